Background: an optimization exercise with open tools, aiming at small area, a short achievable clock period and few clock cycles. Do not read the settings as production practice. At most, simulation tests tie the RTL to the original design; equivalence was not proved. Order is by start time. A run may have started before the one above it ended, and the first run may already hold edits. The series may have gaps, and a smaller design here may also do less where the tests do not look. For runs 5, 6 and 9, only the layout was checked, not whether the RTL still works. No activity file was given, so power comes from the tool's default toggle rates.

File: flow/run.sh
#!/bin/bash
# synth_recipe.tcl (not shown) runs the flow's synth.tcl, then flattens the netlist and writes it again
# the make line also repeats each setting of config.mk as NAME=value (left out here)
make -C /OpenROAD-flow-scripts/flow DESIGN_CONFIG=/design/flow/config.mk WORK_HOME=/design/flow/orfs CLKGATE_MAP_FILE= SYNTH_SCRIPT=/design/flow/synth_recipe.tcl finish
File: flow/config.mk
export PLATFORM = sky130hd
export DESIGN_NAME = lorenc
export DESIGN_NICKNAME = lorenc
export VERILOG_FILES = /design/flow/design.v
export SDC_FILE = /design/flow/constraint.sdc
export NUM_CORES = 4
export LEC_CHECK = 0
export CAP_MARGIN = 20
export CORE_MARGIN = 2
export CORE_UTILIZATION = 25
export PLACE_DENSITY = 0.45
export SLEW_MARGIN = 20
File: flow/constraint.sdc
create_clock -name core_clock -period 10.0 [get_ports {clk}]
set_input_delay 2.0000 -clock core_clock [delete_from_list [all_inputs] [get_ports {clk}]]
set_output_delay 2.0000 -clock core_clock [all_outputs]
set_load 0.01 [all_outputs]
File: flow/design.v
module lorenc (
    input  wire        clk,
    input  wire        rst,
    input  wire        op_valid,
    input  wire [1:0]  op_code,
    input  wire [7:0]  op_start,
    input  wire [8:0]  op_src_len,
    output wire        busy,
    output reg         done,
    output reg  [1:0]  status,
    input  wire        en,
    input  wire        tp_present,
    input  wire        ok,
    input  wire        tx_empty,
    output reg  [7:0]  tx_data,
    output reg         tx_valid,
    output reg         tx_last,
    output wire [8:0]  src_addr,
    output wire        src_re,
    input  wire [7:0]  src_data,
    input  wire        cfg_we,
    input  wire [1:0]  cfg_idx,
    input  wire [20:0] cfg_wdata,
    input  wire [2:0]  cfg_count,
    output reg         hb_req,
    output reg         log_evt,
    output reg  [2:0]  fault,
    output wire [8:0]  total,
    input  wire [7:0]  occ_idx,
    output wire        occ_bit
);
    localparam MAX_CH = 128;
    localparam SETTLE = 16;
    localparam OP_NOP = 2'd0, OP_INIT = 2'd1, OP_FRAME = 2'd2;
    localparam ST_DONE = 2'd0, ST_NOTREADY = 2'd1, ST_BACKP = 2'd2, ST_FAULTED = 2'd3;
    localparam S_IDLE     = 4'd0,
               S_INIT     = 4'd1,
               S_FCHK     = 4'd2,
               S_CTRL     = 4'd3,
               S_PASS     = 4'd4,
               S_BANK     = 4'd5,
               S_READ     = 4'd6,
               S_EMIT     = 4'd7,
               S_SCAN     = 4'd8,
               S_OUT      = 4'd9,
               S_BANKEND  = 4'd10,
               S_PASSEND  = 4'd11,
               S_HB       = 4'd12,
               S_SETTLE   = 4'd13,
               S_FIN      = 4'd14,
               S_ACHK     = 4'd15;
    reg [20:0]   stage [0:3];        
    reg [20:0]   cfg   [0:3];        
    reg [2:0]    n_ctrl;
    reg [1023:0] last;               
    reg          force_chg;
    reg [13:0]   total_r;
    reg [254:0]  occ;
    assign total   = total_r[8:0];
    assign occ_bit = (occ_idx == 8'd255) ? 1'b0 : occ[occ_idx];
    always @(posedge clk)
        if (cfg_we && !busy)
            stage[cfg_idx] <= cfg_wdata;
    reg [3:0]  st;
    reg [3:0]  ret_st;           
    reg        is_alloff;
    reg [7:0]  start_r;
    reg [8:0]  src_len_r;
    reg        en_r, tp_r, ok_r, txe_r;
    reg [2:0]  ci;
    reg [4:0]  pi;
    reg [8:0]  eff_r;
    reg [7:0]  cpp_r;
    reg [4:0]  npass_r;
    reg [12:0] rem;              
    reg [8:0]  base;             
    reg [8:0]  g0;               
    reg [7:0]  unit;
    reg [7:0]  len;
    reg [3:0]  bk;
    reg        pass_chg;
    reg [4:0]  settle_cnt;
    reg [4:0]   bn;              
    reg [4:0]   k;               
    reg         rd_pend;
    reg [3:0]   rd_k;
    reg [127:0] gval;            
    reg [255:0] gmask;           
    reg [4:0]   ngrp;
    reg         color;
    reg         chg;
    reg [1:0]   phase;           
    reg [4:0]   j;
    reg [55:0]  cmd;             
    reg [2:0]   clen;
    reg [2:0]   oidx;
    reg         cterm;           
    assign busy = (st != S_IDLE);
    wire [20:0] d       = cfg[ci[1:0]];
    wire [2:0]  d_type  = d[20:18];
    wire [1:0]  d_amode = d[17:16];
    wire [7:0]  d_unit  = d[15:8];
    wire [7:0]  d_n     = d[7:0];
    reg [11:0] p_eff;
    reg [7:0]  p_cpp;
    reg [4:0]  p_npass;
    always @* begin
        if (d_type == 3'd7 || d_n == 8'd0) begin
            p_eff = 12'd0; p_cpp = 8'd0; p_npass = 5'd0;
        end else if (d_type == 3'd4) begin
            p_eff = {2'b0, d_n, 2'b0}; p_cpp = d_n; p_npass = 5'd4;
        end else if (d_type == 3'd5) begin
            p_eff = {1'b0, d_n, 3'b0}; p_cpp = d_n; p_npass = 5'd8;
        end else if (d_type == 3'd6) begin
            p_eff = {d_n, 4'b0}; p_cpp = d_n; p_npass = 5'd16;
        end else if (d_amode == 2'd1) begin
            p_eff = {4'b0, d_n}; p_cpp = 8'd16; p_npass = d_n[7:4] + {4'b0, (d_n[3:0] != 4'd0)};
        end else if (d_amode == 2'd2) begin
            p_eff = {4'b0, d_n}; p_cpp = {1'b0, d_n[7:1]}; p_npass = 5'd2;
        end else begin
            p_eff = {4'b0, d_n}; p_cpp = d_n; p_npass = 5'd1;
        end
    end
    wire [8:0] p_last_unit = {1'b0, d_unit} + {4'b0, p_npass} - 9'd1;
    wire       p_unit_bad  = (p_npass != 5'd0) &&
                             (d_unit == 8'd0 || p_last_unit > 9'd254);
    wire [7:0] pass_len  = ({5'b0, cpp_r} < rem) ? cpp_r : rem[7:0];
    wire [4:0] pass_nb   = {1'b0, pass_len[7:4]} + {4'b0, (pass_len[3:0] != 4'd0)};
    wire [8:0] bank_base = g0 + {1'b0, bk, 4'b0};
    wire [7:0] bank_rest = len - {bk, 4'b0};
    wire [4:0] bank_n    = (bank_rest > 8'd16) ? 5'd16 : bank_rest[4:0];
    assign src_re   = (st == S_READ) && (k < bn);
    assign src_addr = bank_base + {4'b0, k};
    wire [6:0] g_idx   = bank_base[6:0] + {3'b0, rd_k};
    wire [7:0] old_val = last[{g_idx, 3'b0} +: 8];
    reg [15:0] match;
    integer m;
    always @* begin
        for (m = 0; m < 16; m = m + 1)
            match[m] = (m < ngrp) && (gval[8*m +: 8] == src_data);
    end
    wire [7:0]  cur_val  = gval[{j[3:0], 3'b0} +: 8];
    wire [15:0] cur_mask = gmask[{j[3:0], 4'b0} +: 16];
    reg         cur_sel;
    always @* begin
        case (phase)
            2'd1:    cur_sel = (cur_val == 8'h00);
            2'd2:    cur_sel = (cur_val == 8'hFF);
            default: cur_sel = (cur_val != 8'h00) && (cur_val != 8'hFF);
        endcase
    end
    wire        gen_vb = (phase != 2'd2);
    wire [7:0]  lsb    = cur_mask[7:0];
    wire [7:0]  msb    = cur_mask[15:8];
    reg  [55:0] gen_cmd;
    reg  [2:0]  gen_len;
    reg  [7:0]  gen_op;
    reg  [7:0]  gen_bb;
    always @* begin
        gen_cmd = 56'd0;
        gen_cmd[7:0]  = 8'h00;
        gen_cmd[15:8] = unit;
        gen_len = 3'd3;
        if (bk == 4'd0) begin
            if (lsb != 8'd0 && msb != 8'd0) gen_op = 8'h31;
            else if (lsb == 8'd0)           gen_op = 8'h21;
            else                            gen_op = 8'h11;
        end else begin
            gen_op = 8'h51;
        end
        if (gen_vb) gen_op = gen_op | 8'h02;
        gen_cmd[23:16] = gen_op;
        if (gen_vb) begin
            gen_cmd[8*gen_len +: 8] = cur_val;
            gen_len = gen_len + 3'd1;
        end
        gen_bb = {4'b0, bk};
        if (msb == 8'd0) gen_bb = gen_bb | 8'h40;
        if (lsb == 8'd0) gen_bb = gen_bb | 8'h80;
        if (bk != 4'd0) begin
            gen_cmd[8*gen_len +: 8] = gen_bb;
            gen_len = gen_len + 3'd1;
        end
        if (lsb != 8'd0) begin
            gen_cmd[8*gen_len +: 8] = lsb;
            gen_len = gen_len + 3'd1;
        end
        if (msb != 8'd0) begin
            gen_cmd[8*gen_len +: 8] = msb;
            gen_len = gen_len + 3'd1;
        end
    end
    wire [55:0] off_cmd = (bk == 4'd0) ? {32'd0, 8'h41, unit, 8'h00}
                                       : {24'd0, 8'hC0 | {4'b0, bk}, 8'h51, unit, 8'h00};
    wire [2:0]  off_len = (bk == 4'd0) ? 3'd3 : 3'd4;
    integer u;
    reg [14:0] frame_end;
    always @* frame_end = {7'd0, start_r} + {1'b0, total_r};
    always @(posedge clk) begin
        if (rst) begin
            st        <= S_IDLE;
            n_ctrl    <= 3'd0;
            last      <= {1024{1'b1}};
            force_chg <= 1'b1;
            fault     <= 3'd0;
            total_r   <= 14'd0;
            occ       <= {{254{1'b0}}, 1'b1};
            done      <= 1'b0;
            tx_valid  <= 1'b0;
            tx_last   <= 1'b0;
            hb_req    <= 1'b0;
            log_evt   <= 1'b0;
        end else begin
            done     <= 1'b0;
            tx_valid <= 1'b0;
            tx_last  <= 1'b0;
            hb_req   <= 1'b0;
            log_evt  <= 1'b0;
            case (st)
            S_IDLE: begin
                if (op_valid) begin
                    start_r   <= op_start;
                    src_len_r <= op_src_len;
                    en_r      <= en;
                    tp_r      <= tp_present;
                    ok_r      <= ok;
                    txe_r     <= tx_empty;
                    status    <= ST_DONE;
                    ci        <= 3'd0;
                    case (op_code)
                    OP_NOP: st <= S_FIN;
                    OP_INIT: begin
                        n_ctrl    <= cfg_count;
                        cfg[0]    <= stage[0];
                        cfg[1]    <= stage[1];
                        cfg[2]    <= stage[2];
                        cfg[3]    <= stage[3];
                        last      <= {1024{1'b1}};
                        force_chg <= 1'b1;
                        fault     <= 3'd0;
                        total_r   <= 14'd0;
                        occ       <= {{254{1'b0}}, 1'b1};
                        st        <= S_INIT;
                    end
                    OP_FRAME: begin
                        is_alloff <= 1'b0;
                        st        <= S_FCHK;
                    end
                    default: begin
                        is_alloff <= 1'b1;
                        st        <= S_ACHK;
                    end
                    endcase
                end
            end
            S_INIT: begin
                if (ci == n_ctrl) begin
                    if (fault == 3'd0 && total_r > MAX_CH)
                        fault <= 3'd4;
                    if (fault != 3'd0 || total_r > MAX_CH)
                        status <= ST_FAULTED;
                    st <= S_FIN;
                end else begin
                    total_r <= total_r + {2'b0, p_eff};
                    for (u = 1; u < 255; u = u + 1)
                        if (u >= d_unit && u <= p_last_unit && p_npass != 5'd0)
                            occ[u] <= 1'b1;
                    if (fault == 3'd0 && p_unit_bad)
                        fault <= 3'd3;
                    ci <= ci + 3'd1;
                end
            end
            S_FCHK: begin
                if (fault != 3'd0) begin
                    status <= ST_FAULTED;
                    st     <= S_FIN;
                end else if (!(en_r && tp_r && ok_r)) begin
                    status <= ST_NOTREADY;
                    st     <= S_FIN;
                end else if (!txe_r) begin
                    log_evt <= 1'b1;
                    status  <= ST_BACKP;
                    st      <= S_FIN;
                end else if (frame_end > {6'd0, src_len_r} || frame_end > MAX_CH) begin
                    fault  <= 3'd4;
                    status <= ST_FAULTED;
                    st     <= S_FIN;
                end else begin
                    base <= {1'b0, start_r};
                    st   <= S_CTRL;
                end
            end
            S_ACHK: begin
                if (fault != 3'd0) begin
                    status <= ST_FAULTED;
                    st     <= S_FIN;
                end else if (!(en_r && tp_r && ok_r)) begin
                    status <= ST_NOTREADY;
                    st     <= S_FIN;
                end else begin
                    base <= 9'd0;
                    st   <= S_CTRL;
                end
            end
            S_CTRL: begin
                if (ci == n_ctrl) begin
                    if (is_alloff) begin
                        st <= S_HB;
                    end else begin
                        force_chg <= 1'b0;
                        st        <= S_FIN;
                    end
                end else begin
                    eff_r   <= p_eff[8:0];
                    cpp_r   <= p_cpp;
                    npass_r <= p_npass;
                    rem     <= {1'b0, p_eff};
                    g0      <= base;
                    unit    <= d_unit;
                    pi      <= 5'd0;
                    st      <= S_PASS;
                end
            end
            S_PASS: begin
                if (pi == npass_r) begin
                    base <= base + eff_r;
                    ci   <= ci + 3'd1;
                    st   <= S_CTRL;
                end else if (pass_nb == 5'd0) begin
                    st <= S_PASSEND;
                end else begin
                    len      <= pass_len;
                    bk       <= pass_nb[3:0] - 4'd1;
                    pass_chg <= 1'b0;
                    st       <= S_BANK;
                end
            end
            S_BANK: begin
                if (is_alloff) begin
                    cmd      <= off_cmd;
                    clen     <= off_len;
                    cterm    <= 1'b0;
                    oidx     <= 3'd0;
                    pass_chg <= 1'b1;
                    ret_st   <= S_BANKEND;
                    st       <= S_OUT;
                end else begin
                    bn      <= bank_n;
                    k       <= 5'd0;
                    rd_pend <= 1'b0;
                    ngrp    <= 5'd0;
                    color   <= 1'b0;
                    chg     <= force_chg;
                    st      <= S_READ;
                end
            end
            S_READ: begin
                if (k < bn) begin
                    k       <= k + 5'd1;
                    rd_k    <= k[3:0];
                    rd_pend <= 1'b1;
                end else begin
                    rd_pend <= 1'b0;
                end
                if (rd_pend) begin
                    if (|match) begin
                        for (u = 0; u < 16; u = u + 1)
                            if (match[u])
                                gmask[16*u + {28'd0, rd_k}] <= 1'b1;
                    end else begin
                        gval[{ngrp[3:0], 3'b0} +: 8]   <= src_data;
                        gmask[{ngrp[3:0], 4'b0} +: 16] <= 16'd1 << rd_k;
                        ngrp <= ngrp + 5'd1;
                    end
                    if (src_data != 8'h00 && src_data != 8'hFF)
                        color <= 1'b1;
                    if (src_data != old_val)
                        chg <= 1'b1;
                    last[{g_idx, 3'b0} +: 8] <= src_data;
                end
                if (k == bn && !rd_pend)
                    st <= S_EMIT;
            end
            S_EMIT: begin
                if (!chg) begin
                    st <= S_BANKEND;
                end else if (ngrp == 5'd1 && gval[7:0] == 8'h00) begin
                    cmd      <= off_cmd;
                    clen     <= off_len;
                    cterm    <= 1'b0;
                    oidx     <= 3'd0;
                    pass_chg <= 1'b1;
                    ret_st   <= S_BANKEND;
                    st       <= S_OUT;
                end else begin
                    pass_chg <= 1'b1;
                    phase    <= color ? 2'd1 : 2'd2;
                    j        <= 5'd0;
                    st       <= S_SCAN;
                end
            end
            S_SCAN: begin
                if (j == ngrp) begin
                    j <= 5'd0;
                    if (phase == 2'd3)
                        st <= S_BANKEND;
                    else
                        phase <= phase + 2'd1;
                end else begin
                    j <= j + 5'd1;
                    if (cur_sel) begin
                        cmd    <= gen_cmd;
                        clen   <= gen_len;
                        cterm  <= 1'b0;
                        oidx   <= 3'd0;
                        ret_st <= S_SCAN;
                        st     <= S_OUT;
                    end
                end
            end
            S_OUT: begin
                tx_valid <= 1'b1;
                tx_data  <= cmd[{oidx, 3'b0} +: 8];
                tx_last  <= cterm && (oidx == clen - 3'd1);
                oidx     <= oidx + 3'd1;
                if (oidx == clen - 3'd1)
                    st <= ret_st;
            end
            S_BANKEND: begin
                if (bk == 4'd0) begin
                    if (pass_chg) begin
                        cmd    <= 56'd0;
                        clen   <= 3'd2;
                        cterm  <= 1'b1;
                        oidx   <= 3'd0;
                        ret_st <= S_PASSEND;
                        st     <= S_OUT;
                    end else begin
                        st <= S_PASSEND;
                    end
                end else begin
                    bk <= bk - 4'd1;
                    st <= S_BANK;
                end
            end
            S_PASSEND: begin
                pi   <= pi + 5'd1;
                unit <= unit + 8'd1;
                g0   <= g0 + {1'b0, cpp_r};
                rem  <= rem - {5'b0, cpp_r};
                st   <= S_PASS;
            end
            S_HB: begin
                hb_req     <= 1'b1;
                settle_cnt <= 5'd0;
                st         <= S_SETTLE;
            end
            S_SETTLE: begin
                settle_cnt <= settle_cnt + 5'd1;
                if (settle_cnt == SETTLE - 1)
                    st <= S_FIN;
            end
            S_FIN: begin
                done <= 1'b1;
                st   <= S_IDLE;
            end
            default: st <= S_IDLE;
            endcase
        end
    end
endmodule
==> results of run 1 <==
==> how the worst min path moves through the flow <==
| stage | from | endpoint | slack [ns] | depth (start not counted) |
|---|---|---|---|---|
| 5_1_grt | stage[0][6]$_DFFE_PP_ | cfg[0][6]$_DFFE_PP_ | 0.42 | 0 |
| 2_1_floorplan | stage[0][0]$_DFFE_PP_ | cfg[0][0]$_DFFE_PP_ | 0.40 | 0 |
| 6_report | stage[0][15]$_DFFE_PP_ | cfg[0][15]$_DFFE_PP_ | 0.40 | 0 |
| 3_3_place_gp | stage[3][17]$_DFFE_PP_ | cfg[3][17]$_DFFE_PP_ | 0.40 | 0 |
| 4_1_cts | stage[1][15]$_DFFE_PP_ | cfg[1][15]$_DFFE_PP_ | 0.41 | 0 |
| 3_5_place_dp | stage[0][1]$_DFFE_PP_ | cfg[0][1]$_DFFE_PP_ | 0.40 | 0 |
==> cell families (layout without fill, tap and decap cells) <==
kind of cell             Yosys count  after routing  synth area share
AO/OA/AOI/OAI                   4566           4566             0.248
AND/OR/NAND/NOR                 3240           3240             0.122
other                              2             17         0.0000672
buffers and inverters           1215            986            0.0425
adder cells (fa/ha/maj)          147            147            0.0172
multiplexers                     630            630             0.111
XOR/XNOR                         251            251            0.0197
flip-flops                      2072           2072             0.440
==> power by group <==
group	leakage (uW)	total (uW)	switching [uW]	internal, uW
registers	0.0175	9770	378	9390
logic	0.0192	14400	10900	3450
clock network	0.00392	9120	3940	5180
total	0.0406	33300	15300	18000
==> placed cells by master, fill, tap and decap left out, drive strengths merged, types with 161 or more instances in the layout <==
master  count
dfxtp    1307
clkbuf    346
a21oi    1586
a31oi     198
o221ai    181
a221o     179
nor2     1674
o21ai    1469
a211o     249
buf       286
edfxtp    765
nand2     933
inv       161
mux4      483
==> sequential cells by signal, indices dropped and copies added (netlist names), 9 cells and up <==
register   flops
eff_r          9
rem           13
total_r       14
cmd           56
gval         128
stage         84
occ          254
last        1024
cfg           84
base           9
gmask        256
src_len_r      9
g0             9
==> final cells by class <==
type                    instances  share of cell area
inverters                     159             0.00478
flip-flops and latches       2072               0.387
multi-input cells            8843               0.461
repair buffers                383              0.0263
diodes                          8            0.000158
well taps                    5928              0.0585
clock inverters               100             0.00773
clock buffers                 344              0.0545
==> metrics by stage <==
step	hold slack, ns	setup slack, ns	total power, uW
CTS	0.412	2.02	32700
floorplan	0.400	0.322	17400
global placement	0.401	2.06	23700
finish	0.399	2.08	33300
detailed placement	0.405	2.04	23600
global route	0.420	1.65	34200
==> routing by layer <==
| metal | global-route usage | up-vias | part of all wire |
|---|---|---|---|
| met5 | 0 | - | 0.00015 |
| met3 | 0.0326 | 1011 | 0.075 |
| met1 | 0.278 | 50100 | 0.43 |
| met2 | 0.313 | 4377 | 0.44 |
| li1 | - | 44600 | - |
| met4 | 0.0840 | 10 | 0.047 |
==> worst max-delay path: cells and delay by family <==
kind / cells / cell delay [ns]
multiplexers: 4 / 2.16
buffers and inverters: 3 / 1.71
==> flow_metrics.py, run 1 <==
metrics = {
    "timing": {
        "finalCritPeriodShare": 0.792,
        "achievable-frequency_mhz": 126,
        "hold_viol_final": 0,
        "fin_tns_setup_ns": 0,
        "final-setup-viol-count": 0,
        "final_setup_skew_ns": 0.0462,
        "max-slew-margin-rel": 0.146,
        "report.final.slew_viol_count": 0,
        "timing_worst_slew_pin_value_ns": 1.28,
        "finalCriticalPeriod_ns": 7.92,
        "rsz0062_at_grt": "false",
    },
    "power_and_ir_drop": {
        "power-per-cell-area_nw_per_um2": 262,
        "p_leak_uw": 0.0406,
        "vdd.ir_drop.worst_uv": 847,
    },
    "global_routing": {
        "antenna_found_initial": 26,
        "globalRoute.totalOverflow": 0,
        "grt_pass1_vias": 94900,
        "grt_pass1_wl_um": 693000,
        "grt.total_usage": 0.202,
        "grt_start_max_net_pins": 221,
    },
    "final_layout": {
        "areaGrowthSynthToFinish_pct": 13.5,
        "multi_input_area_sq_um": 58400,
        "final_core_utilization": 0.285,
        "final_net_count": 11900,
        "final_cell_area_sq_um": 127000,
        "filler_cell_count": 46900,
        "register_area_sq_um": 49100,
        "final-instance-count-excl-fill": 17800,
        "final_layout_size_suffix_gt1_frac": 0.116,
    },
    "logic_synthesis": {
        "synthesis.area_sq_um": 112000,
        "synth.most_common_cell": "sky130_fd_sc_hd__nor2_1",
        "synth.cells.most_frequent": "sky130_fd_sc_hd__nor2_1, sky130_fd_sc_hd__a21oi_1, sky130_fd_sc_hd__o21ai_0, sky130_fd_sc_hd__dfxtp_1, sky130_fd_sc_hd__nand2_1",
        "synth.ff_latch_count": 2072,
        "postSynth.asyncResetShare": 0,
        "yosysSeqAreaShare": 0.440,
        "yosys.cell_types.count": 94,
        "synth_enable_flop_cells": 765,
        "postSynthCellCount": 12100,
        "synth_area_leader_cell": "sky130_fd_sc_hd__dfxtp_1",
        "synth_area_leaders": "sky130_fd_sc_hd__dfxtp_1, sky130_fd_sc_hd__edfxtp_1, sky130_fd_sc_hd__mux4_2",
        "yosysTopAreaCellShare": 0.234,
        "yosysWarnings": 2,
        "syn-mean-instance-area_sq_um": 9.22,
        "ys_flop_type": "sky130_fd_sc_hd__dfxtp_1",
    },
    "detailed_routing": {
        "dr.first_iter.drc_count": 11800,
        "detail_route.first_pass.iterations": 11,
        "wirelength_um": 478000,
        "drcViolationCount": 0,
        "vias_per_cell": 5.61,
        "count_of_vias_placed_by_the_detailed_router": 100000,
        "detail_route.wl_per_cell_um": 26.8,
        "number_of_routed_nets_with_antenna_violations": 0,
    },
    "critical_path": {
        "setup.worst_path.start": "occ_idx[0]",
        "cp-end-kind": "output port",
        "worstPathCellList": "buf_4 > buf_4 > mux4_2 > mux4_2 > mux4_2 > mux4_2 > clkdlybuf4s50_1",
        "worst-setup-path-type": "in2out",
        "reg2reg_setup_slack_ns": 2.14,
        "cpMostUsedCell": "sky130_fd_sc_hd__mux4_2",
        "crit_path_max_fanout": 43,
        "rr_startpoint": "ci[0]$_SDFFCE_PN0P_",
        "worst-endpoint-required_ns": 8.00,
        "worstSetupStartpointType": "input pin",
        "max_stage_delay_on_crit_path_ns": 0.64,
        "rr_endpoint": "occ[173]$_SDFFE_PP0P_",
        "reg2reg_depth": 28,
        "crit_path_top_delay_cell": "sky130_fd_sc_hd__buf_4",
        "data_arrival_time_of_the_critical_path_ns": 5.92,
        "timing.critical_path.to": "occ_bit",
    },
    "clock_network": {
        "htreeDepth": 4,
        "clk_latency_ns": 0.97,
        "hold_buffers": 0,
        "tritoncts_clock_tree": "built",
        "max-clock-path-buffers": 4,
        "clock-root-buffer": "sky130_fd_sc_hd__clkbuf_16",
        "clock_transition_at_the_register_clock_pins_on_the_worst_setup_and_hold_paths_after_cts_ns": 0.06,
        "cts_inserted_buffers": 239,
        "post_cts.resized_instances": 0,
        "cts_num_sinks": 2072,
        "post_cts_buffers": 0,
    },
    "floorplan": {
        "effective_utilization_at_floorplan": 0.251,
        "rows": 245,
        "die-width_um": 673,
        "placeableCoreArea_sq_um": 445000,
        "pin_count": 108,
        "floorplan.die.height_um": 673,
        "die-area_sq_um": 452000,
    },
    "job": {
        "max-cap-violations": 0,
    },
    "placement": {
        "placed_cells_incl_taps": 17400,
        "i_o_buffers": 107,
        "routabilityCongestion": 0.942,
        "post_dp_hpwl_um": 306000,
        "dpl_cell_area_sq_um": 119000,
    },
    "worst_hold_path": {
        "worstHoldPathType": "reg2reg",
    },
    "status": {
        "run_status": "complete, no violations",
    },
}
Testbench counts, summed over its fixed seeds: cycles 128,686.
==> inputs of run 2 (changes only) <==
==> flow/design.v (replaced) <==
module lorenc (
    input  wire        clk,
    input  wire        rst,
    input  wire        op_valid,
    input  wire [1:0]  op_code,
    input  wire [7:0]  op_start,
    input  wire [8:0]  op_src_len,
    output wire        busy,
    output reg         done,
    output reg  [1:0]  status,
    input  wire        en,
    input  wire        tp_present,
    input  wire        ok,
    input  wire        tx_empty,
    output reg  [7:0]  tx_data,
    output reg         tx_valid,
    output reg         tx_last,
    output wire [8:0]  src_addr,
    output reg         src_re,
    input  wire [7:0]  src_data,
    input  wire        cfg_we,
    input  wire [1:0]  cfg_idx,
    input  wire [20:0] cfg_wdata,
    input  wire [2:0]  cfg_count,
    output reg         hb_req,
    output reg         log_evt,
    output reg  [2:0]  fault,
    output wire [8:0]  total,
    input  wire [7:0]  occ_idx,
    output wire        occ_bit
);
    localparam ST_DONE = 2'd0, ST_NOTREADY = 2'd1, ST_BACKP = 2'd2, ST_FAULTED = 2'd3;
    localparam S_IDLE   = 3'd0,
               S_INIT   = 3'd1,      
               S_IFIN   = 3'd2,
               S_CHK    = 3'd3,      
               S_RUN    = 3'd4,
               S_HB     = 3'd5,
               S_SETTLE = 3'd6,
               S_FIN    = 3'd7;
    integer i;
    reg  [18:0] stg [0:3];
    reg  [18:0] cfg [0:3];
    reg  [2:0]  n_ctrl;
    reg         force_chg;
    reg  [13:0] total_r;
    wire [2:0] w_dt = cfg_wdata[20:18];
    wire [1:0] w_am = cfg_wdata[17:16];
    wire [2:0] w_et = w_dt[2] ? {1'b1, w_dt[1:0]} :
                      (w_am == 2'd1) ? 3'd1 : (w_am == 2'd2) ? 3'd2 : 3'd0;
    wire [7:0] w_n  = (w_dt == 3'd7) ? 8'd0 : cfg_wdata[7:0];
    always @(posedge clk)
        if (cfg_we && !busy)
            stg[cfg_idx] <= {w_et, cfg_wdata[15:8], w_n};
    assign total = total_r[8:0];
    reg        occ_hit;
    reg [3:0]  o_np1;
    reg [8:0]  o_hi;
    reg [18:0] o_w;
    integer    oc;
    always @* begin
        occ_hit = 1'b0;
        for (oc = 0; oc < 4; oc = oc + 1) begin
            o_w = cfg[oc];
            case (o_w[18:16])
                3'd1:    o_np1 = o_w[7:4] - {3'd0, (o_w[3:0] == 4'd0)};
                3'd2:    o_np1 = 4'd1;
                3'd4:    o_np1 = 4'd3;
                3'd5:    o_np1 = 4'd7;
                3'd6:    o_np1 = 4'd15;
                default: o_np1 = 4'd0;
            endcase
            o_hi = {1'b0, o_w[15:8]} + {5'd0, o_np1};
            if (n_ctrl > oc && o_w[7:0] != 8'd0 &&
                occ_idx >= o_w[15:8] && {1'b0, occ_idx} <= o_hi)
                occ_hit = 1'b1;
        end
    end
    assign occ_bit = (occ_idx == 8'd0) | (occ_hit & (occ_idx != 8'd255));
    reg [2:0]  st;
    reg        is_alloff;
    reg        rst_fill;
    reg [7:0]  start_r;
    reg [8:0]  src_len_r;
    reg        en_r, tp_r, ok_r, txe_r;
    reg [3:0]  cnt;
    reg [2:0]  ci;
    reg        op_exh;           
    assign busy = (st != S_IDLE);
    reg  [2:0]  cu_c;
    wire [1:0]  pl_i   = (st == S_INIT) ? ci[1:0] : cu_c[1:0];
    wire [18:0] pl_w   = cfg[pl_i];
    wire [2:0]  pl_et  = pl_w[18:16];
    wire [7:0]  pl_u   = pl_w[15:8];
    wire [7:0]  pl_n   = pl_w[7:0];
    reg  [11:0] pl_eff;
    reg  [7:0]  pl_cpp;
    reg  [4:0]  pl_np;
    always @* begin
        if (pl_n == 8'd0) begin
            pl_eff = 12'd0; pl_cpp = 8'd0; pl_np = 5'd0;
        end else case (pl_et)
            3'd4: begin pl_eff = {2'b0, pl_n, 2'b0}; pl_cpp = pl_n; pl_np = 5'd4; end
            3'd5: begin pl_eff = {1'b0, pl_n, 3'b0}; pl_cpp = pl_n; pl_np = 5'd8; end
            3'd6: begin pl_eff = {pl_n, 4'b0};       pl_cpp = pl_n; pl_np = 5'd16; end
            3'd1: begin pl_eff = {4'b0, pl_n}; pl_cpp = 8'd16;
                        pl_np = {1'b0, pl_n[7:4]} + {4'b0, (pl_n[3:0] != 4'd0)}; end
            3'd2: begin pl_eff = {4'b0, pl_n}; pl_cpp = {1'b0, pl_n[7:1]}; pl_np = 5'd2; end
            default: begin pl_eff = {4'b0, pl_n}; pl_cpp = pl_n; pl_np = 5'd1; end
        endcase
    end
    wire [8:0] pl_last = {1'b0, pl_u} + {4'b0, pl_np} - 9'd1;
    wire       pl_bad  = (pl_np != 5'd0) && (pl_u == 8'd0 || pl_last > 9'd254);
    localparam CU_CTRL = 2'd0, CU_PASS = 2'd1, CU_RDY = 2'd2;
    reg [1:0]  cu_st;
    reg [4:0]  cu_p, cu_np;
    reg [7:0]  cu_cpp, cu_rem, cu_g0, cu_base, cu_unit, cu_len;
    reg [2:0]  cu_b;
    wire [7:0] cu_lenc  = (cu_cpp < cu_rem) ? cu_cpp : cu_rem;
    wire [3:0] cu_nb    = cu_lenc[7:4] + {3'b0, (cu_lenc[3:0] != 4'd0)};
    wire [7:0] cu_bbrel = cu_g0 + {1'b0, cu_b, 4'b0};
    wire [7:0] cu_brest = cu_len - {1'b0, cu_b, 4'b0};
    wire [4:0] cu_bn    = (cu_brest[7:4] != 4'd0) ? 5'd16 : {1'b0, cu_brest[3:0]};
    wire       cu_exh   = (cu_st == CU_CTRL) && (cu_c == n_ctrl);
    wire       cu_take;
    wire       cu_restart;
    always @(posedge clk) begin
        if (cu_restart) begin
            cu_st   <= CU_CTRL;
            cu_c    <= 3'd0;
            cu_base <= 8'd0;
        end else case (cu_st)
            CU_CTRL: begin
                if (cu_c == n_ctrl) begin
                    cu_c    <= 3'd0;
                    cu_base <= 8'd0;
                end else begin
                    cu_np   <= pl_np;
                    cu_cpp  <= pl_cpp;
                    cu_rem  <= pl_eff[7:0];
                    cu_g0   <= cu_base;
                    cu_base <= cu_base + pl_eff[7:0];
                    cu_unit <= pl_u;
                    cu_p    <= 5'd0;
                    cu_st   <= CU_PASS;
                end
            end
            CU_PASS: begin
                if (cu_p == cu_np) begin
                    cu_c  <= cu_c + 3'd1;
                    cu_st <= CU_CTRL;
                end else if (cu_lenc == 8'd0) begin
                    cu_p    <= cu_p + 5'd1;
                    cu_unit <= cu_unit + 8'd1;
                    cu_g0   <= cu_g0 + cu_cpp;
                    cu_rem  <= cu_rem - cu_cpp;
                end else begin
                    cu_len <= cu_lenc;
                    cu_b   <= cu_nb[2:0] - 3'd1;
                    cu_st  <= CU_RDY;
                end
            end
            default: begin
                if (cu_take) begin
                    if (cu_b == 3'd0) begin
                        cu_p    <= cu_p + 5'd1;
                        cu_unit <= cu_unit + 8'd1;
                        cu_g0   <= cu_g0 + cu_cpp;
                        cu_rem  <= cu_rem - cu_cpp;
                        cu_st   <= CU_PASS;
                    end else begin
                        cu_b <= cu_b - 3'd1;
                    end
                end
            end
        endcase
    end
    reg  [6:0]    ph;
    reg  [1023:0] ring;
    reg  [7:0]    tap_wr;
    reg  [7:0]    tap_wd;
    reg  [1023:0] ring_nx;
    always @* begin
        ring_nx = {ring[7:0], ring[1023:8]};
        for (i = 0; i < 8; i = i + 1)
            if (tap_wr[(i + 1) % 8])
                ring_nx[(16 * i + 15) * 8 +: 8] = tap_wd;
    end
    always @(posedge clk)
        ring <= ring_nx;
    reg        ib_act;
    reg [6:0]  ib_bb;
    reg [4:0]  ib_n, ib_cnt;
    reg [2:0]  ib_bk;
    reg [7:0]  ib_unit;
    reg        ib_plast;
    wire       issuing = (st == S_RUN) || (st == S_CHK && !is_alloff);
    wire [6:0] ph3     = ph + 7'd3;
    wire [3:0] is_j    = ph3[3:0] - ib_bb[3:0];
    wire [6:0] is_g    = ib_bb + {3'b0, is_j};
    wire       is_go   = ib_act && (is_alloff || ({1'b0, is_j} < ib_n));
    wire       is_fin  = is_go && (is_alloff || (ib_cnt == ib_n - 5'd1));
    wire       e_idle_nx;
    reg  [1:0] nout;
    wire       rb_full_w;
    wire [1:0] n_ahead = nout + {1'b0, rb_full_w};
    wire       ib_load = issuing && !op_exh && (cu_st == CU_RDY) &&
                         (!ib_act || is_fin) &&
                         (n_ahead == 2'd0 || (n_ahead == 2'd1 && e_idle_nx));
    assign cu_take = ib_load;
    reg        abort;
    reg        s1_v, s2_v, s3_v;
    reg [3:0]  s1_j, s2_j, s3_j;
    reg [2:0]  s1_m, s2_m, s3_m;
    reg        s1_f, s2_f, s3_f;    
    reg        s1_l, s2_l, s3_l;    
    reg [2:0]  s1_bk, s2_bk, s3_bk;
    reg [7:0]  s1_u, s2_u, s3_u;
    reg        s1_pl, s2_pl, s3_pl;
    reg [6:0]  src_a;
    reg [7:0]  sd_r;
    assign src_addr = {2'b0, src_a};
    always @(posedge clk) begin
        sd_r <= src_data;
        if (rst) begin
            ib_act <= 1'b0;
            nout   <= 2'd0;
            s1_v <= 1'b0; s2_v <= 1'b0; s3_v <= 1'b0;
            src_re <= 1'b0;
        end else begin
            s1_v  <= is_go && !abort;
            src_re <= is_go && !is_alloff;
            src_a <= is_g;
            s1_j  <= is_j;
            s1_m  <= is_g[6:4] - ph3[6:4];
            s1_f  <= (ib_cnt == 5'd0);
            s1_l  <= is_fin;
            s1_bk <= ib_bk;
            s1_u  <= ib_unit;
            s1_pl <= ib_plast;
            s2_v <= s1_v && !abort; s2_j <= s1_j; s2_m <= s1_m; s2_f <= s1_f; s2_l <= s1_l;
            s2_bk <= s1_bk; s2_u <= s1_u; s2_pl <= s1_pl;
            s3_v <= s2_v && !abort; s3_j <= s2_j; s3_m <= s2_m; s3_f <= s2_f; s3_l <= s2_l;
            s3_bk <= s2_bk; s3_u <= s2_u; s3_pl <= s2_pl;
            if (is_go)
                ib_cnt <= ib_cnt + 5'd1;
            if (abort)
                nout <= 2'd0;
            else
                nout <= nout + {1'b0, ib_load} - {1'b0, s3_v && s3_l};
            if (abort) begin
                ib_act <= 1'b0;
            end else if (ib_load) begin
                ib_act   <= 1'b1;
                ib_bb    <= start_r[6:0] + cu_bbrel[6:0];
                ib_n     <= cu_bn;
                ib_cnt   <= 5'd0;
                ib_bk    <= cu_b;
                ib_unit  <= cu_unit;
                ib_plast <= (cu_b == 3'd0);
            end else if (is_fin) begin
                ib_act <= 1'b0;
            end
        end
    end
    wire [7:0] tap_old = ring[{s3_m, 4'b0, 3'b0} +: 8];
    wire       p_off   = is_alloff;
    wire       p_ch    = (sd_r != tap_old) && !p_off;
    reg [127:0] rbV;
    reg [15:0]  rb_vm;
    reg         rb_chg, rb_full, rb_term, rb_off;
    reg [2:0]   rb_bk;
    reg [7:0]   rb_unit;
    reg         pchg;
    assign rb_full_w = rb_full;
    wire [15:0] p_jbit   = 16'd1 << s3_j;
    wire [15:0] vm_nx    = s3_v ? ((s3_f ? 16'd0 : rb_vm) | p_jbit) : rb_vm;
    wire        chg_nx   = (s3_f ? 1'b0 : rb_chg) | p_ch;
    wire        bank_chg = force_chg | chg_nx | p_off;
    wire        bank_trm = s3_pl && (pchg | bank_chg);
    wire        p_cmpl   = s3_v && s3_l && (bank_chg || bank_trm);
    wire        rb_avail = rb_full || p_cmpl;
    reg [127:0] rbV_nx;
    always @* begin
        rbV_nx = rbV;
        if (s3_v && !p_off)
            rbV_nx[{s3_j, 3'b0} +: 8] = sd_r;
    end
    always @* begin
        tap_wr = 8'd0;
        tap_wd = sd_r;
        if (st == S_INIT) begin
            tap_wr = 8'hFF;
            tap_wd = 8'hFF;
        end else if (s3_v && !p_off && st == S_RUN) begin
            tap_wr[s3_m] = 1'b1;
        end
    end
    wire e_load = e_idle_nx && rb_avail;
    always @(posedge clk) begin
        rbV   <= rbV_nx;
        rb_vm <= vm_nx;
        if (s3_v)
            rb_chg <= chg_nx;
        if (s3_v && s3_l) begin
            rb_term <= bank_trm;
            rb_off  <= p_off;
            rb_bk   <= s3_bk;
            rb_unit <= s3_u;
        end
        if (rst) begin
            rb_full <= 1'b0;
            pchg    <= 1'b0;
        end else begin
            if (e_load)
                rb_full <= 1'b0;
            else if (p_cmpl)
                rb_full <= 1'b1;
            if (st == S_IDLE)
                pchg <= 1'b0;
            else if (s3_v && s3_l)
                pchg <= s3_pl ? 1'b0 : (pchg | bank_chg);
        end
    end
    localparam E_O = 3'd0, E_Z = 3'd1, E_F = 3'd2, E_C = 3'd3, E_T = 3'd4, E_PRE = 3'd5;
    reg         e_act;
    reg [2:0]   e_ph;
    reg [2:0]   e_f;
    reg [7:0]   e_cval;
    reg [15:0]  e_pend;
    reg [127:0] eV;
    reg [15:0]  e_vm;
    reg         e_term, e_off;
    reg [2:0]   e_bk;
    reg [7:0]   e_unit;
    reg [15:0] z_v, f_v, c_v, mask;
    always @* begin
        for (i = 0; i < 16; i = i + 1) begin
            z_v[i]  = e_vm[i] && (eV[8*i +: 8] == 8'h00);
            f_v[i]  = e_vm[i] && (eV[8*i +: 8] == 8'hFF);
            c_v[i]  = e_vm[i] && (eV[8*i +: 8] != 8'h00) && (eV[8*i +: 8] != 8'hFF);
            mask[i] = e_vm[i] && (eV[8*i +: 8] == e_cval);
        end
    end
    wire has0  = |z_v;
    wire hasFF = |f_v;
    wire col   = |c_v;
    wire [2:0]  first_ph = (e_off || (!hasFF && !col)) ? E_O :
                           (col && has0) ? E_Z : hasFF ? E_F : E_C;
    wire [2:0]  r_ph     = (e_ph == E_PRE) ? first_ph : e_ph;
    wire [15:0] r_pend   = (e_ph == E_PRE) ? c_v : e_pend;
    reg [3:0] pri;
    always @* begin
        pri = 4'd0;
        for (i = 15; i >= 0; i = i - 1)
            if (r_pend[i]) pri = i[3:0];
    end
    wire [7:0] r_cval = (r_ph == E_Z) ? 8'h00 : (r_ph == E_F) ? 8'hFF : eV[{pri, 3'b0} +: 8];
    wire [7:0] lsb = mask[7:0];
    wire [7:0] msb = mask[15:8];
    wire       lz  = (lsb == 8'd0);
    wire       mz  = (msb == 8'd0);
    wire       bk0 = (e_bk == 3'd0);
    wire       e_set = (e_ph == E_Z) || (e_ph == E_C);
    reg [7:0] e_byte;
    reg [2:0] e_fnx;
    reg       e_lastf;
    always @* begin
        e_byte  = 8'h00;
        e_fnx   = e_f + 3'd1;
        e_lastf = 1'b0;
        case (e_f)
            3'd0: e_byte = 8'h00;
            3'd1: begin
                e_byte = (e_ph == E_T) ? 8'h00 : e_unit;
                e_lastf = (e_ph == E_T);
            end
            3'd2: begin
                if (e_ph == E_O) begin
                    e_byte  = bk0 ? 8'h41 : 8'h51;
                    e_lastf = bk0;
                    e_fnx   = 3'd4;
                end else begin
                    e_byte = bk0 ? ((!lz && !mz) ? 8'h31 : lz ? 8'h21 : 8'h11) : 8'h51;
                    if (e_set) e_byte = e_byte | 8'h02;
                    e_fnx = e_set ? 3'd3 : !bk0 ? 3'd4 : !lz ? 3'd5 : 3'd6;
                end
            end
            3'd3: begin
                e_byte = e_cval;
                e_fnx  = !bk0 ? 3'd4 : !lz ? 3'd5 : 3'd6;
            end
            3'd4: begin
                if (e_ph == E_O) begin
                    e_byte  = {5'b11000, e_bk};
                    e_lastf = 1'b1;
                end else begin
                    e_byte = {lz, mz, 3'b000, e_bk};
                    e_fnx  = !lz ? 3'd5 : 3'd6;
                end
            end
            3'd5: begin
                e_byte  = lsb;
                e_lastf = mz;
            end
            default: begin
                e_byte  = msb;
                e_lastf = 1'b1;
            end
        endcase
    end
    wire [15:0] pend_rest = e_pend & ~mask;
    reg  [2:0]  e_next;              
    always @* begin
        case (e_ph)
            E_Z:     e_next = hasFF ? E_F : (|e_pend) ? E_C : e_term ? E_T : E_PRE;
            E_F:     e_next = (|e_pend) ? E_C : e_term ? E_T : E_PRE;
            E_C:     e_next = (|pend_rest) ? E_C : e_term ? E_T : E_PRE;
            E_O:     e_next = e_term ? E_T : E_PRE;
            default: e_next = E_PRE;
        endcase
    end
    wire e_end = e_act && e_lastf && (e_next == E_PRE);
    assign e_idle_nx = !e_act || e_end;
    always @(posedge clk) begin
        if (rst) begin
            e_act    <= 1'b0;
            tx_valid <= 1'b0;
            tx_last  <= 1'b0;
        end else begin
            tx_valid <= 1'b0;
            tx_last  <= 1'b0;
            if (e_act) begin
                tx_valid <= 1'b1;
                tx_data  <= e_byte;
                tx_last  <= (e_ph == E_T) && (e_f == 3'd1);
                if (e_f[2:1] == 2'b00) begin
                    e_cval <= r_cval;
                    if (e_ph == E_PRE) begin
                        e_ph   <= first_ph;
                        e_pend <= c_v;
                    end
                end
                if (e_lastf) begin
                    e_f <= 3'd0;
                    if (e_ph == E_C)
                        e_pend <= pend_rest;
                    if (e_next == E_PRE)
                        e_act <= 1'b0;
                    else
                        e_ph <= e_next;
                end else begin
                    e_f <= e_fnx;
                end
            end
            if (e_load) begin
                e_act  <= 1'b1;
                eV     <= rbV_nx;
                e_vm   <= vm_nx;
                e_term <= p_cmpl ? bank_trm : rb_term;
                e_off  <= p_cmpl ? p_off : rb_off;
                e_bk   <= p_cmpl ? s3_bk : rb_bk;
                e_unit <= p_cmpl ? s3_u : rb_unit;
                e_ph   <= (p_cmpl ? !bank_chg : !rb_chg && !rb_off && !force_chg) ? E_T : E_PRE;
                if (e_act) begin
                    e_f <= 3'd0;
                end else begin
                    tx_valid <= 1'b1;
                    tx_data  <= 8'h00;
                    e_f      <= 3'd1;
                end
            end
        end
    end
    wire [14:0] frame_end = {7'd0, start_r} + {1'b0, total_r};
    wire        all_idle  = op_exh && !ib_act && !s1_v && !s2_v && !s3_v && !rb_full && !e_act;
    always @* begin
        abort = 1'b0;
        if (st == S_CHK) begin
            if (fault != 3'd0 || !(en_r && tp_r && ok_r))
                abort = 1'b1;
            else if (!is_alloff && (!txe_r || frame_end > {6'd0, src_len_r} || frame_end > 15'd128))
                abort = 1'b1;
        end
    end
    assign cu_restart = rst || (st == S_INIT) || abort;
    always @(posedge clk) begin
        if (rst) begin
            st        <= S_INIT;
            rst_fill  <= 1'b1;
            cnt       <= 4'd0;
            ci        <= 3'd0;
            ph        <= 7'd0;
            n_ctrl    <= 3'd0;
            force_chg <= 1'b1;
            fault     <= 3'd0;
            total_r   <= 14'd0;
            done      <= 1'b0;
            hb_req    <= 1'b0;
            log_evt   <= 1'b0;
            op_exh    <= 1'b0;
        end else begin
            ph      <= ph + 7'd1;
            done    <= 1'b0;
            hb_req  <= 1'b0;
            log_evt <= 1'b0;
            if (issuing && cu_exh)
                op_exh <= 1'b1;
            case (st)
            S_IDLE: begin
                if (op_valid) begin
                    start_r   <= op_start;
                    src_len_r <= op_src_len;
                    en_r      <= en;
                    tp_r      <= tp_present;
                    ok_r      <= ok;
                    txe_r     <= tx_empty;
                    status    <= ST_DONE;
                    op_exh    <= 1'b0;
                    is_alloff <= op_code[0];
                    case (op_code)
                    2'd0: st <= S_FIN;
                    2'd1: begin
                        n_ctrl    <= cfg_count;
                        cfg[0]    <= stg[0];
                        cfg[1]    <= stg[1];
                        cfg[2]    <= stg[2];
                        cfg[3]    <= stg[3];
                        force_chg <= 1'b1;
                        fault     <= 3'd0;
                        total_r   <= 14'd0;
                        rst_fill  <= 1'b0;
                        cnt       <= 4'd0;
                        ci        <= 3'd0;
                        st        <= S_INIT;
                    end
                    default: st <= S_CHK;
                    endcase
                end
            end
            S_INIT: begin
                cnt <= cnt + 4'd1;
                if (ci != n_ctrl) begin
                    total_r <= total_r + {2'b0, pl_eff};
                    if (fault == 3'd0 && pl_bad)
                        fault <= 3'd3;
                    ci <= ci + 3'd1;
                end
                if (cnt == 4'd15)
                    st <= rst_fill ? S_IDLE : S_IFIN;
            end
            S_IFIN: begin
                if (fault == 3'd0 && total_r > 14'd128)
                    fault <= 3'd4;
                if (fault != 3'd0 || total_r > 14'd128)
                    status <= ST_FAULTED;
                done <= 1'b1;
                st   <= S_IDLE;
            end
            S_CHK: begin
                if (fault != 3'd0) begin
                    status <= ST_FAULTED;
                    done   <= 1'b1;
                    st     <= S_IDLE;
                end else if (!(en_r && tp_r && ok_r)) begin
                    status <= ST_NOTREADY;
                    done   <= 1'b1;
                    st     <= S_IDLE;
                end else if (!is_alloff && !txe_r) begin
                    log_evt <= 1'b1;
                    status  <= ST_BACKP;
                    st      <= S_FIN;
                end else if (!is_alloff && (frame_end > {6'd0, src_len_r} || frame_end > 15'd128)) begin
                    fault  <= 3'd4;
                    status <= ST_FAULTED;
                    done   <= 1'b1;
                    st     <= S_IDLE;
                end else begin
                    st <= S_RUN;
                end
            end
            S_RUN: begin
                if (all_idle) begin
                    if (is_alloff) begin
                        st <= S_HB;
                    end else begin
                        force_chg <= 1'b0;
                        done      <= 1'b1;
                        st        <= S_IDLE;
                    end
                end
            end
            S_HB: begin
                hb_req <= 1'b1;
                cnt    <= 4'd0;
                st     <= S_SETTLE;
            end
            S_SETTLE: begin
                cnt <= cnt + 4'd1;
                if (cnt == 4'd15)
                    st <= S_FIN;
            end
            default: begin       
                done <= 1'b1;
                st   <= S_IDLE;
            end
            endcase
        end
    end
endmodule
==> run 2 against run 1 <==
  * Still clean on timing, DRC and antenna
  * Total power is 48% lower
  * Sequential power is 11% lower
  * Flip-flop and latch count is 294 lower
  * Critical path type is now reg2out
==> flow_metrics.py, run 2 <==
metrics = {
    "critical_path": {
        "cp-end-kind": "output port",
        "worst-endpoint-required_ns": 8.00,
        "worst-setup-path-type": "reg2out",
        "crit_path_max_fanout": 2,
        "data_arrival_time_of_the_critical_path_ns": 5.87,
        "worstSetupStartpointType": "register",
    },
    "logic_synthesis": {
        "synth.cells.most_frequent": "sky130_fd_sc_hd__dfxtp_1, sky130_fd_sc_hd__edfxtp_1, sky130_fd_sc_hd__nand2_1, sky130_fd_sc_hd__ha_1, sky130_fd_sc_hd__xnor2_1",
        "synth_enable_flop_cells": 536,
        "synth_area_leaders": "sky130_fd_sc_hd__dfxtp_1, sky130_fd_sc_hd__edfxtp_1, sky130_fd_sc_hd__ha_1",
        "synth.most_common_cell": "sky130_fd_sc_hd__dfxtp_1",
        "synth_area_leader_cell": "sky130_fd_sc_hd__dfxtp_1",
        "yosys.cell_types.count": 85,
        "synthesis.area_sq_um": 60200,
        "postSynthCellCount": 4532,
        "yosysWarnings": 2,
        "syn-mean-instance-area_sq_um": 13.3,
        "ys_flop_type": "sky130_fd_sc_hd__dfxtp_1",
        "yosysSeqAreaShare": 0.680,
        "postSynth.asyncResetShare": 0,
        "yosysTopAreaCellShare": 0.413,
        "synth.ff_latch_count": 1778,
    },
    "final_layout": {
        "filler_cell_count": 24300,
        "largest_register": "ring",
        "final_layout_size_suffix_gt1_frac": 0.118,
        "layout_commonest_cell": "sky130_fd_sc_hd__dfxtp_1",
        "areaGrowthSynthToFinish_pct": 18.8,
        "mostFrequentLayoutCells": "sky130_fd_sc_hd__dfxtp_1, sky130_fd_sc_hd__edfxtp_1, sky130_fd_sc_hd__nand2_1",
        "largest_registers": "ring (1024), eV (128), rbV (128)",
        "final_net_count": 5038,
        "largest_register_ffs": 1024,
    },
    "detailed_routing": {
        "wirelength_um": 147000,
        "dr.first_iter.drc_count": 2364,
        "drcViolationCount": 0,
        "detail_route.first_pass.iterations": 6,
        "detail_route.wl_per_cell_um": 18.2,
        "number_of_routed_nets_with_antenna_violations": 0,
        "count_of_vias_placed_by_the_detailed_router": 34600,
        "vias_per_cell": 4.28,
    },
    "floorplan": {
        "rows": 180,
        "die-width_um": 495,
        "effective_utilization_at_floorplan": 0.251,
        "pin_count": 108,
        "placeableCoreArea_sq_um": 240000,
        "die-area_sq_um": 245000,
        "floorplan.die.height_um": 495,
    },
    "clock_network": {
        "cts_num_sinks": 1778,
        "htreeDepth": 4,
        "cts_inserted_buffers": 184,
        "post_cts.resized_instances": 0,
        "post_cts_buffers": 0,
        "clock_transition_at_the_register_clock_pins_on_the_worst_setup_and_hold_paths_after_cts_ns": 0.06,
        "clk_latency_ns": 0.85,
        "tritoncts_clock_tree": "built",
        "clock-root-buffer": "sky130_fd_sc_hd__clkbuf_16",
        "hold_buffers": 0,
        "max-clock-path-buffers": 3,
    },
    "power_and_ir_drop": {
        "power-per-cell-area_nw_per_um2": 243,
        "total_power_uw": 17400,
        "vdd.ir_drop.worst_uv": 154,
        "p_leak_uw": 0.0273,
    },
    "timing": {
        "timing_worst_slew_pin_value_ns": 1.10,
        "rsz0062_at_grt": "false",
        "achievable-frequency_mhz": 127,
        "finalCritPeriodShare": 0.787,
        "final.hold.worst_slack_ns": 0.270,
        "hold_viol_final": 0,
        "finalCriticalPeriod_ns": 7.87,
        "max-slew-margin-rel": 0.257,
        "final-setup-viol-count": 0,
        "final_setup_skew_ns": 0.0897,
        "fin_tns_setup_ns": 0,
        "report.final.slew_viol_count": 0,
    },
    "status": {
        "run_status": "complete, no violations",
    },
    "global_routing": {
        "globalRoute.totalOverflow": 0,
        "antenna_found_initial": 4,
        "grt_pass1_vias": 34800,
        "grt_pass1_wl_um": 222000,
        "grt_start_max_net_pins": 114,
        "grt.total_usage": 0.119,
    },
    "job": {
        "max-cap-violations": 0,
    },
    "placement": {
        "routabilityCongestion": 0.939,
        "i_o_buffers": 105,
        "post_dp_hpwl_um": 103000,
    },
    "worst_hold_path": {
        "worstHoldPathType": "reg2reg",
    },
}
## run 2: critical path, cell delays in order (launching register included)
cell,delay (ns)
sky130_fd_sc_hd__edfxtp_1,0.38
sky130_fd_sc_hd__nor4_1,0.75
sky130_fd_sc_hd__ha_1,0.31
sky130_fd_sc_hd__ha_1,0.23
sky130_fd_sc_hd__inv_1,0.05
sky130_fd_sc_hd__a21oi_1,0.05
sky130_fd_sc_hd__a21oi_1,0.25
sky130_fd_sc_hd__fa_1,0.46
sky130_fd_sc_hd__inv_1,0.09
sky130_fd_sc_hd__ha_1,0.23
sky130_fd_sc_hd__nor2b_1,0.13
sky130_fd_sc_hd__o21a_1,0.16
sky130_fd_sc_hd__o21a_1,0.17
sky130_fd_sc_hd__o21a_1,0.16
sky130_fd_sc_hd__o21a_1,0.16
sky130_fd_sc_hd__o21a_1,0.17
sky130_fd_sc_hd__o211ai_1,0.17
sky130_fd_sc_hd__nand4_1,0.18
sky130_fd_sc_hd__and4_1,0.26
sky130_fd_sc_hd__o21ai_0,0.16
sky130_fd_sc_hd__clkdlybuf4s50_1,0.56
## run 2: kinds of logic after synthesis
group	after synthesis	synth area share
compound gates	658	0.0718
xor+xnor	271	0.0394
fa+ha+maj	221	0.0478
buf+inv	337	0.0232
flops	1778	0.680
mux	329	0.0613
other cells	1	0.0000622
simple gates	937	0.0767
## run 2: path summary, 6_finish.rpt
check        slack, ns                     to  cells after the start           startpoint
max               2.13                occ_bit                     20  cfg[0][0]$_DFFE_PP_
min               0.27      ring[233]$_DFF_P_                      0    ring[241]$_DFF_P_
max reg2reg       3.19  fault[1]$_SDFFE_PP0P_                     24   st[2]$_SDFFE_PP0P_
min reg2reg       0.27      ring[233]$_DFF_P_                      0    ring[241]$_DFF_P_
## run 2: per-layer routing
metal  vias to the layer above  global-route usage  wire length (um)
li1                      16600                   -                 -
met1                     17000               0.164             70000
met2                       768               0.191             67500
met3                       233              0.0212              6100
met4                         0              0.0357              3620
met5                         -                   0                 0
## run 2: cell type report
class,count,area [sq um],share of cell area
Timing Repair Buffer,170,1570,0.0219
Sequential cell,1778,41000,0.572
Multi-Input combinational cell,2418,18000,0.252
Tap cell,3185,3990,0.0557
Clock inverter,89,1140,0.0159
Inverter,196,738,0.0103
Clock buffer,249,5160,0.0721
Antenna cell,1,2.50,0.0000350
## run 2: metrics by stage
stage | cell area, sq um | utilization | std cells | worst slack [ns]
after floorplan | 60300 | - | 4533 | 0.769
after global placement | 65200 | 0.272 | 7745 | 2.50
after detailed placement | 65200 | 0.272 | 7745 | 2.56
after CTS | 71500 | 0.298 | 8083 | 1.99
after global routing | 71600 | 0.298 | 8086 | 1.70
final | 71600 | 0.298 | 8086 | 2.13
## run 2: report_power, final
group          internal (uW)  total [uW]  switching [uW]
combinational            669        1750            1080
clock                   4020        6940            2910
sequential              8380        8710             331
Testbench counts for the RTL of run 2, summed over its fixed seeds: cycles 73,799.
==> inputs of run 3 (changes only) <==
--- a/flow/design.v
+++ b/flow/design.v
@@ -55,6 +55,4 @@
     assign total = total_r[8:0];
+    reg  [7:0] hi8 [0:3];
     reg        occ_hit;
-    reg [3:0]  o_np1;
-    reg [8:0]  o_hi;
-    reg [18:0] o_w;
     integer    oc;
@@ -62,19 +60,30 @@
         occ_hit = 1'b0;
-        for (oc = 0; oc < 4; oc = oc + 1) begin
-            o_w = cfg[oc];
-            case (o_w[18:16])
-                3'd1:    o_np1 = o_w[7:4] - {3'd0, (o_w[3:0] == 4'd0)};
-                3'd2:    o_np1 = 4'd1;
-                3'd4:    o_np1 = 4'd3;
-                3'd5:    o_np1 = 4'd7;
-                3'd6:    o_np1 = 4'd15;
-                default: o_np1 = 4'd0;
-            endcase
-            o_hi = {1'b0, o_w[15:8]} + {5'd0, o_np1};
-            if (n_ctrl > oc && o_w[7:0] != 8'd0 &&
-                occ_idx >= o_w[15:8] && {1'b0, occ_idx} <= o_hi)
+        for (oc = 0; oc < 4; oc = oc + 1)
+            if (occ_idx >= cfg[oc][15:8] && occ_idx <= hi8[oc])
                 occ_hit = 1'b1;
-        end
     end
-    assign occ_bit = (occ_idx == 8'd0) | (occ_hit & (occ_idx != 8'd255));
+    assign occ_bit = (occ_idx == 8'd0) | occ_hit;
+    reg [3:0]  h_np1;
+    reg [8:0]  h_hi;
+    reg [18:0] h_w;
+    always @(posedge clk)
+        if (st == S_INIT)
+            for (oc = 0; oc < 4; oc = oc + 1) begin
+                h_w = cfg[oc];
+                case (h_w[18:16])
+                    3'd1:    h_np1 = h_w[7:4] - {3'd0, (h_w[3:0] == 4'd0)};
+                    3'd2:    h_np1 = 4'd1;
+                    3'd4:    h_np1 = 4'd3;
+                    3'd5:    h_np1 = 4'd7;
+                    3'd6:    h_np1 = 4'd15;
+                    default: h_np1 = 4'd0;
+                endcase
+                h_hi = {1'b0, h_w[15:8]} + {5'd0, h_np1};
+                if (n_ctrl <= oc || h_w[7:0] == 8'd0)
+                    hi8[oc] <= 8'd0;
+                else if (h_hi > 9'd254)
+                    hi8[oc] <= 8'd254;
+                else
+                    hi8[oc] <= h_hi[7:0];
+            end
     reg [2:0]  st;
@@ -87,2 +96,3 @@
     reg [2:0]  ci;
+    reg        init_f;           
     reg        op_exh;           
@@ -90,3 +100,6 @@
     reg  [2:0]  cu_c;
-    wire [1:0]  pl_i   = (st == S_INIT) ? ci[1:0] : cu_c[1:0];
+    reg  [1:0]  cu_st;
+    wire [2:0]  cu_c1 = cu_c + 3'd1;
+    localparam CU_CTRL = 2'd0, CU_PASS = 2'd1, CU_RDY = 2'd2;
+    wire [1:0]  pl_i   = init_f ? ci[1:0] : (cu_st == CU_RDY) ? cu_c1[1:0] : cu_c[1:0];
     wire [18:0] pl_w   = cfg[pl_i];
@@ -113,4 +126,2 @@
     wire       pl_bad  = (pl_np != 5'd0) && (pl_u == 8'd0 || pl_last > 9'd254);
-    localparam CU_CTRL = 2'd0, CU_PASS = 2'd1, CU_RDY = 2'd2;
-    reg [1:0]  cu_st;
     reg [4:0]  cu_p, cu_np;
@@ -126,2 +137,8 @@
     wire       cu_restart;
+    wire [4:0] cu_p1    = cu_p + 5'd1;
+    wire [7:0] cu_rem1  = cu_rem - cu_cpp;
+    wire [7:0] cu_len1  = (cu_cpp < cu_rem1) ? cu_cpp : cu_rem1;
+    wire [3:0] cu_nb1   = cu_len1[7:4] + {3'b0, (cu_len1[3:0] != 4'd0)};
+    wire [7:0] cu_len0  = (pl_cpp < pl_eff[7:0]) ? pl_cpp : pl_eff[7:0];
+    wire [3:0] cu_nb0   = cu_len0[7:4] + {3'b0, (cu_len0[3:0] != 4'd0)};
     always @(posedge clk) begin
@@ -152,6 +169,6 @@
                 end else if (cu_lenc == 8'd0) begin
-                    cu_p    <= cu_p + 5'd1;
+                    cu_p    <= cu_p1;
                     cu_unit <= cu_unit + 8'd1;
                     cu_g0   <= cu_g0 + cu_cpp;
-                    cu_rem  <= cu_rem - cu_cpp;
+                    cu_rem  <= cu_rem1;
                 end else begin
@@ -164,10 +181,27 @@
                 if (cu_take) begin
-                    if (cu_b == 3'd0) begin
-                        cu_p    <= cu_p + 5'd1;
+                    if (cu_b != 3'd0) begin
+                        cu_b <= cu_b - 3'd1;
+                    end else if (cu_p1 != cu_np) begin
+                        cu_p    <= cu_p1;
                         cu_unit <= cu_unit + 8'd1;
                         cu_g0   <= cu_g0 + cu_cpp;
-                        cu_rem  <= cu_rem - cu_cpp;
-                        cu_st   <= CU_PASS;
+                        cu_rem  <= cu_rem1;
+                        cu_len  <= cu_len1;
+                        cu_b    <= cu_nb1[2:0] - 3'd1;
+                        if (cu_len1 == 8'd0)
+                            cu_st <= CU_PASS;
+                    end else if (cu_c1 != n_ctrl && cu_len0 != 8'd0) begin
+                        cu_c    <= cu_c1;
+                        cu_np   <= pl_np;
+                        cu_cpp  <= pl_cpp;
+                        cu_rem  <= pl_eff[7:0];
+                        cu_g0   <= cu_base;
+                        cu_base <= cu_base + pl_eff[7:0];
+                        cu_unit <= pl_u;
+                        cu_p    <= 5'd0;
+                        cu_len  <= cu_len0;
+                        cu_b    <= cu_nb0[2:0] - 3'd1;
                     end else begin
-                        cu_b <= cu_b - 3'd1;
+                        cu_c  <= cu_c1;
+                        cu_st <= CU_CTRL;
                     end
@@ -179,3 +213,7 @@
     reg  [1023:0] ring;
-    reg  [7:0]    tap_wr;
+    localparam TB = 3;               
+    localparam TS = 1 << TB;
+    localparam NT = 128 / TS;
+    localparam MW = 7 - TB;
+    reg  [NT-1:0] tap_wr;
     reg  [7:0]    tap_wd;
@@ -184,5 +222,5 @@
         ring_nx = {ring[7:0], ring[1023:8]};
-        for (i = 0; i < 8; i = i + 1)
-            if (tap_wr[(i + 1) % 8])
-                ring_nx[(16 * i + 15) * 8 +: 8] = tap_wd;
+        for (i = 0; i < NT; i = i + 1)
+            if (tap_wr[(i + 1) % NT])
+                ring_nx[(TS * i + TS - 1) * 8 +: 8] = tap_wd;
     end
@@ -193,2 +231,3 @@
     reg [4:0]  ib_n, ib_cnt;
+    reg [15:0] ib_iss;
     reg [2:0]  ib_bk;
@@ -198,5 +237,17 @@
     wire [6:0] ph3     = ph + 7'd3;
-    wire [3:0] is_j    = ph3[3:0] - ib_bb[3:0];
+    wire [TB-1:0] is_j0 = ph3[TB-1:0] - ib_bb[TB-1:0];
+    reg  [3:0] is_j;
+    reg        is_ok;
+    integer    kk;
+    always @* begin
+        is_j  = 4'd0;
+        is_ok = 1'b0;
+        for (kk = 16 / TS - 1; kk >= 0; kk = kk - 1)
+            if ({1'b0, is_j0} + TS * kk < ib_n && !ib_iss[is_j0 + TS * kk]) begin
+                is_j  = is_j0 + TS * kk;
+                is_ok = 1'b1;
+            end
+    end
     wire [6:0] is_g    = ib_bb + {3'b0, is_j};
-    wire       is_go   = ib_act && (is_alloff || ({1'b0, is_j} < ib_n));
+    wire       is_go   = ib_act && (is_alloff || is_ok);
     wire       is_fin  = is_go && (is_alloff || (ib_cnt == ib_n - 5'd1));
@@ -204,7 +255,7 @@
     reg  [1:0] nout;
-    wire       rb_full_w;
-    wire [1:0] n_ahead = nout + {1'b0, rb_full_w};
+    wire       rb_full_w, rq_full_w;
+    wire [2:0] n_ahead = {1'b0, nout} + {2'b0, rb_full_w} + {2'b0, rq_full_w};
     wire       ib_load = issuing && !op_exh && (cu_st == CU_RDY) &&
                          (!ib_act || is_fin) &&
-                         (n_ahead == 2'd0 || (n_ahead == 2'd1 && e_idle_nx));
+                         (n_ahead[2:1] == 2'd0 || (n_ahead == 3'd2 && !e_act));
     assign cu_take = ib_load;
@@ -213,3 +264,3 @@
     reg [3:0]  s1_j, s2_j, s3_j;
-    reg [2:0]  s1_m, s2_m, s3_m;
+    reg [MW-1:0] s1_m, s2_m, s3_m;
     reg        s1_f, s2_f, s3_f;    
@@ -234,3 +285,3 @@
             s1_j  <= is_j;
-            s1_m  <= is_g[6:4] - ph3[6:4];
+            s1_m  <= is_g[6:TB] - ph3[6:TB];
             s1_f  <= (ib_cnt == 5'd0);
@@ -244,4 +295,6 @@
             s3_bk <= s2_bk; s3_u <= s2_u; s3_pl <= s2_pl;
-            if (is_go)
+            if (is_go) begin
                 ib_cnt <= ib_cnt + 5'd1;
+                ib_iss[is_j] <= 1'b1;
+            end
             if (abort)
@@ -257,2 +310,3 @@
                 ib_cnt   <= 5'd0;
+                ib_iss   <= 16'd0;
                 ib_bk    <= cu_b;
@@ -265,3 +319,3 @@
     end
-    wire [7:0] tap_old = ring[{s3_m, 4'b0, 3'b0} +: 8];
+    wire [7:0] tap_old = ring[{s3_m, {TB{1'b0}}, 3'b0} +: 8];
     wire       p_off   = is_alloff;
@@ -289,6 +343,6 @@
     always @* begin
-        tap_wr = 8'd0;
+        tap_wr = {NT{1'b0}};
         tap_wd = sd_r;
         if (st == S_INIT) begin
-            tap_wr = 8'hFF;
+            tap_wr = {NT{1'b1}};
             tap_wd = 8'hFF;
@@ -298,3 +352,27 @@
     end
-    wire e_load = e_idle_nx && rb_avail;
+    reg [127:0] rqV;
+    reg [15:0]  rq_vm;
+    reg         rq_full, rq_term, rq_off, rq_tonly;
+    reg [2:0]   rq_bk;
+    reg [7:0]   rq_unit;
+    assign rq_full_w = rq_full;
+    wire e_load  = e_idle_nx && rq_full;
+    wire rq_load = rb_avail && (!rq_full || e_load);
+    always @(posedge clk) begin
+        if (rq_load) begin
+            rqV      <= rbV_nx;
+            rq_vm    <= vm_nx;
+            rq_term  <= p_cmpl ? bank_trm : rb_term;
+            rq_off   <= p_cmpl ? p_off : rb_off;
+            rq_bk    <= p_cmpl ? s3_bk : rb_bk;
+            rq_unit  <= p_cmpl ? s3_u : rb_unit;
+            rq_tonly <= p_cmpl ? !bank_chg : (!rb_chg && !rb_off && !force_chg);
+        end
+        if (rst)
+            rq_full <= 1'b0;
+        else if (rq_load)
+            rq_full <= 1'b1;
+        else if (e_load)
+            rq_full <= 1'b0;
+    end
     always @(posedge clk) begin
@@ -314,3 +392,3 @@
         end else begin
-            if (e_load)
+            if (rq_load)
                 rb_full <= 1'b0;
@@ -335,9 +413,9 @@
     reg [7:0]   e_unit;
-    reg [15:0] z_v, f_v, c_v, mask;
+    reg [15:0] z_v, f_v, c_v, mask_c, mask;
     always @* begin
         for (i = 0; i < 16; i = i + 1) begin
-            z_v[i]  = e_vm[i] && (eV[8*i +: 8] == 8'h00);
-            f_v[i]  = e_vm[i] && (eV[8*i +: 8] == 8'hFF);
-            c_v[i]  = e_vm[i] && (eV[8*i +: 8] != 8'h00) && (eV[8*i +: 8] != 8'hFF);
-            mask[i] = e_vm[i] && (eV[8*i +: 8] == e_cval);
+            z_v[i]    = e_vm[i] && (eV[8*i +: 8] == 8'h00);
+            f_v[i]    = e_vm[i] && (eV[8*i +: 8] == 8'hFF);
+            c_v[i]    = e_vm[i] && (eV[8*i +: 8] != 8'h00) && (eV[8*i +: 8] != 8'hFF);
+            mask_c[i] = e_vm[i] && (eV[8*i +: 8] == e_cval);
         end
@@ -436,3 +514,3 @@
                 tx_last  <= (e_ph == E_T) && (e_f == 3'd1);
-                if (e_f[2:1] == 2'b00) begin
+                if (e_f == 3'd0) begin
                     e_cval <= r_cval;
@@ -443,2 +521,4 @@
                 end
+                if (e_f == 3'd1)
+                    mask <= mask_c;
                 if (e_lastf) begin
@@ -457,16 +537,10 @@
                 e_act  <= 1'b1;
-                eV     <= rbV_nx;
-                e_vm   <= vm_nx;
-                e_term <= p_cmpl ? bank_trm : rb_term;
-                e_off  <= p_cmpl ? p_off : rb_off;
-                e_bk   <= p_cmpl ? s3_bk : rb_bk;
-                e_unit <= p_cmpl ? s3_u : rb_unit;
-                e_ph   <= (p_cmpl ? !bank_chg : !rb_chg && !rb_off && !force_chg) ? E_T : E_PRE;
-                if (e_act) begin
-                    e_f <= 3'd0;
-                end else begin
-                    tx_valid <= 1'b1;
-                    tx_data  <= 8'h00;
-                    e_f      <= 3'd1;
-                end
+                eV     <= rqV;
+                e_vm   <= rq_vm;
+                e_term <= rq_term;
+                e_off  <= rq_off;
+                e_bk   <= rq_bk;
+                e_unit <= rq_unit;
+                e_ph   <= rq_tonly ? E_T : E_PRE;
+                e_f    <= 3'd0;
             end
@@ -475,3 +549,3 @@
     wire [14:0] frame_end = {7'd0, start_r} + {1'b0, total_r};
-    wire        all_idle  = op_exh && !ib_act && !s1_v && !s2_v && !s3_v && !rb_full && !e_act;
+    wire        all_idle  = op_exh && !ib_act && !s1_v && !s2_v && !s3_v && !rb_full && !rq_full && !e_act;
     always @* begin
@@ -489,2 +563,3 @@
             st        <= S_INIT;
+            init_f    <= 1'b1;
             rst_fill  <= 1'b1;
@@ -535,2 +610,3 @@
                         st        <= S_INIT;
+                        init_f    <= 1'b1;
                     end
@@ -548,4 +624,6 @@
                 end
-                if (cnt == 4'd15)
-                    st <= rst_fill ? S_IDLE : S_IFIN;
+                if (cnt == 4'd15) begin
+                    st     <= rst_fill ? S_IDLE : S_IFIN;
+                    init_f <= 1'b0;
+                end
             end
==> run 3 against run 2 <==
  * Still clean on timing, DRC and antenna
  * Total power decreased by 1.0%
  * Worst setup slack better by 0.34 ns
  * Worst hold slack better by 0.022 ns
  * Sequential share of layout area is 0.32 points higher
  * Maximum frequency up 4.6%
  * Critical path depth down 5
  * Non-clock buffer count shrank 6
==> flow_metrics.py, run 3 <==
metrics = {
    "logic_synthesis": {
        "yosys.cell_types.count": 88,
        "postSynthCellCount": 5378,
        "yosysWarnings": 3,
        "postSynth.asyncResetShare": 0,
        "syn-mean-instance-area_sq_um": 13.1,
        "synth.ff_latch_count": 2005,
        "synth_area_leader_cell": "sky130_fd_sc_hd__dfxtp_1",
        "ys_flop_type": "sky130_fd_sc_hd__dfxtp_1",
        "synthesis.area_sq_um": 70300,
        "yosysSeqAreaShare": 0.679,
        "synth_area_leaders": "sky130_fd_sc_hd__dfxtp_1, sky130_fd_sc_hd__edfxtp_1, sky130_fd_sc_hd__ha_1",
        "yosysTopAreaCellShare": 0.354,
        "synth.most_common_cell": "sky130_fd_sc_hd__dfxtp_1",
        "synth.cells.most_frequent": "sky130_fd_sc_hd__dfxtp_1, sky130_fd_sc_hd__edfxtp_1, sky130_fd_sc_hd__nand2_1, sky130_fd_sc_hd__nor2_1, sky130_fd_sc_hd__ha_1",
        "synth_enable_flop_cells": 761,
    },
    "critical_path": {
        "data_arrival_time_of_the_critical_path_ns": 5.53,
        "cp_num_buf_inv": 3,
        "max_stage_delay_on_crit_path_ns": 0.54,
        "cpLargestDelayFamily": "compound AO/OA/AOI/OAI gates",
        "worstPathCellList": "clkdlybuf4s50_1 > inv_1 > ha_1 > nand2b_1 > a21o_1 > a21o_1 > a21o_1 > a21o_1 > a21o_1 > a21oi_1 > nor2b_1 > o21ai_0 > o21ai_0 > a2111o_1 > clkdlybuf4s50_1",
        "reg2reg_depth": 20,
        "worstSetupStartpointType": "input pin",
        "worst-endpoint-required_ns": 8.00,
        "cp-end-kind": "output port",
        "crit_path_top_delay_cell": "sky130_fd_sc_hd__clkdlybuf4s50_1",
        "crit_cells": 15,
        "crit_path_max_fanout": 8,
        "worst-setup-path-type": "in2out",
        "cpMostUsedCell": "sky130_fd_sc_hd__a21o_1",
    },
    "timing": {
        "achievable-frequency_mhz": 133,
        "final_setup_skew_ns": 0.0486,
        "report.final.slew_viol_count": 0,
        "fin_tns_setup_ns": 0,
        "finalWorstSetupSlack_ns": 2.47,
        "hold_viol_final": 0,
        "finalCritPeriodShare": 0.753,
        "timing_worst_slew_pin_value_ns": 1.36,
        "finalCriticalPeriod_ns": 7.53,
        "max-slew-margin-rel": 0.0930,
        "final-setup-viol-count": 0,
        "rsz0062_at_grt": "false",
        "final.hold.worst_slack_ns": 0.291,
    },
    "clock_network": {
        "htreeDepth": 4,
        "tritoncts_clock_tree": "built",
        "cts_num_sinks": 2005,
        "max-clock-path-buffers": 3,
        "post_cts.resized_instances": 0,
        "clk_latency_ns": 0.85,
        "hold_buffers": 0,
        "clock_transition_at_the_register_clock_pins_on_the_worst_setup_and_hold_paths_after_cts_ns": 0.06,
        "clock-root-buffer": "sky130_fd_sc_hd__clkbuf_16",
        "cts_inserted_buffers": 206,
        "post_cts_buffers": 0,
    },
    "detailed_routing": {
        "count_of_vias_placed_by_the_detailed_router": 41000,
        "dr.first_iter.drc_count": 2901,
        "vias_per_cell": 4.33,
        "detail_route.first_pass.iterations": 6,
        "drcViolationCount": 0,
        "number_of_routed_nets_with_antenna_violations": 0,
        "detail_route.wl_per_cell_um": 19.6,
        "wirelength_um": 185000,
    },
    "global_routing": {
        "grt.total_usage": 0.127,
        "grt_pass1_wl_um": 273000,
        "globalRoute.totalOverflow": 0,
        "antenna_found_initial": 25,
        "grt_pass1_vias": 40600,
        "grt_start_max_net_pins": 159,
    },
    "placement": {
        "routabilityCongestion": 0.894,
        "dpl_cell_area_sq_um": 75900,
        "worst_slack_after_detailed_placement_ns": 2.32,
        "post_dp_hpwl_um": 131000,
        "i_o_buffers": 105,
    },
    "final_layout": {
        "final_layout_size_suffix_gt1_frac": 0.107,
        "final_cell_area_sq_um": 83000,
        "largest_register": "ring",
        "final_net_count": 5878,
        "layout_commonest_cell": "sky130_fd_sc_hd__dfxtp_1",
        "largest_register_ffs": 1024,
        "mostFrequentLayoutCells": "sky130_fd_sc_hd__dfxtp_1, sky130_fd_sc_hd__edfxtp_1, sky130_fd_sc_hd__nand2_1",
        "final_core_utilization": 0.297,
        "areaGrowthSynthToFinish_pct": 18.0,
    },
    "job": {
        "max-cap-violations": 0,
    },
    "floorplan": {
        "rows": 194,
        "placeableCoreArea_sq_um": 280000,
        "effective_utilization_at_floorplan": 0.252,
        "pin_count": 108,
        "die-area_sq_um": 286000,
        "die-width_um": 534,
        "floorplan.die.height_um": 534,
    },
    "worst_hold_path": {
        "worstHoldPathCells": 0,
        "worstHoldPathType": "reg2reg",
    },
    "power_and_ir_drop": {
        "vdd.ir_drop.worst_uv": 181,
        "power-per-cell-area_nw_per_um2": 207,
        "p_leak_uw": 0.0311,
    },
    "status": {
        "run_status": "complete, no violations",
    },
}
[run 3: cell count changes after synthesis, sizes merged, moves of 35 or more]
cell / previous run / this run
edfxtp: 536 / 761
nand2: 270 / 476
nor2: 185 / 265
nand3: 79 / 156
a21oi: 145 / 214
clkbuf: 81 / 150
o21ai: 151 / 186
[run 3: worst register-to-register path, delay by kind of cell (launching register included)]
family                   cells  cell delay [ns]
AO/OA/AOI/OAI                8             1.66
multiplexers                 2             0.62
AND/OR/NAND/NOR              6             2.95
flip-flops                   1             0.62
adder cells (fa/ha/maj)      1             0.23
buffers and inverters        3             0.99
[run 3: metal layers]
layer | vias up | GRT usage | share of wire
met5 | - | 0 | 0.00033
met3 | 303 | 0.0215 | 0.044
met2 | 988 | 0.196 | 0.44
met4 | 12 | 0.0427 | 0.029
met1 | 20100 | 0.180 | 0.49
li1 | 19600 | - | -
[run 3: cell families after synthesis]
group	Yosys count	synth area share
compound gates	752	0.0682
xor+xnor	274	0.0341
fa+ha+maj	248	0.0459
buf+inv	408	0.0228
flops	2005	0.679
mux	342	0.0588
other cells	1	0.0000533
simple gates	1348	0.0911
[run 3: final cells by class]
class                      count  area, sq um
clock inverter                94         1230
multi-input combinational   2966        21100
clock buffer                 281         5880
antenna                        5         12.5
inverter                     218          821
tap                         3724         4660
fill                       28200       197000
sequential                  2005        47800
timing repair buffer         164         1510
[run 3: through the flow]
stage / power (uW) / instances
global route: 17900 / 9455
floorplan: 9210 / 5379
global placement: 9520 / 9077
finish: 17200 / 9457
CTS: 17500 / 9452
detailed placement: 9520 / 9077
[run 3: final timing paths]
path | slack [ns] | endpoint | start
setup / recovery | 2.47 | occ_bit | occ_idx[0]
hold / removal | 0.29 | ring[753]$_DFF_P_ | ring[761]$_DFF_P_
setup reg to reg | 2.59 | cu_g0[1]$_DFFE_PP_ | cu_st[1]$_SDFFE_PP0P_
hold reg to reg | 0.29 | ring[753]$_DFF_P_ | ring[761]$_DFF_P_
[run 3: where the power goes]
part	total [uW]	internal [uW]	switching (uW)
registers	8530	8490	43.4
clock network	7880	4670	3210
logic	810	301	509
total	17200	13500	3760
Testbench counts for the RTL of run 3, summed over its fixed seeds: cycles 58,493.
==> inputs of run 4 (changes only) <==
--- a/flow/config.mk
+++ b/flow/config.mk
@@ -9,4 +9,4 @@
 export CORE_MARGIN = 2
-export CORE_UTILIZATION = 25
-export PLACE_DENSITY = 0.45
+export CORE_UTILIZATION = 45
+export PLACE_DENSITY = 0.6
 export SLEW_MARGIN = 20
==> run 4 against run 3 <==
  * Critical path type unchanged
  * Sequential share of layout area up 1.8 points
  * Critical endpoint unchanged
  * Worst hold slack got worse by 0.0021 ns
  * Die area down 44%
  * Critical path depth is the same
  * Sequential power hardly changed
  * Largest cell class unchanged
  * Via count shrank 0.75%
  * Clock-buffer cell count down 17
  * Cell count decreased by 18%
==> flow_metrics.py, run 4 <==
metrics = {
    "status": {
        "run_status": "complete, no violations",
    },
    "detailed_routing": {
        "wl_met2_um": 76600,
        "met3WireLength_um": 7970,
        "drt-met1-wl_um": 73600,
        "maxUsedRoutingLayer": "met4",
        "wirelength_um": 164000,
        "number_of_routed_nets_with_antenna_violations": 0,
        "vias_per_cell": 5.23,
        "detail_route.wl_per_cell_um": 21.1,
        "count_of_vias_placed_by_the_detailed_router": 40700,
        "dr.first_iter.drc_count": 3230,
        "detail_route.first_pass.iterations": 6,
        "drcViolationCount": 0,
    },
    "logic_synthesis": {
        "syn-mean-instance-area_sq_um": 13.1,
        "synth_area_leaders": "sky130_fd_sc_hd__dfxtp_1, sky130_fd_sc_hd__edfxtp_1, sky130_fd_sc_hd__ha_1",
        "synth.cells.most_frequent": "sky130_fd_sc_hd__dfxtp_1, sky130_fd_sc_hd__edfxtp_1, sky130_fd_sc_hd__nand2_1, sky130_fd_sc_hd__nor2_1, sky130_fd_sc_hd__ha_1",
        "yosysSeqAreaShare": 0.679,
        "synthesis.area_sq_um": 70300,
        "postSynthCellCount": 5378,
        "synth_enable_flop_cells": 761,
        "synth.most_common_cell": "sky130_fd_sc_hd__dfxtp_1",
        "ys_flop_type": "sky130_fd_sc_hd__dfxtp_1",
        "synth_area_leader_cell": "sky130_fd_sc_hd__dfxtp_1",
        "yosysTopAreaCellShare": 0.354,
        "postSynth.asyncResetShare": 0,
        "yosys.cell_types.count": 88,
        "yosysWarnings": 3,
        "synth.ff_latch_count": 2005,
    },
    "global_routing": {
        "grt.total_usage": 0.206,
        "grt_pass1_wl_um": 247000,
        "grt_pass1_vias": 39600,
        "globalRoute.totalOverflow": 0,
        "antenna_found_initial": 8,
        "grt_start_max_net_pins": 158,
    },
    "power_and_ir_drop": {
        "total_power_uw": 16700,
        "p_leak_uw": 0.0309,
        "vdd.ir_drop.worst_uv": 207,
        "power-per-cell-area_nw_per_um2": 208,
    },
    "clock_network": {
        "cts_num_sinks": 2005,
        "post_cts.resized_instances": 0,
        "tritoncts_clock_tree": "built",
        "clk_latency_ns": 0.86,
        "htreeDepth": 4,
        "max-clock-path-buffers": 3,
        "clock_transition_at_the_register_clock_pins_on_the_worst_setup_and_hold_paths_after_cts_ns": 0.06,
        "hold_buffers": 0,
        "clock-root-buffer": "sky130_fd_sc_hd__clkbuf_16",
        "cts_inserted_buffers": 191,
        "post_cts_buffers": 0,
    },
    "critical_path": {
        "worstPathCellList": "clkdlybuf4s50_1 > inv_1 > ha_1 > nand2b_1 > a21o_1 > a21o_1 > a21o_1 > a21o_1 > a21o_1 > a21oi_1 > nor2b_1 > o21ai_0 > o21ai_0 > a2111o_1 > clkdlybuf4s50_1",
        "cpMostUsedCell": "sky130_fd_sc_hd__a21o_1",
        "data_arrival_time_of_the_critical_path_ns": 5.43,
        "worst-endpoint-required_ns": 8.00,
        "worstSetupStartpointType": "input pin",
        "worst-setup-path-type": "in2out",
        "crit_path_top_delay_cell": "sky130_fd_sc_hd__clkdlybuf4s50_1",
        "cp-end-kind": "output port",
        "max_stage_delay_on_crit_path_ns": 0.51,
        "crit_path_max_fanout": 8,
    },
    "timing": {
        "timing_worst_slew_pin_value_ns": 1.21,
        "finalCriticalPeriod_ns": 7.43,
        "fin_tns_setup_ns": 0,
        "hold_viol_final": 0,
        "final_setup_skew_ns": 0.0715,
        "report.final.slew_viol_count": 0,
        "achievable-frequency_mhz": 135,
        "rsz0062_at_grt": "false",
        "final-setup-viol-count": 0,
        "finalCritPeriodShare": 0.743,
        "max-slew-margin-rel": 0.184,
    },
    "placement": {
        "routabilityCongestion": 0.951,
        "post_dp_hpwl_um": 116000,
        "i_o_buffers": 105,
    },
    "floorplan": {
        "effective_utilization_at_floorplan": 0.452,
        "die-area_sq_um": 159000,
        "floorplan.die.height_um": 399,
        "die-width_um": 399,
        "placeableCoreArea_sq_um": 156000,
        "pin_count": 108,
        "rows": 145,
    },
    "final_layout": {
        "mostFrequentLayoutCells": "sky130_fd_sc_hd__dfxtp_1, sky130_fd_sc_hd__edfxtp_1, sky130_fd_sc_hd__nand2_1",
        "final_net_count": 5866,
        "largest_register_ffs": 1024,
        "final_layout_size_suffix_gt1_frac": 0.104,
        "largest_register": "ring",
        "areaGrowthSynthToFinish_pct": 14.4,
        "layout_commonest_cell": "sky130_fd_sc_hd__dfxtp_1",
    },
    "worst_hold_path": {
        "worstHoldPathType": "reg2reg",
    },
    "job": {
        "max-cap-violations": 0,
    },
}
## run 4: cell families after synthesis
family                     after synthesis  synth area share
DFF                                   2005             0.679
AOI/OAI and AO/OA                      752            0.0682
and+or+nand+nor                       1348            0.0911
buffers and inverters                  408            0.0228
adders and majority gates              248            0.0459
xor gates and xnor gates               274            0.0341
muxes                                  342            0.0588
other                                    1         0.0000533
## run 4: critical path, delay by kind of cell
kind	cells	cell delay [ns]
adder cells (fa/ha/maj)	1	0.29
buffers and inverters	3	1.25
AND/OR/NAND/NOR	2	0.19
AO/OA/AOI/OAI	9	1.68
## run 4: metrics by stage
step                area [sq um]  hold slack (ns)  cells   util  worst slack [ns]
floorplan                  70300            0.310   5379      -             0.376
global placement           73800            0.310   7414  0.474              2.46
detailed placement         73800            0.312   7414  0.474              2.48
CTS                        80500            0.287   7772  0.517              2.46
global route               80500            0.298   7772  0.517              2.06
finish                     80500            0.289   7773  0.517              2.57
## run 4: final timing paths
kind,from,endpoint,slack (ns),cells past startpoint
max reg2reg,cu_st[1]$_SDFFE_PP0P_,cu_rem[1]$_DFFE_PP_,2.71,20
min reg2reg,ring[435]$_DFF_P_,ring[427]$_DFF_P_,0.29,0
min,ring[435]$_DFF_P_,ring[427]$_DFF_P_,0.29,0
max,occ_idx[0],occ_bit,2.57,15
## run 4: final cells by class
cell class	instances	area, sq um
antenna	1	2.50
clock buffer	264	5470
clock inverter	94	1220
fill	13100	75200
inverter	218	821
multi-input combinational	2966	21100
sequential	2005	47800
tap	2058	2570
timing repair buffer	167	1520
## run 4: where the power goes
part | internal (uW) | switching (uW)
clock network | 4250 | 3160
logic | 303 | 488
registers | 8480 | 35.1
total | 13000 | 3680
## run 4: metal layers
| metal | vias to the layer above | GRT usage |
|---|---|---|
| li1 | 19600 | - |
| met1 | 19800 | 0.278 |
| met2 | 1033 | 0.330 |
| met3 | 284 | 0.0343 |
| met4 | 0 | 0.0827 |
| met5 | - | 0 |
==> inputs of run 5 (changes only) <==
--- a/flow/design.v
+++ b/flow/design.v
@@ -56,2 +56,16 @@
     reg  [7:0] hi8 [0:3];
+    function ge8;
+        input [7:0] a, b;
+        integer k;
+        reg gt, eq;
+        begin
+            gt = 1'b0;
+            eq = 1'b1;
+            for (k = 7; k >= 0; k = k - 1) begin
+                gt = gt | (eq & a[k] & ~b[k]);
+                eq = eq & (a[k] ~^ b[k]);
+            end
+            ge8 = gt | eq;
+        end
+    endfunction
     reg        occ_hit;
@@ -61,3 +75,3 @@
         for (oc = 0; oc < 4; oc = oc + 1)
-            if (occ_idx >= cfg[oc][15:8] && occ_idx <= hi8[oc])
+            if (ge8(occ_idx, cfg[oc][15:8]) && ge8(hi8[oc], occ_idx))
                 occ_hit = 1'b1;
@@ -97,2 +111,4 @@
     reg        init_f;           
+    reg        i_v, i_bad;       
+    reg [11:0] i_eff;
     reg        op_exh;           
@@ -102,3 +118,3 @@
     wire [2:0]  cu_c1 = cu_c + 3'd1;
-    localparam CU_CTRL = 2'd0, CU_PASS = 2'd1, CU_RDY = 2'd2;
+    localparam CU_CTRL = 2'd0, CU_RDY = 2'd2;
     wire [1:0]  pl_i   = init_f ? ci[1:0] : (cu_st == CU_RDY) ? cu_c1[1:0] : cu_c[1:0];
@@ -111,3 +127,5 @@
     reg  [4:0]  pl_np;
+    reg  [7:0]  pl_lastl;
     always @* begin
+        pl_lastl = pl_n;
         if (pl_n == 8'd0) begin
@@ -119,4 +137,6 @@
             3'd1: begin pl_eff = {4'b0, pl_n}; pl_cpp = 8'd16;
-                        pl_np = {1'b0, pl_n[7:4]} + {4'b0, (pl_n[3:0] != 4'd0)}; end
-            3'd2: begin pl_eff = {4'b0, pl_n}; pl_cpp = {1'b0, pl_n[7:1]}; pl_np = 5'd2; end
+                        pl_np = {1'b0, pl_n[7:4]} + {4'b0, (pl_n[3:0] != 4'd0)};
+                        pl_lastl = (pl_n[3:0] == 4'd0) ? 8'd16 : {4'd0, pl_n[3:0]}; end
+            3'd2: begin pl_eff = {4'b0, pl_n}; pl_cpp = {1'b0, pl_n[7:1]}; pl_np = 5'd2;
+                        pl_lastl = {1'b0, pl_n[7:1]}; end
             default: begin pl_eff = {4'b0, pl_n}; pl_cpp = pl_n; pl_np = 5'd1; end
@@ -124,12 +144,22 @@
     end
-    wire [8:0] pl_last = {1'b0, pl_u} + {4'b0, pl_np} - 9'd1;
-    wire       pl_bad  = (pl_np != 5'd0) && (pl_u == 8'd0 || pl_last > 9'd254);
+    wire [8:0] pl_last  = {1'b0, pl_u} + {4'b0, pl_np} - 9'd1;
+    wire       pl_bad   = (pl_np != 5'd0) && (pl_u == 8'd0 || pl_last > 9'd254);
+    wire       pl_empty = (pl_np == 5'd0) || (pl_cpp == 8'd0);
+    wire [3:0] pl_nbc   = pl_cpp[7:4] + {3'b0, (pl_cpp[3:0] != 4'd0)};
+    wire [3:0] pl_nbl   = pl_lastl[7:4] + {3'b0, (pl_lastl[3:0] != 4'd0)};
+    wire [4:0] pl_tnc   = (pl_cpp[3:0] == 4'd0) ? 5'd16 : {1'b0, pl_cpp[3:0]};
+    wire [4:0] pl_tnl   = (pl_lastl[3:0] == 4'd0) ? 5'd16 : {1'b0, pl_lastl[3:0]};
     reg [4:0]  cu_p, cu_np;
-    reg [7:0]  cu_cpp, cu_rem, cu_g0, cu_base, cu_unit, cu_len;
+    reg [7:0]  cu_cpp, cu_g0, cu_base, cu_unit;
+    reg [3:0]  cu_nbc, cu_nbl;
+    reg [4:0]  cu_tnc, cu_tnl;
     reg [2:0]  cu_b;
-    wire [7:0] cu_lenc  = (cu_cpp < cu_rem) ? cu_cpp : cu_rem;
-    wire [3:0] cu_nb    = cu_lenc[7:4] + {3'b0, (cu_lenc[3:0] != 4'd0)};
+    reg        cu_islast, cu_top;
+    reg [4:0]  nx_np;
+    reg [7:0]  nx_cpp, nx_eff, nx_unit;
+    reg [3:0]  nx_nbc, nx_nbl;
+    reg [4:0]  nx_tnc, nx_tnl;
+    reg        nx_empty, nx_v;
     wire [7:0] cu_bbrel = cu_g0 + {1'b0, cu_b, 4'b0};
-    wire [7:0] cu_brest = cu_len - {1'b0, cu_b, 4'b0};
-    wire [4:0] cu_bn    = (cu_brest[7:4] != 4'd0) ? 5'd16 : {1'b0, cu_brest[3:0]};
+    wire [4:0] cu_bn    = cu_top ? (cu_islast ? cu_tnl : cu_tnc) : 5'd16;
     wire       cu_exh   = (cu_st == CU_CTRL) && (cu_c == n_ctrl);
@@ -138,8 +168,18 @@
     wire [4:0] cu_p1    = cu_p + 5'd1;
-    wire [7:0] cu_rem1  = cu_rem - cu_cpp;
-    wire [7:0] cu_len1  = (cu_cpp < cu_rem1) ? cu_cpp : cu_rem1;
-    wire [3:0] cu_nb1   = cu_len1[7:4] + {3'b0, (cu_len1[3:0] != 4'd0)};
-    wire [7:0] cu_len0  = (pl_cpp < pl_eff[7:0]) ? pl_cpp : pl_eff[7:0];
-    wire [3:0] cu_nb0   = cu_len0[7:4] + {3'b0, (cu_len0[3:0] != 4'd0)};
+    wire       cu_last1 = (cu_p1 == cu_np - 5'd1);
+    wire       cu_pdone = (cu_b == 3'd0) && (cu_p1 == cu_np);
+    wire       nx_ok    = nx_v && (cu_c1 != n_ctrl) && !nx_empty;
+    wire       cu_cchg  = cu_restart || (cu_st == CU_RDY && cu_take && cu_pdone) ||
+                          (cu_st == CU_CTRL && (cu_c == n_ctrl || pl_empty));
     always @(posedge clk) begin
+        nx_np    <= pl_np;
+        nx_cpp   <= pl_cpp;
+        nx_eff   <= pl_eff[7:0];
+        nx_unit  <= pl_u;
+        nx_nbc   <= pl_nbc;
+        nx_nbl   <= pl_nbl;
+        nx_tnc   <= pl_tnc;
+        nx_tnl   <= pl_tnl;
+        nx_empty <= pl_empty;
+        nx_v     <= (cu_st == CU_RDY) && !cu_cchg && !init_f;
         if (cu_restart) begin
@@ -148,64 +188,56 @@
             cu_base <= 8'd0;
-        end else case (cu_st)
-            CU_CTRL: begin
-                if (cu_c == n_ctrl) begin
-                    cu_c    <= 3'd0;
-                    cu_base <= 8'd0;
-                end else begin
-                    cu_np   <= pl_np;
-                    cu_cpp  <= pl_cpp;
-                    cu_rem  <= pl_eff[7:0];
-                    cu_g0   <= cu_base;
-                    cu_base <= cu_base + pl_eff[7:0];
-                    cu_unit <= pl_u;
-                    cu_p    <= 5'd0;
-                    cu_st   <= CU_PASS;
-                end
+        end else if (cu_st == CU_CTRL) begin
+            if (cu_c == n_ctrl) begin
+                cu_c    <= 3'd0;
+                cu_base <= 8'd0;
+            end else if (pl_empty) begin
+                cu_c    <= cu_c1;
+                cu_base <= cu_base + pl_eff[7:0];
+            end else begin
+                cu_np     <= pl_np;
+                cu_cpp    <= pl_cpp;
+                cu_nbc    <= pl_nbc;
+                cu_nbl    <= pl_nbl;
+                cu_tnc    <= pl_tnc;
+                cu_tnl    <= pl_tnl;
+                cu_unit   <= pl_u;
+                cu_g0     <= cu_base;
+                cu_base   <= cu_base + pl_eff[7:0];
+                cu_p      <= 5'd0;
+                cu_islast <= (pl_np == 5'd1);
+                cu_b      <= ((pl_np == 5'd1) ? pl_nbl[2:0] : pl_nbc[2:0]) - 3'd1;
+                cu_top    <= 1'b1;
+                cu_st     <= CU_RDY;
+            end
+        end else if (cu_take) begin
+            if (cu_b != 3'd0) begin
+                cu_b   <= cu_b - 3'd1;
+                cu_top <= 1'b0;
+            end else if (!cu_pdone) begin
+                cu_p      <= cu_p1;
+                cu_unit   <= cu_unit + 8'd1;
+                cu_g0     <= cu_g0 + cu_cpp;
+                cu_islast <= cu_last1;
+                cu_b      <= (cu_last1 ? cu_nbl[2:0] : cu_nbc[2:0]) - 3'd1;
+                cu_top    <= 1'b1;
+            end else if (nx_ok) begin
+                cu_c      <= cu_c1;
+                cu_np     <= nx_np;
+                cu_cpp    <= nx_cpp;
+                cu_nbc    <= nx_nbc;
+                cu_nbl    <= nx_nbl;
+                cu_tnc    <= nx_tnc;
+                cu_tnl    <= nx_tnl;
+                cu_unit   <= nx_unit;
+                cu_g0     <= cu_base;
+                cu_base   <= cu_base + nx_eff;
+                cu_p      <= 5'd0;
+                cu_islast <= (nx_np == 5'd1);
+                cu_b      <= ((nx_np == 5'd1) ? nx_nbl[2:0] : nx_nbc[2:0]) - 3'd1;
+                cu_top    <= 1'b1;
+            end else begin
+                cu_c  <= cu_c1;
+                cu_st <= CU_CTRL;
             end
-            CU_PASS: begin
-                if (cu_p == cu_np) begin
-                    cu_c  <= cu_c + 3'd1;
-                    cu_st <= CU_CTRL;
-                end else if (cu_lenc == 8'd0) begin
-                    cu_p    <= cu_p1;
-                    cu_unit <= cu_unit + 8'd1;
-                    cu_g0   <= cu_g0 + cu_cpp;
-                    cu_rem  <= cu_rem1;
-                end else begin
-                    cu_len <= cu_lenc;
-                    cu_b   <= cu_nb[2:0] - 3'd1;
-                    cu_st  <= CU_RDY;
-                end
-            end
-            default: begin
-                if (cu_take) begin
-                    if (cu_b != 3'd0) begin
-                        cu_b <= cu_b - 3'd1;
-                    end else if (cu_p1 != cu_np) begin
-                        cu_p    <= cu_p1;
-                        cu_unit <= cu_unit + 8'd1;
-                        cu_g0   <= cu_g0 + cu_cpp;
-                        cu_rem  <= cu_rem1;
-                        cu_len  <= cu_len1;
-                        cu_b    <= cu_nb1[2:0] - 3'd1;
-                        if (cu_len1 == 8'd0)
-                            cu_st <= CU_PASS;
-                    end else if (cu_c1 != n_ctrl && cu_len0 != 8'd0) begin
-                        cu_c    <= cu_c1;
-                        cu_np   <= pl_np;
-                        cu_cpp  <= pl_cpp;
-                        cu_rem  <= pl_eff[7:0];
-                        cu_g0   <= cu_base;
-                        cu_base <= cu_base + pl_eff[7:0];
-                        cu_unit <= pl_u;
-                        cu_p    <= 5'd0;
-                        cu_len  <= cu_len0;
-                        cu_b    <= cu_nb0[2:0] - 3'd1;
-                    end else begin
-                        cu_c  <= cu_c1;
-                        cu_st <= CU_CTRL;
-                    end
-                end
-            end
-        endcase
+        end
     end
@@ -235,3 +267,4 @@
     reg        ib_plast;
-    wire       issuing = (st == S_RUN) || (st == S_CHK && !is_alloff);
+    wire       frame_acc = (st == S_IDLE) && op_valid && (op_code == 2'd2);
+    wire       issuing = (st == S_RUN) || (st == S_CHK && !is_alloff) || frame_acc;
     wire [6:0] ph3     = ph + 7'd3;
@@ -257,3 +290,3 @@
     wire [2:0] n_ahead = {1'b0, nout} + {2'b0, rb_full_w} + {2'b0, rq_full_w};
-    wire       ib_load = issuing && !op_exh && (cu_st == CU_RDY) &&
+    wire       ib_load = issuing && (!op_exh || frame_acc) && (cu_st == CU_RDY) &&
                          (!ib_act || is_fin) &&
@@ -307,3 +340,3 @@
                 ib_act   <= 1'b1;
-                ib_bb    <= start_r[6:0] + cu_bbrel[6:0];
+                ib_bb    <= (frame_acc ? op_start[6:0] : start_r[6:0]) + cu_bbrel[6:0];
                 ib_n     <= cu_bn;
@@ -565,2 +598,3 @@
             rst_fill  <= 1'b1;
+            i_v       <= 1'b0;
             cnt       <= 4'd0;
@@ -611,2 +645,3 @@
                         init_f    <= 1'b1;
+                        i_v       <= 1'b0;
                     end
@@ -617,8 +652,12 @@
             S_INIT: begin
-                cnt <= cnt + 4'd1;
-                if (ci != n_ctrl) begin
-                    total_r <= total_r + {2'b0, pl_eff};
-                    if (fault == 3'd0 && pl_bad)
-                        fault <= 3'd3;
+                cnt  <= cnt + 4'd1;
+                i_v  <= (ci != n_ctrl);
+                i_eff <= pl_eff;
+                i_bad <= pl_bad;
+                if (ci != n_ctrl)
                     ci <= ci + 3'd1;
+                if (i_v) begin
+                    total_r <= total_r + {2'b0, i_eff};
+                    if (fault == 3'd0 && i_bad)
+                        fault <= 3'd3;
                 end
--- a/flow/config.mk
+++ b/flow/config.mk
@@ -11,2 +11,3 @@
 export PLACE_DENSITY = 0.6
+export SETUP_SLACK_MARGIN = 4.5
 export SLEW_MARGIN = 20
==> run 5 against run 4 <==
  * Clock power is 2% higher
  * Critical path type unchanged
  * Via count is 1.1% lower
  * Flip-flop and latch count is 59 higher
  * Sequential share of layout area is 0.75 points higher
  * Sequential power is 4.3% higher
  * Largest power group unchanged
  * Still clean on timing, DRC and antenna
==> flow_metrics.py, run 5 <==
metrics = {
    "clock_network": {
        "clock_transition_at_the_register_clock_pins_on_the_worst_setup_and_hold_paths_after_cts_ns": 0.06,
        "cts_num_sinks": 2064,
        "cts_inserted_buffers": 196,
        "clk_latency_ns": 0.83,
        "htreeDepth": 4,
        "hold_buffers": 0,
        "max-clock-path-buffers": 3,
        "clock-root-buffer": "sky130_fd_sc_hd__clkbuf_16",
        "tritoncts_clock_tree": "built",
    },
    "critical_path": {
        "worstSetupStartpointType": "input pin",
        "worst-setup-path-type": "in2out",
        "crit_path_max_fanout": 5,
        "rr_endpoint": "i_bad$_DFFE_PP_",
        "data_arrival_time_of_the_critical_path_ns": 4.87,
        "rr_startpoint": "cu_c[0]$_SDFFE_PP0P_",
        "cp-end-kind": "output port",
        "worst-endpoint-required_ns": 8.00,
        "reg2reg_setup_slack_ns": 4.74,
        "reg2reg_depth": 24,
    },
    "logic_synthesis": {
        "synth.cells.most_frequent": "sky130_fd_sc_hd__dfxtp_1, sky130_fd_sc_hd__edfxtp_1, sky130_fd_sc_hd__nand2_1, sky130_fd_sc_hd__nor2_1, sky130_fd_sc_hd__mux2i_1",
        "synthesis.area_sq_um": 71000,
        "syn-mean-instance-area_sq_um": 13.7,
        "synth.ff_latch_count": 2064,
        "yosysSeqAreaShare": 0.691,
        "dominant_combinational_cell_family_by_area_after_synthesis": "simple AND/OR/NAND/NOR gates",
        "synth-adder-area-share": 0.0378,
        "synth.most_common_cell": "sky130_fd_sc_hd__dfxtp_1",
        "synth_enable_flop_cells": 775,
        "yosys.cell_types.count": 102,
        "synth_xor_area_frac": 0.0334,
        "ys_flop_type": "sky130_fd_sc_hd__dfxtp_1",
        "postSynth.asyncResetShare": 0,
        "synth_area_leaders": "sky130_fd_sc_hd__dfxtp_1, sky130_fd_sc_hd__edfxtp_1, sky130_fd_sc_hd__mux2i_1",
        "share_of_the_synthesized_area_in_compound_gates_ao_oa_aoi_oai": 0.0653,
        "yosysWarnings": 3,
        "synth_area_leader_cell": "sky130_fd_sc_hd__dfxtp_1",
        "postSynthCellCount": 5198,
        "yosys.area_share.simple": 0.0755,
        "yosysTopAreaCellShare": 0.363,
        "post_synth_mux_area_share": 0.0739,
    },
    "worst_hold_path": {
        "worstHoldPathCells": 0,
        "hold_end": "ring[501]$_DFF_P_",
        "worstHoldPathType": "reg2reg",
        "hp-start": "ring[509]$_DFF_P_",
    },
    "floorplan": {
        "rows": 145,
        "effective_utilization_at_floorplan": 0.454,
        "floorplan.die.height_um": 401,
        "pin_count": 108,
        "die-area_sq_um": 161000,
        "die-width_um": 401,
        "placeableCoreArea_sq_um": 157000,
    },
    "final_layout": {
        "final_net_count": 5625,
        "final_layout_size_suffix_gt1_frac": 0.130,
        "largest_register": "ring",
        "filler_cell_count": 13000,
        "mostFrequentLayoutCells": "sky130_fd_sc_hd__dfxtp_1, sky130_fd_sc_hd__edfxtp_1, sky130_fd_sc_hd__nand2_1",
        "largest_register_ffs": 1024,
        "areaGrowthSynthToFinish_pct": 15.0,
        "layout_commonest_cell": "sky130_fd_sc_hd__dfxtp_1",
    },
    "timing": {
        "report.final.slew_viol_count": 0,
        "rsz0062_at_grt": "true",
        "timing_worst_slew_pin_value_ns": 1.14,
        "fin_tns_setup_ns": 0,
        "achievable-frequency_mhz": 145,
        "finalCriticalPeriod_ns": 6.87,
        "max-slew-margin-rel": 0.237,
        "finalCritPeriodShare": 0.687,
        "hold_viol_final": 0,
        "final_setup_skew_ns": 0.0684,
        "finalWorstSetupSlack_ns": 3.13,
        "final-setup-viol-count": 0,
        "final.hold.worst_slack_ns": 0.281,
    },
    "detailed_routing": {
        "dr.first_iter.drc_count": 3176,
        "number_of_routed_nets_with_antenna_violations": 0,
        "drcViolationCount": 0,
        "count_of_vias_placed_by_the_detailed_router": 40200,
        "detail_route.first_pass.iterations": 6,
        "wirelength_um": 163000,
        "detail_route.wl_per_cell_um": 21.4,
        "vias_per_cell": 5.28,
    },
    "power_and_ir_drop": {
        "total_power_uw": 17400,
        "vdd.ir_drop.worst_uv": 183,
        "p_leak_uw": 0.0310,
        "power-per-cell-area_nw_per_um2": 214,
    },
    "global_routing": {
        "grt_start_max_net_pins": 138,
        "grt.total_usage": 0.199,
        "grt_pass1_wl_um": 244000,
        "grt_pass1_vias": 39200,
        "antenna_found_initial": 2,
        "globalRoute.totalOverflow": 0,
    },
    "job": {
        "max-cap-violations": 0,
    },
    "placement": {
        "i_o_buffers": 105,
        "post_dp_hpwl_um": 112000,
        "worst_slack_after_detailed_placement_ns": 2.02,
        "routabilityCongestion": 0.939,
    },
    "status": {
        "run_status": "complete, no violations",
    },
}
-- run 5: cell count changes in the layout (fill, tap and decap cells not counted), sizes merged, moves of 20 or more --
cell	delta
mux2	+59
nand2	-162
a21oi	-31
dfxtp	+45
nand3	-83
ha	-78
o211ai	+22
maj3	+41
o21ai	-45
mux2i	+38
nor2	+29
inv	-20
-- run 5: how the worst max path moves through the flow --
| stage | from | end | cells past startpoint |
|---|---|---|---|
| after floorplan | occ_idx[0] | occ_bit | 10 |
| after global placement | occ_idx[0] | occ_bit | 12 |
| after detailed placement | occ_idx[0] | occ_bit | 12 |
| after CTS | occ_idx[0] | occ_bit | 12 |
| after global routing | occ_idx[1] | occ_bit | 13 |
| final | occ_idx[0] | occ_bit | 13 |
-- run 5: layer usage --
layer	GRT usage	share of wire	vias up
met2	0.318	0.46	1056
li1	-	-	19100
met5	0	0.000080	-
met4	0.0575	0.024	2
met1	0.277	0.46	19800
met3	0.0370	0.055	252
-- run 5: kinds of logic (layout without fill, tap and decap cells) --
| kind of cell | after synthesis | after routing |
|---|---|---|
| fa+ha+maj | 211 | 211 |
| mux | 442 | 442 |
| buf+inv | 407 | 759 |
| simple gates | 1107 | 1108 |
| xor+xnor | 269 | 269 |
| compound gates | 697 | 700 |
| other cells | 1 | 3 |
| flops | 2064 | 2064 |
-- run 5: timing repair --
action / 4_1_cts / 5_1_grt
resized for setup: 46 / 30
pin swaps: 14 / 7
cloned: 4 / 3
setup buffers: 9 / 8
setup endpoints to repair: 69 / 306
-- run 5: cell type report --
cell class              instances  area [sq um]  area share
inverters                     211           805     0.00985
well taps                    2058          2570      0.0315
repair buffers                181          1740      0.0213
clock buffers                 279          5560      0.0681
clock inverters                88          1230      0.0151
diodes                          1          2.50   0.0000306
multi-input cells            2732         20700       0.253
flip-flops and latches       2064         49100       0.601
-- run 5: metrics by stage --
| step | util | cell area, sq um | std cells |
|---|---|---|---|
| after detailed placement | 0.475 | 74400 | 7221 |
| after CTS | 0.520 | 81400 | 7601 |
| after global placement | 0.475 | 74300 | 7220 |
| after global routing | 0.522 | 81700 | 7613 |
| after floorplan | - | 71200 | 5199 |
| final | 0.522 | 81700 | 7614 |
-- run 5: power by group --
group / internal [uW] / switching [uW]
clock network: 4370 / 3190
registers: 8820 / 62.8
logic: 394 / 608
-- run 5: critical path, cell delays in order --
cell                       delay (ns)
sky130_fd_sc_hd__buf_12          0.10
sky130_fd_sc_hd__buf_4           0.11
sky130_fd_sc_hd__nand2b_4        0.04
sky130_fd_sc_hd__maj3_2          0.31
sky130_fd_sc_hd__maj3_2          0.30
sky130_fd_sc_hd__maj3_2          0.29
sky130_fd_sc_hd__maj3_2          0.29
sky130_fd_sc_hd__maj3_2          0.29
sky130_fd_sc_hd__maj3_2          0.29
sky130_fd_sc_hd__a21oi_1         0.11
sky130_fd_sc_hd__o21ba_1         0.16
sky130_fd_sc_hd__or4_4           0.44
sky130_fd_sc_hd__buf_6           0.14
==> inputs of run 6 (changes only) <==
--- a/flow/config.mk
+++ b/flow/config.mk
@@ -11,3 +11,2 @@
 export PLACE_DENSITY = 0.6
-export SETUP_SLACK_MARGIN = 4.5
 export SLEW_MARGIN = 20
==> run 6 against run 5 <==
  * Still clean on timing, DRC and antenna
  * Clock-buffer cell count decreased by 9
  * Combinational power about the same
  * Critical path depth decreased by 1
  * Cell count fell by 0.43%
  * Clock skew is 0.0091 ns lower
  * Cell area shrank 0.70%
  * Global-route usage rose by 0.10 points
==> flow_metrics.py, run 6 <==
metrics = {
    "floorplan": {
        "floorplan.die.height_um": 401,
        "effective_utilization_at_floorplan": 0.454,
        "die-area_sq_um": 161000,
        "rows": 145,
        "pin_count": 108,
        "die-width_um": 401,
        "placeableCoreArea_sq_um": 157000,
    },
    "clock_network": {
        "post_cts_buffers": 0,
        "htreeDepth": 4,
        "hold_buffers": 0,
        "cts_num_sinks": 2064,
        "post_cts.resized_instances": 0,
        "clock_transition_at_the_register_clock_pins_on_the_worst_setup_and_hold_paths_after_cts_ns": 0.06,
        "clk_latency_ns": 0.82,
        "clock-root-buffer": "sky130_fd_sc_hd__clkbuf_16",
        "cts_inserted_buffers": 195,
        "max-clock-path-buffers": 3,
        "tritoncts_clock_tree": "built",
    },
    "logic_synthesis": {
        "yosysSeqAreaShare": 0.691,
        "synth.ff_latch_count": 2064,
        "yosysTopAreaCellShare": 0.363,
        "syn-mean-instance-area_sq_um": 13.7,
        "synth.cells.most_frequent": "sky130_fd_sc_hd__dfxtp_1, sky130_fd_sc_hd__edfxtp_1, sky130_fd_sc_hd__nand2_1, sky130_fd_sc_hd__nor2_1, sky130_fd_sc_hd__mux2i_1",
        "synth_area_leader_cell": "sky130_fd_sc_hd__dfxtp_1",
        "ys_flop_type": "sky130_fd_sc_hd__dfxtp_1",
        "postSynth.asyncResetShare": 0,
        "synth_enable_flop_cells": 775,
        "synth_area_leaders": "sky130_fd_sc_hd__dfxtp_1, sky130_fd_sc_hd__edfxtp_1, sky130_fd_sc_hd__mux2i_1",
        "yosysWarnings": 3,
        "postSynthCellCount": 5198,
        "synth.most_common_cell": "sky130_fd_sc_hd__dfxtp_1",
        "synthesis.area_sq_um": 71000,
        "yosys.cell_types.count": 102,
    },
    "detailed_routing": {
        "detail_route.wl_per_cell_um": 21.4,
        "vias_per_cell": 5.29,
        "drcViolationCount": 0,
        "detail_route.first_pass.iterations": 6,
        "count_of_vias_placed_by_the_detailed_router": 40100,
        "number_of_routed_nets_with_antenna_violations": 0,
        "dr.first_iter.drc_count": 3224,
        "wirelength_um": 162000,
    },
    "job": {
        "max-cap-violations": 0,
    },
    "timing": {
        "report.final.slew_viol_count": 0,
        "finalCriticalPeriod_ns": 8.01,
        "hold_viol_final": 0,
        "max-slew-margin-rel": 0.213,
        "achievable-frequency_mhz": 125,
        "final-setup-viol-count": 0,
        "final_setup_skew_ns": 0.0594,
        "rsz0062_at_grt": "false",
        "finalCritPeriodShare": 0.801,
        "fin_tns_setup_ns": 0,
        "timing_worst_slew_pin_value_ns": 1.18,
    },
    "power_and_ir_drop": {
        "p_switching_uw": 3840,
        "switching_share": 0.221,
        "p_int_uw": 13500,
        "p_leak_uw": 0.0308,
        "power.share.combinational": 0.056,
        "power-per-cell-area_nw_per_um2": 214,
        "seq_power_share": 0.511,
        "clock_group_share_of_total_power": 0.433,
        "vdd.ir_drop.worst_uv": 177,
    },
    "global_routing": {
        "grt.total_usage": 0.200,
        "grt_pass1_wl_um": 246000,
        "grt_pass1_vias": 39500,
        "grt_start_max_net_pins": 146,
        "antenna_found_initial": 3,
        "globalRoute.totalOverflow": 0,
    },
    "worst_hold_path": {
        "worstHoldPathCells": 0,
        "worstHoldPathType": "reg2reg",
    },
    "final_layout": {
        "layout_commonest_cell": "sky130_fd_sc_hd__dfxtp_1",
        "largest_register": "ring",
        "mostFrequentLayoutCells": "sky130_fd_sc_hd__dfxtp_1, sky130_fd_sc_hd__edfxtp_1, sky130_fd_sc_hd__nand2_1",
        "final_layout_size_suffix_gt1_frac": 0.119,
        "final_core_utilization": 0.518,
        "final_net_count": 5602,
        "largest_register_ffs": 1024,
        "areaGrowthSynthToFinish_pct": 14.2,
    },
    "placement": {
        "post_dp_hpwl_um": 113000,
        "routabilityCongestion": 0.935,
        "i_o_buffers": 105,
    },
    "status": {
        "run_status": "complete, no violations",
    },
    "critical_path": {
        "cp-end-kind": "output port",
        "data_arrival_time_of_the_critical_path_ns": 6.01,
        "worstSetupStartpointType": "input pin",
        "reg2reg_depth": 17,
        "worst-endpoint-required_ns": 8.00,
        "worst-setup-path-type": "in2out",
        "crit_path_max_fanout": 9,
    },
}
run 6: worst max-delay path, cell delays in order:
cell	delay, ns
sky130_fd_sc_hd__clkdlybuf4s50_1	0.69
sky130_fd_sc_hd__nand2b_1	0.11
sky130_fd_sc_hd__maj3_2	0.32
sky130_fd_sc_hd__maj3_2	0.31
sky130_fd_sc_hd__maj3_2	0.31
sky130_fd_sc_hd__maj3_2	0.31
sky130_fd_sc_hd__maj3_2	0.31
sky130_fd_sc_hd__maj3_2	0.30
sky130_fd_sc_hd__a21oi_1	0.13
sky130_fd_sc_hd__o21ba_1	0.15
sky130_fd_sc_hd__or4_1	0.56
sky130_fd_sc_hd__clkdlybuf4s50_1	0.51
run 6: metrics by stage:
step                      total power, uW  hold WS [ns]  std cells  setup WS, ns  area (sq um)
after floorplan                      9710         0.310       5199         0.381         71000
after global placement              10000         0.310       7223          1.95         74300
after detailed placement            10000         0.312       7223          1.94         74300
after CTS                           17600         0.288       7579          1.95         81100
after global routing                18000         0.291       7581          1.81         81100
final                               17400         0.293       7581          1.99         81100
run 6: area by class of cell:
class,instances,area (sq um)
fill,13200,75500
sequential,2064,49100
multi-input combinational,2728,20400
clock buffer,270,5490
tap,2058,2570
timing repair buffer,163,1510
clock inverter,86,1240
inverter,211,795
antenna,1,2.50
run 6: path summary, 6_finish.rpt:
check                      end  slack (ns)                  from
max                    occ_bit        1.99            occ_idx[0]
min          ring[651]$_DFF_P_        0.29     ring[659]$_DFF_P_
max reg2reg  cu_b[2]$_DFFE_PP_        3.16  cu_c[0]$_SDFFE_PP0P_
min reg2reg  ring[651]$_DFF_P_        0.29     ring[659]$_DFF_P_
run 6: logic make-up (layout without fill, tap and decap cells):
group | Yosys count | after routing | synth area share
AOI/OAI and AO/OA | 697 | 697 | 0.0653
xor gates and xnor gates | 269 | 269 | 0.0334
buffers and inverters | 407 | 730 | 0.0232
adders and majority gates | 211 | 211 | 0.0378
other | 1 | 3 | 0.0000528
DFF | 2064 | 2064 | 0.691
and+or+nand+nor | 1107 | 1107 | 0.0755
muxes | 442 | 442 | 0.0739
run 6: metal layers:
metal | up-vias | GRT usage | wire, um
li1 | 19000 | - | -
met1 | 19800 | 0.283 | 76000
met2 | 1024 | 0.319 | 74900
met3 | 258 | 0.0300 | 7270
met4 | 0 | 0.0615 | 4220
met5 | - | 0 | 0
run 6: power by group through the flow:
stage	combinational, uW	clock, uW	sequential, uW
2_1_floorplan	667	0	9040
3_3_place_gp	946	0	9070
3_5_place_dp	963	0	9070
4_1_cts	971	7690	8890
5_1_grt	1070	8030	8900
6_report	966	7530	8890
==> inputs of run 7 (changes only) <==
--- a/flow/design.v
+++ b/flow/design.v
@@ -56,23 +56,25 @@
     reg  [7:0] hi8 [0:3];
-    function ge8;
-        input [7:0] a, b;
-        integer k;
-        reg gt, eq;
-        begin
-            gt = 1'b0;
-            eq = 1'b1;
-            for (k = 7; k >= 0; k = k - 1) begin
-                gt = gt | (eq & a[k] & ~b[k]);
-                eq = eq & (a[k] ~^ b[k]);
-            end
-            ge8 = gt | eq;
-        end
-    endfunction
-    reg        occ_hit;
-    integer    oc;
+    reg  [3:0] oval;
+    wire [15:0] occ_ld = 16'd1 << occ_idx[3:0];
+    reg         occ_hit;
+    reg  [3:0]  o_loh, o_lol, o_hih, o_hil;
+    reg         o_span;
+    reg  [15:0] o_ge, o_le, o_ma, o_mb;
+    integer     oc;
     always @* begin
         occ_hit = 1'b0;
-        for (oc = 0; oc < 4; oc = oc + 1)
-            if (ge8(occ_idx, cfg[oc][15:8]) && ge8(hi8[oc], occ_idx))
+        for (oc = 0; oc < 4; oc = oc + 1) begin
+            o_loh  = cfg[oc][15:12];
+            o_lol  = cfg[oc][11:8];
+            o_hih  = hi8[oc][7:4];
+            o_hil  = hi8[oc][3:0];
+            o_span = (o_hih != o_loh);
+            o_ge   = ~((16'd1 << o_lol) - 16'd1);
+            o_le   = ~(16'hFFFE << o_hil);
+            o_ma   = o_ge & (o_span ? 16'hFFFF : o_le);
+            o_mb   = o_span ? o_le : 16'h0000;
+            if (oval[oc] && ((occ_idx[7:4] == o_loh && (occ_ld & o_ma) != 16'd0) ||
+                             (occ_idx[7:4] == o_hih && (occ_ld & o_mb) != 16'd0)))
                 occ_hit = 1'b1;
+        end
     end
@@ -95,8 +97,4 @@
                 h_hi = {1'b0, h_w[15:8]} + {5'd0, h_np1};
-                if (n_ctrl <= oc || h_w[7:0] == 8'd0)
-                    hi8[oc] <= 8'd0;
-                else if (h_hi > 9'd254)
-                    hi8[oc] <= 8'd254;
-                else
-                    hi8[oc] <= h_hi[7:0];
+                oval[oc] <= (n_ctrl > oc) && (h_w[7:0] != 8'd0) && (h_w[15:8] != 8'd255);
+                hi8[oc]  <= (h_hi > 9'd254) ? 8'd254 : h_hi[7:0];
             end
@@ -111,4 +109,3 @@
     reg        init_f;           
-    reg        i_v, i_bad;       
-    reg [11:0] i_eff;
+    reg        i_v;              
     reg        op_exh;           
@@ -119,4 +116,11 @@
     localparam CU_CTRL = 2'd0, CU_RDY = 2'd2;
-    wire [1:0]  pl_i   = init_f ? ci[1:0] : (cu_st == CU_RDY) ? cu_c1[1:0] : cu_c[1:0];
-    wire [18:0] pl_w   = cfg[pl_i];
+    wire [2:0]  pl_sel = init_f ? ci : (cu_st == CU_RDY) ? cu_c1 : cu_c;
+    reg  [18:0] pl_w;
+    reg  [2:0]  pl_tag;
+    reg         pl_tv;
+    always @(posedge clk) begin
+        pl_w   <= cfg[pl_sel[1:0]];
+        pl_tag <= pl_sel;
+        pl_tv  <= !init_f;
+    end
     wire [2:0]  pl_et  = pl_w[18:16];
@@ -157,7 +161,2 @@
     reg        cu_islast, cu_top;
-    reg [4:0]  nx_np;
-    reg [7:0]  nx_cpp, nx_eff, nx_unit;
-    reg [3:0]  nx_nbc, nx_nbl;
-    reg [4:0]  nx_tnc, nx_tnl;
-    reg        nx_empty, nx_v;
     wire [7:0] cu_bbrel = cu_g0 + {1'b0, cu_b, 4'b0};
@@ -170,16 +169,5 @@
     wire       cu_pdone = (cu_b == 3'd0) && (cu_p1 == cu_np);
-    wire       nx_ok    = nx_v && (cu_c1 != n_ctrl) && !nx_empty;
-    wire       cu_cchg  = cu_restart || (cu_st == CU_RDY && cu_take && cu_pdone) ||
-                          (cu_st == CU_CTRL && (cu_c == n_ctrl || pl_empty));
+    wire       pl_cur   = pl_tv && (pl_tag == cu_c);
+    wire       nx_ok    = pl_tv && (pl_tag == cu_c1) && (cu_c1 != n_ctrl) && !pl_empty;
     always @(posedge clk) begin
-        nx_np    <= pl_np;
-        nx_cpp   <= pl_cpp;
-        nx_eff   <= pl_eff[7:0];
-        nx_unit  <= pl_u;
-        nx_nbc   <= pl_nbc;
-        nx_nbl   <= pl_nbl;
-        nx_tnc   <= pl_tnc;
-        nx_tnl   <= pl_tnl;
-        nx_empty <= pl_empty;
-        nx_v     <= (cu_st == CU_RDY) && !cu_cchg && !init_f;
         if (cu_restart) begin
@@ -192,2 +180,3 @@
                 cu_base <= 8'd0;
+            end else if (!pl_cur) begin
             end else if (pl_empty) begin
@@ -224,14 +213,14 @@
                 cu_c      <= cu_c1;
-                cu_np     <= nx_np;
-                cu_cpp    <= nx_cpp;
-                cu_nbc    <= nx_nbc;
-                cu_nbl    <= nx_nbl;
-                cu_tnc    <= nx_tnc;
-                cu_tnl    <= nx_tnl;
-                cu_unit   <= nx_unit;
+                cu_np     <= pl_np;
+                cu_cpp    <= pl_cpp;
+                cu_nbc    <= pl_nbc;
+                cu_nbl    <= pl_nbl;
+                cu_tnc    <= pl_tnc;
+                cu_tnl    <= pl_tnl;
+                cu_unit   <= pl_u;
                 cu_g0     <= cu_base;
-                cu_base   <= cu_base + nx_eff;
+                cu_base   <= cu_base + pl_eff[7:0];
                 cu_p      <= 5'd0;
-                cu_islast <= (nx_np == 5'd1);
-                cu_b      <= ((nx_np == 5'd1) ? nx_nbl[2:0] : nx_nbc[2:0]) - 3'd1;
+                cu_islast <= (pl_np == 5'd1);
+                cu_b      <= ((pl_np == 5'd1) ? pl_nbl[2:0] : pl_nbc[2:0]) - 3'd1;
                 cu_top    <= 1'b1;
@@ -305,5 +294,34 @@
     reg [7:0]  sd_r;
+    reg [7:0]  tap_old;             
     assign src_addr = {2'b0, src_a};
     always @(posedge clk) begin
-        sd_r <= src_data;
+        sd_r  <= src_data;
+        src_a <= is_g;
+        s1_j  <= is_j;
+        s1_m  <= is_g[6:TB] - ph3[6:TB];
+        s1_f  <= (ib_cnt == 5'd0);
+        s1_l  <= is_fin;
+        s1_bk <= ib_bk;
+        s1_u  <= ib_unit;
+        s1_pl <= ib_plast;
+        s2_j <= s1_j; s2_m <= s1_m; s2_f <= s1_f; s2_l <= s1_l;
+        s2_bk <= s1_bk; s2_u <= s1_u; s2_pl <= s1_pl;
+        s3_j <= s2_j; s3_m <= s2_m; s3_f <= s2_f; s3_l <= s2_l;
+        s3_bk <= s2_bk; s3_u <= s2_u; s3_pl <= s2_pl;
+        tap_old <= ring[{s2_m, {TB{1'b0}}, 3'b0} + 8 +: 8];
+        if (is_go) begin
+            ib_cnt <= ib_cnt + 5'd1;
+            ib_iss[is_j] <= 1'b1;
+        end
+        if (ib_load) begin
+            ib_bb    <= (frame_acc ? op_start[6:0] : start_r[6:0]) + cu_bbrel[6:0];
+            ib_n     <= cu_bn;
+            ib_cnt   <= 5'd0;
+            ib_iss   <= 16'd0;
+            ib_bk    <= cu_b;
+            ib_unit  <= cu_unit;
+            ib_plast <= (cu_b == 3'd0);
+        end
+    end
+    always @(posedge clk) begin
         if (rst) begin
@@ -314,20 +332,6 @@
         end else begin
-            s1_v  <= is_go && !abort;
+            s1_v   <= is_go && !abort;
             src_re <= is_go && !is_alloff;
-            src_a <= is_g;
-            s1_j  <= is_j;
-            s1_m  <= is_g[6:TB] - ph3[6:TB];
-            s1_f  <= (ib_cnt == 5'd0);
-            s1_l  <= is_fin;
-            s1_bk <= ib_bk;
-            s1_u  <= ib_unit;
-            s1_pl <= ib_plast;
-            s2_v <= s1_v && !abort; s2_j <= s1_j; s2_m <= s1_m; s2_f <= s1_f; s2_l <= s1_l;
-            s2_bk <= s1_bk; s2_u <= s1_u; s2_pl <= s1_pl;
-            s3_v <= s2_v && !abort; s3_j <= s2_j; s3_m <= s2_m; s3_f <= s2_f; s3_l <= s2_l;
-            s3_bk <= s2_bk; s3_u <= s2_u; s3_pl <= s2_pl;
-            if (is_go) begin
-                ib_cnt <= ib_cnt + 5'd1;
-                ib_iss[is_j] <= 1'b1;
-            end
+            s2_v   <= s1_v && !abort;
+            s3_v   <= s2_v && !abort;
             if (abort)
@@ -336,19 +340,10 @@
                 nout <= nout + {1'b0, ib_load} - {1'b0, s3_v && s3_l};
-            if (abort) begin
+            if (abort)
                 ib_act <= 1'b0;
-            end else if (ib_load) begin
-                ib_act   <= 1'b1;
-                ib_bb    <= (frame_acc ? op_start[6:0] : start_r[6:0]) + cu_bbrel[6:0];
-                ib_n     <= cu_bn;
-                ib_cnt   <= 5'd0;
-                ib_iss   <= 16'd0;
-                ib_bk    <= cu_b;
-                ib_unit  <= cu_unit;
-                ib_plast <= (cu_b == 3'd0);
-            end else if (is_fin) begin
+            else if (ib_load)
+                ib_act <= 1'b1;
+            else if (is_fin)
                 ib_act <= 1'b0;
-            end
         end
     end
-    wire [7:0] tap_old = ring[{s3_m, {TB{1'b0}}, 3'b0} +: 8];
     wire       p_off   = is_alloff;
@@ -357,3 +352,3 @@
     reg [15:0]  rb_vm;
-    reg         rb_chg, rb_full, rb_term, rb_off;
+    reg         rb_chg, rb_full, rb_term, rb_off, rb_bchg;
     reg [2:0]   rb_bk;
@@ -363,3 +358,2 @@
     wire [15:0] p_jbit   = 16'd1 << s3_j;
-    wire [15:0] vm_nx    = s3_v ? ((s3_f ? 16'd0 : rb_vm) | p_jbit) : rb_vm;
     wire        chg_nx   = (s3_f ? 1'b0 : rb_chg) | p_ch;
@@ -368,9 +362,2 @@
     wire        p_cmpl   = s3_v && s3_l && (bank_chg || bank_trm);
-    wire        rb_avail = rb_full || p_cmpl;
-    reg [127:0] rbV_nx;
-    always @* begin
-        rbV_nx = rbV;
-        if (s3_v && !p_off)
-            rbV_nx[{s3_j, 3'b0} +: 8] = sd_r;
-    end
     always @* begin
@@ -392,12 +379,12 @@
     wire e_load  = e_idle_nx && rq_full;
-    wire rq_load = rb_avail && (!rq_full || e_load);
+    wire rq_load = rb_full && (!rq_full || e_load);
     always @(posedge clk) begin
         if (rq_load) begin
-            rqV      <= rbV_nx;
-            rq_vm    <= vm_nx;
-            rq_term  <= p_cmpl ? bank_trm : rb_term;
-            rq_off   <= p_cmpl ? p_off : rb_off;
-            rq_bk    <= p_cmpl ? s3_bk : rb_bk;
-            rq_unit  <= p_cmpl ? s3_u : rb_unit;
-            rq_tonly <= p_cmpl ? !bank_chg : (!rb_chg && !rb_off && !force_chg);
+            rqV      <= rbV;
+            rq_vm    <= rb_vm;
+            rq_term  <= rb_term;
+            rq_off   <= rb_off;
+            rq_bk    <= rb_bk;
+            rq_unit  <= rb_unit;
+            rq_tonly <= !rb_bchg;
         end
@@ -410,7 +397,11 @@
     end
+    integer sl;
     always @(posedge clk) begin
-        rbV   <= rbV_nx;
-        rb_vm <= vm_nx;
-        if (s3_v)
+        if (s3_v) begin
+            for (sl = 0; sl < 16; sl = sl + 1)
+                if (s3_j == sl && !p_off)
+                    rbV[8 * sl +: 8] <= sd_r;
+            rb_vm  <= (s3_f ? 16'd0 : rb_vm) | p_jbit;
             rb_chg <= chg_nx;
+        end
         if (s3_v && s3_l) begin
@@ -420,2 +411,3 @@
             rb_unit <= s3_u;
+            rb_bchg <= bank_chg;
         end
@@ -425,6 +417,6 @@
         end else begin
-            if (rq_load)
-                rb_full <= 1'b0;
-            else if (p_cmpl)
+            if (p_cmpl)
                 rb_full <= 1'b1;
+            else if (rq_load)
+                rb_full <= 1'b0;
             if (st == S_IDLE)
@@ -654,4 +646,2 @@
                 i_v  <= (ci != n_ctrl);
-                i_eff <= pl_eff;
-                i_bad <= pl_bad;
                 if (ci != n_ctrl)
@@ -659,4 +649,4 @@
                 if (i_v) begin
-                    total_r <= total_r + {2'b0, i_eff};
-                    if (fault == 3'd0 && i_bad)
+                    total_r <= total_r + {2'b0, pl_eff};
+                    if (fault == 3'd0 && pl_bad)
                         fault <= 3'd3;
--- a/flow/config.mk
+++ b/flow/config.mk
@@ -11,2 +11,3 @@
 export PLACE_DENSITY = 0.6
+export SETUP_SLACK_MARGIN = 4.7
 export SLEW_MARGIN = 20
==> run 7 against run 6 <==
  * First-iteration DRC count grew 3.0%
  * Register-to-register slack gained 1.8 ns
  * Die area grew 0.61%
  * Non-clock buffer count grew 72
  * Critical path depth grew 2
  * Clock skew shrank 0.018 ns
  * Synthesized cell count grew 3.8%
  * Sequential power shrank 0.6%
  * Critical endpoint unchanged
  * Highest routed layer is now met5
==> flow_metrics.py, run 7 <==
metrics = {
    "timing": {
        "final-setup-viol-count": 0,
        "max-slew-margin-rel": 0.154,
        "finalCriticalPeriod_ns": 6.37,
        "final_setup_skew_ns": 0.0416,
        "rsz0062_at_grt": "true",
        "fin_tns_setup_ns": 0,
        "finalCritPeriodShare": 0.637,
        "timing_worst_slew_pin_value_ns": 1.26,
        "finalWorstSetupSlack_ns": 3.63,
        "achievable-frequency_mhz": 157,
        "final.hold.worst_slack_ns": 0.310,
        "report.final.slew_viol_count": 0,
        "hold_viol_final": 0,
    },
    "floorplan": {
        "die-area_sq_um": 162000,
        "pin_count": 108,
        "effective_utilization_at_floorplan": 0.452,
        "rows": 146,
        "placeableCoreArea_sq_um": 158000,
        "floorplan.die.height_um": 403,
        "die-width_um": 403,
    },
    "critical_path": {
        "cp-end-kind": "output port",
        "max_stage_delay_on_crit_path_ns": 0.38,
        "crit_path_max_fanout": 14,
        "worst-endpoint-required_ns": 8.00,
        "reg2reg_depth": 19,
        "timing.critical_path.to": "occ_bit",
        "worst-setup-path-type": "in2out",
        "reg2reg_setup_slack_ns": 4.91,
        "crit_path_top_delay_cell": "sky130_fd_sc_hd__or3_4",
        "rr_endpoint": "s1_m[3]$_DFF_P_",
        "data_arrival_time_of_the_critical_path_ns": 4.37,
        "setup.worst_path.start": "occ_idx[2]",
        "worstPathCellList": "buf_6 > buf_12 > nand2_4 > nor3_1 > buf_4 > o2111ai_1 > o211ai_1 > a311oi_2 > and3_1 > o211ai_1 > a32oi_1 > o21ai_1 > or3_4 > buf_6",
        "rr_startpoint": "ph[0]$_SDFF_PP0_",
        "worstSetupStartpointType": "input pin",
    },
    "detailed_routing": {
        "number_of_routed_nets_with_antenna_violations": 0,
        "met3WireLength_um": 10300,
        "detail_route.wl_per_cell_um": 21.8,
        "wirelength_um": 171000,
        "wl_met2_um": 77900,
        "vias_per_cell": 5.36,
        "dr.first_iter.drc_count": 3322,
        "maxUsedRoutingLayer": "met5",
        "count_of_vias_placed_by_the_detailed_router": 42000,
        "drt-met1-wl_um": 78500,
        "drcViolationCount": 0,
        "detail_route.first_pass.iterations": 6,
    },
    "global_routing": {
        "grt.total_usage": 0.208,
        "antenna_found_initial": 9,
        "grt_pass1_wl_um": 257000,
        "globalRoute.totalOverflow": 0,
        "grt_pass1_vias": 41100,
        "grt_start_max_net_pins": 84,
    },
    "power_and_ir_drop": {
        "p_leak_uw": 0.0304,
        "power-per-cell-area_nw_per_um2": 213,
        "vdd.ir_drop.worst_uv": 196,
    },
    "final_layout": {
        "filler_cell_count": 13200,
        "multi_input_area_sq_um": 21100,
        "mostFrequentLayoutCells": "sky130_fd_sc_hd__dfxtp_1, sky130_fd_sc_hd__edfxtp_1, sky130_fd_sc_hd__nand2_1",
        "areaGrowthSynthToFinish_pct": 15.5,
        "final_layout_size_suffix_gt1_frac": 0.120,
        "largest_register": "ring",
        "final_net_count": 5816,
        "final_core_utilization": 0.522,
        "largest_register_ffs": 1024,
        "register_area_sq_um": 49100,
        "layout_commonest_cell": "sky130_fd_sc_hd__dfxtp_1",
    },
    "clock_network": {
        "clk_latency_ns": 0.82,
        "clock_transition_at_the_register_clock_pins_on_the_worst_setup_and_hold_paths_after_cts_ns": 0.06,
        "cts_inserted_buffers": 197,
        "htreeDepth": 4,
        "max-clock-path-buffers": 3,
        "hold_buffers": 0,
        "tritoncts_clock_tree": "built",
        "cts_num_sinks": 2042,
        "clock-root-buffer": "sky130_fd_sc_hd__clkbuf_16",
    },
    "logic_synthesis": {
        "syn-mean-instance-area_sq_um": 13.3,
        "synth.most_common_cell": "sky130_fd_sc_hd__dfxtp_1",
        "share_of_the_synthesized_area_in_compound_gates_ao_oa_aoi_oai": 0.0755,
        "yosysWarnings": 3,
        "yosys.area_share.simple": 0.0888,
        "synth_xor_area_frac": 0.0405,
        "synth_area_leader_cell": "sky130_fd_sc_hd__edfxtp_1",
        "synth.ff_latch_count": 2042,
        "yosysSeqAreaShare": 0.686,
        "postSynth.asyncResetShare": 0,
        "dominant_combinational_cell_family_by_area_after_synthesis": "simple AND/OR/NAND/NOR gates",
        "ys_flop_type": "sky130_fd_sc_hd__dfxtp_1",
        "synth_enable_flop_cells": 817,
        "postSynthCellCount": 5394,
        "yosysTopAreaCellShare": 0.343,
        "synth_area_leaders": "sky130_fd_sc_hd__edfxtp_1, sky130_fd_sc_hd__dfxtp_1, sky130_fd_sc_hd__mux2i_1",
        "post_synth_mux_area_share": 0.0545,
        "yosys.cell_types.count": 98,
        "synth.cells.most_frequent": "sky130_fd_sc_hd__dfxtp_1, sky130_fd_sc_hd__edfxtp_1, sky130_fd_sc_hd__nand2_1, sky130_fd_sc_hd__nor2_1, sky130_fd_sc_hd__a21oi_1",
        "synth-adder-area-share": 0.0297,
        "synthesis.area_sq_um": 71500,
    },
    "placement": {
        "i_o_buffers": 105,
        "routabilityCongestion": 0.934,
        "post_dp_hpwl_um": 116000,
        "worst_slack_after_detailed_placement_ns": 2.04,
    },
    "worst_hold_path": {
        "worstHoldPathType": "reg2reg",
    },
    "status": {
        "run_status": "complete, no violations",
    },
    "job": {
        "max-cap-violations": 0,
    },
}
==> run 7: layer usage <==
| metal | vias up | GRT usage |
|---|---|---|
| li1 | 19800 | - |
| met1 | 20800 | 0.295 |
| met2 | 1206 | 0.324 |
| met3 | 274 | 0.0395 |
| met4 | 6 | 0.0638 |
| met5 | - | 0 |
==> run 7: worst max-delay path: cells and delay by family <==
| kind | cells | cell delay, ns |
|---|---|---|
| compound gates | 6 | 0.99 |
| simple gates | 4 | 0.75 |
| buf+inv | 4 | 0.62 |
==> run 7: cells by family after synthesis <==
| group | after synthesis |
|---|---|
| AND/OR/NAND/NOR | 1297 |
| adder cells (fa/ha/maj) | 161 |
| other | 1 |
| flip-flops | 2042 |
| multiplexers | 290 |
| buffers and inverters | 447 |
| AO/OA/AOI/OAI | 829 |
| XOR/XNOR | 327 |
==> run 7: timing repair <==
item / CTS / global route
gates cloned: 2 / 1
gates resized for setup: 82 / 31
setup endpoints to repair: 5 / 117
setup buffers: 35 / 28
pin swaps: 18 / 13
hold endpoints to repair: 0 / 0
==> run 7: area by class of cell <==
cell class | count | area share
timing repair buffer | 235 | 0.0266
tap | 2072 | 0.0314
clock inverter | 98 | 0.0141
inverter | 209 | 0.00959
clock buffer | 271 | 0.0679
sequential | 2042 | 0.594
multi-input combinational | 2907 | 0.256
antenna | 1 | 0.0000303
==> run 7: worst min-delay path by stage <==
stage / startpoint / endpoint / slack (ns) / depth (start not counted)
3_5_place_dp: ring[187]$_DFF_P_ / ring[179]$_DFF_P_ / 0.31 / 0
2_1_floorplan: ring[1008]$_DFF_P_ / ring[1000]$_DFF_P_ / 0.31 / 0
6_report: ring[95]$_DFF_P_ / ring[87]$_DFF_P_ / 0.31 / 0
4_1_cts: ring[118]$_DFF_P_ / ring[110]$_DFF_P_ / 0.31 / 0
3_3_place_gp: ring[807]$_DFF_P_ / ring[799]$_DFF_P_ / 0.31 / 0
5_1_grt: ring[495]$_DFF_P_ / ring[487]$_DFF_P_ / 0.32 / 0
==> run 7: power breakdown <==
group | switching, uW | leakage, uW | internal (uW)
sequential | 124 | 0.0173 | 8720
clock | 3170 | 0.00333 | 4380
combinational | 702 | 0.00974 | 496
total | 3990 | 0.0304 | 13600
==> run 7: per-stage QoR <==
step	power, uW	cell area [sq um]	instances
2_1_floorplan	9760	71600	5395
3_3_place_gp	10200	74800	7397
3_5_place_dp	10200	74800	7398
4_1_cts	17800	82100	7804
5_1_grt	18200	82500	7834
6_report	17600	82500	7835
Testbench counts for the RTL of run 7, summed over its fixed seeds: cycles 58,479.
==> inputs of run 8 (changes only) <==
--- a/flow/config.mk
+++ b/flow/config.mk
@@ -10,2 +10,3 @@
 export CORE_UTILIZATION = 45
+export CTS_BUF_LIST = sky130_fd_sc_hd__clkbuf_8
 export PLACE_DENSITY = 0.6
==> run 8 against run 7 <==
  * Still clean on timing, DRC and antenna
  * Cell area down 0.20%
  * Global-route usage is 0.20 points higher
  * Non-clock buffer count is 1 lower
  * Worst setup slack worse by 0.018 ns
  * Maximum frequency shrank 0.29%
  * Sequential power barely moved
  * Combinational power barely moved
  * Critical path depth unchanged
  * Sequential share of layout area increased by 0.12 points
  * Largest cell class unchanged
==> flow_metrics.py, run 8 <==
metrics = {
    "global_routing": {
        "grt_start_max_net_pins": 84,
        "antenna_found_initial": 9,
        "grt_pass1_vias": 42100,
        "grt.total_usage": 0.210,
        "grt_pass1_wl_um": 259000,
        "globalRoute.totalOverflow": 0,
    },
    "timing": {
        "rsz0062_at_grt": "true",
        "final-setup-viol-count": 0,
        "final_setup_skew_ns": 0.0904,
        "achievable-frequency_mhz": 157,
        "timing_worst_slew_pin_value_ns": 1.21,
        "finalCritPeriodShare": 0.639,
        "final.hold.worst_slack_ns": 0.271,
        "hold_viol_final": 0,
        "finalCriticalPeriod_ns": 6.39,
        "max-slew-margin-rel": 0.189,
        "report.final.slew_viol_count": 0,
        "fin_tns_setup_ns": 0,
        "finalWorstSetupSlack_ns": 3.61,
    },
    "status": {
        "run_status": "complete, no violations",
    },
    "detailed_routing": {
        "met3WireLength_um": 9990,
        "vias_per_cell": 5.31,
        "wirelength_um": 173000,
        "dr.first_iter.drc_count": 3260,
        "number_of_routed_nets_with_antenna_violations": 0,
        "detail_route.first_pass.iterations": 8,
        "drcViolationCount": 0,
        "drt-met1-wl_um": 79300,
        "count_of_vias_placed_by_the_detailed_router": 42700,
        "maxUsedRoutingLayer": "met5",
        "detail_route.wl_per_cell_um": 21.4,
        "wl_met2_um": 78000,
    },
    "logic_synthesis": {
        "synthesis.area_sq_um": 71500,
        "syn-mean-instance-area_sq_um": 13.3,
        "yosysTopAreaCellShare": 0.343,
        "synth.most_common_cell": "sky130_fd_sc_hd__dfxtp_1",
        "ys_flop_type": "sky130_fd_sc_hd__dfxtp_1",
        "synth_area_leader_cell": "sky130_fd_sc_hd__edfxtp_1",
        "yosysWarnings": 3,
        "synth_enable_flop_cells": 817,
        "synth.ff_latch_count": 2042,
        "postSynth.asyncResetShare": 0,
        "postSynthCellCount": 5394,
        "yosys.cell_types.count": 98,
        "yosysSeqAreaShare": 0.686,
        "synth.cells.most_frequent": "sky130_fd_sc_hd__dfxtp_1, sky130_fd_sc_hd__edfxtp_1, sky130_fd_sc_hd__nand2_1, sky130_fd_sc_hd__nor2_1, sky130_fd_sc_hd__a21oi_1",
        "synth_area_leaders": "sky130_fd_sc_hd__edfxtp_1, sky130_fd_sc_hd__dfxtp_1, sky130_fd_sc_hd__mux2i_1",
    },
    "critical_path": {
        "worstSetupStartpointType": "input pin",
        "cp_num_buf_inv": 4,
        "crit_path_top_delay_cell": "sky130_fd_sc_hd__or3_4",
        "worst-setup-path-type": "in2out",
        "crit_path_max_fanout": 14,
        "data_arrival_time_of_the_critical_path_ns": 4.39,
        "cp-end-kind": "output port",
        "cpLargestDelayFamily": "compound AO/OA/AOI/OAI gates",
        "max_stage_delay_on_crit_path_ns": 0.38,
        "worstPathCellList": "buf_6 > buf_12 > buf_4 > nor2b_2 > nand2_2 > o221ai_1 > a222oi_1 > o22ai_1 > a221oi_2 > nor3_1 > o21ai_1 > o21ai_1 > or3_4 > buf_6",
        "worst-endpoint-required_ns": 8.00,
    },
    "floorplan": {
        "floorplan.die.height_um": 403,
        "placeableCoreArea_sq_um": 158000,
        "effective_utilization_at_floorplan": 0.452,
        "die-area_sq_um": 162000,
        "rows": 146,
        "pin_count": 108,
        "die-width_um": 403,
    },
    "clock_network": {
        "cts_num_sinks": 2042,
        "htreeDepth": 5,
        "clock_transition_at_the_register_clock_pins_on_the_worst_setup_and_hold_paths_after_cts_ns": 0.06,
        "max-clock-path-buffers": 4,
        "clock-root-buffer": "sky130_fd_sc_hd__clkbuf_8",
        "clk_latency_ns": 0.98,
        "tritoncts_clock_tree": "built",
        "hold_buffers": 0,
        "cts_inserted_buffers": 332,
    },
    "final_layout": {
        "filler_cell_count": 13300,
        "register_area_sq_um": 49100,
        "areaGrowthSynthToFinish_pct": 15.3,
        "mostFrequentLayoutCells": "sky130_fd_sc_hd__dfxtp_1, sky130_fd_sc_hd__edfxtp_1, sky130_fd_sc_hd__clkbuf_8",
        "largest_register": "ring",
        "layout_commonest_cell": "sky130_fd_sc_hd__dfxtp_1",
        "multi_input_area_sq_um": 21200,
        "final_net_count": 5950,
        "final_core_utilization": 0.521,
        "final_layout_size_suffix_gt1_frac": 0.138,
        "largest_register_ffs": 1024,
    },
    "job": {
        "max-cap-violations": 0,
    },
    "worst_hold_path": {
        "worstHoldPathType": "reg2reg",
    },
    "placement": {
        "routabilityCongestion": 0.934,
        "post_dp_hpwl_um": 116000,
        "worst_slack_after_detailed_placement_ns": 2.04,
        "i_o_buffers": 105,
    },
    "power_and_ir_drop": {
        "vdd.ir_drop.worst_uv": 152,
        "p_leak_uw": 0.0309,
        "power-per-cell-area_nw_per_um2": 207,
    },
}
## run 8: cell counts after synthesis
No cell type changed its count.
## run 8: power by group
group | internal (uW) | total [uW] | switching, uW
Clock | 3920 | 7050 | 3130
Sequential | 8720 | 8840 | 125
Combinational | 496 | 1200 | 701
Total | 13100 | 17100 | 3950
## run 8: timing repair
item	CTS	global route
gates cloned	2	1
endpoints found under the setup margin	5	67
pin swaps	20	14
setup buffers	43	19
endpoints found under the hold margin	0	0
resized for setup	88	31
## run 8: cells by family (layout without fill, tap and decap cells)
| family | count (synthesis) | in the layout | share of synthesized area |
|---|---|---|---|
| multiplexers | 290 | 290 | 0.0545 |
| other | 1 | 6 | 0.0000525 |
| flip-flops | 2042 | 2042 | 0.686 |
| buffers and inverters | 447 | 1020 | 0.0246 |
| AO/OA/AOI/OAI | 829 | 830 | 0.0755 |
| AND/OR/NAND/NOR | 1297 | 1297 | 0.0888 |
| adder cells (fa/ha/maj) | 161 | 161 | 0.0297 |
| XOR/XNOR | 327 | 327 | 0.0405 |
## run 8: path summary, 6_finish.rpt
| path | to | from | cells after the start | slack (ns) |
|---|---|---|---|---|
| max | occ_bit | occ_idx[2] | 14 | 3.61 |
| min | ring[119]$_DFF_P_ | ring[127]$_DFF_P_ | 0 | 0.27 |
| max reg2reg | s1_m[3]$_DFF_P_ | ph[0]$_SDFF_PP0_ | 19 | 4.90 |
| min reg2reg | ring[119]$_DFF_P_ | ring[127]$_DFF_P_ | 0 | 0.27 |
## run 8: routing by layer
metal | track usage | vias to the layer above
li1 | - | 20100
met3 | 0.0407 | 370
met2 | 0.325 | 1297
met5 | 0 | -
met4 | 0.0772 | 4
met1 | 0.294 | 21000
## run 8: worst register-to-register path, cell delays in order (launching register included)
cell and delay, ns:
sky130_fd_sc_hd__dfxtp_2 0.38, sky130_fd_sc_hd__inv_1 0.06, sky130_fd_sc_hd__ha_1 0.32, sky130_fd_sc_hd__fa_1 0.41, sky130_fd_sc_hd__xor2_1 0.18, sky130_fd_sc_hd__xnor2_2 0.30
sky130_fd_sc_hd__mux4_1 0.63, sky130_fd_sc_hd__mux2_2 0.32, sky130_fd_sc_hd__o21ai_4 0.25, sky130_fd_sc_hd__and2_4 0.24, sky130_fd_sc_hd__ha_1 0.24, sky130_fd_sc_hd__a21o_1 0.16
sky130_fd_sc_hd__a21oi_2 0.18, sky130_fd_sc_hd__nor2b_1 0.07, sky130_fd_sc_hd__o21ai_0 0.19, sky130_fd_sc_hd__xnor2_1 0.22, sky130_fd_sc_hd__ha_2 0.38, sky130_fd_sc_hd__a21oi_1 0.17
sky130_fd_sc_hd__xnor2_1 0.16, sky130_fd_sc_hd__xnor2_1 0.10
## run 8: layout make-up
type	instances	share of cell area
Timing Repair Buffer	234	0.0266
Antenna cell	4	0.000122
Multi-Input combinational cell	2907	0.257
Sequential cell	2042	0.596
Tap cell	2072	0.0315
Inverter	209	0.00961
Clock buffer	397	0.0663
Clock inverter	180	0.0133
## run 8: through the flow
stage	cells	area, sq um	total power [uW]
6_report	8045	82400	17100
5_1_grt	8044	82400	17800
4_1_cts	8020	82000	17300
3_5_place_dp	7398	74800	10200
3_3_place_gp	7397	74800	10200
2_1_floorplan	5395	71600	9760
==> inputs of run 9 (changes only) <==
--- a/flow/design.v
+++ b/flow/design.v
@@ -57,26 +57,10 @@
     reg  [3:0] oval;
-    wire [15:0] occ_ld = 16'd1 << occ_idx[3:0];
-    reg         occ_hit;
-    reg  [3:0]  o_loh, o_lol, o_hih, o_hil;
-    reg         o_span;
-    reg  [15:0] o_ge, o_le, o_ma, o_mb;
-    integer     oc;
-    always @* begin
-        occ_hit = 1'b0;
-        for (oc = 0; oc < 4; oc = oc + 1) begin
-            o_loh  = cfg[oc][15:12];
-            o_lol  = cfg[oc][11:8];
-            o_hih  = hi8[oc][7:4];
-            o_hil  = hi8[oc][3:0];
-            o_span = (o_hih != o_loh);
-            o_ge   = ~((16'd1 << o_lol) - 16'd1);
-            o_le   = ~(16'hFFFE << o_hil);
-            o_ma   = o_ge & (o_span ? 16'hFFFF : o_le);
-            o_mb   = o_span ? o_le : 16'h0000;
-            if (oval[oc] && ((occ_idx[7:4] == o_loh && (occ_ld & o_ma) != 16'd0) ||
-                             (occ_idx[7:4] == o_hih && (occ_ld & o_mb) != 16'd0)))
-                occ_hit = 1'b1;
-        end
-    end
-    assign occ_bit = (occ_idx == 8'd0) | occ_hit;
+    integer    oc;
+    lorenc_occ u_occ (
+        .idx(occ_idx),
+        .lo0(cfg[0][15:8]), .lo1(cfg[1][15:8]), .lo2(cfg[2][15:8]), .lo3(cfg[3][15:8]),
+        .hi0(hi8[0]), .hi1(hi8[1]), .hi2(hi8[2]), .hi3(hi8[3]),
+        .val(oval),
+        .hit(occ_bit)
+    );
     reg [3:0]  h_np1;
@@ -717 +701,28 @@
 endmodule
+module lorenc_occ (
+    input  wire [7:0] idx,
+    input  wire [7:0] lo0, lo1, lo2, lo3,
+    input  wire [7:0] hi0, hi1, hi2, hi3,
+    input  wire [3:0] val,
+    output wire       hit
+);
+    function ge8;
+        input [7:0] a, b;
+        integer k;
+        reg gt, eq;
+        begin
+            gt = 1'b0;
+            eq = 1'b1;
+            for (k = 7; k >= 0; k = k - 1) begin
+                gt = gt | (eq & a[k] & ~b[k]);
+                eq = eq & (a[k] ~^ b[k]);
+            end
+            ge8 = gt | eq;
+        end
+    endfunction
+    wire in0 = val[0] && ge8(idx, lo0) && ge8(hi0, idx);
+    wire in1 = val[1] && ge8(idx, lo1) && ge8(hi1, idx);
+    wire in2 = val[2] && ge8(idx, lo2) && ge8(hi2, idx);
+    wire in3 = val[3] && ge8(idx, lo3) && ge8(hi3, idx);
+    assign hit = (idx == 8'd0) | in0 | in1 | in2 | in3;
+endmodule
--- a/flow/config.mk
+++ b/flow/config.mk
@@ -10,3 +10,2 @@
 export CORE_UTILIZATION = 45
-export CTS_BUF_LIST = sky130_fd_sc_hd__clkbuf_8
 export PLACE_DENSITY = 0.6
@@ -14 +13,2 @@
 export SLEW_MARGIN = 20
+export SYNTH_HIERARCHICAL = 1
==> run 9 against run 8 <==
  * Still clean on timing, DRC and antenna
  * Non-clock buffer count fell by 60
  * Combinational power is 47% lower
  * Global-route usage is 0.78 points lower
  * Register-to-register slack improved by 0.08 ns
  * Sequential power down 1%
  * Die area down 3.2%
  * Sequential share of layout area rose by 2.2 points
  * Clock power rose by 5.4%
  * First-iteration DRC count fell by 7.3%
  * Largest cell class unchanged
  * Largest power group unchanged
==> flow_metrics.py, run 9 <==
metrics = {
    "status": {
        "run_status": "complete, no violations",
    },
    "floorplan": {
        "floorplan.die.height_um": 396,
        "die-area_sq_um": 157000,
        "die-width_um": 396,
        "effective_utilization_at_floorplan": 0.454,
        "placeableCoreArea_sq_um": 152000,
        "pin_count": 108,
        "rows": 143,
    },
    "detailed_routing": {
        "detail_route.wl_per_cell_um": 21.6,
        "wirelength_um": 159000,
        "count_of_vias_placed_by_the_detailed_router": 38500,
        "vias_per_cell": 5.23,
        "detail_route.first_pass.iterations": 6,
        "number_of_routed_nets_with_antenna_violations": 0,
        "dr.first_iter.drc_count": 3023,
        "drcViolationCount": 0,
    },
    "clock_network": {
        "cts_inserted_buffers": 194,
        "clk_latency_ns": 0.82,
        "tritoncts_clock_tree": "built",
        "hold_buffers": 0,
        "max-clock-path-buffers": 3,
        "htreeDepth": 4,
        "clock-root-buffer": "sky130_fd_sc_hd__clkbuf_16",
        "clock_transition_at_the_register_clock_pins_on_the_worst_setup_and_hold_paths_after_cts_ns": 0.06,
        "cts_num_sinks": 2042,
    },
    "power_and_ir_drop": {
        "power-per-cell-area_nw_per_um2": 211,
        "clock_group_share_of_total_power": 0.442,
        "p_int_uw": 13200,
        "switching_share": 0.212,
        "p_switching_uw": 3560,
        "vdd.ir_drop.worst_uv": 169,
        "total_power_uw": 16800,
        "p_leak_uw": 0.0292,
        "seq_power_share": 0.519,
        "power.share.combinational": 0.038,
    },
    "final_layout": {
        "layout_commonest_cell": "sky130_fd_sc_hd__dfxtp_1",
        "final_net_count": 5401,
        "final_cell_area_sq_um": 79500,
        "multi_input_area_sq_um": 18800,
        "mostFrequentLayoutCells": "sky130_fd_sc_hd__dfxtp_1, sky130_fd_sc_hd__edfxtp_1, sky130_fd_sc_hd__nand2_1",
        "largest_register": "ring",
        "final_layout_size_suffix_gt1_frac": 0.109,
        "final_core_utilization": 0.522,
        "areaGrowthSynthToFinish_pct": 14.9,
        "filler_cell_count": 12600,
        "register_area_sq_um": 49100,
        "largest_register_ffs": 1024,
    },
    "timing": {
        "rsz0062_at_grt": "true",
        "finalCriticalPeriod_ns": 5.60,
        "fin_tns_setup_ns": 0,
        "final_setup_skew_ns": 0.0535,
        "finalCritPeriodShare": 0.560,
        "achievable-frequency_mhz": 178,
        "hold_viol_final": 0,
        "finalWorstSetupSlack_ns": 4.40,
        "max-slew-margin-rel": 0.289,
        "timing_worst_slew_pin_value_ns": 1.06,
        "final-setup-viol-count": 0,
        "report.final.slew_viol_count": 0,
    },
    "logic_synthesis": {
        "synth.ff_latch_count": 2042,
        "ys_flop_type": "sky130_fd_sc_hd__dfxtp_1",
        "synthesis.area_sq_um": 69200,
        "synth_enable_flop_cells": 817,
        "synth_area_leader_cell": "sky130_fd_sc_hd__edfxtp_1",
        "postSynth.asyncResetShare": 0,
        "synth.cells.most_frequent": "sky130_fd_sc_hd__dfxtp_1, sky130_fd_sc_hd__edfxtp_1, sky130_fd_sc_hd__nand2_1, sky130_fd_sc_hd__nor2_1, sky130_fd_sc_hd__inv_1",
        "syn-mean-instance-area_sq_um": 13.9,
        "yosysSeqAreaShare": 0.709,
        "postSynthCellCount": 4987,
        "synth_area_leaders": "sky130_fd_sc_hd__edfxtp_1, sky130_fd_sc_hd__dfxtp_1, sky130_fd_sc_hd__ha_1",
        "synth.most_common_cell": "sky130_fd_sc_hd__dfxtp_1",
        "yosysTopAreaCellShare": 0.355,
        "yosysWarnings": 12,
        "yosys.cell_types.count": 103,
    },
    "global_routing": {
        "grt_pass1_wl_um": 239000,
        "grt_pass1_vias": 37700,
        "antenna_found_initial": 12,
        "globalRoute.totalOverflow": 0,
        "grt_start_max_net_pins": 77,
        "grt.total_usage": 0.202,
    },
    "critical_path": {
        "setup.worst_path.start": "occ_idx[0]",
        "rr_startpoint": "ph[0]$_SDFF_PP0_",
        "worst-endpoint-required_ns": 8.00,
        "cp-end-kind": "output port",
        "worstSetupStartpointType": "input pin",
        "crit_path_max_fanout": 5,
        "worst-setup-path-type": "in2out",
        "data_arrival_time_of_the_critical_path_ns": 3.60,
    },
    "placement": {
        "routabilityCongestion": 0.947,
        "dpl_cell_area_sq_um": 72500,
        "worst_slack_after_detailed_placement_ns": 3.24,
        "i_o_buffers": 105,
        "post_dp_hpwl_um": 110000,
    },
    "worst_hold_path": {
        "worstHoldPathType": "reg2reg",
        "hp-start": "ring[695]$_DFF_P_",
    },
    "job": {
        "max-cap-violations": 0,
    },
}
run 9: logic make-up (layout without fill, tap and decap cells):
kind of cell	after synthesis	after routing	share of synthesized area
XOR/XNOR	287	287	0.0368
adder cells (fa/ha/maj)	182	182	0.0339
buffers and inverters	398	752	0.0228
AO/OA/AOI/OAI	679	679	0.0661
multiplexers	271	271	0.0515
other	1	3	0.0000542
flip-flops	2042	2042	0.709
AND/OR/NAND/NOR	1127	1127	0.0800
run 9: worst paths after layout:
check	endpoint	slack, ns	depth (start not counted)
setup / recovery	occ_bit	4.40	8
hold / removal	ring[687]$_DFF_P_	0.30	0
setup reg to reg	s1_m[3]$_DFF_P_	4.98	22
hold reg to reg	ring[687]$_DFF_P_	0.30	0
run 9: timing repair:
item,in CTS,in global routing
setup endpoints to repair,57,71
endpoints found under the hold margin,0,0
gates cloned,1,0
pin swaps,12,12
resized for setup,67,23
setup buffers,5,2
run 9: layout make-up:
type,instances,area share
diodes,1,0.0000315
clock buffers,270,0.0695
clock inverters,95,0.0144
inverters,213,0.0103
multi-input cells,2548,0.237
flip-flops and latches,2042,0.617
well taps,2030,0.0320
repair buffers,174,0.0201
run 9: per-module statistics from Yosys (local to each module, per instance):
| module | cells | flops+latches | area, sq um |
|---|---|---|---|
| lorenc | 4836 | 2042 | 68100 |
| lorenc_occ | 151 | 0 | 1080 |
run 9: per-stage QoR:
stage	hold WS, ns	instances
6_report	0.298	7373
5_1_grt	0.315	7372
4_1_cts	0.313	7370
3_5_place_dp	0.312	6999
3_3_place_gp	0.309	6999
2_1_floorplan	0.310	4988
run 9: layer usage:
metal	global-route usage	vias to the layer above	share of wire
li1	-	18200	-
met1	0.296	19000	0.48
met2	0.309	1075	0.44
met3	0.0347	272	0.055
met4	0.0583	8	0.026
met5	0	-	0.00033
run 9: power groups by stage:
| stage | Combinational, uW | Sequential, uW | Clock, uW |
|---|---|---|---|
| after global routing | 709 | 8730 | 7950 |
| after detailed placement | 633 | 8910 | 0 |
| after CTS | 644 | 8720 | 7620 |
| after floorplan | 439 | 8870 | 0 |
| final | 642 | 8730 | 7430 |
| after global placement | 626 | 8900 | 0 |
run 9: worst max-delay path: stages:
cell,delay [ns]
sky130_fd_sc_hd__bufbuf_16,0.23
sky130_fd_sc_hd__nand2b_4,0.04
sky130_fd_sc_hd__maj3_2,0.30
sky130_fd_sc_hd__maj3_2,0.30
sky130_fd_sc_hd__maj3_2,0.30
sky130_fd_sc_hd__o221ai_2,0.15
sky130_fd_sc_hd__nand4_1,0.12
sky130_fd_sc_hd__buf_2,0.16
==> inputs of run 10 (changes only) <==
--- a/flow/design.v
+++ b/flow/design.v
@@ -88,3 +88,2 @@
     reg [7:0]  start_r;
-    reg [8:0]  src_len_r;
     reg        en_r, tp_r, ok_r, txe_r;
@@ -132,4 +131,4 @@
     end
-    wire [8:0] pl_last  = {1'b0, pl_u} + {4'b0, pl_np} - 9'd1;
-    wire       pl_bad   = (pl_np != 5'd0) && (pl_u == 8'd0 || pl_last > 9'd254);
+    wire [5:0] pl_top   = {2'b0, pl_u[3:0]} + {1'b0, pl_np};
+    wire       pl_bad   = (pl_np != 5'd0) && (pl_u == 8'd0 || (pl_u[7:4] == 4'hF && pl_top[5:4] != 2'b00));
     wire       pl_empty = (pl_np == 5'd0) || (pl_cpp == 8'd0);
@@ -242,3 +241,3 @@
     wire       issuing = (st == S_RUN) || (st == S_CHK && !is_alloff) || frame_acc;
-    wire [6:0] ph3     = ph + 7'd3;
+    reg  [6:0] ph3;             
     wire [TB-1:0] is_j0 = ph3[TB-1:0] - ib_bb[TB-1:0];
@@ -270,3 +269,4 @@
     reg [3:0]  s1_j, s2_j, s3_j;
-    reg [MW-1:0] s1_m, s2_m, s3_m;
+    reg [MW-1:0] s2_m, s3_m;
+    wire [6:0]   ph2 = ph3 - 7'd1;
     reg        s1_f, s2_f, s3_f;    
@@ -284,3 +284,2 @@
         s1_j  <= is_j;
-        s1_m  <= is_g[6:TB] - ph3[6:TB];
         s1_f  <= (ib_cnt == 5'd0);
@@ -290,3 +289,4 @@
         s1_pl <= ib_plast;
-        s2_j <= s1_j; s2_m <= s1_m; s2_f <= s1_f; s2_l <= s1_l;
+        s2_m  <= src_a[6:TB] - ph2[6:TB];
+        s2_j <= s1_j; s2_f <= s1_f; s2_l <= s1_l;
         s2_bk <= s1_bk; s2_u <= s1_u; s2_pl <= s1_pl;
@@ -557,3 +557,4 @@
     end
-    wire [14:0] frame_end = {7'd0, start_r} + {1'b0, total_r};
+    wire [14:0] frame_end_in = {7'd0, op_start} + {1'b0, total_r};
+    reg         addr_bad;
     wire        all_idle  = op_exh && !ib_act && !s1_v && !s2_v && !s3_v && !rb_full && !rq_full && !e_act;
@@ -564,3 +565,3 @@
                 abort = 1'b1;
-            else if (!is_alloff && (!txe_r || frame_end > {6'd0, src_len_r} || frame_end > 15'd128))
+            else if (!is_alloff && (!txe_r || addr_bad))
                 abort = 1'b1;
@@ -578,2 +579,3 @@
             ph        <= 7'd0;
+            ph3       <= 7'd3;
             n_ctrl    <= 3'd0;
@@ -588,2 +590,3 @@
             ph      <= ph + 7'd1;
+            ph3     <= ph3 + 7'd1;
             done    <= 1'b0;
@@ -597,3 +600,3 @@
                     start_r   <= op_start;
-                    src_len_r <= op_src_len;
+                    addr_bad  <= (frame_end_in > {6'd0, op_src_len}) || (frame_end_in > 15'd128);
                     en_r      <= en;
@@ -663,3 +666,3 @@
                     st      <= S_FIN;
-                end else if (!is_alloff && (frame_end > {6'd0, src_len_r} || frame_end > 15'd128)) begin
+                end else if (!is_alloff && addr_bad) begin
                     fault  <= 3'd4;
--- a/flow/config.mk
+++ b/flow/config.mk
@@ -10,2 +10,4 @@
 export CORE_UTILIZATION = 45
+export CTS_CLUSTER_DIAMETER = 100
+export CTS_CLUSTER_SIZE = 20
 export PLACE_DENSITY = 0.6
==> run 10 against run 9 <==
  * Sequential power is 1% lower
  * Largest cell class unchanged
  * Critical endpoint unchanged
  * Flip-flop and latch count is 13 lower
  * Area after synthesis is 2.1% lower
==> flow_metrics.py, run 10 <==
metrics = {
    "status": {
        "run_status": "complete, no violations",
    },
    "floorplan": {
        "die-area_sq_um": 154000,
        "rows": 142,
        "effective_utilization_at_floorplan": 0.453,
        "die-width_um": 392,
        "placeableCoreArea_sq_um": 150000,
        "pin_count": 108,
        "floorplan.die.height_um": 392,
    },
    "logic_synthesis": {
        "syn-mean-instance-area_sq_um": 14.1,
        "synth-adder-area-share": 0.0325,
        "dominant_combinational_cell_family_by_area_after_synthesis": "simple AND/OR/NAND/NOR gates",
        "share_of_the_synthesized_area_in_compound_gates_ao_oa_aoi_oai": 0.0597,
        "yosysWarnings": 12,
        "ys_flop_type": "sky130_fd_sc_hd__dfxtp_1",
        "synth.ff_latch_count": 2029,
        "postSynthCellCount": 4820,
        "synth_area_leader_cell": "sky130_fd_sc_hd__dfxtp_1",
        "synth_xor_area_frac": 0.0371,
        "synth_enable_flop_cells": 808,
        "synth.cells.most_frequent": "sky130_fd_sc_hd__dfxtp_1, sky130_fd_sc_hd__edfxtp_1, sky130_fd_sc_hd__nand2_1, sky130_fd_sc_hd__nor2_1, sky130_fd_sc_hd__xnor2_1",
        "yosys.area_share.simple": 0.0789,
        "synth.most_common_cell": "sky130_fd_sc_hd__dfxtp_1",
        "yosysTopAreaCellShare": 0.361,
        "postSynth.asyncResetShare": 0,
        "synth_area_leaders": "sky130_fd_sc_hd__dfxtp_1, sky130_fd_sc_hd__edfxtp_1, sky130_fd_sc_hd__mux2i_1",
        "yosys.cell_types.count": 99,
        "synthesis.area_sq_um": 67800,
        "yosysSeqAreaShare": 0.719,
        "post_synth_mux_area_share": 0.0523,
    },
    "final_layout": {
        "largest_register_ffs": 1024,
        "filler_cell_count": 12800,
        "final_net_count": 5152,
        "mostFrequentLayoutCells": "sky130_fd_sc_hd__dfxtp_1, sky130_fd_sc_hd__edfxtp_1, sky130_fd_sc_hd__nand2_1",
        "areaGrowthSynthToFinish_pct": 10.0,
        "layout_commonest_cell": "sky130_fd_sc_hd__dfxtp_1",
        "largest_register": "ring",
        "final_layout_size_suffix_gt1_frac": 0.0740,
        "final-instance-count-excl-fill": 7015,
    },
    "timing": {
        "final_setup_skew_ns": 0.0719,
        "max-slew-margin-rel": 0.314,
        "final-setup-viol-count": 0,
        "achievable-frequency_mhz": 176,
        "hold_viol_final": 0,
        "report.final.slew_viol_count": 0,
        "finalCriticalPeriod_ns": 5.68,
        "rsz0062_at_grt": "true",
        "finalCritPeriodShare": 0.568,
        "fin_tns_setup_ns": 0,
        "timing_worst_slew_pin_value_ns": 1.03,
    },
    "power_and_ir_drop": {
        "vdd.ir_drop.worst_uv": 165,
        "p_leak_uw": 0.0264,
        "power-per-cell-area_nw_per_um2": 185,
        "total_power_uw": 13800,
    },
    "placement": {
        "i_o_buffers": 105,
        "routabilityCongestion": 0.929,
        "post_dp_hpwl_um": 103000,
        "placed_cells_incl_taps": 6832,
    },
    "detailed_routing": {
        "wirelength_um": 150000,
        "drt-met1-wl_um": 70800,
        "dr.first_iter.drc_count": 2819,
        "count_of_vias_placed_by_the_detailed_router": 36400,
        "number_of_routed_nets_with_antenna_violations": 0,
        "maxUsedRoutingLayer": "met5",
        "drcViolationCount": 0,
        "detail_route.wl_per_cell_um": 21.4,
        "vias_per_cell": 5.19,
        "met3WireLength_um": 7670,
        "wl_met2_um": 68000,
        "detail_route.first_pass.iterations": 5,
    },
    "critical_path": {
        "worstPathCellList": "buf_12 > nand2b_4 > maj3_2 > maj3_2 > maj3_2 > o221ai_2 > nand4_1 > buf_2",
        "max_stage_delay_on_crit_path_ns": 0.32,
        "reg2reg_depth": 11,
        "reg2reg_setup_slack_ns": 5.35,
        "crit_path_max_fanout": 6,
        "cp-end-kind": "output port",
        "cpMostUsedCell": "sky130_fd_sc_hd__maj3_2",
        "rr_endpoint": "e_cval[2]$_SDFFCE_PN0P_",
        "data_arrival_time_of_the_critical_path_ns": 3.68,
        "crit_path_top_delay_cell": "sky130_fd_sc_hd__maj3_2",
        "rr_startpoint": "eV[108]$_DFFE_PP_",
        "worst-endpoint-required_ns": 8.00,
        "worst-setup-path-type": "in2out",
        "worstSetupStartpointType": "input pin",
        "setup.worst_path.start": "occ_idx[0]",
    },
    "worst_hold_path": {
        "worstHoldPathCells": 0,
        "hp-start": "ring[312]$_DFF_P_",
        "worstHoldPathType": "reg2reg",
        "hold_end": "ring[304]$_DFF_P_",
    },
    "global_routing": {
        "grt.total_usage": 0.194,
        "grt_pass1_wl_um": 225000,
        "antenna_found_initial": 6,
        "grt_pass1_vias": 35600,
        "globalRoute.totalOverflow": 0,
        "grt_start_max_net_pins": 159,
    },
    "clock_network": {
        "htreeDepth": 3,
        "tritoncts_clock_tree": "built",
        "clock_transition_at_the_register_clock_pins_on_the_worst_setup_and_hold_paths_after_cts_ns": 0.08,
        "cts_inserted_buffers": 113,
        "cts_num_sinks": 2029,
        "clock-root-buffer": "sky130_fd_sc_hd__clkbuf_16",
        "max-clock-path-buffers": 3,
        "clk_latency_ns": 0.78,
    },
    "job": {
        "max-cap-violations": 0,
    },
}
run 10: cell count changes after synthesis, moves of 20 or more:
cell,previous run,this run
sky130_fd_sc_hd__o211ai_1,8,28
sky130_fd_sc_hd__nand3_1,67,108
sky130_fd_sc_hd__a21oi_1,198,164
sky130_fd_sc_hd__inv_1,207,174
sky130_fd_sc_hd__nand2_1,359,327
run 10: stage by stage:
stage | setup slack, ns | util | hold slack (ns) | area [sq um]
global placement | 3.08 | 0.476 | 0.309 | 71200
finish | 4.32 | 0.498 | 0.298 | 74600
detailed placement | 3.14 | 0.476 | 0.312 | 71200
floorplan | 4.67 | - | 0.310 | 67800
global route | 4.26 | 0.498 | 0.300 | 74600
CTS | 4.29 | 0.498 | 0.282 | 74500
run 10: report_power, final:
part / switching (uW) / internal, uW / leakage [uW]
logic: 269 / 199 / 0.00774
clock network: 2580 / 2120 / 0.00156
registers: 54.0 / 8570 / 0.0171
run 10: logic make-up (layout without fill, tap and decap cells):
family                   Yosys count  count (layout)
AO/OA/AOI/OAI                    619             619
XOR/XNOR                         284             284
adder cells (fa/ha/maj)          171             171
buffers and inverters            351             527
flip-flops                      2029            2029
multiplexers                     271             271
other                              1               4
AND/OR/NAND/NOR                 1094            1094
run 10: area by class of cell:
class / count / area [sq um] / area share
Antenna cell: 2 / 5.00 / 0.0000671
Inverter: 178 / 679 / 0.00911
Clock buffer: 161 / 3020 / 0.0405
Tap cell: 2016 / 2520 / 0.0338
Multi-Input combinational cell: 2441 / 17800 / 0.239
Timing Repair Buffer: 172 / 1570 / 0.0211
Sequential cell: 2029 / 48700 / 0.653
Clock inverter: 16 / 239 / 0.00320
run 10: modules after synthesis, one instance, submodules excluded:
module      times used  cells
lorenc               1   4669
lorenc_occ           1    151
run 10: what timing repair did:
item,4_1_cts,5_1_grt
gates resized for setup,57,10
setup buffers,4,0
pin swaps,10,10
hold buffers,0,0
setup endpoints to repair,1,2
run 10: routing by layer:
| layer | vias up | track usage |
|---|---|---|
| li1 | 17400 | - |
| met1 | 17800 | 0.278 |
| met2 | 966 | 0.306 |
| met3 | 230 | 0.0289 |
| met4 | 8 | 0.0579 |
| met5 | - | 0 |
run 10: how the worst max path moves through the flow:
stage	slack, ns	cells past startpoint	endpoint
3_3_place_gp	3.08	8	occ_bit
5_1_grt	4.26	10	occ_bit
6_report	4.32	8	occ_bit
4_1_cts	4.29	8	occ_bit
3_5_place_dp	3.14	8	occ_bit
2_1_floorplan	4.67	6	occ_bit
run 10: worst max-delay path, delay by kind of cell:
| kind | cells | cell delay, ns |
|---|---|---|
| compound gates | 1 | 0.18 |
| fa+ha+maj | 3 | 0.91 |
| buf+inv | 2 | 0.30 |
| simple gates | 2 | 0.30 |
Testbench counts for the RTL of run 10, summed over its fixed seeds: cycles 58,479.
==> inputs of run 11 (changes only) <==
--- a/flow/config.mk
+++ b/flow/config.mk
@@ -13,3 +13,3 @@
 export PLACE_DENSITY = 0.6
-export SETUP_SLACK_MARGIN = 4.7
+export SETUP_SLACK_MARGIN = 5.0
 export SLEW_MARGIN = 20
==> run 11 against run 10 <==
  * Total power about the same
  * Worst hold slack got worse by 0.013 ns
  * Sequential share of layout area decreased by 0.065 points
  * Utilization increased by 0.054 points
  * Via count increased by 0.50%
  * Wire length increased by 0.53%
  * Cell count about the same
  * Clock power about the same
  * Global-route usage increased by 0.25 points
  * Largest cell class unchanged
  * Still clean
  * Non-clock buffer count increased by 5
  * Clock skew increased by 0.0027 ns
==> flow_metrics.py, run 11 <==
metrics = {
    "logic_synthesis": {
        "yosys.cell_types.count": 99,
        "synth_area_leaders": "sky130_fd_sc_hd__dfxtp_1, sky130_fd_sc_hd__edfxtp_1, sky130_fd_sc_hd__mux2i_1",
        "yosysSeqAreaShare": 0.719,
        "yosysTopAreaCellShare": 0.361,
        "syn-mean-instance-area_sq_um": 14.1,
        "yosysWarnings": 12,
        "synth.ff_latch_count": 2029,
        "ys_flop_type": "sky130_fd_sc_hd__dfxtp_1",
        "synthesis.area_sq_um": 67800,
        "synth.cells.most_frequent": "sky130_fd_sc_hd__dfxtp_1, sky130_fd_sc_hd__edfxtp_1, sky130_fd_sc_hd__nand2_1, sky130_fd_sc_hd__nor2_1, sky130_fd_sc_hd__xnor2_1",
        "postSynth.asyncResetShare": 0,
        "synth.most_common_cell": "sky130_fd_sc_hd__dfxtp_1",
        "synth_area_leader_cell": "sky130_fd_sc_hd__dfxtp_1",
        "postSynthCellCount": 4820,
        "synth_enable_flop_cells": 808,
    },
    "clock_network": {
        "clock-root-buffer": "sky130_fd_sc_hd__clkbuf_16",
        "cts_num_sinks": 2029,
        "max-clock-path-buffers": 3,
        "clock_transition_at_the_register_clock_pins_on_the_worst_setup_and_hold_paths_after_cts_ns": 0.08,
        "htreeDepth": 3,
        "hold_buffers": 0,
        "clk_latency_ns": 0.77,
        "tritoncts_clock_tree": "built",
        "cts_inserted_buffers": 112,
    },
    "placement": {
        "i_o_buffers": 105,
        "worst_slack_after_detailed_placement_ns": 3.11,
        "post_dp_hpwl_um": 104000,
        "routabilityCongestion": 0.921,
    },
    "timing": {
        "timing_worst_slew_pin_value_ns": 1.06,
        "final-setup-viol-count": 0,
        "rsz0062_at_grt": "true",
        "finalCriticalPeriod_ns": 5.70,
        "final.hold.worst_slack_ns": 0.286,
        "report.final.slew_viol_count": 0,
        "finalWorstSetupSlack_ns": 4.30,
        "achievable-frequency_mhz": 175,
        "hold_viol_final": 0,
        "max-slew-margin-rel": 0.292,
        "finalCritPeriodShare": 0.570,
        "fin_tns_setup_ns": 0,
        "final_setup_skew_ns": 0.0746,
    },
    "final_layout": {
        "final_net_count": 5156,
        "final_core_utilization": 0.499,
        "mostFrequentLayoutCells": "sky130_fd_sc_hd__dfxtp_1, sky130_fd_sc_hd__edfxtp_1, sky130_fd_sc_hd__nand2_1",
        "layout_commonest_cell": "sky130_fd_sc_hd__dfxtp_1",
        "largest_register": "ring",
        "final_layout_size_suffix_gt1_frac": 0.0748,
        "areaGrowthSynthToFinish_pct": 10.1,
        "largest_register_ffs": 1024,
    },
    "critical_path": {
        "data_arrival_time_of_the_critical_path_ns": 3.70,
        "worstSetupStartpointType": "input pin",
        "crit_path_max_fanout": 8,
        "worst-endpoint-required_ns": 8.00,
        "cp-end-kind": "output port",
        "worst-setup-path-type": "in2out",
    },
    "detailed_routing": {
        "drcViolationCount": 0,
        "dr.first_iter.drc_count": 2873,
        "wirelength_um": 151000,
        "count_of_vias_placed_by_the_detailed_router": 36600,
        "detail_route.wl_per_cell_um": 21.5,
        "detail_route.first_pass.iterations": 5,
        "vias_per_cell": 5.22,
        "number_of_routed_nets_with_antenna_violations": 0,
    },
    "floorplan": {
        "floorplan.die.height_um": 392,
        "pin_count": 108,
        "effective_utilization_at_floorplan": 0.453,
        "die-width_um": 392,
        "placeableCoreArea_sq_um": 150000,
        "rows": 142,
        "die-area_sq_um": 154000,
    },
    "power_and_ir_drop": {
        "power.share.combinational": 0.034,
        "p_int_uw": 10900,
        "switching_share": 0.209,
        "p_switching_uw": 2880,
        "p_leak_uw": 0.0265,
        "vdd.ir_drop.worst_uv": 167,
        "seq_power_share": 0.625,
        "clock_group_share_of_total_power": 0.342,
        "power-per-cell-area_nw_per_um2": 185,
    },
    "global_routing": {
        "antenna_found_initial": 10,
        "grt.total_usage": 0.197,
        "grt_pass1_wl_um": 228000,
        "grt_pass1_vias": 36000,
        "grt_start_max_net_pins": 125,
        "globalRoute.totalOverflow": 0,
    },
    "worst_hold_path": {
        "worstHoldPathType": "reg2reg",
    },
    "status": {
        "run_status": "complete, no violations",
    },
    "job": {
        "max-cap-violations": 0,
    },
}
==> run 11: cell types whose count changed in the layout (fill, tap and decap cells not counted), moves of 2 or more <==
cell                       delta
sky130_fd_sc_hd__clkinv_4     +2
sky130_fd_sc_hd__o31ai_2      -2
sky130_fd_sc_hd__inv_6        -3
sky130_fd_sc_hd__o31ai_1      +2
sky130_fd_sc_hd__buf_8        +2
sky130_fd_sc_hd__clkbuf_1     +5
sky130_fd_sc_hd__buf_4        +3
sky130_fd_sc_hd__clkinv_2     -5
sky130_fd_sc_hd__dfxtp_1      -3
sky130_fd_sc_hd__dfxtp_2      +3
==> run 11: kinds of logic after synthesis <==
logic type,synth area share
AOI/OAI and AO/OA,0.0597
xor gates and xnor gates,0.0371
adders and majority gates,0.0325
buffers and inverters,0.0206
DFF,0.719
muxes,0.0523
other,0.0000553
and+or+nand+nor,0.0789
==> run 11: power groups by stage <==
| stage | sequential [uW] | clock, uW | combinational, uW |
|---|---|---|---|
| floorplan | 8780 | 0 | 329 |
| global placement | 8820 | 0 | 453 |
| detailed placement | 8820 | 0 | 460 |
| CTS | 8630 | 4860 | 467 |
| global route | 8630 | 5160 | 512 |
| finish | 8630 | 4710 | 463 |
==> run 11: Yosys stat by module (local to each module, per instance) <==
module      cells  copies in the design  cell area [sq um]  flops+latches
lorenc       4669                     1              66700           2029
lorenc_occ    151                     1               1080              0
==> run 11: critical path: stages <==
cell	delay (ns)
sky130_fd_sc_hd__buf_12	0.11
sky130_fd_sc_hd__nand2b_4	0.13
sky130_fd_sc_hd__maj3_2	0.29
sky130_fd_sc_hd__maj3_2	0.30
sky130_fd_sc_hd__maj3_2	0.32
sky130_fd_sc_hd__o221ai_2	0.17
sky130_fd_sc_hd__nand4_1	0.19
sky130_fd_sc_hd__buf_2	0.19
==> run 11: repair_timing <==
action                                  CTS  global route
setup buffers                             6             0
gates resized for setup                  64             7
pin swaps                                14             4
endpoints found under the setup margin    2            72
==> run 11: area by class of cell <==
type,count,area [sq um]
fill,12800,75000
sequential,2029,48700
multi-input combinational,2441,17800
clock buffer,165,3020
tap,2016,2520
timing repair buffer,177,1630
inverter,178,684
clock inverter,11,236
antenna,3,7.51
==> run 11: path summary, 6_finish.rpt <==
kind	start	end	slack (ns)	cells after the start
setup / recovery	occ_idx[0]	occ_bit	4.30	8
hold / removal	ring[876]$_DFF_P_	ring[868]$_DFF_P_	0.29	0
setup reg to reg	ph3[0]$_SDFF_PP1_	ib_iss[10]$_SDFFE_PP0P_	5.33	15
hold reg to reg	ring[876]$_DFF_P_	ring[868]$_DFF_P_	0.29	0
==> run 11: metal layers <==
| metal | part of all wire | GRT usage | vias up |
|---|---|---|---|
| met5 | 0.00032 | 0 | - |
| met4 | 0.035 | 0.0660 | 8 |
| met3 | 0.050 | 0.0306 | 253 |
| met2 | 0.46 | 0.311 | 927 |
| met1 | 0.46 | 0.278 | 18000 |
| li1 | - | - | 17400 |
==> run 11: stage by stage <==
step,std cells,area (sq um),total power (uW)
after global placement,6834,71200,9270
after CTS,7016,74600,14000
final,7020,74600,13800
after floorplan,4821,67800,9110
after global routing,7017,74600,14300
after detailed placement,6834,71200,9280
==> inputs of run 12 (changes only) <==
--- a/flow/design.v
+++ b/flow/design.v
@@ -69,17 +69,16 @@
     always @(posedge clk)
-        if (st == S_INIT)
-            for (oc = 0; oc < 4; oc = oc + 1) begin
-                h_w = cfg[oc];
-                case (h_w[18:16])
-                    3'd1:    h_np1 = h_w[7:4] - {3'd0, (h_w[3:0] == 4'd0)};
-                    3'd2:    h_np1 = 4'd1;
-                    3'd4:    h_np1 = 4'd3;
-                    3'd5:    h_np1 = 4'd7;
-                    3'd6:    h_np1 = 4'd15;
-                    default: h_np1 = 4'd0;
-                endcase
-                h_hi = {1'b0, h_w[15:8]} + {5'd0, h_np1};
-                oval[oc] <= (n_ctrl > oc) && (h_w[7:0] != 8'd0) && (h_w[15:8] != 8'd255);
-                hi8[oc]  <= (h_hi > 9'd254) ? 8'd254 : h_hi[7:0];
-            end
+        for (oc = 0; oc < 4; oc = oc + 1) begin
+            h_w = cfg[oc];
+            case (h_w[18:16])
+                3'd1:    h_np1 = h_w[7:4] - {3'd0, (h_w[3:0] == 4'd0)};
+                3'd2:    h_np1 = 4'd1;
+                3'd4:    h_np1 = 4'd3;
+                3'd5:    h_np1 = 4'd7;
+                3'd6:    h_np1 = 4'd15;
+                default: h_np1 = 4'd0;
+            endcase
+            h_hi = {1'b0, h_w[15:8]} + {5'd0, h_np1};
+            oval[oc] <= (n_ctrl > oc) && (h_w[7:0] != 8'd0) && (h_w[15:8] != 8'd255);
+            hi8[oc]  <= (h_hi > 9'd254) ? 8'd254 : h_hi[7:0];
+        end
     reg [2:0]  st;
@@ -509,3 +508,13 @@
     end
-    wire e_end = e_act && e_lastf && (e_next == E_PRE);
+    reg        e_end_r;
+    reg        e_nlast;              
+    always @* begin
+        case (e_ph)
+            E_T:     e_nlast = (e_fnx == 3'd1);
+            E_O:     e_nlast = (e_fnx == 3'd2 && bk0) || (e_fnx == 3'd4);
+            E_PRE:   e_nlast = 1'b0;
+            default: e_nlast = (e_fnx == 3'd5 && mz) || (e_fnx == 3'd6);
+        endcase
+    end
+    wire e_end = e_end_r;
     assign e_idle_nx = !e_act || e_end;
@@ -514,2 +523,3 @@
             e_act    <= 1'b0;
+            e_end_r  <= 1'b0;
             tx_valid <= 1'b0;
@@ -517,2 +527,3 @@
         end else begin
+            e_end_r  <= e_act && !e_lastf && !e_load && e_nlast && (e_next == E_PRE);
             tx_valid <= 1'b0;
@@ -713,12 +724,18 @@
         input [7:0] a, b;
+        reg [7:0] g, e;
+        reg [3:0] g1, e1;
+        reg [1:0] g2, e2;
         integer k;
-        reg gt, eq;
         begin
-            gt = 1'b0;
-            eq = 1'b1;
-            for (k = 7; k >= 0; k = k - 1) begin
-                gt = gt | (eq & a[k] & ~b[k]);
-                eq = eq & (a[k] ~^ b[k]);
+            g = a & ~b;
+            e = a ~^ b;
+            for (k = 0; k < 4; k = k + 1) begin
+                g1[k] = g[2*k+1] | (e[2*k+1] & g[2*k]);
+                e1[k] = e[2*k+1] & e[2*k];
+            end
+            for (k = 0; k < 2; k = k + 1) begin
+                g2[k] = g1[2*k+1] | (e1[2*k+1] & g1[2*k]);
+                e2[k] = e1[2*k+1] & e1[2*k];
             end
-            ge8 = gt | eq;
+            ge8 = g2[1] | (e2[1] & g2[0]) | (e2[1] & e2[0]);
         end
--- a/flow/config.mk
+++ b/flow/config.mk
@@ -13,3 +13,3 @@
 export PLACE_DENSITY = 0.6
-export SETUP_SLACK_MARGIN = 5.0
+export SETUP_SLACK_MARGIN = 4.7
 export SLEW_MARGIN = 20
==> run 12 against run 11 <==
  * Flip-flop and latch count rose by 1
  * Synthesized cell count rose by 2.9%
  * Clock power fell by 1%
  * Cell count rose by 1.6%
  * Cell area rose by 0.28%
  * Clock skew fell by 0.0058 ns
==> flow_metrics.py, run 12 <==
metrics = {
    "final_layout": {
        "largest_register_ffs": 1024,
        "final_layout_size_suffix_gt1_frac": 0.0717,
        "final_cell_area_sq_um": 74900,
        "register_area_sq_um": 48400,
        "final_net_count": 5333,
        "filler_cell_count": 12900,
        "largest_register": "ring",
        "mostFrequentLayoutCells": "sky130_fd_sc_hd__dfxtp_1, sky130_fd_sc_hd__edfxtp_1, sky130_fd_sc_hd__nand2_1",
        "layout_commonest_cell": "sky130_fd_sc_hd__dfxtp_1",
        "multi_input_area_sq_um": 18600,
        "areaGrowthSynthToFinish_pct": 10.1,
        "final_core_utilization": 0.499,
        "final-instance-count-excl-fill": 7134,
    },
    "timing": {
        "achievable-frequency_mhz": 180,
        "rsz0062_at_grt": "true",
        "timing_worst_slew_pin_value_ns": 1.19,
        "final_setup_skew_ns": 0.0688,
        "hold_viol_final": 0,
        "final-setup-viol-count": 0,
        "report.final.slew_viol_count": 0,
        "max-slew-margin-rel": 0.209,
        "finalCritPeriodShare": 0.557,
        "fin_tns_setup_ns": 0,
        "finalCriticalPeriod_ns": 5.57,
    },
    "critical_path": {
        "cp_num_buf_inv": 3,
        "worst-endpoint-required_ns": 8.00,
        "cpLargestDelayFamily": "compound AO/OA/AOI/OAI gates",
        "cp-end-kind": "output port",
        "data_arrival_time_of_the_critical_path_ns": 3.57,
        "worst-setup-path-type": "in2out",
        "max_stage_delay_on_crit_path_ns": 0.36,
        "worstPathCellList": "buf_12 > clkinvlp_4 > ha_4 > nor3_2 > o21bai_1 > a21oi_2 > o31ai_4 > a221o_1 > buf_2",
        "worstSetupStartpointType": "input pin",
        "crit_path_max_fanout": 5,
        "crit_path_top_delay_cell": "sky130_fd_sc_hd__a221o_1",
    },
    "placement": {
        "i_o_buffers": 105,
        "placed_cells_incl_taps": 6957,
        "post_dp_hpwl_um": 111000,
        "dpl_cell_area_sq_um": 71300,
        "routabilityCongestion": 0.954,
    },
    "detailed_routing": {
        "number_of_routed_nets_with_antenna_violations": 0,
        "detail_route.wl_per_cell_um": 22.3,
        "count_of_vias_placed_by_the_detailed_router": 37500,
        "dr.first_iter.drc_count": 3363,
        "detail_route.first_pass.iterations": 6,
        "wirelength_um": 159000,
        "drcViolationCount": 0,
        "vias_per_cell": 5.26,
    },
    "global_routing": {
        "met3_usage": 0.0238,
        "grt_pass1_wl_um": 238000,
        "global_route.usage.met1": 0.301,
        "globalRoute.totalOverflow": 0,
        "grt_start_max_net_pins": 158,
        "grtUsageMet2": 0.325,
        "grt.total_usage": 0.206,
        "top_usage_layer": "met2",
        "grt_pass1_vias": 36800,
        "antenna_found_initial": 8,
    },
    "logic_synthesis": {
        "synth_area_leader_cell": "sky130_fd_sc_hd__dfxtp_1",
        "yosysWarnings": 12,
        "synth.cells.most_frequent": "sky130_fd_sc_hd__dfxtp_1, sky130_fd_sc_hd__edfxtp_1, sky130_fd_sc_hd__nand2_1, sky130_fd_sc_hd__nor2_1, sky130_fd_sc_hd__ha_1",
        "synth.most_common_cell": "sky130_fd_sc_hd__dfxtp_1",
        "yosysSeqAreaShare": 0.712,
        "synthesis.area_sq_um": 68000,
        "synth_enable_flop_cells": 772,
        "postSynth.asyncResetShare": 0,
        "synth.ff_latch_count": 2030,
        "yosysTopAreaCellShare": 0.371,
        "ys_flop_type": "sky130_fd_sc_hd__dfxtp_1",
        "synth_area_leaders": "sky130_fd_sc_hd__dfxtp_1, sky130_fd_sc_hd__edfxtp_1, sky130_fd_sc_hd__ha_1",
        "postSynthCellCount": 4959,
        "yosys.cell_types.count": 88,
        "syn-mean-instance-area_sq_um": 13.7,
    },
    "clock_network": {
        "hold_buffers": 0,
        "cts_num_sinks": 2030,
        "htreeDepth": 3,
        "max-clock-path-buffers": 3,
        "clock-root-buffer": "sky130_fd_sc_hd__clkbuf_16",
        "tritoncts_clock_tree": "built",
        "clock_transition_at_the_register_clock_pins_on_the_worst_setup_and_hold_paths_after_cts_ns": 0.08,
        "clk_latency_ns": 0.77,
        "cts_inserted_buffers": 112,
    },
    "floorplan": {
        "floorplan.die.height_um": 393,
        "pin_count": 108,
        "die-area_sq_um": 154000,
        "die-width_um": 393,
        "placeableCoreArea_sq_um": 150000,
        "rows": 142,
        "effective_utilization_at_floorplan": 0.453,
    },
    "status": {
        "run_status": "complete, no violations",
    },
    "job": {
        "max-cap-violations": 0,
    },
    "power_and_ir_drop": {
        "p_leak_uw": 0.0274,
        "power-per-cell-area_nw_per_um2": 183,
        "vdd.ir_drop.worst_uv": 145,
    },
    "worst_hold_path": {
        "worstHoldPathType": "reg2reg",
    },
}
[run 12: cell types whose count changed in the layout (fill, tap and decap cells not counted), sizes merged, moves of 22 or more]
cell	before	now
ha	133	189
nand3	108	165
nand2	328	391
nor2b	44	22
dfxtp	1221	1258
mux2i	176	131
o21ai	140	163
maj3	23	0
edfxtp	808	772
[run 12: kinds of logic (layout without fill, tap and decap cells)]
kind of cell,after synthesis,after routing,synth area share
flops,2030,2030,0.712
simple gates,1250,1250,0.0885
compound gates,622,622,0.0583
buf+inv,347,502,0.0203
xor+xnor,277,277,0.0361
mux,228,228,0.0458
fa+ha+maj,204,204,0.0392
other cells,1,5,0.0000552
[run 12: area by class of cell]
type,count,share of cell area
multi-input combinational,2583,0.248
sequential,2030,0.646
antenna,3,0.000100
tap,2016,0.0337
clock buffer,161,0.0405
clock inverter,8,0.00196
timing repair buffer,161,0.0204
inverter,172,0.00873
[run 12: through the flow]
stage / hold WS (ns) / setup WS (ns) / total power (uW)
after floorplan: 0.310 / 4.71 / 9090
after CTS: 0.300 / 4.35 / 13900
after detailed placement: 0.312 / 3.22 / 9270
after global placement: 0.310 / 3.22 / 9270
after global routing: 0.293 / 4.38 / 14200
final: 0.294 / 4.43 / 13700
[run 12: metal layers]
layer,wire length (um),up-vias
li1,-,17800
met1,75800,18600
met2,72600,885
met3,6840,204
met4,3930,2
met5,13,-
[run 12: what timing repair did]
action | 4_1_cts | 5_1_grt
endpoints found under the setup margin | 1 | 22
pin swaps | 9 | 21
setup buffers | 2 | 1
resized for setup | 82 | 36
[run 12: per-module statistics from Yosys (local to each module, per instance)]
module,cells inside,copies in the design
lorenc,4764,1
lorenc_occ,195,1
[run 12: worst reg2reg max path, stage by stage, from the launching register on]
cell                       delay [ns]
sky130_fd_sc_hd__edfxtp_1        0.54
sky130_fd_sc_hd__inv_1           0.58
sky130_fd_sc_hd__and3_1          0.67
sky130_fd_sc_hd__nor2_1          0.11
sky130_fd_sc_hd__nor3_1          0.42
sky130_fd_sc_hd__o21ai_1         0.16
sky130_fd_sc_hd__o21a_1          0.44
sky130_fd_sc_hd__nor2_4          0.65
sky130_fd_sc_hd__buf_16          0.26
sky130_fd_sc_hd__mux2_2          0.36
sky130_fd_sc_hd__o211ai_1        0.22
sky130_fd_sc_hd__a41oi_1         0.15
[run 12: final timing paths]
check             slack (ns)                  start  cells past startpoint                       to
hold reg to reg         0.29       ring[26]$_DFF_P_                      0         ring[18]$_DFF_P_
setup reg to reg        5.19  e_ph[1]$_SDFFCE_PP0P_                     11  e_cval[3]$_SDFFCE_PN0P_
setup / recovery        4.43             occ_idx[0]                      9                  occ_bit
hold / removal          0.29       ring[26]$_DFF_P_                      0         ring[18]$_DFF_P_
[run 12: power breakdown]
part,internal (uW),switching [uW]
combinational,198,285
sequential,8560,49.5
clock,2110,2530
Testbench counts for the RTL of run 12, summed over its fixed seeds: cycles 58,479.
==> inputs of run 13 (changes only) <==
--- a/flow/config.mk
+++ b/flow/config.mk
@@ -9,6 +9,6 @@
 export CORE_MARGIN = 2
-export CORE_UTILIZATION = 45
+export CORE_UTILIZATION = 55
 export CTS_CLUSTER_DIAMETER = 100
 export CTS_CLUSTER_SIZE = 20
-export PLACE_DENSITY = 0.6
+export PLACE_DENSITY = 0.7
 export SETUP_SLACK_MARGIN = 4.7
==> run 13 against run 12 <==
  * Clock power hardly changed
  * Highest routed layer unchanged
  * Critical endpoint unchanged
  * Total power up 0.10%
  * Maximum frequency rose by 0.18%
  * Via count up 0.58%
  * Sequential share of layout area grew 0.59 points
  * Register-to-register slack lost 0.06 ns
  * Utilization rose by 11 points
==> flow_metrics.py, run 13 <==
metrics = {
    "critical_path": {
        "worst-setup-path-type": "in2out",
        "rr_startpoint": "e_ph[1]$_SDFFCE_PP0P_",
        "worst-endpoint-required_ns": 8.00,
        "cp-end-kind": "output port",
        "crit_path_top_delay_cell": "sky130_fd_sc_hd__a221o_1",
        "cpMostUsedCell": "sky130_fd_sc_hd__a211oi_2",
        "reg2reg_setup_slack_ns": 5.13,
        "cp_num_buf_inv": 2,
        "max_stage_delay_on_crit_path_ns": 0.29,
        "worstPathCellList": "buf_12 > ha_4 > a211oi_2 > a211oi_2 > a2111oi_2 > o221ai_1 > a221o_1 > buf_2",
        "setup.worst_path.start": "occ_idx[2]",
        "crit_path_max_fanout": 5,
        "data_arrival_time_of_the_critical_path_ns": 3.56,
        "worstSetupStartpointType": "input pin",
        "cpLargestDelayFamily": "compound AO/OA/AOI/OAI gates",
    },
    "worst_hold_path": {
        "worstHoldPathType": "reg2reg",
        "hp-start": "ring[112]$_DFF_P_",
    },
    "logic_synthesis": {
        "synthesis.area_sq_um": 68000,
        "syn-mean-instance-area_sq_um": 13.7,
        "synth.cells.most_frequent": "sky130_fd_sc_hd__dfxtp_1, sky130_fd_sc_hd__edfxtp_1, sky130_fd_sc_hd__nand2_1, sky130_fd_sc_hd__nor2_1, sky130_fd_sc_hd__ha_1",
        "synth_enable_flop_cells": 772,
        "yosys.cell_types.count": 88,
        "synth_area_leaders": "sky130_fd_sc_hd__dfxtp_1, sky130_fd_sc_hd__edfxtp_1, sky130_fd_sc_hd__ha_1",
        "ys_flop_type": "sky130_fd_sc_hd__dfxtp_1",
        "postSynthCellCount": 4959,
        "synth.ff_latch_count": 2030,
        "yosysSeqAreaShare": 0.712,
        "yosysWarnings": 12,
        "yosysTopAreaCellShare": 0.371,
        "postSynth.asyncResetShare": 0,
        "synth_area_leader_cell": "sky130_fd_sc_hd__dfxtp_1",
        "synth.most_common_cell": "sky130_fd_sc_hd__dfxtp_1",
    },
    "global_routing": {
        "grt_start_max_net_pins": 83,
        "globalRoute.totalOverflow": 0,
        "antenna_found_initial": 4,
        "grt.total_usage": 0.239,
        "grt_pass1_wl_um": 228000,
        "grt_pass1_vias": 36600,
    },
    "final_layout": {
        "antenna_cells": 0,
        "areaGrowthSynthToFinish_pct": 9.14,
        "final_net_count": 5330,
        "final_cell_area_sq_um": 74200,
        "mostFrequentLayoutCells": "sky130_fd_sc_hd__dfxtp_1, sky130_fd_sc_hd__edfxtp_1, sky130_fd_sc_hd__nand2_1",
        "layout_commonest_cell": "sky130_fd_sc_hd__dfxtp_1",
        "largest_register_ffs": 1024,
        "final_layout_size_suffix_gt1_frac": 0.0660,
        "largest_register": "ring",
    },
    "timing": {
        "hold_viol_final": 0,
        "report.final.slew_viol_count": 0,
        "rsz0062_at_grt": "true",
        "fin_tns_setup_ns": 0,
        "achievable-frequency_mhz": 180,
        "finalCritPeriodShare": 0.556,
        "final_setup_skew_ns": 0.0649,
        "finalCriticalPeriod_ns": 5.56,
        "max-slew-margin-rel": 0.230,
        "final-setup-viol-count": 0,
        "timing_worst_slew_pin_value_ns": 1.14,
    },
    "power_and_ir_drop": {
        "p_leak_uw": 0.0273,
        "total_power_uw": 13700,
        "vdd.ir_drop.worst_uv": 151,
        "power-per-cell-area_nw_per_um2": 185,
    },
    "detailed_routing": {
        "count_of_vias_placed_by_the_detailed_router": 37700,
        "detail_route.first_pass.iterations": 6,
        "vias_per_cell": 5.59,
        "dr.first_iter.drc_count": 3493,
        "detail_route.wl_per_cell_um": 22.5,
        "drcViolationCount": 0,
        "number_of_routed_nets_with_antenna_violations": 0,
        "wirelength_um": 152000,
    },
    "clock_network": {
        "htreeDepth": 3,
        "cts_inserted_buffers": 112,
        "clk_latency_ns": 0.76,
        "clock_transition_at_the_register_clock_pins_on_the_worst_setup_and_hold_paths_after_cts_ns": 0.08,
        "clock-root-buffer": "sky130_fd_sc_hd__clkbuf_16",
        "cts_num_sinks": 2030,
        "max-clock-path-buffers": 3,
        "tritoncts_clock_tree": "built",
    },
    "floorplan": {
        "die-width_um": 356,
        "effective_utilization_at_floorplan": 0.556,
        "placeableCoreArea_sq_um": 122000,
        "rows": 128,
        "pin_count": 108,
        "floorplan.die.height_um": 356,
        "die-area_sq_um": 126000,
    },
    "placement": {
        "dpl_cell_area_sq_um": 70800,
        "routabilityCongestion": 0.966,
        "i_o_buffers": 105,
        "post_dp_hpwl_um": 105000,
    },
    "status": {
        "run_status": "complete, no violations",
    },
    "job": {
        "max-cap-violations": 0,
    },
}
## run 13: cell counts after synthesis
No cell type changed its count.
## run 13: where the power goes
part / leakage [uW] / switching [uW] / total (uW) / internal, uW
Clock: 0.00154 / 2550 / 4670 / 2130
Combinational: 0.00872 / 274 / 469 / 195
Sequential: 0.0171 / 49.2 / 8600 / 8560
## run 13: worst register-to-register path, delay by kind of cell (launching register included)
kind / cells / cell delay (ns)
flip-flops: 1 / 0.55
AND/OR/NAND/NOR: 4 / 1.84
buffers and inverters: 2 / 0.84
multiplexers: 1 / 0.42
AO/OA/AOI/OAI: 4 / 0.94
## run 13: final timing paths
path                                                end  cells after the start
worst min register to register        ring[104]$_DFF_P_                      0
worst max register to register  e_cval[2]$_SDFFCE_PN0P_                     11
worst min-delay path                  ring[104]$_DFF_P_                      0
worst max-delay path                            occ_bit                      8
## run 13: layout make-up
cell class                 instances  area (sq um)
sequential                      2030         48400
fill                            9233         48000
multi-input combinational       2583         18400
clock buffer                     166          3050
tap                             1625          2030
timing repair buffer             158          1480
inverter                         172           648
clock inverter                     9           181
## run 13: Yosys stat by module, one instance, submodules excluded
module      cell area, sq um  copies in the design  cells inside
lorenc                 66500                     1          4764
lorenc_occ              1450                     1           195
## run 13: logic make-up (layout without fill, tap and decap cells)
logic type                 after synthesis  in the layout  synth area share
adders and majority gates              204            204            0.0392
buffers and inverters                  347            505            0.0203
and+or+nand+nor                       1250           1250            0.0885
muxes                                  228            228            0.0458
xor gates and xnor gates               277            277            0.0361
AOI/OAI and AO/OA                      622            622            0.0583
other                                    1              2         0.0000552
DFF                                   2030           2030             0.712
## run 13: timing repair
| item | CTS | global route |
|---|---|---|
| endpoints found under the setup margin | 1 | 1 |
| setup buffers | 1 | 0 |
| hold buffers | 0 | 0 |
| pin swaps | 10 | 1 |
| gates resized for setup | 79 | 4 |
## run 13: metal layers
layer,GRT usage,wire length (um),vias up
li1,-,-,17800
met1,0.351,70000,18500
met2,0.370,68300,1183
met3,0.0364,9310,218
met4,0.0674,4030,2
met5,0,8,-
## run 13: stage by stage
step	setup WS, ns	std cells	hold slack [ns]	util
after floorplan	4.71	4960	0.310	-
after CTS	4.45	6741	0.298	0.607
after global routing	4.37	6743	0.287	0.607
after global placement	3.18	6565	0.310	0.579
final	4.44	6743	0.291	0.607
after detailed placement	3.23	6565	0.312	0.579
==> inputs of run 14 (changes only) <==
--- a/flow/config.mk
+++ b/flow/config.mk
@@ -13,3 +13,3 @@
 export PLACE_DENSITY = 0.7
-export SETUP_SLACK_MARGIN = 4.7
+export SETUP_SLACK_MARGIN = 4.3
 export SLEW_MARGIN = 20
==> run 14 against run 13 <==
  * Still clean
  * Cell area fell by 0.15%
  * Sequential power about the same
  * Flip-flop and latch count unchanged
  * Clock power shrank 0.9%
  * Total power shrank 0.35%
  * First-iteration DRC count increased by 0.97%
  * Worst hold slack better by 0.027 ns
  * Global-route usage grew 0.11 points
  * Critical path type unchanged
  * Critical endpoint unchanged
==> flow_metrics.py, run 14 <==
metrics = {
    "timing": {
        "timing_worst_slew_pin_value_ns": 1.11,
        "report.final.slew_viol_count": 0,
        "final_setup_skew_ns": 0.0375,
        "finalCritPeriodShare": 0.567,
        "hold_viol_final": 0,
        "rsz0062_at_grt": "true",
        "fin_tns_setup_ns": 0,
        "max-slew-margin-rel": 0.261,
        "achievable-frequency_mhz": 176,
        "final-setup-viol-count": 0,
        "finalCriticalPeriod_ns": 5.67,
    },
    "critical_path": {
        "crit_path_max_fanout": 6,
        "rr_startpoint": "pl_w[1]$_DFF_P_",
        "worstSetupStartpointType": "input pin",
        "worst-setup-path-type": "in2out",
        "setup.worst_path.start": "occ_idx[0]",
        "crit_path_top_delay_cell": "sky130_fd_sc_hd__ha_1",
        "timing.critical_path.to": "occ_bit",
        "worst-endpoint-required_ns": 8.00,
        "reg2reg_setup_slack_ns": 5.06,
        "cp-end-kind": "output port",
        "reg2reg_depth": 12,
        "data_arrival_time_of_the_critical_path_ns": 3.67,
        "rr_endpoint": "cu_unit[6]$_DFFE_PP_",
        "worstPathCellList": "buf_4 > ha_1 > o211ai_1 > a211oi_2 > a2111oi_2 > o221ai_1 > a221o_1 > buf_2",
        "max_stage_delay_on_crit_path_ns": 0.29,
    },
    "final_layout": {
        "areaGrowthSynthToFinish_pct": 8.97,
        "final_core_utilization": 0.606,
        "final-instance-count-excl-fill": 6738,
        "final_layout_size_suffix_gt1_frac": 0.0653,
        "layout_commonest_cell": "sky130_fd_sc_hd__dfxtp_1",
        "largest_register": "ring",
        "final_net_count": 5331,
        "largest_register_ffs": 1024,
        "final_cell_area_sq_um": 74100,
        "mostFrequentLayoutCells": "sky130_fd_sc_hd__dfxtp_1, sky130_fd_sc_hd__edfxtp_1, sky130_fd_sc_hd__nand2_1",
    },
    "placement": {
        "placed_cells_incl_taps": 6568,
        "post_dp_hpwl_um": 106000,
        "i_o_buffers": 105,
        "routabilityCongestion": 0.960,
        "dpl_cell_area_sq_um": 70800,
    },
    "clock_network": {
        "clock_transition_at_the_register_clock_pins_on_the_worst_setup_and_hold_paths_after_cts_ns": 0.08,
        "tritoncts_clock_tree": "built",
        "clk_latency_ns": 0.73,
        "cts_num_sinks": 2030,
        "cts_inserted_buffers": 113,
        "max-clock-path-buffers": 3,
        "htreeDepth": 3,
        "clock-root-buffer": "sky130_fd_sc_hd__clkbuf_16",
    },
    "power_and_ir_drop": {
        "p_switching_uw": 2840,
        "p_int_uw": 10900,
        "seq_power_share": 0.628,
        "p_leak_uw": 0.0273,
        "switching_share": 0.207,
        "total_power_uw": 13700,
        "power.share.combinational": 0.034,
        "vdd.ir_drop.worst_uv": 161,
        "clock_group_share_of_total_power": 0.338,
        "power-per-cell-area_nw_per_um2": 185,
    },
    "detailed_routing": {
        "detail_route.wl_per_cell_um": 22.6,
        "wirelength_um": 152000,
        "number_of_routed_nets_with_antenna_violations": 0,
        "drcViolationCount": 0,
        "dr.first_iter.drc_count": 3527,
        "count_of_vias_placed_by_the_detailed_router": 37700,
        "detail_route.first_pass.iterations": 8,
        "vias_per_cell": 5.60,
    },
    "logic_synthesis": {
        "ys_flop_type": "sky130_fd_sc_hd__dfxtp_1",
        "synth.most_common_cell": "sky130_fd_sc_hd__dfxtp_1",
        "yosys.cell_types.count": 88,
        "yosysSeqAreaShare": 0.712,
        "postSynth.asyncResetShare": 0,
        "synthesis.area_sq_um": 68000,
        "synth.cells.most_frequent": "sky130_fd_sc_hd__dfxtp_1, sky130_fd_sc_hd__edfxtp_1, sky130_fd_sc_hd__nand2_1, sky130_fd_sc_hd__nor2_1, sky130_fd_sc_hd__ha_1",
        "yosysTopAreaCellShare": 0.371,
        "synth_enable_flop_cells": 772,
        "syn-mean-instance-area_sq_um": 13.7,
        "yosysWarnings": 12,
        "synth_area_leaders": "sky130_fd_sc_hd__dfxtp_1, sky130_fd_sc_hd__edfxtp_1, sky130_fd_sc_hd__ha_1",
        "postSynthCellCount": 4959,
        "synth_area_leader_cell": "sky130_fd_sc_hd__dfxtp_1",
        "synth.ff_latch_count": 2030,
    },
    "global_routing": {
        "grt.total_usage": 0.240,
        "grt_start_max_net_pins": 158,
        "globalRoute.totalOverflow": 0,
        "grt_pass1_wl_um": 228000,
        "grt_pass1_vias": 36700,
        "antenna_found_initial": 4,
    },
    "floorplan": {
        "pin_count": 108,
        "rows": 128,
        "placeableCoreArea_sq_um": 122000,
        "effective_utilization_at_floorplan": 0.556,
        "floorplan.die.height_um": 356,
        "die-area_sq_um": 126000,
        "die-width_um": 356,
    },
    "worst_hold_path": {
        "worstHoldPathType": "reg2reg",
    },
    "status": {
        "run_status": "complete, no violations",
    },
    "job": {
        "max-cap-violations": 0,
    },
}
==> run 14: worst min path at each step <==
stage	from	endpoint	slack [ns]	cells past startpoint
2_1_floorplan	ring[1008]$_DFF_P_	ring[1000]$_DFF_P_	0.31	0
3_3_place_gp	ring[189]$_DFF_P_	ring[181]$_DFF_P_	0.31	0
3_5_place_dp	ring[303]$_DFF_P_	ring[295]$_DFF_P_	0.31	0
4_1_cts	ring[365]$_DFF_P_	ring[357]$_DFF_P_	0.31	0
5_1_grt	ring[365]$_DFF_P_	ring[357]$_DFF_P_	0.31	0
6_report	ring[572]$_DFF_P_	ring[564]$_DFF_P_	0.32	0
==> run 14: area by class of cell <==
cell class | instances | area, sq um
Fill cell | 9329 | 48100
Timing Repair Buffer | 158 | 1450
Inverter | 172 | 646
Clock buffer | 160 | 3010
Clock inverter | 9 | 180
Sequential cell | 2030 | 48400
Multi-Input combinational cell | 2583 | 18400
Antenna cell | 1 | 2.50
Tap cell | 1625 | 2030
==> run 14: critical path, delay by kind of cell <==
kind,cells,cell delay (ns)
AOI/OAI and AO/OA,5,1.08
adders and majority gates,1,0.29
buffers and inverters,2,0.30
==> run 14: logic make-up (layout without fill, tap and decap cells) <==
logic type	Yosys count	count (layout)	synth area share
xor gates and xnor gates	277	277	0.0361
AOI/OAI and AO/OA	622	622	0.0583
DFF	2030	2030	0.712
buffers and inverters	347	499	0.0203
other	1	3	0.0000552
and+or+nand+nor	1250	1250	0.0885
adders and majority gates	204	204	0.0392
muxes	228	228	0.0458
==> run 14: timing repair <==
item                       in CTS  in global routing
resized for setup              64                  1
gates cloned                    0                  0
setup endpoints to repair       1                  1
hold buffers                    0                  0
setup buffers                   0                  0
pin swaps                       4                  0
==> run 14: metal layers <==
layer	up-vias	global-route usage	routed length, um
met4	4	0.0786	5340
met1	18500	0.349	69800
li1	17800	-	-
met3	271	0.0334	8650
met5	-	0	27
met2	1182	0.373	68600
==> run 14: per-module statistics from Yosys (local to each module, per instance) <==
| module | copies in the design | cells | cell area [sq um] |
|---|---|---|---|
| lorenc_occ | 1 | 195 | 1450 |
| lorenc | 1 | 4764 | 66500 |
==> run 14: stage by stage <==
stage | hold WS [ns] | worst slack (ns)
3_3_place_gp | 0.310 | 3.16
3_5_place_dp | 0.312 | 3.19
5_1_grt | 0.313 | 4.26
6_report | 0.318 | 4.33
4_1_cts | 0.308 | 4.33
2_1_floorplan | 0.310 | 4.62
==> run 14: power groups by stage <==
stage	clock, uW	sequential, uW	combinational (uW)
after floorplan	0	8770	317
after global placement	0	8800	456
after detailed placement	0	8800	464
after CTS	4740	8600	469
after global routing	5030	8610	515
final	4630	8600	468
==> inputs of run 15 (changes only) <==
--- a/flow/design.v
+++ b/flow/design.v
@@ -234,3 +234,3 @@
     reg [4:0]  ib_n, ib_cnt;
-    reg [15:0] ib_iss;
+    reg [3:0]  ib_t;            
     reg [2:0]  ib_bk;
@@ -242,14 +242,4 @@
     wire [TB-1:0] is_j0 = ph3[TB-1:0] - ib_bb[TB-1:0];
-    reg  [3:0] is_j;
-    reg        is_ok;
-    integer    kk;
-    always @* begin
-        is_j  = 4'd0;
-        is_ok = 1'b0;
-        for (kk = 16 / TS - 1; kk >= 0; kk = kk - 1)
-            if ({1'b0, is_j0} + TS * kk < ib_n && !ib_iss[is_j0 + TS * kk]) begin
-                is_j  = is_j0 + TS * kk;
-                is_ok = 1'b1;
-            end
-    end
+    wire [3:0] is_j  = {ib_t[3], is_j0};
+    wire       is_ok = ({1'b0, is_j} < ib_n);
     wire [6:0] is_g    = ib_bb + {3'b0, is_j};
@@ -294,5 +284,6 @@
         tap_old <= ring[{s2_m, {TB{1'b0}}, 3'b0} + 8 +: 8];
+        if (!ib_t[3])
+            ib_t <= ib_t + 4'd1;
         if (is_go) begin
             ib_cnt <= ib_cnt + 5'd1;
-            ib_iss[is_j] <= 1'b1;
         end
@@ -302,3 +293,3 @@
             ib_cnt   <= 5'd0;
-            ib_iss   <= 16'd0;
+            ib_t     <= 4'd0;
             ib_bk    <= cu_b;
@@ -334,3 +325,3 @@
     reg [127:0] rbV;
-    reg [15:0]  rb_vm;
+    reg [4:0]   rb_n;            
     reg         rb_chg, rb_full, rb_term, rb_off, rb_bchg;
@@ -340,3 +331,2 @@
     assign rb_full_w = rb_full;
-    wire [15:0] p_jbit   = 16'd1 << s3_j;
     wire        chg_nx   = (s3_f ? 1'b0 : rb_chg) | p_ch;
@@ -356,3 +346,3 @@
     reg [127:0] rqV;
-    reg [15:0]  rq_vm;
+    reg [4:0]   rq_n;
     reg         rq_full, rq_term, rq_off, rq_tonly;
@@ -366,3 +356,3 @@
             rqV      <= rbV;
-            rq_vm    <= rb_vm;
+            rq_n     <= rb_n;
             rq_term  <= rb_term;
@@ -386,3 +376,3 @@
                     rbV[8 * sl +: 8] <= sd_r;
-            rb_vm  <= (s3_f ? 16'd0 : rb_vm) | p_jbit;
+            rb_n   <= (s3_f ? 5'd0 : rb_n) + 5'd1;
             rb_chg <= chg_nx;
@@ -417,3 +407,4 @@
     reg [127:0] eV;
-    reg [15:0]  e_vm;
+    reg [4:0]   e_n;
+    wire [15:0] e_vm = ~(16'hFFFF << e_n);
     reg         e_term, e_off;
@@ -530,5 +521,5 @@
             tx_last  <= 1'b0;
+            tx_data  <= e_byte;
             if (e_act) begin
                 tx_valid <= 1'b1;
-                tx_data  <= e_byte;
                 tx_last  <= (e_ph == E_T) && (e_f == 3'd1);
@@ -558,3 +549,3 @@
                 eV     <= rqV;
-                e_vm   <= rq_vm;
+                e_n    <= rq_n;
                 e_term <= rq_term;
--- a/flow/config.mk
+++ b/flow/config.mk
@@ -13,3 +13,3 @@
 export PLACE_DENSITY = 0.7
-export SETUP_SLACK_MARGIN = 4.3
+export SETUP_SLACK_MARGIN = 4.7
 export SLEW_MARGIN = 20
==> run 15 against run 14 <==
  * Maximum frequency decreased by 0.42%
  * Die area decreased by 2.4%
  * Combinational power is 19% higher
  * Total power fell by 1.1%
  * Sequential share of layout area down 0.60 points
  * Sequential power down 2%
  * Worst setup slack lost 0.024 ns
  * Largest power group unchanged
  * Clock skew rose by 0.014 ns
  * First-iteration DRC count fell by 1.0%
  * Critical path type unchanged
  * Clock power is 2% lower
==> flow_metrics.py, run 15 <==
metrics = {
    "status": {
        "run_status": "complete, no violations",
    },
    "job": {
        "max-cap-violations": 0,
    },
    "logic_synthesis": {
        "synthesis.area_sq_um": 66300,
        "synth_enable_flop_cells": 739,
        "synth_area_leaders": "sky130_fd_sc_hd__dfxtp_1, sky130_fd_sc_hd__edfxtp_1, sky130_fd_sc_hd__mux2i_1",
        "yosys.cell_types.count": 90,
        "ys_flop_type": "sky130_fd_sc_hd__dfxtp_1",
        "synth.ff_latch_count": 1985,
        "syn-mean-instance-area_sq_um": 14.1,
        "synth.most_common_cell": "sky130_fd_sc_hd__dfxtp_1",
        "yosysSeqAreaShare": 0.711,
        "synth_area_leader_cell": "sky130_fd_sc_hd__dfxtp_1",
        "synth.cells.most_frequent": "sky130_fd_sc_hd__dfxtp_1, sky130_fd_sc_hd__edfxtp_1, sky130_fd_sc_hd__nand2_1, sky130_fd_sc_hd__nor2_1, sky130_fd_sc_hd__mux2i_1",
        "postSynth.asyncResetShare": 0,
        "postSynthCellCount": 4695,
        "yosysWarnings": 12,
        "yosysTopAreaCellShare": 0.376,
    },
    "final_layout": {
        "final_layout_size_suffix_gt1_frac": 0.0796,
        "final-instance-count-excl-fill": 6493,
        "mostFrequentLayoutCells": "sky130_fd_sc_hd__dfxtp_1, sky130_fd_sc_hd__edfxtp_1, sky130_fd_sc_hd__nand2_1",
        "layout_commonest_cell": "sky130_fd_sc_hd__dfxtp_1",
        "filler_cell_count": 9093,
        "largest_register": "ring",
        "areaGrowthSynthToFinish_pct": 9.86,
        "register_area_sq_um": 47100,
        "multi_input_area_sq_um": 18300,
        "final_net_count": 5086,
        "final_cell_area_sq_um": 72800,
        "largest_register_ffs": 1024,
    },
    "critical_path": {
        "worstSetupStartpointType": "input pin",
        "worst-setup-path-type": "in2out",
        "worst-endpoint-required_ns": 8.00,
        "data_arrival_time_of_the_critical_path_ns": 3.69,
        "cp-end-kind": "output port",
        "crit_path_max_fanout": 6,
        "max_stage_delay_on_crit_path_ns": 0.43,
        "crit_path_top_delay_cell": "sky130_fd_sc_hd__a221o_1",
        "reg2reg_depth": 15,
        "worstPathCellList": "buf_4 > inv_2 > ha_1 > nand2_1 > nor2_1 > a211oi_1 > o21ai_1 > a221o_1 > buf_2",
    },
    "detailed_routing": {
        "detail_route.wl_per_cell_um": 21.7,
        "drcViolationCount": 0,
        "count_of_vias_placed_by_the_detailed_router": 35700,
        "vias_per_cell": 5.50,
        "dr.first_iter.drc_count": 3490,
        "number_of_routed_nets_with_antenna_violations": 0,
        "detail_route.first_pass.iterations": 6,
        "wirelength_um": 141000,
    },
    "power_and_ir_drop": {
        "power-per-cell-area_nw_per_um2": 186,
        "clock_group_share_of_total_power": 0.336,
        "power.share.combinational": 0.041,
        "seq_power_share": 0.623,
        "p_switching_uw": 2860,
        "vdd.ir_drop.worst_uv": 139,
        "p_leak_uw": 0.0266,
        "switching_share": 0.211,
        "p_int_uw": 10700,
    },
    "worst_hold_path": {
        "worstHoldPathCells": 0,
        "worstHoldPathType": "reg2reg",
    },
    "timing": {
        "final-setup-viol-count": 0,
        "finalCritPeriodShare": 0.569,
        "rsz0062_at_grt": "true",
        "finalCriticalPeriod_ns": 5.69,
        "final_setup_skew_ns": 0.0520,
        "fin_tns_setup_ns": 0,
        "achievable-frequency_mhz": 176,
        "timing_worst_slew_pin_value_ns": 1.05,
        "max-slew-margin-rel": 0.294,
        "hold_viol_final": 0,
        "report.final.slew_viol_count": 0,
    },
    "floorplan": {
        "die-area_sq_um": 123000,
        "rows": 127,
        "effective_utilization_at_floorplan": 0.553,
        "die-width_um": 351,
        "placeableCoreArea_sq_um": 120000,
        "pin_count": 108,
        "floorplan.die.height_um": 351,
    },
    "clock_network": {
        "clock-root-buffer": "sky130_fd_sc_hd__clkbuf_16",
        "clock_transition_at_the_register_clock_pins_on_the_worst_setup_and_hold_paths_after_cts_ns": 0.08,
        "cts_inserted_buffers": 110,
        "htreeDepth": 3,
        "clk_latency_ns": 0.74,
        "max-clock-path-buffers": 3,
        "tritoncts_clock_tree": "built",
        "cts_num_sinks": 1985,
    },
    "placement": {
        "routabilityCongestion": 0.932,
        "i_o_buffers": 105,
        "placed_cells_incl_taps": 6310,
        "post_dp_hpwl_um": 97300,
        "dpl_cell_area_sq_um": 69300,
    },
    "global_routing": {
        "antenna_found_initial": 8,
        "grt_pass1_wl_um": 214000,
        "globalRoute.totalOverflow": 0,
        "grt.total_usage": 0.229,
        "grt_pass1_vias": 34900,
        "grt_start_max_net_pins": 86,
    },
}
-- run 15: layout make-up --
type / count / area share
timing repair buffer: 171 / 0.0218
tap: 1612 / 0.0277
clock buffer: 160 / 0.0408
clock inverter: 12 / 0.00306
sequential: 1985 / 0.647
multi-input combinational: 2388 / 0.251
antenna: 6 / 0.000206
inverter: 159 / 0.00835
-- run 15: per-stage QoR --
stage / worst slack, ns / utilization / power [uW] / hold slack [ns]
after floorplan: 4.71 / - / 8950 / 0.310
after global placement: 3.16 / 0.578 / 9160 / 0.310
after detailed placement: 3.19 / 0.578 / 9170 / 0.312
after CTS: 4.21 / 0.606 / 13700 / 0.307
after global routing: 4.20 / 0.608 / 14000 / 0.319
final: 4.31 / 0.608 / 13500 / 0.303
-- run 15: worst max-delay path, delay by kind of cell --
kind | cells | cell delay [ns]
AOI/OAI and AO/OA | 3 | 0.81
buffers and inverters | 3 | 0.41
adders and majority gates | 1 | 0.33
and+or+nand+nor | 2 | 0.12
-- run 15: final timing paths --
check                           slack (ns)                   end                from
worst max register to register        5.23  cu_unit[7]$_DFFE_PP_  ib_bb[0]$_DFFE_PP_
worst max-delay path                  4.31               occ_bit          occ_idx[7]
worst min-delay path                  0.30     ring[904]$_DFF_P_   ring[912]$_DFF_P_
worst min register to register        0.30     ring[904]$_DFF_P_   ring[912]$_DFF_P_
-- run 15: routing by layer --
metal | track usage | vias up | wire length [um]
met5 | 0 | - | 34
met4 | 0.0664 | 4 | 3580
met3 | 0.0314 | 216 | 8130
met2 | 0.360 | 1058 | 64100
met1 | 0.335 | 17500 | 65400
li1 | - | 17000 | -
-- run 15: kinds of logic (layout without fill, tap and decap cells) --
| group | after synthesis | count (layout) | synth area share |
|---|---|---|---|
| flip-flops | 1985 | 1985 | 0.711 |
| AND/OR/NAND/NOR | 1026 | 1026 | 0.0743 |
| AO/OA/AOI/OAI | 542 | 542 | 0.0556 |
| multiplexers | 334 | 334 | 0.0623 |
| buffers and inverters | 323 | 502 | 0.0196 |
| XOR/XNOR | 282 | 282 | 0.0375 |
| adder cells (fa/ha/maj) | 202 | 202 | 0.0398 |
| other | 1 | 8 | 0.0000566 |
-- run 15: power by group through the flow --
stage,clock network (uW),logic (uW),registers [uW]
final,4560,556,8440
after global routing,4950,614,8440
after CTS,4670,551,8440
after detailed placement,0,545,8620
after global placement,0,535,8620
after floorplan,0,367,8590
-- run 15: what timing repair did --
| item | 4_1_cts | 5_1_grt |
|---|---|---|
| setup buffers | 2 | 1 |
| resized for setup | 73 | 28 |
| hold buffers | 0 | 0 |
| pin swaps | 8 | 14 |
| setup endpoints to repair | 1 | 1 |
-- run 15: modules after synthesis (local to each module, per instance) --
| module | area, sq um | flops+latches | copies in the design | cells |
|---|---|---|---|---|
| lorenc_occ | 1450 | 0 | 1 | 195 |
| lorenc | 64900 | 1985 | 1 | 4500 |
Testbench counts for the RTL of run 15, summed over its fixed seeds: cycles 58,479.
==> inputs of run 16 (changes only) <==
--- a/flow/config.mk
+++ b/flow/config.mk
@@ -10,4 +10,4 @@
 export CORE_UTILIZATION = 55
-export CTS_CLUSTER_DIAMETER = 100
-export CTS_CLUSTER_SIZE = 20
+export CTS_CLUSTER_DIAMETER = 60
+export CTS_CLUSTER_SIZE = 28
 export PLACE_DENSITY = 0.7
==> run 16 against run 15 <==
  * Still clean
  * Via count is 0.12% lower
  * Cell area is 0.99% higher
  * Area after synthesis stayed put
  * Worst hold slack better by 0.0089 ns
  * Total power is 4.4% higher
  * Clock power is 13% higher
  * Clock skew is 0.023 ns lower
  * Sequential share of layout area is 0.63 points lower
  * Combinational power is 0.7% higher
  * Flip-flop and latch count stayed put
  * Critical path type unchanged
  * Critical endpoint unchanged
  * Largest cell class unchanged
==> flow_metrics.py, run 16 <==
metrics = {
    "status": {
        "run_status": "complete, no violations",
    },
    "logic_synthesis": {
        "synth.cells.most_frequent": "sky130_fd_sc_hd__dfxtp_1, sky130_fd_sc_hd__edfxtp_1, sky130_fd_sc_hd__nand2_1, sky130_fd_sc_hd__nor2_1, sky130_fd_sc_hd__mux2i_1",
        "yosysSeqAreaShare": 0.711,
        "post_synth_mux_area_share": 0.0623,
        "synth_enable_flop_cells": 739,
        "share_of_the_synthesized_area_in_compound_gates_ao_oa_aoi_oai": 0.0556,
        "synth.most_common_cell": "sky130_fd_sc_hd__dfxtp_1",
        "yosysWarnings": 12,
        "syn-mean-instance-area_sq_um": 14.1,
        "synthesis.area_sq_um": 66300,
        "synth-adder-area-share": 0.0398,
        "synth_area_leader_cell": "sky130_fd_sc_hd__dfxtp_1",
        "yosysTopAreaCellShare": 0.376,
        "postSynthCellCount": 4695,
        "postSynth.asyncResetShare": 0,
        "synth.ff_latch_count": 1985,
        "dominant_combinational_cell_family_by_area_after_synthesis": "simple AND/OR/NAND/NOR gates",
        "ys_flop_type": "sky130_fd_sc_hd__dfxtp_1",
        "synth_xor_area_frac": 0.0375,
        "synth_area_leaders": "sky130_fd_sc_hd__dfxtp_1, sky130_fd_sc_hd__edfxtp_1, sky130_fd_sc_hd__mux2i_1",
        "yosys.cell_types.count": 90,
        "yosys.area_share.simple": 0.0743,
    },
    "clock_network": {
        "htreeDepth": 3,
        "tritoncts_clock_tree": "built",
        "clk_latency_ns": 0.74,
        "clock_transition_at_the_register_clock_pins_on_the_worst_setup_and_hold_paths_after_cts_ns": 0.10,
        "hold_buffers": 0,
        "cts_inserted_buffers": 112,
        "cts_num_sinks": 1985,
        "max-clock-path-buffers": 3,
        "clock-root-buffer": "sky130_fd_sc_hd__clkbuf_16",
    },
    "floorplan": {
        "effective_utilization_at_floorplan": 0.553,
        "die-width_um": 351,
        "pin_count": 108,
        "rows": 127,
        "die-area_sq_um": 123000,
        "floorplan.die.height_um": 351,
        "placeableCoreArea_sq_um": 120000,
    },
    "detailed_routing": {
        "dr.first_iter.drc_count": 3445,
        "detail_route.wl_per_cell_um": 21.6,
        "detail_route.first_pass.iterations": 5,
        "number_of_routed_nets_with_antenna_violations": 0,
        "wirelength_um": 141000,
        "count_of_vias_placed_by_the_detailed_router": 35700,
        "drcViolationCount": 0,
        "vias_per_cell": 5.48,
    },
    "global_routing": {
        "grt_pass1_wl_um": 214000,
        "antenna_found_initial": 6,
        "grt_start_max_net_pins": 86,
        "globalRoute.totalOverflow": 0,
        "grt.total_usage": 0.229,
        "grt_pass1_vias": 34900,
    },
    "final_layout": {
        "layout_commonest_cell": "sky130_fd_sc_hd__dfxtp_1",
        "final_cell_area_sq_um": 73600,
        "final_net_count": 5088,
        "largest_register_ffs": 1024,
        "mostFrequentLayoutCells": "sky130_fd_sc_hd__dfxtp_1, sky130_fd_sc_hd__edfxtp_1, sky130_fd_sc_hd__nand2_1",
        "register_area_sq_um": 47100,
        "filler_cell_count": 9015,
        "areaGrowthSynthToFinish_pct": 10.9,
        "multi_input_area_sq_um": 18300,
        "largest_register": "ring",
        "final_layout_size_suffix_gt1_frac": 0.0910,
    },
    "placement": {
        "post_dp_hpwl_um": 97300,
        "dpl_cell_area_sq_um": 69300,
        "i_o_buffers": 105,
        "routabilityCongestion": 0.932,
    },
    "worst_hold_path": {
        "hp-start": "ring[623]$_DFF_P_",
        "worstHoldPathType": "reg2reg",
    },
    "power_and_ir_drop": {
        "p_switching_uw": 3230,
        "power-per-cell-area_nw_per_um2": 192,
        "power.share.combinational": 0.040,
        "p_int_uw": 10900,
        "switching_share": 0.228,
        "seq_power_share": 0.596,
        "clock_group_share_of_total_power": 0.364,
        "p_leak_uw": 0.0269,
        "vdd.ir_drop.worst_uv": 207,
    },
    "critical_path": {
        "cp-end-kind": "output port",
        "worstSetupStartpointType": "input pin",
        "data_arrival_time_of_the_critical_path_ns": 3.70,
        "setup.worst_path.start": "occ_idx[1]",
        "worst-setup-path-type": "in2out",
        "rr_startpoint": "ph3[0]$_SDFF_PP1_",
        "worst-endpoint-required_ns": 8.00,
        "crit_path_max_fanout": 6,
    },
    "timing": {
        "finalCriticalPeriod_ns": 5.70,
        "report.final.slew_viol_count": 0,
        "rsz0062_at_grt": "true",
        "max-slew-margin-rel": 0.306,
        "final_setup_skew_ns": 0.0292,
        "fin_tns_setup_ns": 0,
        "timing_worst_slew_pin_value_ns": 1.04,
        "finalCritPeriodShare": 0.570,
        "hold_viol_final": 0,
        "final-setup-viol-count": 0,
        "achievable-frequency_mhz": 175,
    },
    "job": {
        "max-cap-violations": 0,
    },
}
-- run 16: changes by cell type in the layout (fill, tap and decap cells not counted), moves of 3 or more --
cell | previous run | this run
sky130_fd_sc_hd__clkbuf_1 | 48 | 14
sky130_fd_sc_hd__inv_12 | 0 | 13
sky130_fd_sc_hd__inv_16 | 0 | 13
sky130_fd_sc_hd__clkinv_8 | 3 | 12
sky130_fd_sc_hd__inv_6 | 1 | 9
sky130_fd_sc_hd__clkinv_4 | 0 | 5
sky130_fd_sc_hd__inv_8 | 0 | 4
sky130_fd_sc_hd__clkbuf_16 | 111 | 114
sky130_fd_sc_hd__clkinvlp_4 | 3 | 6
-- run 16: critical path, stage by stage --
cell,delay [ns]
sky130_fd_sc_hd__buf_6,0.11
sky130_fd_sc_hd__inv_1,0.11
sky130_fd_sc_hd__ha_1,0.31
sky130_fd_sc_hd__o21ai_0,0.20
sky130_fd_sc_hd__o21bai_1,0.11
sky130_fd_sc_hd__a21oi_2,0.16
sky130_fd_sc_hd__o21ai_1,0.09
sky130_fd_sc_hd__a221o_1,0.43
sky130_fd_sc_hd__buf_2,0.17
-- run 16: path summary, 6_finish.rpt --
check                    endpoint  slack [ns]  cells past startpoint
max                       occ_bit        4.30                      9
min             ring[615]$_DFF_P_        0.31                      0
max reg2reg  cu_unit[2]$_DFFE_PP_        5.21                     16
min reg2reg     ring[615]$_DFF_P_        0.31                      0
-- run 16: cell families after synthesis --
| kind of cell | count (synthesis) |
|---|---|
| DFF | 1985 |
| and+or+nand+nor | 1026 |
| xor gates and xnor gates | 282 |
| other | 1 |
| AOI/OAI and AO/OA | 542 |
| muxes | 334 |
| adders and majority gates | 202 |
| buffers and inverters | 323 |
-- run 16: power groups by stage --
| stage | sequential, uW | clock [uW] | combinational [uW] |
|---|---|---|---|
| finish | 8440 | 5150 | 560 |
| CTS | 8440 | 5260 | 553 |
| floorplan | 8590 | 0 | 367 |
| global placement | 8620 | 0 | 535 |
| detailed placement | 8620 | 0 | 545 |
| global route | 8450 | 5540 | 615 |
-- run 16: final cells by class --
class / instances / share of cell area
sequential: 1985 / 0.641
multi-input combinational: 2388 / 0.249
clock buffer: 129 / 0.0397
tap: 1612 / 0.0274
timing repair buffer: 171 / 0.0216
clock inverter: 68 / 0.0136
inverter: 159 / 0.00827
antenna: 4 / 0.000136
-- run 16: per-stage QoR --
step	hold slack [ns]	setup WS [ns]	cells	power (uW)	util
2_1_floorplan	0.310	4.71	4696	8950	-
3_3_place_gp	0.310	3.16	6310	9160	0.578
3_5_place_dp	0.312	3.19	6310	9170	0.578
4_1_cts	0.312	4.21	6509	14300	0.612
5_1_grt	0.317	4.20	6512	14600	0.614
6_report	0.312	4.30	6516	14100	0.614
-- run 16: metal layers --
metal  global-route usage  routed length (um)  up-vias
li1                     -                   -    17000
met1                0.337               65900    17500
met2                0.360               63800     1032
met3               0.0308                7860      203
met4               0.0634                3470        2
met5                    0                  20        -
-- run 16: per-module statistics from Yosys (local to each module, per instance) --
module      flops+latches  area [sq um]
lorenc_occ              0          1450
lorenc               1985         64900
-- run 16: timing repair --
item                                    in CTS  in global routing
setup buffers                                2                  1
endpoints found under the setup margin       1                  1
pin swaps                                    8                 14
resized for setup                           73                 28
endpoints found under the hold margin        0                  0
==> inputs of run 17 (changes only) <==
--- a/flow/design.v
+++ b/flow/design.v
@@ -56,3 +56,2 @@
     reg  [7:0] hi8 [0:3];
-    reg  [3:0] oval;
     integer    oc;
@@ -62,3 +61,2 @@
         .hi0(hi8[0]), .hi1(hi8[1]), .hi2(hi8[2]), .hi3(hi8[3]),
-        .val(oval),
         .hit(occ_bit)
@@ -80,4 +78,6 @@
             h_hi = {1'b0, h_w[15:8]} + {5'd0, h_np1};
-            oval[oc] <= (n_ctrl > oc) && (h_w[7:0] != 8'd0) && (h_w[15:8] != 8'd255);
-            hi8[oc]  <= (h_hi > 9'd254) ? 8'd254 : h_hi[7:0];
+            if (n_ctrl <= oc || h_w[7:0] == 8'd0)
+                hi8[oc] <= 8'd0;
+            else
+                hi8[oc] <= (h_hi > 9'd254) ? 8'd254 : h_hi[7:0];
         end
@@ -710,3 +710,2 @@
     input  wire [7:0] hi0, hi1, hi2, hi3,
-    input  wire [3:0] val,
     output wire       hit
@@ -733,6 +732,6 @@
     endfunction
-    wire in0 = val[0] && ge8(idx, lo0) && ge8(hi0, idx);
-    wire in1 = val[1] && ge8(idx, lo1) && ge8(hi1, idx);
-    wire in2 = val[2] && ge8(idx, lo2) && ge8(hi2, idx);
-    wire in3 = val[3] && ge8(idx, lo3) && ge8(hi3, idx);
+    wire in0 = ge8(idx, lo0) && ge8(hi0, idx);
+    wire in1 = ge8(idx, lo1) && ge8(hi1, idx);
+    wire in2 = ge8(idx, lo2) && ge8(hi2, idx);
+    wire in3 = ge8(idx, lo3) && ge8(hi3, idx);
     assign hit = (idx == 8'd0) | in0 | in1 | in2 | in3;
--- a/flow/config.mk
+++ b/flow/config.mk
@@ -10,4 +10,4 @@
 export CORE_UTILIZATION = 55
-export CTS_CLUSTER_DIAMETER = 60
-export CTS_CLUSTER_SIZE = 28
+export CTS_CLUSTER_DIAMETER = 100
+export CTS_CLUSTER_SIZE = 20
 export PLACE_DENSITY = 0.7
==> run 17 against run 16 <==
  * Critical endpoint unchanged
  * Largest cell class unchanged
  * First-iteration DRC count decreased by 11%
  * Register-to-register slack about the same
  * Synthesized cell count increased by 0.87%
  * Largest power group unchanged
  * Cell count about the same
  * Critical path depth decreased by 1
  * Combinational power about the same
==> flow_metrics.py, run 17 <==
metrics = {
    "status": {
        "run_status": "complete, no violations",
    },
    "logic_synthesis": {
        "post_synth_mux_area_share": 0.0608,
        "synth-adder-area-share": 0.0398,
        "synth.ff_latch_count": 1981,
        "synth.cells.most_frequent": "sky130_fd_sc_hd__dfxtp_1, sky130_fd_sc_hd__edfxtp_1, sky130_fd_sc_hd__nand2_1, sky130_fd_sc_hd__mux2i_1, sky130_fd_sc_hd__nor2_1",
        "synth_area_leader_cell": "sky130_fd_sc_hd__dfxtp_1",
        "synth_enable_flop_cells": 739,
        "yosysWarnings": 12,
        "ys_flop_type": "sky130_fd_sc_hd__dfxtp_1",
        "synthesis.area_sq_um": 66400,
        "synth_area_leaders": "sky130_fd_sc_hd__dfxtp_1, sky130_fd_sc_hd__edfxtp_1, sky130_fd_sc_hd__mux2i_1",
        "share_of_the_synthesized_area_in_compound_gates_ao_oa_aoi_oai": 0.0558,
        "synth_xor_area_frac": 0.0367,
        "postSynth.asyncResetShare": 0,
        "synth.most_common_cell": "sky130_fd_sc_hd__dfxtp_1",
        "syn-mean-instance-area_sq_um": 14.0,
        "dominant_combinational_cell_family_by_area_after_synthesis": "simple AND/OR/NAND/NOR gates",
        "yosys.area_share.simple": 0.0768,
        "yosysTopAreaCellShare": 0.374,
        "postSynthCellCount": 4736,
        "yosysSeqAreaShare": 0.709,
        "yosys.cell_types.count": 95,
    },
    "clock_network": {
        "max-clock-path-buffers": 3,
        "tritoncts_clock_tree": "built",
        "cts_num_sinks": 1981,
        "clock_transition_at_the_register_clock_pins_on_the_worst_setup_and_hold_paths_after_cts_ns": 0.08,
        "cts_inserted_buffers": 110,
        "post_cts_buffers": 0,
        "clock-root-buffer": "sky130_fd_sc_hd__clkbuf_16",
        "clk_latency_ns": 0.74,
        "htreeDepth": 3,
    },
    "detailed_routing": {
        "met3WireLength_um": 8900,
        "number_of_routed_nets_with_antenna_violations": 0,
        "maxUsedRoutingLayer": "met5",
        "wl_met2_um": 65100,
        "drt-met1-wl_um": 65000,
        "wirelength_um": 143000,
        "detail_route.wl_per_cell_um": 22.0,
        "detail_route.first_pass.iterations": 6,
        "count_of_vias_placed_by_the_detailed_router": 35900,
        "dr.first_iter.drc_count": 3080,
        "vias_per_cell": 5.51,
        "drcViolationCount": 0,
    },
    "floorplan": {
        "die-width_um": 351,
        "die-area_sq_um": 124000,
        "placeableCoreArea_sq_um": 120000,
        "pin_count": 108,
        "rows": 127,
        "floorplan.die.height_um": 351,
        "effective_utilization_at_floorplan": 0.554,
    },
    "critical_path": {
        "crit_path_top_delay_cell": "sky130_fd_sc_hd__or3_4",
        "crit_path_max_fanout": 6,
        "worstSetupStartpointType": "input pin",
        "worst-setup-path-type": "in2out",
        "worst-endpoint-required_ns": 8.00,
        "cp-end-kind": "output port",
        "rr_startpoint": "ib_bb[0]$_DFFE_PP_",
        "worstPathCellList": "buf_6 > ha_1 > a211oi_2 > a211oi_2 > a2111oi_2 > o21ai_1 > or3_4 > buf_6",
        "rr_endpoint": "cu_cpp[2]$_DFFE_PP_",
        "reg2reg_depth": 13,
        "reg2reg_setup_slack_ns": 5.20,
        "data_arrival_time_of_the_critical_path_ns": 3.61,
        "max_stage_delay_on_crit_path_ns": 0.34,
    },
    "final_layout": {
        "filler_cell_count": 9184,
        "areaGrowthSynthToFinish_pct": 9.12,
        "mostFrequentLayoutCells": "sky130_fd_sc_hd__dfxtp_1, sky130_fd_sc_hd__edfxtp_1, sky130_fd_sc_hd__nand2_1",
        "final_cell_area_sq_um": 72500,
        "largest_register_ffs": 1024,
        "final_layout_size_suffix_gt1_frac": 0.0676,
        "largest_register": "ring",
        "final-instance-count-excl-fill": 6518,
        "layout_commonest_cell": "sky130_fd_sc_hd__dfxtp_1",
        "final_net_count": 5109,
    },
    "worst_hold_path": {
        "hp-start": "ring[238]$_DFF_P_",
        "hold_end": "ring[230]$_DFF_P_",
        "worstHoldPathCells": 0,
        "worstHoldPathType": "reg2reg",
    },
    "placement": {
        "routabilityCongestion": 0.937,
        "i_o_buffers": 105,
        "post_dp_hpwl_um": 98800,
        "placed_cells_incl_taps": 6337,
        "dpl_cell_area_sq_um": 69100,
    },
    "timing": {
        "hold_viol_final": 0,
        "report.final.slew_viol_count": 0,
        "rsz0062_at_grt": "true",
        "finalCritPeriodShare": 0.561,
        "finalCriticalPeriod_ns": 5.61,
        "final-setup-viol-count": 0,
        "final.hold.worst_slack_ns": 0.292,
        "final_setup_skew_ns": 0.0514,
        "fin_tns_setup_ns": 0,
        "timing_worst_slew_pin_value_ns": 1.16,
        "achievable-frequency_mhz": 178,
        "max-slew-margin-rel": 0.218,
    },
    "job": {
        "max-cap-violations": 0,
    },
    "global_routing": {
        "grt_start_max_net_pins": 85,
        "antenna_found_initial": 12,
        "grt.total_usage": 0.233,
        "globalRoute.totalOverflow": 0,
        "grt_pass1_vias": 35000,
        "grt_pass1_wl_um": 215000,
    },
    "power_and_ir_drop": {
        "vdd.ir_drop.worst_uv": 160,
        "power-per-cell-area_nw_per_um2": 187,
        "p_leak_uw": 0.0265,
    },
}
[run 17: changes by cell type in the layout (fill, tap and decap cells not counted), moves of 13 or more]
| cell | before | now |
|---|---|---|
| sky130_fd_sc_hd__a21oi_1 | 130 | 167 |
| sky130_fd_sc_hd__a22o_1 | 26 | 6 |
| sky130_fd_sc_hd__clkbuf_1 | 14 | 51 |
| sky130_fd_sc_hd__inv_12 | 13 | 0 |
| sky130_fd_sc_hd__mux2_2 | 38 | 13 |
| sky130_fd_sc_hd__mux2i_1 | 237 | 256 |
| sky130_fd_sc_hd__nand2_1 | 324 | 284 |
| sky130_fd_sc_hd__nor2b_1 | 31 | 48 |
| sky130_fd_sc_hd__nor3_1 | 68 | 103 |
| sky130_fd_sc_hd__o21ai_0 | 71 | 119 |
| sky130_fd_sc_hd__o21ai_1 | 4 | 17 |
| sky130_fd_sc_hd__o31ai_1 | 37 | 10 |
| sky130_fd_sc_hd__xnor2_1 | 183 | 204 |
| sky130_fd_sc_hd__xor2_1 | 98 | 74 |
[run 17: through the flow]
stage	setup WS, ns	total power, uW	util
after floorplan	4.70	8960	-
after global placement	3.12	9160	0.577
after detailed placement	3.12	9170	0.577
after CTS	4.36	13700	0.604
after global routing	4.33	14000	0.605
final	4.39	13600	0.605
[run 17: worst max path at each step]
stage	start	endpoint	slack (ns)	cells after the start
after floorplan	occ_idx[2]	occ_bit	4.70	7
after global placement	occ_idx[2]	occ_bit	3.12	9
after detailed placement	occ_idx[2]	occ_bit	3.12	9
after CTS	occ_idx[2]	occ_bit	4.36	8
after global routing	occ_idx[1]	occ_bit	4.33	8
final	occ_idx[1]	occ_bit	4.39	8
[run 17: per-module statistics from Yosys (local to each module, per instance)]
module | flops+latches | cell area (sq um)
lorenc | 1981 | 65000
lorenc_occ | 0 | 1430
[run 17: layout make-up]
type | instances | area [sq um] | share of cell area
flip-flops and latches | 1981 | 47100 | 0.649
multi-input cells | 2426 | 18100 | 0.250
clock buffers | 163 | 2990 | 0.0413
well taps | 1612 | 2020 | 0.0278
repair buffers | 158 | 1450 | 0.0199
inverters | 161 | 612 | 0.00844
clock inverters | 11 | 198 | 0.00273
diodes | 6 | 15.0 | 0.000207
[run 17: cell families (layout without fill, tap and decap cells)]
group                    count (synthesis)  in the layout
AO/OA/AOI/OAI                          577            577
XOR/XNOR                               278            278
adder cells (fa/ha/maj)                202            202
buffers and inverters                  330            493
flip-flops                            1981           1981
multiplexers                           328            328
other                                    1              8
AND/OR/NAND/NOR                       1039           1039
[run 17: report_power, final]
part	leakage [uW]	switching (uW)	internal (uW)
registers	0.0168	64.2	8360
logic	0.00818	329	234
clock network	0.00154	2460	2120
[run 17: critical path: cells and delay by family]
family | cells | cell delay [ns]
AND/OR/NAND/NOR | 1 | 0.34
adder cells (fa/ha/maj) | 1 | 0.20
buffers and inverters | 2 | 0.25
AO/OA/AOI/OAI | 4 | 0.80
[run 17: repair_timing]
action / CTS / global route
hold buffers: 0 / 0
endpoints found under the setup margin: 1 / 1
pin swaps: 10 / 7
cloned: 0 / 0
gates resized for setup: 75 / 16
[run 17: layer usage]
| layer | track usage | vias up |
|---|---|---|
| met5 | 0 | - |
| met4 | 0.0766 | 8 |
| met1 | 0.332 | 17600 |
| met2 | 0.363 | 1032 |
| li1 | - | 17000 |
| met3 | 0.0409 | 249 |
Testbench counts for the RTL of run 17, summed over its fixed seeds: cycles 58,479.
==> inputs of run 18 (changes only) <==
--- a/flow/config.mk
+++ b/flow/config.mk
@@ -13,3 +13,3 @@
 export PLACE_DENSITY = 0.7
-export SETUP_SLACK_MARGIN = 4.7
+export SETUP_SLACK_MARGIN = 5.0
 export SLEW_MARGIN = 20
==> run 18 against run 17 <==
  * Critical path depth unchanged
  * Via count down 0.33%
  * Sequential share of layout area about the same
  * First-iteration DRC count down 4.1%
==> flow_metrics.py, run 18 <==
metrics = {
    "critical_path": {
        "worst-setup-path-type": "in2out",
        "worstPathCellList": "buf_4 > ha_4 > o211ai_1 > a211oi_2 > a2111oi_4 > o21ai_1 > or3_4 > buf_6",
        "worstSetupStartpointType": "input pin",
        "crit_path_top_delay_cell": "sky130_fd_sc_hd__or3_4",
        "cpLargestDelayFamily": "compound AO/OA/AOI/OAI gates",
        "cp_num_buf_inv": 2,
        "crit_path_max_fanout": 6,
        "max_stage_delay_on_crit_path_ns": 0.34,
        "cp-end-kind": "output port",
        "data_arrival_time_of_the_critical_path_ns": 3.62,
        "worst-endpoint-required_ns": 8.00,
    },
    "logic_synthesis": {
        "postSynthCellCount": 4736,
        "synth.most_common_cell": "sky130_fd_sc_hd__dfxtp_1",
        "synth_area_leader_cell": "sky130_fd_sc_hd__dfxtp_1",
        "synth_enable_flop_cells": 739,
        "yosysSeqAreaShare": 0.709,
        "syn-mean-instance-area_sq_um": 14.0,
        "synthesis.area_sq_um": 66400,
        "yosysWarnings": 12,
        "yosysTopAreaCellShare": 0.374,
        "synth.cells.most_frequent": "sky130_fd_sc_hd__dfxtp_1, sky130_fd_sc_hd__edfxtp_1, sky130_fd_sc_hd__nand2_1, sky130_fd_sc_hd__mux2i_1, sky130_fd_sc_hd__nor2_1",
        "postSynth.asyncResetShare": 0,
        "ys_flop_type": "sky130_fd_sc_hd__dfxtp_1",
        "synth.ff_latch_count": 1981,
        "synth_area_leaders": "sky130_fd_sc_hd__dfxtp_1, sky130_fd_sc_hd__edfxtp_1, sky130_fd_sc_hd__mux2i_1",
        "yosys.cell_types.count": 95,
    },
    "detailed_routing": {
        "drcViolationCount": 0,
        "met3WireLength_um": 8070,
        "dr.first_iter.drc_count": 2955,
        "detail_route.first_pass.iterations": 8,
        "vias_per_cell": 5.49,
        "detail_route.wl_per_cell_um": 22.0,
        "maxUsedRoutingLayer": "met5",
        "drt-met1-wl_um": 66200,
        "wl_met2_um": 65500,
        "number_of_routed_nets_with_antenna_violations": 0,
        "wirelength_um": 144000,
        "count_of_vias_placed_by_the_detailed_router": 35800,
    },
    "power_and_ir_drop": {
        "power-per-cell-area_nw_per_um2": 187,
        "p_leak_uw": 0.0265,
        "vdd.ir_drop.worst_uv": 164,
        "total_power_uw": 13500,
    },
    "floorplan": {
        "die-area_sq_um": 124000,
        "placeableCoreArea_sq_um": 120000,
        "pin_count": 108,
        "rows": 127,
        "floorplan.die.height_um": 351,
        "effective_utilization_at_floorplan": 0.554,
        "die-width_um": 351,
    },
    "clock_network": {
        "clk_latency_ns": 0.73,
        "clock_transition_at_the_register_clock_pins_on_the_worst_setup_and_hold_paths_after_cts_ns": 0.08,
        "cts_num_sinks": 1981,
        "max-clock-path-buffers": 3,
        "tritoncts_clock_tree": "built",
        "htreeDepth": 3,
        "cts_inserted_buffers": 111,
        "clock-root-buffer": "sky130_fd_sc_hd__clkbuf_16",
    },
    "timing": {
        "finalCriticalPeriod_ns": 5.62,
        "final-setup-viol-count": 0,
        "hold_viol_final": 0,
        "final_setup_skew_ns": 0.0615,
        "report.final.slew_viol_count": 0,
        "timing_worst_slew_pin_value_ns": 1.05,
        "achievable-frequency_mhz": 178,
        "fin_tns_setup_ns": 0,
        "finalCritPeriodShare": 0.562,
        "rsz0062_at_grt": "true",
        "max-slew-margin-rel": 0.297,
    },
    "global_routing": {
        "grt.total_usage": 0.233,
        "globalRoute.totalOverflow": 0,
        "grt_start_max_net_pins": 87,
        "antenna_found_initial": 10,
        "grt_pass1_vias": 34800,
        "grt_pass1_wl_um": 217000,
    },
    "final_layout": {
        "filler_cell_count": 9173,
        "mostFrequentLayoutCells": "sky130_fd_sc_hd__dfxtp_1, sky130_fd_sc_hd__edfxtp_1, sky130_fd_sc_hd__nand2_1",
        "largest_register": "ring",
        "register_area_sq_um": 47100,
        "layout_commonest_cell": "sky130_fd_sc_hd__dfxtp_1",
        "final_net_count": 5117,
        "areaGrowthSynthToFinish_pct": 9.20,
        "largest_register_ffs": 1024,
        "multi_input_area_sq_um": 18100,
        "final_layout_size_suffix_gt1_frac": 0.0701,
    },
    "worst_hold_path": {
        "worstHoldPathType": "reg2reg",
    },
    "placement": {
        "i_o_buffers": 105,
        "post_dp_hpwl_um": 98900,
        "routabilityCongestion": 0.930,
    },
    "job": {
        "max-cap-violations": 0,
    },
    "status": {
        "run_status": "complete, no violations",
    },
}
==> run 18: cell counts after synthesis <==
No cell type changed its count.
==> run 18: what timing repair did <==
item | 4_1_cts | 5_1_grt
setup buffers | 0 | 7
hold buffers | 0 | 0
setup endpoints to repair | 1 | 65
gates resized for setup | 62 | 14
pin swaps | 5 | 4
==> run 18: power breakdown <==
| group | internal [uW] | leakage (uW) | switching [uW] | total, uW |
|---|---|---|---|---|
| combinational | 233 | 0.00823 | 325 | 559 |
| sequential | 8360 | 0.0168 | 70.3 | 8430 |
| clock | 2090 | 0.00153 | 2460 | 4550 |
==> run 18: area by class of cell <==
cell class | count | area share
Antenna cell | 5 | 0.000173
Clock buffer | 158 | 0.0410
Clock inverter | 14 | 0.00269
Inverter | 161 | 0.00839
Multi-Input combinational cell | 2426 | 0.250
Sequential cell | 1981 | 0.649
Tap cell | 1612 | 0.0278
Timing Repair Buffer | 165 | 0.0209
==> run 18: per-stage QoR <==
step                hold WS, ns  cell area (sq um)  setup slack [ns]  cells   util
floorplan                 0.310              66500              4.78   4737      -
global placement          0.310              69100              3.21   6337  0.577
detailed placement        0.312              69100              3.18   6337  0.577
CTS                       0.304              72300              4.31   6509  0.604
global route              0.312              72500              4.31   6521  0.605
finish                    0.310              72500              4.38   6522  0.605
==> run 18: modules after synthesis (local to each module, per instance) <==
module,times used,cell area (sq um),flip-flops and latches
lorenc_occ,1,1430,0
lorenc,1,65000,1981
==> run 18: worst register-to-register path: cells and delay by family (launching register included) <==
family          cells  cell delay [ns]
mux                 2             0.59
buf+inv             2             0.51
simple gates        1             0.08
compound gates      6             2.65
flops               1             0.81
==> run 18: kinds of logic (layout without fill, tap and decap cells) <==
logic type / Yosys count / in the layout / share of synthesized area
AO/OA/AOI/OAI: 577 / 577 / 0.0558
XOR/XNOR: 278 / 278 / 0.0367
adder cells (fa/ha/maj): 202 / 202 / 0.0398
buffers and inverters: 330 / 498 / 0.0216
flip-flops: 1981 / 1981 / 0.709
multiplexers: 328 / 328 / 0.0608
other: 1 / 7 / 0.0000565
AND/OR/NAND/NOR: 1039 / 1039 / 0.0768
==> run 18: metal layers <==
metal	track usage	up-vias
met5	0	-
met2	0.367	945
li1	-	17000
met4	0.0657	4
met3	0.0360	240
met1	0.338	17600
==> run 18: worst paths after layout <==
path,from,to,slack (ns),cells after the start
max,occ_idx[0],occ_bit,4.38,8
max reg2reg,e_n[3]$_DFFE_PP_,e_cval[4]$_SDFFCE_PN0P_,5.18,11
min reg2reg,ring[214]$_DFF_P_,ring[206]$_DFF_P_,0.31,0
min,ring[214]$_DFF_P_,ring[206]$_DFF_P_,0.31,0
==> inputs of run 19 (changes only) <==
--- a/flow/design.v
+++ b/flow/design.v
@@ -240,4 +240,4 @@
     wire       issuing = (st == S_RUN) || (st == S_CHK && !is_alloff) || frame_acc;
-    reg  [6:0] ph3;             
-    wire [TB-1:0] is_j0 = ph3[TB-1:0] - ib_bb[TB-1:0];
+    reg  [6:0] ph2;             
+    wire [TB-1:0] is_j0 = ph2[TB-1:0] - ib_bb[TB-1:0];
     wire [3:0] is_j  = {ib_t[3], is_j0};
@@ -256,13 +256,13 @@
     reg        abort;
-    reg        s1_v, s2_v, s3_v;
-    reg [3:0]  s1_j, s2_j, s3_j;
-    reg [MW-1:0] s2_m, s3_m;
-    wire [6:0]   ph2 = ph3 - 7'd1;
-    reg        s1_f, s2_f, s3_f;    
-    reg        s1_l, s2_l, s3_l;    
-    reg [2:0]  s1_bk, s2_bk, s3_bk;
-    reg [7:0]  s1_u, s2_u, s3_u;
-    reg        s1_pl, s2_pl, s3_pl;
+    reg        s1_v, s2_v;
+    reg [3:0]  s1_j, s2_j;
+    reg [MW-1:0] s2_m;
+    reg        s1_f, s2_f;          
+    reg        s1_l, s2_l;          
+    reg [2:0]  s1_bk, s2_bk;
+    reg [7:0]  s1_u, s2_u;
+    reg        s1_pl, s2_pl;
+    wire [6:0]    ph1 = ph2 - 7'd1;
+    wire [MW-1:0] s1_m = src_a[6:TB] - ph1[6:TB];
     reg [6:0]  src_a;
-    reg [7:0]  sd_r;
     reg [7:0]  tap_old;             
@@ -270,3 +270,2 @@
     always @(posedge clk) begin
-        sd_r  <= src_data;
         src_a <= is_g;
@@ -278,8 +277,6 @@
         s1_pl <= ib_plast;
-        s2_m  <= src_a[6:TB] - ph2[6:TB];
+        s2_m  <= s1_m;
         s2_j <= s1_j; s2_f <= s1_f; s2_l <= s1_l;
         s2_bk <= s1_bk; s2_u <= s1_u; s2_pl <= s1_pl;
-        s3_j <= s2_j; s3_m <= s2_m; s3_f <= s2_f; s3_l <= s2_l;
-        s3_bk <= s2_bk; s3_u <= s2_u; s3_pl <= s2_pl;
-        tap_old <= ring[{s2_m, {TB{1'b0}}, 3'b0} + 8 +: 8];
+        tap_old <= ring[{s1_m, {TB{1'b0}}, 3'b0} + 8 +: 8];
         if (!ib_t[3])
@@ -303,3 +300,3 @@
             nout   <= 2'd0;
-            s1_v <= 1'b0; s2_v <= 1'b0; s3_v <= 1'b0;
+            s1_v <= 1'b0; s2_v <= 1'b0;
             src_re <= 1'b0;
@@ -309,3 +306,2 @@
             s2_v   <= s1_v && !abort;
-            s3_v   <= s2_v && !abort;
             if (abort)
@@ -313,3 +309,3 @@
             else
-                nout <= nout + {1'b0, ib_load} - {1'b0, s3_v && s3_l};
+                nout <= nout + {1'b0, ib_load} - {1'b0, s2_v && s2_l};
             if (abort)
@@ -323,3 +319,3 @@
     wire       p_off   = is_alloff;
-    wire       p_ch    = (sd_r != tap_old) && !p_off;
+    wire       p_ch    = (src_data != tap_old) && !p_off;
     reg [127:0] rbV;
@@ -331,9 +327,9 @@
     assign rb_full_w = rb_full;
-    wire        chg_nx   = (s3_f ? 1'b0 : rb_chg) | p_ch;
+    wire        chg_nx   = (s2_f ? 1'b0 : rb_chg) | p_ch;
     wire        bank_chg = force_chg | chg_nx | p_off;
-    wire        bank_trm = s3_pl && (pchg | bank_chg);
-    wire        p_cmpl   = s3_v && s3_l && (bank_chg || bank_trm);
+    wire        bank_trm = s2_pl && (pchg | bank_chg);
+    wire        p_cmpl   = s2_v && s2_l && (bank_chg || bank_trm);
     always @* begin
         tap_wr = {NT{1'b0}};
-        tap_wd = sd_r;
+        tap_wd = src_data;
         if (st == S_INIT) begin
@@ -341,4 +337,4 @@
             tap_wd = 8'hFF;
-        end else if (s3_v && !p_off && st == S_RUN) begin
-            tap_wr[s3_m] = 1'b1;
+        end else if (s2_v && !p_off && st == S_RUN) begin
+            tap_wr[s2_m] = 1'b1;
         end
@@ -372,14 +368,14 @@
     always @(posedge clk) begin
-        if (s3_v) begin
+        if (s2_v) begin
             for (sl = 0; sl < 16; sl = sl + 1)
-                if (s3_j == sl && !p_off)
-                    rbV[8 * sl +: 8] <= sd_r;
-            rb_n   <= (s3_f ? 5'd0 : rb_n) + 5'd1;
+                if (s2_j == sl && !p_off)
+                    rbV[8 * sl +: 8] <= src_data;
+            rb_n   <= (s2_f ? 5'd0 : rb_n) + 5'd1;
             rb_chg <= chg_nx;
         end
-        if (s3_v && s3_l) begin
+        if (s2_v && s2_l) begin
             rb_term <= bank_trm;
             rb_off  <= p_off;
-            rb_bk   <= s3_bk;
-            rb_unit <= s3_u;
+            rb_bk   <= s2_bk;
+            rb_unit <= s2_u;
             rb_bchg <= bank_chg;
@@ -396,4 +392,4 @@
                 pchg <= 1'b0;
-            else if (s3_v && s3_l)
-                pchg <= s3_pl ? 1'b0 : (pchg | bank_chg);
+            else if (s2_v && s2_l)
+                pchg <= s2_pl ? 1'b0 : (pchg | bank_chg);
         end
@@ -561,3 +557,3 @@
     reg         addr_bad;
-    wire        all_idle  = op_exh && !ib_act && !s1_v && !s2_v && !s3_v && !rb_full && !rq_full && !e_act;
+    wire        all_idle  = op_exh && !ib_act && !s1_v && !s2_v && !rb_full && !rq_full && !e_act;
     always @* begin
@@ -581,3 +577,3 @@
             ph        <= 7'd0;
-            ph3       <= 7'd3;
+            ph2       <= 7'd2;
             n_ctrl    <= 3'd0;
@@ -592,3 +588,3 @@
             ph      <= ph + 7'd1;
-            ph3     <= ph3 + 7'd1;
+            ph2     <= ph2 + 7'd1;
             done    <= 1'b0;
--- a/flow/config.mk
+++ b/flow/config.mk
@@ -13,3 +13,3 @@
 export PLACE_DENSITY = 0.7
-export SETUP_SLACK_MARGIN = 5.0
+export SETUP_SLACK_MARGIN = 4.7
 export SLEW_MARGIN = 20
==> run 19 against run 18 <==
  * Clock-buffer cell count decreased by 5
  * Combinational power down 5.4%
  * Sequential power is 2% lower
  * Die area fell by 0.86%
  * Synthesized cell count up 1.5%
==> flow_metrics.py, run 19 <==
metrics = {
    "logic_synthesis": {
        "synth.cells.most_frequent": "sky130_fd_sc_hd__dfxtp_1, sky130_fd_sc_hd__edfxtp_1, sky130_fd_sc_hd__nand2_1, sky130_fd_sc_hd__nor2_1",
        "yosysSeqAreaShare": 0.705,
        "synth_enable_flop_cells": 739,
        "syn-mean-instance-area_sq_um": 13.7,
        "synth.most_common_cell": "sky130_fd_sc_hd__dfxtp_1",
        "postSynth.asyncResetShare": 0,
        "synth.ff_latch_count": 1950,
        "synth_area_leaders": "sky130_fd_sc_hd__dfxtp_1, sky130_fd_sc_hd__edfxtp_1, sky130_fd_sc_hd__ha_1",
        "ys_flop_type": "sky130_fd_sc_hd__dfxtp_1",
        "yosys.cell_types.count": 90,
        "yosysWarnings": 12,
        "yosysTopAreaCellShare": 0.368,
        "postSynthCellCount": 4805,
        "synth_area_leader_cell": "sky130_fd_sc_hd__dfxtp_1",
        "synthesis.area_sq_um": 65800,
    },
    "global_routing": {
        "grt_pass1_vias": 35400,
        "grt.total_usage": 0.237,
        "grt_start_max_net_pins": 147,
        "antenna_found_initial": 4,
        "grt_pass1_wl_um": 218000,
        "globalRoute.totalOverflow": 0,
    },
    "clock_network": {
        "tritoncts_clock_tree": "built",
        "max-clock-path-buffers": 3,
        "clock-root-buffer": "sky130_fd_sc_hd__clkbuf_16",
        "clock_transition_at_the_register_clock_pins_on_the_worst_setup_and_hold_paths_after_cts_ns": 0.08,
        "cts_inserted_buffers": 108,
        "cts_num_sinks": 1950,
        "htreeDepth": 3,
        "clk_latency_ns": 0.74,
        "hold_buffers": 0,
    },
    "critical_path": {
        "reg2reg_depth": 14,
        "data_arrival_time_of_the_critical_path_ns": 3.62,
        "worstPathCellList": "buf_12 > inv_4 > ha_2 > nor4_4 > a21oi_1 > a221oi_2 > o21ai_1 > or3_4 > buf_6",
        "worst-setup-path-type": "in2out",
        "crit_path_max_fanout": 6,
        "rr_endpoint": "cu_unit[3]$_DFFE_PP_",
        "setup.worst_path.start": "occ_idx[1]",
        "reg2reg_setup_slack_ns": 5.48,
        "cp-end-kind": "output port",
        "max_stage_delay_on_crit_path_ns": 0.39,
        "worstSetupStartpointType": "input pin",
        "worst-endpoint-required_ns": 8.00,
        "timing.critical_path.to": "occ_bit",
        "crit_path_top_delay_cell": "sky130_fd_sc_hd__or3_4",
        "rr_startpoint": "ph2[0]$_SDFF_PP0_",
    },
    "power_and_ir_drop": {
        "p_leak_uw": 0.0263,
        "power.share.combinational": 0.040,
        "clock_group_share_of_total_power": 0.338,
        "seq_power_share": 0.622,
        "total_power_uw": 13300,
        "p_switching_uw": 2800,
        "switching_share": 0.210,
        "p_int_uw": 10500,
        "vdd.ir_drop.worst_uv": 177,
        "power-per-cell-area_nw_per_um2": 185,
    },
    "detailed_routing": {
        "count_of_vias_placed_by_the_detailed_router": 36600,
        "wl_met2_um": 65800,
        "detail_route.first_pass.iterations": 6,
        "wirelength_um": 145000,
        "number_of_routed_nets_with_antenna_violations": 0,
        "vias_per_cell": 5.58,
        "detail_route.wl_per_cell_um": 22.1,
        "drcViolationCount": 0,
        "maxUsedRoutingLayer": "met5",
        "met3WireLength_um": 7680,
        "dr.first_iter.drc_count": 3398,
        "drt-met1-wl_um": 66200,
    },
    "timing": {
        "finalCriticalPeriod_ns": 5.62,
        "fin_tns_setup_ns": 0,
        "final_setup_skew_ns": 0.0427,
        "finalCritPeriodShare": 0.562,
        "rsz0062_at_grt": "true",
        "final.hold.worst_slack_ns": 0.286,
        "timing_worst_slew_pin_value_ns": 1.13,
        "final-setup-viol-count": 0,
        "achievable-frequency_mhz": 178,
        "hold_viol_final": 0,
        "max-slew-margin-rel": 0.243,
        "report.final.slew_viol_count": 0,
    },
    "floorplan": {
        "floorplan.die.height_um": 350,
        "effective_utilization_at_floorplan": 0.556,
        "die-area_sq_um": 122000,
        "placeableCoreArea_sq_um": 118000,
        "die-width_um": 350,
        "pin_count": 108,
        "rows": 126,
    },
    "placement": {
        "i_o_buffers": 105,
        "routabilityCongestion": 0.926,
        "post_dp_hpwl_um": 101000,
    },
    "final_layout": {
        "areaGrowthSynthToFinish_pct": 9.35,
        "largest_register": "ring",
        "largest_register_ffs": 1024,
        "final_net_count": 5167,
        "final_layout_size_suffix_gt1_frac": 0.0707,
        "final_core_utilization": 0.608,
        "mostFrequentLayoutCells": "sky130_fd_sc_hd__dfxtp_1, sky130_fd_sc_hd__edfxtp_1, sky130_fd_sc_hd__nand2_1",
        "filler_cell_count": 8951,
        "layout_commonest_cell": "sky130_fd_sc_hd__dfxtp_1",
    },
    "worst_hold_path": {
        "worstHoldPathType": "reg2reg",
    },
    "status": {
        "run_status": "complete, no violations",
    },
    "job": {
        "max-cap-violations": 0,
    },
}
-- run 19: cell count changes after synthesis, sizes merged, moves of 12 or more --
cell,change
nor2b,-12
clkbuf,+28
inv,+13
xnor2,-17
nor4,+24
xor2,+19
dfxtp,-31
nand3,+94
o21ai,+54
buf,-14
mux2i,-89
nor3,-23
-- run 19: logic make-up after synthesis --
kind of cell / count (synthesis) / synth area share
muxes: 244 / 0.0487
buffers and inverters: 356 / 0.0217
xor gates and xnor gates: 281 / 0.0376
DFF: 1950 / 0.705
other: 1 / 0.0000570
AOI/OAI and AO/OA: 644 / 0.0617
adders and majority gates: 202 / 0.0401
and+or+nand+nor: 1127 / 0.0849
-- run 19: critical path: cells and delay by family --
family	cells	cell delay, ns
and+or+nand+nor	2	0.66
adders and majority gates	1	0.19
buffers and inverters	3	0.29
AOI/OAI and AO/OA	3	0.47
-- run 19: routing by layer --
metal	global-route usage	up-vias
met4	0.0863	6
met2	0.375	1100
met1	0.337	17900
met5	0	-
li1	-	17300
met3	0.0293	277
-- run 19: what timing repair did --
| item | 4_1_cts | 5_1_grt |
|---|---|---|
| setup buffers | 1 | 0 |
| setup endpoints to repair | 1 | 1 |
| pin swaps | 17 | 0 |
| resized for setup | 97 | 1 |
-- run 19: worst min path at each step --
stage / start / cells after the start / to / slack, ns
after global placement: ring[744]$_DFF_P_ / 0 / ring[736]$_DFF_P_ / 0.31
after global routing: ring[487]$_DFF_P_ / 0 / ring[479]$_DFF_P_ / 0.31
after floorplan: ring[1008]$_DFF_P_ / 0 / ring[1000]$_DFF_P_ / 0.31
after detailed placement: ring[208]$_DFF_P_ / 0 / ring[200]$_DFF_P_ / 0.31
after CTS: ring[63]$_DFF_P_ / 0 / ring[55]$_DFF_P_ / 0.28
final: ring[63]$_DFF_P_ / 0 / ring[55]$_DFF_P_ / 0.29
-- run 19: cell type report --
class                   count  area, sq um  area share
diodes                      1         2.50   0.0000348
clock buffers             153         2890      0.0402
clock inverters            11          230     0.00320
inverters                 173          659     0.00916
multi-input cells        2500        18200       0.253
flip-flops and latches   1950        46400       0.645
well taps                1600         2000      0.0278
repair buffers            163         1540      0.0214
-- run 19: power by group through the flow --
stage / registers, uW / logic [uW] / clock network [uW]
floorplan: 8430 / 352 / 0
global placement: 8460 / 513 / 0
detailed placement: 8460 / 520 / 0
CTS: 8270 / 527 / 4600
global route: 8280 / 581 / 4900
finish: 8280 / 529 / 4490
-- run 19: metrics by stage --
stage          setup WS (ns)  std cells  instance area (sq um)
2_1_floorplan           4.70       4806                  65900
6_report                4.38       6551                  72000
3_5_place_dp            3.00       6384                  68700
5_1_grt                 4.32       6550                  72000
3_3_place_gp            2.94       6384                  68700
4_1_cts                 4.37       6549                  71900
-- run 19: per-module statistics from Yosys (local to each module, per instance) --
module / cells inside / times used / flops+latches / cell area, sq um
lorenc: 4607 / 1 / 1950 / 64400
lorenc_occ: 198 / 1 / 0 / 1430
Testbench counts for the RTL of run 19, summed over its fixed seeds: cycles 57,879.
==> inputs of run 20 (changes only) <==
--- a/flow/design.v
+++ b/flow/design.v
@@ -250,6 +250,9 @@
     wire       rb_full_w, rq_full_w;
-    wire [2:0] n_ahead = {1'b0, nout} + {2'b0, rb_full_w} + {2'b0, rq_full_w};
+    wire       p_free;
+    wire [2:0] n_base  = {1'b0, nout} + {2'b0, rb_full_w} + {2'b0, rq_full_w};
+    wire       n_le1   = (n_base[2:1] == 2'd0) || (n_base == 3'd2 && p_free);
+    wire       n_eq2   = (n_base == 3'd2 && !p_free) || (n_base == 3'd3 && p_free);
     wire       ib_load = issuing && (!op_exh || frame_acc) && (cu_st == CU_RDY) &&
                          (!ib_act || is_fin) &&
-                         (n_ahead[2:1] == 2'd0 || (n_ahead == 3'd2 && !e_act));
+                         (n_le1 || (n_eq2 && e_idle_nx));
     assign cu_take = ib_load;
@@ -331,2 +334,3 @@
     wire        p_cmpl   = s2_v && s2_l && (bank_chg || bank_trm);
+    assign      p_free   = s2_v && s2_l && !(bank_chg || bank_trm);
     always @* begin
==> run 20 against run 19 <==
  * Clock-buffer cell count increased by 4
  * Area after synthesis about the same
  * Non-clock buffer count increased by 7
==> flow_metrics.py, run 20 <==
metrics = {
    "timing": {
        "hold_viol_final": 0,
        "finalCriticalPeriod_ns": 5.67,
        "report.final.slew_viol_count": 0,
        "finalWorstSetupSlack_ns": 4.33,
        "finalCritPeriodShare": 0.567,
        "final_setup_skew_ns": 0.0747,
        "final.hold.worst_slack_ns": 0.308,
        "max-slew-margin-rel": 0.210,
        "achievable-frequency_mhz": 176,
        "rsz0062_at_grt": "true",
        "timing_worst_slew_pin_value_ns": 1.15,
        "final-setup-viol-count": 0,
        "fin_tns_setup_ns": 0,
    },
    "global_routing": {
        "grt_pass1_wl_um": 219000,
        "globalRoute.totalOverflow": 0,
        "grt_start_max_net_pins": 77,
        "grt_pass1_vias": 35400,
        "antenna_found_initial": 7,
        "grt.total_usage": 0.237,
    },
    "clock_network": {
        "max-clock-path-buffers": 3,
        "tritoncts_clock_tree": "built",
        "clock-root-buffer": "sky130_fd_sc_hd__clkbuf_16",
        "clk_latency_ns": 0.75,
        "htreeDepth": 3,
        "cts_inserted_buffers": 107,
        "cts_num_sinks": 1950,
        "clock_transition_at_the_register_clock_pins_on_the_worst_setup_and_hold_paths_after_cts_ns": 0.09,
    },
    "critical_path": {
        "rr_startpoint": "e_n[2]$_DFFE_PP_",
        "reg2reg_depth": 10,
        "worstSetupStartpointType": "input pin",
        "rr_endpoint": "e_cval[3]$_SDFFCE_PN0P_",
        "worst-endpoint-required_ns": 8.00,
        "data_arrival_time_of_the_critical_path_ns": 3.67,
        "reg2reg_setup_slack_ns": 4.85,
        "cp-end-kind": "output port",
        "crit_path_max_fanout": 6,
        "worst-setup-path-type": "in2out",
    },
    "detailed_routing": {
        "count_of_vias_placed_by_the_detailed_router": 36800,
        "wirelength_um": 145000,
        "detail_route.wl_per_cell_um": 22.1,
        "number_of_routed_nets_with_antenna_violations": 0,
        "drcViolationCount": 0,
        "detail_route.first_pass.iterations": 8,
        "vias_per_cell": 5.59,
        "dr.first_iter.drc_count": 3767,
    },
    "logic_synthesis": {
        "synth_area_leaders": "sky130_fd_sc_hd__dfxtp_1, sky130_fd_sc_hd__edfxtp_1, sky130_fd_sc_hd__ha_1",
        "synth_enable_flop_cells": 739,
        "syn-mean-instance-area_sq_um": 13.7,
        "yosysWarnings": 12,
        "postSynth.asyncResetShare": 0,
        "postSynthCellCount": 4816,
        "yosysSeqAreaShare": 0.705,
        "yosysTopAreaCellShare": 0.368,
        "synth.cells.most_frequent": "sky130_fd_sc_hd__dfxtp_1, sky130_fd_sc_hd__edfxtp_1, sky130_fd_sc_hd__nand2_1, sky130_fd_sc_hd__nor2_1, sky130_fd_sc_hd__ha_1",
        "synthesis.area_sq_um": 65900,
        "synth_area_leader_cell": "sky130_fd_sc_hd__dfxtp_1",
        "synth.most_common_cell": "sky130_fd_sc_hd__dfxtp_1",
        "synth.ff_latch_count": 1950,
        "ys_flop_type": "sky130_fd_sc_hd__dfxtp_1",
        "yosys.cell_types.count": 97,
    },
    "worst_hold_path": {
        "hold_end": "ring[33]$_DFF_P_",
        "worstHoldPathType": "reg2reg",
        "hp-start": "ring[41]$_DFF_P_",
        "worstHoldPathCells": 0,
    },
    "final_layout": {
        "largest_register_ffs": 1024,
        "final_layout_size_suffix_gt1_frac": 0.0736,
        "layout_commonest_cell": "sky130_fd_sc_hd__dfxtp_1",
        "final_net_count": 5188,
        "largest_register": "ring",
        "areaGrowthSynthToFinish_pct": 9.61,
        "mostFrequentLayoutCells": "sky130_fd_sc_hd__dfxtp_1, sky130_fd_sc_hd__edfxtp_1, sky130_fd_sc_hd__nand2_1",
    },
    "job": {
        "max-cap-violations": 0,
    },
    "floorplan": {
        "pin_count": 108,
        "die-area_sq_um": 123000,
        "die-width_um": 350,
        "rows": 126,
        "placeableCoreArea_sq_um": 118000,
        "effective_utilization_at_floorplan": 0.556,
        "floorplan.die.height_um": 350,
    },
    "placement": {
        "i_o_buffers": 105,
        "worst_slack_after_detailed_placement_ns": 3.10,
        "routabilityCongestion": 0.974,
        "post_dp_hpwl_um": 100000,
    },
    "power_and_ir_drop": {
        "power-per-cell-area_nw_per_um2": 184,
        "total_power_uw": 13300,
        "p_leak_uw": 0.0259,
        "vdd.ir_drop.worst_uv": 166,
    },
    "status": {
        "run_status": "complete, no violations",
    },
}
-- run 20: per-module statistics from Yosys, one instance, submodules excluded --
module | cells | cell area (sq um)
lorenc | 4618 | 64400
lorenc_occ | 198 | 1430
-- run 20: cell type report --
cell class	instances	area (sq um)
clock buffer	157	2890
sequential	1950	46400
multi-input combinational	2519	18400
inverter	169	647
antenna	1	2.50
clock inverter	10	203
fill	8932	46200
tap	1600	2000
timing repair buffer	170	1620
-- run 20: metrics by stage --
step                      area, sq um  cells   util
after floorplan                 65900   4817      -
after global placement          68700   6400  0.580
after detailed placement        68700   6400  0.580
after CTS                       72000   6573  0.608
after global routing            72200   6575  0.610
final                           72200   6576  0.610
-- run 20: cells by family (layout without fill, tap and decap cells) --
logic type      Yosys count  count (layout)  synth area share
mux                     249             249            0.0494
buf+inv                 349             506            0.0212
fa+ha+maj               203             203            0.0402
other cells               1               3         0.0000569
xor+xnor                277             277            0.0371
flops                  1950            1950             0.705
simple gates           1141            1142            0.0843
compound gates          646             646            0.0627
-- run 20: worst max-delay path by stage --
stage | start | end | slack [ns] | cells past startpoint
after detailed placement | occ_idx[2] | occ_bit | 3.10 | 9
after global routing | occ_idx[1] | occ_bit | 4.24 | 9
final | occ_idx[1] | occ_bit | 4.33 | 9
after CTS | occ_idx[2] | occ_bit | 4.33 | 8
after floorplan | occ_idx[2] | occ_bit | 4.70 | 7
after global placement | occ_idx[2] | occ_bit | 3.11 | 9
-- run 20: where the power goes --
part	switching (uW)	internal (uW)	total (uW)
registers	53.8	8220	8270
logic	303	224	527
clock network	2440	2030	4470
total	2790	10500	13300
-- run 20: what timing repair did --
action / 4_1_cts / 5_1_grt
hold buffers: 0 / 0
setup buffers: 5 / 1
resized for setup: 95 / 22
gates cloned: 1 / 0
setup endpoints to repair: 53 / 17
pin swaps: 16 / 11
-- run 20: metal layers --
layer	vias up	track usage	wire, um	part of all wire
li1	17400	-	-	-
met1	18000	0.345	66800	0.46
met2	1157	0.367	65200	0.45
met3	254	0.0363	8890	0.061
met4	6	0.0758	4370	0.030
met5	-	0	36	0.00025
-- run 20: worst max-delay path: stages --
cell	delay (ns)
sky130_fd_sc_hd__buf_12	0.10
sky130_fd_sc_hd__inv_4	0.05
sky130_fd_sc_hd__ha_4	0.15
sky130_fd_sc_hd__nor4_2	0.26
sky130_fd_sc_hd__a21oi_1	0.13
sky130_fd_sc_hd__a221oi_2	0.34
sky130_fd_sc_hd__o21ai_1	0.11
sky130_fd_sc_hd__or3_4	0.37
sky130_fd_sc_hd__buf_6	0.14
Testbench counts for the RTL of run 20, summed over its fixed seeds: cycles 56,756.
==> inputs of run 21 (changes only) <==
--- a/flow/config.mk
+++ b/flow/config.mk
@@ -10,4 +10,5 @@
 export CORE_UTILIZATION = 55
-export CTS_CLUSTER_DIAMETER = 100
-export CTS_CLUSTER_SIZE = 20
+export CTS_BUF_LIST = sky130_fd_sc_hd__clkbuf_8
+export CTS_CLUSTER_DIAMETER = 60
+export CTS_CLUSTER_SIZE = 12
 export PLACE_DENSITY = 0.7
==> run 21 against run 20 <==
  * Critical path depth unchanged
  * Cell area increased by 0.14%
  * Global-route usage increased by 0.24 points
  * Via count grew 1.2%
  * Critical endpoint unchanged
  * Sequential share of layout area shrank 0.087 points
  * Worst hold slack got worse by 0.0037 ns
  * Clock-buffer cell count is 33 higher
  * Non-clock buffer count grew 1
  * Cell count increased by 1.7%
  * Largest power group unchanged
  * Worst setup slack improved by 0.016 ns
==> flow_metrics.py, run 21 <==
metrics = {
    "status": {
        "run_status": "complete, no violations",
    },
    "floorplan": {
        "die-width_um": 350,
        "die-area_sq_um": 123000,
        "rows": 126,
        "pin_count": 108,
        "effective_utilization_at_floorplan": 0.556,
        "placeableCoreArea_sq_um": 118000,
        "floorplan.die.height_um": 350,
    },
    "logic_synthesis": {
        "synth_area_leaders": "sky130_fd_sc_hd__dfxtp_1, sky130_fd_sc_hd__edfxtp_1, sky130_fd_sc_hd__ha_1",
        "yosysSeqAreaShare": 0.705,
        "syn-mean-instance-area_sq_um": 13.7,
        "postSynthCellCount": 4816,
        "postSynth.asyncResetShare": 0,
        "synth.most_common_cell": "sky130_fd_sc_hd__dfxtp_1",
        "yosys.cell_types.count": 97,
        "synth_enable_flop_cells": 739,
        "yosysTopAreaCellShare": 0.368,
        "synthesis.area_sq_um": 65900,
        "ys_flop_type": "sky130_fd_sc_hd__dfxtp_1",
        "yosysWarnings": 12,
        "synth_area_leader_cell": "sky130_fd_sc_hd__dfxtp_1",
        "synth.ff_latch_count": 1950,
        "synth.cells.most_frequent": "sky130_fd_sc_hd__dfxtp_1, sky130_fd_sc_hd__edfxtp_1, sky130_fd_sc_hd__nand2_1, sky130_fd_sc_hd__nor2_1, sky130_fd_sc_hd__ha_1",
    },
    "final_layout": {
        "largest_register_ffs": 1024,
        "register_area_sq_um": 46400,
        "areaGrowthSynthToFinish_pct": 9.76,
        "largest_register": "ring",
        "multi_input_area_sq_um": 18400,
        "mostFrequentLayoutCells": "sky130_fd_sc_hd__dfxtp_1, sky130_fd_sc_hd__edfxtp_1, sky130_fd_sc_hd__nand2_1",
        "final_layout_size_suffix_gt1_frac": 0.0922,
        "filler_cell_count": 8929,
        "final_net_count": 5270,
        "layout_commonest_cell": "sky130_fd_sc_hd__dfxtp_1",
    },
    "global_routing": {
        "grt.total_usage": 0.239,
        "grt_pass1_wl_um": 221000,
        "globalRoute.totalOverflow": 0,
        "grt_pass1_vias": 36000,
        "grt_start_max_net_pins": 77,
        "antenna_found_initial": 8,
    },
    "timing": {
        "max-slew-margin-rel": 0.256,
        "timing_worst_slew_pin_value_ns": 1.12,
        "final.hold.worst_slack_ns": 0.305,
        "report.final.slew_viol_count": 0,
        "final-setup-viol-count": 0,
        "hold_viol_final": 0,
        "finalCriticalPeriod_ns": 5.65,
        "final_setup_skew_ns": 0.0460,
        "achievable-frequency_mhz": 177,
        "finalCritPeriodShare": 0.565,
        "fin_tns_setup_ns": 0,
        "rsz0062_at_grt": "true",
    },
    "clock_network": {
        "clk_latency_ns": 0.91,
        "max-clock-path-buffers": 3,
        "clock_transition_at_the_register_clock_pins_on_the_worst_setup_and_hold_paths_after_cts_ns": 0.08,
        "hold_buffers": 0,
        "cts_num_sinks": 1950,
        "clock-root-buffer": "sky130_fd_sc_hd__clkbuf_8",
        "cts_inserted_buffers": 188,
        "htreeDepth": 4,
        "tritoncts_clock_tree": "built",
    },
    "critical_path": {
        "worst-setup-path-type": "in2out",
        "worstSetupStartpointType": "input pin",
        "crit_path_max_fanout": 6,
        "cp-end-kind": "output port",
        "data_arrival_time_of_the_critical_path_ns": 3.65,
        "worst-endpoint-required_ns": 8.00,
    },
    "power_and_ir_drop": {
        "switching_share": 0.221,
        "p_leak_uw": 0.0263,
        "p_switching_uw": 2910,
        "power.share.combinational": 0.040,
        "p_int_uw": 10300,
        "power-per-cell-area_nw_per_um2": 183,
        "clock_group_share_of_total_power": 0.333,
        "seq_power_share": 0.627,
        "vdd.ir_drop.worst_uv": 160,
    },
    "placement": {
        "routabilityCongestion": 0.974,
        "post_dp_hpwl_um": 100000,
        "i_o_buffers": 105,
    },
    "detailed_routing": {
        "wirelength_um": 146000,
        "detail_route.wl_per_cell_um": 21.8,
        "detail_route.first_pass.iterations": 6,
        "number_of_routed_nets_with_antenna_violations": 0,
        "drcViolationCount": 0,
        "vias_per_cell": 5.56,
        "count_of_vias_placed_by_the_detailed_router": 37200,
        "dr.first_iter.drc_count": 3594,
    },
    "worst_hold_path": {
        "worstHoldPathType": "reg2reg",
    },
    "job": {
        "max-cap-violations": 0,
    },
}
run 21: changes by cell type in the layout (fill, tap and decap cells not counted), sizes merged:
cell	change
clkinvlp	+5
clkbuf	+33
clkinv	+1
buf	+1
bufinv	+1
inv	+72
diode	+1
run 21: worst max-delay path, cell delays in order:
cell	delay [ns]
sky130_fd_sc_hd__clkbuf_4	0.18
sky130_fd_sc_hd__inv_2	0.09
sky130_fd_sc_hd__ha_1	0.31
sky130_fd_sc_hd__a21oi_1	0.14
sky130_fd_sc_hd__o21ai_1	0.10
sky130_fd_sc_hd__a21oi_2	0.16
sky130_fd_sc_hd__o22ai_1	0.11
sky130_fd_sc_hd__or3_4	0.41
sky130_fd_sc_hd__buf_6	0.14
run 21: worst paths after layout:
path | startpoint | endpoint | slack [ns] | depth (start not counted)
max | occ_idx[5] | occ_bit | 4.35 | 9
min | ring[41]$_DFF_P_ | ring[33]$_DFF_P_ | 0.30 | 0
max reg2reg | e_n[3]$_DFFE_PP_ | e_cval[3]$_SDFFCE_PN0P_ | 5.03 | 11
min reg2reg | ring[41]$_DFF_P_ | ring[33]$_DFF_P_ | 0.30 | 0
run 21: what timing repair did:
item / in CTS / in global routing
resized for setup: 90 / 19
pin swaps: 16 / 11
gates cloned: 1 / 0
endpoints found under the hold margin: 0 / 0
setup endpoints to repair: 44 / 17
setup buffers: 6 / 1
run 21: logic make-up after synthesis:
kind of cell,Yosys count,synth area share
xor+xnor,277,0.0371
fa+ha+maj,203,0.0402
flops,1950,0.705
mux,249,0.0494
compound gates,646,0.0627
buf+inv,349,0.0212
other cells,1,0.0000569
simple gates,1141,0.0843
run 21: cell type report:
type,instances,area share
antenna,2,0.0000692
clock buffer,190,0.0362
clock inverter,89,0.00848
inverter,169,0.00891
multi-input combinational,2519,0.254
sequential,1950,0.642
tap,1600,0.0277
timing repair buffer,171,0.0222
run 21: Yosys stat by module (local to each module, per instance):
module,times used,area (sq um),flops+latches,cells
lorenc_occ,1,1430,0,198
lorenc,1,64400,1950,4618
run 21: power by group through the flow:
stage	Sequential (uW)	Combinational [uW]	Clock [uW]
floorplan	8430	344	0
global placement	8460	505	0
detailed placement	8460	512	0
CTS	8270	519	4530
global route	8280	577	4840
finish	8280	524	4400
run 21: stage by stage:
step	util	instances	setup slack, ns	area [sq um]	total power [uW]
3_3_place_gp	0.580	6400	3.11	68700	8960
6_report	0.611	6690	4.35	72300	13200
2_1_floorplan	-	4817	4.70	65900	8770
3_5_place_dp	0.580	6400	3.10	68700	8970
5_1_grt	0.611	6689	4.24	72300	13700
4_1_cts	0.609	6686	4.33	72100	13300
run 21: layer usage:
| layer | up-vias | global-route usage | part of all wire |
|---|---|---|---|
| met3 | 307 | 0.0431 | 0.061 |
| met1 | 18100 | 0.344 | 0.46 |
| met5 | - | 0 | 0.00020 |
| met2 | 1240 | 0.367 | 0.45 |
| li1 | 17600 | - | - |
| met4 | 4 | 0.0843 | 0.032 |
==> inputs of run 22 (changes only) <==
--- a/flow/config.mk
+++ b/flow/config.mk
@@ -10,5 +10,4 @@
 export CORE_UTILIZATION = 55
-export CTS_BUF_LIST = sky130_fd_sc_hd__clkbuf_8
-export CTS_CLUSTER_DIAMETER = 60
-export CTS_CLUSTER_SIZE = 12
+export CTS_CLUSTER_DIAMETER = 120
+export CTS_CLUSTER_SIZE = 26
 export PLACE_DENSITY = 0.7
==> run 22 against run 21 <==
  * Total power fell by 3.3%
  * Wire length fell by 0.77%
  * Die area unchanged
  * Sequential power about the same
  * Cell area decreased by 1.0%
  * Area after synthesis unchanged
  * Clock power shrank about 10%
  * Utilization shrank 0.64 points
  * Sequential share of layout area is 0.68 points higher
  * Clock skew is 0.0028 ns lower
  * Critical path depth unchanged
  * Maximum frequency fell by 0.35%
  * Highest routed layer unchanged
==> flow_metrics.py, run 22 <==
metrics = {
    "status": {
        "run_status": "complete, no violations",
    },
    "timing": {
        "finalCriticalPeriod_ns": 5.67,
        "rsz0062_at_grt": "true",
        "finalCritPeriodShare": 0.567,
        "report.final.slew_viol_count": 0,
        "timing_worst_slew_pin_value_ns": 1.12,
        "fin_tns_setup_ns": 0,
        "achievable-frequency_mhz": 176,
        "hold_viol_final": 0,
        "final-setup-viol-count": 0,
        "final_setup_skew_ns": 0.0432,
        "max-slew-margin-rel": 0.254,
    },
    "global_routing": {
        "met3_usage": 0.0353,
        "global_route.usage.met1": 0.344,
        "grtUsageMet2": 0.365,
        "grt_pass1_vias": 35100,
        "grt_pass1_wl_um": 218000,
        "grt_start_max_net_pins": 77,
        "grt.total_usage": 0.235,
        "globalRoute.totalOverflow": 0,
        "top_usage_layer": "met2",
        "antenna_found_initial": 7,
    },
    "logic_synthesis": {
        "postSynthCellCount": 4816,
        "yosysTopAreaCellShare": 0.368,
        "yosysWarnings": 12,
        "postSynth.asyncResetShare": 0,
        "ys_flop_type": "sky130_fd_sc_hd__dfxtp_1",
        "syn-mean-instance-area_sq_um": 13.7,
        "synth.most_common_cell": "sky130_fd_sc_hd__dfxtp_1",
        "yosysSeqAreaShare": 0.705,
        "synth_area_leader_cell": "sky130_fd_sc_hd__dfxtp_1",
        "synthesis.area_sq_um": 65900,
        "synth.cells.most_frequent": "sky130_fd_sc_hd__dfxtp_1, sky130_fd_sc_hd__edfxtp_1, sky130_fd_sc_hd__nand2_1, sky130_fd_sc_hd__nor2_1, sky130_fd_sc_hd__ha_1",
        "synth_area_leaders": "sky130_fd_sc_hd__dfxtp_1, sky130_fd_sc_hd__edfxtp_1, sky130_fd_sc_hd__ha_1",
        "yosys.cell_types.count": 97,
        "synth.ff_latch_count": 1950,
        "synth_enable_flop_cells": 739,
    },
    "placement": {
        "placed_cells_incl_taps": 6400,
        "post_dp_hpwl_um": 100000,
        "routabilityCongestion": 0.974,
        "i_o_buffers": 105,
        "dpl_cell_area_sq_um": 68700,
    },
    "job": {
        "max-cap-violations": 0,
    },
    "critical_path": {
        "worst-endpoint-required_ns": 8.00,
        "reg2reg_depth": 10,
        "worstSetupStartpointType": "input pin",
        "cp-end-kind": "output port",
        "worst-setup-path-type": "in2out",
        "max_stage_delay_on_crit_path_ns": 0.41,
        "setup.worst_path.start": "occ_idx[5]",
        "rr_startpoint": "e_n[2]$_DFFE_PP_",
        "crit_cells": 9,
        "cp_num_buf_inv": 3,
        "data_arrival_time_of_the_critical_path_ns": 3.67,
        "crit_path_top_delay_cell": "sky130_fd_sc_hd__or3_4",
        "cpLargestDelayFamily": "compound AO/OA/AOI/OAI gates",
        "crit_path_max_fanout": 6,
        "timing.critical_path.to": "occ_bit",
        "rr_endpoint": "e_cval[3]$_SDFFCE_PN0P_",
        "worstPathCellList": "clkbuf_4 > inv_2 > ha_1 > a21oi_1 > o21ai_1 > a21oi_2 > o22ai_1 > or3_4 > buf_6",
        "reg2reg_setup_slack_ns": 5.06,
    },
    "power_and_ir_drop": {
        "p_leak_uw": 0.0256,
        "vdd.ir_drop.worst_uv": 141,
        "power-per-cell-area_nw_per_um2": 178,
    },
    "final_layout": {
        "final_layout_size_suffix_gt1_frac": 0.0692,
        "final_core_utilization": 0.604,
        "areaGrowthSynthToFinish_pct": 8.61,
        "final_net_count": 5166,
        "largest_register": "ring",
        "largest_register_ffs": 1024,
        "antenna_cells": 0,
        "final_cell_area_sq_um": 71500,
        "layout_commonest_cell": "sky130_fd_sc_hd__dfxtp_1",
        "mostFrequentLayoutCells": "sky130_fd_sc_hd__dfxtp_1, sky130_fd_sc_hd__edfxtp_1, sky130_fd_sc_hd__nand2_1",
        "final-instance-count-excl-fill": 6540,
    },
    "floorplan": {
        "die-width_um": 350,
        "placeableCoreArea_sq_um": 118000,
        "die-area_sq_um": 123000,
        "pin_count": 108,
        "rows": 126,
        "floorplan.die.height_um": 350,
        "effective_utilization_at_floorplan": 0.556,
    },
    "clock_network": {
        "cts_inserted_buffers": 85,
        "max-clock-path-buffers": 3,
        "cts_num_sinks": 1950,
        "tritoncts_clock_tree": "built",
        "clock_transition_at_the_register_clock_pins_on_the_worst_setup_and_hold_paths_after_cts_ns": 0.09,
        "clock-root-buffer": "sky130_fd_sc_hd__clkbuf_16",
        "htreeDepth": 3,
        "clk_latency_ns": 0.72,
    },
    "detailed_routing": {
        "dr.first_iter.drc_count": 3601,
        "vias_per_cell": 5.62,
        "count_of_vias_placed_by_the_detailed_router": 36800,
        "detail_route.wl_per_cell_um": 22.1,
        "detail_route.first_pass.iterations": 8,
        "drcViolationCount": 0,
        "number_of_routed_nets_with_antenna_violations": 0,
        "wirelength_um": 145000,
    },
    "worst_hold_path": {
        "worstHoldPathType": "reg2reg",
        "hp-start": "ring[337]$_DFF_P_",
    },
}
[run 22: changes by cell type in the layout (fill, tap and decap cells not counted), sizes merged]
cell | previous run | this run
buf | 76 | 75
bufinv | 2 | 0
inv | 243 | 170
diode | 2 | 0
clkbuf | 192 | 125
clkinvlp | 5 | 0
[run 22: repair_timing]
item                       4_1_cts  5_1_grt
gates resized for setup         94       19
setup buffers                    5        1
setup endpoints to repair       53       27
hold buffers                     0        0
pin swaps                       16       11
gates cloned                     1        0
[run 22: worst min-delay path by stage]
| stage | slack [ns] | to | depth (start not counted) |
|---|---|---|---|
| finish | 0.32 | ring[329]$_DFF_P_ | 0 |
| global route | 0.32 | ring[819]$_DFF_P_ | 0 |
| CTS | 0.32 | ring[609]$_DFF_P_ | 0 |
| detailed placement | 0.31 | ring[105]$_DFF_P_ | 0 |
| global placement | 0.31 | ring[558]$_DFF_P_ | 0 |
| floorplan | 0.31 | ring[1000]$_DFF_P_ | 0 |
[run 22: metal layers]
layer  wire length, um  share of wire
met5                43        0.00030
met4              4160          0.029
met3              9020          0.062
met2             65000           0.45
met1             66400           0.46
[run 22: cell type report]
cell class | count | area (sq um)
Fill cell | 9006 | 46900
Sequential cell | 1950 | 46400
Multi-Input combinational cell | 2519 | 18400
Clock buffer | 123 | 2270
Tap cell | 1600 | 2000
Timing Repair Buffer | 170 | 1610
Inverter | 169 | 644
Clock inverter | 9 | 193
[run 22: kinds of logic after synthesis]
logic type | after synthesis | share of synthesized area
adder cells (fa/ha/maj) | 203 | 0.0402
XOR/XNOR | 277 | 0.0371
flip-flops | 1950 | 0.705
AND/OR/NAND/NOR | 1141 | 0.0843
buffers and inverters | 349 | 0.0212
AO/OA/AOI/OAI | 646 | 0.0627
multiplexers | 249 | 0.0494
other | 1 | 0.0000569
[run 22: per-stage QoR]
stage               hold slack [ns]  total power (uW)  worst slack, ns
global placement              0.309              8960             3.11
floorplan                     0.310              8770             4.70
detailed placement            0.312              8970             3.10
CTS                           0.317             12900             4.33
finish                        0.318             12800             4.33
global route                  0.324             13200             4.24
[run 22: power by group]
group,internal [uW],total [uW],leakage [uW],switching [uW]
Clock,1620,3960,0.00117,2340
Sequential,8220,8280,0.0164,54.1
Combinational,223,524,0.00799,301
Total,10100,12800,0.0256,2700
[run 22: per-module statistics from Yosys (local to each module, per instance)]
module	flops+latches	cell area [sq um]
lorenc	1950	64400
lorenc_occ	0	1430

[what the ideal ports hide]
The flow's constraints put no driver on any port. The routed layouts listed below were extracted and timed again, unchanged, in two steps.
Step 1 (the two cells are an assumption about what drives the block):
set clk [get_ports {clk}]
set_driving_cell -lib_cell sky130_fd_sc_hd__clkbuf_16 $clk
set_driving_cell -lib_cell sky130_fd_sc_hd__buf_2 [delete_from_list [all_inputs] $clk]
Step 2 moves the port delays by t, midway between the first and last clock arrival at a register: inputs arrive t later, outputs are due t later. That takes back most of the time a late clock gives input paths.
Slacks: ideal / step 1 / step 2; pairs: ideal / step 1.
run | shift t [ns] | setup WS [ns] | worst hold slack (ns) | worst slew at a driven data input, ns | pins driven straight from the clock port
run 1 | 1.046 | 2.083 / 1.947 / 1.947 | 0.399 / 0.399 / 0.399 | 0.15 | 1
run 2 | 0.890 | 2.126 / 2.044 / 2.546 | 0.270 / 0.270 / 0.270 | 0.09 | 1
run 3 | 0.914 | 2.469 / 2.295 / 2.295 | 0.291 / 0.291 / 0.291 | 0.17 | 1
run 4 | 0.905 | 2.566 / 2.472 / 2.472 | 0.289 / 0.289 / 0.289 | 0.11 | 1
run 5 | 0.877 | 3.126 / 2.954 / 2.954 | 0.281 / 0.281 / 0.281 | 0.17 | 1
run 6 | 0.879 | 1.992 / 1.858 / 1.858 | 0.293 / 0.293 / 0.293 | 0.13 | 1
run 7 | 0.885 | 3.632 / 3.599 / 3.599 | 0.310 / 0.310 / 0.310 | 0.06 | 1
run 8 | 1.011 | 3.614 / 3.578 / 3.578 | 0.271 / 0.271 / 0.271 | 0.06 | 1
run 9 | 0.872 | 4.397 / 4.294 / 4.195 | 0.298 / 0.298 / 0.298 | 0.15 | 1
run 10 | 0.814 | 4.317 / 4.259 / 4.259 | 0.298 / 0.298 / 0.298 | 0.16 | 1
run 11 | 0.802 | 4.296 / 4.248 / 4.248 | 0.286 / 0.286 / 0.286 | 0.23 | 1
run 12 | 0.814 | 4.434 / 4.358 / 4.358 | 0.294 / 0.294 / 0.294 | 0.12 | 1
run 13 | 0.799 | 4.444 / 4.396 / 4.396 | 0.291 / 0.291 / 0.291 | 0.10 | 1
run 14 | 0.777 | 4.334 / 4.309 / 4.126 | 0.318 / 0.318 / 0.318 | 0.09 | 1
run 15 | 0.782 | 4.310 / 4.266 / 4.266 | 0.303 / 0.303 / 0.303 | 0.11 | 1
run 16 | 0.784 | 4.302 / 4.261 / 4.261 | 0.312 / 0.312 / 0.312 | 0.11 | 1
run 17 | 0.786 | 4.390 / 4.333 / 4.333 | 0.292 / 0.292 / 0.292 | 0.13 | 1
run 18 | 0.767 | 4.377 / 4.349 / 4.349 | 0.310 / 0.310 / 0.310 | 0.12 | 1
run 19 | 0.785 | 4.377 / 4.266 / 4.234 | 0.286 / 0.286 / 0.286 | 0.13 | 1
run 20 | 0.775 | 4.333 / 4.218 / 4.184 | 0.308 / 0.308 / 0.308 | 0.13 | 1
run 21 | 0.960 | 4.349 / 4.238 / 4.006 | 0.305 / 0.305 / 0.305 | 0.14 | 1
run 22 | 0.764 | 4.329 / 4.224 / 4.202 | 0.318 / 0.318 / 0.318 | 0.14 | 1
After both steps every run listed still meets setup and hold. The setup slack of run 21, which loses most, moves by -0.111 ns with the drivers and by -0.343 ns with both steps.
